From an optimization exercise on the open Yosys and OpenROAD flow, aimed at small area, a short achievable clock period and few clock cycles per item; shortcuts taken in it are not production practice. Where RTL was checked, it was by simulation tests only, not by an equivalence proof against the original. Order is by start time. A run may have started before the one above it ended, and the first run may already hold edits. Some runs may be left out. An edit can pass the tests and still lose a function that they never use. The RTL of runs 1, 2, 8 to 12, 17, 18, 22, 28, 31 and 32 was laid out without a check of its function. Power and IR drop assume default switching activity.

**design/flow/design.v**
```verilog
module gpcf_encode (
    input  wire [2:0]  kind,
    input  wire [31:0] value,
    input  wire        seq,
    input  wire        ack,
    output wire [7:0]  b0,
    output wire [7:0]  b1,
    output wire [7:0]  b2,
    output wire [7:0]  b3
);
    wire [9:0] v = value[9:0];
    wire [7:0] sum = b0 + b2 + b3;
    assign b0 = {6'b0, ack, seq};
    assign b2 = {1'b1, kind, 1'b0, v[9:7]};
    assign b3 = {1'b1, v[6:0]};
    assign b1 = sum | 8'h80;
endmodule
module gpcf_decode (
    input  wire [7:0] b0,
    input  wire [7:0] b1,
    input  wire [7:0] b2,
    input  wire [7:0] b3,
    input  wire       reject_b2_bit3,
    output reg  [1:0] status,
    output wire [2:0] kind,
    output wire [9:0] value,
    output wire       seq,
    output wire       ack
);
    wire [7:0] sum = b0 + b2 + b3;
    wire [7:0] chk = sum | 8'h80;
    assign kind  = b2[6:4];
    assign value = {b2[2:0], b3[6:0]};
    assign seq   = b0[0];
    assign ack   = b0[1];
    always @(*) begin
        if (b0 > 8'h03 || !b1[7] || !b2[7] || !b3[7])
            status = 2'd1;
        else if (reject_b2_bit3 && b2[3])
            status = 2'd2;
        else if (b1 != chk)
            status = 2'd3;
        else
            status = 2'd0;
    end
endmodule
module gpcf_move_pack (
    input  wire [4:0]       size,
    input  wire             white_sets,
    input  wire             colour,       
    input  wire signed [7:0] x,
    input  wire signed [7:0] y,
    output reg  [1:0]       status,
    output reg  [9:0]       value
);
    wire        cbit     = (colour == white_sets);
    wire        size_ok  = (size >= 5'd1) && (size <= 5'd22);
    wire        is_pass  = (x == -8'sd1) && (y == -8'sd1);
    wire        x_ok     = !x[7] && (x[6:0] < {2'b0, size});
    wire        y_ok     = !y[7] && (y[6:0] < {2'b0, size});
    wire [9:0]  pos      = 10'd1 + x[4:0] + y[4:0] * size;
    always @(*) begin
        if (!size_ok) begin
            status = 2'd1;
            value  = 10'd0;
        end else if (is_pass) begin
            status = 2'd0;
            value  = {cbit, 9'd0};
        end else if (!x_ok || !y_ok) begin
            status = 2'd2;
            value  = 10'd0;
        end else begin
            status = 2'd0;
            value  = {cbit, pos[8:0]};
        end
    end
endmodule
module gpcf_move_unpack (
    input  wire [4:0]        size,
    input  wire              white_sets,
    input  wire [9:0]        value,
    output reg  [1:0]        status,
    output wire              colour,      
    output reg  signed [7:0] x,
    output reg  signed [7:0] y
);
    wire       size_ok = (size >= 5'd1) && (size <= 5'd22);
    wire [8:0] p       = value[8:0];
    wire [9:0] area    = size * size;
    wire [8:0] pm1     = p - 9'd1;
    wire [8:0] col     = pm1 % size;
    wire [8:0] row     = pm1 / size;
    assign colour = value[9] ~^ white_sets;
    always @(*) begin
        x = -8'sd1;
        y = -8'sd1;
        if (!size_ok) begin
            status = 2'd1;
        end else if (p == 9'd0) begin
            status = 2'd0;
        end else if ({1'b0, p} > area) begin
            status = 2'd2;
        end else begin
            status = 2'd0;
            x = {3'b0, col[4:0]};
            y = {3'b0, row[4:0]};
        end
    end
endmodule
module gpcf (
    input  wire        clk,
    input  wire        rst,
    input  wire [4:0]  cfg_size,
    input  wire        cfg_white_sets,
    input  wire        cfg_reject_b2_bit3,
    input  wire        in_valid,
    output wire        in_ready,
    input  wire [2:0]  in_op,
    input  wire [31:0] in_data,
    input  wire [2:0]  in_kind,
    input  wire        in_seq,
    input  wire        in_ack,
    input  wire        in_colour,
    input  wire [7:0]  in_x,
    input  wire [7:0]  in_y,
    output reg         o_valid,
    output reg  [3:0]  o_ev,
    output reg  [1:0]  o_abort,
    output reg  [1:0]  o_status,
    output reg  [7:0]  o_byte,
    output reg  [31:0] o_frame,
    output reg  [2:0]  o_kind,
    output reg  [9:0]  o_value,
    output reg         o_seq,
    output reg         o_ack,
    output reg         o_colour,
    output reg  [7:0]  o_x,
    output reg  [7:0]  o_y
);
    localparam OP_RX_BYTE   = 3'd0;
    localparam OP_RX_END    = 3'd1;
    localparam OP_KILL      = 3'd2;
    localparam OP_TX_PACKET = 3'd3;
    localparam OP_TX_TALK   = 3'd4;
    localparam OP_PACK      = 3'd5;
    localparam OP_UNPACK    = 3'd6;
    localparam OP_DECODE    = 3'd7;
    localparam EV_NONE       = 4'd0;
    localparam EV_TALK       = 4'd1;
    localparam EV_PACKET     = 4'd2;
    localparam EV_FRAME_DROP = 4'd3;
    localparam EV_NOISE      = 4'd4;
    localparam EV_TERMINATED = 4'd5;
    localparam EV_REFUSED    = 4'd6;
    localparam EV_WIRE_PKT   = 4'd7;
    localparam EV_WIRE_TALK  = 4'd8;
    localparam EV_TX_BROKEN  = 4'd9;
    localparam EV_PACK       = 4'd10;
    localparam EV_UNPACK     = 4'd11;
    localparam EV_DECODE     = 4'd12;
    localparam TERM_NONE         = 2'd0;
    localparam TERM_DISCONNECTED = 2'd1;
    localparam TERM_INTERRUPTED  = 2'd2;
    reg [4:0] size_q;
    reg       white_sets_q;
    reg       reject_q;
    reg [1:0] rx_cnt;
    reg [7:0] rx_buf0;
    reg [7:0] rx_buf1;
    reg [7:0] rx_buf2;
    reg [1:0] term;
    assign in_ready = 1'b1;
    wire       take = in_valid && in_ready;
    wire [7:0] rxb  = in_data[7:0];
    wire [7:0] enc_b0, enc_b1, enc_b2, enc_b3;
    gpcf_encode u_enc (
        .kind(in_kind), .value(in_data), .seq(in_seq), .ack(in_ack),
        .b0(enc_b0), .b1(enc_b1), .b2(enc_b2), .b3(enc_b3)
    );
    wire [1:0] fr_status;
    wire [2:0] fr_kind;
    wire [9:0] fr_value;
    wire       fr_seq, fr_ack;
    gpcf_decode u_fr_dec (
        .b0(rx_buf0), .b1(rx_buf1), .b2(rx_buf2), .b3(rxb),
        .reject_b2_bit3(reject_q),
        .status(fr_status), .kind(fr_kind), .value(fr_value),
        .seq(fr_seq), .ack(fr_ack)
    );
    wire [1:0] dq_status;
    wire [2:0] dq_kind;
    wire [9:0] dq_value;
    wire       dq_seq, dq_ack;
    gpcf_decode u_dec (
        .b0(in_data[31:24]), .b1(in_data[23:16]), .b2(in_data[15:8]), .b3(in_data[7:0]),
        .reject_b2_bit3(reject_q),
        .status(dq_status), .kind(dq_kind), .value(dq_value),
        .seq(dq_seq), .ack(dq_ack)
    );
    wire [1:0] pk_status;
    wire [9:0] pk_value;
    gpcf_move_pack u_pack (
        .size(size_q), .white_sets(white_sets_q), .colour(in_colour),
        .x(in_x), .y(in_y), .status(pk_status), .value(pk_value)
    );
    wire [1:0] up_status;
    wire       up_colour;
    wire [7:0] up_x, up_y;
    gpcf_move_unpack u_unpack (
        .size(size_q), .white_sets(white_sets_q), .value(in_data[9:0]),
        .status(up_status), .colour(up_colour), .x(up_x), .y(up_y)
    );
    wire [7:0] talk_byte = (in_data[15:0] >= 16'h0004 && in_data[15:0] <= 16'h007E)
                           ? in_data[7:0] : 8'h3F;
    reg [1:0] rx_cnt_n;
    reg [7:0] rx_buf0_n, rx_buf1_n, rx_buf2_n;
    reg [1:0] term_n;
    reg [3:0]  ev_n;
    reg [1:0]  abort_n;
    reg [1:0]  status_n;
    reg [7:0]  byte_n;
    reg [31:0] frame_n;
    reg [2:0]  kind_n;
    reg [9:0]  value_n;
    reg        seq_n, ack_n, colour_n;
    reg [7:0]  x_n, y_n;
    always @(*) begin
        rx_cnt_n  = rx_cnt;
        rx_buf0_n = rx_buf0;
        rx_buf1_n = rx_buf1;
        rx_buf2_n = rx_buf2;
        term_n    = term;
        ev_n     = EV_NONE;
        abort_n  = 2'd0;
        status_n = 2'd0;
        byte_n   = 8'd0;
        frame_n  = 32'd0;
        kind_n   = 3'd0;
        value_n  = 10'd0;
        seq_n    = 1'b0;
        ack_n    = 1'b0;
        colour_n = 1'b0;
        x_n      = 8'd0;
        y_n      = 8'd0;
        case (in_op)
            OP_RX_BYTE: begin
                if (term != TERM_NONE) begin
                    ev_n = EV_REFUSED;
                end else if (rxb < 8'h04) begin
                    abort_n   = rx_cnt;
                    rx_buf0_n = rxb;
                    rx_cnt_n  = 2'd1;
                end else if (rxb < 8'h80) begin
                    ev_n   = EV_TALK;
                    byte_n = rxb;
                end else if (rx_cnt == 2'd0) begin
                    ev_n   = EV_NOISE;
                    byte_n = rxb;
                end else if (rx_cnt == 2'd1) begin
                    rx_buf1_n = rxb;
                    rx_cnt_n  = 2'd2;
                end else if (rx_cnt == 2'd2) begin
                    rx_buf2_n = rxb;
                    rx_cnt_n  = 2'd3;
                end else begin
                    rx_cnt_n = 2'd0;
                    if (fr_status == 2'd0) begin
                        ev_n    = EV_PACKET;
                        kind_n  = fr_kind;
                        value_n = fr_value;
                        seq_n   = fr_seq;
                        ack_n   = fr_ack;
                    end else begin
                        ev_n     = EV_FRAME_DROP;
                        status_n = fr_status;
                        frame_n  = {rx_buf0, rx_buf1, rx_buf2, rxb};
                    end
                end
            end
            OP_RX_END, OP_KILL: begin
                if (term == TERM_NONE) begin
                    abort_n  = rx_cnt;
                    rx_cnt_n = 2'd0;
                    term_n   = (in_op == OP_RX_END) ? TERM_DISCONNECTED : TERM_INTERRUPTED;
                    ev_n     = EV_TERMINATED;
                    status_n = term_n;
                end
            end
            OP_TX_PACKET: begin
                if (term != TERM_NONE) begin
                    ev_n = EV_TX_BROKEN;
                end else begin
                    ev_n    = EV_WIRE_PKT;
                    frame_n = {enc_b0, enc_b1, enc_b2, enc_b3};
                end
            end
            OP_TX_TALK: begin
                if (term != TERM_NONE) begin
                    ev_n = EV_TX_BROKEN;
                end else begin
                    ev_n   = EV_WIRE_TALK;
                    byte_n = talk_byte;
                end
            end
            OP_PACK: begin
                ev_n     = EV_PACK;
                status_n = pk_status;
                value_n  = pk_value;
            end
            OP_UNPACK: begin
                ev_n     = EV_UNPACK;
                status_n = up_status;
                colour_n = up_colour;
                x_n      = up_x;
                y_n      = up_y;
            end
            default: begin  
                ev_n     = EV_DECODE;
                status_n = dq_status;
                kind_n   = dq_kind;
                value_n  = dq_value;
                seq_n    = dq_seq;
                ack_n    = dq_ack;
            end
        endcase
    end
    always @(posedge clk) begin
        if (rst) begin
            size_q       <= cfg_size;
            white_sets_q <= cfg_white_sets;
            reject_q     <= cfg_reject_b2_bit3;
            rx_cnt       <= 2'd0;
            rx_buf0      <= 8'd0;
            rx_buf1      <= 8'd0;
            rx_buf2      <= 8'd0;
            term         <= TERM_NONE;
            o_valid      <= 1'b0;
        end else begin
            o_valid <= take;
            if (take) begin
                rx_cnt  <= rx_cnt_n;
                rx_buf0 <= rx_buf0_n;
                rx_buf1 <= rx_buf1_n;
                rx_buf2 <= rx_buf2_n;
                term    <= term_n;
            end
        end
    end
    always @(posedge clk) begin
        if (take) begin
            o_ev     <= ev_n;
            o_abort  <= abort_n;
            o_status <= status_n;
            o_byte   <= byte_n;
            o_frame  <= frame_n;
            o_kind   <= kind_n;
            o_value  <= value_n;
            o_seq    <= seq_n;
            o_ack    <= ack_n;
            o_colour <= colour_n;
            o_x      <= x_n;
            o_y      <= y_n;
        end
    end
endmodule
```
**design/flow/config.mk**
```make
export PLATFORM = sky130hd
export DESIGN_NAME = gpcf
export DESIGN_NICKNAME = gpcf
export VERILOG_FILES = /design/flow/design.v
export SDC_FILE = /design/flow/constraint.sdc
export NUM_CORES = 4
export LEC_CHECK = 0
export CAP_MARGIN = 20
export CORE_MARGIN = 2
export CORE_UTILIZATION = 40
export SLEW_MARGIN = 20
```
**design/flow/constraint.sdc**
```tcl
create_clock -name core_clock -period 17.0 [get_ports {clk}]
set_input_delay 3.4000 -clock core_clock [delete_from_list [all_inputs] [get_ports {clk}]]
set_output_delay 3.4000 -clock core_clock [all_outputs]
set_load 0.01 [all_outputs]
```
**design/flow/run.sh**
```bash
#!/bin/bash
# synth_recipe.tcl (not shown) runs the flow's synth.tcl, then flattens the netlist and writes it again
# the make line also repeats each setting of config.mk as NAME=value (left out here)
make -C /OpenROAD-flow-scripts/flow DESIGN_CONFIG=/design/flow/config.mk WORK_HOME=/design/flow/orfs CLKGATE_MAP_FILE= SYNTH_SCRIPT=/design/flow/synth_recipe.tcl finish
```
==> run_results.csv, run 1 <==
group,metric,value,unit
route,drc,0,
sta,hold_viol_final,0,
layout,stdcell_count,1553,
route,vias,8367,
layout,drive_gt1_frac,0.148,
power_and_ir_drop,irDropWorstVdd,0.000152,V
grt,grt.total_usage,0.221,
hold_path,hp-class,"flop to flop",
critical_path,critPathMaxStageDelay,660,ps
layout,area_growth,29.7,%
floorplanning,initial_core_util,0.405,
critical_path,cp_slowest_cell,"or4b_2",
sta,final.period_utilization,0.961,
cts,htreeDepth,3,
route,drt_first_pass_iters,5,
grt,grt_overflow,0,
floorplanning,io_pins,149,
synthesis,synth-simple-area-share,0.163,
synthesis,synth-async-reset-ratio,0,
synthesis,synth_comb_area_leader,"adder cells",
placed_design,place.gp.congestion,0.859,
cts,cts_hold_buffers,0,
synthesis,synth_cells,1005,
cts,cts_made_buffers,9,
run_status,status,"finished clean",
layout,layout_common_cells,"138 x clkdlybuf4s50_1, 107 x ha_1, 96 x buf_4, 82 x edfxtp_1, 73 x nor2_1",
synthesis,muxShareOfSynthArea,0.0254,
critical_path,crit_path_max_fanout,5,
synthesis,ys_seq_area_frac,0.312,
sta,min_period,16330,ps
synthesis,yosysWarnings,4,
layout,final_common_cell,"clkdlybuf4s50_1",
sta,fin_setup_tns,0,ps
synthesis,synth_ff_type,"edfxtp_1",
synthesis,avgSynthCellArea,9.71,µm²
power_and_ir_drop,power.leakage,5.48,nW
route,vias_per_cell,5.39,
floorplanning,row_count,57,
floorplanning,fp.dieH,160,µm
placed_design,placed_area,12200,µm²
cts,cts_tree,"built",
critical_path,worst-setup-path-type,"input pin to flop",
sta,drv_slew,0,
critical_path,crit_path_end_kind,"flop",
cts,clk_pin_slew_worst_paths,80,ps
power_and_ir_drop,powerDensity,152,nW/µm²
sta,skew,14.0,ps
route,routed_wl,28.4,mm
flow_run,max_cap_violations,0,
synthesis,synthXorXnorAreaFrac,0.0610,
grt,grt_pass1_wl,44.6,mm
synthesis,ys_ff_latch,111,
synthesis,mappedNetlistArea,9760,µm²
synthesis,synth_top_area_share,0.252,
route,wl_per_cell,18.3,µm
route,drtIter0Drc,514,
synthesis,synth_compound_area_frac,0.177,
placed_design,placement.io_buffers,147,
cts,clockRootBuffer,"clkbuf_16",
sta,setup_violations,0,
route,final_antenna_net_count,0,
layout,fin_nets,1434,
sta,slew_headroom,0.375,
cts,cts.sinks,111,
floorplanning,die_area,25700,µm²
critical_path,crit_top_cell,"ha_1",
layout,fillers,2243,
synthesis,synthDistinctLibCells,86,
hold_path,hold_depth,1,
floorplanning,die_w,160,µm
critical_path,ff2ff_path_depth,63,
sta,worst_slew_pin_slew,937,ps
synthesis,ys_top_cells_by_area,"edfxtp_1 25%, ha_1 14%, fa_1 7.2%",
grt,grt_pass1_vias,8268,
synthesis,syn_nets,1217,
critical_path,cp_data_arrival_time,16430,ps
synthesis,synth_largest_area_cell,"edfxtp_1",
placed_design,dp_hpwl,21.7,mm
floorplanning,coreArea,24100,µm²
sta,max_freq,61.2,MHz
grt,grt_max_degree,42,
synthesis,synthAdderAreaFrac,0.214,
grt,antenna_found_initial,2,
synthesis,synth-edff-count,82,
cts,clkLatencyLatePin,360,ps
layout,design_area,12700,µm²
cts,clk_path_buf_depth,2,
critical_path,required,17100,ps
critical_path,cp-start-kind,"input pin",
placed_design,dp_cells,1530,
what timing repair did:
item | 4_1_cts | 5_1_grt
endpoints found under the setup margin | 1 | 6
pin swaps | 0 | 15
setup buffers | 0 | 5
gates resized for setup | 1 | 36
routing by layer:
layer | global-route usage | vias to the layer above | routed length, µm
li1 | - | 4082 | -
met4 | 0.0688 | 0 | 707
met3 | 0.0281 | 41 | 1400
met2 | 0.379 | 250 | 13500
met5 | 0 | - | 0
met1 | 0.291 | 3994 | 12800
Yosys cell counts (9+ instances only):
master and instances:
xnor2_1 47, a22o_1 27, ha_1 110, or2_2 13
a21o_1 31, a21oi_1 52, dfxtp_1 29, edfxtp_1 82
nand2b_1 13, and2_1 31, nor3_1 23, o211ai_1 9
clkbuf_1 22, xor2_1 21, nand4_1 13, nor2b_1 19
fa_1 35, nor2_1 75, o21a_1 15, nand2_1 59
inv_1 71, nand3_1 14, mux2i_1 20, or3_1 13
o21ai_0 34
per-stage QoR:
step	total power, mW	hold WS (ps)	utilization	setup slack, ps
6_report	1.92	496	0.525	671
5_1_grt	2.07	534	0.525	-158
4_1_cts	1.85	493	0.517	55.1
3_5_place_dp	1.63	475	0.504	-326
3_3_place_gp	1.61	472	0.504	51.0
2_1_floorplan	1.14	445	-	42.9
critical path, delay by kind of cell:
kind            cells  cell delay (ps)
compound gates     29             4660
fa+ha+maj          10             2500
buf+inv             8             1070
mux                 3              730
simple gates       19             4060
cell type report:
cell class	instances	area, µm²	area share
multi-input combinational	784	6430	0.508
sequential	111	3040	0.240
timing repair buffer	243	2210	0.175
tap	324	405	0.0320
inverter	73	278	0.0219
clock buffer	9	225	0.0178
clock inverter	7	66.3	0.00524
antenna	2	5.00	0.000395
report_power, final:
group	switching [mW]	total [mW]	internal (mW)
logic	0.697	1.39	0.696
clock network	0.111	0.215	0.103
registers	0.00896	0.316	0.307
kinds of logic after synthesis:
logic type | Yosys count
AND/OR/NAND/NOR | 304
AO/OA/AOI/OAI | 241
adder cells (fa/ha/maj) | 146
flip-flops | 111
buffers and inverters | 110
XOR/XNOR | 68
multiplexers | 24
other | 1
sequential cells by signal, indices dropped and copies added, names as in the netlist, 3 cells and up:
| name | cells |
|---|---|
| o_x | 6 |
| rx_buf0 | 8 |
| o_byte | 8 |
| o_frame | 32 |
| o_ev | 4 |
| o_value | 10 |
| rx_buf2 | 8 |
| size_q | 5 |
| o_y | 5 |
| o_kind | 3 |
| rx_buf1 | 8 |
worst paths after layout:
check,startpoint,end,slack [ps]
hold / removal,rx_buf0[7],rx_buf0[7],500
setup / recovery,in_data[0],o_x[0],670
setup reg to reg,size_q[0],o_x[0],3530
hold reg to reg,rx_buf0[7],rx_buf0[7],500
==> run 2, diff against run 1 <==
==> design/flow/design.v (replaced) <==
module gpcf_csum (
    input  wire [1:0] b0,
    input  wire [6:0] b2,
    input  wire [6:0] b3,
    output wire [6:0] sum
);
    assign sum = {5'd0, b0} + b2 + b3;
endmodule
module gpcf_div (
    input  wire [8:0] d,
    input  wire [4:0] s,
    output wire [4:0] q,
    output wire [4:0] r
);
    wire [5:0] t4 = {1'b0, d[8:4]} - {1'b0, s};
    assign q[4] = ~t4[5];
    wire [4:0] r4 = q[4] ? t4[4:0] : d[8:4];           
    wire [6:0] t3 = {1'b0, r4, d[3]} - {2'b0, s};
    assign q[3] = ~t3[6];
    wire [4:0] r3 = q[3] ? t3[4:0] : {r4[3:0], d[3]};
    wire [6:0] t2 = {1'b0, r3, d[2]} - {2'b0, s};
    assign q[2] = ~t2[6];
    wire [4:0] r2 = q[2] ? t2[4:0] : {r3[3:0], d[2]};
    wire [6:0] t1 = {1'b0, r2, d[1]} - {2'b0, s};
    assign q[1] = ~t1[6];
    wire [4:0] r1 = q[1] ? t1[4:0] : {r2[3:0], d[1]};
    wire [6:0] t0 = {1'b0, r1, d[0]} - {2'b0, s};
    assign q[0] = ~t0[6];
    assign r = q[0] ? t0[4:0] : {r1[3:0], d[0]};
endmodule
module gpcf (
    input  wire        clk,
    input  wire        rst,
    input  wire [4:0]  cfg_size,
    input  wire        cfg_white_sets,
    input  wire        cfg_reject_b2_bit3,
    input  wire        in_valid,
    output wire        in_ready,
    input  wire [2:0]  in_op,
    input  wire [31:0] in_data,
    input  wire [2:0]  in_kind,
    input  wire        in_seq,
    input  wire        in_ack,
    input  wire        in_colour,
    input  wire [7:0]  in_x,
    input  wire [7:0]  in_y,
    output reg         o_valid,
    output reg  [3:0]  o_ev,
    output reg  [1:0]  o_abort,
    output reg  [1:0]  o_status,
    output wire [7:0]  o_byte,
    output wire [31:0] o_frame,
    output wire [2:0]  o_kind,
    output wire [9:0]  o_value,
    output wire        o_seq,
    output wire        o_ack,
    output wire        o_colour,
    output wire [7:0]  o_x,
    output wire [7:0]  o_y
);
    localparam OP_RX_BYTE   = 3'd0;
    localparam OP_RX_END    = 3'd1;
    localparam OP_KILL      = 3'd2;
    localparam OP_TX_PACKET = 3'd3;
    localparam OP_TX_TALK   = 3'd4;
    localparam OP_PACK      = 3'd5;
    localparam OP_UNPACK    = 3'd6;
    localparam OP_DECODE    = 3'd7;
    localparam EV_NONE       = 4'd0;
    localparam EV_TALK       = 4'd1;
    localparam EV_PACKET     = 4'd2;
    localparam EV_FRAME_DROP = 4'd3;
    localparam EV_NOISE      = 4'd4;
    localparam EV_TERMINATED = 4'd5;
    localparam EV_REFUSED    = 4'd6;
    localparam EV_WIRE_PKT   = 4'd7;
    localparam EV_WIRE_TALK  = 4'd8;
    localparam EV_TX_BROKEN  = 4'd9;
    localparam EV_PACK       = 4'd10;
    localparam EV_UNPACK     = 4'd11;
    localparam EV_DECODE     = 4'd12;
    localparam EV_TERM_KILL  = 4'd13;
    assign in_ready = 1'b1;
    reg [4:0] size_q;
    reg       white_sets_q;
    reg       reject_q;
    always @(posedge clk)
        if (rst) begin
            size_q       <= cfg_size;
            white_sets_q <= cfg_white_sets;
            reject_q     <= cfg_reject_b2_bit3;
        end
    wire size_ok = (size_q != 5'd0) && (size_q <= 5'd22);
    reg  [1:0] cnt;       
    reg  [1:0] term;      
    reg  [1:0] fb0;       
    reg  [6:0] fb1, fb2;
    wire [7:0] rb  = in_data[7:0];
    wire       sof = (rb[7:2] == 6'd0);
    wire       hi  = rb[7];
    wire       tn  = (term == 2'd0);
    wire       rx  = (in_op == OP_RX_BYTE);
    wire       fin = rx && tn && hi && (cnt == 2'd3);    
    reg [3:0] ev1;
    reg [1:0] ab1;
    always @(*) begin
        ev1 = EV_NONE;
        ab1 = 2'd0;
        case (in_op)
            OP_RX_BYTE:
                if (!tn)              ev1 = EV_REFUSED;
                else if (sof)         ab1 = cnt;
                else if (!hi)         ev1 = EV_TALK;
                else if (cnt == 2'd0) ev1 = EV_NOISE;
                else if (cnt == 2'd3) ev1 = EV_PACKET;
            OP_RX_END: if (tn) begin ev1 = EV_TERMINATED; ab1 = cnt; end
            OP_KILL:   if (tn) begin ev1 = EV_TERM_KILL;  ab1 = cnt; end
            OP_TX_PACKET: ev1 = tn ? EV_WIRE_PKT  : EV_TX_BROKEN;
            OP_TX_TALK:   ev1 = tn ? EV_WIRE_TALK : EV_TX_BROKEN;
            OP_PACK:      ev1 = EV_PACK;
            OP_UNPACK:    ev1 = EV_UNPACK;
            default:      ev1 = EV_DECODE;
        endcase
    end
    always @(posedge clk) begin
        if (rst) begin
            cnt  <= 2'd0;
            term <= 2'd0;
        end else if (in_valid && tn) begin
            if (rx) begin
                if (sof) cnt <= 2'd1;
                else if (hi && cnt != 2'd0) cnt <= cnt + 2'd1;
            end else if (in_op == OP_RX_END || in_op == OP_KILL) begin
                cnt  <= 2'd0;
                term <= in_op[1:0];
            end
        end
    end
    always @(posedge clk) begin
        if (in_valid && tn && rx && sof)                   fb0 <= rb[1:0];
        if (in_valid && tn && rx && hi && cnt == 2'd1)     fb1 <= rb[6:0];
        if (in_valid && tn && rx && hi && cnt == 2'd2)     fb2 <= rb[6:0];
    end
    wire talk_bad = (in_data[15:7] != 9'd0) || (in_data[6:2] == 5'd0) || (in_data[6:0] == 7'h7F);
    wire talk_fix = (in_op == OP_TX_TALK) && talk_bad;
    wire pk_pass = (in_x == 8'hFF) && (in_y == 8'hFF);
    wire pk_big  = (in_x[7:5] != 3'd0) || (in_y[7:5] != 3'd0);
    wire pk_cbit = (in_colour == white_sets_q);
    wire [8:0] up_d    = in_data[8:0] - 9'd1;
    wire       up_zero = (in_data[8:0] == 9'd0);
    wire       up_col  = in_data[9] ~^ white_sets_q;
    reg [22:0] w1;
    reg        f1;      
    always @(*) begin
        w1 = {in_data[25:24], in_data[22:16], in_data[14:8], in_data[6:0]};
        f1 = (in_data[31:26] != 6'd0) || !in_data[23] || !in_data[15] || !in_data[7];
        if (talk_fix) w1[6:0] = 7'h3F;
        case (in_op)
            OP_RX_BYTE: begin
                w1[22:7] = {fb0, fb1, fb2};
                f1 = 1'b0;
            end
            OP_TX_PACKET: begin
                w1[22:21] = {in_ack, in_seq};
                w1[13:7]  = {in_kind, 1'b0, in_data[9:7]};
            end
            OP_PACK: begin
                w1[20:16] = in_x[4:0];
                w1[13:9]  = in_y[4:0];
                w1[22]    = pk_cbit;
                w1[21]    = pk_pass;
                f1        = pk_big;
            end
            OP_UNPACK: begin
                w1[20:12] = up_d;
                w1[22]    = up_col;
                w1[21]    = up_zero;
            end
            default: ;
        endcase
    end
    reg        r1_valid;
    reg [3:0]  r1_ev;
    reg [1:0]  r1_ab;
    reg [22:0] r1_w;
    reg        r1_f;
    always @(posedge clk) begin
        r1_valid <= in_valid && !rst;
        r1_ev    <= ev1;
        r1_ab    <= ab1;
        r1_w     <= w1;
        r1_f     <= f1;
    end
    wire [1:0] b0 = r1_w[22:21];
    wire [6:0] b1 = r1_w[20:14];
    wire [6:0] b2 = r1_w[13:7];
    wire [6:0] b3 = r1_w[6:0];
    wire [6:0] sum;
    gpcf_csum u_csum (.b0(b0), .b2(b2), .b3(b3), .sum(sum));
    wire [1:0] dstat = r1_f                   ? 2'd1 :
                       (reject_q && b2[3])    ? 2'd2 :
                       (sum != b1)            ? 2'd3 : 2'd0;
    wire [4:0] px = r1_w[20:16];
    wire [4:0] py = r1_w[13:9];
    wire       p_cbit = r1_w[22];
    wire       p_pass = r1_w[21];
    wire       p_in   = !r1_f && (px < size_q) && (py < size_q);
    wire [8:0] p_pos  = 9'd1 + px + py * size_q;
    wire [1:0] p_stat = !size_ok ? 2'd1 : p_pass ? 2'd0 : p_in ? 2'd0 : 2'd2;
    wire [9:0] p_val  = {p_cbit, p_pass ? 9'd0 : p_pos};
    wire [8:0] u_d    = r1_w[20:12];
    wire       u_col  = r1_w[22];
    wire       u_zero = r1_w[21];
    wire       u_ovf  = ({1'b0, u_d[8:5]} >= size_q);
    wire [4:0] u_q, u_r;
    gpcf_div u_div (.d(u_d), .s(size_q), .q(u_q), .r(u_r));
    wire       u_off  = u_ovf || (u_q >= size_q);
    wire [1:0] u_stat = !size_ok ? 2'd1 : u_zero ? 2'd0 : u_off ? 2'd2 : 2'd0;
    reg [3:0]  ev2;
    reg [1:0]  st2;
    reg [1:0]  fb0_2;       
    reg [6:0]  fb1_2;       
    reg [6:0]  fb2_2;       
    reg [6:0]  fb3_2;       
    reg        hi2;         
    reg        neg2;        
    always @(*) begin
        ev2   = r1_ev;
        st2   = 2'd0;
        fb0_2 = b0;
        fb1_2 = b1;
        fb2_2 = b2;
        fb3_2 = b3;
        hi2   = !(r1_ev == EV_TALK || r1_ev == EV_WIRE_TALK);
        neg2  = 1'b0;
        case (r1_ev)
            EV_PACKET: begin
                ev2 = (dstat == 2'd0) ? EV_PACKET : EV_FRAME_DROP;
                st2 = dstat;
            end
            EV_TERMINATED: st2 = 2'd1;
            EV_TERM_KILL: begin
                ev2 = EV_TERMINATED;
                st2 = 2'd2;
            end
            EV_WIRE_PKT: fb1_2 = sum;
            EV_DECODE: st2 = dstat;
            EV_PACK: begin
                st2 = p_stat;
                {fb2_2[2:0], fb3_2} = p_val;
            end
            EV_UNPACK: begin
                st2  = u_stat;
                neg2 = u_zero;
                fb1_2[5] = u_col;
                fb1_2[4:0] = u_zero ? 5'h1F : u_r;
                fb3_2[4:0] = u_zero ? 5'h1F : u_q;
            end
            default: ;
        endcase
    end
    reg [6:0] of1, of2, of3;
    reg [1:0] of0;
    reg       ohi, oneg;
    always @(posedge clk) begin
        o_valid  <= r1_valid && !rst;
        o_ev     <= ev2;
        o_abort  <= r1_ab;
        o_status <= st2;
        of0      <= fb0_2;
        of1      <= fb1_2;
        of2      <= fb2_2;
        of3      <= fb3_2;
        ohi      <= hi2;
        oneg     <= neg2;
    end
    assign o_frame  = {{6{oneg}}, of0, ohi, of1, ohi, of2, ohi, of3};
    assign o_byte   = {ohi, of3};
    assign o_kind   = of2[6:4];
    assign o_value  = {of2[2:0], of3};
    assign o_seq    = of0[0];
    assign o_ack    = of0[1];
    assign o_colour = of1[5];
    assign o_x      = {{3{oneg}}, of1[4:0]};
    assign o_y      = {{3{oneg}}, of3[4:0]};
endmodule
==> run_results.csv, run 2 <==
group,metric,value,unit
run_status,status,"finished clean",
cts,cts.sinks,92,
layout,largest_register,"r1_w",
route,drt_first_pass_iters,5,
floorplanning,die_area,19100,µm²
route,wl_met3,1.22,mm
critical_path,crit_family,"compound AO/OA/AOI/OAI gates",
grt,grt_overflow,0,
synthesis,synthDistinctLibCells,73,
critical_path,path_buf_inv,2,
power_and_ir_drop,p_seq_frac,0.218,
synthesis,ys_ff_latch,92,
route,vias,6106,
cts,post_cts_buffers,0,
floorplanning,die_w,138,µm
synthesis,syn_nets,978,
layout,area_growth,21.9,%
power_and_ir_drop,power.leakage,3.70,nW
layout,largest_reg_flops,23,
synthesis,synth.most_common_cell,"ha_1",
route,vias_per_cell,5.39,
synthesis,synth_common_cells,"76 x ha_1, 69 x dfxtp_1, 60 x inv_1, 60 x nor2_1, 53 x nand2_1",
sta,slew_headroom,0.376,
placed_design,dp_hpwl,15.9,mm
synthesis,synth_cells,813,
critical_path,cp-start-kind,"flop",
route,wl_per_cell,18.2,µm
layout,diodes,0,
floorplanning,coreArea,17800,µm²
cts,ctsResizeCount,0,
grt,grt_max_degree,43,
power_and_ir_drop,clkPwrFrac,0.157,
sta,rsz0062_at_grt,"false",
cts,clockRootBuffer,"clkbuf_16",
synthesis,synth-async-reset-ratio,0,
synthesis,ys_top_cells_by_area,"dfxtp_1 19%, ha_1 13%, edfxtp_1 9.6%",
critical_path,crit_path_end_kind,"flop",
sta,setup_violations,0,
critical_path,cp_data_arrival_time,10790,ps
synthesis,synth_largest_area_cell,"dfxtp_1",
critical_path,crit_path_max_fanout,15,
route,drc,0,
cts,clk_path_buf_depth,2,
synthesis,synth_top_area_share,0.192,
synthesis,mappedNetlistArea,7210,µm²
cts,clk_pin_slew_worst_paths,70,ps
placed_design,place.gp.congestion,0.918,
sta,max_freq,94.3,MHz
sta,hold_slack,329,ps
grt,antenna_found_initial,0,
power_and_ir_drop,p_sw,515,µW
flow_run,max_cap_violations,0,
layout,layout_common_cells,"147 x clkdlybuf4s50_1, 76 x ha_1, 69 x dfxtp_1, 60 x inv_1, 60 x nor2_1",
grt,grt.total_usage,0.216,
floorplanning,io_pins,149,
layout,fillers,1690,
critical_path,worst-setup-path-type,"flop to flop",
sta,final.period_utilization,0.624,
floorplanning,initial_core_util,0.404,
hold_path,hp-class,"flop to flop",
synthesis,avgSynthCellArea,8.87,µm²
route,wl_met2,9.28,mm
sta,min_period,10600,ps
cts,clkLatencyLatePin,350,ps
cts,cts_hold_buffers,0,
sta,hold_viol_final,0,
route,drtIter0Drc,416,
route,final_antenna_net_count,0,
power_and_ir_drop,irDropWorstVdd,0.000156,V
power_and_ir_drop,powerDensity,143,nW/µm²
route,top_layer,"met4",
floorplanning,row_count,49,
route,routed_wl,20.6,mm
grt,grt_pass1_wl,32.6,mm
route,m1WireLength,9.71,mm
synthesis,yosysWarnings,1,
layout,drive_gt1_frac,0.0410,
synthesis,synth_ff_type,"dfxtp_1",
power_and_ir_drop,p_sw_frac,0.411,
cts,cts_tree,"built",
placed_design,placed_area,8510,µm²
critical_path,required,17190,ps
cts,cts_made_buffers,9,
sta,fin_setup_tns,0,ps
synthesis,ys_seq_area_frac,0.287,
grt,grt_pass1_vias,5831,
layout,fin_nets,1063,
floorplanning,fp.dieH,138,µm
layout,final_common_cell,"clkdlybuf4s50_1",
sta,worst_slew_pin_slew,933,ps
layout,design_area,8790,µm²
cts,htreeDepth,3,
sta,drv_slew,0,
synthesis,synth-edff-count,23,
power_and_ir_drop,p_comb_frac,0.625,
placed_design,placement.io_buffers,147,
critical_path,critPathMaxStageDelay,700,ps
sta,skew,5.94,ps
critical_path,cp_slowest_cell,"edfxtp_1",
power_and_ir_drop,p_int,739,µW
[run 2: cell count changes after synthesis, moves of 15 or more]
cell | previous run | this run
edfxtp_1 | 82 | 23
nor2_1 | 75 | 60
mux2i_1 | 20 | 5
dfxtp_1 | 29 | 69
ha_1 | 110 | 76
and2_1 | 31 | 9
a22o_1 | 27 | 6
buf_4 | 6 | 50
xnor2_1 | 47 | 26
[run 2: layer usage]
layer,GRT usage,up-vias
met5,0,-
met3,0.0499,22
li1,-,2978
met4,0.0559,0
met1,0.303,2900
met2,0.338,206
[run 2: cell families after synthesis]
kind of cell    synth area share
fa+ha+maj                  0.193
other cells             0.000520
buf+inv                    0.100
mux                       0.0220
flops                      0.287
compound gates             0.176
xor+xnor                  0.0510
simple gates               0.170
[run 2: path summary, 6_finish.rpt]
kind | slack [ps] | depth (start not counted) | startpoint | endpoint
max | 6400 | 44 | size_q[1] | o_status[1]
max reg2reg | 6400 | 44 | size_q[1] | o_status[1]
min | 330 | 0 | r1_ab[1] | o_abort[1]
min reg2reg | 330 | 0 | r1_ab[1] | o_abort[1]
[run 2: cell type report]
cell class	count	area, µm²	area share
clock buffers	11	243	0.0276
clock inverters	5	43.8	0.00498
inverters	61	229	0.0260
multi-input cells	583	4420	0.502
flip-flops and latches	92	2070	0.236
well taps	229	287	0.0326
repair buffers	151	1500	0.171
[run 2: through the flow]
step           power, mW  worst slack (ps)   util  std cells
2_1_floorplan      0.907              7550      -        813
3_3_place_gp        1.05              6720  0.477       1116
3_5_place_dp        1.06              6430  0.477       1116
4_1_cts             1.26              6400  0.493       1132
5_1_grt             1.36              5440  0.493       1132
6_report            1.25              6400  0.493       1132
[run 2: power by group through the flow]
stage | sequential (mW) | clock [mW] | combinational [mW]
after detailed placement | 0.279 | 0 | 0.780
after global placement | 0.279 | 0 | 0.775
after global routing | 0.278 | 0.211 | 0.875
after floorplan | 0.275 | 0 | 0.632
final | 0.274 | 0.196 | 0.784
after CTS | 0.274 | 0.201 | 0.784
==> run 3, diff against run 2 <==
--- a/design/flow/design.v
+++ b/design/flow/design.v
@@ -6,27 +6,58 @@
 );
     assign sum = {5'd0, b0} + b2 + b3;
 endmodule
-module gpcf_div (
-    input  wire [8:0] d,
+module gpcf_dstep #(parameter W = 6) (
+    input  wire [W-1:0] a,
+    input  wire [4:0]   s,
+    output wire         c,
+    output wire [4:0]   r
+);
+    wire [W-1:0] b = {{(W-5){1'b0}}, s};
+    wire [W:0]   bw;                             
+    assign bw[0] = 1'b0;
+    genvar j;
+    generate for (j = 0; j < W; j = j + 1) begin : g_b
+        assign bw[j+1] = (~a[j] & b[j]) | ((~a[j] | b[j]) & bw[j]);
+    end endgenerate
+    assign c = ~bw[W];
+    generate for (j = 0; j < 5; j = j + 1) begin : g_r
+        assign r[j] = a[j] ^ (c & (b[j] ^ bw[j]));
+    end endgenerate
+endmodule
+module gpcf_cmp #(parameter W = 5) (
+    input  wire [W-1:0] a,
+    input  wire [W-1:0] b,
+    input  wire         z,
+    output wire         ge
+);
+    wire [W:0] bw;
+    assign bw[0] = z;
+    genvar j;
+    generate for (j = 0; j < W; j = j + 1) begin : g_b
+        assign bw[j+1] = (~a[j] & b[j]) | ((~a[j] | b[j]) & bw[j]);
+    end endgenerate
+    assign ge = ~bw[W];
+endmodule
+module gpcf_dstep0 (
+    input  wire [4:0] a,
     input  wire [4:0] s,
-    output wire [4:0] q,
+    input  wire       z,
+    output wire       c,
     output wire [4:0] r
 );
-    wire [5:0] t4 = {1'b0, d[8:4]} - {1'b0, s};
-    assign q[4] = ~t4[5];
-    wire [4:0] r4 = q[4] ? t4[4:0] : d[8:4];           
-    wire [6:0] t3 = {1'b0, r4, d[3]} - {2'b0, s};
-    assign q[3] = ~t3[6];
-    wire [4:0] r3 = q[3] ? t3[4:0] : {r4[3:0], d[3]};
-    wire [6:0] t2 = {1'b0, r3, d[2]} - {2'b0, s};
-    assign q[2] = ~t2[6];
-    wire [4:0] r2 = q[2] ? t2[4:0] : {r3[3:0], d[2]};
-    wire [6:0] t1 = {1'b0, r2, d[1]} - {2'b0, s};
-    assign q[1] = ~t1[6];
-    wire [4:0] r1 = q[1] ? t1[4:0] : {r2[3:0], d[1]};
-    wire [6:0] t0 = {1'b0, r1, d[0]} - {2'b0, s};
-    assign q[0] = ~t0[6];
-    assign r = q[0] ? t0[4:0] : {r1[3:0], d[0]};
+    wire [5:0] bw;
+    wire [5:0] dz;                               
+    assign bw[0] = z;
+    assign dz[0] = z;
+    genvar j;
+    generate for (j = 0; j < 5; j = j + 1) begin : g_b
+        assign bw[j+1] = (~a[j] & s[j]) | ((~a[j] | s[j]) & bw[j]);
+        assign dz[j+1] = ~a[j] & dz[j];
+    end endgenerate
+    assign c = ~bw[5];
+    generate for (j = 0; j < 5; j = j + 1) begin : g_r
+        assign r[j] = a[j] ^ (c ? (s[j] ^ bw[j]) : dz[j]);
+    end endgenerate
 endmodule
 module gpcf (
     input  wire        clk,
@@ -100,7 +131,6 @@
     wire       hi  = rb[7];
     wire       tn  = (term == 2'd0);
     wire       rx  = (in_op == OP_RX_BYTE);
-    wire       fin = rx && tn && hi && (cnt == 2'd3);    
     reg [3:0] ev1;
     reg [1:0] ab1;
     always @(*) begin
@@ -141,40 +171,28 @@
         if (in_valid && tn && rx && hi && cnt == 2'd1)     fb1 <= rb[6:0];
         if (in_valid && tn && rx && hi && cnt == 2'd2)     fb2 <= rb[6:0];
     end
-    wire talk_bad = (in_data[15:7] != 9'd0) || (in_data[6:2] == 5'd0) || (in_data[6:0] == 7'h7F);
-    wire talk_fix = (in_op == OP_TX_TALK) && talk_bad;
-    wire pk_pass = (in_x == 8'hFF) && (in_y == 8'hFF);
-    wire pk_big  = (in_x[7:5] != 3'd0) || (in_y[7:5] != 3'd0);
-    wire pk_cbit = (in_colour == white_sets_q);
-    wire [8:0] up_d    = in_data[8:0] - 9'd1;
-    wire       up_zero = (in_data[8:0] == 9'd0);
-    wire       up_col  = in_data[9] ~^ white_sets_q;
     reg [22:0] w1;
-    reg        f1;      
+    reg        f1;
     always @(*) begin
         w1 = {in_data[25:24], in_data[22:16], in_data[14:8], in_data[6:0]};
         f1 = (in_data[31:26] != 6'd0) || !in_data[23] || !in_data[15] || !in_data[7];
-        if (talk_fix) w1[6:0] = 7'h3F;
         case (in_op)
             OP_RX_BYTE: begin
                 w1[22:7] = {fb0, fb1, fb2};
                 f1 = 1'b0;
             end
-            OP_TX_PACKET: begin
+            OP_TX_PACKET, OP_UNPACK: begin
                 w1[22:21] = {in_ack, in_seq};
                 w1[13:7]  = {in_kind, 1'b0, in_data[9:7]};
             end
+            OP_TX_TALK:
+                f1 = (in_data[15:7] != 9'd0) || (in_data[6:2] == 5'd0) || (in_data[6:0] == 7'h7F);
             OP_PACK: begin
                 w1[20:16] = in_x[4:0];
                 w1[13:9]  = in_y[4:0];
-                w1[22]    = pk_cbit;
-                w1[21]    = pk_pass;
-                f1        = pk_big;
-            end
-            OP_UNPACK: begin
-                w1[20:12] = up_d;
-                w1[22]    = up_col;
-                w1[21]    = up_zero;
+                w1[22]    = (in_colour == white_sets_q);
+                w1[21]    = (in_x == 8'hFF) && (in_y == 8'hFF);
+                f1        = (in_x[7:5] != 3'd0) || (in_y[7:5] != 3'd0);
             end
             default: ;
         endcase
@@ -204,35 +222,38 @@
     wire [4:0] py = r1_w[13:9];
     wire       p_cbit = r1_w[22];
     wire       p_pass = r1_w[21];
-    wire       p_in   = !r1_f && (px < size_q) && (py < size_q);
-    wire [8:0] p_pos  = 9'd1 + px + py * size_q;
-    wire [1:0] p_stat = !size_ok ? 2'd1 : p_pass ? 2'd0 : p_in ? 2'd0 : 2'd2;
-    wire [9:0] p_val  = {p_cbit, p_pass ? 9'd0 : p_pos};
-    wire [8:0] u_d    = r1_w[20:12];
-    wire       u_col  = r1_w[22];
-    wire       u_zero = r1_w[21];
-    wire       u_ovf  = ({1'b0, u_d[8:5]} >= size_q);
-    wire [4:0] u_q, u_r;
-    gpcf_div u_div (.d(u_d), .s(size_q), .q(u_q), .r(u_r));
-    wire       u_off  = u_ovf || (u_q >= size_q);
-    wire [1:0] u_stat = !size_ok ? 2'd1 : u_zero ? 2'd0 : u_off ? 2'd2 : 2'd0;
+    wire       px_ge, py_ge;
+    gpcf_cmp #(5) u_cx (.a(px), .b(size_q), .z(1'b0), .ge(px_ge));
+    gpcf_cmp #(5) u_cy (.a(py), .b(size_q), .z(1'b0), .ge(py_ge));
+    wire       p_in   = !r1_f && !px_ge && !py_ge;
+    wire [1:0] p_stat = !size_ok ? 2'd1 : (p_pass || p_in) ? 2'd0 : 2'd2;
+    wire [8:0] p_row  = py * size_q;
+    wire [8:0] up  = {r1_w[8:7], r1_w[6:0]};
+    wire [5:0] uz;                         
+    assign uz[0] = 1'b1;
+    genvar gj;
+    generate for (gj = 0; gj < 5; gj = gj + 1) begin : g_uz
+        assign uz[gj+1] = uz[gj] & ~up[gj];
+    end endgenerate
+    wire       u_zero = uz[5] && (up[8:5] == 4'd0);
+    wire       u_col  = r1_w[9] ~^ white_sets_q;
+    wire [3:0] ud     = up[3:0] ^ uz[3:0];          
+    wire       u_ovf;                               
+    gpcf_cmp #(5) u_co (.a({1'b0, up[8:5]}), .b(size_q), .z(uz[5]), .ge(u_ovf));
+    wire [4:0] uq;
+    wire [4:0] ur4, ur3, ur2;
+    gpcf_dstep0    u_s4 (.a(up[8:4]),        .s(size_q), .z(uz[4]), .c(uq[4]), .r(ur4));
+    gpcf_dstep #(6) u_s3 (.a({ur4, ud[3]}),  .s(size_q), .c(uq[3]), .r(ur3));
+    gpcf_dstep #(6) u_s2 (.a({ur3, ud[2]}),  .s(size_q), .c(uq[2]), .r(ur2));
     reg [3:0]  ev2;
     reg [1:0]  st2;
-    reg [1:0]  fb0_2;       
-    reg [6:0]  fb1_2;       
-    reg [6:0]  fb2_2;       
-    reg [6:0]  fb3_2;       
-    reg        hi2;         
-    reg        neg2;        
+    reg [22:0] w2;
+    reg        hi2;
     always @(*) begin
-        ev2   = r1_ev;
-        st2   = 2'd0;
-        fb0_2 = b0;
-        fb1_2 = b1;
-        fb2_2 = b2;
-        fb3_2 = b3;
-        hi2   = !(r1_ev == EV_TALK || r1_ev == EV_WIRE_TALK);
-        neg2  = 1'b0;
+        ev2 = r1_ev;
+        st2 = 2'd0;
+        w2  = r1_w;
+        hi2 = !(r1_ev == EV_TALK || r1_ev == EV_WIRE_TALK);
         case (r1_ev)
             EV_PACKET: begin
                 ev2 = (dstat == 2'd0) ? EV_PACKET : EV_FRAME_DROP;
@@ -243,37 +264,86 @@
                 ev2 = EV_TERMINATED;
                 st2 = 2'd2;
             end
-            EV_WIRE_PKT: fb1_2 = sum;
+            EV_WIRE_PKT: w2[20:14] = sum;
+            EV_WIRE_TALK: if (r1_f) w2[6:0] = 7'h3F;
             EV_DECODE: st2 = dstat;
             EV_PACK: begin
                 st2 = p_stat;
-                {fb2_2[2:0], fb3_2} = p_val;
+                w2[22:14] = p_row;
+                w2[6:0]   = {p_cbit, p_pass, px};
             end
             EV_UNPACK: begin
-                st2  = u_stat;
-                neg2 = u_zero;
-                fb1_2[5] = u_col;
-                fb1_2[4:0] = u_zero ? 5'h1F : u_r;
-                fb3_2[4:0] = u_zero ? 5'h1F : u_q;
+                w2[22:21] = ud[1:0];
+                w2[19:14] = {u_col, ur2};
+                w2[11:7]  = {u_ovf, u_zero, uq[4:2]};
             end
             default: ;
         endcase
     end
-    reg [6:0] of1, of2, of3;
-    reg [1:0] of0;
-    reg       ohi, oneg;
+    reg        r2_valid;
+    reg [3:0]  r2_ev;
+    reg [1:0]  r2_ab;
+    reg [1:0]  r2_st;
+    reg [22:0] r2_w;
+    reg        r2_hi;
+    always @(posedge clk) begin
+        r2_valid <= r1_valid && !rst;
+        r2_ev    <= ev2;
+        r2_ab    <= r1_ab;
+        r2_st    <= st2;
+        r2_w     <= w2;
+        r2_hi    <= hi2;
+    end
+    wire [8:0] q_row  = r2_w[22:14];
+    wire       q_cbit = r2_w[6];
+    wire       q_pass = r2_w[5];
+    wire [4:0] q_x    = r2_w[4:0];
+    wire [8:0] q_pos  = q_row + q_x + 9'd1;
+    wire [9:0] q_val  = {q_cbit, q_pass ? 9'd0 : q_pos};
+    wire [4:0] v_r2   = r2_w[18:14];
+    wire [1:0] v_d    = r2_w[22:21];
+    wire       v_zero = r2_w[10];
+    wire       v_ovf  = r2_w[11];
+    wire [4:0] vq;
+    wire [4:0] vr1, vr0;
+    assign vq[4:2] = r2_w[9:7];
+    gpcf_dstep #(6) u_s1 (.a({v_r2, v_d[1]}), .s(size_q), .c(vq[1]), .r(vr1));
+    gpcf_dstep #(6) u_s0 (.a({vr1, v_d[0]}),  .s(size_q), .c(vq[0]), .r(vr0));
+    wire       vq_ge;
+    gpcf_cmp #(5) u_cq (.a(vq), .b(size_q), .z(1'b0), .ge(vq_ge));
+    wire [1:0] v_stat = !size_ok ? 2'd1 : v_zero ? 2'd0 : (v_ovf || vq_ge) ? 2'd2 : 2'd0;
+    reg [1:0]  st3;
+    reg [22:0] w3;
+    reg        neg3;
+    always @(*) begin
+        st3  = r2_st;
+        w3   = r2_w;
+        neg3 = 1'b0;
+        if (r2_ev == EV_PACK) begin
+            w3[9:7] = q_val[9:7];
+            w3[6:0] = q_val[6:0];
+        end else if (r2_ev == EV_UNPACK) begin
+            st3       = v_stat;
+            neg3      = v_zero;
+            w3[18:14] = v_zero ? 5'h1F : vr0;
+            w3[4:0]   = v_zero ? 5'h1F : vq;
+        end
+    end
+    reg [22:0] ow;
+    reg        ohi, oneg;
     always @(posedge clk) begin
-        o_valid  <= r1_valid && !rst;
-        o_ev     <= ev2;
-        o_abort  <= r1_ab;
-        o_status <= st2;
-        of0      <= fb0_2;
-        of1      <= fb1_2;
-        of2      <= fb2_2;
-        of3      <= fb3_2;
-        ohi      <= hi2;
-        oneg     <= neg2;
+        o_valid  <= r2_valid && !rst;
+        o_ev     <= r2_ev;
+        o_abort  <= r2_ab;
+        o_status <= st3;
+        ow       <= w3;
+        ohi      <= r2_hi;
+        oneg     <= neg3;
     end
+    wire [1:0] of0 = ow[22:21];
+    wire [6:0] of1 = ow[20:14];
+    wire [6:0] of2 = ow[13:7];
+    wire [6:0] of3 = ow[6:0];
     assign o_frame  = {{6{oneg}}, of0, ohi, of1, ohi, of2, ohi, of3};
     assign o_byte   = {ohi, of3};
     assign o_kind   = of2[6:4];
==> run_results.csv, run 3 <==
group,metric,value,unit
floorplanning,fp.dieH,146,µm
placed_design,placement.io_buffers,147,
power_and_ir_drop,p_sw,381,µW
critical_path,required,17090,ps
critical_path,r2r_start,"r1_w[0]",
power_and_ir_drop,clkPwrFrac,0.319,
critical_path,cp_slowest_cell,"clkdlybuf4s50_1",
synthesis,synth.most_common_cell,"dfxtp_1",
placed_design,place.gp.congestion,0.911,
floorplanning,die_w,146,µm
power_and_ir_drop,power.leakage,4.01,nW
synthesis,synth_largest_area_cell,"dfxtp_1",
sta,drv_slew,0,
grt,grt.total_usage,0.214,
route,drt_first_pass_iters,7,
critical_path,critPathMaxStageDelay,970,ps
synthesis,yosysWarnings,1,
power_and_ir_drop,irDropWorstVdd,0.0000792,V
synthesis,avgSynthCellArea,8.50,µm²
critical_path,worst-setup-path-type,"input pin to flop",
floorplanning,coreArea,19600,µm²
layout,post-route-util,0.507,
layout,seq_area,2730,µm²
sta,worst_slew_pin_slew,1080,ps
power_and_ir_drop,p_sw_frac,0.334,
floorplanning,io_pins,149,
route,wl_per_cell,17.5,µm
synthesis,synth_common_cells,"102 x dfxtp_1, 93 x nand2_1, 66 x nor2_1, 64 x a21oi_1, 53 x o21ai_0",
cts,htreeDepth,4,
cts,post_cts_buffers,0,
sta,rsz0062_at_grt,"false",
layout,fin_nets,1141,
hold_path,hp-class,"flop to flop",
cts,clk_pin_slew_worst_paths,50,ps
critical_path,cp_cell_sequence,"clkdlybuf4s50_1 -> or2_2 -> nor2_1 -> and3_1 -> and3_1",
hold_path,hold_depth,0,
route,vias_per_cell,5.46,
layout,top_regs,"ow: 23 flops, r1_w: 23 flops, r2_w: 23 flops",
power_and_ir_drop,p_int,758,µW
route,vias,7108,
critical_path,r2r-end,"r2_w[15]",
layout,drive_gt1_frac,0.0579,
hold_path,hold_start,"r2_w[12]",
critical_path,ff2ff_path_depth,21,
cts,cts.sinks,125,
synthesis,synth_top_area_share,0.254,
route,drtIter0Drc,592,
route,routed_wl,22.7,mm
critical_path,crit_top_cell,"and3_1",
placed_design,dp_slack,10820,ps
hold_path,holdPathEnd,"ow[12]",
route,drc,0,
synthesis,synth-async-reset-ratio,0,
cts,ctsResizeCount,0,
route,final_antenna_net_count,0,
grt,grt_pass1_vias,6712,
sta,slew_headroom,0.276,
critical_path,crit_path_max_fanout,32,
sta,final.period_utilization,0.343,
power_and_ir_drop,p_comb_frac,0.354,
flow_run,max_cap_violations,0,
synthesis,synthDistinctLibCells,75,
layout,area_growth,23.6,%
placed_design,dp_hpwl,16.9,mm
layout,diodes,0,
cts,cts_hold_buffers,0,
sta,max_freq,171,MHz
synthesis,ys_seq_area_frac,0.340,
critical_path,cp_data_arrival_time,5930,ps
grt,grt_max_degree,40,
power_and_ir_drop,powerDensity,115,nW/µm²
sta,fin_setup_tns,0,ps
sta,setup_violations,0,
grt,antenna_found_initial,0,
critical_path,crit_path_end_kind,"flop",
floorplanning,initial_core_util,0.410,
synthesis,synth_cells,945,
layout,multi_input_area,4570,µm²
layout,fillers,1923,
cts,cts_made_buffers,17,
floorplanning,row_count,51,
power_and_ir_drop,p_seq_frac,0.327,
synthesis,syn_nets,1062,
run_status,status,"finished clean",
floorplanning,die_area,21200,µm²
power_and_ir_drop,design_power_total,1.14,mW
layout,final_common_cell,"clkdlybuf4s50_1",
layout,layout_common_cells,"147 x clkdlybuf4s50_1, 102 x dfxtp_1, 93 x nand2_1, 66 x nor2_1, 64 x a21oi_1",
cts,cts_tree,"built",
critical_path,ff2ff_setup_slack,11400,ps
synthesis,ys_ff_latch,125,
sta,min_period,5830,ps
cts,clkLatencyLatePin,430,ps
cts,clockRootBuffer,"clkbuf_16",
synthesis,mappedNetlistArea,8040,µm²
cts,clk_path_buf_depth,2,
sta,worst_slack,11170,ps
critical_path,cp-start-kind,"input pin",
grt,grt_overflow,0,
grt,grt_pass1_wl,36.0,mm
sta,skew,14.7,ps
sta,hold_slack,325,ps
synthesis,synth_ff_type,"dfxtp_1",
synthesis,ys_top_cells_by_area,"dfxtp_1 25%, edfxtp_1 8.6%, ha_1 5.9%",
synthesis,synth-edff-count,23,
sta,hold_viol_final,0,
## run 3: cell types whose count changed in the layout (fill, tap and decap cells not counted), sizes merged, moves of 9 or more
cell    change
inv        -14
maj3       +16
dfxtp      +33
clkbuf     +13
o21ai      +19
xnor2      +19
fa         -10
a21oi      +15
ha         -38
and2        +9
nand2      +41
## run 3: how the worst max path moves through the flow
stage,start,to,cells past startpoint
after floorplan,in_op[1],fb1[0],5
after global placement,in_op[2],fb2[5],5
after detailed placement,in_op[2],fb2[2],5
after CTS,in_op[2],fb2[2],5
after global routing,r1_w[0],r2_w[15],21
final,in_op[2],fb1[2],5
## run 3: cell families (layout without fill, tap and decap cells)
group | Yosys count | in the layout | synth area share
and+or+nand+nor | 287 | 287 | 0.171
AOI/OAI and AO/OA | 249 | 249 | 0.203
buffers and inverters | 143 | 235 | 0.0914
DFF | 125 | 125 | 0.340
adders and majority gates | 66 | 66 | 0.111
xor gates and xnor gates | 57 | 57 | 0.0621
muxes | 17 | 17 | 0.0218
other | 1 | 1 | 0.000467
## run 3: through the flow
stage               instance area [µm²]  std cells
floorplan                          8040        945
global placement                   9340       1270
detailed placement                 9340       1270
CTS                                9930       1302
global route                       9930       1302
finish                             9930       1302
## run 3: power groups by stage
stage	Combinational [mW]	Clock, mW	Sequential (mW)
floorplan	0.290	0	0.368
global placement	0.399	0	0.378
detailed placement	0.400	0	0.379
CTS	0.403	0.370	0.373
global route	0.445	0.382	0.378
finish	0.403	0.363	0.373
## run 3: routing by layer
layer,part of all wire,up-vias,global-route usage
met5,0,-,0
met4,0.022,0,0.0775
met3,0.065,38,0.0486
met2,0.46,270,0.342
met1,0.46,3343,0.285
li1,-,3457,-
## run 3: layout make-up
type / count / area share
clock buffer: 24 / 0.0518
inverter: 49 / 0.0185
clock inverter: 8 / 0.00781
sequential: 125 / 0.275
tap: 265 / 0.0334
multi-input combinational: 677 / 0.460
timing repair buffer: 154 / 0.153
## run 3: worst max-delay path, delay by kind of cell
kind / cells / cell delay (ps)
buffers and inverters: 1 / 970
AND/OR/NAND/NOR: 4 / 1540
Testbench counts for the RTL of run 3, summed over its fixed seeds: cycles 32,016, items 32,000.
==> run 4, diff against run 3 <==
==> design/flow/flow/run.sh (new file) <==
#!/bin/bash
# Standard synthesis and layout, with smaller port buffers and timing
# repair aimed at a tighter setup slack than the constraint needs.
set -euo pipefail
export BUFFER_PORTS_ARGS="-buffer_cell sky130_fd_sc_hd__buf_2"
export SETUP_SLACK_MARGIN=12.4
bash standard.sh synth > synth.log 2>&1
bash standard.sh > layout.log 2>&1
==> design/flow/standard.sh (new file) <==
#!/bin/bash
# synth_recipe.tcl (not shown) runs the flow's synth.tcl, then flattens the netlist and writes it again
# the make line also repeats each setting of config.mk as NAME=value (left out here)
make -C /OpenROAD-flow-scripts/flow DESIGN_CONFIG=/design/flow/config.mk WORK_HOME=/design/flow/orfs CLKGATE_MAP_FILE= SYNTH_SCRIPT=/design/flow/synth_recipe.tcl "${@:-finish}"
removed: design/flow/run.sh
==> run_results.csv, run 4 <==
group,metric,value,unit
synthesis,synth_top_area_share,0.254,
sta,min_period,4690,ps
sta,hold_slack,328,ps
synthesis,avgSynthCellArea,8.50,µm²
flow_run,max_cap_violations,0,
synthesis,synthDistinctLibCells,75,
hold_path,hp-class,"flop to flop",
cts,cts_made_buffers,17,
layout,post-route-util,0.505,
placed_design,placement.io_buffers,147,
placed_design,place.gp.congestion,0.869,
synthesis,synth_cells,945,
sta,rsz0062_at_grt,"true",
floorplanning,die_area,21200,µm²
cts,cts_tree,"built",
floorplanning,die_w,146,µm
layout,final_common_cell,"buf_2",
sta,fin_setup_tns,0,ps
layout,drive_gt1_frac,0.277,
critical_path,r2r_start,"r1_w[0]",
synthesis,syn_nets,1062,
layout,fillers,1845,
synthesis,synth-edff-count,23,
power_and_ir_drop,powerDensity,117,nW/µm²
critical_path,r2r-end,"r2_w[15]",
hold_path,hold_start,"r2_hi",
cts,clk_pin_slew_worst_paths,60,ps
route,drt_first_pass_iters,5,
route,vias,7381,
sta,setup_violations,0,
cts,cts.sinks,125,
run_status,status,"finished clean",
grt,grt_pass1_vias,6727,
hold_path,hold_depth,0,
floorplanning,initial_core_util,0.410,
cts,cts_hold_buffers,0,
layout,diodes,0,
route,routed_wl,23.4,mm
layout,fin_nets,1179,
layout,layout_common_cells,"144 x buf_2, 99 x dfxtp_1, 92 x nand2_1, 62 x nor2_1, 59 x a21oi_1",
power_and_ir_drop,power.leakage,4.30,nW
sta,max_freq,213,MHz
cts,htreeDepth,4,
critical_path,ff2ff_setup_slack,12310,ps
sta,slew_headroom,0.461,
sta,skew,9.97,ps
critical_path,ff2ff_path_depth,21,
grt,grt_overflow,0,
synthesis,synth_common_cells,"102 x dfxtp_1, 93 x nand2_1, 66 x nor2_1, 64 x a21oi_1, 53 x o21ai_0",
grt,grt_pass1_wl,36.0,mm
critical_path,worst-setup-path-type,"flop to flop",
synthesis,synth-async-reset-ratio,0,
grt,grt_max_degree,40,
synthesis,ys_top_cells_by_area,"dfxtp_1 25%, edfxtp_1 8.6%, ha_1 5.9%",
route,vias_per_cell,5.51,
power_and_ir_drop,irDropWorstVdd,0.0000699,V
synthesis,synth.most_common_cell,"dfxtp_1",
layout,top_regs,"ow: 23 flops, r1_w: 23 flops, r2_w: 23 flops",
synthesis,synth_ff_type,"dfxtp_1",
synthesis,ys_seq_area_frac,0.340,
critical_path,crit_path_max_fanout,4,
cts,clkLatencyLatePin,430,ps
cts,clk_path_buf_depth,2,
layout,seq_area,2740,µm²
synthesis,synth_largest_area_cell,"dfxtp_1",
sta,hold_viol_final,0,
critical_path,crit_path_end_kind,"flop",
route,wl_per_cell,17.5,µm
sta,final.period_utilization,0.276,
route,drtIter0Drc,514,
grt,grt.total_usage,0.212,
sta,worst_slew_pin_slew,808,ps
floorplanning,fp.dieH,146,µm
synthesis,yosysWarnings,1,
hold_path,holdPathEnd,"ohi",
critical_path,cp_data_arrival_time,4990,ps
route,drc,0,
layout,stdcell_count,1340,
floorplanning,row_count,51,
critical_path,required,17300,ps
floorplanning,coreArea,19600,µm²
synthesis,mappedNetlistArea,8040,µm²
route,final_antenna_net_count,0,
cts,clockRootBuffer,"clkbuf_16",
placed_design,dp_cells,1268,
grt,antenna_found_initial,0,
floorplanning,io_pins,149,
critical_path,cp-start-kind,"flop",
synthesis,ys_ff_latch,125,
placed_design,dp_hpwl,16.6,mm
layout,multi_input_area,4890,µm²
layout,area_growth,23.2,%
sta,drv_slew,0,
power_and_ir_drop,design_power_total,1.16,mW
==> run 4: cell counts after synthesis <==
No cell type changed its count.
==> run 4: worst max path at each step <==
stage	start	endpoint	cells after the start
3_3_place_gp	size_q[2]	r2_w[15]	18
2_1_floorplan	in_data[3]	cnt[0]	7
3_5_place_dp	size_q[2]	r2_w[15]	18
6_report	r1_w[0]	r2_w[15]	21
4_1_cts	r1_w[0]	r2_w[15]	21
5_1_grt	r1_w[0]	r2_w[15]	22
==> run 4: cells by family (layout without fill, tap and decap cells) <==
| kind of cell | count (synthesis) | in the layout | synth area share |
|---|---|---|---|
| compound gates | 249 | 249 | 0.203 |
| xor+xnor | 57 | 57 | 0.0621 |
| fa+ha+maj | 66 | 66 | 0.111 |
| buf+inv | 143 | 273 | 0.0914 |
| flops | 125 | 125 | 0.340 |
| mux | 17 | 17 | 0.0218 |
| other cells | 1 | 1 | 0.000467 |
| simple gates | 287 | 287 | 0.171 |
==> run 4: through the flow <==
step                      instance area [µm²]  setup WS, ps
after global routing                     9900         12120
after detailed placement                 8650         11750
after floorplan                          8110         12200
final                                    9900         12310
after global placement                   8650         11790
after CTS                                9530         12360
==> run 4: what timing repair did <==
action	4_1_cts	5_1_grt
setup buffers	15	22
gates cloned	0	3
pin swaps	16	31
gates resized for setup	40	27
endpoints found under the setup margin	15	32
hold endpoints to repair	0	0
==> run 4: layout make-up <==
| class | instances | area share |
|---|---|---|
| timing repair buffer | 192 | 0.118 |
| tap | 265 | 0.0335 |
| clock buffer | 17 | 0.0430 |
| clock inverter | 15 | 0.0163 |
| sequential | 125 | 0.276 |
| inverter | 49 | 0.0196 |
| multi-input combinational | 677 | 0.493 |
==> run 4: report_power, final <==
group          switching [mW]  internal (mW)
registers              0.0387          0.334
clock network           0.162          0.198
logic                   0.225          0.198
==> run 4: worst max-delay path, cell delays in order, from the launching register on <==
cell	delay, ps
dfxtp_2	340
inv_2	50
ha_4	160
ha_4	150
ha_4	160
nor2b_4	130
o211a_4	270
o211ai_1	280
mux2i_2	330
o21ai_2	120
xnor2_2	170
a2111oi_4	350
a21oi_2	160
mux2i_2	180
or3_4	440
a21oi_4	230
o22ai_4	110
a211oi_4	350
mux2i_1	230
o211a_1	170
xnor2_1	120
o21ai_1	70
==> run 4: metal layers <==
metal / vias up / share of wire / GRT usage / wire length (µm)
met1: 3418 / 0.44 / 0.283 / 10300
li1: 3530 / - / - / -
met4: 0 / 0.026 / 0.0819 / 608
met3: 47 / 0.082 / 0.0433 / 1910
met2: 386 / 0.45 / 0.339 / 10600
met5: - / 0 / 0 / 0
==> run 5, diff against run 4 <==
==> design/flow/run.sh (new file) <==
#!/bin/bash
# synth_recipe.tcl (not shown) runs the flow's synth.tcl, then flattens the netlist and writes it again
# the make line also repeats each setting of config.mk as NAME=value (left out here)
make -C /OpenROAD-flow-scripts/flow DESIGN_CONFIG=/design/flow/config.mk WORK_HOME=/design/flow/orfs CLKGATE_MAP_FILE= SYNTH_SCRIPT=/design/flow/synth_recipe.tcl finish
--- a/design/flow/config.mk
+++ b/design/flow/config.mk
@@ -5,6 +5,7 @@
 export SDC_FILE = /design/flow/constraint.sdc
 export NUM_CORES = 4
 export LEC_CHECK = 0
+export ABC_AREA = 1
 export CAP_MARGIN = 20
 export CORE_MARGIN = 2
 export CORE_UTILIZATION = 40
removed: design/flow/flow/run.sh
removed: design/flow/standard.sh
==> run_results.csv, run 5 <==
group,metric,value,unit
sta,skew,10.5,ps
critical_path,crit_path_start,"in_op[1]",
placed_design,placement.io_buffers,147,
flow_run,max_cap_violations,0,
grt,grt_max_degree,25,
grt,grt_pass1_wl,32.9,mm
layout,fin_nets,1200,
route,routed_wl,20.3,mm
cts,cts_tree,"built",
critical_path,worst-setup-path-type,"input pin to flop",
route,drt_first_pass_iters,5,
hold_path,hold_depth,0,
sta,drv_slew,0,
power_and_ir_drop,power.leakage,4.37,nW
grt,antenna_found_initial,0,
critical_path,critPathMaxStageDelay,620,ps
sta,final.period_utilization,0.308,
route,wl_per_cell,15.3,µm
cts,clk_pin_slew_worst_paths,50,ps
layout,multi_input_area,3780,µm²
synthesis,synth.most_common_cell,"nand2_1",
layout,stdcell_count,1330,
critical_path,cp-start-kind,"input pin",
cts,clockRootBuffer,"clkbuf_16",
synthesis,muxShareOfSynthArea,0,
cts,clk_path_buf_depth,2,
layout,final_common_cell,"nand2_1",
cts,cts_made_buffers,17,
critical_path,cp_slowest_cell,"nor3_1",
placed_design,place.gp.congestion,0.907,
route,final_antenna_net_count,0,
synthesis,synth_ff_type,"dfxtp_1",
critical_path,r2r-end,"r2_w[21]",
power_and_ir_drop,irDropWorstVdd,0.0000744,V
synthesis,synth_top_area_share,0.271,
synthesis,yosysWarnings,1,
synthesis,synth_largest_area_cell,"dfxtp_1",
sta,rsz0062_at_grt,"false",
grt,grt_overflow,0,
sta,worst_slew_pin_slew,995,ps
critical_path,cp_data_arrival_time,5590,ps
synthesis,synthDistinctLibCells,50,
floorplanning,fp.dieH,141,µm
synthesis,syn_nets,1102,
critical_path,crit_top_cell,"nand2_1",
sta,hold_viol_final,0,
synthesis,avgSynthCellArea,7.65,µm²
critical_path,crit_path_end_kind,"flop",
hold_path,hp-class,"flop to flop",
synthesis,synth_compound_area_frac,0.108,
route,vias_per_cell,5.04,
sta,min_period,5240,ps
layout,diodes,0,
sta,fin_setup_tns,0,ps
floorplanning,row_count,50,
placed_design,dp_cells,1298,
layout,drive_gt1_frac,0.0721,
synthesis,synth_cells,985,
grt,grt.total_usage,0.210,
critical_path,r2r_start,"r1_w[10]",
floorplanning,initial_core_util,0.406,
layout,area_growth,25.5,%
cts,post_cts_buffers,0,
critical_path,ff2ff_path_depth,14,
placed_design,dp_hpwl,15.9,mm
route,drtIter0Drc,398,
cts,clkLatencyLatePin,420,ps
cts,htreeDepth,4,
layout,fillers,1781,
synthesis,ys_ff_latch,125,
critical_path,ff2ff_setup_slack,13110,ps
sta,max_freq,191,MHz
route,drc,0,
layout,layout_common_cells,"237 x nand2_1, 147 x clkdlybuf4s50_1, 133 x inv_1, 102 x dfxtp_1",
critical_path,crit_path_max_fanout,9,
grt,grt_pass1_vias,6423,
hold_path,holdPathEnd,"ow[13]",
floorplanning,coreArea,18600,µm²
placed_design,placed_area,8870,µm²
synthesis,synthXorXnorAreaFrac,0.0427,
hold_path,hold_start,"r2_w[13]",
synthesis,synth-async-reset-ratio,0,
sta,slew_headroom,0.332,
synthesis,synth-edff-count,23,
floorplanning,die_w,141,µm
synthesis,synth_comb_area_leader,"simple AND/OR/NAND/NOR gates",
critical_path,cp_cell_sequence,"clkdlybuf4s50_1 -> nand2_1 -> nor2_1 -> a21oi_1 -> clkinv_1 -> nor3_1 -> nand2_1 -> nand4_1",
synthesis,synth_common_cells,"237 x nand2_1, 133 x inv_1, 102 x dfxtp_1, 63 x nand3_1, 63 x nor2_1",
power_and_ir_drop,powerDensity,114,nW/µm²
layout,top_regs,"ow: 23 flops, r1_w: 23 flops, r2_w: 23 flops",
layout,design_area,9450,µm²
route,vias,6708,
sta,setup_violations,0,
layout,seq_area,2730,µm²
synthesis,ys_top_cells_by_area,"dfxtp_1 27%, nand2_1 12%, edfxtp_1 9.2%",
floorplanning,die_area,20000,µm²
floorplanning,io_pins,149,
critical_path,required,17350,ps
cts,cts.sinks,125,
synthesis,ys_seq_area_frac,0.363,
run_status,status,"finished clean",
synthesis,synth-simple-area-share,0.256,
cts,cts_hold_buffers,0,
cts,ctsResizeCount,0,
synthesis,synthAdderAreaFrac,0.0950,
synthesis,mappedNetlistArea,7530,µm²
-- run 5: cell types whose count changed after synthesis, sizes merged, moves of 13 or more --
cell / delta
nand3: +54
and2: -18
maj3: -16
mux2i: -13
xor2: +17
nand2b: -15
nor2b: -17
nand2: +156
a21o: -17
xnor2: -39
inv: +94
o21ai: -33
clkbuf: -21
a21oi: -35
-- run 5: cell families (layout without fill, tap and decap cells) --
logic type	after synthesis	after routing
flip-flops	125	125
buffers and inverters	217	328
XOR/XNOR	35	35
AND/OR/NAND/NOR	432	432
AO/OA/AOI/OAI	125	125
adder cells (fa/ha/maj)	50	50
other	1	1
-- run 5: stage by stage --
stage / setup WS, ps / total power, mW / utilization / hold WS [ps]
final: 11760 / 1.08 / 0.509 / 327
after global routing: 11510 / 1.15 / 0.509 / 335
after CTS: 11770 / 1.09 / 0.509 / 326
after detailed placement: 11330 / 0.727 / 0.477 / 312
after global placement: 11340 / 0.724 / 0.477 / 311
after floorplan: 12090 / 0.614 / - / 310
-- run 5: power breakdown --
group | switching, mW | internal (mW)
Combinational | 0.197 | 0.159
Sequential | 0.0313 | 0.334
Clock | 0.140 | 0.218
Total | 0.368 | 0.712
-- run 5: cell type report --
class,count,share of cell area
repair buffers,154,0.161
multi-input cells,643,0.400
flip-flops and latches,125,0.289
inverters,142,0.0564
clock inverters,14,0.0167
well taps,234,0.0310
clock buffers,18,0.0454
-- run 5: how the worst max path moves through the flow --
stage,end,slack (ps),cells past startpoint
floorplan,fb1[0],12090,6
global placement,r1_w[22],11340,7
detailed placement,r1_w[22],11330,8
CTS,r1_w[22],11770,8
global route,r1_w[21],11510,8
finish,r1_w[21],11760,8
-- run 5: critical path, delay by kind of cell --
| family | cells | cell delay, ps |
|---|---|---|
| AO/OA/AOI/OAI | 1 | 300 |
| buffers and inverters | 2 | 810 |
| AND/OR/NAND/NOR | 5 | 1080 |
-- run 5: metal layers --
layer,up-vias,GRT usage,share of wire
li1,3369,-,-
met3,22,0.0418,0.053
met5,-,0,0
met1,3097,0.273,0.46
met4,0,0.0537,0.012
met2,220,0.358,0.48
==> run 6, diff against run 5 <==
==> design/flow/flow/run.sh (new file) <==
#!/bin/bash
# Standard synthesis and layout (standard.sh), with single-drive
# port buffers and timing repair aimed beyond the constraint's slack.
set -euo pipefail
export BUFFER_PORTS_ARGS="-buffer_cell sky130_fd_sc_hd__buf_1"
export SETUP_SLACK_MARGIN=12.5
bash standard.sh synth > synth.log 2>&1
bash standard.sh > layout.log 2>&1
==> design/flow/standard.sh (new file) <==
#!/bin/bash
# synth_recipe.tcl (not shown) runs the flow's synth.tcl, then flattens the netlist and writes it again
# the make line also repeats each setting of config.mk as NAME=value (left out here)
make -C /OpenROAD-flow-scripts/flow DESIGN_CONFIG=/design/flow/config.mk WORK_HOME=/design/flow/orfs CLKGATE_MAP_FILE= SYNTH_SCRIPT=/design/flow/synth_recipe.tcl "${@:-finish}"
removed: design/flow/run.sh
==> run_results.csv, run 6 <==
group,metric,value,unit
run_status,status,"finished clean",
critical_path,cp_slowest_cell,"nor4_4",
route,drt_first_pass_iters,5,
synthesis,syn_nets,1102,
hold_path,hold_start,"r2_hi",
critical_path,r2r_start,"r1_w[10]",
cts,clk_path_buf_depth,2,
critical_path,worst-setup-path-type,"input pin to flop",
synthesis,synth_cells,985,
critical_path,cp-start-kind,"input pin",
power_and_ir_drop,irDropWorstVdd,0.0000694,V
sta,skew,14.8,ps
critical_path,crit_family,"simple AND/OR/NAND/NOR gates",
critical_path,cp_data_arrival_time,4900,ps
synthesis,synth_largest_area_cell,"dfxtp_1",
layout,seq_area,2730,µm²
grt,grt_pass1_wl,31.5,mm
critical_path,critPathMaxStageDelay,360,ps
layout,final_common_cell,"nand2_1",
sta,min_period,4550,ps
placed_design,dp_hpwl,15.3,mm
critical_path,path_buf_inv,3,
cts,cts_made_buffers,17,
cts,htreeDepth,4,
sta,max_freq,220,MHz
sta,drv_slew,0,
critical_path,ff2ff_setup_slack,13050,ps
cts,cts_hold_buffers,0,
layout,drive_gt1_frac,0.0936,
sta,rsz0062_at_grt,"true",
floorplanning,initial_core_util,0.406,
layout,diodes,0,
synthesis,ys_seq_area_frac,0.363,
cts,clkLatencyLatePin,420,ps
critical_path,r2r-end,"r2_w[21]",
route,drtIter0Drc,432,
synthesis,synth-edff-count,23,
synthesis,synthDistinctLibCells,50,
synthesis,avgSynthCellArea,7.65,µm²
hold_path,hold_depth,0,
floorplanning,fp.dieH,141,µm
cts,cts_tree,"built",
critical_path,cp_cell_sequence,"buf_8 -> inv_4 -> nand2_4 -> nor4_4 -> nand2_1 -> nand2_1 -> inv_1 -> o21ai_1 -> nand3_2 -> a211o_1 -> a21oi_2",
hold_path,hp-class,"flop to flop",
critical_path,ff2ff_path_depth,14,
layout,multi_input_area,3880,µm²
critical_path,crit_path_start,"in_data[4]",
power_and_ir_drop,powerDensity,122,nW/µm²
layout,fin_nets,1204,
placed_design,place.gp.congestion,0.939,
floorplanning,row_count,50,
route,routed_wl,20.0,mm
sta,hold_viol_final,0,
sta,worst_slew_pin_slew,947,ps
sta,setup_violations,0,
grt,grt_pass1_vias,6020,
floorplanning,die_area,20000,µm²
floorplanning,die_w,141,µm
critical_path,crit_path_max_fanout,4,
layout,fillers,1858,
synthesis,synth_ff_type,"dfxtp_1",
critical_path,required,17350,ps
synthesis,synth.most_common_cell,"nand2_1",
grt,grt.total_usage,0.204,
synthesis,ys_ff_latch,125,
critical_path,crit_path_end_kind,"flop",
grt,grt_max_degree,21,
sta,fin_setup_tns,0,ps
cts,clockRootBuffer,"clkbuf_16",
route,drc,0,
cts,clk_pin_slew_worst_paths,60,ps
synthesis,synth-async-reset-ratio,0,
synthesis,mappedNetlistArea,7530,µm²
floorplanning,coreArea,18600,µm²
sta,final.period_utilization,0.267,
synthesis,ys_top_cells_by_area,"dfxtp_1 27%, nand2_1 12%, edfxtp_1 9.2%",
hold_path,holdPathEnd,"ohi",
route,final_antenna_net_count,0,
route,vias,6689,
critical_path,crit_top_cell,"nand2_1",
layout,area_growth,15.8,%
route,wl_per_cell,15.0,µm
layout,layout_common_cells,"236 x nand2_1, 144 x buf_1, 130 x inv_1, 101 x dfxtp_1, 61 x nand3_1",
power_and_ir_drop,design_power_total,1.07,mW
route,vias_per_cell,5.01,
power_and_ir_drop,power.leakage,4.07,nW
grt,antenna_found_initial,0,
synthesis,synth_top_area_share,0.271,
grt,grt_overflow,0,
floorplanning,io_pins,149,
sta,slew_headroom,0.368,
synthesis,yosysWarnings,1,
placed_design,placement.io_buffers,147,
synthesis,synth_common_cells,"237 x nand2_1, 133 x inv_1, 102 x dfxtp_1, 63 x nand3_1, 63 x nor2_1",
cts,cts.sinks,125,
flow_run,max_cap_violations,0,
layout,top_regs,"ow: 23 flops, r1_w: 23 flops, r2_w: 23 flops",
-- run 6: area by class of cell --
class,count,share of cell area
Sequential cell,125,0.313
Clock inverter,12,0.0208
Timing Repair Buffer,157,0.0746
Clock buffer,20,0.0512
Tap cell,234,0.0336
Multi-Input combinational cell,644,0.445
Inverter,142,0.0619
-- run 6: what timing repair did --
action / in CTS / in global routing
cloned: 1 / 0
pin swaps: 1 / 7
setup buffers: 0 / 5
resized for setup: 4 / 21
setup endpoints to repair: 31 / 19
-- run 6: cells by family after synthesis --
group	synth area share
simple gates	0.256
buf+inv	0.135
compound gates	0.108
flops	0.363
fa+ha+maj	0.0950
xor+xnor	0.0427
other cells	0.000498
-- run 6: layer usage --
metal  part of all wire  vias up  track usage
li1                   -     3389            -
met1               0.46     3061        0.268
met2               0.48      217        0.338
met3              0.050       22       0.0411
met4              0.018        0       0.0642
met5                  0        -            0
-- run 6: where the power goes --
part / total (mW) / internal [mW] / leakage [nW] / switching, mW
registers: 0.366 / 0.335 / 1.07 / 0.0311
clock network: 0.386 / 0.251 / 0.311 / 0.135
logic: 0.313 / 0.115 / 2.69 / 0.198
-- run 6: worst max-delay path by stage --
stage	to	slack (ps)	cells after the start
detailed placement	r1_w[22]	11810	7
global route	cnt[0]	12400	11
CTS	r1_w[22]	12460	7
finish	cnt[0]	12450	11
global placement	r1_w[9]	11870	7
floorplan	r1_w[9]	12490	7
-- run 6: metrics by stage --
step | setup slack [ps] | instance area [µm²] | utilization | hold WS, ps | instances
after floorplan | 12490 | 7600 | - | 310 | 985
after global placement | 11870 | 7990 | 0.430 | 311 | 1296
after detailed placement | 11810 | 7990 | 0.430 | 313 | 1296
after CTS | 12460 | 8640 | 0.465 | 326 | 1329
after global routing | 12400 | 8730 | 0.470 | 332 | 1334
final | 12450 | 8730 | 0.470 | 324 | 1334
-- run 6: worst register-to-register path, stage by stage, from the launching register on --
cell and delay, ps:
dfxtp_1 610, nand2_1 140, fa_1 520, fa_1 520, fa_1 550, inv_1 40, ha_1 340, a21oi_1 140
inv_1 50, a31oi_1 180, nor2_1 80, nor2_1 90, o21bai_1 90, o21ai_0 340, nand3_1 130
==> run 7, diff against run 6 <==
--- a/design/flow/config.mk
+++ b/design/flow/config.mk
@@ -8,5 +8,6 @@
 export ABC_AREA = 1
 export CAP_MARGIN = 20
 export CORE_MARGIN = 2
-export CORE_UTILIZATION = 40
+export CORE_UTILIZATION = 55
+export CTS_BUF_LIST = sky130_fd_sc_hd__clkbuf_8
 export SLEW_MARGIN = 20
==> run_results.csv, run 7 <==
group,metric,value,unit
synthesis,synth.most_common_cell,"nand2_1",
placed_design,dp_hpwl,14.9,mm
synthesis,synth_cells,985,
sta,min_period,4490,ps
layout,top_regs,"ow: 23 flops, r1_w: 23 flops, r2_w: 23 flops",
route,vias,6764,
floorplanning,fp.dieH,121,µm
grt,grt_pass1_wl,31.3,mm
sta,drv_slew,0,
layout,diodes,0,
synthesis,synth_largest_area_cell,"dfxtp_1",
synthesis,synth_ff_type,"dfxtp_1",
synthesis,synth-async-reset-ratio,0,
layout,final_common_cell,"nand2_1",
synthesis,synth_common_cells,"237 x nand2_1, 133 x inv_1, 102 x dfxtp_1, 63 x nand3_1, 63 x nor2_1",
synthesis,ys_top_cells_by_area,"dfxtp_1 27%, nand2_1 12%, edfxtp_1 9.2%",
synthesis,ys_seq_area_frac,0.363,
layout,fin_nets,1203,
power_and_ir_drop,irDropWorstVdd,0.0000742,V
synthesis,synth-edff-count,23,
critical_path,crit_path_end,"cnt[0]",
flow_run,max_cap_violations,0,
sta,hold_slack,330,ps
cts,clk_path_buf_depth,2,
cts,clockRootBuffer,"clkbuf_8",
critical_path,cp_data_arrival_time,4860,ps
layout,drive_gt1_frac,0.0983,
floorplanning,die_area,14700,µm²
route,routed_wl,19.5,mm
floorplanning,row_count,42,
cts,cts_tree,"built",
sta,slew_headroom,0.312,
power_and_ir_drop,power.leakage,3.95,nW
floorplanning,die_w,121,µm
placed_design,placement.io_buffers,147,
route,vias_per_cell,5.31,
critical_path,required,17380,ps
grt,grt_max_degree,21,
grt,grt_overflow,0,
cts,cts_made_buffers,17,
critical_path,ff2ff_path_depth,17,
grt,grt_pass1_vias,6257,
sta,rsz0062_at_grt,"true",
critical_path,cp-start-kind,"input pin",
run_status,status,"finished clean",
critical_path,crit_path_end_kind,"flop",
critical_path,ff2ff_setup_slack,13100,ps
critical_path,crit_path_max_fanout,5,
layout,layout_common_cells,"234 x nand2_1, 144 x buf_1, 129 x inv_1, 101 x dfxtp_1, 61 x nand3_1",
grt,grt.total_usage,0.276,
cts,cts_hold_buffers,0,
sta,max_freq,223,MHz
route,drc,0,
cts,clk_pin_slew_worst_paths,80,ps
floorplanning,coreArea,13300,µm²
power_and_ir_drop,design_power_total,933,µW
critical_path,worst-setup-path-type,"input pin to flop",
sta,worst_slew_pin_slew,1030,ps
route,wl_per_cell,15.3,µm
hold_path,hp-class,"flop to flop",
route,final_antenna_net_count,0,
placed_design,place.gp.congestion,0.985,
cts,cts.sinks,125,
synthesis,yosysWarnings,1,
cts,clkLatencyLatePin,450,ps
synthesis,synthDistinctLibCells,50,
synthesis,avgSynthCellArea,7.65,µm²
sta,final.period_utilization,0.264,
power_and_ir_drop,powerDensity,111,nW/µm²
synthesis,mappedNetlistArea,7530,µm²
floorplanning,initial_core_util,0.567,
floorplanning,io_pins,149,
cts,htreeDepth,4,
sta,skew,13.4,ps
route,drtIter0Drc,399,
route,drt_first_pass_iters,5,
synthesis,ys_ff_latch,125,
synthesis,syn_nets,1102,
sta,setup_violations,0,
layout,area_growth,11.6,%
critical_path,r2r_start,"size_q[3]",
critical_path,r2r-end,"r2_w[22]",
sta,fin_setup_tns,0,ps
grt,antenna_found_initial,0,
synthesis,synth_top_area_share,0.271,
critical_path,crit_path_start,"in_data[4]",
sta,hold_viol_final,0,
-- run 7: cell count changes in the layout (fill, tap and decap cells not counted), moves of 3 or more --
| cell | before | now |
|---|---|---|
| clkbuf_8 | 1 | 17 |
| clkbuf_16 | 17 | 0 |
| bufinv_16 | 4 | 1 |
| clkinv_4 | 1 | 5 |
| inv_2 | 9 | 12 |
-- run 7: area by class of cell --
type	count	area (µm²)
Timing Repair Buffer	156	636
Fill cell	1234	4890
Clock inverter	15	155
Inverter	142	534
Multi-Input combinational cell	644	3890
Tap cell	176	220
Sequential cell	125	2740
Clock buffer	17	234
-- run 7: repair_timing --
action | CTS | global route
pin swaps | 1 | 5
setup buffers | 0 | 4
cloned | 1 | 0
setup endpoints to repair | 21 | 19
gates resized for setup | 3 | 22
-- run 7: cell families after synthesis --
family | synth area share
adders and majority gates | 0.0950
xor gates and xnor gates | 0.0427
AOI/OAI and AO/OA | 0.108
other | 0.000498
and+or+nand+nor | 0.256
buffers and inverters | 0.135
DFF | 0.363
-- run 7: how the worst min path moves through the flow --
stage               slack [ps]    endpoint     start  cells past startpoint
finish                     330      ow[13]  r2_w[13]                      0
global route               340      ow[13]  r2_w[13]                      0
CTS                        330      ow[13]  r2_w[13]                      0
detailed placement         310    r2_ab[0]  r1_ab[0]                      0
global placement           310      ow[13]  r2_w[13]                      0
floorplan                  310  o_abort[0]  r2_ab[0]                      0
-- run 7: worst max-delay path, cell delays in order --
cell and delay [ps]:
buf_6 100, inv_2 60, nand2_4 50, nor4_4 400
nand2_2 130, nand2_2 90, inv_2 40, o21ai_2 50
nand3_2 90, a211o_1 300, a21oi_2 120
-- run 7: per-stage QoR --
stage,setup WS [ps],area [µm²],std cells,utilization
floorplan,12490,7600,985,-
global placement,11860,7920,1238,0.596
detailed placement,11850,7920,1238,0.596
CTS,12400,8320,1271,0.626
global route,12410,8410,1275,0.632
finish,12510,8410,1275,0.632
-- run 7: report_power, final --
part | leakage [nW] | internal (mW) | switching (mW)
clock | 0.203 | 0.121 | 0.136
sequential | 1.07 | 0.334 | 0.0307
combinational | 2.68 | 0.115 | 0.197
total | 3.95 | 0.569 | 0.364
-- run 7: per-layer routing --
| layer | track usage | vias up | part of all wire |
|---|---|---|---|
| li1 | - | 3376 | - |
| met1 | 0.356 | 3097 | 0.44 |
| met2 | 0.461 | 248 | 0.47 |
| met3 | 0.0540 | 43 | 0.064 |
| met4 | 0.0959 | 0 | 0.026 |
| met5 | 0 | - | 0 |
==> run 8, diff against run 7 <==
--- a/design/flow/design.v
+++ b/design/flow/design.v
@@ -122,29 +122,64 @@
             reject_q     <= cfg_reject_b2_bit3;
         end
     wire size_ok = (size_q != 5'd0) && (size_q <= 5'd22);
+    reg [22:0] w1;
+    reg        f1;
+    always @(*) begin
+        w1 = {in_data[25:24], in_data[22:16], in_data[14:8], in_data[6:0]};
+        f1 = (in_data[31:26] != 6'd0) || !in_data[23] || !in_data[15] || !in_data[7];
+        case (in_op)
+            OP_RX_BYTE:
+                f1 = in_data[7];
+            OP_TX_PACKET, OP_UNPACK: begin
+                w1[22:21] = {in_ack, in_seq};
+                w1[13:7]  = {in_kind, 1'b0, in_data[9:7]};
+            end
+            OP_TX_TALK:
+                f1 = (in_data[15:7] != 9'd0) || (in_data[6:2] == 5'd0) || (in_data[6:0] == 7'h7F);
+            OP_PACK: begin
+                w1[20:16] = in_x[4:0];
+                w1[13:9]  = in_y[4:0];
+                w1[22]    = (in_colour == white_sets_q);
+                w1[21]    = (in_x == 8'hFF) && (in_y == 8'hFF);
+                f1        = (in_x[7:5] != 3'd0) || (in_y[7:5] != 3'd0);
+            end
+            default: ;
+        endcase
+    end
+    reg        r1_valid;
+    reg [2:0]  r1_op;
+    reg [22:0] r1_w;
+    reg        r1_f;
+    always @(posedge clk) begin
+        r1_valid <= in_valid && !rst;
+        r1_op    <= in_op;
+        r1_w     <= w1;
+        r1_f     <= f1;
+    end
     reg  [1:0] cnt;       
     reg  [1:0] term;      
     reg  [1:0] fb0;       
     reg  [6:0] fb1, fb2;
-    wire [7:0] rb  = in_data[7:0];
-    wire       sof = (rb[7:2] == 6'd0);
-    wire       hi  = rb[7];
+    wire [6:0] rb  = r1_w[6:0];
+    wire       hi  = r1_f;                      
+    wire       sof = !hi && (rb[6:2] == 5'd0);
     wire       tn  = (term == 2'd0);
-    wire       rx  = (in_op == OP_RX_BYTE);
+    wire       rx  = (r1_op == OP_RX_BYTE);
+    wire       fin = rx && tn && hi && (cnt == 2'd3);    
     reg [3:0] ev1;
-    reg [1:0] ab1;
+    reg [1:0] ab2;
     always @(*) begin
         ev1 = EV_NONE;
-        ab1 = 2'd0;
-        case (in_op)
+        ab2 = 2'd0;
+        case (r1_op)
             OP_RX_BYTE:
                 if (!tn)              ev1 = EV_REFUSED;
-                else if (sof)         ab1 = cnt;
+                else if (sof)         ab2 = cnt;
                 else if (!hi)         ev1 = EV_TALK;
                 else if (cnt == 2'd0) ev1 = EV_NOISE;
                 else if (cnt == 2'd3) ev1 = EV_PACKET;
-            OP_RX_END: if (tn) begin ev1 = EV_TERMINATED; ab1 = cnt; end
-            OP_KILL:   if (tn) begin ev1 = EV_TERM_KILL;  ab1 = cnt; end
+            OP_RX_END: if (tn) begin ev1 = EV_TERMINATED; ab2 = cnt; end
+            OP_KILL:   if (tn) begin ev1 = EV_TERM_KILL;  ab2 = cnt; end
             OP_TX_PACKET: ev1 = tn ? EV_WIRE_PKT  : EV_TX_BROKEN;
             OP_TX_TALK:   ev1 = tn ? EV_WIRE_TALK : EV_TX_BROKEN;
             OP_PACK:      ev1 = EV_PACK;
@@ -156,66 +191,29 @@
         if (rst) begin
             cnt  <= 2'd0;
             term <= 2'd0;
-        end else if (in_valid && tn) begin
+        end else if (r1_valid && tn) begin
             if (rx) begin
                 if (sof) cnt <= 2'd1;
                 else if (hi && cnt != 2'd0) cnt <= cnt + 2'd1;
-            end else if (in_op == OP_RX_END || in_op == OP_KILL) begin
+            end else if (r1_op == OP_RX_END || r1_op == OP_KILL) begin
                 cnt  <= 2'd0;
-                term <= in_op[1:0];
+                term <= r1_op[1:0];
             end
         end
     end
     always @(posedge clk) begin
-        if (in_valid && tn && rx && sof)                   fb0 <= rb[1:0];
-        if (in_valid && tn && rx && hi && cnt == 2'd1)     fb1 <= rb[6:0];
-        if (in_valid && tn && rx && hi && cnt == 2'd2)     fb2 <= rb[6:0];
-    end
-    reg [22:0] w1;
-    reg        f1;
-    always @(*) begin
-        w1 = {in_data[25:24], in_data[22:16], in_data[14:8], in_data[6:0]};
-        f1 = (in_data[31:26] != 6'd0) || !in_data[23] || !in_data[15] || !in_data[7];
-        case (in_op)
-            OP_RX_BYTE: begin
-                w1[22:7] = {fb0, fb1, fb2};
-                f1 = 1'b0;
-            end
-            OP_TX_PACKET, OP_UNPACK: begin
-                w1[22:21] = {in_ack, in_seq};
-                w1[13:7]  = {in_kind, 1'b0, in_data[9:7]};
-            end
-            OP_TX_TALK:
-                f1 = (in_data[15:7] != 9'd0) || (in_data[6:2] == 5'd0) || (in_data[6:0] == 7'h7F);
-            OP_PACK: begin
-                w1[20:16] = in_x[4:0];
-                w1[13:9]  = in_y[4:0];
-                w1[22]    = (in_colour == white_sets_q);
-                w1[21]    = (in_x == 8'hFF) && (in_y == 8'hFF);
-                f1        = (in_x[7:5] != 3'd0) || (in_y[7:5] != 3'd0);
-            end
-            default: ;
-        endcase
-    end
-    reg        r1_valid;
-    reg [3:0]  r1_ev;
-    reg [1:0]  r1_ab;
-    reg [22:0] r1_w;
-    reg        r1_f;
-    always @(posedge clk) begin
-        r1_valid <= in_valid && !rst;
-        r1_ev    <= ev1;
-        r1_ab    <= ab1;
-        r1_w     <= w1;
-        r1_f     <= f1;
-    end
-    wire [1:0] b0 = r1_w[22:21];
-    wire [6:0] b1 = r1_w[20:14];
-    wire [6:0] b2 = r1_w[13:7];
+        if (r1_valid && tn && rx && sof)                   fb0 <= rb[1:0];
+        if (r1_valid && tn && rx && hi && cnt == 2'd1)     fb1 <= rb;
+        if (r1_valid && tn && rx && hi && cnt == 2'd2)     fb2 <= rb;
+    end
+    wire [1:0] b0 = rx ? fb0 : r1_w[22:21];
+    wire [6:0] b1 = rx ? fb1 : r1_w[20:14];
+    wire [6:0] b2 = rx ? fb2 : r1_w[13:7];
     wire [6:0] b3 = r1_w[6:0];
+    wire       sf = !rx && r1_f;                
     wire [6:0] sum;
     gpcf_csum u_csum (.b0(b0), .b2(b2), .b3(b3), .sum(sum));
-    wire [1:0] dstat = r1_f                   ? 2'd1 :
+    wire [1:0] dstat = sf                     ? 2'd1 :
                        (reject_q && b2[3])    ? 2'd2 :
                        (sum != b1)            ? 2'd3 : 2'd0;
     wire [4:0] px = r1_w[20:16];
@@ -250,11 +248,11 @@
     reg [22:0] w2;
     reg        hi2;
     always @(*) begin
-        ev2 = r1_ev;
+        ev2 = ev1;
         st2 = 2'd0;
-        w2  = r1_w;
-        hi2 = !(r1_ev == EV_TALK || r1_ev == EV_WIRE_TALK);
-        case (r1_ev)
+        w2  = {b0, b1, b2, b3};
+        hi2 = !(ev1 == EV_TALK || ev1 == EV_WIRE_TALK);
+        case (ev1)
             EV_PACKET: begin
                 ev2 = (dstat == 2'd0) ? EV_PACKET : EV_FRAME_DROP;
                 st2 = dstat;
@@ -289,7 +287,7 @@
     always @(posedge clk) begin
         r2_valid <= r1_valid && !rst;
         r2_ev    <= ev2;
-        r2_ab    <= r1_ab;
+        r2_ab    <= ab2;
         r2_st    <= st2;
         r2_w     <= w2;
         r2_hi    <= hi2;
==> run_results.csv, run 8 <==
group,metric,value,unit
route,drc,0,
flow_run,max_cap_violations,0,
sta,rsz0062_at_grt,"false",
sta,hold_viol_final,0,
grt,grt_max_degree,25,
layout,design_area,8410,µm²
critical_path,cp-start-kind,"flop",
synthesis,ys_seq_area_frac,0.348,
route,routed_wl,20.4,mm
cts,cts_tree,"built",
cts,cts_hold_buffers,0,
synthesis,synthXorXnorAreaFrac,0.0329,
sta,final.period_utilization,0.259,
synthesis,synth_common_cells,"219 x nand2_1, 146 x inv_1, 99 x dfxtp_1, 68 x nor2_1, 66 x nand3_1",
floorplanning,die_area,14900,µm²
hold_path,hp-class,"flop to flop",
layout,final_common_cell,"nand2_1",
layout,drive_gt1_frac,0.0838,
cts,clk_pin_slew_worst_paths,80,ps
synthesis,synth_comb_area_leader,"simple AND/OR/NAND/NOR gates",
grt,antenna_found_initial,0,
synthesis,synth_cells,1017,
placed_design,dp_cells,1270,
floorplanning,initial_core_util,0.558,
critical_path,worst-setup-path-type,"flop to output pin",
synthesis,synth_compound_area_frac,0.122,
sta,slew_headroom,0.320,
synthesis,synthDistinctLibCells,57,
synthesis,syn_nets,1134,
placed_design,dp_hpwl,15.8,mm
floorplanning,die_w,122,µm
layout,post-route-util,0.611,
critical_path,r2r_start,"size_q[4]",
synthesis,synth-async-reset-ratio,0,
layout,diodes,0,
layout,fillers,1374,
sta,max_freq,227,MHz
power_and_ir_drop,irDropWorstVdd,0.0000850,V
synthesis,synth_top_area_share,0.258,
sta,skew,13.8,ps
floorplanning,io_pins,149,
sta,hold_slack,330,ps
critical_path,required,13600,ps
route,vias_per_cell,5.30,
floorplanning,row_count,43,
synthesis,ys_top_cells_by_area,"dfxtp_1 26%, nand2_1 11%, edfxtp_1 9.0%",
floorplanning,fp.dieH,122,µm
sta,fin_setup_tns,0,ps
critical_path,crit_path_max_fanout,4,
synthesis,synth-simple-area-share,0.259,
grt,grt.total_usage,0.288,
power_and_ir_drop,design_power_total,948,µW
sta,drv_slew,0,
sta,setup_violations,0,
route,wl_per_cell,15.7,µm
critical_path,cp_slowest_cell,"dfxtp_1",
critical_path,critPathMaxStageDelay,380,ps
layout,stdcell_count,1302,
synthesis,synthAdderAreaFrac,0.0931,
cts,htreeDepth,4,
synthesis,synth_ff_type,"dfxtp_1",
run_status,status,"finished clean",
synthesis,ys_ff_latch,122,
synthesis,synth-edff-count,23,
grt,grt_pass1_wl,32.6,mm
layout,top_regs,"ow: 23 flops, r1_w: 23 flops, r2_w: 23 flops",
layout,area_growth,9.44,%
synthesis,avgSynthCellArea,7.56,µm²
critical_path,path_buf_inv,1,
critical_path,crit_path_end_kind,"output pin",
layout,fin_nets,1226,
synthesis,synth_largest_area_cell,"dfxtp_1",
hold_path,hold_start,"r2_hi",
cts,clkLatencyLatePin,450,ps
grt,grt_overflow,0,
placed_design,placed_area,7980,µm²
critical_path,cp_data_arrival_time,1010,ps
route,final_antenna_net_count,0,
route,vias,6901,
synthesis,muxShareOfSynthArea,0.00261,
route,drt_first_pass_iters,8,
sta,worst_slack,12590,ps
cts,cts_made_buffers,17,
sta,min_period,4410,ps
layout,layout_common_cells,"219 x nand2_1, 147 x buf_1, 146 x inv_1, 98 x dfxtp_1",
synthesis,synth.most_common_cell,"nand2_1",
cts,post_cts_buffers,0,
sta,worst_slew_pin_slew,1010,ps
critical_path,crit_family,"flip-flops",
cts,clk_path_buf_depth,2,
placed_design,dp_slack,11980,ps
critical_path,crit_path_start,"ow[2]",
synthesis,yosysWarnings,1,
route,drtIter0Drc,563,
synthesis,mappedNetlistArea,7680,µm²
floorplanning,coreArea,13800,µm²
power_and_ir_drop,powerDensity,113,nW/µm²
critical_path,cp_cell_sequence,"buf_1",
power_and_ir_drop,power.leakage,4.00,nW
cts,cts.sinks,122,
cts,clockRootBuffer,"clkbuf_8",
grt,grt_pass1_vias,6334,
placed_design,place.gp.congestion,0.936,
placed_design,placement.io_buffers,147,
[run 8: cell families (layout without fill, tap and decap cells)]
kind of cell / count (synthesis) / in the layout
AOI/OAI and AO/OA: 151 / 151
xor gates and xnor gates: 28 / 28
adders and majority gates: 50 / 50
buffers and inverters: 233 / 338
DFF: 122 / 122
muxes: 2 / 2
other: 1 / 1
and+or+nand+nor: 430 / 430
[run 8: cell type report]
cell class              count  area (µm²)  share of cell area
flip-flops and latches    122        2680               0.318
repair buffers            149         567              0.0674
multi-input cells         662        3940               0.468
inverters                 157         592              0.0704
clock buffers              17         234              0.0278
clock inverters            15         179              0.0213
well taps                 180         225              0.0268
[run 8: timing repair]
action                     in CTS  in global routing
setup endpoints to repair      13                 18
resized for setup               2                  3
pin swaps                       0                  0
[run 8: layer usage]
layer	GRT usage	vias to the layer above	wire (µm)
met2	0.468	265	9370
met3	0.0599	40	1400
met4	0.0891	0	469
li1	-	3463	-
met1	0.384	3133	9150
met5	0	-	0
[run 8: worst paths after layout]
| path | to | slack [ps] | depth (start not counted) |
|---|---|---|---|
| hold / removal | ohi | 330 | 0 |
| hold reg to reg | ohi | 330 | 0 |
| setup / recovery | o_byte[2] | 12590 | 1 |
| setup reg to reg | r2_w[22] | 12750 | 17 |
[run 8: power breakdown]
group	total [mW]	internal, mW	switching, mW
Clock	0.266	0.136	0.130
Combinational	0.320	0.116	0.204
Sequential	0.362	0.327	0.0356
==> run 9, diff against run 8 <==
--- a/design/flow/design.v
+++ b/design/flow/design.v
@@ -225,7 +225,8 @@
     gpcf_cmp #(5) u_cy (.a(py), .b(size_q), .z(1'b0), .ge(py_ge));
     wire       p_in   = !r1_f && !px_ge && !py_ge;
     wire [1:0] p_stat = !size_ok ? 2'd1 : (p_pass || p_in) ? 2'd0 : 2'd2;
-    wire [8:0] p_row  = py * size_q;
+    wire [8:0] p_pos  = py * size_q + px + 9'd1;
+    wire [9:0] p_val  = {p_cbit, p_pass ? 9'd0 : p_pos};
     wire [8:0] up  = {r1_w[8:7], r1_w[6:0]};
     wire [5:0] uz;                         
     assign uz[0] = 1'b1;
@@ -267,8 +268,7 @@
             EV_DECODE: st2 = dstat;
             EV_PACK: begin
                 st2 = p_stat;
-                w2[22:14] = p_row;
-                w2[6:0]   = {p_cbit, p_pass, px};
+                {w2[9:7], w2[6:0]} = p_val;
             end
             EV_UNPACK: begin
                 w2[22:21] = ud[1:0];
@@ -292,12 +292,6 @@
         r2_w     <= w2;
         r2_hi    <= hi2;
     end
-    wire [8:0] q_row  = r2_w[22:14];
-    wire       q_cbit = r2_w[6];
-    wire       q_pass = r2_w[5];
-    wire [4:0] q_x    = r2_w[4:0];
-    wire [8:0] q_pos  = q_row + q_x + 9'd1;
-    wire [9:0] q_val  = {q_cbit, q_pass ? 9'd0 : q_pos};
     wire [4:0] v_r2   = r2_w[18:14];
     wire [1:0] v_d    = r2_w[22:21];
     wire       v_zero = r2_w[10];
@@ -317,10 +311,7 @@
         st3  = r2_st;
         w3   = r2_w;
         neg3 = 1'b0;
-        if (r2_ev == EV_PACK) begin
-            w3[9:7] = q_val[9:7];
-            w3[6:0] = q_val[6:0];
-        end else if (r2_ev == EV_UNPACK) begin
+        if (r2_ev == EV_UNPACK) begin
             st3       = v_stat;
             neg3      = v_zero;
             w3[18:14] = v_zero ? 5'h1F : vr0;
==> run_results.csv, run 9 <==
group,metric,value,unit
cts,clk_pin_slew_worst_paths,80,ps
synthesis,synth-edff-count,23,
cts,htreeDepth,4,
floorplanning,coreArea,13200,µm²
placed_design,dp_hpwl,14.7,mm
sta,rsz0062_at_grt,"true",
grt,grt_pass1_vias,5971,
route,vias_per_cell,5.25,
critical_path,required,13600,ps
synthesis,syn_nets,1077,
run_status,status,"finished clean",
placed_design,dp_cells,1215,
synthesis,avgSynthCellArea,7.68,µm²
critical_path,worst-setup-path-type,"flop to output pin",
grt,grt.total_usage,0.275,
critical_path,critPathMaxStageDelay,390,ps
grt,antenna_found_initial,0,
synthesis,synth_comb_area_leader,"simple AND/OR/NAND/NOR gates",
route,wl_per_cell,15.3,µm
critical_path,crit_path_max_fanout,12,
synthesis,muxShareOfSynthArea,0.00407,
synthesis,synth.most_common_cell,"nand2_1",
synthesis,yosysWarnings,1,
power_and_ir_drop,irDropWorstVdd,0.0000555,V
layout,fillers,1274,
critical_path,path_buf_inv,1,
route,final_antenna_net_count,0,
power_and_ir_drop,power.leakage,3.85,nW
floorplanning,io_pins,149,
floorplanning,row_count,42,
synthesis,synth_compound_area_frac,0.104,
cts,clockRootBuffer,"clkbuf_8",
synthesis,synthDistinctLibCells,56,
synthesis,synth-simple-area-share,0.256,
sta,slew_headroom,0.332,
flow_run,max_cap_violations,0,
synthesis,ys_top_cells_by_area,"dfxtp_1 27%, nand2_1 12%, edfxtp_1 9.4%",
power_and_ir_drop,powerDensity,108,nW/µm²
critical_path,cp_data_arrival_time,1000,ps
critical_path,crit_path_end_kind,"output pin",
synthesis,mappedNetlistArea,7380,µm²
synthesis,synth_top_area_share,0.269,
critical_path,cp_slowest_cell,"dfxtp_4",
power_and_ir_drop,design_power_total,870,µW
sta,hold_slack,330,ps
grt,grt_overflow,0,
sta,final.period_utilization,0.259,
grt,grt_max_degree,21,
synthesis,synth_ff_type,"dfxtp_1",
cts,clk_path_buf_depth,2,
layout,stdcell_count,1250,
layout,fin_nets,1177,
placed_design,place.gp.congestion,0.914,
cts,cts_tree,"built",
sta,max_freq,227,MHz
floorplanning,die_w,120,µm
critical_path,cp-start-kind,"flop",
synthesis,synthAdderAreaFrac,0.100,
sta,drv_slew,0,
layout,top_regs,"ow: 23 flops, r1_w: 23 flops, r2_w: 23 flops",
cts,clkLatencyLatePin,450,ps
synthesis,synth-async-reset-ratio,0,
sta,worst_slew_pin_slew,1000,ps
sta,fin_setup_tns,0,ps
synthesis,synth_cells,961,
grt,grt_pass1_wl,29.9,mm
layout,diodes,0,
sta,setup_violations,0,
floorplanning,die_area,14400,µm²
sta,skew,10.4,ps
sta,min_period,4400,ps
sta,hold_viol_final,0,
cts,cts.sinks,122,
synthesis,synth_largest_area_cell,"dfxtp_1",
placed_design,placement.io_buffers,147,
critical_path,cp_cell_sequence,"buf_1",
hold_path,hp-class,"flop to flop",
floorplanning,initial_core_util,0.560,
synthesis,synth_common_cells,"235 x nand2_1, 134 x inv_1, 99 x dfxtp_1, 75 x nand3_1, 53 x buf_4",
floorplanning,fp.dieH,120,µm
route,routed_wl,19.2,mm
cts,cts_made_buffers,17,
route,drc,0,
synthesis,ys_ff_latch,122,
route,drtIter0Drc,397,
layout,drive_gt1_frac,0.0847,
layout,area_growth,9.56,%
cts,cts_hold_buffers,0,
synthesis,synthXorXnorAreaFrac,0.0341,
synthesis,ys_seq_area_frac,0.362,
route,drt_first_pass_iters,5,
layout,layout_common_cells,"235 x nand2_1, 147 x buf_1, 136 x inv_1, 98 x dfxtp_1, 75 x nand3_1",
route,vias,6565,
critical_path,crit_family,"flip-flops",
layout,final_common_cell,"nand2_1",
run 9: stage by stage:
step | instance area [µm²] | utilization | setup slack [ps]
finish | 8090 | 0.613 | 12600
global route | 8090 | 0.613 | 12430
CTS | 8050 | 0.610 | 12540
detailed placement | 7700 | 0.584 | 12110
global placement | 7700 | 0.584 | 12150
floorplan | 7380 | - | 12650
run 9: repair_timing:
item,4_1_cts,5_1_grt
setup endpoints to repair,12,10
setup buffers,0,3
resized for setup,1,4
pin swaps,0,1
run 9: power breakdown:
| part | total, mW | internal [mW] | switching [mW] |
|---|---|---|---|
| Sequential | 0.348 | 0.324 | 0.0239 |
| Combinational | 0.296 | 0.108 | 0.187 |
| Clock | 0.227 | 0.104 | 0.122 |
| Total | 0.870 | 0.536 | 0.334 |
run 9: final timing paths:
check	startpoint	endpoint	slack, ps	cells past startpoint
setup / recovery	oneg	o_frame[30]	12600	1
hold / removal	r2_w[13]	ow[13]	330	0
setup reg to reg	r1_op[1]	r2_st[0]	12730	17
hold reg to reg	r2_w[13]	ow[13]	330	0
run 9: layout make-up:
cell class	instances	area, µm²	share of cell area
multi-input cells	621	3690	0.456
repair buffers	156	619	0.0766
well taps	176	220	0.0272
inverters	143	537	0.0664
clock inverters	14	98.8	0.0122
flip-flops and latches	122	2680	0.331
clock buffers	18	248	0.0306
run 9: kinds of logic (layout without fill, tap and decap cells):
| family | Yosys count | count (layout) |
|---|---|---|
| buffers and inverters | 218 | 331 |
| adder cells (fa/ha/maj) | 49 | 49 |
| flip-flops | 122 | 122 |
| other | 1 | 1 |
| AO/OA/AOI/OAI | 120 | 120 |
| XOR/XNOR | 27 | 27 |
| AND/OR/NAND/NOR | 421 | 421 |
| multiplexers | 3 | 3 |
run 9: metal layers:
| layer | part of all wire | track usage | vias to the layer above |
|---|---|---|---|
| met1 | 0.43 | 0.337 | 2987 |
| met2 | 0.47 | 0.464 | 259 |
| met3 | 0.061 | 0.0613 | 46 |
| li1 | - | - | 3273 |
| met5 | 0 | 0 | - |
| met4 | 0.034 | 0.119 | 0 |
==> run 10, diff against run 9 <==
==> design/flow/flow/run.sh (replaced) <==
#!/bin/bash
# Standard synthesis and layout (standard.sh), with single-drive
# port buffers and timing repair aimed beyond the constraint's slack.
set -euo pipefail
export BUFFER_PORTS_ARGS="-buffer_cell sky130_fd_sc_hd__buf_1"
export SETUP_SLACK_MARGIN=12.7
bash standard.sh synth > synth.log 2>&1
bash standard.sh > layout.log 2>&1
--- a/design/flow/config.mk
+++ b/design/flow/config.mk
@@ -10,4 +10,5 @@
 export CORE_MARGIN = 2
 export CORE_UTILIZATION = 55
 export CTS_BUF_LIST = sky130_fd_sc_hd__clkbuf_8
+export CTS_CLUSTER_SIZE = 24
 export SLEW_MARGIN = 20
==> run_results.csv, run 10 <==
group,metric,value,unit
run_status,status,"finished clean",
power_and_ir_drop,powerDensity,110,nW/µm²
grt,grt_pass1_vias,6201,
layout,layout_common_cells,"235 x nand2_1, 135 x inv_1, 75 x nand3_1, 73 x dfxtp_1, 66 x buf_1",
grt,grt_pass1_wl,31.3,mm
cts,cts.sinks,122,
synthesis,synth_largest_area_cell,"dfxtp_1",
layout,seq_area,2730,µm²
route,vias,6580,
critical_path,crit_family,"flip-flops",
floorplanning,initial_core_util,0.560,
synthesis,avgSynthCellArea,7.68,µm²
power_and_ir_drop,irDropWorstVdd,0.0000686,V
layout,post-route-util,0.661,
floorplanning,die_area,14400,µm²
sta,max_freq,229,MHz
floorplanning,die_w,120,µm
floorplanning,row_count,42,
synthesis,synthDistinctLibCells,56,
layout,area_growth,18.2,%
layout,top_regs,"ow: 23 flops, r1_w: 23 flops, r2_w: 23 flops",
layout,fin_nets,1179,
route,wl_per_cell,15.8,µm
sta,final.period_utilization,0.257,
sta,hold_viol_final,0,
synthesis,synth_ff_type,"dfxtp_1",
critical_path,critPathMaxStageDelay,390,ps
critical_path,cp_cell_sequence,"buf_2",
hold_path,hold_depth,0,
critical_path,cp_slowest_cell,"dfxtp_4",
route,routed_wl,19.8,mm
sta,skew,11.4,ps
floorplanning,io_pins,149,
synthesis,ys_seq_area_frac,0.362,
critical_path,crit_path_max_fanout,12,
cts,htreeDepth,4,
layout,multi_input_area,3700,µm²
sta,slew_headroom,0.321,
cts,clkLatencyLatePin,440,ps
layout,final_common_cell,"nand2_1",
placed_design,dp_cells,1215,
placed_design,place.gp.congestion,0.922,
critical_path,required,13600,ps
synthesis,synth-edff-count,23,
synthesis,synth-async-reset-ratio,0,
sta,fin_setup_tns,0,ps
sta,drv_slew,0,
power_and_ir_drop,power.leakage,4.28,nW
hold_path,hold_start,"r2_hi",
synthesis,yosysWarnings,1,
route,vias_per_cell,5.26,
critical_path,path_buf_inv,1,
sta,worst_slew_pin_slew,1020,ps
floorplanning,coreArea,13200,µm²
layout,diodes,0,
critical_path,crit_path_end_kind,"output pin",
cts,cts_hold_buffers,0,
critical_path,r2r-end,"r2_st[0]",
grt,antenna_found_initial,1,
hold_path,holdPathEnd,"ohi",
hold_path,hp-class,"flop to flop",
synthesis,ys_ff_latch,122,
placed_design,placement.io_buffers,147,
synthesis,synth_top_area_share,0.269,
sta,rsz0062_at_grt,"true",
route,drtIter0Drc,331,
synthesis,ys_top_cells_by_area,"dfxtp_1 27%, nand2_1 12%, edfxtp_1 9.4%",
critical_path,ff2ff_setup_slack,12810,ps
sta,min_period,4360,ps
synthesis,synth_common_cells,"235 x nand2_1, 134 x inv_1, 99 x dfxtp_1, 75 x nand3_1, 53 x buf_4",
grt,grt.total_usage,0.285,
critical_path,worst-setup-path-type,"flop to output pin",
route,final_antenna_net_count,0,
cts,cts_made_buffers,17,
synthesis,synth_cells,961,
route,drt_first_pass_iters,6,
cts,clk_pin_slew_worst_paths,70,ps
grt,grt_overflow,0,
sta,setup_violations,0,
layout,fillers,1201,
flow_run,max_cap_violations,0,
placed_design,placed_area,7700,µm²
grt,grt_max_degree,21,
floorplanning,fp.dieH,120,µm
cts,cts_tree,"built",
layout,stdcell_count,1252,
critical_path,ff2ff_path_depth,15,
cts,clk_path_buf_depth,2,
layout,drive_gt1_frac,0.187,
synthesis,mappedNetlistArea,7380,µm²
critical_path,cp-start-kind,"flop",
layout,design_area,8720,µm²
synthesis,syn_nets,1077,
route,drc,0,
placed_design,dp_hpwl,14.6,mm
critical_path,r2r_start,"r1_op[1]",
cts,clockRootBuffer,"clkbuf_8",
critical_path,cp_data_arrival_time,960,ps
synthesis,synth.most_common_cell,"nand2_1",
run 10: cell types whose count changed in the layout (fill, tap and decap cells not counted), moves of 3 or more:
cell / change
dfxtp_4: +7
buf_6: +61
buf_1: -81
bufinv_16: +3
buf_2: +20
clkinv_4: -3
dfxtp_2: +18
dfxtp_1: -25
run 10: final cells by class:
class	count	area share
multi-input combinational	621	0.425
clock buffer	19	0.0300
clock inverter	13	0.0174
timing repair buffer	158	0.128
inverter	143	0.0620
tap	176	0.0253
sequential	122	0.312
run 10: worst max-delay path by stage:
stage,depth (start not counted),start,slack (ps),end
6_report,1,oneg,12640,o_frame[28]
5_1_grt,1,oneg,12570,o_frame[28]
4_1_cts,1,oneg,12620,o_frame[26]
3_5_place_dp,5,in_op[0],12130,r1_w[13]
3_3_place_gp,6,in_op[0],12160,r1_w[13]
2_1_floorplan,3,in_y[6],12750,r1_f
run 10: cell families (layout without fill, tap and decap cells):
logic type | count (synthesis) | after routing | synth area share
simple gates | 421 | 421 | 0.256
buf+inv | 218 | 333 | 0.140
flops | 122 | 122 | 0.362
compound gates | 120 | 120 | 0.104
fa+ha+maj | 49 | 49 | 0.100
xor+xnor | 27 | 27 | 0.0341
mux | 3 | 3 | 0.00407
other cells | 1 | 1 | 0.000508
run 10: metal layers:
| layer | GRT usage | routed length (µm) | vias up |
|---|---|---|---|
| met1 | 0.351 | 8410 | 2982 |
| met3 | 0.0537 | 1210 | 43 |
| li1 | - | - | 3278 |
| met4 | 0.123 | 662 | 2 |
| met2 | 0.488 | 9510 | 275 |
| met5 | 0 | 13 | - |
run 10: worst register-to-register path, delay by kind of cell (launching register included):
family                   cells  cell delay, ps
buffers and inverters        2             280
AND/OR/NAND/NOR              4             900
AO/OA/AOI/OAI                4             910
XOR/XNOR                     2             330
flip-flops                   1             470
adder cells (fa/ha/maj)      3            1180
run 10: power by group:
part	switching [mW]	internal, mW	leakage, nW
Sequential	0.0298	0.327	1.05
Combinational	0.190	0.142	3.01
Clock	0.116	0.152	0.215
run 10: repair_timing:
action,in CTS,in global routing
gates resized for setup,169,15
setup endpoints to repair,85,84
setup buffers,1,4
pin swaps,1,0
run 10: metrics by stage:
stage	setup slack, ps	power, mW	hold WS [ps]
2_1_floorplan	12750	0.586	310
3_3_place_gp	12160	0.645	310
3_5_place_dp	12130	0.647	312
4_1_cts	12620	0.953	326
5_1_grt	12570	1.02	334
6_report	12640	0.956	325
==> run 11, diff against run 10 <==
==> design/flow/flow/run.sh (replaced) <==
#!/bin/bash
# Standard synthesis and layout (standard.sh), with single-drive
# port buffers and timing repair aimed beyond the constraint's slack.
set -euo pipefail
export BUFFER_PORTS_ARGS="-buffer_cell sky130_fd_sc_hd__buf_1"
export SETUP_SLACK_MARGIN=12.5
bash standard.sh synth > synth.log 2>&1
bash standard.sh > layout.log 2>&1
--- a/design/flow/config.mk
+++ b/design/flow/config.mk
@@ -9,6 +9,5 @@
 export CAP_MARGIN = 20
 export CORE_MARGIN = 2
 export CORE_UTILIZATION = 55
-export CTS_BUF_LIST = sky130_fd_sc_hd__clkbuf_8
-export CTS_CLUSTER_SIZE = 24
+export CTS_BUF_LIST = sky130_fd_sc_hd__clkbuf_4
 export SLEW_MARGIN = 20
==> run_results.csv, run 11 <==
group,metric,value,unit
synthesis,synth_top_area_share,0.269,
synthesis,ys_seq_area_frac,0.362,
floorplanning,fp.dieH,120,µm
grt,grt_pass1_wl,29.9,mm
layout,final_common_cell,"nand2_1",
grt,grt_max_degree,21,
critical_path,path_buf_inv,1,
synthesis,synth_ff_type,"dfxtp_1",
cts,cts_tree,"built",
placed_design,dp_hpwl,14.7,mm
synthesis,ys_top_cells_by_area,"dfxtp_1 27%, nand2_1 12%, edfxtp_1 9.4%",
route,wl_per_cell,15.4,µm
synthesis,yosysWarnings,1,
floorplanning,coreArea,13200,µm²
sta,drv_slew,0,
synthesis,synth_largest_area_cell,"dfxtp_1",
critical_path,critPathMaxStageDelay,400,ps
cts,cts_made_buffers,17,
critical_path,crit_path_end_kind,"output pin",
sta,final.period_utilization,0.264,
layout,top_regs,"ow: 23 flops, r1_w: 23 flops, r2_w: 23 flops",
route,drtIter0Drc,471,
power_and_ir_drop,powerDensity,103,nW/µm²
route,drt_first_pass_iters,5,
sta,hold_viol_final,0,
synthesis,syn_nets,1077,
critical_path,cp-start-kind,"flop",
cts,clkLatencyLatePin,570,ps
floorplanning,io_pins,149,
run_status,status,"finished clean",
synthesis,synth-async-reset-ratio,0,
layout,fin_nets,1177,
cts,clk_path_buf_depth,2,
route,routed_wl,19.3,mm
flow_run,max_cap_violations,0,
layout,post-route-util,0.614,
sta,rsz0062_at_grt,"true",
layout,layout_common_cells,"235 x nand2_1, 134 x inv_1, 88 x dfxtp_1, 80 x buf_1, 75 x nand3_1",
sta,worst_slew_pin_slew,987,ps
synthesis,synthDistinctLibCells,56,
sta,setup_violations,0,
route,drc,0,
floorplanning,row_count,42,
sta,max_freq,222,MHz
grt,grt_overflow,0,
route,final_antenna_net_count,0,
critical_path,worst-setup-path-type,"flop to output pin",
power_and_ir_drop,power.leakage,4.02,nW
floorplanning,initial_core_util,0.560,
floorplanning,die_w,120,µm
grt,grt.total_usage,0.274,
synthesis,avgSynthCellArea,7.68,µm²
synthesis,ys_ff_latch,122,
critical_path,crit_path_max_fanout,12,
layout,area_growth,9.65,%
critical_path,required,13600,ps
critical_path,crit_family,"flip-flops",
hold_path,hp-class,"flop to flop",
route,vias_per_cell,5.26,
floorplanning,die_area,14400,µm²
synthesis,synth_common_cells,"235 x nand2_1, 134 x inv_1, 99 x dfxtp_1, 75 x nand3_1, 53 x buf_4",
route,vias,6579,
cts,clockRootBuffer,"clkbuf_4",
synthesis,synth-edff-count,23,
synthesis,synth_cells,961,
critical_path,cp_slowest_cell,"dfxtp_4",
grt,antenna_found_initial,1,
sta,min_period,4500,ps
sta,slew_headroom,0.342,
cts,htreeDepth,4,
placed_design,place.gp.congestion,0.914,
placed_design,placement.io_buffers,147,
cts,clk_pin_slew_worst_paths,120,ps
power_and_ir_drop,irDropWorstVdd,0.0000455,V
layout,design_area,8090,µm²
synthesis,mappedNetlistArea,7380,µm²
synthesis,synth.most_common_cell,"nand2_1",
cts,cts.sinks,122,
sta,skew,19.9,ps
placed_design,placed_area,7700,µm²
layout,drive_gt1_frac,0.156,
critical_path,cp_data_arrival_time,1100,ps
grt,grt_pass1_vias,5989,
sta,fin_setup_tns,0,ps
critical_path,cp_cell_sequence,"buf_2",
==> run 11: cell count changes in the layout (fill, tap and decap cells not counted), sizes merged <==
cell,change
buf,-42
bufinv,-3
clkbuf,+40
clkinv,+4
clkinvlp,-1
diode,+1
==> run 11: area by class of cell <==
class	instances	area, µm²
fill	1273	5100
multi-input combinational	621	3680
sequential	122	2690
timing repair buffer	156	722
inverter	143	537
tap	176	220
clock buffer	19	143
clock inverter	13	95.1
antenna	1	2.50
==> run 11: report_power, final <==
part           leakage, nW  switching, mW  internal, mW
clock                0.131          0.117        0.0616
combinational         2.84          0.188         0.115
sequential            1.04         0.0244         0.325
==> run 11: worst paths after layout <==
check,start,slack [ps],cells past startpoint,end
worst max register to register,r1_op[1],12720,17,r2_st[0]
worst min-delay path,r2_w[13],330,0,ow[13]
worst max-delay path,oneg,12500,1,o_x[6]
worst min register to register,r2_w[13],330,0,ow[13]
==> run 11: repair_timing <==
action / CTS / global route
setup endpoints to repair: 30 / 72
hold buffers: 0 / 0
setup buffers: 0 / 3
pin swaps: 0 / 1
gates resized for setup: 26 / 62
==> run 11: per-layer routing <==
metal / wire length, µm / part of all wire / up-vias / GRT usage
li1: - / - / 3271 / -
met1: 8200 / 0.43 / 3017 / 0.338
met2: 9170 / 0.48 / 251 / 0.460
met3: 1340 / 0.069 / 40 / 0.0637
met4: 584 / 0.030 / 0 / 0.117
met5: 0 / 0 / - / 0
==> run 11: logic make-up after synthesis <==
family	synth area share
compound gates	0.104
xor+xnor	0.0341
fa+ha+maj	0.100
buf+inv	0.140
flops	0.362
mux	0.00407
other cells	0.000508
simple gates	0.256
==> run 11: stage by stage <==
step	setup slack [ps]	instances	hold WS, ps	total power, mW
after CTS	12490	1247	338	0.825
final	12500	1251	335	0.831
after global placement	12150	1215	310	0.644
after floorplan	12650	961	310	0.586
after global routing	12430	1251	344	0.892
after detailed placement	12110	1215	312	0.647
==> run 12, diff against run 11 <==
==> design/flow/flow/run.sh (replaced) <==
#!/bin/bash
# Standard synthesis and layout (standard.sh), with single-drive
# port buffers and timing repair aimed beyond the constraint's slack.
set -euo pipefail
export BUFFER_PORTS_ARGS="-buffer_cell sky130_fd_sc_hd__buf_1"
export SETUP_SLACK_MARGIN=12.3
bash standard.sh synth > synth.log 2>&1
bash standard.sh > layout.log 2>&1
--- a/design/flow/config.mk
+++ b/design/flow/config.mk
@@ -9,5 +9,5 @@
 export CAP_MARGIN = 20
 export CORE_MARGIN = 2
 export CORE_UTILIZATION = 55
-export CTS_BUF_LIST = sky130_fd_sc_hd__clkbuf_4
+export CTS_BUF_LIST = sky130_fd_sc_hd__clkbuf_8
 export SLEW_MARGIN = 20
==> run_results.csv, run 12 <==
group,metric,value,unit
cts,clk_pin_slew_worst_paths,80,ps
run_status,status,"finished clean",
placed_design,dp_hpwl,14.7,mm
synthesis,synth_largest_area_cell,"dfxtp_1",
cts,cts_hold_buffers,0,
grt,grt_pass1_wl,29.9,mm
cts,clockRootBuffer,"clkbuf_8",
layout,stdcell_count,1247,
hold_path,hold_start,"r2_w[13]",
synthesis,mappedNetlistArea,7380,µm²
sta,slew_headroom,0.303,
grt,grt_max_degree,21,
synthesis,ys_seq_area_frac,0.362,
hold_path,hold_depth,0,
layout,fillers,1277,
floorplanning,coreArea,13200,µm²
critical_path,ff2ff_setup_slack,12690,ps
power_and_ir_drop,design_power_total,870,µW
route,wl_per_cell,15.4,µm
sta,min_period,4520,ps
placed_design,dp_slack,12110,ps
synthesis,synthDistinctLibCells,56,
critical_path,r2r_start,"r1_op[1]",
grt,grt_overflow,0,
sta,hold_viol_final,0,
layout,post-route-util,0.611,
synthesis,synth.most_common_cell,"nand2_1",
synthesis,synth_top_area_share,0.269,
grt,grt_pass1_vias,5971,
sta,rsz0062_at_grt,"false",
synthesis,ys_top_cells_by_area,"dfxtp_1 27%, nand2_1 12%, edfxtp_1 9.4%",
critical_path,crit_path_max_fanout,12,
critical_path,required,13600,ps
sta,worst_slack,12480,ps
power_and_ir_drop,power.leakage,3.83,nW
layout,final_common_cell,"nand2_1",
synthesis,avgSynthCellArea,7.68,µm²
layout,drive_gt1_frac,0.0794,
critical_path,cp_cell_sequence,"buf_1",
critical_path,crit_path_start,"oneg",
grt,antenna_found_initial,0,
sta,skew,12.0,ps
synthesis,synth_cells,961,
placed_design,placed_area,7700,µm²
synthesis,syn_nets,1077,
synthesis,yosysWarnings,1,
critical_path,worst-setup-path-type,"flop to output pin",
placed_design,place.gp.congestion,0.914,
cts,clk_path_buf_depth,2,
critical_path,critPathMaxStageDelay,480,ps
synthesis,synth_common_cells,"235 x nand2_1, 134 x inv_1, 99 x dfxtp_1, 75 x nand3_1, 53 x buf_4",
floorplanning,fp.dieH,120,µm
placed_design,placement.io_buffers,147,
critical_path,r2r-end,"r2_st[0]",
grt,grt.total_usage,0.275,
layout,fin_nets,1174,
synthesis,synth_ff_type,"dfxtp_1",
cts,cts_made_buffers,17,
cts,clkLatencyLatePin,460,ps
critical_path,path_buf_inv,1,
synthesis,synth-edff-count,23,
sta,setup_violations,0,
placed_design,dp_cells,1215,
sta,final.period_utilization,0.266,
floorplanning,row_count,42,
layout,layout_common_cells,"235 x nand2_1, 147 x buf_1, 136 x inv_1, 99 x dfxtp_1, 75 x nand3_1",
route,drc,0,
synthesis,synth-async-reset-ratio,0,
critical_path,crit_family,"flip-flops",
floorplanning,die_area,14400,µm²
sta,hold_slack,330,ps
layout,diodes,0,
floorplanning,die_w,120,µm
synthesis,ys_ff_latch,122,
layout,top_regs,"ow: 23 flops, r1_w: 23 flops, r2_w: 23 flops",
cts,cts.sinks,122,
floorplanning,initial_core_util,0.560,
power_and_ir_drop,irDropWorstVdd,0.0000534,V
floorplanning,io_pins,149,
hold_path,hp-class,"flop to flop",
route,final_antenna_net_count,0,
critical_path,ff2ff_path_depth,17,
power_and_ir_drop,powerDensity,108,nW/µm²
flow_run,max_cap_violations,0,
layout,design_area,8060,µm²
critical_path,crit_path_end_kind,"output pin",
critical_path,cp_slowest_cell,"dfxtp_1",
cts,cts_tree,"built",
critical_path,crit_path_end,"o_frame[30]",
critical_path,cp_data_arrival_time,1120,ps
critical_path,cp-start-kind,"flop",
critical_path,cp_num_cells,1,
route,routed_wl,19.2,mm
sta,worst_slew_pin_slew,1040,ps
layout,area_growth,9.14,%
route,drt_first_pass_iters,7,
route,drtIter0Drc,458,
sta,fin_setup_tns,0,ps
route,vias,6542,
cts,htreeDepth,4,
sta,drv_slew,0,
sta,max_freq,221,MHz
route,vias_per_cell,5.25,
run 12: what timing repair did:
action / 4_1_cts / 5_1_grt
gates resized for setup: 0 / 1
setup buffers: 0 / 0
endpoints found under the setup margin: 0 / 2
endpoints found under the hold margin: 0 / 0
run 12: layer usage:
layer / global-route usage / up-vias / wire [µm] / part of all wire
met5: 0 / - / 0 / 0
met4: 0.119 / 0 / 614 / 0.032
met3: 0.0613 / 42 / 1280 / 0.067
met2: 0.464 / 261 / 9070 / 0.47
met1: 0.337 / 2972 / 8200 / 0.43
li1: - / 3267 / - / -
run 12: how the worst min path moves through the flow:
stage / end
final: ow[13]
after detailed placement: ow[20]
after floorplan: o_abort[0]
after global placement: o_abort[0]
after global routing: ow[6]
after CTS: ow[5]
run 12: cell type report:
cell class / count / area [µm²] / area share
inverters: 143 / 537 / 0.0666
multi-input cells: 621 / 3680 / 0.457
flip-flops and latches: 122 / 2670 / 0.332
repair buffers: 153 / 597 / 0.0741
clock buffers: 18 / 248 / 0.0308
clock inverters: 14 / 98.8 / 0.0123
well taps: 176 / 220 / 0.0273
run 12: power breakdown:
group	internal, mW	switching (mW)
combinational	0.108	0.187
sequential	0.324	0.0238
clock	0.104	0.123
run 12: kinds of logic (layout without fill, tap and decap cells):
kind of cell / after synthesis / count (layout) / synth area share
AOI/OAI and AO/OA: 120 / 120 / 0.104
DFF: 122 / 122 / 0.362
other: 1 / 1 / 0.000508
buffers and inverters: 218 / 328 / 0.140
xor gates and xnor gates: 27 / 27 / 0.0341
adders and majority gates: 49 / 49 / 0.100
and+or+nand+nor: 421 / 421 / 0.256
muxes: 3 / 3 / 0.00407
==> run 13, diff against run 12 <==
--- a/design/flow/design.v
+++ b/design/flow/design.v
@@ -157,13 +157,13 @@
         r1_f     <= f1;
     end
     reg  [1:0] cnt;       
-    reg  [1:0] term;      
+    reg        term;      
     reg  [1:0] fb0;       
     reg  [6:0] fb1, fb2;
     wire [6:0] rb  = r1_w[6:0];
     wire       hi  = r1_f;                      
     wire       sof = !hi && (rb[6:2] == 5'd0);
-    wire       tn  = (term == 2'd0);
+    wire       tn  = !term;
     wire       rx  = (r1_op == OP_RX_BYTE);
     wire       fin = rx && tn && hi && (cnt == 2'd3);    
     reg [3:0] ev1;
@@ -190,14 +190,14 @@
     always @(posedge clk) begin
         if (rst) begin
             cnt  <= 2'd0;
-            term <= 2'd0;
+            term <= 1'b0;
         end else if (r1_valid && tn) begin
             if (rx) begin
                 if (sof) cnt <= 2'd1;
                 else if (hi && cnt != 2'd0) cnt <= cnt + 2'd1;
             end else if (r1_op == OP_RX_END || r1_op == OP_KILL) begin
                 cnt  <= 2'd0;
-                term <= r1_op[1:0];
+                term <= 1'b1;
             end
         end
     end
==> design/flow/flow/run.sh (replaced) <==
#!/bin/bash
# Standard synthesis and layout (standard.sh), with single-drive
# port buffers and timing repair aimed beyond the constraint's slack.
set -euo pipefail
export BUFFER_PORTS_ARGS="-buffer_cell sky130_fd_sc_hd__buf_1"
export SETUP_SLACK_MARGIN=12.5
bash standard.sh synth > synth.log 2>&1
bash standard.sh > layout.log 2>&1
--- a/design/flow/config.mk
+++ b/design/flow/config.mk
@@ -8,6 +8,6 @@
 export ABC_AREA = 1
 export CAP_MARGIN = 20
 export CORE_MARGIN = 2
-export CORE_UTILIZATION = 55
+export CORE_UTILIZATION = 70
 export CTS_BUF_LIST = sky130_fd_sc_hd__clkbuf_8
 export SLEW_MARGIN = 20
==> run_results.csv, run 13 <==
group,metric,value,unit
power_and_ir_drop,p_seq_frac,0.400,
sta,setup_violations,0,
cts,cts.sinks,121,
power_and_ir_drop,p_int,536,µW
sta,fin_setup_tns,0,ps
cts,post_cts_buffers,0,
floorplanning,io_pins,149,
critical_path,required,13600,ps
critical_path,worst-setup-path-type,"flop to output pin",
floorplanning,coreArea,10200,µm²
cts,clk_pin_slew_worst_paths,70,ps
layout,top_regs,"ow: 23 flops, r1_w: 23 flops, r2_w: 23 flops",
synthesis,yosysWarnings,1,
layout,area_growth,8.39,%
critical_path,cp_slowest_cell,"dfxtp_2",
critical_path,path_buf_inv,1,
grt,grt_pass1_vias,5868,
layout,fin_nets,1153,
layout,post-route-util,0.768,
cts,clockRootBuffer,"clkbuf_8",
hold_path,holdPathEnd,"ow[20]",
grt,grt_max_degree,28,
synthesis,avgSynthCellArea,7.66,µm²
power_and_ir_drop,p_sw_frac,0.386,
placed_design,placement.io_buffers,147,
power_and_ir_drop,design_power_total,874,µW
sta,max_freq,226,MHz
grt,grt_pass1_wl,28.4,mm
cts,cts_hold_buffers,0,
hold_path,hold_depth,0,
synthesis,ys_seq_area_frac,0.367,
route,routed_wl,17.6,mm
placed_design,place.gp.congestion,0.959,
synthesis,synth-edff-count,23,
route,vias_per_cell,5.47,
floorplanning,die_w,106,µm
critical_path,cp_data_arrival_time,1020,ps
grt,grt.total_usage,0.329,
synthesis,synth_largest_area_cell,"dfxtp_1",
placed_design,dp_cells,1154,
flow_run,max_cap_violations,0,
critical_path,crit_family,"flip-flops",
sta,skew,11.5,ps
synthesis,ys_ff_latch,121,
cts,cts_made_buffers,17,
synthesis,synthDistinctLibCells,50,
critical_path,ff2ff_setup_slack,12740,ps
synthesis,synth_cells,942,
synthesis,synth_top_area_share,0.272,
sta,final.period_utilization,0.260,
sta,hold_viol_final,0,
run_status,status,"finished clean",
layout,stdcell_count,1186,
sta,slew_headroom,0.468,
sta,hold_slack,328,ps
power_and_ir_drop,irDropWorstVdd,0.0000712,V
hold_path,hp-class,"flop to flop",
power_and_ir_drop,p_comb_frac,0.340,
critical_path,crit_path_max_fanout,12,
synthesis,mappedNetlistArea,7220,µm²
critical_path,cp-start-kind,"flop",
route,final_antenna_net_count,0,
critical_path,r2r-end,"r2_w[8]",
route,wl_per_cell,14.8,µm
synthesis,synth_common_cells,"240 x nand2_1, 120 x inv_1, 98 x dfxtp_1, 72 x nand3_1, 51 x nor2_1",
cts,cts_tree,"built",
power_and_ir_drop,powerDensity,112,nW/µm²
floorplanning,die_area,11100,µm²
floorplanning,row_count,37,
placed_design,dp_hpwl,13.2,mm
power_and_ir_drop,p_sw,337,µW
cts,clkLatencyLatePin,440,ps
sta,min_period,4420,ps
sta,drv_slew,0,
cts,clk_path_buf_depth,2,
layout,drive_gt1_frac,0.0638,
power_and_ir_drop,clkPwrFrac,0.260,
sta,rsz0062_at_grt,"false",
critical_path,ff2ff_path_depth,14,
floorplanning,initial_core_util,0.709,
critical_path,cp_cell_sequence,"buf_1",
layout,diodes,0,
sta,worst_slew_pin_slew,798,ps
synthesis,synth-async-reset-ratio,0,
critical_path,r2r_start,"size_q[4]",
route,drt_first_pass_iters,6,
layout,final_common_cell,"nand2_1",
route,drtIter0Drc,551,
route,vias,6490,
layout,fillers,784,
critical_path,critPathMaxStageDelay,410,ps
cts,htreeDepth,4,
power_and_ir_drop,power.leakage,3.72,nW
synthesis,synth.most_common_cell,"nand2_1",
grt,antenna_found_initial,0,
synthesis,syn_nets,1058,
grt,grt_overflow,0,
synthesis,ys_top_cells_by_area,"dfxtp_1 27%, nand2_1 12%, edfxtp_1 9.6%",
floorplanning,fp.dieH,106,µm
layout,layout_common_cells,"240 x nand2_1, 147 x buf_1, 122 x inv_1, 97 x dfxtp_1, 72 x nand3_1",
hold_path,hold_start,"r2_w[20]",
critical_path,crit_path_end_kind,"output pin",
route,drc,0,
synthesis,synth_ff_type,"dfxtp_1",
-- run 13: power by group through the flow --
stage | Combinational [mW] | Clock (mW) | Sequential (mW)
2_1_floorplan | 0.238 | 0 | 0.349
3_3_place_gp | 0.286 | 0 | 0.355
3_5_place_dp | 0.291 | 0 | 0.355
4_1_cts | 0.294 | 0.229 | 0.349
5_1_grt | 0.335 | 0.240 | 0.352
6_report | 0.297 | 0.227 | 0.349
-- run 13: metal layers --
metal | up-vias | global-route usage | routed length (µm) | share of wire
li1 | 3203 | - | - | -
met4 | 0 | 0.173 | 729 | 0.041
met2 | 371 | 0.525 | 7870 | 0.45
met1 | 2854 | 0.423 | 7410 | 0.42
met5 | - | 0 | 0 | 0
met3 | 62 | 0.0643 | 1560 | 0.089
-- run 13: cell type report --
cell class | count | area, µm² | share of cell area
Clock inverter | 14 | 97.6 | 0.0125
Inverter | 128 | 483 | 0.0617
Tap cell | 136 | 170 | 0.0217
Sequential cell | 121 | 2650 | 0.339
Multi-Input combinational cell | 619 | 3600 | 0.460
Clock buffer | 18 | 248 | 0.0317
Timing Repair Buffer | 150 | 574 | 0.0734
-- run 13: how the worst max path moves through the flow --
stage	end	from	cells after the start	slack, ps
after floorplan	r1_f	in_data[2]	6	12690
after global placement	r1_w[11]	in_op[2]	6	12060
after detailed placement	r1_w[22]	in_op[2]	6	12060
after CTS	r1_w[22]	in_op[2]	6	12530
after global routing	r2_w[8]	size_q[4]	14	12500
final	o_frame[30]	oneg	1	12580
-- run 13: kinds of logic after synthesis --
kind of cell / count (synthesis) / synth area share
simple gates: 415 / 0.248
buf+inv: 202 / 0.135
flops: 121 / 0.367
compound gates: 118 / 0.102
fa+ha+maj: 49 / 0.103
xor+xnor: 33 / 0.0400
mux: 3 / 0.00416
other cells: 1 / 0.000520
-- run 13: what timing repair did --
item	4_1_cts	5_1_grt
hold endpoints to repair	0	0
setup endpoints to repair	12	13
resized for setup	1	1
pin swaps	0	0
-- run 13: stage by stage --
step                      instance area [µm²]  worst slack [ps]
after floorplan                          7220             12690
after global placement                   7470             12060
after detailed placement                 7470             12060
after CTS                                7820             12530
after global routing                     7820             12500
final                                    7820             12580
Testbench counts for the RTL of run 13, summed over its fixed seeds: cycles 32,016, items 32,000.
==> run 14, diff against run 13 <==
--- a/design/flow/config.mk
+++ b/design/flow/config.mk
@@ -8,6 +8,6 @@
 export ABC_AREA = 1
 export CAP_MARGIN = 20
 export CORE_MARGIN = 2
-export CORE_UTILIZATION = 70
+export CORE_UTILIZATION = 55
 export CTS_BUF_LIST = sky130_fd_sc_hd__clkbuf_8
 export SLEW_MARGIN = 20
==> run_results.csv, run 14 <==
group,metric,value,unit
run_status,status,"finished clean",
cts,cts_made_buffers,17,
synthesis,mappedNetlistArea,7220,µm²
cts,cts.sinks,121,
synthesis,avgSynthCellArea,7.66,µm²
route,drt_first_pass_iters,6,
sta,rsz0062_at_grt,"false",
cts,clockRootBuffer,"clkbuf_8",
critical_path,critPathMaxStageDelay,410,ps
critical_path,cp_data_arrival_time,1020,ps
placed_design,dp_cells,1191,
floorplanning,die_w,119,µm
power_and_ir_drop,power.leakage,3.75,nW
sta,slew_headroom,0.464,
cts,clk_path_buf_depth,2,
synthesis,synth_common_cells,"240 x nand2_1, 120 x inv_1, 98 x dfxtp_1, 72 x nand3_1, 51 x nor2_1",
floorplanning,die_area,14100,µm²
grt,grt_max_degree,28,
layout,fin_nets,1155,
critical_path,cp-start-kind,"flop",
power_and_ir_drop,irDropWorstVdd,0.0000533,V
route,final_antenna_net_count,0,
critical_path,cp_cell_sequence,"buf_1",
layout,area_growth,10.0,%
critical_path,cp_slowest_cell,"dfxtp_2",
floorplanning,fp.dieH,119,µm
floorplanning,row_count,41,
synthesis,synth-edff-count,23,
synthesis,synthDistinctLibCells,50,
placed_design,placement.io_buffers,147,
critical_path,ff2ff_path_depth,14,
layout,fillers,1183,
critical_path,r2r_start,"size_q[3]",
grt,grt.total_usage,0.256,
grt,grt_pass1_vias,5579,
layout,top_regs,"ow: 23 flops, r1_w: 23 flops, r2_w: 23 flops",
synthesis,yosysWarnings,1,
floorplanning,io_pins,149,
synthesis,ys_seq_area_frac,0.367,
layout,final_common_cell,"nand2_1",
floorplanning,coreArea,12700,µm²
route,wl_per_cell,14.3,µm
floorplanning,initial_core_util,0.567,
synthesis,synth_cells,942,
cts,clkLatencyLatePin,440,ps
synthesis,synth.most_common_cell,"nand2_1",
synthesis,syn_nets,1058,
route,vias,6313,
power_and_ir_drop,powerDensity,114,nW/µm²
sta,max_freq,226,MHz
critical_path,crit_path_max_fanout,12,
sta,worst_slew_pin_slew,804,ps
synthesis,synth_ff_type,"dfxtp_1",
synthesis,synth_compound_area_frac,0.102,
synthesis,ys_top_cells_by_area,"dfxtp_1 27%, nand2_1 12%, edfxtp_1 9.6%",
critical_path,worst-setup-path-type,"flop to output pin",
flow_run,max_cap_violations,0,
critical_path,crit_path_end,"o_y[6]",
critical_path,crit_path_start,"oneg",
cts,htreeDepth,4,
grt,grt_pass1_wl,28.2,mm
sta,setup_violations,0,
synthesis,synth_largest_area_cell,"dfxtp_1",
hold_path,hp-class,"flop to flop",
synthesis,muxShareOfSynthArea,0.00416,
route,vias_per_cell,5.16,
sta,skew,11.4,ps
synthesis,synth-async-reset-ratio,0,
critical_path,path_buf_inv,1,
cts,clk_pin_slew_worst_paths,70,ps
sta,hold_viol_final,0,
sta,fin_setup_tns,0,ps
synthesis,synth_top_area_share,0.272,
critical_path,required,13600,ps
critical_path,ff2ff_setup_slack,12800,ps
synthesis,synth_comb_area_leader,"simple AND/OR/NAND/NOR gates",
sta,final.period_utilization,0.260,
layout,stdcell_count,1224,
grt,grt_overflow,0,
synthesis,ys_ff_latch,121,
critical_path,crit_path_end_kind,"output pin",
grt,antenna_found_initial,0,
layout,diodes,0,
cts,cts_tree,"built",
layout,layout_common_cells,"240 x nand2_1, 147 x buf_1, 120 x inv_1, 97 x dfxtp_1, 72 x nand3_1",
synthesis,synthAdderAreaFrac,0.103,
route,drc,0,
sta,drv_slew,0,
route,drtIter0Drc,550,
placed_design,place.gp.congestion,0.995,
synthesis,synth-simple-area-share,0.248,
route,routed_wl,17.5,mm
critical_path,cp_num_cells,1,
hold_path,hold_depth,0,
layout,drive_gt1_frac,0.0675,
sta,min_period,4420,ps
synthesis,synthXorXnorAreaFrac,0.0400,
placed_design,dp_hpwl,13.7,mm
critical_path,crit_family,"flip-flops",
critical_path,r2r-end,"r2_w[8]",
run 14: cell counts after synthesis:
No cell type changed its count.
run 14: per-layer routing:
layer / wire, µm / GRT usage / up-vias
met4: 401 / 0.0781 / 0
li1: - / - / 3208
met3: 1350 / 0.0521 / 37
met5: 0 / 0 / -
met1: 7950 / 0.345 / 2783
met2: 7770 / 0.412 / 285
run 14: cell type report:
class / instances / area [µm²] / share of cell area
timing repair buffer: 152 / 589 / 0.0742
inverter: 128 / 483 / 0.0608
sequential: 121 / 2650 / 0.334
multi-input combinational: 619 / 3600 / 0.453
clock buffer: 17 / 234 / 0.0295
clock inverter: 15 / 169 / 0.0213
tap: 172 / 215 / 0.0271
run 14: cells by family after synthesis:
logic type | count (synthesis)
AOI/OAI and AO/OA | 118
xor gates and xnor gates | 33
adders and majority gates | 49
buffers and inverters | 202
DFF | 121
muxes | 3
other | 1
and+or+nand+nor | 415
run 14: what timing repair did:
item,in CTS,in global routing
hold endpoints to repair,0,0
resized for setup,1,1
setup buffers,0,1
hold buffers,0,0
setup endpoints to repair,12,12
run 14: metrics by stage:
| step | hold WS, ps | instance area [µm²] | util | power, mW | worst slack, ps |
|---|---|---|---|---|---|
| final | 330 | 7940 | 0.624 | 0.902 | 12580 |
| after global routing | 336 | 7940 | 0.624 | 0.969 | 12500 |
| after CTS | 332 | 7930 | 0.623 | 0.906 | 12520 |
| after detailed placement | 314 | 7530 | 0.592 | 0.649 | 12040 |
| after global placement | 311 | 7530 | 0.592 | 0.647 | 12070 |
| after floorplan | 310 | 7220 | - | 0.587 | 12690 |
run 14: worst min path at each step:
| stage | to | from | slack, ps |
|---|---|---|---|
| finish | o_abort[0] | r2_ab[0] | 330 |
| CTS | o_abort[0] | r2_ab[0] | 330 |
| detailed placement | o_abort[0] | r2_ab[0] | 310 |
| global placement | o_abort[0] | r2_ab[0] | 310 |
| floorplan | o_abort[0] | r2_ab[0] | 310 |
| global route | ow[20] | r2_w[20] | 340 |
run 14: power by group:
| part | internal [mW] | switching (mW) |
|---|---|---|
| logic | 0.110 | 0.188 |
| clock network | 0.133 | 0.124 |
| registers | 0.322 | 0.0259 |
==> run 15, diff against run 14 <==
--- a/design/flow/config.mk
+++ b/design/flow/config.mk
@@ -8,6 +8,6 @@
 export ABC_AREA = 1
 export CAP_MARGIN = 20
 export CORE_MARGIN = 2
-export CORE_UTILIZATION = 55
+export CORE_UTILIZATION = 80
 export CTS_BUF_LIST = sky130_fd_sc_hd__clkbuf_8
 export SLEW_MARGIN = 20
==> run_results.csv, run 15 <==
group,metric,value,unit
run_status,status,"finished clean",
route,drt_first_pass_iters,7,
grt,antenna_found_initial,0,
placed_design,placement.io_buffers,147,
power_and_ir_drop,clkPwrFrac,0.294,
cts,clk_pin_slew_worst_paths,80,ps
route,final_antenna_net_count,0,
layout,stdcell_count,1161,
power_and_ir_drop,power.leakage,3.77,nW
power_and_ir_drop,design_power_total,944,µW
sta,final.period_utilization,0.266,
layout,seq_area,2660,µm²
grt,grt_pass1_wl,31.7,mm
synthesis,synth_cells,942,
grt,grt_pass1_vias,6599,
hold_path,hp-class,"flop to flop",
flow_run,max_cap_violations,0,
critical_path,required,17300,ps
floorplanning,row_count,34,
route,drtIter0Drc,819,
route,vias_per_cell,6.13,
cts,cts.sinks,121,
route,vias,7114,
floorplanning,die_area,9800,µm²
power_and_ir_drop,irDropWorstVdd,0.0000819,V
cts,cts_made_buffers,17,
critical_path,crit_path_max_fanout,15,
layout,post-route-util,0.905,
floorplanning,io_pins,149,
synthesis,mappedNetlistArea,7220,µm²
sta,hold_viol_final,0,
cts,cts_tree,"built",
grt,met2_usage,0.690,
critical_path,crit_path_start,"size_q[1]",
hold_path,hold_start,"r2_w[19]",
synthesis,synth_ff_type,"dfxtp_1",
synthesis,synth_largest_area_cell,"dfxtp_1",
synthesis,synthDistinctLibCells,50,
placed_design,dp_hpwl,13.8,mm
synthesis,synth_compound_area_frac,0.102,
grt,use_met1,0.481,
grt,top_usage_layer,"met2",
layout,top_regs,"ow: 23 flops, r1_w: 23 flops, r2_w: 23 flops",
cts,clk_path_buf_depth,2,
route,drc,0,
sta,worst_slew_pin_slew,811,ps
critical_path,cp_data_arrival_time,4810,ps
floorplanning,initial_core_util,0.828,
synthesis,synth-edff-count,23,
grt,grtUsageMet3,0.100,
sta,setup_violations,0,
power_and_ir_drop,p_int,581,µW
synthesis,muxShareOfSynthArea,0.00416,
synthesis,synth-simple-area-share,0.248,
layout,layout_common_cells,"240 x nand2_1, 147 x buf_1, 121 x inv_1, 97 x dfxtp_1, 72 x nand3_1",
floorplanning,fp.dieH,99.0,µm
power_and_ir_drop,powerDensity,120,nW/µm²
sta,slew_headroom,0.459,
sta,skew,17.3,ps
synthesis,ys_ff_latch,121,
synthesis,synth_common_cells,"240 x nand2_1, 120 x inv_1, 98 x dfxtp_1, 72 x nand3_1, 51 x nor2_1",
floorplanning,coreArea,8720,µm²
grt,grt.total_usage,0.418,
power_and_ir_drop,p_seq_frac,0.370,
placed_design,place.gp.congestion,0.947,
layout,area_growth,9.31,%
sta,min_period,4520,ps
synthesis,synthAdderAreaFrac,0.103,
sta,max_freq,221,MHz
sta,rsz0062_at_grt,"true",
floorplanning,die_w,99.0,µm
layout,final_common_cell,"nand2_1",
critical_path,cp_slowest_cell,"edfxtp_1",
route,wl_per_cell,17.6,µm
critical_path,critPathMaxStageDelay,820,ps
layout,fillers,420,
layout,fin_nets,1156,
power_and_ir_drop,p_comb_frac,0.336,
critical_path,crit_path_end_kind,"flop",
cts,clockRootBuffer,"clkbuf_8",
grt,grt_overflow,0,
critical_path,cp-start-kind,"flop",
sta,fin_setup_tns,0,ps
layout,drive_gt1_frac,0.0674,
layout,multi_input_area,3600,µm²
synthesis,synth_top_area_share,0.272,
cts,clkLatencyLatePin,440,ps
critical_path,r2r_start,"size_q[1]",
sta,hold_slack,323,ps
synthesis,ys_seq_area_frac,0.367,
power_and_ir_drop,p_sw,363,µW
grt,grt_max_degree,28,
cts,htreeDepth,4,
synthesis,synth_comb_area_leader,"simple AND/OR/NAND/NOR gates",
synthesis,synthXorXnorAreaFrac,0.0400,
synthesis,avgSynthCellArea,7.66,µm²
synthesis,syn_nets,1058,
synthesis,synth.most_common_cell,"nand2_1",
synthesis,synth-async-reset-ratio,0,
critical_path,cp_cell_sequence,"nand2_1 -> fa_1 -> fa_1 -> fa_1 -> inv_1 -> ha_1 -> inv_1 -> nor2_1 -> o21ai_0 -> nand2_1 -> a21o_1 -> a21oi_1 -> xor2_1 -> o211ai_1",
critical_path,crit_top_cell,"fa_1",
layout,diodes,0,
sta,drv_slew,0,
placed_design,dp_cells,1127,
synthesis,yosysWarnings,1,
power_and_ir_drop,p_sw_frac,0.384,
route,routed_wl,20.5,mm
critical_path,worst-setup-path-type,"flop to flop",
synthesis,ys_top_cells_by_area,"dfxtp_1 27%, nand2_1 12%, edfxtp_1 9.6%",
## run 15: cell counts after synthesis
Identical to the previous run, type by type.
## run 15: kinds of logic after synthesis
kind of cell | count (synthesis)
adders and majority gates | 49
xor gates and xnor gates | 33
AOI/OAI and AO/OA | 118
buffers and inverters | 202
and+or+nand+nor | 415
other | 1
muxes | 3
DFF | 121
## run 15: routing by layer
layer  vias to the layer above  part of all wire
met5                         -                 0
met4                         0             0.064
met3                       150              0.12
met2                       617              0.46
met1                      3127              0.35
li1                       3220                 -
## run 15: cell type report
class	count	area share
Tap cell	108	0.0171
Timing Repair Buffer	153	0.0756
Sequential cell	121	0.337
Multi-Input combinational cell	619	0.456
Inverter	128	0.0612
Clock buffer	17	0.0297
Clock inverter	15	0.0238
## run 15: power by group through the flow
stage	Sequential (mW)	Combinational [mW]	Clock, mW
2_1_floorplan	0.349	0.238	0
3_3_place_gp	0.353	0.283	0
4_1_cts	0.349	0.308	0.276
5_1_grt	0.351	0.349	0.287
3_5_place_dp	0.354	0.295	0
6_report	0.350	0.317	0.277
## run 15: path summary, 6_finish.rpt
path / end / slack (ps) / depth (start not counted)
worst max register to register: r2_w[8] / 12480 / 14
worst min-delay path: ow[19] / 320 / 0
worst max-delay path: r2_w[8] / 12480 / 14
worst min register to register: ow[19] / 320 / 0
## run 15: metrics by stage
stage          instance area, µm²  setup slack [ps]
2_1_floorplan                7220             12690
3_3_place_gp                 7450             12110
3_5_place_dp                 7450             12080
4_1_cts                      7870             12500
5_1_grt                      7890             12430
6_report                     7890             12480
## run 15: timing repair
action / 4_1_cts / 5_1_grt
setup buffers: 0 / 2
hold buffers: 0 / 0
gates resized for setup: 1 / 2
setup endpoints to repair: 12 / 16
## run 15: worst max-delay path: cells and delay by family, from the launching register on
family / cells / cell delay (ps)
AOI/OAI and AO/OA: 4 / 780
xor gates and xnor gates: 1 / 270
adders and majority gates: 4 / 1910
buffers and inverters: 2 / 160
DFF: 1 / 820
and+or+nand+nor: 3 / 440
==> run 16, diff against run 15 <==
--- a/design/flow/config.mk
+++ b/design/flow/config.mk
@@ -8,6 +8,7 @@
 export ABC_AREA = 1
 export CAP_MARGIN = 20
 export CORE_MARGIN = 2
-export CORE_UTILIZATION = 80
+export CORE_UTILIZATION = 70
 export CTS_BUF_LIST = sky130_fd_sc_hd__clkbuf_8
 export SLEW_MARGIN = 20
+export TNS_END_PERCENT = 0
==> run_results.csv, run 16 <==
group,metric,value,unit
critical_path,crit_path_end_kind,"output pin",
grt,grt_overflow,0,
power_and_ir_drop,design_power_total,874,µW
floorplanning,fp.dieH,106,µm
hold_path,hp-class,"flop to flop",
grt,grt_pass1_wl,28.4,mm
critical_path,path_buf_inv,1,
route,drc,0,
synthesis,synth.most_common_cell,"nand2_1",
synthesis,synth_largest_area_cell,"dfxtp_1",
layout,diodes,0,
layout,area_growth,8.39,%
power_and_ir_drop,irDropWorstVdd,0.0000712,V
synthesis,ys_ff_latch,121,
synthesis,synth_ff_type,"dfxtp_1",
route,drtIter0Drc,551,
cts,clockRootBuffer,"clkbuf_8",
critical_path,crit_family,"flip-flops",
placed_design,dp_cells,1154,
power_and_ir_drop,powerDensity,112,nW/µm²
layout,drive_gt1_frac,0.0638,
critical_path,critPathMaxStageDelay,410,ps
sta,hold_slack,328,ps
sta,hold_viol_final,0,
critical_path,crit_path_max_fanout,12,
floorplanning,coreArea,10200,µm²
layout,fillers,784,
critical_path,cp_slowest_cell,"dfxtp_2",
sta,rsz0062_at_grt,"false",
route,routed_wl,17.6,mm
sta,worst_slew_pin_slew,798,ps
synthesis,synth-async-reset-ratio,0,
placed_design,place.gp.congestion,0.959,
grt,grt_max_degree,28,
grt,use_met1,0.423,
synthesis,synth_common_cells,"240 x nand2_1, 120 x inv_1, 98 x dfxtp_1, 72 x nand3_1, 51 x nor2_1",
placed_design,placement.io_buffers,147,
cts,cts_tree,"built",
floorplanning,initial_core_util,0.709,
layout,stdcell_count,1186,
floorplanning,die_area,11100,µm²
grt,grt.total_usage,0.329,
critical_path,required,13600,ps
layout,fin_nets,1153,
grt,antenna_found_initial,0,
critical_path,cp_cell_sequence,"buf_1",
flow_run,max_cap_violations,0,
power_and_ir_drop,power.leakage,3.72,nW
cts,cts.sinks,121,
grt,grt_pass1_vias,5868,
route,vias_per_cell,5.47,
sta,min_period,4420,ps
critical_path,worst-setup-path-type,"flop to output pin",
cts,clkLatencyLatePin,440,ps
synthesis,synth_top_area_share,0.272,
placed_design,dp_hpwl,13.2,mm
floorplanning,io_pins,149,
synthesis,avgSynthCellArea,7.66,µm²
layout,final_common_cell,"nand2_1",
synthesis,ys_top_cells_by_area,"dfxtp_1 27%, nand2_1 12%, edfxtp_1 9.6%",
sta,setup_violations,0,
synthesis,syn_nets,1058,
synthesis,synth-edff-count,23,
route,drt_first_pass_iters,6,
cts,clk_path_buf_depth,2,
floorplanning,row_count,37,
layout,post-route-util,0.768,
grt,top_usage_layer,"met2",
grt,met2_usage,0.525,
floorplanning,die_w,106,µm
route,wl_per_cell,14.8,µm
layout,layout_common_cells,"240 x nand2_1, 147 x buf_1, 122 x inv_1, 97 x dfxtp_1, 72 x nand3_1",
critical_path,cp-start-kind,"flop",
synthesis,yosysWarnings,1,
sta,slew_headroom,0.468,
sta,fin_setup_tns,0,ps
cts,htreeDepth,4,
sta,max_freq,226,MHz
cts,cts_made_buffers,17,
critical_path,cp_data_arrival_time,1020,ps
sta,drv_slew,0,
grt,grtUsageMet3,0.0643,
run_status,status,"finished clean",
route,final_antenna_net_count,0,
synthesis,synthDistinctLibCells,50,
synthesis,ys_seq_area_frac,0.367,
sta,skew,11.5,ps
sta,final.period_utilization,0.260,
route,vias,6490,
layout,top_regs,"ow: 23 flops, r1_w: 23 flops, r2_w: 23 flops",
synthesis,synth_cells,942,
synthesis,mappedNetlistArea,7220,µm²
cts,clk_pin_slew_worst_paths,70,ps
[run 16: cell counts after synthesis]
No cell type changed its count.
[run 16: layout make-up]
type                       instances  area, µm²  area share
clock buffer                      18        248      0.0317
tap                              136        170      0.0217
clock inverter                    14       97.6      0.0125
timing repair buffer             150        574      0.0734
sequential                       121       2650       0.339
inverter                         128        483      0.0617
multi-input combinational        619       3600       0.460
[run 16: repair_timing]
item	CTS	global route
hold buffers	0	0
pin swaps	0	0
endpoints found under the setup margin	12	13
resized for setup	1	1
setup buffers	0	0
[run 16: stage by stage]
stage,area (µm²),setup slack (ps)
finish,7820,12580
global route,7820,12500
CTS,7820,12530
detailed placement,7470,12060
global placement,7470,12060
floorplan,7220,12690
[run 16: worst reg2reg max path: cells and delay by family (launching register included)]
| family | cells | cell delay (ps) |
|---|---|---|
| xor+xnor | 1 | 250 |
| compound gates | 4 | 650 |
| flops | 1 | 850 |
| buf+inv | 2 | 130 |
| simple gates | 3 | 360 |
| fa+ha+maj | 4 | 1870 |
[run 16: routing by layer]
| layer | part of all wire | wire length (µm) | vias up |
|---|---|---|---|
| met2 | 0.45 | 7870 | 371 |
| met1 | 0.42 | 7410 | 2854 |
| met4 | 0.041 | 729 | 0 |
| met5 | 0 | 0 | - |
| li1 | - | - | 3203 |
| met3 | 0.089 | 1560 | 62 |
[run 16: path summary, 6_finish.rpt]
kind                                start     endpoint  slack, ps  cells after the start
worst max register to register  size_q[4]      r2_w[8]      12740                     14
worst max-delay path                 oneg  o_frame[30]      12580                      1
worst min-delay path             r2_w[20]       ow[20]        330                      0
worst min register to register   r2_w[20]       ow[20]        330                      0
[run 16: report_power, final]
part,internal [mW],switching [mW]
combinational,0.110,0.187
clock,0.105,0.123
sequential,0.322,0.0276
[run 16: cell families (layout without fill, tap and decap cells)]
kind of cell               count (synthesis)  after routing  synth area share
adders and majority gates                 49             49             0.103
AOI/OAI and AO/OA                        118            118             0.102
xor gates and xnor gates                  33             33            0.0400
and+or+nand+nor                          415            415             0.248
muxes                                      3              3           0.00416
other                                      1              1          0.000520
buffers and inverters                    202            310             0.135
DFF                                      121            121             0.367
==> run 17, diff against run 16 <==
--- a/design/flow/design.v
+++ b/design/flow/design.v
@@ -319,7 +319,7 @@
         end
     end
     reg [22:0] ow;
-    reg        ohi, oneg;
+    reg        ohi, oneg, oneg_xy;    
     always @(posedge clk) begin
         o_valid  <= r2_valid && !rst;
         o_ev     <= r2_ev;
@@ -328,6 +328,7 @@
         ow       <= w3;
         ohi      <= r2_hi;
         oneg     <= neg3;
+        oneg_xy  <= neg3;
     end
     wire [1:0] of0 = ow[22:21];
     wire [6:0] of1 = ow[20:14];
@@ -340,6 +341,6 @@
     assign o_seq    = of0[0];
     assign o_ack    = of0[1];
     assign o_colour = of1[5];
-    assign o_x      = {{3{oneg}}, of1[4:0]};
-    assign o_y      = {{3{oneg}}, of3[4:0]};
+    assign o_x      = {{3{oneg_xy}}, of1[4:0]};
+    assign o_y      = {{3{oneg_xy}}, of3[4:0]};
 endmodule
--- a/design/flow/config.mk
+++ b/design/flow/config.mk
@@ -11,4 +11,3 @@
 export CORE_UTILIZATION = 70
 export CTS_BUF_LIST = sky130_fd_sc_hd__clkbuf_8
 export SLEW_MARGIN = 20
-export TNS_END_PERCENT = 0
==> run_results.csv, run 17 <==
group,metric,value,unit
layout,layout_common_cells,"240 x nand2_1, 147 x buf_1, 122 x inv_1, 97 x dfxtp_1, 72 x nand3_1",
critical_path,cp_cell_sequence,"buf_1",
run_status,status,"finished clean",
layout,top_regs,"ow: 23 flops, r1_w: 23 flops, r2_w: 23 flops",
sta,hold_slack,328,ps
grt,grt_pass1_wl,28.4,mm
floorplanning,die_w,106,µm
sta,drv_slew,0,
power_and_ir_drop,powerDensity,112,nW/µm²
cts,post_cts_buffers,0,
critical_path,crit_path_end_kind,"output pin",
sta,slew_headroom,0.468,
route,drc,0,
grt,use_met1,0.423,
synthesis,synth_top_area_share,0.272,
grt,grt_pass1_vias,5868,
grt,grt.total_usage,0.329,
route,vias,6490,
cts,clkLatencyLatePin,440,ps
layout,drive_gt1_frac,0.0638,
grt,grt_overflow,0,
sta,setup_violations,0,
synthesis,ys_seq_area_frac,0.367,
power_and_ir_drop,design_power_total,874,µW
hold_path,hp-class,"flop to flop",
grt,grt_max_degree,28,
floorplanning,row_count,37,
cts,ctsResizeCount,1,
cts,cts_made_buffers,17,
cts,clockRootBuffer,"clkbuf_8",
cts,cts.sinks,121,
layout,area_growth,8.39,%
route,wl_per_cell,14.8,µm
floorplanning,io_pins,149,
critical_path,cp_data_arrival_time,1020,ps
grt,met2_usage,0.525,
route,final_antenna_net_count,0,
grt,antenna_found_initial,0,
route,vias_per_cell,5.47,
placed_design,placement.io_buffers,147,
cts,cts_hold_buffers,0,
hold_path,hold_depth,0,
synthesis,mappedNetlistArea,7220,µm²
sta,fin_setup_tns,0,ps
critical_path,path_buf_inv,1,
floorplanning,initial_core_util,0.709,
critical_path,required,13600,ps
synthesis,synth.most_common_cell,"nand2_1",
layout,diodes,0,
placed_design,dp_hpwl,13.2,mm
synthesis,synth_cells,942,
grt,top_usage_layer,"met2",
power_and_ir_drop,power.leakage,3.72,nW
critical_path,ff2ff_path_depth,14,
synthesis,yosysWarnings,1,
placed_design,place.gp.congestion,0.959,
floorplanning,die_area,11100,µm²
critical_path,cp-start-kind,"flop",
synthesis,synthDistinctLibCells,50,
layout,multi_input_area,3600,µm²
cts,cts_tree,"built",
critical_path,worst-setup-path-type,"flop to output pin",
sta,rsz0062_at_grt,"false",
sta,final.period_utilization,0.260,
layout,final_common_cell,"nand2_1",
power_and_ir_drop,irDropWorstVdd,0.0000712,V
sta,min_period,4420,ps
synthesis,avgSynthCellArea,7.66,µm²
synthesis,synth-edff-count,23,
synthesis,syn_nets,1058,
flow_run,max_cap_violations,0,
floorplanning,coreArea,10200,µm²
synthesis,ys_ff_latch,121,
synthesis,synth_ff_type,"dfxtp_1",
sta,max_freq,226,MHz
cts,clk_pin_slew_worst_paths,70,ps
sta,skew,11.5,ps
layout,seq_area,2650,µm²
floorplanning,fp.dieH,106,µm
route,drt_first_pass_iters,6,
synthesis,synth_common_cells,"240 x nand2_1, 120 x inv_1, 98 x dfxtp_1, 72 x nand3_1, 51 x nor2_1",
cts,htreeDepth,4,
critical_path,critPathMaxStageDelay,410,ps
critical_path,crit_path_max_fanout,12,
synthesis,synth-async-reset-ratio,0,
layout,fillers,784,
route,routed_wl,17.6,mm
synthesis,synth_largest_area_cell,"dfxtp_1",
critical_path,cp_num_cells,1,
critical_path,cp_slowest_cell,"dfxtp_2",
layout,fin_nets,1153,
sta,hold_viol_final,0,
grt,grtUsageMet3,0.0643,
critical_path,crit_family,"flip-flops",
route,drtIter0Drc,551,
cts,clk_path_buf_depth,2,
sta,worst_slew_pin_slew,798,ps
synthesis,ys_top_cells_by_area,"dfxtp_1 27%, nand2_1 12%, edfxtp_1 9.6%",
## run 17: cell counts after synthesis
No cell type changed its count.
## run 17: area by class of cell
class	count	share of cell area
inverters	128	0.0617
well taps	136	0.0217
flip-flops and latches	121	0.339
clock buffers	18	0.0317
repair buffers	150	0.0734
multi-input cells	619	0.460
clock inverters	14	0.0125
## run 17: logic make-up (layout without fill, tap and decap cells)
group                    after synthesis  count (layout)  synth area share
flip-flops                           121             121             0.367
XOR/XNOR                              33              33            0.0400
other                                  1               1          0.000520
AO/OA/AOI/OAI                        118             118             0.102
adder cells (fa/ha/maj)               49              49             0.103
buffers and inverters                202             310             0.135
multiplexers                           3               3           0.00416
AND/OR/NAND/NOR                      415             415             0.248
## run 17: report_power, final
| group | switching (mW) | internal [mW] | total (mW) |
|---|---|---|---|
| Clock | 0.123 | 0.105 | 0.227 |
| Combinational | 0.187 | 0.110 | 0.297 |
| Sequential | 0.0276 | 0.322 | 0.349 |
## run 17: stage by stage
step | setup WS [ps] | instance area [µm²] | utilization | instances
final | 12580 | 7820 | 0.768 | 1186
after detailed placement | 12060 | 7470 | 0.734 | 1154
after CTS | 12530 | 7820 | 0.768 | 1186
after global placement | 12060 | 7470 | 0.734 | 1154
after floorplan | 12690 | 7220 | - | 942
after global routing | 12500 | 7820 | 0.768 | 1186
## run 17: path summary, 6_finish.rpt
| path | start | end | slack (ps) |
|---|---|---|---|
| hold reg to reg | r2_w[20] | ow[20] | 330 |
| setup / recovery | oneg_xy | o_frame[30] | 12580 |
| setup reg to reg | size_q[4] | r2_w[8] | 12740 |
| hold / removal | r2_w[20] | ow[20] | 330 |
## run 17: routing by layer
| metal | routed length, µm | part of all wire |
|---|---|---|
| met5 | 0 | 0 |
| met4 | 729 | 0.041 |
| met3 | 1560 | 0.089 |
| met2 | 7870 | 0.45 |
| met1 | 7410 | 0.42 |
==> run 18, diff against run 17 <==
--- a/design/flow/design.v
+++ b/design/flow/design.v
@@ -156,30 +156,62 @@
         r1_w     <= w1;
         r1_f     <= f1;
     end
+    wire [8:0] up  = {r1_w[8:7], r1_w[6:0]};
+    wire [5:0] uz;                         
+    assign uz[0] = 1'b1;
+    genvar gj;
+    generate for (gj = 0; gj < 5; gj = gj + 1) begin : g_uz
+        assign uz[gj+1] = uz[gj] & ~up[gj];
+    end endgenerate
+    wire [3:2] ud     = up[3:2] ^ uz[3:2];          
+    wire       u_ovf;
+    gpcf_cmp #(5) u_co (.a({1'b0, up[8:5]}), .b(size_q), .z(uz[5]), .ge(u_ovf));
+    wire [4:2] uq;
+    wire [4:0] ur4, ur3, ur2;
+    gpcf_dstep0    u_s4 (.a(up[8:4]),        .s(size_q), .z(uz[4]), .c(uq[4]), .r(ur4));
+    gpcf_dstep #(6) u_s3 (.a({ur4, ud[3]}),  .s(size_q), .c(uq[3]), .r(ur3));
+    gpcf_dstep #(6) u_s2 (.a({ur3, ud[2]}),  .s(size_q), .c(uq[2]), .r(ur2));
+    reg [22:0] w2;
+    always @(*) begin
+        w2 = r1_w;
+        if (r1_op == OP_UNPACK) begin
+            w2[18:14] = ur2;
+            w2[13:10] = {u_ovf, uq};
+        end
+    end
+    reg        r2_valid;
+    reg [2:0]  r2_op;
+    reg [22:0] r2_w;
+    reg        r2_f;
+    always @(posedge clk) begin
+        r2_valid <= r1_valid && !rst;
+        r2_op    <= r1_op;
+        r2_w     <= w2;
+        r2_f     <= r1_f;
+    end
     reg  [1:0] cnt;       
     reg        term;      
     reg  [1:0] fb0;       
     reg  [6:0] fb1, fb2;
-    wire [6:0] rb  = r1_w[6:0];
-    wire       hi  = r1_f;                      
+    wire [6:0] rb  = r2_w[6:0];
+    wire       hi  = r2_f;                      
     wire       sof = !hi && (rb[6:2] == 5'd0);
     wire       tn  = !term;
-    wire       rx  = (r1_op == OP_RX_BYTE);
-    wire       fin = rx && tn && hi && (cnt == 2'd3);    
+    wire       rx  = (r2_op == OP_RX_BYTE);
     reg [3:0] ev1;
-    reg [1:0] ab2;
+    reg [1:0] ab3;
     always @(*) begin
         ev1 = EV_NONE;
-        ab2 = 2'd0;
-        case (r1_op)
+        ab3 = 2'd0;
+        case (r2_op)
             OP_RX_BYTE:
                 if (!tn)              ev1 = EV_REFUSED;
-                else if (sof)         ab2 = cnt;
+                else if (sof)         ab3 = cnt;
                 else if (!hi)         ev1 = EV_TALK;
                 else if (cnt == 2'd0) ev1 = EV_NOISE;
                 else if (cnt == 2'd3) ev1 = EV_PACKET;
-            OP_RX_END: if (tn) begin ev1 = EV_TERMINATED; ab2 = cnt; end
-            OP_KILL:   if (tn) begin ev1 = EV_TERM_KILL;  ab2 = cnt; end
+            OP_RX_END: if (tn) begin ev1 = EV_TERMINATED; ab3 = cnt; end
+            OP_KILL:   if (tn) begin ev1 = EV_TERM_KILL;  ab3 = cnt; end
             OP_TX_PACKET: ev1 = tn ? EV_WIRE_PKT  : EV_TX_BROKEN;
             OP_TX_TALK:   ev1 = tn ? EV_WIRE_TALK : EV_TX_BROKEN;
             OP_PACK:      ev1 = EV_PACK;
@@ -191,144 +223,102 @@
         if (rst) begin
             cnt  <= 2'd0;
             term <= 1'b0;
-        end else if (r1_valid && tn) begin
+        end else if (r2_valid && tn) begin
             if (rx) begin
                 if (sof) cnt <= 2'd1;
                 else if (hi && cnt != 2'd0) cnt <= cnt + 2'd1;
-            end else if (r1_op == OP_RX_END || r1_op == OP_KILL) begin
+            end else if (r2_op == OP_RX_END || r2_op == OP_KILL) begin
                 cnt  <= 2'd0;
                 term <= 1'b1;
             end
         end
     end
     always @(posedge clk) begin
-        if (r1_valid && tn && rx && sof)                   fb0 <= rb[1:0];
-        if (r1_valid && tn && rx && hi && cnt == 2'd1)     fb1 <= rb;
-        if (r1_valid && tn && rx && hi && cnt == 2'd2)     fb2 <= rb;
-    end
-    wire [1:0] b0 = rx ? fb0 : r1_w[22:21];
-    wire [6:0] b1 = rx ? fb1 : r1_w[20:14];
-    wire [6:0] b2 = rx ? fb2 : r1_w[13:7];
-    wire [6:0] b3 = r1_w[6:0];
-    wire       sf = !rx && r1_f;                
+        if (r2_valid && tn && rx && sof)                   fb0 <= rb[1:0];
+        if (r2_valid && tn && rx && hi && cnt == 2'd1)     fb1 <= rb;
+        if (r2_valid && tn && rx && hi && cnt == 2'd2)     fb2 <= rb;
+    end
+    wire [1:0] b0 = rx ? fb0 : r2_w[22:21];
+    wire [6:0] b1 = rx ? fb1 : r2_w[20:14];
+    wire [6:0] b2 = rx ? fb2 : r2_w[13:7];
+    wire [6:0] b3 = r2_w[6:0];
+    wire       sf = !rx && r2_f;                
     wire [6:0] sum;
     gpcf_csum u_csum (.b0(b0), .b2(b2), .b3(b3), .sum(sum));
     wire [1:0] dstat = sf                     ? 2'd1 :
                        (reject_q && b2[3])    ? 2'd2 :
                        (sum != b1)            ? 2'd3 : 2'd0;
-    wire [4:0] px = r1_w[20:16];
-    wire [4:0] py = r1_w[13:9];
-    wire       p_cbit = r1_w[22];
-    wire       p_pass = r1_w[21];
+    wire [4:0] px = r2_w[20:16];
+    wire [4:0] py = r2_w[13:9];
+    wire       p_cbit = r2_w[22];
+    wire       p_pass = r2_w[21];
     wire       px_ge, py_ge;
     gpcf_cmp #(5) u_cx (.a(px), .b(size_q), .z(1'b0), .ge(px_ge));
     gpcf_cmp #(5) u_cy (.a(py), .b(size_q), .z(1'b0), .ge(py_ge));
-    wire       p_in   = !r1_f && !px_ge && !py_ge;
+    wire       p_in   = !r2_f && !px_ge && !py_ge;
     wire [1:0] p_stat = !size_ok ? 2'd1 : (p_pass || p_in) ? 2'd0 : 2'd2;
     wire [8:0] p_pos  = py * size_q + px + 9'd1;
     wire [9:0] p_val  = {p_cbit, p_pass ? 9'd0 : p_pos};
-    wire [8:0] up  = {r1_w[8:7], r1_w[6:0]};
-    wire [5:0] uz;                         
-    assign uz[0] = 1'b1;
-    genvar gj;
-    generate for (gj = 0; gj < 5; gj = gj + 1) begin : g_uz
-        assign uz[gj+1] = uz[gj] & ~up[gj];
-    end endgenerate
-    wire       u_zero = uz[5] && (up[8:5] == 4'd0);
-    wire       u_col  = r1_w[9] ~^ white_sets_q;
-    wire [3:0] ud     = up[3:0] ^ uz[3:0];          
-    wire       u_ovf;                               
-    gpcf_cmp #(5) u_co (.a({1'b0, up[8:5]}), .b(size_q), .z(uz[5]), .ge(u_ovf));
-    wire [4:0] uq;
-    wire [4:0] ur4, ur3, ur2;
-    gpcf_dstep0    u_s4 (.a(up[8:4]),        .s(size_q), .z(uz[4]), .c(uq[4]), .r(ur4));
-    gpcf_dstep #(6) u_s3 (.a({ur4, ud[3]}),  .s(size_q), .c(uq[3]), .r(ur3));
-    gpcf_dstep #(6) u_s2 (.a({ur3, ud[2]}),  .s(size_q), .c(uq[2]), .r(ur2));
-    reg [3:0]  ev2;
-    reg [1:0]  st2;
-    reg [22:0] w2;
-    reg        hi2;
-    always @(*) begin
-        ev2 = ev1;
-        st2 = 2'd0;
-        w2  = {b0, b1, b2, b3};
-        hi2 = !(ev1 == EV_TALK || ev1 == EV_WIRE_TALK);
-        case (ev1)
-            EV_PACKET: begin
-                ev2 = (dstat == 2'd0) ? EV_PACKET : EV_FRAME_DROP;
-                st2 = dstat;
-            end
-            EV_TERMINATED: st2 = 2'd1;
-            EV_TERM_KILL: begin
-                ev2 = EV_TERMINATED;
-                st2 = 2'd2;
-            end
-            EV_WIRE_PKT: w2[20:14] = sum;
-            EV_WIRE_TALK: if (r1_f) w2[6:0] = 7'h3F;
-            EV_DECODE: st2 = dstat;
-            EV_PACK: begin
-                st2 = p_stat;
-                {w2[9:7], w2[6:0]} = p_val;
-            end
-            EV_UNPACK: begin
-                w2[22:21] = ud[1:0];
-                w2[19:14] = {u_col, ur2};
-                w2[11:7]  = {u_ovf, u_zero, uq[4:2]};
-            end
-            default: ;
-        endcase
-    end
-    reg        r2_valid;
-    reg [3:0]  r2_ev;
-    reg [1:0]  r2_ab;
-    reg [1:0]  r2_st;
-    reg [22:0] r2_w;
-    reg        r2_hi;
-    always @(posedge clk) begin
-        r2_valid <= r1_valid && !rst;
-        r2_ev    <= ev2;
-        r2_ab    <= ab2;
-        r2_st    <= st2;
-        r2_w     <= w2;
-        r2_hi    <= hi2;
-    end
+    wire [9:0] v_p    = r2_w[9:0];
+    wire [1:0] v_d    = {v_p[1] ^ ~v_p[0], ~v_p[0]};    
+    wire       v_zero = (v_p[8:0] == 9'd0);
+    wire       v_col  = v_p[9] ~^ white_sets_q;
+    wire       v_ovf  = r2_w[13];
     wire [4:0] v_r2   = r2_w[18:14];
-    wire [1:0] v_d    = r2_w[22:21];
-    wire       v_zero = r2_w[10];
-    wire       v_ovf  = r2_w[11];
     wire [4:0] vq;
     wire [4:0] vr1, vr0;
-    assign vq[4:2] = r2_w[9:7];
+    assign vq[4:2] = r2_w[12:10];
     gpcf_dstep #(6) u_s1 (.a({v_r2, v_d[1]}), .s(size_q), .c(vq[1]), .r(vr1));
     gpcf_dstep #(6) u_s0 (.a({vr1, v_d[0]}),  .s(size_q), .c(vq[0]), .r(vr0));
     wire       vq_ge;
     gpcf_cmp #(5) u_cq (.a(vq), .b(size_q), .z(1'b0), .ge(vq_ge));
     wire [1:0] v_stat = !size_ok ? 2'd1 : v_zero ? 2'd0 : (v_ovf || vq_ge) ? 2'd2 : 2'd0;
+    reg [3:0]  ev3;
     reg [1:0]  st3;
     reg [22:0] w3;
     reg        neg3;
     always @(*) begin
-        st3  = r2_st;
-        w3   = r2_w;
+        ev3  = ev1;
+        st3  = 2'd0;
+        w3   = {b0, b1, b2, b3};
         neg3 = 1'b0;
-        if (r2_ev == EV_UNPACK) begin
-            st3       = v_stat;
-            neg3      = v_zero;
-            w3[18:14] = v_zero ? 5'h1F : vr0;
-            w3[4:0]   = v_zero ? 5'h1F : vq;
-        end
+        case (ev1)
+            EV_PACKET: begin
+                ev3 = (dstat == 2'd0) ? EV_PACKET : EV_FRAME_DROP;
+                st3 = dstat;
+            end
+            EV_TERMINATED: st3 = 2'd1;
+            EV_TERM_KILL: begin
+                ev3 = EV_TERMINATED;
+                st3 = 2'd2;
+            end
+            EV_WIRE_PKT: w3[20:14] = sum;
+            EV_WIRE_TALK: if (r2_f) w3[6:0] = 7'h3F;
+            EV_DECODE: st3 = dstat;
+            EV_PACK: begin
+                st3 = p_stat;
+                {w3[9:7], w3[6:0]} = p_val;
+            end
+            EV_UNPACK: begin
+                st3       = v_stat;
+                neg3      = v_zero;
+                w3[19]    = v_col;
+                w3[18:14] = v_zero ? 5'h1F : vr0;
+                w3[4:0]   = v_zero ? 5'h1F : vq;
+            end
+            default: ;
+        endcase
     end
     reg [22:0] ow;
-    reg        ohi, oneg, oneg_xy;    
+    reg        ohi, oneg;
     always @(posedge clk) begin
         o_valid  <= r2_valid && !rst;
-        o_ev     <= r2_ev;
-        o_abort  <= r2_ab;
+        o_ev     <= ev3;
+        o_abort  <= ab3;
         o_status <= st3;
         ow       <= w3;
-        ohi      <= r2_hi;
+        ohi      <= !(ev1 == EV_TALK || ev1 == EV_WIRE_TALK);
         oneg     <= neg3;
-        oneg_xy  <= neg3;
     end
     wire [1:0] of0 = ow[22:21];
     wire [6:0] of1 = ow[20:14];
@@ -341,6 +331,6 @@
     assign o_seq    = of0[0];
     assign o_ack    = of0[1];
     assign o_colour = of1[5];
-    assign o_x      = {{3{oneg_xy}}, of1[4:0]};
-    assign o_y      = {{3{oneg_xy}}, of3[4:0]};
+    assign o_x      = {{3{oneg}}, of1[4:0]};
+    assign o_y      = {{3{oneg}}, of3[4:0]};
 endmodule
==> run_results.csv, run 18 <==
group,metric,value,unit
placed_design,dp_hpwl,13.4,mm
critical_path,cp_slowest_cell,"dfxtp_2",
cts,clkLatencyLatePin,450,ps
sta,max_freq,226,MHz
synthesis,synth_common_cells,"226 x nand2_1, 117 x inv_1, 93 x dfxtp_1, 60 x nand3_1, 53 x buf_4",
sta,worst_slack,12570,ps
sta,skew,14.0,ps
synthesis,ys_top_cells_by_area,"dfxtp_1 26%, nand2_1 12%, edfxtp_1 9.5%",
floorplanning,die_area,11300,µm²
critical_path,worst-setup-path-type,"flop to output pin",
sta,worst_slew_pin_slew,928,ps
cts,cts_made_buffers,17,
placed_design,dp_slack,12110,ps
grt,grt_max_degree,28,
grt,grt_pass1_wl,27.8,mm
layout,post-route-util,0.778,
critical_path,cp_data_arrival_time,1030,ps
layout,top_regs,"ow: 23 flops, r1_w: 23 flops, r2_w: 23 flops",
critical_path,required,13600,ps
synthesis,yosysWarnings,1,
sta,hold_viol_final,0,
power_and_ir_drop,p_sw_frac,0.391,
sta,rsz0062_at_grt,"false",
synthesis,synth-async-reset-ratio,0,
floorplanning,row_count,37,
synthesis,mappedNetlistArea,7300,µm²
run_status,status,"finished clean",
placed_design,dp_cells,1146,
synthesis,synth_ff_type,"dfxtp_1",
flow_run,max_cap_violations,0,
placed_design,place.gp.congestion,0.924,
critical_path,crit_family,"flip-flops",
critical_path,crit_path_end_kind,"output pin",
layout,diodes,0,
grt,grt_pass1_vias,5758,
power_and_ir_drop,p_sw,359,µW
route,final_antenna_net_count,0,
route,routed_wl,17.8,mm
critical_path,r2r_start,"r2_op[0]",
sta,slew_headroom,0.379,
grt,antenna_found_initial,0,
sta,fin_setup_tns,0,ps
floorplanning,coreArea,10200,µm²
route,drtIter0Drc,379,
synthesis,syn_nets,1051,
critical_path,critPathMaxStageDelay,410,ps
critical_path,cp_cell_sequence,"buf_1",
layout,design_area,7960,µm²
layout,layout_common_cells,"226 x nand2_1, 147 x buf_1, 117 x inv_1, 92 x dfxtp_1, 60 x nand3_1",
placed_design,placement.io_buffers,147,
layout,fin_nets,1146,
power_and_ir_drop,design_power_total,920,µW
hold_path,hold_start,"r1_w[22]",
critical_path,ff2ff_setup_slack,13040,ps
layout,area_growth,8.98,%
floorplanning,initial_core_util,0.713,
critical_path,cp-start-kind,"flop",
cts,cts.sinks,116,
synthesis,ys_ff_latch,116,
synthesis,ys_seq_area_frac,0.350,
synthesis,synth_largest_area_cell,"dfxtp_1",
sta,min_period,4430,ps
layout,drive_gt1_frac,0.113,
floorplanning,fp.dieH,106,µm
synthesis,synthDistinctLibCells,52,
power_and_ir_drop,clkPwrFrac,0.292,
power_and_ir_drop,p_comb_frac,0.350,
critical_path,crit_path_max_fanout,12,
hold_path,hp-class,"flop to flop",
cts,cts_hold_buffers,0,
synthesis,synth_cells,935,
grt,grt.total_usage,0.322,
power_and_ir_drop,irDropWorstVdd,0.0000810,V
synthesis,synth-edff-count,23,
critical_path,crit_path_start,"oneg",
cts,post_cts_buffers,0,
cts,clk_pin_slew_worst_paths,90,ps
critical_path,path_buf_inv,1,
route,vias_per_cell,5.50,
route,drc,0,
cts,clk_path_buf_depth,2,
sta,final.period_utilization,0.261,
route,drt_first_pass_iters,5,
cts,cts_tree,"built",
power_and_ir_drop,power.leakage,3.79,nW
sta,hold_slack,327,ps
power_and_ir_drop,p_int,561,µW
floorplanning,io_pins,149,
synthesis,synth_top_area_share,0.255,
sta,setup_violations,0,
layout,stdcell_count,1179,
power_and_ir_drop,powerDensity,116,nW/µm²
synthesis,avgSynthCellArea,7.81,µm²
floorplanning,die_w,106,µm
sta,drv_slew,0,
synthesis,synth.most_common_cell,"nand2_1",
layout,final_common_cell,"nand2_1",
route,vias,6487,
layout,fillers,800,
power_and_ir_drop,p_seq_frac,0.358,
placed_design,placed_area,7530,µm²
route,wl_per_cell,15.1,µm
cts,htreeDepth,4,
cts,clockRootBuffer,"clkbuf_8",
grt,grt_overflow,0,
-- run 18: final timing paths --
kind	cells after the start	to
worst min-delay path	0	r2_w[22]
worst max register to register	17	o_status[1]
worst min register to register	0	r2_w[22]
worst max-delay path	1	o_x[5]
-- run 18: worst register-to-register path, stage by stage, from the launching register on --
cell and delay [ps]:
dfxtp_1 360, nor2_1 170, inv_1 130, nor2_4 290, inv_1 280, nand2_1 130, nand2_1 120, fa_1 430
ha_1 220, fa_1 410, a21oi_1 150, o21ai_0 110, xor2_1 180, xor2_1 160, nor3_1 230, nand3_1 130
a21oi_1 260, nand2_1 90
-- run 18: area by class of cell --
cell class / instances / area, µm² / area share
clock buffer: 17 / 234 / 0.0294
clock inverter: 15 / 170 / 0.0214
inverter: 130 / 490 / 0.0617
multi-input combinational: 615 / 3760 / 0.473
sequential: 116 / 2550 / 0.321
tap: 136 / 170 / 0.0214
timing repair buffer: 150 / 574 / 0.0722
-- run 18: power by group through the flow --
stage / combinational (mW) / sequential [mW] / clock (mW)
floorplan: 0.264 / 0.330 / 0
global placement: 0.312 / 0.335 / 0
detailed placement: 0.315 / 0.335 / 0
CTS: 0.319 / 0.329 / 0.270
global route: 0.363 / 0.332 / 0.281
finish: 0.322 / 0.329 / 0.269
-- run 18: routing by layer --
metal,vias to the layer above,track usage,routed length [µm]
li1,3174,-,-
met1,2897,0.424,7360
met2,366,0.522,8090
met3,50,0.0632,1720
met4,0,0.129,612
met5,-,0,0
-- run 18: what timing repair did --
action	in CTS	in global routing
endpoints found under the setup margin	12	5
pin swaps	0	1
resized for setup	1	3
gates cloned	0	1
-- run 18: cell families after synthesis --
group                      count (synthesis)  share of synthesized area
other                                      1                   0.000514
xor gates and xnor gates                  35                     0.0482
buffers and inverters                    205                      0.137
and+or+nand+nor                          418                      0.267
muxes                                      2                    0.00274
adders and majority gates                 49                      0.101
DFF                                      116                      0.350
AOI/OAI and AO/OA                        109                     0.0931
==> run 19, diff against run 18 <==
==> design/flow/design.v: back to that of run 13 <==
==> design/flow/flow/run.sh (replaced) <==
#!/bin/bash
# Standard synthesis and layout (standard.sh), with single-drive
# port buffers and timing repair aimed beyond the constraint's slack.
set -euo pipefail
export BUFFER_PORTS_ARGS="-buffer_cell sky130_fd_sc_hd__buf_1"
export SETUP_SLACK_MARGIN=12.6
bash standard.sh synth > synth.log 2>&1
bash standard.sh > layout.log 2>&1
==> run_results.csv, run 19 <==
group,metric,value,unit
critical_path,required,13600,ps
grt,grt_pass1_vias,5869,
synthesis,syn_nets,1058,
critical_path,cp-start-kind,"flop",
layout,multi_input_area,3600,µm²
cts,clkLatencyLatePin,440,ps
layout,top_regs,"ow: 23 flops, r1_w: 23 flops, r2_w: 23 flops",
synthesis,ys_seq_area_frac,0.367,
route,drc,0,
grt,grt_pass1_wl,28.4,mm
sta,drv_slew,0,
critical_path,path_buf_inv,1,
placed_design,place.gp.congestion,0.959,
synthesis,synth-async-reset-ratio,0,
cts,cts_tree,"built",
layout,area_growth,8.93,%
layout,diodes,0,
flow_run,max_cap_violations,0,
sta,final.period_utilization,0.257,
cts,cts_made_buffers,17,
critical_path,cp_slowest_cell,"dfxtp_4",
placed_design,dp_hpwl,13.2,mm
cts,htreeDepth,4,
critical_path,crit_family,"flip-flops",
power_and_ir_drop,irDropWorstVdd,0.0000715,V
synthesis,avgSynthCellArea,7.66,µm²
critical_path,cp_cell_sequence,"clkbuf_2",
floorplanning,coreArea,10200,µm²
grt,antenna_found_initial,0,
route,wl_per_cell,14.8,µm
synthesis,synth_common_cells,"240 x nand2_1, 120 x inv_1, 98 x dfxtp_1, 72 x nand3_1, 51 x nor2_1",
critical_path,crit_path_end_kind,"output pin",
critical_path,ff2ff_path_depth,14,
hold_path,hp-class,"flop to flop",
critical_path,worst-setup-path-type,"flop to output pin",
critical_path,critPathMaxStageDelay,390,ps
synthesis,synth-edff-count,23,
layout,drive_gt1_frac,0.0856,
grt,grt_overflow,0,
run_status,status,"finished clean",
cts,clk_path_buf_depth,2,
route,vias,6564,
power_and_ir_drop,p_seq_frac,0.398,
route,final_antenna_net_count,0,
critical_path,cp_data_arrival_time,970,ps
sta,slew_headroom,0.476,
hold_path,hold_depth,0,
placed_design,placement.io_buffers,147,
grt,grt_max_degree,28,
grt,grt.total_usage,0.329,
power_and_ir_drop,power.leakage,3.80,nW
cts,cts.sinks,121,
layout,fillers,776,
power_and_ir_drop,p_int,538,µW
synthesis,mappedNetlistArea,7220,µm²
synthesis,synth_top_area_share,0.272,
power_and_ir_drop,p_comb_frac,0.342,
synthesis,synth.most_common_cell,"nand2_1",
layout,fin_nets,1154,
cts,clk_pin_slew_worst_paths,70,ps
synthesis,yosysWarnings,1,
sta,hold_viol_final,0,
synthesis,synth_largest_area_cell,"dfxtp_1",
cts,clockRootBuffer,"clkbuf_8",
synthesis,synth_ff_type,"dfxtp_1",
route,drtIter0Drc,567,
power_and_ir_drop,clkPwrFrac,0.260,
synthesis,ys_ff_latch,121,
floorplanning,die_w,106,µm
critical_path,cp_num_cells,1,
layout,layout_common_cells,"240 x nand2_1, 126 x buf_1, 122 x inv_1, 97 x dfxtp_1, 72 x nand3_1",
synthesis,synthDistinctLibCells,50,
floorplanning,row_count,37,
sta,max_freq,229,MHz
route,drt_first_pass_iters,5,
floorplanning,fp.dieH,106,µm
sta,rsz0062_at_grt,"true",
power_and_ir_drop,p_sw,337,µW
power_and_ir_drop,powerDensity,111,nW/µm²
sta,min_period,4370,ps
power_and_ir_drop,p_sw_frac,0.385,
floorplanning,io_pins,149,
synthesis,synth_cells,942,
floorplanning,initial_core_util,0.709,
layout,seq_area,2660,µm²
layout,final_common_cell,"nand2_1",
critical_path,crit_path_max_fanout,12,
route,routed_wl,17.6,mm
synthesis,ys_top_cells_by_area,"dfxtp_1 27%, nand2_1 12%, edfxtp_1 9.6%",
route,vias_per_cell,5.53,
sta,hold_slack,328,ps
sta,skew,11.6,ps
floorplanning,die_area,11100,µm²
sta,fin_setup_tns,0,ps
sta,worst_slew_pin_slew,785,ps
sta,setup_violations,0,
-- run 19: routing by layer --
layer / wire length, µm / vias to the layer above / part of all wire / global-route usage
met1: 7270 / 2888 / 0.41 / 0.424
li1: - / 3206 / - / -
met2: 7800 / 403 / 0.44 / 0.525
met3: 1700 / 67 / 0.097 / 0.0643
met4: 792 / 0 / 0.045 / 0.173
met5: 0 / - / 0 / 0
-- run 19: power by group through the flow --
stage	registers (mW)	logic (mW)	clock network, mW
after floorplan	0.349	0.238	0
after global placement	0.355	0.286	0
after detailed placement	0.355	0.291	0
after CTS	0.349	0.294	0.229
after global routing	0.351	0.338	0.240
final	0.348	0.299	0.227
-- run 19: worst paths after layout --
| check | start | to | slack, ps |
|---|---|---|---|
| max | oneg | o_frame[30] | 12630 |
| min | r2_w[20] | ow[20] | 330 |
| max reg2reg | size_q[3] | r2_w[8] | 12810 |
| min reg2reg | r2_w[20] | ow[20] | 330 |
-- run 19: metrics by stage --
stage | util | power (mW) | worst slack (ps) | instance area, µm² | cells
final | 0.772 | 0.875 | 12630 | 7860 | 1187
after global routing | 0.772 | 0.929 | 12580 | 7860 | 1187
after CTS | 0.769 | 0.872 | 12590 | 7840 | 1186
after detailed placement | 0.734 | 0.646 | 12060 | 7470 | 1154
after global placement | 0.734 | 0.640 | 12060 | 7470 | 1154
after floorplan | - | 0.587 | 12690 | 7220 | 942
-- run 19: kinds of logic (layout without fill, tap and decap cells) --
family / Yosys count / count (layout) / share of synthesized area
buffers and inverters: 202 / 311 / 0.135
AOI/OAI and AO/OA: 118 / 118 / 0.102
DFF: 121 / 121 / 0.367
adders and majority gates: 49 / 49 / 0.103
other: 1 / 1 / 0.000520
xor gates and xnor gates: 33 / 33 / 0.0400
and+or+nand+nor: 415 / 415 / 0.248
muxes: 3 / 3 / 0.00416
-- run 19: layout make-up --
class,count,area share
multi-input cells,619,0.458
flip-flops and latches,121,0.338
repair buffers,151,0.0773
inverters,128,0.0614
clock buffers,18,0.0315
well taps,136,0.0216
clock inverters,14,0.0124
-- run 19: what timing repair did --
action	CTS	global route
gates cloned	0	0
resized for setup	10	15
setup buffers	0	1
endpoints found under the setup margin	21	16
hold buffers	0	0
Testbench counts for the RTL of run 19, summed over its fixed seeds: cycles 32,016, items 32,000.
==> run 20, diff against run 19 <==
--- a/design/flow/config.mk
+++ b/design/flow/config.mk
@@ -8,6 +8,6 @@
 export ABC_AREA = 1
 export CAP_MARGIN = 20
 export CORE_MARGIN = 2
-export CORE_UTILIZATION = 70
+export CORE_UTILIZATION = 75
 export CTS_BUF_LIST = sky130_fd_sc_hd__clkbuf_8
 export SLEW_MARGIN = 20
==> run_results.csv, run 20 <==
group,metric,value,unit
synthesis,ys_ff_latch,121,
layout,design_area,7930,µm²
placed_design,dp_slack,12080,ps
layout,seq_area,2660,µm²
sta,worst_slew_pin_slew,820,ps
floorplanning,initial_core_util,0.777,
critical_path,critPathMaxStageDelay,400,ps
cts,cts_made_buffers,17,
route,vias,6907,
synthesis,synth.most_common_cell,"nand2_1",
hold_path,hp-class,"flop to flop",
critical_path,path_buf_inv,1,
floorplanning,fp.dieH,102,µm
grt,grt_max_degree,28,
synthesis,synth_top_area_share,0.272,
floorplanning,io_pins,149,
floorplanning,die_w,102,µm
placed_design,dp_hpwl,13.5,mm
placed_design,placed_area,7470,µm²
route,wl_per_cell,16.3,µm
layout,multi_input_area,3600,µm²
power_and_ir_drop,powerDensity,118,nW/µm²
synthesis,synth_cells,942,
power_and_ir_drop,p_sw_frac,0.376,
synthesis,ys_seq_area_frac,0.367,
sta,skew,22.4,ps
layout,area_growth,9.90,%
sta,setup_violations,0,
sta,fin_setup_tns,0,ps
critical_path,cp-start-kind,"flop",
sta,final.period_utilization,0.258,
power_and_ir_drop,irDropWorstVdd,0.0000589,V
critical_path,crit_path_max_fanout,12,
layout,diodes,0,
flow_run,max_cap_violations,0,
power_and_ir_drop,design_power_total,935,µW
critical_path,required,13600,ps
critical_path,cp_cell_sequence,"buf_1",
power_and_ir_drop,power.leakage,3.80,nW
synthesis,synth_common_cells,"240 x nand2_1, 120 x inv_1, 98 x dfxtp_1, 72 x nand3_1, 51 x nor2_1",
critical_path,worst-setup-path-type,"flop to output pin",
sta,rsz0062_at_grt,"true",
synthesis,synth-edff-count,23,
layout,stdcell_count,1181,
synthesis,yosysWarnings,1,
grt,grt_overflow,0,
cts,clk_path_buf_depth,2,
critical_path,cp_data_arrival_time,980,ps
route,final_antenna_net_count,0,
synthesis,synth-async-reset-ratio,0,
power_and_ir_drop,p_comb_frac,0.331,
cts,clk_pin_slew_worst_paths,90,ps
floorplanning,coreArea,9280,µm²
critical_path,ff2ff_path_depth,14,
power_and_ir_drop,p_int,583,µW
synthesis,synth_ff_type,"dfxtp_1",
synthesis,ys_top_cells_by_area,"dfxtp_1 27%, nand2_1 12%, edfxtp_1 9.6%",
hold_path,hold_depth,0,
critical_path,crit_family,"flip-flops",
sta,min_period,4380,ps
synthesis,synthDistinctLibCells,50,
cts,clkLatencyLatePin,440,ps
sta,slew_headroom,0.453,
power_and_ir_drop,p_seq_frac,0.374,
route,drtIter0Drc,728,
route,routed_wl,19.2,mm
grt,grt_pass1_vias,6092,
synthesis,mappedNetlistArea,7220,µm²
critical_path,cp_num_cells,1,
route,drt_first_pass_iters,9,
floorplanning,row_count,35,
layout,fin_nets,1155,
sta,max_freq,228,MHz
sta,hold_viol_final,0,
placed_design,placement.io_buffers,147,
placed_design,dp_cells,1148,
synthesis,avgSynthCellArea,7.66,µm²
floorplanning,die_area,10400,µm²
sta,drv_slew,0,
power_and_ir_drop,clkPwrFrac,0.295,
route,drc,0,
layout,layout_common_cells,"240 x nand2_1, 132 x buf_1, 121 x inv_1, 93 x dfxtp_1, 72 x nand3_1",
cts,clockRootBuffer,"clkbuf_8",
cts,htreeDepth,4,
grt,grt_pass1_wl,30.3,mm
layout,fillers,545,
layout,drive_gt1_frac,0.0856,
layout,top_regs,"ow: 23 flops, r1_w: 23 flops, r2_w: 23 flops",
sta,worst_slack,12620,ps
cts,cts.sinks,121,
run_status,status,"finished clean",
power_and_ir_drop,p_sw,352,µW
critical_path,crit_path_end_kind,"output pin",
placed_design,place.gp.congestion,0.980,
synthesis,synth_largest_area_cell,"dfxtp_1",
synthesis,syn_nets,1058,
critical_path,cp_slowest_cell,"dfxtp_4",
grt,antenna_found_initial,0,
grt,grt.total_usage,0.380,
route,vias_per_cell,5.85,
layout,final_common_cell,"nand2_1",
cts,cts_tree,"built",
[run 20: cell types whose count changed in the layout (fill, tap and decap cells not counted), sizes merged]
cell    before  now
bufinv       0    3
buf        137  138
inv        134  131
[run 20: metal layers]
metal / track usage / up-vias / part of all wire
li1: - / 3212 / -
met1: 0.469 / 3070 / 0.36
met2: 0.647 / 529 / 0.47
met3: 0.0643 / 96 / 0.12
met4: 0.188 / 0 / 0.053
met5: 0 / - / 0
[run 20: path summary, 6_finish.rpt]
kind	start	to	slack (ps)
max	oneg	o_frame[28]	12620
min reg2reg	r2_hi	ohi	310
max reg2reg	size_q[3]	r2_w[8]	12690
min	r2_hi	ohi	310
[run 20: layout make-up]
cell class	instances	share of cell area
sequential	121	0.335
tap	129	0.0203
inverter	128	0.0609
multi-input combinational	619	0.454
clock inverter	14	0.0216
timing repair buffer	152	0.0767
clock buffer	18	0.0312
[run 20: logic make-up after synthesis]
logic type	after synthesis	synth area share
mux	3	0.00416
buf+inv	202	0.135
xor+xnor	33	0.0400
other cells	1	0.000520
simple gates	415	0.248
flops	121	0.367
compound gates	118	0.102
fa+ha+maj	49	0.103
[run 20: metrics by stage]
step                       util  hold WS [ps]
after global placement    0.805           311
final                     0.854           308
after global routing      0.854           329
after floorplan               -           310
after detailed placement  0.805           315
after CTS                 0.851           311
[run 20: power groups by stage]
stage	Sequential (mW)	Clock (mW)	Combinational (mW)
2_1_floorplan	0.349	0	0.238
3_3_place_gp	0.353	0	0.285
3_5_place_dp	0.354	0	0.293
4_1_cts	0.349	0.275	0.301
5_1_grt	0.353	0.289	0.345
6_report	0.350	0.276	0.309
[run 20: timing repair]
item / CTS / global route
endpoints found under the setup margin: 24 / 38
pin swaps: 0 / 0
gates resized for setup: 5 / 18
setup buffers: 0 / 1
hold buffers: 0 / 0
==> run 21, diff against run 20 <==
--- a/design/flow/config.mk
+++ b/design/flow/config.mk
@@ -8,6 +8,6 @@
 export ABC_AREA = 1
 export CAP_MARGIN = 20
 export CORE_MARGIN = 2
-export CORE_UTILIZATION = 75
+export CORE_UTILIZATION = 65
 export CTS_BUF_LIST = sky130_fd_sc_hd__clkbuf_8
 export SLEW_MARGIN = 20
==> run_results.csv, run 21 <==
group,metric,value,unit
synthesis,syn_nets,1058,
floorplanning,coreArea,10800,µm²
power_and_ir_drop,power.leakage,3.88,nW
route,vias,6553,
layout,layout_common_cells,"240 x nand2_1, 121 x inv_1, 113 x buf_1, 91 x dfxtp_1, 72 x nand3_1",
placed_design,placement.io_buffers,147,
layout,top_regs,"ow: 23 flops, r1_w: 23 flops, r2_w: 23 flops",
critical_path,crit_family,"flip-flops",
synthesis,synth_common_cells,"240 x nand2_1, 120 x inv_1, 98 x dfxtp_1, 72 x nand3_1, 51 x nor2_1",
cts,clkLatencyLatePin,440,ps
sta,rsz0062_at_grt,"true",
synthesis,synth_largest_area_cell,"dfxtp_1",
layout,diodes,0,
floorplanning,die_w,109,µm
route,wl_per_cell,14.9,µm
synthesis,ys_seq_area_frac,0.367,
layout,design_area,7970,µm²
critical_path,critPathMaxStageDelay,390,ps
sta,min_period,4370,ps
critical_path,cp_cell_sequence,"buf_2",
grt,antenna_found_initial,0,
synthesis,synth-async-reset-ratio,0,
synthesis,synth_top_area_share,0.272,
synthesis,ys_top_cells_by_area,"dfxtp_1 27%, nand2_1 12%, edfxtp_1 9.6%",
synthesis,mappedNetlistArea,7220,µm²
synthesis,avgSynthCellArea,7.66,µm²
sta,hold_viol_final,0,
sta,setup_violations,0,
sta,worst_slew_pin_slew,859,ps
synthesis,synth_ff_type,"dfxtp_1",
layout,area_growth,10.4,%
sta,skew,7.34,ps
synthesis,yosysWarnings,1,
floorplanning,io_pins,149,
layout,final_common_cell,"nand2_1",
floorplanning,fp.dieH,109,µm
grt,grt_pass1_wl,28.0,mm
critical_path,worst-setup-path-type,"flop to output pin",
synthesis,synth-edff-count,23,
hold_path,hp-class,"flop to flop",
floorplanning,row_count,38,
cts,htreeDepth,4,
grt,grt_overflow,0,
synthesis,synth_cells,942,
flow_run,max_cap_violations,0,
cts,cts_made_buffers,17,
critical_path,cp-start-kind,"flop",
placed_design,dp_hpwl,13.5,mm
critical_path,cp_slowest_cell,"dfxtp_4",
route,final_antenna_net_count,0,
synthesis,ys_ff_latch,121,
critical_path,crit_path_end_kind,"output pin",
placed_design,place.gp.congestion,0.947,
cts,cts_hold_buffers,0,
critical_path,crit_path_max_fanout,12,
grt,grt.total_usage,0.313,
critical_path,r2r_start,"size_q[3]",
grt,grt_max_degree,28,
run_status,status,"finished clean",
critical_path,required,13600,ps
cts,clockRootBuffer,"clkbuf_8",
hold_path,hold_start,"r2_hi",
grt,grt_pass1_vias,5813,
cts,clk_path_buf_depth,2,
layout,fin_nets,1155,
floorplanning,initial_core_util,0.666,
layout,drive_gt1_frac,0.103,
route,drt_first_pass_iters,5,
route,vias_per_cell,5.50,
synthesis,synthDistinctLibCells,50,
sta,drv_slew,0,
placed_design,placed_area,7490,µm²
sta,max_freq,229,MHz
cts,cts.sinks,121,
route,drtIter0Drc,550,
critical_path,cp_data_arrival_time,970,ps
route,drc,0,
power_and_ir_drop,powerDensity,115,nW/µm²
critical_path,crit_path_start,"oneg",
route,routed_wl,17.8,mm
sta,slew_headroom,0.427,
power_and_ir_drop,irDropWorstVdd,0.0000800,V
sta,final.period_utilization,0.257,
critical_path,path_buf_inv,1,
synthesis,synth.most_common_cell,"nand2_1",
sta,fin_setup_tns,0,ps
cts,cts_tree,"built",
cts,clk_pin_slew_worst_paths,70,ps
layout,fillers,880,
layout,post-route-util,0.735,
floorplanning,die_area,12000,µm²
## run 21: cell counts after synthesis
No cell type changed its count.
## run 21: repair_timing
| action | in CTS | in global routing |
|---|---|---|
| setup endpoints to repair | 24 | 49 |
| gates resized for setup | 16 | 28 |
| setup buffers | 0 | 1 |
## run 21: power by group
group	switching, mW	leakage, nW	internal, mW	total [mW]
logic	0.188	2.63	0.113	0.301
registers	0.0261	1.03	0.322	0.348
clock network	0.112	0.214	0.157	0.269
## run 21: final cells by class
type                            instances  area, µm²  area share
Clock buffer                           17        234      0.0294
Clock inverter                         15        181      0.0228
Inverter                              128        483      0.0606
Multi-Input combinational cell        619       3600       0.452
Sequential cell                       121       2660       0.334
Tap cell                              140        175      0.0220
Timing Repair Buffer                  152        632      0.0793
## run 21: path summary, 6_finish.rpt
path | endpoint | slack (ps) | cells past startpoint
max reg2reg | r2_w[8] | 12850 | 14
max | o_frame[26] | 12630 | 1
min reg2reg | ohi | 330 | 0
min | ohi | 330 | 0
## run 21: layer usage
layer | share of wire | GRT usage | wire length (µm) | vias up
met5 | 0 | 0 | 0 | -
met1 | 0.42 | 0.398 | 7440 | 2944
li1 | - | - | - | 3209
met2 | 0.46 | 0.511 | 8140 | 343
met3 | 0.084 | 0.0611 | 1500 | 57
met4 | 0.039 | 0.154 | 685 | 0
## run 21: stage by stage
step	power, mW	hold slack, ps	worst slack [ps]	cells
3_5_place_dp	0.647	312	12040	1159
6_report	0.919	326	12630	1192
3_3_place_gp	0.642	311	12080	1159
4_1_cts	0.917	327	12590	1191
5_1_grt	0.981	330	12570	1192
2_1_floorplan	0.587	310	12690	942
## run 21: worst reg2reg max path: stages, from the launching register on
cell      delay (ps)
edfxtp_1         800
nand2_1          170
fa_1             510
fa_1             530
fa_1             550
inv_1             40
ha_1             280
inv_1             90
nor2_1            70
o21ai_0          150
nand2_1          100
a21o_1           160
a21oi_1          150
xor2_1           250
o211ai_1         160
## run 21: cells by family after synthesis
logic type / synth area share
and+or+nand+nor: 0.248
buffers and inverters: 0.135
DFF: 0.367
AOI/OAI and AO/OA: 0.102
adders and majority gates: 0.103
xor gates and xnor gates: 0.0400
muxes: 0.00416
other: 0.000520
==> run 22, diff against run 21 <==
==> design/flow/design.v: back to that of run 18 <==
--- a/design/flow/config.mk
+++ b/design/flow/config.mk
@@ -8,6 +8,6 @@
 export ABC_AREA = 1
 export CAP_MARGIN = 20
 export CORE_MARGIN = 2
-export CORE_UTILIZATION = 65
+export CORE_UTILIZATION = 70
 export CTS_BUF_LIST = sky130_fd_sc_hd__clkbuf_8
 export SLEW_MARGIN = 20
==> run_results.csv, run 22 <==
group,metric,value,unit
synthesis,ys_top_cells_by_area,"dfxtp_1 26%, nand2_1 12%, edfxtp_1 9.5%",
grt,grt_max_degree,28,
sta,min_period,4380,ps
power_and_ir_drop,p_sw,355,µW
grt,grt_overflow,0,
critical_path,ff2ff_setup_slack,12970,ps
route,vias_per_cell,5.43,
sta,drv_slew,0,
floorplanning,row_count,37,
grt,use_met1,0.436,
synthesis,synth_top_area_share,0.255,
critical_path,ff2ff_path_depth,17,
critical_path,worst-setup-path-type,"flop to output pin",
hold_path,hold_depth,0,
route,drt_first_pass_iters,5,
placed_design,placed_area,7530,µm²
route,drtIter0Drc,540,
synthesis,synth.most_common_cell,"nand2_1",
critical_path,r2r_start,"r2_op[0]",
power_and_ir_drop,clkPwrFrac,0.266,
synthesis,syn_nets,1051,
layout,design_area,7940,µm²
grt,grt_pass1_vias,5740,
sta,rsz0062_at_grt,"true",
synthesis,synthDistinctLibCells,52,
power_and_ir_drop,p_int,536,µW
critical_path,crit_path_max_fanout,12,
sta,hold_slack,331,ps
synthesis,synth-async-reset-ratio,0,
critical_path,required,13600,ps
critical_path,r2r-end,"o_status[1]",
critical_path,cp_slowest_cell,"dfxtp_4",
power_and_ir_drop,power.leakage,3.85,nW
route,final_antenna_net_count,0,
cts,cts_hold_buffers,0,
synthesis,ys_seq_area_frac,0.350,
sta,skew,12.6,ps
critical_path,cp_data_arrival_time,980,ps
synthesis,synth-edff-count,23,
sta,hold_viol_final,0,
cts,clkLatencyLatePin,440,ps
cts,cts_made_buffers,17,
floorplanning,die_w,106,µm
critical_path,crit_path_end_kind,"output pin",
layout,top_regs,"ow: 23 flops, r1_w: 23 flops, r2_w: 23 flops",
power_and_ir_drop,p_sw_frac,0.398,
synthesis,synth_common_cells,"226 x nand2_1, 117 x inv_1, 93 x dfxtp_1, 60 x nand3_1, 53 x buf_4",
sta,slew_headroom,0.423,
synthesis,synth_cells,935,
critical_path,cp_cell_sequence,"buf_1",
cts,clk_pin_slew_worst_paths,70,ps
run_status,status,"finished clean",
layout,final_common_cell,"nand2_1",
synthesis,synth_largest_area_cell,"dfxtp_1",
layout,diodes,0,
critical_path,cp-start-kind,"flop",
floorplanning,io_pins,149,
critical_path,crit_path_end,"o_frame[27]",
synthesis,mappedNetlistArea,7300,µm²
flow_run,max_cap_violations,0,
placed_design,place.gp.congestion,0.915,
hold_path,hp-class,"flop to flop",
power_and_ir_drop,irDropWorstVdd,0.0000561,V
power_and_ir_drop,p_seq_frac,0.371,
synthesis,avgSynthCellArea,7.81,µm²
grt,top_usage_layer,"met2",
route,drc,0,
layout,post-route-util,0.776,
grt,met2_usage,0.523,
grt,grtUsageMet3,0.0595,
cts,clockRootBuffer,"clkbuf_8",
sta,fin_setup_tns,0,ps
synthesis,ys_ff_latch,116,
synthesis,synth_ff_type,"dfxtp_1",
critical_path,crit_path_start,"oneg",
critical_path,path_buf_inv,1,
cts,clk_path_buf_depth,2,
grt,grt_pass1_wl,28.3,mm
sta,worst_slack,12620,ps
sta,setup_violations,0,
cts,cts_tree,"built",
floorplanning,fp.dieH,106,µm
placed_design,placement.io_buffers,147,
critical_path,critPathMaxStageDelay,390,ps
layout,area_growth,8.74,%
grt,antenna_found_initial,0,
floorplanning,initial_core_util,0.713,
cts,cts.sinks,116,
route,routed_wl,17.7,mm
sta,max_freq,228,MHz
placed_design,dp_hpwl,13.5,mm
sta,final.period_utilization,0.258,
route,vias,6401,
sta,worst_slew_pin_slew,862,ps
synthesis,yosysWarnings,1,
cts,htreeDepth,4,
critical_path,crit_family,"flip-flops",
power_and_ir_drop,p_comb_frac,0.363,
layout,drive_gt1_frac,0.135,
layout,layout_common_cells,"226 x nand2_1, 124 x buf_1, 117 x inv_1, 91 x dfxtp_1, 60 x nand3_1",
floorplanning,coreArea,10200,µm²
power_and_ir_drop,powerDensity,112,nW/µm²
grt,grt.total_usage,0.326,
layout,fin_nets,1145,
placed_design,dp_slack,12070,ps
floorplanning,die_area,11300,µm²
critical_path,cp_num_cells,1,
route,wl_per_cell,15.0,µm
-- run 22: metrics by stage --
stage | std cells | power [mW]
2_1_floorplan | 935 | 0.594
3_3_place_gp | 1145 | 0.646
3_5_place_dp | 1145 | 0.651
4_1_cts | 1177 | 0.887
5_1_grt | 1178 | 0.953
6_report | 1178 | 0.891
-- run 22: how the worst min path moves through the flow --
stage / end / startpoint / slack [ps]
global placement: r2_w[9] / r1_w[9] / 310
detailed placement: r2_w[21] / r1_w[21] / 310
global route: r2_w[22] / r1_w[22] / 340
finish: r2_w[21] / r1_w[21] / 330
floorplan: r2_f / r1_f / 310
CTS: r2_f / r1_f / 330
-- run 22: area by class of cell --
| type | count | area [µm²] |
|---|---|---|
| Clock inverter | 14 | 114 |
| Tap cell | 136 | 170 |
| Inverter | 130 | 490 |
| Clock buffer | 18 | 248 |
| Timing Repair Buffer | 149 | 596 |
| Sequential cell | 116 | 2560 |
| Multi-Input combinational cell | 615 | 3760 |
| Fill cell | 818 | 2290 |
-- run 22: kinds of logic (layout without fill, tap and decap cells) --
kind of cell,Yosys count,count (layout),synth area share
mux,2,2,0.00274
other cells,1,1,0.000514
xor+xnor,35,35,0.0482
compound gates,109,109,0.0931
simple gates,418,419,0.267
flops,116,116,0.350
fa+ha+maj,49,49,0.101
buf+inv,205,311,0.137
-- run 22: layer usage --
| metal | vias up | routed length, µm | share of wire |
|---|---|---|---|
| met5 | - | 0 | 0 |
| met1 | 2824 | 7340 | 0.42 |
| met4 | 0 | 573 | 0.032 |
| met3 | 47 | 1610 | 0.091 |
| li1 | 3171 | - | - |
| met2 | 359 | 8120 | 0.46 |
-- run 22: power groups by stage --
| stage | sequential [mW] | combinational [mW] | clock (mW) |
|---|---|---|---|
| 3_3_place_gp | 0.336 | 0.311 | 0 |
| 6_report | 0.330 | 0.323 | 0.237 |
| 4_1_cts | 0.330 | 0.319 | 0.238 |
| 2_1_floorplan | 0.330 | 0.264 | 0 |
| 5_1_grt | 0.333 | 0.367 | 0.253 |
| 3_5_place_dp | 0.336 | 0.315 | 0 |
-- run 22: timing repair --
item / CTS / global route
pin swaps: 0 / 1
cloned: 0 / 1
endpoints found under the setup margin: 19 / 29
setup buffers: 0 / 0
endpoints found under the hold margin: 0 / 0
gates resized for setup: 11 / 17
==> run 23, diff against run 22 <==
==> design/flow/design.v: back to that of run 13 <==
==> design/flow/flow/run.sh (replaced) <==
#!/bin/bash
# Standard synthesis and layout (standard.sh), with single-drive
# port buffers and timing repair aimed beyond the constraint's slack.
set -euo pipefail
export BUFFER_PORTS_ARGS="-buffer_cell sky130_fd_sc_hd__buf_1"
export SETUP_SLACK_MARGIN=12.66
bash standard.sh synth > synth.log 2>&1
bash standard.sh > layout.log 2>&1
==> run_results.csv, run 23 <==
group,metric,value,unit
power_and_ir_drop,irDropWorstVdd,0.0000715,V
route,vias,6569,
placed_design,dp_cells,1154,
synthesis,synth_common_cells,"240 x nand2_1, 120 x inv_1, 98 x dfxtp_1, 72 x nand3_1, 51 x nor2_1",
critical_path,crit_family,"flip-flops",
synthesis,ys_seq_area_frac,0.367,
synthesis,synth_top_area_share,0.272,
placed_design,place.gp.congestion,0.959,
critical_path,cp-start-kind,"flop",
critical_path,crit_path_end_kind,"output pin",
cts,clockRootBuffer,"clkbuf_8",
synthesis,synth-async-reset-ratio,0,
sta,final.period_utilization,0.256,
layout,area_growth,11.1,%
synthesis,mappedNetlistArea,7220,µm²
run_status,status,"finished clean",
sta,setup_violations,0,
layout,layout_common_cells,"240 x nand2_1, 122 x inv_1, 89 x dfxtp_1, 82 x buf_1, 72 x nand3_1",
layout,fin_nets,1157,
cts,clk_pin_slew_worst_paths,70,ps
route,final_antenna_net_count,0,
layout,final_common_cell,"nand2_1",
floorplanning,fp.dieH,106,µm
route,drc,0,
sta,hold_slack,327,ps
synthesis,synth_cells,942,
power_and_ir_drop,clkPwrFrac,0.256,
floorplanning,coreArea,10200,µm²
grt,grt_overflow,0,
sta,hold_viol_final,0,
sta,fin_setup_tns,0,ps
sta,worst_slew_pin_slew,807,ps
route,drtIter0Drc,550,
synthesis,ys_top_cells_by_area,"dfxtp_1 27%, nand2_1 12%, edfxtp_1 9.6%",
grt,grt_pass1_wl,28.6,mm
critical_path,cp_cell_sequence,"clkbuf_2",
route,wl_per_cell,15.2,µm
cts,cts_hold_buffers,0,
route,routed_wl,18.1,mm
placed_design,dp_hpwl,13.2,mm
critical_path,path_buf_inv,1,
floorplanning,die_w,106,µm
synthesis,synth.most_common_cell,"nand2_1",
synthesis,syn_nets,1058,
critical_path,cp_data_arrival_time,960,ps
power_and_ir_drop,p_int,548,µW
critical_path,required,13600,ps
power_and_ir_drop,p_sw_frac,0.384,
cts,htreeDepth,4,
power_and_ir_drop,p_comb_frac,0.350,
sta,max_freq,229,MHz
cts,cts.sinks,121,
hold_path,hp-class,"flop to flop",
synthesis,synth_largest_area_cell,"dfxtp_1",
synthesis,synthDistinctLibCells,50,
layout,seq_area,2670,µm²
synthesis,ys_ff_latch,121,
layout,diodes,0,
cts,cts_made_buffers,17,
cts,clkLatencyLatePin,440,ps
grt,grt_pass1_vias,5896,
sta,slew_headroom,0.462,
synthesis,synth_ff_type,"dfxtp_1",
cts,cts_tree,"built",
layout,fillers,739,
critical_path,cp_slowest_cell,"dfxtp_4",
floorplanning,die_area,11100,µm²
critical_path,worst-setup-path-type,"flop to output pin",
layout,stdcell_count,1190,
floorplanning,row_count,37,
layout,drive_gt1_frac,0.138,
placed_design,placement.io_buffers,147,
floorplanning,initial_core_util,0.709,
sta,rsz0062_at_grt,"true",
synthesis,synth-edff-count,23,
synthesis,avgSynthCellArea,7.66,µm²
power_and_ir_drop,powerDensity,111,nW/µm²
sta,skew,12.0,ps
grt,antenna_found_initial,0,
grt,grt_max_degree,28,
sta,min_period,4360,ps
route,vias_per_cell,5.52,
power_and_ir_drop,p_sw,342,µW
synthesis,yosysWarnings,1,
critical_path,crit_path_max_fanout,12,
floorplanning,io_pins,149,
layout,top_regs,"ow: 23 flops, r1_w: 23 flops, r2_w: 23 flops",
grt,grt.total_usage,0.331,
layout,multi_input_area,3600,µm²
sta,drv_slew,0,
flow_run,max_cap_violations,0,
critical_path,critPathMaxStageDelay,390,ps
cts,clk_path_buf_depth,2,
route,drt_first_pass_iters,7,
power_and_ir_drop,p_seq_frac,0.393,
power_and_ir_drop,power.leakage,3.97,nW
[run 23: timing repair]
| action | in CTS | in global routing |
|---|---|---|
| resized for setup | 47 | 44 |
| setup endpoints to repair | 59 | 56 |
| setup buffers | 0 | 4 |
[run 23: cell families after synthesis]
kind of cell,Yosys count,synth area share
simple gates,415,0.248
xor+xnor,33,0.0400
fa+ha+maj,49,0.103
mux,3,0.00416
compound gates,118,0.102
other cells,1,0.000520
flops,121,0.367
buf+inv,202,0.135
[run 23: path summary, 6_finish.rpt]
path,startpoint,depth (start not counted),slack [ps],to
worst max-delay path,oneg,1,12640,o_frame[30]
worst min-delay path,r2_hi,0,330,ohi
worst max register to register,size_q[2],14,12820,r2_w[8]
worst min register to register,r2_hi,0,330,ohi
[run 23: area by class of cell]
class | count | share of cell area
clock buffer | 18 | 0.0309
clock inverter | 14 | 0.0122
inverter | 128 | 0.0602
multi-input combinational | 619 | 0.450
sequential | 121 | 0.333
tap | 136 | 0.0212
timing repair buffer | 154 | 0.0926
[run 23: power by group through the flow]
stage / logic (mW) / clock network [mW] / registers [mW]
6_report: 0.312 / 0.228 / 0.350
5_1_grt: 0.349 / 0.240 / 0.353
4_1_cts: 0.297 / 0.229 / 0.349
3_5_place_dp: 0.291 / 0 / 0.355
3_3_place_gp: 0.286 / 0 / 0.355
2_1_floorplan: 0.238 / 0 / 0.349
[run 23: routing by layer]
metal,vias to the layer above,track usage,routed length [µm]
met5,-,0,0
met4,0,0.175,744
met1,2910,0.424,7460
met2,379,0.530,8200
li1,3218,-,-
met3,62,0.0643,1690
[run 23: through the flow]
| stage | setup WS (ps) | utilization | total power [mW] | cell area, µm² |
|---|---|---|---|---|
| floorplan | 12690 | - | 0.587 | 7220 |
| global placement | 12060 | 0.734 | 0.640 | 7470 |
| detailed placement | 12060 | 0.734 | 0.646 | 7470 |
| CTS | 12600 | 0.775 | 0.876 | 7890 |
| global route | 12600 | 0.787 | 0.942 | 8020 |
| finish | 12640 | 0.787 | 0.890 | 8020 |
Testbench counts for the RTL of run 23, summed over its fixed seeds: cycles 32,016, items 32,000.
==> run 24, diff against run 23 <==
==> design/flow/flow/run.sh (replaced) <==
#!/bin/bash
# Standard synthesis and layout (standard.sh), with single-drive
# port buffers and timing repair aimed beyond the constraint's slack.
set -euo pipefail
export BUFFER_PORTS_ARGS="-buffer_cell sky130_fd_sc_hd__buf_1"
export SETUP_SLACK_MARGIN=12.6
bash standard.sh synth > synth.log 2>&1
bash standard.sh > layout.log 2>&1
--- a/design/flow/config.mk
+++ b/design/flow/config.mk
@@ -10,4 +10,5 @@
 export CORE_MARGIN = 2
 export CORE_UTILIZATION = 70
 export CTS_BUF_LIST = sky130_fd_sc_hd__clkbuf_8
+export PLACE_DENSITY = 0.7
 export SLEW_MARGIN = 20
==> run_results.csv, run 24 <==
group,metric,value,unit
synthesis,synth_largest_area_cell,"dfxtp_1",
route,drtIter0Drc,567,
power_and_ir_drop,irDropWorstVdd,0.0000715,V
power_and_ir_drop,p_comb_frac,0.342,
critical_path,path_buf_inv,1,
grt,antenna_found_initial,0,
grt,grt.total_usage,0.329,
route,routed_wl,17.6,mm
synthesis,muxShareOfSynthArea,0.00416,
synthesis,synth-edff-count,23,
sta,skew,11.6,ps
critical_path,crit_family,"flip-flops",
layout,top_regs,"ow: 23 flops, r1_w: 23 flops, r2_w: 23 flops",
synthesis,synthXorXnorAreaFrac,0.0400,
synthesis,synth_cells,942,
route,wl_per_cell,14.8,µm
critical_path,cp_slowest_cell,"dfxtp_4",
critical_path,crit_path_max_fanout,12,
route,final_antenna_net_count,0,
critical_path,crit_path_end_kind,"output pin",
layout,seq_area,2660,µm²
floorplanning,die_area,11100,µm²
sta,setup_violations,0,
placed_design,dp_cells,1154,
route,vias_per_cell,5.53,
synthesis,synthAdderAreaFrac,0.103,
synthesis,mappedNetlistArea,7220,µm²
grt,grt_max_degree,28,
power_and_ir_drop,p_sw,337,µW
synthesis,synth_comb_area_leader,"simple AND/OR/NAND/NOR gates",
sta,drv_slew,0,
layout,layout_common_cells,"240 x nand2_1, 126 x buf_1, 122 x inv_1, 97 x dfxtp_1, 72 x nand3_1",
power_and_ir_drop,clkPwrFrac,0.260,
cts,clockRootBuffer,"clkbuf_8",
route,drt_first_pass_iters,5,
placed_design,placement.io_buffers,147,
sta,min_period,4370,ps
power_and_ir_drop,p_seq_frac,0.398,
synthesis,ys_seq_area_frac,0.367,
floorplanning,fp.dieH,106,µm
sta,hold_viol_final,0,
cts,clk_pin_slew_worst_paths,70,ps
cts,cts_tree,"built",
layout,area_growth,8.93,%
cts,clk_path_buf_depth,2,
sta,rsz0062_at_grt,"true",
placed_design,dp_hpwl,13.2,mm
placed_design,place.gp.congestion,0.959,
synthesis,avgSynthCellArea,7.66,µm²
synthesis,synth_compound_area_frac,0.102,
synthesis,synth.most_common_cell,"nand2_1",
synthesis,ys_ff_latch,121,
grt,grt_overflow,0,
route,vias,6564,
critical_path,worst-setup-path-type,"flop to output pin",
floorplanning,die_w,106,µm
power_and_ir_drop,powerDensity,111,nW/µm²
critical_path,critPathMaxStageDelay,390,ps
sta,fin_setup_tns,0,ps
sta,final.period_utilization,0.257,
floorplanning,row_count,37,
cts,htreeDepth,4,
sta,slew_headroom,0.476,
layout,diodes,0,
critical_path,cp_cell_sequence,"clkbuf_2",
grt,grt_pass1_vias,5869,
sta,max_freq,229,MHz
placed_design,placed_area,7470,µm²
power_and_ir_drop,design_power_total,875,µW
layout,multi_input_area,3600,µm²
power_and_ir_drop,p_sw_frac,0.385,
synthesis,synth-simple-area-share,0.248,
grt,grt_pass1_wl,28.4,mm
layout,drive_gt1_frac,0.0856,
floorplanning,initial_core_util,0.709,
synthesis,synth_ff_type,"dfxtp_1",
floorplanning,coreArea,10200,µm²
critical_path,required,13600,ps
critical_path,cp_data_arrival_time,970,ps
synthesis,syn_nets,1058,
layout,stdcell_count,1187,
layout,final_common_cell,"nand2_1",
synthesis,synthDistinctLibCells,50,
synthesis,synth_common_cells,"240 x nand2_1, 120 x inv_1, 98 x dfxtp_1, 72 x nand3_1, 51 x nor2_1",
power_and_ir_drop,power.leakage,3.80,nW
flow_run,max_cap_violations,0,
run_status,status,"finished clean",
hold_path,hp-class,"flop to flop",
synthesis,synth-async-reset-ratio,0,
cts,cts_made_buffers,17,
synthesis,ys_top_cells_by_area,"dfxtp_1 27%, nand2_1 12%, edfxtp_1 9.6%",
critical_path,cp-start-kind,"flop",
power_and_ir_drop,p_int,538,µW
cts,cts.sinks,121,
synthesis,synth_top_area_share,0.272,
synthesis,yosysWarnings,1,
layout,fillers,776,
route,drc,0,
layout,design_area,7860,µm²
sta,worst_slew_pin_slew,785,ps
cts,clkLatencyLatePin,440,ps
layout,fin_nets,1154,
floorplanning,io_pins,149,
## run 24: layout make-up
| cell class | count | share of cell area |
|---|---|---|
| Clock buffer | 18 | 0.0315 |
| Multi-Input combinational cell | 619 | 0.458 |
| Sequential cell | 121 | 0.338 |
| Tap cell | 136 | 0.0216 |
| Inverter | 128 | 0.0614 |
| Clock inverter | 14 | 0.0124 |
| Timing Repair Buffer | 151 | 0.0773 |
## run 24: cells by family after synthesis
logic type                 count (synthesis)
muxes                                      3
adders and majority gates                 49
xor gates and xnor gates                  33
buffers and inverters                    202
and+or+nand+nor                          415
other                                      1
DFF                                      121
AOI/OAI and AO/OA                        118
## run 24: metal layers
layer / up-vias / track usage / wire length (µm)
li1: 3206 / - / -
met1: 2888 / 0.424 / 7270
met2: 403 / 0.525 / 7800
met3: 67 / 0.0643 / 1700
met4: 0 / 0.173 / 792
met5: - / 0 / 0
## run 24: worst paths after layout
check,start,end,slack (ps),depth (start not counted)
setup / recovery,oneg,o_frame[30],12630,1
hold / removal,r2_w[20],ow[20],330,0
setup reg to reg,size_q[3],r2_w[8],12810,14
hold reg to reg,r2_w[20],ow[20],330,0
## run 24: power by group through the flow
stage / clock network [mW] / logic, mW / registers (mW)
2_1_floorplan: 0 / 0.238 / 0.349
3_3_place_gp: 0 / 0.286 / 0.355
3_5_place_dp: 0 / 0.291 / 0.355
4_1_cts: 0.229 / 0.294 / 0.349
5_1_grt: 0.240 / 0.338 / 0.351
6_report: 0.227 / 0.299 / 0.348
## run 24: timing repair
action / in CTS / in global routing
endpoints found under the setup margin: 21 / 16
endpoints found under the hold margin: 0 / 0
hold buffers: 0 / 0
setup buffers: 0 / 1
resized for setup: 10 / 15
## run 24: stage by stage
stage / hold WS, ps / util / setup slack [ps]
final: 328 / 0.772 / 12630
after global routing: 333 / 0.772 / 12580
after CTS: 328 / 0.769 / 12590
after detailed placement: 312 / 0.734 / 12060
after global placement: 312 / 0.734 / 12060
after floorplan: 310 / - / 12690
==> run 25, diff against run 24 <==
--- a/design/flow/config.mk
+++ b/design/flow/config.mk
@@ -6,9 +6,8 @@
 export NUM_CORES = 4
 export LEC_CHECK = 0
 export ABC_AREA = 1
-export CAP_MARGIN = 20
+export CAP_MARGIN = 0
 export CORE_MARGIN = 2
 export CORE_UTILIZATION = 70
 export CTS_BUF_LIST = sky130_fd_sc_hd__clkbuf_8
-export PLACE_DENSITY = 0.7
-export SLEW_MARGIN = 20
+export SLEW_MARGIN = 0
==> run_results.csv, run 25 <==
group,metric,value,unit
critical_path,path_buf_inv,1,
cts,clockRootBuffer,"clkbuf_8",
flow_run,max_cap_violations,0,
route,drt_first_pass_iters,5,
sta,final.period_utilization,0.257,
grt,grt_pass1_wl,28.4,mm
grt,grt_overflow,0,
synthesis,synth_cells,942,
route,drtIter0Drc,567,
grt,grt.total_usage,0.329,
sta,min_period,4370,ps
synthesis,synthDistinctLibCells,50,
synthesis,synthAdderAreaFrac,0.103,
power_and_ir_drop,p_int,538,µW
critical_path,r2r-end,"r2_w[8]",
floorplanning,die_w,106,µm
synthesis,ys_ff_latch,121,
route,routed_wl,17.6,mm
run_status,status,"finished clean",
placed_design,placement.io_buffers,147,
hold_path,hp-class,"flop to flop",
layout,final_common_cell,"nand2_1",
critical_path,crit_path_end_kind,"output pin",
power_and_ir_drop,design_power_total,875,µW
cts,cts_made_buffers,17,
synthesis,synthXorXnorAreaFrac,0.0400,
floorplanning,coreArea,10200,µm²
route,drc,0,
floorplanning,initial_core_util,0.709,
synthesis,synth.most_common_cell,"nand2_1",
critical_path,crit_path_max_fanout,12,
cts,clk_pin_slew_worst_paths,70,ps
hold_path,holdPathEnd,"ow[20]",
floorplanning,row_count,37,
critical_path,ff2ff_setup_slack,12810,ps
route,vias,6564,
layout,post-route-util,0.772,
route,final_antenna_net_count,0,
power_and_ir_drop,p_sw,337,µW
layout,diodes,0,
synthesis,yosysWarnings,1,
critical_path,cp_slowest_cell,"dfxtp_4",
cts,cts_tree,"built",
synthesis,synth-edff-count,23,
sta,slew_headroom,0.476,
layout,area_growth,8.93,%
synthesis,muxShareOfSynthArea,0.00416,
layout,layout_common_cells,"240 x nand2_1, 126 x buf_1, 122 x inv_1, 97 x dfxtp_1, 72 x nand3_1",
synthesis,synth_compound_area_frac,0.102,
sta,fin_setup_tns,0,ps
power_and_ir_drop,p_sw_frac,0.385,
cts,clkLatencyLatePin,440,ps
synthesis,synth_ff_type,"dfxtp_1",
sta,setup_violations,0,
grt,antenna_found_initial,0,
power_and_ir_drop,p_comb_frac,0.342,
critical_path,crit_family,"flip-flops",
sta,drv_slew,0,
sta,max_freq,229,MHz
synthesis,synth-simple-area-share,0.248,
sta,hold_viol_final,0,
power_and_ir_drop,p_seq_frac,0.398,
synthesis,avgSynthCellArea,7.66,µm²
power_and_ir_drop,clkPwrFrac,0.260,
synthesis,synth_top_area_share,0.272,
critical_path,critPathMaxStageDelay,390,ps
route,wl_per_cell,14.8,µm
critical_path,cp_data_arrival_time,970,ps
cts,clk_path_buf_depth,2,
grt,grt_pass1_vias,5869,
synthesis,synth_common_cells,"240 x nand2_1, 120 x inv_1, 98 x dfxtp_1, 72 x nand3_1, 51 x nor2_1",
grt,grt_max_degree,28,
layout,top_regs,"ow: 23 flops, r1_w: 23 flops, r2_w: 23 flops",
sta,worst_slew_pin_slew,785,ps
sta,skew,11.6,ps
power_and_ir_drop,irDropWorstVdd,0.0000715,V
critical_path,cp-start-kind,"flop",
cts,htreeDepth,4,
floorplanning,fp.dieH,106,µm
route,vias_per_cell,5.53,
floorplanning,io_pins,149,
layout,drive_gt1_frac,0.0856,
placed_design,place.gp.congestion,0.959,
critical_path,worst-setup-path-type,"flop to output pin",
power_and_ir_drop,powerDensity,111,nW/µm²
layout,fillers,776,
critical_path,cp_cell_sequence,"clkbuf_2",
synthesis,synth_comb_area_leader,"simple AND/OR/NAND/NOR gates",
power_and_ir_drop,power.leakage,3.80,nW
synthesis,syn_nets,1058,
layout,fin_nets,1154,
placed_design,dp_hpwl,13.2,mm
synthesis,mappedNetlistArea,7220,µm²
hold_path,hold_depth,0,
synthesis,synth-async-reset-ratio,0,
hold_path,hold_start,"r2_w[20]",
synthesis,ys_seq_area_frac,0.367,
sta,rsz0062_at_grt,"true",
synthesis,synth_largest_area_cell,"dfxtp_1",
critical_path,ff2ff_path_depth,14,
floorplanning,die_area,11100,µm²
critical_path,r2r_start,"size_q[3]",
cts,cts_hold_buffers,0,
synthesis,ys_top_cells_by_area,"dfxtp_1 27%, nand2_1 12%, edfxtp_1 9.6%",
critical_path,required,13600,ps
cts,cts.sinks,121,
-- run 25: cell counts in the layout (fill, tap and decap cells not counted) --
Identical to the previous run, type by type.
-- run 25: cell families after synthesis --
family | after synthesis
xor+xnor | 33
flops | 121
buf+inv | 202
simple gates | 415
other cells | 1
mux | 3
fa+ha+maj | 49
compound gates | 118
-- run 25: routing by layer --
| metal | part of all wire | vias up | routed length (µm) | track usage |
|---|---|---|---|---|
| met4 | 0.045 | 0 | 792 | 0.173 |
| li1 | - | 3206 | - | - |
| met3 | 0.097 | 67 | 1700 | 0.0643 |
| met1 | 0.41 | 2888 | 7270 | 0.424 |
| met2 | 0.44 | 403 | 7800 | 0.525 |
| met5 | 0 | - | 0 | 0 |
-- run 25: layout make-up --
| class | instances | area [µm²] | area share |
|---|---|---|---|
| tap | 136 | 170 | 0.0216 |
| clock inverter | 14 | 97.6 | 0.0124 |
| sequential | 121 | 2660 | 0.338 |
| inverter | 128 | 483 | 0.0614 |
| multi-input combinational | 619 | 3600 | 0.458 |
| clock buffer | 18 | 248 | 0.0315 |
| timing repair buffer | 151 | 608 | 0.0773 |
-- run 25: per-stage QoR --
| stage | setup slack, ps | area (µm²) | std cells | hold WS (ps) |
|---|---|---|---|---|
| 3_3_place_gp | 12060 | 7470 | 1154 | 312 |
| 6_report | 12630 | 7860 | 1187 | 328 |
| 3_5_place_dp | 12060 | 7470 | 1154 | 312 |
| 2_1_floorplan | 12690 | 7220 | 942 | 310 |
| 5_1_grt | 12580 | 7860 | 1187 | 333 |
| 4_1_cts | 12590 | 7840 | 1186 | 328 |
-- run 25: worst max path at each step --
| stage | from | endpoint | slack, ps | cells after the start |
|---|---|---|---|---|
| detailed placement | in_op[2] | r1_w[22] | 12060 | 6 |
| global placement | in_op[2] | r1_w[11] | 12060 | 6 |
| global route | size_q[3] | r2_w[8] | 12580 | 14 |
| CTS | oneg | o_frame[30] | 12590 | 1 |
| floorplan | in_data[2] | r1_f | 12690 | 6 |
| finish | oneg | o_frame[30] | 12630 | 1 |
-- run 25: what timing repair did --
item | in CTS | in global routing
setup buffers | 0 | 1
endpoints found under the setup margin | 21 | 16
gates resized for setup | 10 | 15
-- run 25: power groups by stage --
stage | logic [mW] | clock network, mW | registers (mW)
floorplan | 0.238 | 0 | 0.349
global placement | 0.286 | 0 | 0.355
detailed placement | 0.291 | 0 | 0.355
CTS | 0.294 | 0.229 | 0.349
global route | 0.338 | 0.240 | 0.351
finish | 0.299 | 0.227 | 0.348
==> run 26, diff against run 25 <==
==> design/flow/flow/run.sh (replaced) <==
#!/bin/bash
# Standard synthesis (standard.sh), its combinational logic re-mapped
# for area under a delay target (registers untouched, see remap.tcl), then
# the standard layout, with single-drive port buffers and timing repair
# aimed beyond the constraint's slack.  Each tool logs to its own file here.
set -euo pipefail
export BUFFER_PORTS_ARGS="-buffer_cell sky130_fd_sc_hd__buf_1"
export SETUP_SLACK_MARGIN=12.6
bash standard.sh synth > synth.log 2>&1
export RESULTS=$PWD/orfs/results/sky130hd/gpcf/base
export REMAP_DELAY_PS=${REMAP_DELAY_PS:-3400}
if "$FLOW_HOME/../tools/install/yosys/bin/yosys" -c flow/remap.tcl > remap.log 2>&1 \
   && [[ -s $RESULTS/1_2_yosys_remap.v ]]; then
  cp "$RESULTS/1_2_yosys_remap.v" "$RESULTS/1_2_yosys.v"
fi
bash standard.sh > layout.log 2>&1
==> design/flow/flow/remap.tcl (new file) <==
# Yosys: re-map the standard synthesis's combinational logic for area
# under a delay target.  Every register (and tie cell) stays the cell
# instance the standard synthesis made, under the same name.
yosys -import
set lib $::env(FLOW_HOME)/platforms/sky130hd/lib/sky130_fd_sc_hd__tt_025C_1v80.lib
set res $::env(RESULTS)

read_liberty -ignore_miss_func $lib
read_verilog $res/1_2_yosys.v
hierarchy -top gpcf
setattr -mod -set keep_hierarchy 1 sky130_fd_sc_hd__*df* sky130_fd_sc_hd__conb_*
flatten
opt_clean -purge
tee -o $res/remap_before.txt stat -liberty $lib

set d $::env(REMAP_DELAY_PS)
set script [open $res/remap.abc w]
puts $script "strash\ndch\nmap -D $d\ntopo\nstime -c\nbuffer -c\nupsize -c\ndnsize -c"
close $script
set constr [open $res/remap_abc.constr w]
puts $constr "set_driving_cell sky130_fd_sc_hd__buf_1"
puts $constr "set_load 5"
close $constr
abc -liberty $lib -dont_use *lpflow* -dont_use *probe* -constr $res/remap_abc.constr \
  -script $res/remap.abc -D $d
opt_clean -purge
splitnets
opt_clean -purge
hilomap -singleton -hicell sky130_fd_sc_hd__conb_1 HI -locell sky130_fd_sc_hd__conb_1 LO
insbuf -buf sky130_fd_sc_hd__buf_4 A X
opt_clean -purge
tee -o $res/remap_after.txt stat -liberty $lib
select gpcf
write_verilog -noattr -nohex -nodec -selected $res/1_2_yosys_remap.v
--- a/design/flow/config.mk
+++ b/design/flow/config.mk
@@ -6,8 +6,8 @@
 export NUM_CORES = 4
 export LEC_CHECK = 0
 export ABC_AREA = 1
-export CAP_MARGIN = 0
+export CAP_MARGIN = 20
 export CORE_MARGIN = 2
 export CORE_UTILIZATION = 70
 export CTS_BUF_LIST = sky130_fd_sc_hd__clkbuf_8
-export SLEW_MARGIN = 0
+export SLEW_MARGIN = 20
==> run_results.csv, run 26 <==
group,metric,value,unit
sta,rsz0062_at_grt,"true",
critical_path,critPathMaxStageDelay,400,ps
route,routed_wl,19.9,mm
synthesis,synth_cells,968,
critical_path,path_buf_inv,1,
synthesis,syn_nets,1035,
critical_path,cp-start-kind,"flop",
power_and_ir_drop,p_int,559,µW
placed_design,dp_cells,1169,
floorplanning,fp.dieH,104,µm
sta,skew,17.4,ps
route,drt_first_pass_iters,8,
cts,clk_path_buf_depth,2,
placed_design,dp_slack,12060,ps
sta,max_freq,228,MHz
floorplanning,row_count,36,
layout,diodes,0,
critical_path,cp_slowest_cell,"dfxtp_4",
layout,top_regs,"ow: 23 flops, r1_w: 23 flops, r2_w: 23 flops",
floorplanning,initial_core_util,0.719,
sta,setup_violations,0,
route,final_antenna_net_count,0,
route,vias_per_cell,5.69,
power_and_ir_drop,design_power_total,906,µW
flow_run,max_cap_violations,0,
cts,clkLatencyLatePin,440,ps
cts,clk_pin_slew_worst_paths,80,ps
synthesis,mappedNetlistArea,7000,µm²
sta,slew_headroom,0.486,
cts,clockRootBuffer,"clkbuf_8",
layout,seq_area,2670,µm²
synthesis,yosysWarnings,1,
placed_design,place.gp.congestion,0.999,
critical_path,cp_data_arrival_time,980,ps
cts,cts_made_buffers,17,
grt,grt_max_degree,21,
floorplanning,die_area,10800,µm²
layout,fin_nets,1156,
layout,fillers,663,
placed_design,dp_hpwl,13.8,mm
run_status,status,"finished clean",
grt,grt.total_usage,0.348,
layout,multi_input_area,3380,µm²
critical_path,cp_cell_sequence,"buf_2",
cts,cts_tree,"built",
hold_path,hp-class,"flop to flop",
power_and_ir_drop,power.leakage,3.54,nW
layout,final_common_cell,"nor2_1",
critical_path,worst-setup-path-type,"flop to output pin",
power_and_ir_drop,powerDensity,113,nW/µm²
placed_design,placement.io_buffers,147,
route,drtIter0Drc,711,
floorplanning,io_pins,149,
power_and_ir_drop,clkPwrFrac,0.293,
floorplanning,coreArea,9730,µm²
power_and_ir_drop,p_seq_frac,0.377,
floorplanning,die_w,104,µm
power_and_ir_drop,p_sw,347,µW
synthesis,avgSynthCellArea,7.23,µm²
route,wl_per_cell,16.1,µm
route,vias,7026,
sta,fin_setup_tns,0,ps
critical_path,crit_path_end_kind,"output pin",
layout,layout_common_cells,"160 x nor2_1, 159 x nand2_1, 128 x buf_1, 118 x inv_1, 89 x dfxtp_1",
layout,stdcell_count,1235,
critical_path,crit_family,"flip-flops",
power_and_ir_drop,p_comb_frac,0.330,
sta,final.period_utilization,0.258,
power_and_ir_drop,irDropWorstVdd,0.0000939,V
grt,grt_overflow,0,
route,drc,0,
grt,grt_pass1_vias,6255,
layout,post-route-util,0.821,
sta,min_period,4380,ps
power_and_ir_drop,p_sw_frac,0.383,
sta,worst_slew_pin_slew,764,ps
cts,htreeDepth,4,
cts,cts.sinks,121,
sta,hold_viol_final,0,
layout,area_growth,14.2,%
grt,grt_pass1_wl,30.0,mm
critical_path,crit_path_max_fanout,12,
grt,antenna_found_initial,0,
layout,drive_gt1_frac,0.139,
sta,drv_slew,0,
sta,worst_slack,12620,ps
critical_path,required,13600,ps
[run 26: area by class of cell]
cell class                      count  area share
Clock buffer                       17      0.0293
Sequential cell                   121       0.334
Tap cell                          133      0.0208
Inverter                          130      0.0634
Timing Repair Buffer              185       0.108
Clock inverter                     15      0.0208
Multi-Input combinational cell    634       0.423
[run 26: power by group through the flow]
stage                     Sequential, mW  Clock (mW)  Combinational [mW]
after floorplan                    0.341           0               0.225
after global placement             0.348           0               0.255
after detailed placement           0.349           0               0.260
after CTS                          0.342       0.263               0.267
after global routing               0.344       0.278               0.329
final                              0.341       0.265               0.299
[run 26: final timing paths]
kind,slack (ps),cells after the start,start,endpoint
worst max-delay path,12620,1,oneg,o_frame[26]
worst min-delay path,330,0,r2_w[13],ow[13]
worst max register to register,12680,31,r1_w[1],r2_w[18]
worst min register to register,330,0,r2_w[13],ow[13]
[run 26: per-stage QoR]
step | area [µm²] | hold WS, ps
final | 7990 | 331
after floorplan | 7000 | 310
after global placement | 7180 | 310
after detailed placement | 7180 | 314
after global routing | 7990 | 330
after CTS | 7630 | 330
[run 26: routing by layer]
layer | up-vias | track usage | share of wire
li1 | 3340 | - | -
met1 | 3151 | 0.419 | 0.38
met5 | - | 0 | 0
met4 | 0 | 0.171 | 0.042
met3 | 76 | 0.0658 | 0.096
met2 | 459 | 0.598 | 0.48
[run 26: what timing repair did]
action | 4_1_cts | 5_1_grt
gates resized for setup | 8 | 57
gates cloned | 0 | 1
setup buffers | 5 | 28
pin swaps | 0 | 14
endpoints found under the setup margin | 27 | 42
hold buffers | 0 | 0
==> run 27, diff against run 26 <==
--- a/design/flow/flow/run.sh
+++ b/design/flow/flow/run.sh
@@ -8,7 +8,7 @@
 export SETUP_SLACK_MARGIN=12.6
 bash standard.sh synth > synth.log 2>&1
 export RESULTS=$PWD/orfs/results/sky130hd/gpcf/base
-export REMAP_DELAY_PS=${REMAP_DELAY_PS:-3400}
+export REMAP_DELAY_PS=${REMAP_DELAY_PS:-3800}
 if "$FLOW_HOME/../tools/install/yosys/bin/yosys" -c flow/remap.tcl > remap.log 2>&1 \
    && [[ -s $RESULTS/1_2_yosys_remap.v ]]; then
   cp "$RESULTS/1_2_yosys_remap.v" "$RESULTS/1_2_yosys.v"
==> run_results.csv, run 27 <==
group,metric,value,unit
cts,cts.sinks,121,
placed_design,dp_cells,1172,
grt,grt_pass1_wl,27.3,mm
critical_path,crit_path_end,"r2_w[18]",
layout,stdcell_count,1234,
layout,fin_nets,1155,
sta,skew,17.8,ps
placed_design,placement.io_buffers,147,
layout,layout_common_cells,"165 x nor2_1, 154 x nand2_1, 123 x buf_1, 120 x inv_1, 95 x dfxtp_1",
sta,fin_setup_tns,0,ps
layout,drive_gt1_frac,0.134,
hold_path,hold_start,"r2_w[5]",
layout,area_growth,13.8,%
route,vias,6888,
layout,multi_input_area,3380,µm²
cts,cts_hold_buffers,0,
cts,clkLatencyLatePin,450,ps
critical_path,ff2ff_path_depth,33,
power_and_ir_drop,p_sw_frac,0.383,
synthesis,mappedNetlistArea,6980,µm²
power_and_ir_drop,p_seq_frac,0.382,
run_status,status,"finished clean",
grt,grt_pass1_vias,5805,
power_and_ir_drop,design_power_total,894,µW
synthesis,synth_cells,971,
sta,min_period,4390,ps
grt,grt_max_degree,21,
hold_path,hp-class,"flop to flop",
critical_path,cp_slowest_cell,"dfxtp_4",
floorplanning,row_count,36,
sta,worst_slack,12610,ps
floorplanning,coreArea,9730,µm²
layout,design_area,7950,µm²
route,drc,0,
layout,top_regs,"ow: 23 flops, r1_w: 23 flops, r2_w: 23 flops",
placed_design,place.gp.congestion,0.999,
layout,fillers,691,
sta,hold_viol_final,0,
critical_path,crit_path_end_kind,"flop",
grt,grt.total_usage,0.320,
sta,drv_slew,0,
floorplanning,io_pins,149,
critical_path,ff2ff_setup_slack,12610,ps
power_and_ir_drop,p_sw,343,µW
layout,seq_area,2660,µm²
route,drt_first_pass_iters,8,
critical_path,crit_path_max_fanout,8,
cts,clockRootBuffer,"clkbuf_8",
sta,worst_slew_pin_slew,973,ps
route,drtIter0Drc,682,
power_and_ir_drop,clkPwrFrac,0.283,
sta,slew_headroom,0.351,
sta,final.period_utilization,0.258,
placed_design,placed_area,7160,µm²
placed_design,dp_slack,12070,ps
synthesis,syn_nets,1038,
power_and_ir_drop,p_comb_frac,0.335,
route,final_antenna_net_count,0,
sta,hold_slack,330,ps
critical_path,required,17310,ps
critical_path,worst-setup-path-type,"flop to flop",
power_and_ir_drop,irDropWorstVdd,0.0000799,V
route,vias_per_cell,5.58,
critical_path,crit_path_start,"r1_w[0]",
sta,max_freq,228,MHz
grt,antenna_found_initial,0,
cts,clk_pin_slew_worst_paths,80,ps
power_and_ir_drop,powerDensity,112,nW/µm²
layout,final_common_cell,"nor2_1",
layout,post-route-util,0.817,
sta,setup_violations,0,
floorplanning,die_w,104,µm
grt,grt_overflow,0,
critical_path,critPathMaxStageDelay,390,ps
sta,rsz0062_at_grt,"true",
critical_path,r2r-end,"r2_w[18]",
critical_path,crit_top_cell,"inv_2",
route,wl_per_cell,14.9,µm
layout,diodes,0,
floorplanning,fp.dieH,104,µm
cts,cts_tree,"built",
cts,clk_path_buf_depth,2,
critical_path,cp_data_arrival_time,4690,ps
cts,cts_made_buffers,17,
critical_path,r2r_start,"r1_w[0]",
power_and_ir_drop,power.leakage,3.53,nW
flow_run,max_cap_violations,0,
synthesis,yosysWarnings,1,
synthesis,avgSynthCellArea,7.19,µm²
floorplanning,die_area,10800,µm²
placed_design,dp_hpwl,13.5,mm
critical_path,cp-start-kind,"flop",
power_and_ir_drop,p_int,551,µW
route,routed_wl,18.4,mm
floorplanning,initial_core_util,0.718,
cts,htreeDepth,4,
==> run 27: power by group through the flow <==
stage,combinational (mW),sequential (mW),clock (mW)
6_report,0.300,0.341,0.253
4_1_cts,0.266,0.342,0.255
3_5_place_dp,0.257,0.349,0
3_3_place_gp,0.252,0.348,0
2_1_floorplan,0.223,0.341,0
5_1_grt,0.329,0.344,0.266
==> run 27: routing by layer <==
metal  part of all wire  up-vias  track usage
met5                  0        -            0
met4              0.051        0        0.162
met3               0.10       78       0.0695
met2               0.45      444        0.531
met1               0.40     3031        0.394
li1                   -     3335            -
==> run 27: worst min-delay path by stage <==
stage | endpoint | slack [ps] | cells after the start
after global placement | ow[6] | 310 | 0
final | ow[5] | 330 | 0
after global routing | ow[5] | 330 | 0
after detailed placement | ow[5] | 310 | 0
after floorplan | o_abort[0] | 310 | 0
after CTS | ow[5] | 330 | 0
==> run 27: final cells by class <==
type	instances	area share
Multi-Input combinational cell	635	0.425
Sequential cell	121	0.335
Timing Repair Buffer	181	0.106
Inverter	132	0.0645
Clock buffer	17	0.0294
Tap cell	133	0.0209
Clock inverter	15	0.0192
==> run 27: timing repair <==
action                                  CTS  global route
setup buffers                             7            23
hold endpoints to repair                  0             0
endpoints found under the setup margin   28            36
pin swaps                                 3             7
resized for setup                        23            40
gates cloned                              0             0
==> run 27: critical path, delay by kind of cell, from the launching register on <==
kind | cells | cell delay, ps
AOI/OAI and AO/OA | 15 | 1700
DFF | 1 | 390
and+or+nand+nor | 10 | 1110
xor gates and xnor gates | 3 | 710
buffers and inverters | 5 | 330
==> run 28, diff against run 27 <==
--- a/design/flow/design.v
+++ b/design/flow/design.v
@@ -333,7 +333,7 @@
     wire [6:0] of1 = ow[20:14];
     wire [6:0] of2 = ow[13:7];
     wire [6:0] of3 = ow[6:0];
-    assign o_frame  = {{6{oneg}}, of0, ohi, of1, ohi, of2, ohi, of3};
+    assign o_frame  = {{3{o_abort[1]}}, {3{o_abort[0]}}, of0, ohi, of1, ohi, of2, ohi, of3};
     assign o_byte   = {ohi, of3};
     assign o_kind   = of2[6:4];
     assign o_value  = {of2[2:0], of3};
==> design/flow/flow/run.sh (replaced) <==
#!/bin/bash
# Standard synthesis and layout (standard.sh), with single-drive
# port buffers and timing repair aimed beyond the constraint's slack.
set -euo pipefail
export BUFFER_PORTS_ARGS="-buffer_cell sky130_fd_sc_hd__buf_1"
export SETUP_SLACK_MARGIN=12.6
bash standard.sh synth > synth.log 2>&1
bash standard.sh > layout.log 2>&1
removed: design/flow/flow/remap.tcl
==> run_results.csv, run 28 <==
group,metric,value,unit
run_status,status,"finished clean",
hold_path,hold_start,"r2_w[13]",
synthesis,synth-edff-count,23,
synthesis,synthDistinctLibCells,50,
synthesis,ys_ff_latch,121,
synthesis,synth_common_cells,"240 x nand2_1, 120 x inv_1, 98 x dfxtp_1, 72 x nand3_1, 51 x nor2_1",
route,vias_per_cell,5.51,
route,wl_per_cell,14.8,µm
floorplanning,initial_core_util,0.709,
flow_run,max_cap_violations,0,
sta,worst_slew_pin_slew,778,ps
cts,clk_pin_slew_worst_paths,80,ps
layout,final_common_cell,"nand2_1",
critical_path,cp-start-kind,"flop",
sta,skew,11.4,ps
route,vias,6552,
route,drtIter0Drc,591,
layout,area_growth,10.3,%
critical_path,crit_path_max_fanout,6,
synthesis,synth_largest_area_cell,"dfxtp_1",
critical_path,critPathMaxStageDelay,360,ps
synthesis,ys_seq_area_frac,0.367,
placed_design,placement.io_buffers,147,
floorplanning,die_area,11100,µm²
sta,drv_slew,0,
synthesis,synth_cells,942,
route,drc,0,
synthesis,syn_nets,1058,
critical_path,cp_data_arrival_time,970,ps
route,routed_wl,17.6,mm
floorplanning,io_pins,149,
cts,cts.sinks,121,
critical_path,required,13600,ps
synthesis,avgSynthCellArea,7.66,µm²
cts,cts_made_buffers,17,
critical_path,r2r_start,"size_q[3]",
sta,final.period_utilization,0.257,
sta,setup_violations,0,
route,final_antenna_net_count,0,
hold_path,hp-class,"flop to flop",
synthesis,synth_top_area_share,0.272,
critical_path,ff2ff_setup_slack,12830,ps
power_and_ir_drop,irDropWorstVdd,0.0000702,V
grt,grt_max_degree,28,
grt,antenna_found_initial,0,
grt,grt_overflow,0,
sta,max_freq,229,MHz
grt,grt_pass1_vias,5980,
cts,clk_path_buf_depth,2,
route,drt_first_pass_iters,5,
synthesis,synth-async-reset-ratio,0,
floorplanning,die_w,106,µm
critical_path,r2r-end,"r2_w[8]",
sta,fin_setup_tns,0,ps
cts,htreeDepth,4,
power_and_ir_drop,powerDensity,115,nW/µm²
critical_path,crit_family,"flip-flops",
critical_path,cp_slowest_cell,"dfxtp_2",
cts,cts_tree,"built",
layout,drive_gt1_frac,0.101,
layout,top_regs,"ow: 23 flops, r1_w: 23 flops, r2_w: 23 flops",
floorplanning,fp.dieH,106,µm
synthesis,yosysWarnings,1,
sta,slew_headroom,0.481,
power_and_ir_drop,power.leakage,3.85,nW
synthesis,mappedNetlistArea,7220,µm²
critical_path,crit_path_end_kind,"output pin",
grt,grt_pass1_wl,28.2,mm
synthesis,synth_ff_type,"dfxtp_1",
synthesis,ys_top_cells_by_area,"dfxtp_1 27%, nand2_1 12%, edfxtp_1 9.6%",
cts,clkLatencyLatePin,460,ps
power_and_ir_drop,design_power_total,919,µW
hold_path,hold_depth,0,
layout,diodes,0,
placed_design,dp_hpwl,13.2,mm
cts,clockRootBuffer,"clkbuf_8",
placed_design,place.gp.congestion,0.956,
critical_path,path_buf_inv,1,
hold_path,holdPathEnd,"ow[13]",
sta,rsz0062_at_grt,"true",
critical_path,cp_cell_sequence,"buf_1",
layout,fin_nets,1157,
sta,hold_viol_final,0,
synthesis,synth.most_common_cell,"nand2_1",
critical_path,worst-setup-path-type,"flop to output pin",
critical_path,ff2ff_path_depth,14,
floorplanning,row_count,37,
sta,min_period,4370,ps
layout,layout_common_cells,"240 x nand2_1, 120 x inv_1, 118 x buf_1, 94 x dfxtp_1, 72 x nand3_1",
grt,grt.total_usage,0.328,
floorplanning,coreArea,10200,µm²
## run 28: changes by cell type in the layout (fill, tap and decap cells not counted), sizes merged, moves of 6 or more
cell	before	now
a21oi	53	25
xor2	40	25
a22oi	12	4
o22ai	12	6
clkbuf	26	44
nand4	8	14
buf	172	127
nand3	16	74
nand2	159	257
o21ai	71	47
nor2	175	52
nor3	16	7
ha	0	32
fa	0	17
## run 28: through the flow
stage	std cells	area, µm²	worst slack [ps]	hold slack (ps)	utilization
final	1190	7960	12630	329	0.782
after CTS	1186	7890	12610	330	0.775
after global routing	1190	7960	12590	333	0.782
after floorplan	942	7220	12690	310	-
after detailed placement	1154	7470	12050	312	0.734
after global placement	1154	7470	12090	312	0.734
## run 28: timing repair
action | 4_1_cts | 5_1_grt
gates resized for setup | 4 | 31
setup buffers | 0 | 4
hold buffers | 0 | 0
endpoints found under the setup margin | 15 | 45
## run 28: cells by family after synthesis
group | Yosys count | synth area share
xor+xnor | 33 | 0.0400
buf+inv | 202 | 0.135
flops | 121 | 0.367
compound gates | 118 | 0.102
other cells | 1 | 0.000520
mux | 3 | 0.00416
simple gates | 415 | 0.248
fa+ha+maj | 49 | 0.103
## run 28: how the worst max path moves through the flow
stage | start | endpoint | depth (start not counted)
floorplan | in_data[2] | r1_f | 6
global placement | in_op[2] | r1_w[22] | 6
detailed placement | in_op[2] | r1_w[22] | 6
CTS | ow[3] | o_y[3] | 1
global route | ow[1] | o_y[1] | 1
finish | oneg | o_y[5] | 1
## run 28: worst register-to-register path: stages, from the launching register on
cell      delay (ps)
edfxtp_1         790
nand2_1          170
fa_1             510
fa_1             520
fa_1             550
inv_1             50
ha_1             280
inv_1             90
nor2_1            80
o21ai_0          150
nand2_1          100
a21o_1           170
a21oi_1          150
xor2_1           250
o211ai_1         170
## run 28: power by group
part,switching [mW],internal [mW]
logic,0.188,0.112
registers,0.0266,0.322
clock network,0.133,0.136
total,0.348,0.570
## run 28: cell type report
| type | count | area, µm² |
|---|---|---|
| Multi-Input combinational cell | 619 | 3600 |
| Timing Repair Buffer | 154 | 641 |
| Sequential cell | 121 | 2660 |
| Clock inverter | 15 | 179 |
| Tap cell | 136 | 170 |
| Fill cell | 784 | 2220 |
| Clock buffer | 17 | 234 |
| Inverter | 128 | 483 |
## run 28: routing by layer
| metal | track usage | wire [µm] | vias up |
|---|---|---|---|
| li1 | - | - | 3213 |
| met1 | 0.424 | 7410 | 2913 |
| met2 | 0.542 | 7990 | 370 |
| met3 | 0.0513 | 1550 | 56 |
| met4 | 0.149 | 616 | 0 |
| met5 | 0 | 0 | - |
==> run 29, diff against run 28 <==
--- a/design/flow/design.v
+++ b/design/flow/design.v
@@ -333,7 +333,7 @@
     wire [6:0] of1 = ow[20:14];
     wire [6:0] of2 = ow[13:7];
     wire [6:0] of3 = ow[6:0];
-    assign o_frame  = {{3{o_abort[1]}}, {3{o_abort[0]}}, of0, ohi, of1, ohi, of2, ohi, of3};
+    assign o_frame  = {{6{oneg}}, of0, ohi, of1, ohi, of2, ohi, of3};
     assign o_byte   = {ohi, of3};
     assign o_kind   = of2[6:4];
     assign o_value  = {of2[2:0], of3};
--- a/design/flow/flow/run.sh
+++ b/design/flow/flow/run.sh
@@ -4,5 +4,6 @@
 set -euo pipefail
 export BUFFER_PORTS_ARGS="-buffer_cell sky130_fd_sc_hd__buf_1"
 export SETUP_SLACK_MARGIN=12.6
+export CTS_ARGS="-sink_clustering_enable -repair_clock_nets -buf_list sky130_fd_sc_hd__clkbuf_8 -root_buf sky130_fd_sc_hd__clkbuf_16"
 bash standard.sh synth > synth.log 2>&1
 bash standard.sh > layout.log 2>&1
==> run_results.csv, run 29 <==
group,metric,value,unit
run_status,status,"finished clean",
sta,fin_setup_tns,0,ps
cts,htreeDepth,4,
cts,cts_made_buffers,17,
sta,rsz0062_at_grt,"true",
route,vias_per_cell,5.55,
synthesis,synth-async-reset-ratio,0,
sta,slew_headroom,0.470,
floorplanning,die_w,106,µm
grt,grt_pass1_wl,28.5,mm
synthesis,synthDistinctLibCells,50,
critical_path,ff2ff_path_depth,14,
cts,clk_pin_slew_worst_paths,70,ps
synthesis,syn_nets,1058,
floorplanning,die_area,11100,µm²
synthesis,synth_cells,942,
layout,diodes,0,
layout,final_common_cell,"nand2_1",
power_and_ir_drop,irDropWorstVdd,0.0000714,V
placed_design,placement.io_buffers,147,
floorplanning,fp.dieH,106,µm
grt,grt_max_degree,28,
layout,fin_nets,1154,
sta,drv_slew,0,
synthesis,avgSynthCellArea,7.66,µm²
sta,min_period,4320,ps
critical_path,r2r-end,"r2_w[8]",
sta,final.period_utilization,0.254,
layout,area_growth,8.79,%
route,drt_first_pass_iters,6,
critical_path,crit_family,"flip-flops",
cts,clkLatencyLatePin,370,ps
grt,grt_overflow,0,
critical_path,crit_path_max_fanout,12,
flow_run,max_cap_violations,0,
synthesis,synth_top_area_share,0.272,
cts,clockRootBuffer,"clkbuf_16",
floorplanning,row_count,37,
route,vias,6583,
hold_path,hp-class,"flop to flop",
cts,cts_hold_buffers,0,
cts,cts_tree,"built",
synthesis,ys_ff_latch,121,
power_and_ir_drop,power.leakage,3.73,nW
placed_design,dp_slack,12060,ps
placed_design,dp_hpwl,13.2,mm
route,drc,0,
power_and_ir_drop,design_power_total,881,µW
layout,layout_common_cells,"240 x nand2_1, 147 x buf_1, 122 x inv_1, 97 x dfxtp_1, 72 x nand3_1",
sta,worst_slew_pin_slew,795,ps
critical_path,crit_path_end,"o_frame[30]",
critical_path,crit_path_start,"oneg",
synthesis,synth_largest_area_cell,"dfxtp_1",
sta,setup_violations,0,
critical_path,crit_path_end_kind,"output pin",
power_and_ir_drop,powerDensity,112,nW/µm²
route,routed_wl,17.6,mm
floorplanning,io_pins,149,
route,drtIter0Drc,534,
synthesis,mappedNetlistArea,7220,µm²
cts,cts.sinks,121,
floorplanning,coreArea,10200,µm²
sta,skew,13.4,ps
grt,antenna_found_initial,0,
route,final_antenna_net_count,0,
grt,grt.total_usage,0.329,
critical_path,cp-start-kind,"flop",
floorplanning,initial_core_util,0.709,
critical_path,worst-setup-path-type,"flop to output pin",
grt,grt_pass1_vias,5873,
critical_path,ff2ff_setup_slack,12830,ps
critical_path,critPathMaxStageDelay,390,ps
synthesis,synth_common_cells,"240 x nand2_1, 120 x inv_1, 98 x dfxtp_1, 72 x nand3_1, 51 x nor2_1",
synthesis,ys_seq_area_frac,0.367,
critical_path,path_buf_inv,1,
cts,clk_path_buf_depth,2,
critical_path,cp_cell_sequence,"buf_1",
critical_path,cp_slowest_cell,"dfxtp_4",
synthesis,ys_top_cells_by_area,"dfxtp_1 27%, nand2_1 12%, edfxtp_1 9.6%",
route,wl_per_cell,14.9,µm
critical_path,cp_data_arrival_time,920,ps
critical_path,r2r_start,"size_q[2]",
synthesis,synth_ff_type,"dfxtp_1",
placed_design,place.gp.congestion,0.959,
synthesis,synth.most_common_cell,"nand2_1",
synthesis,synth-edff-count,23,
sta,worst_slack,12680,ps
critical_path,required,13600,ps
sta,hold_viol_final,0,
layout,drive_gt1_frac,0.0657,
critical_path,cp_num_cells,1,
layout,top_regs,"ow: 23 flops, r1_w: 23 flops, r2_w: 23 flops",
sta,max_freq,232,MHz
synthesis,yosysWarnings,1,
run 29: area by class of cell:
class | instances | area, µm²
fillers | 784 | 2330
flip-flops and latches | 121 | 2660
multi-input cells | 619 | 3600
clock inverters | 14 | 97.6
inverters | 128 | 483
clock buffers | 18 | 259
repair buffers | 151 | 582
well taps | 136 | 170
run 29: worst min path at each step:
stage	from	end	slack, ps	cells past startpoint
6_report	r2_w[20]	ow[20]	330	0
5_1_grt	r2_w[20]	ow[20]	330	0
4_1_cts	r2_w[20]	ow[20]	330	0
3_5_place_dp	r2_ab[0]	o_abort[0]	310	0
3_3_place_gp	r2_ab[0]	o_abort[0]	310	0
2_1_floorplan	r2_ab[0]	o_abort[0]	310	0
run 29: timing repair:
item | in CTS | in global routing
resized for setup | 2 | 3
setup buffers | 0 | 1
endpoints found under the setup margin | 25 | 9
run 29: where the power goes:
group          total, mW  internal, mW  switching, mW
logic              0.299         0.110          0.189
registers          0.348         0.322         0.0265
clock network      0.234         0.111          0.123
run 29: cells by family (layout without fill, tap and decap cells):
family,Yosys count,in the layout,synth area share
AND/OR/NAND/NOR,415,415,0.248
buffers and inverters,202,311,0.135
flip-flops,121,121,0.367
AO/OA/AOI/OAI,118,118,0.102
adder cells (fa/ha/maj),49,49,0.103
XOR/XNOR,33,33,0.0400
multiplexers,3,3,0.00416
other,1,1,0.000520
run 29: worst register-to-register path, stage by stage, from the launching register on:
cell and delay [ps]:
edfxtp_1 840, nand2_1 150, fa_1 480, fa_1 520, fa_1 540, inv_1 40
ha_1 280, inv_1 90, nor2_1 70, o21ai_0 150, nand2_1 110, a21o_1 170
a21oi_1 160, xor2_1 260, o211ai_1 160
run 29: routing by layer:
layer / up-vias / global-route usage / wire [µm]
li1: 3207 / - / -
met4: 0 / 0.167 / 743
met2: 397 / 0.526 / 7820
met3: 59 / 0.0711 / 1700
met1: 2920 / 0.423 / 7380
met5: - / 0 / 0
run 29: per-stage QoR:
stage | instances | area, µm² | util | hold WS, ps
floorplan | 942 | 7220 | - | 310
global placement | 1154 | 7470 | 0.734 | 312
detailed placement | 1154 | 7470 | 0.734 | 312
CTS | 1186 | 7840 | 0.769 | 327
global route | 1187 | 7850 | 0.771 | 332
finish | 1187 | 7850 | 0.771 | 328
Testbench counts for the RTL of run 29, summed over its fixed seeds: cycles 32,016, items 32,000.
==> run 30, diff against run 29 <==
==> design/flow/flow/run.sh (replaced) <==
#!/bin/bash
# Standard synthesis and layout (standard.sh), with single-drive
# port buffers and timing repair aimed beyond the constraint's slack.
set -euo pipefail
export BUFFER_PORTS_ARGS="-buffer_cell sky130_fd_sc_hd__buf_1"
export SETUP_SLACK_MARGIN=12.6
export CTS_ARGS="-sink_clustering_enable -repair_clock_nets -buf_list sky130_fd_sc_hd__clkbuf_4 -root_buf sky130_fd_sc_hd__clkbuf_16"
bash standard.sh synth > synth.log 2>&1
bash standard.sh > layout.log 2>&1
==> run_results.csv, run 30 <==
group,metric,value,unit
run_status,status,"finished clean",
hold_path,hold_start,"r2_w[5]",
cts,clkLatencyLatePin,380,ps
sta,final.period_utilization,0.255,
synthesis,synth_common_cells,"240 x nand2_1, 120 x inv_1, 98 x dfxtp_1, 72 x nand3_1, 51 x nor2_1",
sta,hold_viol_final,0,
flow_run,max_cap_violations,0,
critical_path,cp_cell_sequence,"buf_1",
synthesis,ys_ff_latch,121,
critical_path,crit_path_max_fanout,4,
synthesis,synthDistinctLibCells,50,
synthesis,mappedNetlistArea,7220,µm²
critical_path,crit_path_end_kind,"output pin",
placed_design,dp_cells,1154,
grt,grt_pass1_vias,5785,
grt,antenna_found_initial,0,
power_and_ir_drop,irDropWorstVdd,0.0000553,V
synthesis,synth_largest_area_cell,"dfxtp_1",
layout,fillers,797,
layout,diodes,0,
sta,setup_violations,0,
critical_path,required,13600,ps
synthesis,synth_ff_type,"dfxtp_1",
sta,min_period,4330,ps
cts,clk_pin_slew_worst_paths,120,ps
sta,fin_setup_tns,0,ps
route,drc,0,
floorplanning,coreArea,10200,µm²
cts,htreeDepth,4,
power_and_ir_drop,power.leakage,3.69,nW
sta,worst_slew_pin_slew,801,ps
layout,drive_gt1_frac,0.0676,
layout,area_growth,7.37,%
floorplanning,row_count,37,
sta,slew_headroom,0.466,
floorplanning,die_area,11100,µm²
placed_design,place.gp.congestion,0.959,
synthesis,synth_top_area_share,0.272,
cts,cts.sinks,121,
critical_path,worst-setup-path-type,"flop to output pin",
synthesis,ys_seq_area_frac,0.367,
placed_design,placement.io_buffers,147,
grt,grt_overflow,0,
critical_path,cp_slowest_cell,"dfxtp_1",
critical_path,path_buf_inv,1,
power_and_ir_drop,powerDensity,107,nW/µm²
power_and_ir_drop,p_sw,330,µW
route,vias,6487,
sta,drv_slew,0,
layout,final_common_cell,"nand2_1",
route,drt_first_pass_iters,6,
sta,rsz0062_at_grt,"true",
synthesis,synth.most_common_cell,"nand2_1",
route,drtIter0Drc,678,
route,wl_per_cell,14.5,µm
synthesis,avgSynthCellArea,7.66,µm²
sta,max_freq,231,MHz
critical_path,cp_data_arrival_time,930,ps
route,routed_wl,17.2,mm
layout,post-route-util,0.761,
grt,grt_pass1_wl,27.9,mm
cts,cts_made_buffers,17,
synthesis,ys_top_cells_by_area,"dfxtp_1 27%, nand2_1 12%, edfxtp_1 9.6%",
floorplanning,initial_core_util,0.709,
floorplanning,die_w,106,µm
power_and_ir_drop,clkPwrFrac,0.225,
grt,grt.total_usage,0.323,
route,final_antenna_net_count,0,
floorplanning,fp.dieH,106,µm
sta,skew,19.1,ps
layout,stdcell_count,1187,
power_and_ir_drop,p_comb_frac,0.358,
layout,top_regs,"ow: 23 flops, r1_w: 23 flops, r2_w: 23 flops",
critical_path,crit_path_start,"ow[3]",
power_and_ir_drop,p_sw_frac,0.396,
cts,clk_path_buf_depth,2,
placed_design,dp_hpwl,13.2,mm
power_and_ir_drop,p_int,503,µW
layout,layout_common_cells,"240 x nand2_1, 147 x buf_1, 120 x inv_1, 97 x dfxtp_1, 72 x nand3_1",
floorplanning,io_pins,149,
cts,clockRootBuffer,"clkbuf_16",
grt,grt_max_degree,28,
power_and_ir_drop,p_seq_frac,0.418,
critical_path,critPathMaxStageDelay,380,ps
synthesis,synth-async-reset-ratio,0,
sta,hold_slack,328,ps
hold_path,hp-class,"flop to flop",
cts,cts_hold_buffers,0,
route,vias_per_cell,5.47,
synthesis,yosysWarnings,1,
critical_path,cp-start-kind,"flop",
critical_path,r2r_start,"size_q[2]",
critical_path,crit_family,"flip-flops",
synthesis,synth_cells,942,
cts,cts_tree,"built",
synthesis,synth-edff-count,23,
synthesis,syn_nets,1058,
layout,fin_nets,1154,
run 30: cells by family (layout without fill, tap and decap cells):
family	count (synthesis)	count (layout)	synth area share
other	1	1	0.000520
muxes	3	3	0.00416
AOI/OAI and AO/OA	118	118	0.102
buffers and inverters	202	311	0.135
xor gates and xnor gates	33	33	0.0400
DFF	121	121	0.367
and+or+nand+nor	415	415	0.248
adders and majority gates	49	49	0.103
run 30: what timing repair did:
item                       4_1_cts  5_1_grt
setup endpoints to repair       25       20
gates cloned                     0        0
setup buffers                    0        1
resized for setup                2        3
run 30: area by class of cell:
class	count	area [µm²]	share of cell area
inverters	128	483	0.0623
clock buffers	19	160	0.0207
clock inverters	13	93.8	0.0121
flip-flops and latches	121	2660	0.343
repair buffers	151	582	0.0751
multi-input cells	619	3600	0.465
well taps	136	170	0.0220
run 30: worst register-to-register path: cells and delay by family, from the launching register on:
kind	cells	cell delay [ps]
XOR/XNOR	1	250
AO/OA/AOI/OAI	4	650
AND/OR/NAND/NOR	3	330
buffers and inverters	2	130
flip-flops	1	860
adder cells (fa/ha/maj)	4	1820
run 30: stage by stage:
step	instance area, µm²	worst slack (ps)	power, mW
3_5_place_dp	7470	12060	0.646
4_1_cts	7730	12620	0.831
2_1_floorplan	7220	12690	0.587
5_1_grt	7750	12580	0.888
6_report	7750	12670	0.832
3_3_place_gp	7470	12060	0.640
run 30: path summary, 6_finish.rpt:
path / endpoint / slack (ps) / cells after the start
worst max-delay path: o_y[3] / 12670 / 1
worst min-delay path: ow[5] / 330 / 0
worst max register to register: r2_w[8] / 12800 / 14
worst min register to register: ow[5] / 330 / 0
run 30: per-layer routing:
layer / global-route usage / vias to the layer above / share of wire
met5: 0 / - / 0
met4: 0.141 / 0 / 0.039
met3: 0.0618 / 59 / 0.096
met2: 0.522 / 401 / 0.45
met1: 0.425 / 2815 / 0.42
li1: - / 3212 / -
run 30: power by group through the flow:
| stage | Sequential (mW) | Clock (mW) | Combinational, mW |
|---|---|---|---|
| CTS | 0.348 | 0.189 | 0.293 |
| detailed placement | 0.355 | 0 | 0.291 |
| finish | 0.348 | 0.187 | 0.298 |
| floorplan | 0.349 | 0 | 0.238 |
| global placement | 0.355 | 0 | 0.286 |
| global route | 0.351 | 0.201 | 0.336 |
==> run 31, diff against run 30 <==
--- a/design/flow/design.v
+++ b/design/flow/design.v
@@ -138,9 +138,9 @@
                 f1 = (in_data[15:7] != 9'd0) || (in_data[6:2] == 5'd0) || (in_data[6:0] == 7'h7F);
             OP_PACK: begin
                 w1[20:16] = in_x[4:0];
-                w1[13:9]  = in_y[4:0];
-                w1[22]    = (in_colour == white_sets_q);
-                w1[21]    = (in_x == 8'hFF) && (in_y == 8'hFF);
+                w1[15]    = (in_colour == white_sets_q);
+                w1[14]    = (in_x == 8'hFF) && (in_y == 8'hFF);
+                w1[4:0]   = in_y[4:0];
                 f1        = (in_x[7:5] != 3'd0) || (in_y[7:5] != 3'd0);
             end
             default: ;
@@ -217,9 +217,9 @@
                        (reject_q && b2[3])    ? 2'd2 :
                        (sum != b1)            ? 2'd3 : 2'd0;
     wire [4:0] px = r1_w[20:16];
-    wire [4:0] py = r1_w[13:9];
-    wire       p_cbit = r1_w[22];
-    wire       p_pass = r1_w[21];
+    wire [4:0] py = r1_w[4:0];
+    wire       p_cbit = r1_w[15];
+    wire       p_pass = r1_w[14];
     wire       px_ge, py_ge;
     gpcf_cmp #(5) u_cx (.a(px), .b(size_q), .z(1'b0), .ge(px_ge));
     gpcf_cmp #(5) u_cy (.a(py), .b(size_q), .z(1'b0), .ge(py_ge));
==> run_results.csv, run 31 <==
group,metric,value,unit
sta,fin_setup_tns,0,ps
synthesis,avgSynthCellArea,7.71,µm²
placed_design,place.gp.congestion,0.943,
synthesis,synth_cells,960,
critical_path,ff2ff_path_depth,19,
synthesis,ys_top_cells_by_area,"dfxtp_1 26%, nand2_1 12%, edfxtp_1 9.3%",
route,drt_first_pass_iters,5,
layout,area_growth,7.40,%
sta,min_period,4330,ps
synthesis,ys_seq_area_frac,0.358,
layout,drive_gt1_frac,0.0855,
critical_path,ff2ff_setup_slack,12950,ps
power_and_ir_drop,p_sw,324,µW
cts,clkLatencyLatePin,370,ps
power_and_ir_drop,clkPwrFrac,0.242,
critical_path,crit_path_max_fanout,4,
synthesis,ys_ff_latch,121,
floorplanning,initial_core_util,0.720,
layout,post-route-util,0.774,
placed_design,placement.io_buffers,147,
grt,grt.total_usage,0.312,
floorplanning,coreArea,10300,µm²
synthesis,synth_comb_area_leader,"simple AND/OR/NAND/NOR gates",
floorplanning,die_w,107,µm
cts,cts_hold_buffers,0,
grt,antenna_found_initial,0,
layout,final_common_cell,"nand2_1",
placed_design,dp_slack,12070,ps
layout,stdcell_count,1200,
run_status,status,"finished clean",
synthesis,synthAdderAreaFrac,0.100,
critical_path,crit_path_end_kind,"output pin",
critical_path,worst-setup-path-type,"flop to output pin",
power_and_ir_drop,p_sw_frac,0.379,
synthesis,synth-simple-area-share,0.256,
sta,rsz0062_at_grt,"false",
cts,cts_made_buffers,17,
hold_path,hold_depth,0,
synthesis,muxShareOfSynthArea,0.00727,
grt,grt_pass1_wl,27.4,mm
grt,grt_overflow,0,
critical_path,cp_data_arrival_time,930,ps
synthesis,synth_compound_area_frac,0.103,
synthesis,synth_largest_area_cell,"dfxtp_1",
critical_path,critPathMaxStageDelay,380,ps
grt,grt_pass1_vias,5865,
route,drtIter0Drc,440,
flow_run,max_cap_violations,0,
critical_path,cp-start-kind,"flop",
synthesis,mappedNetlistArea,7400,µm²
grt,grt_max_degree,22,
route,drc,0,
power_and_ir_drop,p_seq_frac,0.405,
sta,final.period_utilization,0.255,
critical_path,r2r-end,"r2_ev[0]",
floorplanning,io_pins,149,
hold_path,hp-class,"flop to flop",
critical_path,crit_family,"flip-flops",
sta,worst_slack,12670,ps
hold_path,hold_start,"r2_hi",
floorplanning,die_area,11400,µm²
synthesis,syn_nets,1076,
sta,slew_headroom,0.420,
synthesis,synthXorXnorAreaFrac,0.0365,
synthesis,synth.most_common_cell,"nand2_1",
route,final_antenna_net_count,0,
synthesis,synth_common_cells,"234 x nand2_1, 130 x inv_1, 98 x dfxtp_1, 62 x nand3_1, 57 x buf_4",
sta,drv_slew,0,
cts,clk_pin_slew_worst_paths,100,ps
power_and_ir_drop,powerDensity,108,nW/µm²
power_and_ir_drop,irDropWorstVdd,0.0000780,V
sta,setup_violations,0,
synthesis,yosysWarnings,1,
power_and_ir_drop,p_comb_frac,0.353,
floorplanning,fp.dieH,107,µm
sta,max_freq,231,MHz
sta,worst_slew_pin_slew,870,ps
cts,htreeDepth,4,
hold_path,holdPathEnd,"ohi",
synthesis,synth_ff_type,"dfxtp_1",
layout,top_regs,"ow: 23 flops, r1_w: 23 flops, r2_w: 23 flops",
power_and_ir_drop,p_int,531,µW
power_and_ir_drop,power.leakage,3.81,nW
sta,hold_viol_final,0,
layout,diodes,0,
critical_path,required,13600,ps
critical_path,path_buf_inv,1,
floorplanning,row_count,37,
cts,clk_path_buf_depth,2,
cts,cts.sinks,121,
critical_path,cp_slowest_cell,"dfxtp_1",
synthesis,synth-edff-count,23,
layout,layout_common_cells,"234 x nand2_1, 146 x buf_1, 130 x inv_1, 97 x dfxtp_1, 62 x nand3_1",
synthesis,synth_top_area_share,0.265,
cts,clockRootBuffer,"clkbuf_16",
route,routed_wl,17.0,mm
synthesis,synth-async-reset-ratio,0,
layout,fin_nets,1168,
critical_path,r2r_start,"r1_op[0]",
critical_path,cp_cell_sequence,"buf_1",
placed_design,dp_cells,1169,
synthesis,synthDistinctLibCells,53,
route,wl_per_cell,14.2,µm
route,vias_per_cell,5.39,
placed_design,dp_hpwl,13.2,mm
cts,cts_tree,"built",
sta,skew,14.1,ps
route,vias,6472,
==> run 31: cell types whose count changed after synthesis, sizes merged, moves of 3 or more <==
cell	before	now
o21ai	47	50
nor3	7	12
mux2	0	3
nor2	52	47
inv	127	137
clkbuf	14	19
xor2	25	22
==> run 31: stage by stage <==
| step | hold WS [ps] | instance area (µm²) | total power, mW |
|---|---|---|---|
| finish | 334 | 7950 | 0.855 |
| detailed placement | 312 | 7650 | 0.652 |
| global route | 340 | 7950 | 0.914 |
| global placement | 309 | 7650 | 0.646 |
| floorplan | 310 | 7400 | 0.595 |
| CTS | 335 | 7950 | 0.858 |
==> run 31: metal layers <==
layer / track usage / part of all wire / wire, µm / vias to the layer above
met5: 0 / 0 / 0 / -
met4: 0.143 / 0.028 / 478 / 0
met3: 0.0644 / 0.084 / 1430 / 44
met2: 0.516 / 0.47 / 7990 / 327
met1: 0.393 / 0.42 / 7150 / 2839
li1: - / - / - / 3262
==> run 31: timing repair <==
item,4_1_cts,5_1_grt
setup buffers,0,0
gates resized for setup,2,2
setup endpoints to repair,15,12
==> run 31: power groups by stage <==
stage	logic, mW	clock network [mW]	registers, mW
after floorplan	0.247	0	0.348
after global placement	0.294	0	0.352
after detailed placement	0.298	0	0.353
after CTS	0.301	0.211	0.347
after global routing	0.342	0.221	0.351
final	0.302	0.207	0.347
==> run 31: area by class of cell <==
cell class              count  area [µm²]
fillers                   805        2330
clock buffers              17         145
clock inverters            14         148
inverters                 137         514
well taps                 136         170
flip-flops and latches    121        2660
repair buffers            152         591
multi-input cells         623        3730
==> run 31: kinds of logic (layout without fill, tap and decap cells) <==
kind of cell               count (synthesis)  after routing
and+or+nand+nor                          416            416
buffers and inverters                    216            320
AOI/OAI and AO/OA                        122            122
DFF                                      121            121
adders and majority gates                 49             49
xor gates and xnor gates                  30             30
muxes                                      5              5
other                                      1              1
==> run 31: how the worst max path moves through the flow <==
stage               slack, ps     start        to  cells past startpoint
CTS                     12610      oneg    o_y[5]                      1
finish                  12670     ow[2]    o_y[2]                      1
detailed placement      12070  in_op[0]  r1_w[22]                      4
global placement        12120  in_op[0]  r1_w[22]                      4
global route            12610  in_op[0]   r1_w[7]                      4
floorplan               12690  in_op[0]  r1_w[14]                      6
==> run 32, diff against run 31 <==
==> design/flow/design.v: back to that of run 18 <==
==> run_results.csv, run 32 <==
group,metric,value,unit
route,routed_wl,17.6,mm
cts,clkLatencyLatePin,380,ps
placed_design,dp_slack,12070,ps
critical_path,ff2ff_path_depth,15,
critical_path,cp_num_cells,1,
sta,hold_viol_final,0,
power_and_ir_drop,irDropWorstVdd,0.0000668,V
synthesis,syn_nets,1051,
critical_path,r2r_start,"size_q[3]",
synthesis,synthDistinctLibCells,52,
power_and_ir_drop,p_sw,348,µW
critical_path,worst-setup-path-type,"flop to output pin",
synthesis,ys_top_cells_by_area,"dfxtp_1 26%, nand2_1 12%, edfxtp_1 9.5%",
sta,hold_slack,339,ps
critical_path,crit_path_max_fanout,12,
critical_path,ff2ff_setup_slack,13000,ps
synthesis,synth_top_area_share,0.255,
run_status,status,"finished clean",
route,vias_per_cell,5.47,
critical_path,crit_path_start,"oneg",
power_and_ir_drop,p_int,496,µW
floorplanning,die_area,11300,µm²
cts,cts_hold_buffers,0,
layout,top_regs,"ow: 23 flops, r1_w: 23 flops, r2_w: 23 flops",
grt,grt_overflow,0,
synthesis,synth_cells,935,
grt,grt_pass1_wl,28.2,mm
synthesis,synth-async-reset-ratio,0,
synthesis,ys_ff_latch,116,
grt,grt_pass1_vias,5735,
cts,cts.sinks,116,
critical_path,r2r-end,"ow[8]",
sta,worst_slack,12660,ps
power_and_ir_drop,p_seq_frac,0.391,
layout,diodes,0,
critical_path,crit_family,"flip-flops",
route,drt_first_pass_iters,6,
flow_run,max_cap_violations,0,
cts,cts_tree,"built",
sta,min_period,4340,ps
cts,htreeDepth,4,
layout,final_common_cell,"nand2_1",
cts,clk_path_buf_depth,2,
placed_design,place.gp.congestion,0.915,
synthesis,yosysWarnings,1,
cts,cts_made_buffers,17,
floorplanning,fp.dieH,106,µm
synthesis,synth_common_cells,"226 x nand2_1, 117 x inv_1, 93 x dfxtp_1, 60 x nand3_1, 53 x buf_4",
sta,final.period_utilization,0.255,
layout,layout_common_cells,"226 x nand2_1, 147 x buf_1, 117 x inv_1, 92 x dfxtp_1, 60 x nand3_1",
power_and_ir_drop,p_sw_frac,0.412,
synthesis,mappedNetlistArea,7300,µm²
grt,grt.total_usage,0.324,
critical_path,cp_slowest_cell,"dfxtp_4",
layout,post-route-util,0.764,
route,drtIter0Drc,470,
sta,rsz0062_at_grt,"false",
route,drc,0,
synthesis,avgSynthCellArea,7.81,µm²
synthesis,synth_ff_type,"dfxtp_1",
critical_path,required,13600,ps
floorplanning,io_pins,149,
critical_path,critPathMaxStageDelay,410,ps
route,wl_per_cell,14.9,µm
critical_path,cp_data_arrival_time,940,ps
floorplanning,row_count,37,
power_and_ir_drop,p_comb_frac,0.381,
synthesis,synth-edff-count,23,
sta,setup_violations,0,
power_and_ir_drop,power.leakage,3.73,nW
placed_design,placement.io_buffers,147,
cts,clk_pin_slew_worst_paths,110,ps
synthesis,synth_largest_area_cell,"dfxtp_1",
route,vias,6446,
sta,slew_headroom,0.425,
layout,area_growth,7.11,%
critical_path,crit_path_end_kind,"output pin",
route,final_antenna_net_count,0,
cts,clockRootBuffer,"clkbuf_16",
sta,max_freq,230,MHz
critical_path,path_buf_inv,1,
layout,drive_gt1_frac,0.111,
synthesis,synth.most_common_cell,"nand2_1",
hold_path,hp-class,"flop to flop",
floorplanning,coreArea,10200,µm²
cts,post_cts_buffers,0,
sta,skew,17.0,ps
grt,antenna_found_initial,0,
sta,drv_slew,0,
critical_path,crit_path_end,"o_frame[27]",
floorplanning,initial_core_util,0.713,
floorplanning,die_w,106,µm
power_and_ir_drop,clkPwrFrac,0.228,
placed_design,dp_hpwl,13.5,mm
grt,grt_max_degree,28,
layout,fin_nets,1145,
sta,worst_slew_pin_slew,859,ps
critical_path,cp-start-kind,"flop",
critical_path,cp_cell_sequence,"buf_1",
sta,fin_setup_tns,0,ps
synthesis,ys_seq_area_frac,0.350,
power_and_ir_drop,powerDensity,108,nW/µm²
[run 32: changes by cell type after synthesis, moves of 5 or more]
cell      previous run  this run
o221ai_1            11         5
nand2_1            234       226
xor2_2               0         6
dfxtp_1             98        93
nand3_2             12        18
inv_1              130       117
o211ai_1             9         4
inv_2                7        12
o21ai_0             45        32
[run 32: metrics by stage]
step	total power [mW]	cell area [µm²]	std cells
6_report	0.845	7820	1178
5_1_grt	0.905	7820	1178
4_1_cts	0.841	7800	1177
3_5_place_dp	0.651	7530	1145
3_3_place_gp	0.646	7530	1145
2_1_floorplan	0.594	7300	935
[run 32: metal layers]
layer / GRT usage / vias up / wire [µm]
li1: - / 3184 / -
met4: 0.128 / 0 / 432
met3: 0.0558 / 34 / 1580
met2: 0.528 / 360 / 8220
met5: 0 / - / 0
met1: 0.431 / 2868 / 7320
[run 32: worst min path at each step]
stage / startpoint / to / slack (ps) / cells past startpoint
final: r1_w[21] / r2_w[21] / 340 / 0
after global routing: r1_w[21] / r2_w[21] / 350 / 0
after CTS: r1_w[21] / r2_w[21] / 340 / 0
after detailed placement: r1_w[21] / r2_w[21] / 310 / 0
after global placement: r1_w[9] / r2_w[9] / 310 / 0
after floorplan: r1_f / r2_f / 310 / 0
[run 32: what timing repair did]
action	CTS	global route
gates cloned	0	1
resized for setup	3	3
pin swaps	0	1
endpoints found under the hold margin	0	0
setup endpoints to repair	15	16
[run 32: logic make-up after synthesis]
family	after synthesis	share of synthesized area
mux	2	0.00274
simple gates	418	0.267
flops	116	0.350
other cells	1	0.000514
fa+ha+maj	49	0.101
compound gates	109	0.0931
xor+xnor	35	0.0482
buf+inv	205	0.137
[run 32: cell type report]
| class | instances | area (µm²) |
|---|---|---|
| multi-input cells | 615 | 3770 |
| flip-flops and latches | 116 | 2560 |
| fillers | 847 | 2410 |
| repair buffers | 149 | 567 |
| inverters | 130 | 490 |
| well taps | 136 | 170 |
| clock buffers | 17 | 145 |
| clock inverters | 15 | 118 |
[run 32: power by group through the flow]
stage	sequential [mW]	combinational (mW)	clock [mW]
finish	0.330	0.322	0.192
global route	0.333	0.366	0.207
CTS	0.330	0.319	0.192
detailed placement	0.336	0.315	0
global placement	0.336	0.311	0
floorplan	0.330	0.264	0

==> static timing again, ports no longer ideal <==
How much do the figures lean on ideal ports? The routed layouts below were timed once more, with nothing changed but the port constraints.
Step 1 assumes that a clkbuf_16 drives the clock port and a buf_2 every other input.
Step 2 also shifts input and output timing later by t, the mid clock arrival at the registers, as if the neighbouring blocks saw the same clock.
a / b / c = no drivers / after step 1 / after step 2; a / b = the first two.
run | t (ns) | setup WS [ns] | latest minus earliest clock arrival (ns) | worst register clock-pin slew, ns | cell pins on the clock port's net
run 1 | 0.399 | 0.671 / 0.692 / 0.293 | 0.014 / 0.014 | 0.09 / 0.09 | 1
run 2 | 0.392 | 6.398 / 6.398 / 6.398 | 0.008 / 0.007 | 0.07 / 0.07 | 1
run 3 | 0.466 | 11.166 / 11.187 / 10.722 | 0.014 / 0.015 | 0.06 / 0.06 | 1
run 4 | 0.468 | 12.313 / 12.313 / 12.012 | 0.011 / 0.011 | 0.07 / 0.07 | 1
run 5 | 0.457 | 11.764 / 11.783 / 11.326 | 0.015 / 0.014 | 0.06 / 0.06 | 1
run 6 | 0.461 | 12.453 / 12.456 / 11.996 | 0.015 / 0.015 | 0.06 / 0.06 | 1
run 7 | 0.486 | 12.515 / 12.525 / 12.039 | 0.014 / 0.014 | 0.09 / 0.09 | 1
run 8 | 0.479 | 12.589 / 12.550 / 12.209 | 0.014 / 0.014 | 0.09 / 0.09 | 1
run 9 | 0.485 | 12.598 / 12.561 / 12.290 | 0.011 / 0.011 | 0.08 / 0.08 | 1
run 10 | 0.471 | 12.638 / 12.600 / 12.366 | 0.012 / 0.012 | 0.08 / 0.08 | 1
run 11 | 0.601 | 12.504 / 12.464 / 12.114 | 0.020 / 0.021 | 0.12 / 0.12 | 1
run 12 | 0.491 | 12.476 / 12.437 / 12.049 | 0.013 / 0.013 | 0.08 / 0.08 | 1
run 13 | 0.468 | 12.584 / 12.545 / 12.307 | 0.012 / 0.012 | 0.08 / 0.08 | 1
run 14 | 0.471 | 12.583 / 12.545 / 12.242 | 0.014 / 0.013 | 0.08 / 0.08 | 1
run 15 | 0.467 | 12.483 / 12.483 / 12.201 | 0.018 / 0.017 | 0.09 / 0.09 | 1
run 16 | 0.468 | 12.584 / 12.545 / 12.307 | 0.012 / 0.012 | 0.08 / 0.08 | 1
run 17 | 0.468 | 12.584 / 12.545 / 12.307 | 0.012 / 0.012 | 0.08 / 0.08 | 1
run 18 | 0.479 | 12.568 / 12.533 / 12.330 | 0.015 / 0.014 | 0.09 / 0.09 | 1
run 19 | 0.474 | 12.632 / 12.595 / 12.348 | 0.012 / 0.012 | 0.08 / 0.08 | 1
run 20 | 0.463 | 12.618 / 12.580 / 12.317 | 0.022 / 0.023 | 0.09 / 0.09 | 1
run 21 | 0.472 | 12.629 / 12.596 / 12.295 | 0.007 / 0.007 | 0.07 / 0.07 | 1
run 22 | 0.471 | 12.621 / 12.584 / 12.275 | 0.013 / 0.013 | 0.09 / 0.09 | 1
run 23 | 0.473 | 12.642 / 12.605 / 12.441 | 0.012 / 0.013 | 0.08 / 0.08 | 1
run 24 | 0.474 | 12.632 / 12.595 / 12.348 | 0.012 / 0.012 | 0.08 / 0.08 | 1
run 25 | 0.474 | 12.632 / 12.595 / 12.348 | 0.012 / 0.012 | 0.08 / 0.08 | 1
run 26 | 0.464 | 12.618 / 12.585 / 12.278 | 0.017 / 0.017 | 0.09 / 0.09 | 1
run 27 | 0.468 | 12.613 / 12.585 / 12.245 | 0.018 / 0.018 | 0.09 / 0.09 | 1
run 28 | 0.487 | 12.632 / 12.596 / 12.306 | 0.012 / 0.012 | 0.09 / 0.09 | 1
run 29 | 0.405 | 12.683 / 12.640 / 12.436 | 0.014 / 0.014 | 0.08 / 0.08 | 1
run 30 | 0.408 | 12.669 / 12.629 / 12.438 | 0.019 / 0.019 | 0.12 / 0.12 | 1
run 31 | 0.400 | 12.668 / 12.628 / 12.300 | 0.016 / 0.016 | 0.11 / 0.11 | 1
run 32 | 0.404 | 12.661 / 12.627 / 12.393 | 0.017 / 0.017 | 0.12 / 0.12 | 1
After both steps setup and hold are still met in every run listed. The setup slack of run 7, which loses most, moves by +0.010 ns with the drivers and by -0.476 ns with both steps.
